Background: an optimization exercise with open tools, aiming at small area, a short achievable clock period and few clock cycles per item. Do not read the settings as production practice.
Where RTL was checked, it was by simulation tests only, not by an equivalence proof against the original.
The runs stand in the order in which they began. Some may have run side by side, so a run need not build on the results above it, and the first need not be the original design.
The series may have gaps, and a smaller design here may also do less where the tests do not look.
The RTL of runs 2, 3, 5 to 8, 11, 16 to 18, 20 to 22, 27 and 28 was laid out without a check of its function.
Power and IR drop assume default switching activity.

--- run.sh ---
#!/bin/bash
# synth_recipe.tcl (not shown) runs the flow's synth.tcl, then flattens the netlist and writes it again
# the make line also repeats each setting of config.mk as NAME=value (left out here)
make -C /OpenROAD-flow-scripts/flow DESIGN_CONFIG=/design/flow/config.mk WORK_HOME=/design/flow/orfs CLKGATE_MAP_FILE= SYNTH_SCRIPT=/design/flow/synth_recipe.tcl finish
--- config.mk ---
export PLATFORM = sky130hd
export DESIGN_NAME = dsk_decoder
export DESIGN_NICKNAME = dsk_decoder
export VERILOG_FILES = /design/flow/design.v
export SDC_FILE = /design/flow/constraint.sdc
export NUM_CORES = 8
export LEC_CHECK = 0
export CAP_MARGIN = 20
export CORE_MARGIN = 2
export CORE_UTILIZATION = 40
export PLACE_DENSITY = 0.6
export SLEW_MARGIN = 20
--- constraint.sdc ---
create_clock -name core_clock -period 25.0 [get_ports {clk}]
set_input_delay 5.0000 -clock core_clock [delete_from_list [all_inputs] [get_ports {clk}]]
set_output_delay 5.0000 -clock core_clock [all_outputs]
set_load 0.01 [all_outputs]
--- design.v ---
module dsk_decoder (
    input  wire         clk,
    input  wire         rst,
    input  wire         in_valid,
    output wire         in_ready,
    input  wire [183:0] in_key,        
    input  wire [4:0]   in_klen,       
    output reg          out_valid,
    input  wire         out_ready,
    output reg          out_sign,      
    output reg  [1:0]   out_class,     
    output reg  [31:0]  out_exp,       
    output reg  [5:0]   out_dcnt,      
    output reg  [143:0] out_digits,    
    output reg  [2:0]   out_status,    
    output reg  [4:0]   out_detail     
);
    localparam integer DMAX = 36;
    localparam integer NGRP = DMAX / 3;
    localparam integer KMAX = 23;
    localparam integer MBITS = 30;
    localparam [31:0]  ELIM = 32'd999999999;
    localparam [2:0] ST_OK  = 3'd0;
    localparam [2:0] ST_INV = 3'd1;
    localparam [4:0] DT_NONE      = 5'd0;
    localparam [4:0] DT_EMPTY     = 5'd1;
    localparam [4:0] DT_UNKSPEC   = 5'd2;
    localparam [4:0] DT_BADSIGN   = 5'd3;
    localparam [4:0] DT_BADPAD    = 5'd4;
    localparam [4:0] DT_NEGZEXP   = 5'd5;
    localparam [4:0] DT_TRUNC     = 5'd6;
    localparam [4:0] DT_RUNLONG   = 5'd7;
    localparam [4:0] DT_EXPLARGE  = 5'd8;
    localparam [4:0] DT_TOOMANY   = 5'd9;
    localparam [4:0] DT_BADTAIL   = 5'd10;
    localparam [4:0] DT_BADDECLET = 5'd11;
    localparam [4:0] DT_ZEROLAST  = 5'd12;
    localparam [4:0] DT_BADLEAD   = 5'd13;
    localparam [4:0] DT_TOOLONG   = 5'd14;
    integer i;
    wire [7:0]   nbits_key = {in_klen, 3'b000};               
    wire [183:0] len_mask  = ~({184{1'b1}} >> nbits_key);
    wire [183:0] key       = in_key & len_mask;
    wire [7:0]   b0        = key[183:176];
    wire tbit = b0[4];    
    wire neg  = (b0[7:6] == 2'b00);
    reg       run_done;
    reg       run_trunc;
    reg       run_long;
    reg [5:0] term_pos;       
    always @* begin
        run_done  = 1'b0;
        run_trunc = 1'b0;
        run_long  = 1'b0;
        term_pos  = 6'd0;
        for (i = 4; i <= MBITS + 3; i = i + 1) begin
            if (!run_done) begin
                if (i >= nbits_key) begin
                    run_trunc = 1'b1;
                    run_done  = 1'b1;
                end else if (key[183 - i] != tbit) begin
                    term_pos = i;
                    run_done = 1'b1;
                end else if (i - 2 > MBITS) begin
                    run_long = 1'b1;
                    run_done = 1'b1;
                end
            end
        end
    end
    wire [5:0]  nexp      = term_pos - 6'd2;
    wire [7:0]  pay_end   = {1'b0, term_pos, 1'b0} - 8'd2;       
    wire        pay_trunc = (pay_end > nbits_key);
    reg [183:0] key_after_term;
    reg [31:0]  payload;
    reg [31:0]  eprime;
    always @* begin
        key_after_term = key << (term_pos + 6'd1);
        payload = key_after_term[183:152] >> (6'd33 - nexp);     
        if (!tbit)
            payload = payload ^ ((32'd1 << (nexp - 6'd1)) - 32'd1);
        eprime = (32'd1 << (nexp - 6'd1)) | payload;
    end
    wire [31:0] emag      = eprime - 32'd2;
    wire        exp_large = (emag > ELIM);
    wire [7:0] sig_off  = pay_end;                  
    wire [7:0] rem_bits = nbits_key - sig_off;      
    wire [4:0] ngroups  = rem_bits / 8'd10;
    wire [3:0] tailn    = rem_bits % 8'd10;
    wire [183:0] sig_stream = key << sig_off;       
    reg [9:0]  v [0:NGRP-1];
    reg        bad_declet;
    reg        done_declet;
    always @* begin
        bad_declet  = 1'b0;
        done_declet = 1'b0;
        for (i = 0; i < NGRP; i = i + 1) begin
            v[i] = sig_stream[183 - 10*i -: 10];
            if (i < ngroups && v[i] > 10'd999) bad_declet = 1'b1;
        end
    end
    wire [183:0] tail_stream = sig_stream << (10 * ngroups);
    wire         tail_nz     = (tail_stream != 184'd0);
    reg [9:0] last_group;
    always @* begin
        last_group = 10'd0;
        for (i = 0; i < NGRP; i = i + 1)
            if (ngroups == i + 1) last_group = v[i];
    end
    reg [3:0] dd [0:DMAX-1];
    always @* begin
        for (i = 0; i < NGRP; i = i + 1) begin
            dd[3*i]   = v[i] / 10'd100;
            dd[3*i+1] = (v[i] / 10'd10) % 10'd10;
            dd[3*i+2] = v[i] % 10'd10;
        end
    end
    reg [3:0] dm [0:DMAX-1];
    reg [3:0] cd [0:DMAX-1];
    reg       seen_nz;
    always @* begin
        for (i = 0; i < DMAX; i = i + 1)
            dm[i] = (i < 3 * ngroups) ? dd[i] : 4'd0;
        seen_nz = 1'b0;
        for (i = DMAX - 1; i >= 0; i = i - 1) begin
            if (!neg)
                cd[i] = dm[i];
            else if (seen_nz)
                cd[i] = (i < 3 * ngroups) ? 4'd9 - dm[i] : 4'd0;
            else if (dm[i] != 4'd0)
                cd[i] = 4'd10 - dm[i];
            else
                cd[i] = 4'd0;
            if (dm[i] != 4'd0) seen_nz = 1'b1;
        end
    end
    reg [143:0] fin_digits;
    always @* begin
        for (i = 0; i < DMAX; i = i + 1)
            fin_digits[4*i +: 4] = cd[i];
    end
    wire        adj_pos  = neg ? ~tbit : tbit;
    wire [32:0] adj_exp  = adj_pos ? {1'b0, emag} : (~{1'b0, emag} + 33'd1);
    wire [5:0]  fin_dcnt = 6'd3 * ngroups;
    wire [32:0] fin_exp  = adj_exp - {27'd0, fin_dcnt} + 33'd1;
    reg         r_sign;
    reg [1:0]   r_class;
    reg [31:0]  r_exp;
    reg [5:0]   r_dcnt;
    reg [143:0] r_digits;
    reg [2:0]   r_status;
    reg [4:0]   r_detail;
    always @* begin
        r_sign   = 1'b0;
        r_class  = 2'd0;
        r_exp    = 32'd0;
        r_dcnt   = 6'd0;
        r_digits = 144'd0;
        r_status = ST_INV;
        r_detail = DT_NONE;
        if (in_klen == 5'd0)
            r_detail = DT_EMPTY;
        else if (in_klen > KMAX)
            r_detail = DT_TOOLONG;
        else if (in_klen == 5'd1) begin
            r_status = ST_OK;
            case (b0)
                8'h00: begin r_sign = 1'b1; r_class = 2'd1; end
                8'h40: begin r_sign = 1'b1; r_dcnt = 6'd1; end
                8'h80: begin r_dcnt = 6'd1; end
                8'hC0: begin r_class = 2'd1; end
                8'hE0: begin r_class = 2'd2; end
                default: begin r_status = ST_INV; r_detail = DT_UNKSPEC; end
            endcase
        end
        else if (b0[6])
            r_detail = DT_BADSIGN;
        else if (b0[5])
            r_detail = DT_BADPAD;
        else if (b0[7:2] == 6'b100011 || b0[7:2] == 6'b000100)
            r_detail = DT_NEGZEXP;
        else if (run_trunc)
            r_detail = DT_TRUNC;
        else if (run_long)
            r_detail = DT_RUNLONG;
        else if (pay_trunc)
            r_detail = DT_TRUNC;
        else if (exp_large)
            r_detail = DT_EXPLARGE;
        else if (ngroups == 5'd0)
            r_detail = DT_TRUNC;
        else if (ngroups > NGRP)
            r_detail = DT_TOOMANY;
        else if (tailn >= 4'd8)
            r_detail = DT_BADTAIL;
        else if (bad_declet)
            r_detail = DT_BADDECLET;
        else if (tail_nz)
            r_detail = DT_BADTAIL;
        else if (last_group == 10'd0)
            r_detail = DT_ZEROLAST;
        else if (cd[0] == 4'd0)
            r_detail = DT_BADLEAD;
        else begin
            r_status = ST_OK;
            r_sign   = neg;
            r_exp    = fin_exp[31:0];
            r_dcnt   = fin_dcnt;
            r_digits = fin_digits;
        end
    end
    assign in_ready = !out_valid || out_ready;
    always @(posedge clk) begin
        if (rst) begin
            out_valid <= 1'b0;
        end else if (in_valid && in_ready) begin
            out_valid  <= 1'b1;
            out_sign   <= r_sign;
            out_class  <= r_class;
            out_exp    <= r_exp;
            out_dcnt   <= r_dcnt;
            out_digits <= r_digits;
            out_status <= r_status;
            out_detail <= r_detail;
        end else if (out_ready) begin
            out_valid <= 1'b0;
        end
    end
endmodule
==> metrics.yaml, run 1 <==
cts_tree: "built"
grt_pass1_vias: 97100
io_pins: 388
syn-instance-count: 12000
period_needed_ns: 23.67
die_h_um: 454
hold_viol: 0
worstPathArrival_ns: 23.94
crit_required_ns: 25.27
grt_max_degree: 169
port_buffers: 384
synth.area.top_cells: "edfxtp_1 (7.1%), mux2i_1 (6.3%), nand2_1 (6.0%)"
drc_errors: 0
dr.pass1.iters: 14
cts_setup_buffers: 0
outcome: "no timing/DRC/antenna violations"
clock_path_buffers: 2
ys_types: 153
insertion_delay_ns: 0.59
yosys_most_used_dff: "edfxtp_1"
worstHoldStart: "out_valid"
skew_ns: 0.0309
maxSlewViolCount: 0
ys_async_sr_fraction_pct: 0
vias: 108000
syn_to_final_growth_pct: 8.67
worstReg2RegEnd: "out_digits[53]"
crit_path_end_kind: "flop"
gp_congestion: 1.13
clk_pin_slew_ns: 0.08
die-width_um: 454
worstHoldPathType: "reg -> reg"
cp-start-kind: "input pin"
grt_util_all_layers_pct: 47.7
finalCritPeriodShare_pct: 94.7
synth_top_area_share_pct: 7.05
worstMarginPinSlew_ns: 1.40
reg2reg_from: "out_valid"
ys_ff_latch: 191
synth_edf_count: 190
synth.largest_area_cell: "edfxtp_1"
syn_area_per_cell_um2: 6.76
grt_setup_unrepaired: "no"
whs_path_depth: 3
clockRootBuffer: "clkbuf_16"
grt_pass1_wl_mm: 724
hold_end: "out_valid"
crit_top_cell: "buf_4"
fmax_mhz: 42.2
yosysWarnings: 5
via_per_inst: 7.44
cp_max_fo: 59
critical_path_class: "in -> reg"
holdBufCountCts: 0
postRouteAntennaNets: 0
maxCapViolations: 0
nets: 12300
finalSetupViolCount: 0
wl_mm: 518
slowest_stage: "nor2_1"
antenna_found_initial: 33
placementRows: 165
drt-initial-drc-count: 18800
relSlewSlack_pct: 5.88
synth-seq-area-share_pct: 7.08
drive_gt1_share_pct: 10.1
worstRegToRegCells: 4
final.setup.tns_ns: 0
n_fill_cell: 20900
cts.sink_count: 191
grt_overflow: 0
core_area_um2: 201000
die_area_um2: 206000
cts_made_buffers: 17
dp_hpwl_mm: 405
cts_resized: 0
max_stage_delay_ns: 1.02
detail_route.wl_per_cell_um: 35.7
netlist_area_um2: 80900
h-tree-depth: 4
reg2reg_slack_ns: 22.19
start_util_pct: 40.1
-- critical path, delay by kind of cell --
family	cells	cell delay (ns)
buffers and inverters	11	4.00
xor gates and xnor gates	2	0.29
AOI/OAI and AO/OA	21	7.48
adders and majority gates	3	0.81
muxes	3	1.09
and+or+nand+nor	15	5.12
-- cell type report --
type,instances,area [µm²],share of cell area [%]
Clock inverter,14,173,0.196
Antenna cell,18,45.0,0.0512
Inverter,354,1370,1.56
Clock buffer,18,429,0.488
Timing Repair Buffer,793,7140,8.12
Multi-Input combinational cell,10400,69700,79.3
Sequential cell,191,5730,6.51
Tap cell,2672,3340,3.80
-- per-stage QoR --
stage	instance area (µm²)	setup slack, ns	cells	hold WS, ns	utilization [%]
finish	87900	1.33	14500	0.646	43.6
global route	87900	0.756	14500	0.690	43.6
CTS	87800	2.35	14500	0.650	43.6
detailed placement	87200	1.78	14500	0.639	43.3
global placement	87100	1.85	14400	0.611	43.2
floorplan	80900	0.0564	12000	0.625	-
-- cells in the final DEF (no fill, tap or decap), types with 190 or more instances in the layout --
cell type | synthesis | final
a21oi_1 | 903 | 900
nor2_1 | 1230 | 1220
a211oi_1 | 299 | 282
xnor2_1 | 256 | 246
ha_1 | 257 | 254
inv_1 | 328 | 324
nand2_1 | 1293 | 1290
o21ai_0 | 756 | 748
nand3_1 | 466 | 465
mux2i_1 | 506 | 502
edfxtp_1 | 190 | 190
nor3_1 | 477 | 470
a31oi_1 | 216 | 213
clkdlybuf4s50_1 | 0 | 382
o211ai_1 | 304 | 304
buf_4 | 51 | 387
-- flip-flops by register name, indices dropped and copies added (netlist names) --
name	count
out_sign	1
out_exp	32
out_valid	1
out_class	2
out_detail	4
out_digits	144
out_dcnt	6
out_status	1
-- cell usage after synthesis (all sizes together), types with 44 or more instances --
master,n
a2111oi,58
a211o,78
a211oi,315
a21boi,47
a21o,131
a21oi,904
a221oi,79
a22oi,85
a311oi,71
a31o,44
a31oi,219
a32oi,59
and2,179
and3,124
buf,362
clkbuf,619
edfxtp,190
ha,257
inv,345
mux2,155
mux2i,507
mux4,148
nand2,1296
nand2b,102
nand3,467
nand4,170
nor2,1267
nor2b,59
nor3,484
nor4,123
o2111ai,48
o211ai,308
o21a,97
o21ai,813
o221ai,68
o22ai,140
o31ai,163
o32ai,44
or2,124
or3,96
xnor2,257
xor2,78
-- layer usage --
metal	routed length, µm	vias to the layer above	global-route usage (%)	part of all wire [%]
li1	-	45600	-	-
met1	203000	52000	62.1	39
met2	204000	8532	67.2	39
met3	72200	1771	16.7	14
met4	38300	24	28.4	7.4
met5	490	-	0.606	0.095
-- cell families after synthesis --
| group | Yosys count | synth area share, % |
|---|---|---|
| and+or+nand+nor | 4674 | 27.7 |
| xor gates and xnor gates | 336 | 3.68 |
| adders and majority gates | 292 | 4.45 |
| AOI/OAI and AO/OA | 4329 | 37.0 |
| muxes | 810 | 12.6 |
| buffers and inverters | 1338 | 7.61 |
| DFF | 191 | 7.08 |
| other | 1 | 0.00464 |
-- how the worst max path moves through the flow --
stage / depth (start not counted) / start / slack, ns / to
floorplan: 104 / in_klen[4] / 0.06 / out_exp[31]
global placement: 57 / in_klen[3] / 1.85 / out_digits[116]
detailed placement: 56 / in_klen[3] / 1.78 / out_digits[117]
CTS: 56 / in_klen[3] / 2.35 / out_digits[117]
global route: 68 / in_klen[3] / 0.76 / out_exp[31]
finish: 55 / in_klen[3] / 1.33 / out_digits[117]
Testbench counts, summed over its fixed seeds: cycles 16,008, items 16,000.
Power of run 1 is left out: the tool's default activity adds up to more than one toggle a clock period on the data nets, which glitch-free logic cannot reach.
==> inputs of run 2 (changes only) <==
==> design.v (replaced) <==
module dsk_decoder (
    input  wire         clk,
    input  wire         rst,
    input  wire         in_valid,
    output wire         in_ready,
    input  wire [183:0] in_key,
    input  wire [4:0]   in_klen,
    output reg          out_valid,
    input  wire         out_ready,
    output reg          out_sign,
    output reg  [1:0]   out_class,
    output reg  [31:0]  out_exp,
    output reg  [5:0]   out_dcnt,
    output reg  [143:0] out_digits,
    output wire [2:0]   out_status,
    output wire [4:0]   out_detail
);
    reg         s0_v;
    reg [183:0] s0_key;
    reg [4:0]   s0_klen;
    reg         s1_v;
    reg         s1_e1;
    reg [3:0]   s1_det1;
    reg         s1_sign;
    reg [1:0]   s1_cls;
    reg         s1_d1;
    reg         s1_adjpos;
    reg [30:0]  s1_ep;
    reg [119:0] s1_dec;
    reg [3:0]   s1_g;
    reg         s1_e2;
    reg [3:0]   s1_det2;
    reg         s1_tail;
    wire         a_e1;
    wire [3:0]   a_det1;
    wire         a_sign;
    wire [1:0]   a_cls;
    wire         a_d1;
    wire         a_adjpos;
    wire [30:0]  a_ep;
    wire [119:0] a_dec;
    wire [3:0]   a_g;
    wire         a_e2;
    wire [3:0]   a_det2;
    wire         a_tail;
    dsk_stage_a sa (
        .key(s0_key), .klen(s0_klen),
        .e1(a_e1), .det1(a_det1), .sign(a_sign), .cls(a_cls), .d1(a_d1),
        .adjpos(a_adjpos), .ep(a_ep), .dec(a_dec), .g(a_g),
        .e2(a_e2), .det2(a_det2), .tail(a_tail)
    );
    wire         b_sign;
    wire [1:0]   b_cls;
    wire [31:0]  b_exp;
    wire [5:0]   b_dcnt;
    wire [143:0] b_digits;
    wire         b_status;
    wire [3:0]   b_detail;
    dsk_stage_b sb (
        .e1(s1_e1), .det1(s1_det1), .sign_in(s1_sign), .cls_in(s1_cls), .d1(s1_d1),
        .adjpos(s1_adjpos), .ep(s1_ep), .dec(s1_dec), .g(s1_g),
        .e2(s1_e2), .det2(s1_det2), .tail(s1_tail),
        .sign(b_sign), .cls(b_cls), .exp(b_exp), .dcnt(b_dcnt),
        .digits(b_digits), .status(b_status), .detail(b_detail)
    );
    reg         out_st;
    reg [3:0]   out_det;
    reg         sk_v;
    reg         sk_sign;
    reg [1:0]   sk_cls;
    reg [31:0]  sk_exp;
    reg [5:0]   sk_dcnt;
    reg [143:0] sk_digits;
    reg         sk_st;
    reg [3:0]   sk_det;
    assign out_status = {2'b00, out_st};
    assign out_detail = {1'b0, out_det};
    wire adv  = ~sk_v;                  
    wire take = out_valid & out_ready;
    assign in_ready = adv;
    always @(posedge clk) begin
        if (adv) begin
            s0_key    <= in_key;
            s0_klen   <= in_klen;
            s1_e1     <= a_e1;
            s1_det1   <= a_det1;
            s1_sign   <= a_sign;
            s1_cls    <= a_cls;
            s1_d1     <= a_d1;
            s1_adjpos <= a_adjpos;
            s1_ep     <= a_ep;
            s1_dec    <= a_dec;
            s1_g      <= a_g;
            s1_e2     <= a_e2;
            s1_det2   <= a_det2;
            s1_tail   <= a_tail;
        end
        if (sk_v) begin
            if (take) begin
                out_sign   <= sk_sign;
                out_class  <= sk_cls;
                out_exp    <= sk_exp;
                out_dcnt   <= sk_dcnt;
                out_digits <= sk_digits;
                out_st     <= sk_st;
                out_det    <= sk_det;
            end
        end else if (!out_valid || out_ready) begin
            out_sign   <= b_sign;
            out_class  <= b_cls;
            out_exp    <= b_exp;
            out_dcnt   <= b_dcnt;
            out_digits <= b_digits;
            out_st     <= b_status;
            out_det    <= b_detail;
        end else begin
            sk_sign    <= b_sign;
            sk_cls     <= b_cls;
            sk_exp     <= b_exp;
            sk_dcnt    <= b_dcnt;
            sk_digits  <= b_digits;
            sk_st      <= b_status;
            sk_det     <= b_detail;
        end
    end
    always @(posedge clk) begin
        if (rst) begin
            s0_v      <= 1'b0;
            s1_v      <= 1'b0;
            out_valid <= 1'b0;
            sk_v      <= 1'b0;
        end else if (sk_v) begin
            if (take) begin
                out_valid <= 1'b1;
                sk_v      <= 1'b0;
            end
        end else begin
            s0_v <= in_valid;
            s1_v <= s0_v;
            if (!out_valid || out_ready)
                out_valid <= s1_v;
            else
                sk_v <= s1_v;
        end
    end
endmodule
module dsk_add3 (
    input  wire [3:0] i,
    output wire [3:0] o
);
    wire ge5 = i[3] | (i[2] & (i[1] | i[0]));
    assign o[3] = ge5;
    assign o[2] = (~ge5 & i[2]) | (i[3] & i[0]);
    assign o[1] = (~ge5 & i[1]) | (i[2] & i[1] & i[0]) | (i[3] & ~i[0]);
    assign o[0] = i[0] ^ ge5;
endmodule
module dsk_bcd10 (
    input  wire [9:0]  v,
    output wire [11:0] d
);
    wire [3:0] a1, a2, a3, a4, a5, a6, a7;
    wire [3:0] b1, b2, b3, b4;
    dsk_add3 c1 (.i({1'b0, v[9:7]}),  .o(a1));
    dsk_add3 c2 (.i({a1[2:0], v[6]}), .o(a2));
    dsk_add3 c3 (.i({a2[2:0], v[5]}), .o(a3));
    dsk_add3 c4 (.i({a3[2:0], v[4]}), .o(a4));
    dsk_add3 c5 (.i({a4[2:0], v[3]}), .o(a5));
    dsk_add3 c6 (.i({a5[2:0], v[2]}), .o(a6));
    dsk_add3 c7 (.i({a6[2:0], v[1]}), .o(a7));
    dsk_add3 t1 (.i({1'b0, a1[3], a2[3], a3[3]}), .o(b1));
    dsk_add3 t2 (.i({b1[2:0], a4[3]}), .o(b2));
    dsk_add3 t3 (.i({b2[2:0], a5[3]}), .o(b3));
    dsk_add3 t4 (.i({b3[2:0], a6[3]}), .o(b4));
    assign d[3:0]  = {a7[2:0], v[0]};
    assign d[7:4]  = {b4[2:0], a7[3]};
    assign d[11:8] = {b1[3], b2[3], b3[3], b4[3]};
endmodule
module dsk_digit (
    input  wire [3:0] d,
    input  wire       neg,
    input  wire       p1,
    input  wire       en,
    output wire [3:0] o
);
    wire [3:0] nine = {~(d[3] | d[2] | d[1]), d[2] ^ d[1], d[1], ~d[0]};
    wire [3:0] ten  = {~d[3] & ~d[2] & (d[1] ^ d[0]),
                       ~d[3] & (d[2] ^ (d[1] & d[0])),
                       (d[1] & d[0]) | (d[2] & ~d[1] & ~d[0]) | (d[3] & ~d[0]),
                       d[0]};
    assign o = {4{en}} & (neg ? (p1 ? ten : nine) : d);
endmodule
module dsk_stage_a (
    input  wire [183:0] key,
    input  wire [4:0]   klen,
    output wire         e1,         
    output wire [3:0]   det1,
    output wire         sign,
    output wire [1:0]   cls,
    output wire         d1,         
    output wire         adjpos,     
    output wire [30:0]  ep,         
    output wire [119:0] dec,        
    output wire [3:0]   g,          
    output wire         e2,         
    output wire [3:0]   det2,
    output wire         tail        
);
    integer i;
    genvar gk;
    wire [7:0] b0   = key[183:176];
    wire       tbit = key[180];
    wire [29:0] eq;
    wire [30:0] pre;               
    wire [29:0] ft;                
    assign pre[0] = 1'b1;
    generate
        for (gk = 0; gk < 30; gk = gk + 1) begin : g_eq
            assign eq[gk]    = key[179 - gk] ~^ tbit;
            assign pre[gk+1] = pre[gk] & eq[gk];
            assign ft[gk]    = pre[gk] & ~eq[gk];
        end
    endgenerate
    reg [4:0] u;
    always @* begin
        u = 5'd0;
        for (i = 0; i < 30; i = i + 1)
            u = u | ({5{ft[i]}} & i[4:0]);
    end
    wire L0 = (klen == 5'd0);
    wire L1 = (klen == 5'd1);
    wire L2 = (klen == 5'd2);
    wire L3 = (klen == 5'd3);
    wire L4 = (klen == 5'd4);
    wire Lbig = (klen > 5'd23);
    wire run_trunc = (L2 & pre[12]) | (L3 & pre[20]) | (L4 & pre[28]);
    wire run_long  = pre[30];
    wire [7:0] h = {1'b0, klen, 2'b00} - {3'b0, u} - 8'd3;
    wire       pay_trunc = h[7];
    wire [6:0] hh = h[6:0];
    reg [12:0] gge;                
    reg        r5is4, r5ge1, r5ge2, r5ge3;
    always @* begin
        for (i = 0; i < 13; i = i + 1)
            gge[i] = (hh >= 5 * (i + 1));
        r5is4 = 1'b0; r5ge1 = 1'b0; r5ge2 = 1'b0; r5ge3 = 1'b0;
        for (i = 0; i < 90; i = i + 1) begin
            if (i % 5 == 4)  r5is4 = r5is4 | (hh == i);
            if (i % 5 >= 1)  r5ge1 = r5ge1 | (hh == i);
            if (i % 5 >= 2)  r5ge2 = r5ge2 | (hh == i);
            if (i % 5 >= 3)  r5ge3 = r5ge3 | (hh == i);
        end
    end
    reg [3:0] gb;
    always @* begin
        gb = 4'd0;
        for (i = 1; i <= 12; i = i + 1)
            if (gge[i - 1] && !gge[i]) gb = i;
    end
    assign g = gb;
    wire [207:0] zs = {28'd0, key[179:0]};
    wire [207:0] sh = zs << {u, 1'b0};
    wire [149:0] xv = sh[207:58];
    assign dec = xv[119:0];
    assign ep[0] = xv[120] ^ ~tbit;
    generate
        for (gk = 1; gk < 31; gk = gk + 1) begin : g_ep
            if (gk < 30)
                assign ep[gk] = (pre[gk] & (xv[120 + gk] ^ ~tbit)) | ft[gk - 1];
            else
                assign ep[gk] = ft[gk - 1];
        end
    endgenerate
    assign adjpos = key[183] ~^ tbit;
    reg [5:0] lastb;
    always @* begin
        lastb = 6'd0;
        for (i = 0; i < 23; i = i + 1)
            lastb = lastb | ({6{klen == i + 1}} & key[181 - 8*i -: 6]);
    end
    assign tail = (r5ge1 & (|lastb[1:0])) | (r5ge2 & (|lastb[3:2])) | (r5ge3 & (|lastb[5:4]));
    reg       r_e1;
    reg [3:0] r_det1;
    reg       r_sign;
    reg [1:0] r_cls;
    reg       r_d1;
    always @* begin
        r_e1   = 1'b1;
        r_det1 = 4'd0;
        r_sign = 1'b0;
        r_cls  = 2'd0;
        r_d1   = 1'b0;
        if (L0)
            r_det1 = 4'd1;
        else if (Lbig)
            r_det1 = 4'd14;
        else if (L1) begin
            case (b0)
                8'h00: begin r_sign = 1'b1; r_cls = 2'd1; end
                8'h40: begin r_sign = 1'b1; r_d1 = 1'b1; end
                8'h80: begin r_d1 = 1'b1; end
                8'hC0: begin r_cls = 2'd1; end
                8'hE0: begin r_cls = 2'd2; end
                default: r_det1 = 4'd2;
            endcase
        end
        else if (b0[6])
            r_det1 = 4'd3;
        else if (b0[5])
            r_det1 = 4'd4;
        else if (b0[7:2] == 6'b100011 || b0[7:2] == 6'b000100)
            r_det1 = 4'd5;
        else if (run_trunc)
            r_det1 = 4'd6;
        else if (run_long)
            r_det1 = 4'd7;
        else if (pay_trunc)
            r_det1 = 4'd6;
        else begin
            r_e1   = 1'b0;
            r_sign = ~key[183];
        end
    end
    assign e1   = r_e1;
    assign det1 = r_det1;
    assign sign = r_sign;
    assign cls  = r_cls;
    assign d1   = r_d1;
    assign e2   = ~gge[0] | gge[12] | r5is4;
    assign det2 = ~gge[0] ? 4'd6 : gge[12] ? 4'd9 : 4'd10;
endmodule
module dsk_stage_b (
    input  wire         e1,
    input  wire [3:0]   det1,
    input  wire         sign_in,
    input  wire [1:0]   cls_in,
    input  wire         d1,
    input  wire         adjpos,
    input  wire [30:0]  ep,
    input  wire [119:0] dec,
    input  wire [3:0]   g,
    input  wire         e2,
    input  wire [3:0]   det2,
    input  wire         tail,
    output wire         sign,
    output wire [1:0]   cls,
    output wire [31:0]  exp,
    output wire [5:0]   dcnt,
    output wire [143:0] digits,
    output wire         status,
    output wire [3:0]   detail
);
    integer i;
    genvar gk;
    wire neg = sign_in;            
    reg [11:0] gvalid, glast;
    always @* begin
        for (i = 0; i < 12; i = i + 1) begin
            gvalid[i] = (g > i);
            glast[i]  = (g == i + 1);
        end
    end
    localparam [28:0] EREM = 29'd463129089;
    reg lo_gt, lo_eq;
    always @* begin
        lo_gt = 1'b0;
        lo_eq = 1'b1;
        for (i = 28; i >= 0; i = i - 1) begin
            if (!EREM[i]) lo_gt = lo_gt | (lo_eq & ep[i]);
            lo_eq = lo_eq & (ep[i] == EREM[i]);
        end
    end
    wire exp_large = ep[30] | (ep[29] & lo_gt);
    wire [5:0]  g3 = {g, 1'b0} + {2'b0, g};
    wire [31:0] xe = adjpos ? {1'b0, ep} : ~{1'b0, ep};
    wire [6:0]  ke = adjpos ? (7'd0 - {1'b0, g3} - 7'd1) : (7'd4 - {1'b0, g3});
    wire [7:0]  lo = {1'b0, xe[6:0]} + {1'b0, ke};
    reg  [24:0] hi;
    reg         allone, allzero;
    always @* begin
        allone = 1'b1; allzero = 1'b1;
        for (i = 0; i < 25; i = i + 1) begin
            if (ke[6])
                hi[i] = xe[7 + i] ^ (~lo[7] & allzero);
            else
                hi[i] = xe[7 + i] ^ (lo[7] & allone);
            allone  = allone & xe[7 + i];
            allzero = allzero & ~xe[7 + i];
        end
    end
    wire [31:0] fexp = {hi, lo[6:0]};
    reg [9:0] v [0:11];
    always @* begin
        for (i = 0; i < 12; i = i + 1)
            v[i] = dec[119 - 10*i -: 10];
    end
    reg bad_declet, zero_last;
    always @* begin
        bad_declet = 1'b0;
        zero_last  = 1'b0;
        for (i = 0; i < 12; i = i + 1) begin
            bad_declet = bad_declet | (gvalid[i] & (&v[i][9:5]) & (v[i][4] | v[i][3]));
            zero_last  = zero_last | (glast[i] & ~(|v[i]));
        end
    end
    wire [143:0] fd;
    generate
        for (gk = 0; gk < 12; gk = gk + 1) begin : g_dig
            wire [11:0] bd;
            dsk_bcd10 u_bcd (.v(v[gk]), .d(bd));
            wire zc  = ~(|bd[3:0]);
            wire zbc = zc & ~(|bd[7:4]);
            wire pl  = glast[gk];
            dsk_digit u_d0 (.d(bd[11:8]), .neg(neg), .p1(pl & zbc), .en(gvalid[gk]), .o(fd[12*gk + 3 -: 4]));
            dsk_digit u_d1 (.d(bd[7:4]),  .neg(neg), .p1(pl & zc),  .en(gvalid[gk]), .o(fd[12*gk + 7 -: 4]));
            dsk_digit u_d2 (.d(bd[3:0]),  .neg(neg), .p1(pl),       .en(gvalid[gk]), .o(fd[12*gk + 11 -: 4]));
        end
    endgenerate
    wire lead_bad = (fd[3:0] == 4'd0);
    reg [3:0] r_det;
    always @* begin
        if (e1)               r_det = det1;
        else if (exp_large)   r_det = 4'd8;
        else if (e2)          r_det = det2;
        else if (bad_declet)  r_det = 4'd11;
        else if (tail)        r_det = 4'd10;
        else if (zero_last)   r_det = 4'd12;
        else if (lead_bad)    r_det = 4'd13;
        else                  r_det = 4'd0;
    end
    wire ok = ~e1 & (r_det == 4'd0);
    assign detail = r_det;
    assign status = (r_det != 4'd0);
    assign sign   = (e1 | ok) & sign_in;
    assign cls    = cls_in;
    assign exp    = {32{ok}} & fexp;
    assign dcnt   = ok ? g3 : {5'd0, d1};
    assign digits = {144{ok}} & fd;
endmodule
--- a/config.mk
+++ b/config.mk
@@ -5,6 +5,7 @@
 export SDC_FILE = /design/flow/constraint.sdc
 export NUM_CORES = 8
 export LEC_CHECK = 0
+export ABC_AREA = 1
 export CAP_MARGIN = 20
 export CORE_MARGIN = 2
 export CORE_UTILIZATION = 40
==> run 2 against run 1 <==
  * Still clean on timing, DRC and antenna
  * Hold slack got worse by 0.19 ns
  * Clock skew down 0.0021 ns
  * Die area is 30% lower
  * Via count is 50% lower
  * Synthesized cell count shrank 33%
==> metrics.yaml, run 2 <==
multi_input_area_um2: 28600  # -59%
die_h_um: 379  # -17%
seq_area_um2: 22300  # +290%
start_util_pct: 40.3  # +0.12 points
vias: 54000  # -50%
yosys_most_used_dff: "edfxtp_1"
postPlaceCellArea_um2: 61200  # -30%
via_per_inst: 5.34  # -28%
drt-initial-drc-count: 6055  # -68%
wl_mm: 198  # -62%
worstHoldPathType: "reg -> reg"
syn-instance-count: 7973  # -33%
drive_gt1_share_pct: 4.18  # -5.9 points
final.setup.tns_ns: 0  # unchanged
cts_made_buffers: 82  # +65
holdBufCountCts: 0  # unchanged
cp-start-kind: "flop"
regMostFlops: "s0_key"
wl_met2_mm: 83.5  # -59%
grt_pass1_vias: 48400  # -50%
die-width_um: 379  # -17%
io_pins: 388  # unchanged
n_fill_cell: 14100  # -32%
netlist_area_um2: 56100  # -31%
syn_area_per_cell_um2: 7.04  # +4.2%
largestRegisters: "s0_key x184, out_digits x144, sk_digits x144"
layout_common_cells: "nand2_1 (2675), inv_1 (931), edfxtp_1 (740), nor2_1 (681), nand3_1 (483)"
ys_types: 70  # -54%
cts_resized: 0  # unchanged
ys_ff_latch: 744  # +290%
grt_overflow: 0  # unchanged
crit_path_end_kind: "flop"
period_needed_ns: 8.39  # -15.28 ns
reg2reg_slack_ns: 16.61  # -5.58 ns
antenna_found_initial: 8  # -76%
postRouteAntennaNets: 0  # unchanged
worstRegToRegCells: 52  # +48
grt_max_degree: 187  # +11%
worstPathArrival_ns: 8.95  # -14.99 ns
syn_to_final_growth_pct: 13.8
clk_pin_slew_ns: 0.06  # -0.02 ns
ys_async_sr_fraction_pct: 0  # unchanged
synthTopCellsByCount: "nand2_1 (2676), inv_1 (934), edfxtp_1 (740)"
clockRootBuffer: "clkbuf_16"
synth.largest_area_cell: "edfxtp_1"
grt_pass1_wl_mm: 296  # -59%
placementRows: 137  # -17%
yosysMostFrequentCell: "nand2_1"
dr.pass1.iters: 8  # -6
dp_hpwl_mm: 156  # -61%
cts.sink_count: 744  # +290%
maxSlewViolCount: 0  # unchanged
relSlewSlack_pct: 25.3  # +19 points
reg2reg_from: "s0_key[180]"
crit_required_ns: 25.56  # +0.29 ns
met1_length_mm: 94.6  # -53%
skew_ns: 0.0287  # -0.00214 ns
worst_hold_slack_ns: 0.455  # -0.191 ns
drc_errors: 0  # unchanged
finalCritPeriodShare_pct: 33.6  # -61 points
final_common_cell: "nand2_1"
finalSetupViolCount: 0  # unchanged
port_buffers: 384  # unchanged
synth_top_area_share_pct: 39.6  # +33 points
slowest_stage: "buf_4"
cts_setup_buffers: 0  # unchanged
fmax_mhz: 119  # +180%
worstReg2RegEnd: "s1_tail"
cp_max_fo: 63  # +6.8%
clock_path_buffers: 3  # +1
cts_tree: "built"
crit_path_end: "s1_tail"
die_area_um2: 143000  # -30%
gp_congestion: 0.972  # -14%
hold_viol: 0  # unchanged
detail_route.wl_per_cell_um: 19.6  # -45%
synth_edf_count: 740  # +290%
final_cell_area_um2: 63900  # -27%
grt_setup_unrepaired: "no"
worstMarginPinSlew_ns: 1.12  # -0.276 ns
crit_top_cell: "nand2_2"
nets: 8494  # -31%
grt_util_all_layers_pct: 27.1  # -21 points
synth.area.top_cells: "edfxtp_1 (40%), nand2_1 (18%), inv_1 (6.2%)"
yosysWarnings: 5  # unchanged
maxCapViolations: 0  # unchanged
route.top_layer_used: "met5"
outcome: "no timing/DRC/antenna violations"
insertion_delay_ns: 0.71  # +0.12 ns
startpoint: "s0_key[180]"
synth-seq-area-share_pct: 39.7  # +33 points
critical_path_class: "reg -> reg"
largest_reg_flops: 184  # +28%
h-tree-depth: 3  # -1
max_stage_delay_ns: 0.60  # -0.42 ns
wl_met3_mm: 13.6  # -81%
core_area_um2: 139000  # -31%
run 2: cell count changes in the layout (fill, tap and decap cells not counted), sizes merged, moves of 312 or more:
cell	before	now
edfxtp	190	740
mux2i	507	52
a211oi	315	3
buf	409	46
inv	350	988
nor2	1267	721
a21oi	904	151
nor3	484	118
nand2	1296	2694
run 2: cell families after synthesis:
kind of cell             synth area share (%)
buffers and inverters                    9.38
other                                 0.00668
XOR/XNOR                                 1.98
AND/OR/NAND/NOR                          32.6
adder cells (fa/ha/maj)                  2.98
AO/OA/AOI/OAI                            12.4
multiplexers                            0.928
flip-flops                               39.7
run 2: worst min path at each step:
stage	start	to	slack [ns]	cells past startpoint
4_1_cts	s1_cls[0]	sk_cls[0]	0.45	0
3_5_place_dp	s1_cls[0]	sk_cls[0]	0.44	0
3_3_place_gp	s1_cls[1]	sk_cls[1]	0.43	0
5_1_grt	s1_cls[0]	sk_cls[0]	0.46	0
2_1_floorplan	s1_cls[0]	sk_cls[0]	0.43	0
6_report	s1_cls[0]	sk_cls[0]	0.45	0
run 2: area by class of cell:
type | instances | share of cell area [%]
multi-input combinational | 5923 | 44.8
sequential | 744 | 34.9
timing repair buffer | 430 | 6.64
inverter | 988 | 5.84
tap | 1876 | 3.68
clock buffer | 98 | 3.34
clock inverter | 51 | 0.725
antenna | 3 | 0.0118
run 2: per-stage QoR:
stage,instances,utilization (%),setup WS [ns]
6_report,10100,45.8,16.61
5_1_grt,10100,45.8,15.76
4_1_cts,10100,45.8,16.75
3_5_place_dp,9960,43.9,16.34
3_3_place_gp,9960,43.9,16.32
2_1_floorplan,7975,-,9.17
run 2: per-layer routing:
metal  vias to the layer above  global-route usage, %
li1                      26800                      -
met3                       272                   2.77
met4                         2                   9.11
met2                      1964                   40.2
met5                         -                      0
met1                     24900                   40.8
run 2: critical path: cells and delay by family (launching register included):
kind,cells,cell delay [ns]
xor+xnor,1,0.37
simple gates,38,4.57
fa+ha+maj,3,0.99
compound gates,3,0.56
buf+inv,7,1.40
flops,1,0.32
Power of run 2 is not shown: the default activity estimate is doubtful for this run.
==> inputs of run 3 (changes only) <==
--- a/config.mk
+++ b/config.mk
@@ -5,7 +5,6 @@
 export SDC_FILE = /design/flow/constraint.sdc
 export NUM_CORES = 8
 export LEC_CHECK = 0
-export ABC_AREA = 1
 export CAP_MARGIN = 20
 export CORE_MARGIN = 2
 export CORE_UTILIZATION = 40
==> run 3 against run 2 <==
  * Hold slack worse by 0.00097 ns
  * Synthesized cell count is 10% lower
  * Non-clock buffer count is 38 higher
  * Setup slack better by 0.44 ns
  * Cell count is 8.5% lower
  * Design area is 9.3% higher
  * Synthesized area is 11% higher
  * Via count is 6.2% higher
  * Die area is 11% higher
  * Register-to-register slack better by 0.44 ns
  * Sequential share of layout area is 3.0 points lower
  * Clock-buffer cell count is 3 higher
==> metrics.yaml, run 3 <==
outcome: "no timing/DRC/antenna violations"
total_power_mw: 5.74
worstRegToRegCells: 21  # -60%
grt_max_degree: 155  # -17%
detail_route.wl_per_cell_um: 25.3  # +29%
layout_common_cells: "nand2_1 (935), edfxtp_1 (740), nor2_1 (616), mux2i_1 (564), o21ai_0 (478)"
hold_end: "sk_cls[0]"
gp_congestion: 1.02  # +5.0%
whs_path_depth: 0  # unchanged
dp_hpwl_mm: 178  # +14%
vias: 57400  # +6.2%
netlist_area_um2: 62400  # +11%
crit_path_end_kind: "flop"
io_pins: 388  # unchanged
peakVddDrop_mv: 0.0500
crit_top_cell: "nor2_1"
ys_async_sr_fraction_pct: 0  # unchanged
largestRegisters: "s0_key x184, out_digits x144, sk_digits x144"
cp-start-kind: "flop"
die_h_um: 399  # +5.4%
largest_reg_flops: 184  # unchanged
grt_overflow: 0  # unchanged
clkPwrFrac_pct: 22.7
drive_gt1_share_pct: 6.72  # +2.5 points
syn_area_per_cell_um2: 8.72  # +24%
synth.area.top_cells: "edfxtp_1 (36%), mux2i_1 (9.0%), nand2_1 (5.6%)"
holdBufCountCts: 0  # unchanged
finalSetupViolCount: 0  # unchanged
switching_share_pct: 43.3
regMostFlops: "s0_key"
final_common_cell: "nand2_1"
yosysMostFrequentCell: "nand2_1"
power_frac_comb_pct: 47.8
nets: 7466  # -12%
syn-instance-count: 7162  # -10%
power.internal_mw: 3.26
grt_util_all_layers_pct: 28.3  # +1.3 points
die-width_um: 399  # +5.4%
p_sw_mw: 2.48
via_per_inst: 6.20  # +16%
cts_tree: "built"
syn_to_final_growth_pct: 11.8
reg2reg_slack_ns: 17.05  # +0.44 ns
synth_top_area_share_pct: 35.6  # -4.0 points
cts_resized: 0  # unchanged
maxSlewViolCount: 0  # unchanged
cts_setup_buffers: 0  # unchanged
critical_path_class: "reg -> reg"
postRouteAntennaNets: 0  # unchanged
insertion_delay_ns: 0.71  # about the same
synth_edf_count: 740  # unchanged
core_area_um2: 155000  # +11%
worst_slack_ns: 17.05  # +0.439 ns
start_util_pct: 40.4  # +0.11 points
worstMarginPinSlew_ns: 1.15  # +0.0273 ns
period_needed_ns: 7.95  # -0.439 ns
relSlewSlack_pct: 22.7  # -2.6 points
grt_setup_unrepaired: "no"
hold_viol: 0  # unchanged
pre_cts_ws_ns: 17.17  # +0.825 ns
synth.largest_area_cell: "edfxtp_1"
fmax_mhz: 126  # +5.5%
synth-seq-area-share_pct: 35.7  # -4.0 points
clock_path_buffers: 3  # unchanged
ys_ff_latch: 744  # unchanged
clockRootBuffer: "clkbuf_16"
die_area_um2: 159000  # +11%
wl_mm: 234  # +18%
cts.sink_count: 744  # unchanged
powerDensity_nw_per_um2: 82.3
yosys_most_used_dff: "edfxtp_1"
antenna_found_initial: 13  # +5
p_leak_nw: 25.0
clk_pin_slew_ns: 0.06  # about the same
drc_errors: 0  # unchanged
placementRows: 144  # +5.1%
max_stage_delay_ns: 0.77  # +0.17 ns
utilization_pct: 45.2  # -0.66 points
slowest_stage: "xor2_1"
h-tree-depth: 3  # unchanged
finalCritPeriodShare_pct: 31.8  # -1.8 points
grt_pass1_vias: 52400  # +8.4%
synthTopCellsByCount: "nand2_1 (936), edfxtp_1 (740), nor2_1 (618)"
worstReg2RegEnd: "s1_g[0]"
cts_made_buffers: 85  # +3.7%
port_buffers: 384  # unchanged
drt-initial-drc-count: 6704  # +11%
cp_max_fo: 95  # +51%
dr.pass1.iters: 11  # +3
worstPathArrival_ns: 8.39  # -0.56 ns
worst_hold_slack_ns: 0.454  # -0.000973 ns
worstHoldStart: "s1_cls[0]"
path_cells: "buf_4 > nor4_1 > nor2_1 > a211oi_1 > o32ai_1 > and3_1 > buf_4 > nand2_8 > inv_2 > ha_1 > inv_1 > fa_1 > xor2_1 > nand2_1 > nor2_1 > nand2_1 > nor2_1 > o21ai_0 > a21oi_1 > nor2_1 > or3_1"
ys_types: 132  # +89%
maxCapViolations: 0  # unchanged
final.setup.tns_ns: 0  # unchanged
crit_required_ns: 25.44  # -0.12 ns
reg2reg_from: "s0_key[180]"
yosysWarnings: 5  # unchanged
grt_pass1_wl_mm: 343  # +16%
skew_ns: 0.0508  # +0.0221 ns
seqPwrFrac_pct: 29.5
worstHoldPathType: "reg -> reg"
==> run 3: changes by cell type after synthesis, moves of 88 or more <==
cell,delta
a21oi_1,+137
clkbuf_1,+195
inv_1,-715
mux2_2,+97
mux2i_1,+512
nand2_1,-1740
nand3_1,-290
nand4_1,-154
o21ai_0,+88
o21ai_1,-336
o31ai_1,+94
==> run 3: metrics by stage <==
| stage | std cells | area, µm² |
|---|---|---|
| 2_1_floorplan | 7164 | 62400 |
| 3_3_place_gp | 9095 | 66900 |
| 3_5_place_dp | 9095 | 66900 |
| 5_1_grt | 9251 | 69800 |
| 6_report | 9257 | 69800 |
| 4_1_cts | 9248 | 69700 |
==> run 3: power by group through the flow <==
stage	sequential, mW	clock, mW	combinational, mW
2_1_floorplan	1.54	0	2.09
3_3_place_gp	1.71	0	2.62
3_5_place_dp	1.71	0	2.68
4_1_cts	1.69	1.34	2.70
5_1_grt	1.71	1.38	3.02
6_report	1.69	1.30	2.75
==> run 3: metal layers <==
layer / track usage [%] / share of wire [%] / vias up
met2: 44.2 / 45 / 2399
met3: 4.39 / 7.1 / 460
li1: - / - / 26900
met4: 13.2 / 5.2 / 10
met5: 0 / 0.029 / -
met1: 38.5 / 43 / 27600
==> run 3: cell families (layout without fill, tap and decap cells) <==
| kind of cell | count (synthesis) | in the layout | synth area share (%) |
|---|---|---|---|
| and+or+nand+nor | 2701 | 2701 | 21.2 |
| AOI/OAI and AO/OA | 1947 | 1947 | 21.3 |
| buffers and inverters | 808 | 851 | 5.73 |
| DFF | 744 | 744 | 35.7 |
| muxes | 667 | 667 | 11.0 |
| adders and majority gates | 151 | 151 | 2.99 |
| xor gates and xnor gates | 143 | 143 | 2.01 |
| other | 1 | 9 | 0.00601 |
==> run 3: area by class of cell <==
| type | count | area, µm² |
|---|---|---|
| fillers | 15100 | 84800 |
| multi-input cells | 5612 | 36600 |
| flip-flops and latches | 744 | 22300 |
| repair buffers | 468 | 4510 |
| well taps | 2044 | 2560 |
| clock buffers | 101 | 2210 |
| inverters | 230 | 891 |
| clock inverters | 52 | 676 |
| diodes | 6 | 15.0 |
==> run 3: worst max-delay path: cells and delay by family, from the launching register on <==
family / cells / cell delay, ns
DFF: 1 / 0.31
xor gates and xnor gates: 1 / 0.77
and+or+nand+nor: 10 / 2.97
adders and majority gates: 2 / 0.76
AOI/OAI and AO/OA: 4 / 1.06
buffers and inverters: 4 / 1.76
==> run 3: worst max-delay path by stage <==
stage | start | end | slack [ns] | cells after the start
floorplan | sk_v | out_class[0] | 9.82 | 4
detailed placement | s0_key[180] | s1_g[0] | 17.17 | 21
finish | s0_key[180] | s1_g[0] | 17.05 | 21
CTS | s0_key[180] | s1_g[0] | 17.17 | 21
global placement | s0_key[180] | s1_g[0] | 17.16 | 21
global route | s0_key[180] | s1_g[0] | 16.45 | 21
==> inputs of run 4 (changes only) <==
--- a/design.v
+++ b/design.v
@@ -75,9 +75,10 @@
     reg [3:0]   sk_det;
     assign out_status = {2'b00, out_st};
     assign out_detail = {1'b0, out_det};
+    reg  rdy;                           
     wire adv  = ~sk_v;                  
     wire take = out_valid & out_ready;
-    assign in_ready = adv;
+    assign in_ready = rdy;
     always @(posedge clk) begin
         if (adv) begin
             s0_key    <= in_key;
@@ -129,18 +130,22 @@
             s1_v      <= 1'b0;
             out_valid <= 1'b0;
             sk_v      <= 1'b0;
+            rdy       <= 1'b1;
         end else if (sk_v) begin
             if (take) begin
                 out_valid <= 1'b1;
                 sk_v      <= 1'b0;
+                rdy       <= 1'b1;
             end
         end else begin
             s0_v <= in_valid;
             s1_v <= s0_v;
             if (!out_valid || out_ready)
                 out_valid <= s1_v;
-            else
+            else begin
                 sk_v <= s1_v;
+                rdy  <= ~s1_v;
+            end
         end
     end
 endmodule
@@ -205,61 +210,119 @@
     output wire [3:0]   det2,
     output wire         tail        
 );
-    integer i;
+    integer i, j;
     genvar gk;
     wire [7:0] b0   = key[183:176];
     wire       tbit = key[180];
     wire [29:0] eq;
-    wire [30:0] pre;               
-    wire [29:0] ft;                
-    assign pre[0] = 1'b1;
     generate
         for (gk = 0; gk < 30; gk = gk + 1) begin : g_eq
-            assign eq[gk]    = key[179 - gk] ~^ tbit;
-            assign pre[gk+1] = pre[gk] & eq[gk];
-            assign ft[gk]    = pre[gk] & ~eq[gk];
+            assign eq[gk] = key[179 - gk] ~^ tbit;
+        end
+    endgenerate
+    reg [30:0] pre;
+    reg [29:0] p1, p2, p4, p8;
+    always @* begin
+        for (i = 0; i < 30; i = i + 1) p1[i] = eq[i];
+        for (i = 0; i < 30; i = i + 1) p2[i] = (i >= 1) ? p1[i] & p1[i - 1] : p1[i];
+        for (i = 0; i < 30; i = i + 1) p4[i] = (i >= 2) ? p2[i] & p2[i - 2] : p2[i];
+        for (i = 0; i < 30; i = i + 1) p8[i] = (i >= 4) ? p4[i] & p4[i - 4] : p4[i];
+        pre[0] = 1'b1;
+        for (i = 0; i < 30; i = i + 1) pre[i + 1] = (i >= 8) ? p8[i] & p8[i - 8] : p8[i];
+        for (i = 16; i < 30; i = i + 1) pre[i + 1] = pre[i + 1] & pre[i - 15];
+    end
+    wire [29:0] ft;                
+    generate
+        for (gk = 0; gk < 30; gk = gk + 1) begin : g_ft
+            assign ft[gk] = pre[gk] & ~eq[gk];
         end
     endgenerate
     reg [4:0] u;
+    reg [5:0] uq;                  
+    reg [4:0] ur;                  
     always @* begin
         u = 5'd0;
-        for (i = 0; i < 30; i = i + 1)
+        uq = 6'd0;
+        ur = 5'd0;
+        for (i = 0; i < 30; i = i + 1) begin
             u = u | ({5{ft[i]}} & i[4:0]);
+            uq[i / 5] = uq[i / 5] | ft[i];
+            ur[i % 5] = ur[i % 5] | ft[i];
+        end
+    end
+    reg [22:0] lsel;               
+    always @* begin
+        for (i = 0; i < 23; i = i + 1)
+            lsel[i] = (klen == i + 1);
     end
-    wire L0 = (klen == 5'd0);
-    wire L1 = (klen == 5'd1);
-    wire L2 = (klen == 5'd2);
-    wire L3 = (klen == 5'd3);
-    wire L4 = (klen == 5'd4);
+    wire L0   = (klen == 5'd0);
+    wire L1   = lsel[0];
     wire Lbig = (klen > 5'd23);
-    wire run_trunc = (L2 & pre[12]) | (L3 & pre[20]) | (L4 & pre[28]);
+    wire run_trunc = (lsel[1] & pre[12]) | (lsel[2] & pre[20]) | (lsel[3] & pre[28]);
     wire run_long  = pre[30];
-    wire [7:0] h = {1'b0, klen, 2'b00} - {3'b0, u} - 8'd3;
-    wire       pay_trunc = h[7];
-    wire [6:0] hh = h[6:0];
-    reg [12:0] gge;                
-    reg        r5is4, r5ge1, r5ge2, r5ge3;
-    always @* begin
-        for (i = 0; i < 13; i = i + 1)
-            gge[i] = (hh >= 5 * (i + 1));
-        r5is4 = 1'b0; r5ge1 = 1'b0; r5ge2 = 1'b0; r5ge3 = 1'b0;
-        for (i = 0; i < 90; i = i + 1) begin
-            if (i % 5 == 4)  r5is4 = r5is4 | (hh == i);
-            if (i % 5 >= 1)  r5ge1 = r5ge1 | (hh == i);
-            if (i % 5 >= 2)  r5ge2 = r5ge2 | (hh == i);
-            if (i % 5 >= 3)  r5ge3 = r5ge3 | (hh == i);
-        end
-    end
-    reg [3:0] gb;
-    always @* begin
-        gb = 4'd0;
-        for (i = 1; i <= 12; i = i + 1)
-            if (gge[i - 1] && !gge[i]) gb = i;
-    end
-    assign g = gb;
-    wire [207:0] zs = {28'd0, key[179:0]};
-    wire [207:0] sh = zs << {u, 1'b0};
-    wire [149:0] xv = sh[207:58];
+    reg [4:0] qa;
+    reg [4:0] ra;                  
+    always @* begin
+        qa = 5'd0;
+        ra = 5'd0;
+        for (i = 2; i < 24; i = i + 1)
+            if (klen == i) begin
+                qa = (4 * i - 3) / 5;
+                ra[(4 * i - 3) % 5] = 1'b1;
+            end
+    end
+    reg borrow;
+    reg [4:0] r5;                  
+    always @* begin
+        borrow = 1'b0;
+        r5 = 5'd0;
+        for (i = 0; i < 5; i = i + 1)
+            for (j = 0; j < 5; j = j + 1) begin
+                if (i < j) borrow = borrow | (ra[i] & ur[j]);
+                r5[(i - j + 5) % 5] = r5[(i - j + 5) % 5] | (ra[i] & ur[j]);
+            end
+    end
+    reg [5:0] gq0 [0:5];
+    reg [5:0] gq1 [0:5];
+    reg [5:0] gsel;
+    always @* begin
+        gsel = 6'd0;
+        for (i = 0; i < 6; i = i + 1) begin
+            gq0[i] = {1'b0, qa} - i;
+            gq1[i] = {1'b0, qa} - i - 1;
+            gsel = gsel | ({6{uq[i]}} & (borrow ? gq1[i] : gq0[i]));
+        end
+    end
+    wire pay_trunc = gsel[5];
+    wire g_zero    = (gsel == 6'd0);
+    wire g_many    = (gsel[4:0] > 5'd12);
+    assign g = gsel[3:0];
+    wire [207:0] z = {28'd0, key[179:0]};
+    wire [179:0] s4;
+    wire [163:0] s3;
+    wire [155:0] s2;
+    wire [151:0] s1;
+    wire [149:0] xv;
+    generate
+        for (gk = 0; gk < 180; gk = gk + 1) begin : a4
+            if (gk + 32 <= 207)
+                assign s4[179 - gk] = u[4] ? z[207 - gk - 32] : z[207 - gk];
+            else
+                assign s4[179 - gk] = ~u[4] & z[207 - gk];
+        end
+        for (gk = 0; gk < 164; gk = gk + 1) begin : a3
+            assign s3[163 - gk] = u[3] ? s4[179 - gk - 16] : s4[179 - gk];
+        end
+        for (gk = 0; gk < 156; gk = gk + 1) begin : a2
+            assign s2[155 - gk] = u[2] ? s3[163 - gk - 8] : s3[163 - gk];
+        end
+        for (gk = 0; gk < 152; gk = gk + 1) begin : a1
+            assign s1[151 - gk] = u[1] ? s2[155 - gk - 4] : s2[155 - gk];
+        end
+        for (gk = 0; gk < 150; gk = gk + 1) begin : a0
+            assign xv[149 - gk] = u[0] ? s1[151 - gk - 2] : s1[151 - gk];
+        end
+    endgenerate
     assign dec = xv[119:0];
     assign ep[0] = xv[120] ^ ~tbit;
     generate
@@ -275,9 +338,10 @@
     always @* begin
         lastb = 6'd0;
         for (i = 0; i < 23; i = i + 1)
-            lastb = lastb | ({6{klen == i + 1}} & key[181 - 8*i -: 6]);
+            lastb = lastb | ({6{lsel[i]}} & key[181 - 8*i -: 6]);
     end
-    assign tail = (r5ge1 & (|lastb[1:0])) | (r5ge2 & (|lastb[3:2])) | (r5ge3 & (|lastb[5:4]));
+    assign tail = (~r5[0] & (|lastb[1:0])) | ((r5[2] | r5[3] | r5[4]) & (|lastb[3:2])) |
+                  ((r5[3] | r5[4]) & (|lastb[5:4]));
     reg       r_e1;
     reg [3:0] r_det1;
     reg       r_sign;
@@ -325,8 +389,8 @@
     assign sign = r_sign;
     assign cls  = r_cls;
     assign d1   = r_d1;
-    assign e2   = ~gge[0] | gge[12] | r5is4;
-    assign det2 = ~gge[0] ? 4'd6 : gge[12] ? 4'd9 : 4'd10;
+    assign e2   = g_zero | g_many | r5[4];
+    assign det2 = g_zero ? 4'd6 : g_many ? 4'd9 : 4'd10;
 endmodule
 module dsk_stage_b (
     input  wire         e1,
@@ -402,6 +466,22 @@
             zero_last  = zero_last | (glast[i] & ~(|v[i]));
         end
     end
+    localparam [9:0] C99 = 10'd99, C899 = 10'd899, C900 = 10'd900;
+    reg gt99, gt899, gt900, eq99, eq899, eq900;
+    always @* begin
+        gt99 = 1'b0; gt899 = 1'b0; gt900 = 1'b0;
+        eq99 = 1'b1; eq899 = 1'b1; eq900 = 1'b1;
+        for (i = 9; i >= 0; i = i - 1) begin
+            if (!C99[i])  gt99  = gt99  | (eq99  & v[0][i]);
+            if (!C899[i]) gt899 = gt899 | (eq899 & v[0][i]);
+            if (!C900[i]) gt900 = gt900 | (eq900 & v[0][i]);
+            eq99  = eq99  & (v[0][i] == C99[i]);
+            eq899 = eq899 & (v[0][i] == C899[i]);
+            eq900 = eq900 & (v[0][i] == C900[i]);
+        end
+    end
+    wire lead_bad = neg ? (glast[0] ? gt900 : gt899) : ~gt99;
+    wire ok = ~e1 & ~exp_large & ~e2 & ~bad_declet & ~tail & ~zero_last & ~lead_bad;
     wire [143:0] fd;
     generate
         for (gk = 0; gk < 12; gk = gk + 1) begin : g_dig
@@ -410,12 +490,12 @@
             wire zc  = ~(|bd[3:0]);
             wire zbc = zc & ~(|bd[7:4]);
             wire pl  = glast[gk];
-            dsk_digit u_d0 (.d(bd[11:8]), .neg(neg), .p1(pl & zbc), .en(gvalid[gk]), .o(fd[12*gk + 3 -: 4]));
-            dsk_digit u_d1 (.d(bd[7:4]),  .neg(neg), .p1(pl & zc),  .en(gvalid[gk]), .o(fd[12*gk + 7 -: 4]));
-            dsk_digit u_d2 (.d(bd[3:0]),  .neg(neg), .p1(pl),       .en(gvalid[gk]), .o(fd[12*gk + 11 -: 4]));
+            wire en  = gvalid[gk] & ok;
+            dsk_digit u_d0 (.d(bd[11:8]), .neg(neg), .p1(pl & zbc), .en(en), .o(fd[12*gk + 3 -: 4]));
+            dsk_digit u_d1 (.d(bd[7:4]),  .neg(neg), .p1(pl & zc),  .en(en), .o(fd[12*gk + 7 -: 4]));
+            dsk_digit u_d2 (.d(bd[3:0]),  .neg(neg), .p1(pl),       .en(en), .o(fd[12*gk + 11 -: 4]));
         end
     endgenerate
-    wire lead_bad = (fd[3:0] == 4'd0);
     reg [3:0] r_det;
     always @* begin
         if (e1)               r_det = det1;
@@ -427,12 +507,11 @@
         else if (lead_bad)    r_det = 4'd13;
         else                  r_det = 4'd0;
     end
-    wire ok = ~e1 & (r_det == 4'd0);
     assign detail = r_det;
     assign status = (r_det != 4'd0);
     assign sign   = (e1 | ok) & sign_in;
     assign cls    = cls_in;
     assign exp    = {32{ok}} & fexp;
     assign dcnt   = ok ? g3 : {5'd0, d1};
-    assign digits = {144{ok}} & fd;
+    assign digits = fd;
 endmodule
--- a/config.mk
+++ b/config.mk
@@ -5,6 +5,7 @@
 export SDC_FILE = /design/flow/constraint.sdc
 export NUM_CORES = 8
 export LEC_CHECK = 0
+export ABC_AREA = 1
 export CAP_MARGIN = 20
 export CORE_MARGIN = 2
 export CORE_UTILIZATION = 40
==> run 4 against run 3 <==
  * Non-clock buffer count decreased by 37
  * Synthesized area is 9.4% lower
  * Register-to-register slack gained 0.72 ns
  * Setup slack improved by 0.72 ns
  * Sequential share of layout area is 2.7 points higher
==> metrics.yaml, run 4 <==
outcome: "no timing/DRC/antenna violations"
synth.area.top_cells: "edfxtp_1 (39%), nand2_1 (18%), nand3_1 (8.4%)"
wl_mm: 194  # -17%
drive_gt1_share_pct: 4.72  # -2.0 points
io_pins: 388  # unchanged
period_needed_ns: 7.24  # -0.716 ns
ys_ff_latch: 745  # +0.13%
crit_required_ns: 25.56  # +0.12 ns
cts_setup_buffers: 0  # unchanged
worstRegToRegCells: 33  # +57%
hold_viol: 0  # unchanged
worstHoldStart: "s0_v"
peakVddDrop_mv: 0.0766  # +53%
drc_errors: 0  # unchanged
clk_pin_slew_ns: 0.06  # about the same
worstMarginPinSlew_ns: 1.15  # +0.000866 ns
worstReg2RegEnd: "out_exp[31]"
max_stage_delay_ns: 0.71  # -0.06 ns
powerDensity_nw_per_um2: 116  # +41%
postRouteAntennaNets: 0  # unchanged
layout_common_cells: "nand2_1 (2686), inv_1 (1034), nand3_1 (954), edfxtp_1 (740), nor2_1 (540)"
reg2reg_from: "s1_g[1]"
instances_no_fill: 10200  # +10%
grt_util_all_layers_pct: 26.0  # -2.4 points
placementRows: 137  # -4.9%
holdBufCountCts: 0  # unchanged
synth.largest_area_cell: "edfxtp_1"
grt_max_degree: 146  # -5.8%
cts_tree: "built"
die-width_um: 380  # -4.8%
worstHoldPathType: "reg -> reg"
syn_area_per_cell_um2: 7.05  # -19%
n_fill_cell: 14200  # -6.0%
start_util_pct: 40.4  # +0.046 points
grt_pass1_vias: 49500  # -5.6%
netlist_area_um2: 56500  # -9.4%
nets: 8609  # +15%
synth-seq-area-share_pct: 39.5  # +3.7 points
dr.pass1.iters: 8  # -3
insertion_delay_ns: 0.71  # about the same
detail_route.wl_per_cell_um: 19.0  # -25%
grt_pass1_wl_mm: 292  # -15%
grt_overflow: 0  # unchanged
vias: 54200  # -5.5%
grt_setup_unrepaired: "no"
ys_async_sr_fraction_pct: 0  # unchanged
largest_reg_flops: 184  # unchanged
synth_top_area_share_pct: 39.3  # +3.7 points
relSlewSlack_pct: 22.6  # -0.058 points
placed_cells: 10100  # +11%
maxCapViolations: 0  # unchanged
drt-initial-drc-count: 5264  # -21%
startpoint: "s1_g[1]"
cts.sink_count: 745  # +0.13%
cts_resized: 0  # unchanged
cts_made_buffers: 81  # -4.7%
yosysMostFrequentCell: "nand2_1"
port_buffers: 384  # unchanged
maxSlewViolCount: 0  # unchanged
p_leak_nw: 30.6  # +23%
clock_path_buffers: 3  # unchanged
syn_to_final_growth_pct: 13.8
syn-instance-count: 8022  # +12%
skew_ns: 0.0442  # -0.00658 ns
gp_congestion: 0.979  # -4.2%
finalSetupViolCount: 0  # unchanged
cp_max_fo: 11  # -88%
synth_edf_count: 740  # unchanged
largestRegisters: "s0_key x184, out_digits x144, sk_digits x144"
via_per_inst: 5.31  # -14%
final.setup.tns_ns: 0  # unchanged
dp_hpwl_mm: 153  # -14%
h-tree-depth: 3  # unchanged
final_common_cell: "nand2_1"
yosys_most_used_dff: "edfxtp_1"
regMostFlops: "s0_key"
cp-start-kind: "flop"
worstPathArrival_ns: 7.80  # -0.59 ns
critical_path_class: "reg -> reg"
crit_path_end: "out_exp[31]"
yosysWarnings: 7  # +2
slowest_stage: "nor2_1"
clockRootBuffer: "clkbuf_16"
synthTopCellsByCount: "nand2_1 (2687), inv_1 (1038), nand3_1 (954)"
die_h_um: 380  # -4.8%
finalCritPeriodShare_pct: 28.9  # -2.9 points
fmax_mhz: 138  # +9.9%
die_area_um2: 144000  # -9.3%
core_area_um2: 140000  # -9.5%
reg2reg_slack_ns: 17.76  # +0.72 ns
ys_types: 78  # -41%
crit_path_end_kind: "flop"
antenna_found_initial: 1  # -12
crit_top_cell: "nand2_1"
-- run 4: power breakdown --
part           internal (mW)  total [mW]  switching, mW
Sequential              1.49        1.60          0.114
Combinational           1.50        4.70           3.20
Clock                  0.677        1.18          0.507
-- run 4: how the worst min path moves through the flow --
stage / endpoint / depth (start not counted)
after floorplan: sk_cls[0] / 0
after global placement: s0_v / 2
after detailed placement: sk_cls[0] / 0
after CTS: s0_v / 2
after global routing: sk_cls[0] / 0
final: s0_v / 2
-- run 4: metal layers --
layer  routed length [µm]  share of wire [%]  up-vias  global-route usage (%)
met3                13000                6.7      296                    3.59
met5                    0                  0        -                       0
met1                89500                 46    25100                    36.9
met2                84000                 43     1843                    39.9
li1                     -                  -    27000                       -
met4                 7450                3.8        0                    10.2
-- run 4: cell type report --
| class | count | area, µm² | area share, % |
|---|---|---|---|
| Clock buffer | 98 | 2130 | 3.32 |
| Tap cell | 1876 | 2350 | 3.65 |
| Antenna cell | 1 | 2.50 | 0.00389 |
| Multi-Input combinational cell | 5903 | 28700 | 44.6 |
| Sequential cell | 745 | 22300 | 34.7 |
| Clock inverter | 43 | 409 | 0.636 |
| Timing Repair Buffer | 431 | 4210 | 6.54 |
| Inverter | 1120 | 4230 | 6.57 |
-- run 4: cell families (layout without fill, tap and decap cells) --
| logic type | count (synthesis) | count (layout) | synth area share [%] |
|---|---|---|---|
| AO/OA/AOI/OAI | 987 | 987 | 9.69 |
| XOR/XNOR | 102 | 102 | 1.59 |
| adder cells (fa/ha/maj) | 134 | 134 | 2.99 |
| buffers and inverters | 1376 | 1692 | 9.89 |
| flip-flops | 745 | 745 | 39.5 |
| multiplexers | 91 | 91 | 1.61 |
| other | 1 | 4 | 0.00663 |
| AND/OR/NAND/NOR | 4586 | 4586 | 34.8 |
-- run 4: critical path, delay by kind of cell (launching register included) --
kind	cells	cell delay, ns
AO/OA/AOI/OAI	2	0.72
XOR/XNOR	1	0.49
adder cells (fa/ha/maj)	3	1.22
buffers and inverters	2	0.55
flip-flops	1	0.54
AND/OR/NAND/NOR	25	3.59
-- run 4: metrics by stage --
| step | cell area, µm² | power (mW) | util (%) | hold slack, ns | setup slack, ns |
|---|---|---|---|---|---|
| 4_1_cts | 64300 | 7.46 | 46.0 | 0.468 | 17.90 |
| 2_1_floorplan | 56600 | 5.22 | - | 0.427 | 9.47 |
| 3_3_place_gp | 61800 | 6.08 | 44.2 | 0.456 | 17.26 |
| 3_5_place_dp | 61800 | 6.25 | 44.2 | 0.457 | 17.24 |
| 6_report | 64300 | 7.49 | 46.0 | 0.465 | 17.76 |
| 5_1_grt | 64300 | 8.30 | 46.0 | 0.480 | 17.07 |
Testbench counts for the RTL of run 4, summed over its fixed seeds: cycles 16,024, items 16,000.
==> inputs of run 5 (changes only) <==
--- a/design.v
+++ b/design.v
@@ -77,7 +77,6 @@
     assign out_detail = {1'b0, out_det};
     reg  rdy;                           
     wire adv  = ~sk_v;                  
-    wire take = out_valid & out_ready;
     assign in_ready = rdy;
     always @(posedge clk) begin
         if (adv) begin
@@ -95,33 +94,22 @@
             s1_e2     <= a_e2;
             s1_det2   <= a_det2;
             s1_tail   <= a_tail;
-        end
-        if (sk_v) begin
-            if (take) begin
-                out_sign   <= sk_sign;
-                out_class  <= sk_cls;
-                out_exp    <= sk_exp;
-                out_dcnt   <= sk_dcnt;
-                out_digits <= sk_digits;
-                out_st     <= sk_st;
-                out_det    <= sk_det;
-            end
-        end else if (!out_valid || out_ready) begin
-            out_sign   <= b_sign;
-            out_class  <= b_cls;
-            out_exp    <= b_exp;
-            out_dcnt   <= b_dcnt;
-            out_digits <= b_digits;
-            out_st     <= b_status;
-            out_det    <= b_detail;
-        end else begin
-            sk_sign    <= b_sign;
-            sk_cls     <= b_cls;
-            sk_exp     <= b_exp;
-            sk_dcnt    <= b_dcnt;
-            sk_digits  <= b_digits;
-            sk_st      <= b_status;
-            sk_det     <= b_detail;
+            sk_sign   <= b_sign;
+            sk_cls    <= b_cls;
+            sk_exp    <= b_exp;
+            sk_dcnt   <= b_dcnt;
+            sk_digits <= b_digits;
+            sk_st     <= b_status;
+            sk_det    <= b_detail;
+        end
+        if (out_ready || (!sk_v && !out_valid)) begin
+            out_sign   <= sk_v ? sk_sign   : b_sign;
+            out_class  <= sk_v ? sk_cls    : b_cls;
+            out_exp    <= sk_v ? sk_exp    : b_exp;
+            out_dcnt   <= sk_v ? sk_dcnt   : b_dcnt;
+            out_digits <= sk_v ? sk_digits : b_digits;
+            out_st     <= sk_v ? sk_st     : b_status;
+            out_det    <= sk_v ? sk_det    : b_detail;
         end
     end
     always @(posedge clk) begin
@@ -132,10 +120,9 @@
             sk_v      <= 1'b0;
             rdy       <= 1'b1;
         end else if (sk_v) begin
-            if (take) begin
-                out_valid <= 1'b1;
-                sk_v      <= 1'b0;
-                rdy       <= 1'b1;
+            if (out_ready) begin
+                sk_v <= 1'b0;
+                rdy  <= 1'b1;
             end
         end else begin
             s0_v <= in_valid;
@@ -180,20 +167,6 @@
     assign d[7:4]  = {b4[2:0], a7[3]};
     assign d[11:8] = {b1[3], b2[3], b3[3], b4[3]};
 endmodule
-module dsk_digit (
-    input  wire [3:0] d,
-    input  wire       neg,
-    input  wire       p1,
-    input  wire       en,
-    output wire [3:0] o
-);
-    wire [3:0] nine = {~(d[3] | d[2] | d[1]), d[2] ^ d[1], d[1], ~d[0]};
-    wire [3:0] ten  = {~d[3] & ~d[2] & (d[1] ^ d[0]),
-                       ~d[3] & (d[2] ^ (d[1] & d[0])),
-                       (d[1] & d[0]) | (d[2] & ~d[1] & ~d[0]) | (d[3] & ~d[0]),
-                       d[0]};
-    assign o = {4{en}} & (neg ? (p1 ? ten : nine) : d);
-endmodule
 module dsk_stage_a (
     input  wire [183:0] key,
     input  wire [4:0]   klen,
@@ -214,27 +187,46 @@
     genvar gk;
     wire [7:0] b0   = key[183:176];
     wire       tbit = key[180];
-    wire [29:0] eq;
+    wire [29:0] rb;                
     generate
-        for (gk = 0; gk < 30; gk = gk + 1) begin : g_eq
-            assign eq[gk] = key[179 - gk] ~^ tbit;
+        for (gk = 0; gk < 30; gk = gk + 1) begin : g_rb
+            assign rb[gk] = key[179 - gk];
         end
     endgenerate
-    reg [30:0] pre;
-    reg [29:0] p1, p2, p4, p8;
+    reg [30:0] po, pz;             
+    reg [29:0] o1, o2, o4, o8, z1, z2, z4, z8;
     always @* begin
-        for (i = 0; i < 30; i = i + 1) p1[i] = eq[i];
-        for (i = 0; i < 30; i = i + 1) p2[i] = (i >= 1) ? p1[i] & p1[i - 1] : p1[i];
-        for (i = 0; i < 30; i = i + 1) p4[i] = (i >= 2) ? p2[i] & p2[i - 2] : p2[i];
-        for (i = 0; i < 30; i = i + 1) p8[i] = (i >= 4) ? p4[i] & p4[i - 4] : p4[i];
-        pre[0] = 1'b1;
-        for (i = 0; i < 30; i = i + 1) pre[i + 1] = (i >= 8) ? p8[i] & p8[i - 8] : p8[i];
-        for (i = 16; i < 30; i = i + 1) pre[i + 1] = pre[i + 1] & pre[i - 15];
+        for (i = 0; i < 30; i = i + 1) begin o1[i] = rb[i]; z1[i] = ~rb[i]; end
+        for (i = 0; i < 30; i = i + 1) begin
+            o2[i] = (i >= 1) ? o1[i] & o1[i - 1] : o1[i];
+            z2[i] = (i >= 1) ? z1[i] & z1[i - 1] : z1[i];
+        end
+        for (i = 0; i < 30; i = i + 1) begin
+            o4[i] = (i >= 2) ? o2[i] & o2[i - 2] : o2[i];
+            z4[i] = (i >= 2) ? z2[i] & z2[i - 2] : z2[i];
+        end
+        for (i = 0; i < 30; i = i + 1) begin
+            o8[i] = (i >= 4) ? o4[i] & o4[i - 4] : o4[i];
+            z8[i] = (i >= 4) ? z4[i] & z4[i - 4] : z4[i];
+        end
+        po[0] = 1'b1; pz[0] = 1'b1;
+        for (i = 0; i < 30; i = i + 1) begin
+            po[i + 1] = (i >= 8) ? o8[i] & o8[i - 8] : o8[i];
+            pz[i + 1] = (i >= 8) ? z8[i] & z8[i - 8] : z8[i];
+        end
+        for (i = 16; i < 30; i = i + 1) begin
+            po[i + 1] = po[i + 1] & po[i - 15];
+            pz[i + 1] = pz[i + 1] & pz[i - 15];
+        end
     end
+    wire [30:0] pre;               
     wire [29:0] ft;                
     generate
+        for (gk = 0; gk < 31; gk = gk + 1) begin : g_pre
+            assign pre[gk] = tbit ? po[gk] : pz[gk];
+        end
         for (gk = 0; gk < 30; gk = gk + 1) begin : g_ft
-            assign ft[gk] = pre[gk] & ~eq[gk];
+            assign ft[gk] = tbit ? (po[gk] & ~rb[gk]) : (pz[gk] & rb[gk]);
         end
     endgenerate
     reg [4:0] u;
@@ -436,20 +428,44 @@
     wire exp_large = ep[30] | (ep[29] & lo_gt);
     wire [5:0]  g3 = {g, 1'b0} + {2'b0, g};
     wire [31:0] xe = adjpos ? {1'b0, ep} : ~{1'b0, ep};
-    wire [6:0]  ke = adjpos ? (7'd0 - {1'b0, g3} - 7'd1) : (7'd4 - {1'b0, g3});
+    reg  [6:0]  ke;
+    always @* begin
+        ke = 7'd0;
+        for (i = 1; i <= 12; i = i + 1)
+            if (g == i) ke = adjpos ? (7'd0 - 3 * i - 1) : (7'd4 - 3 * i);
+    end
     wire [7:0]  lo = {1'b0, xe[6:0]} + {1'b0, ke};
-    reg  [24:0] hi;
-    reg         allone, allzero;
+    wire [24:0] xh = xe[31:7];
+    reg  [24:0] pa1, pa2, pa4, pa8, pa16, pz1, pz2, pz4, pz8, pz16;
+    reg  [24:0] allone, allzero;   
     always @* begin
-        allone = 1'b1; allzero = 1'b1;
+        for (i = 0; i < 25; i = i + 1) begin pa1[i] = xh[i]; pz1[i] = ~xh[i]; end
         for (i = 0; i < 25; i = i + 1) begin
-            if (ke[6])
-                hi[i] = xe[7 + i] ^ (~lo[7] & allzero);
-            else
-                hi[i] = xe[7 + i] ^ (lo[7] & allone);
-            allone  = allone & xe[7 + i];
-            allzero = allzero & ~xe[7 + i];
+            pa2[i] = (i >= 1) ? pa1[i] & pa1[i - 1] : pa1[i];
+            pz2[i] = (i >= 1) ? pz1[i] & pz1[i - 1] : pz1[i];
+        end
+        for (i = 0; i < 25; i = i + 1) begin
+            pa4[i] = (i >= 2) ? pa2[i] & pa2[i - 2] : pa2[i];
+            pz4[i] = (i >= 2) ? pz2[i] & pz2[i - 2] : pz2[i];
         end
+        for (i = 0; i < 25; i = i + 1) begin
+            pa8[i] = (i >= 4) ? pa4[i] & pa4[i - 4] : pa4[i];
+            pz8[i] = (i >= 4) ? pz4[i] & pz4[i - 4] : pz4[i];
+        end
+        for (i = 0; i < 25; i = i + 1) begin
+            pa16[i] = (i >= 8) ? pa8[i] & pa8[i - 8] : pa8[i];
+            pz16[i] = (i >= 8) ? pz8[i] & pz8[i - 8] : pz8[i];
+        end
+        allone[0] = 1'b1; allzero[0] = 1'b1;
+        for (i = 1; i < 25; i = i + 1) begin
+            allone[i]  = (i >= 17) ? pa16[i - 1] & pa16[i - 17] : pa16[i - 1];
+            allzero[i] = (i >= 17) ? pz16[i - 1] & pz16[i - 17] : pz16[i - 1];
+        end
+    end
+    reg [24:0] hi;
+    always @* begin
+        for (i = 0; i < 25; i = i + 1)
+            hi[i] = xh[i] ^ (ke[6] ? (~lo[7] & allzero[i]) : (lo[7] & allone[i]));
     end
     wire [31:0] fexp = {hi, lo[6:0]};
     reg [9:0] v [0:11];
@@ -485,15 +501,13 @@
     wire [143:0] fd;
     generate
         for (gk = 0; gk < 12; gk = gk + 1) begin : g_dig
+            wire [9:0]  w = neg ? (10'd999 - v[gk] + {9'd0, glast[gk]}) : v[gk];
             wire [11:0] bd;
-            dsk_bcd10 u_bcd (.v(v[gk]), .d(bd));
-            wire zc  = ~(|bd[3:0]);
-            wire zbc = zc & ~(|bd[7:4]);
-            wire pl  = glast[gk];
-            wire en  = gvalid[gk] & ok;
-            dsk_digit u_d0 (.d(bd[11:8]), .neg(neg), .p1(pl & zbc), .en(en), .o(fd[12*gk + 3 -: 4]));
-            dsk_digit u_d1 (.d(bd[7:4]),  .neg(neg), .p1(pl & zc),  .en(en), .o(fd[12*gk + 7 -: 4]));
-            dsk_digit u_d2 (.d(bd[3:0]),  .neg(neg), .p1(pl),       .en(en), .o(fd[12*gk + 11 -: 4]));
+            dsk_bcd10 u_bcd (.v(w), .d(bd));
+            wire en = gvalid[gk] & ok;
+            assign fd[12*gk + 3 -: 4]  = {4{en}} & bd[11:8];
+            assign fd[12*gk + 7 -: 4]  = {4{en}} & bd[7:4];
+            assign fd[12*gk + 11 -: 4] = {4{en}} & bd[3:0];
         end
     endgenerate
     reg [3:0] r_det;
==> run 5 against run 4 <==
  * Synthesized area shrank 7.8%
  * Global-route usage rose by 3.5 points
  * Largest power group unchanged
  * Clock skew grew 0.0023 ns
  * Die area shrank 7.7%
  * Via count down 5.6%
  * Sequential cell count did not move
  * First-iteration DRC count up 0.40%
  * Setup slack lost 0.50 ns
  * Critical path type is now in -> reg
==> metrics.yaml, run 5 <==
worst_hold_slack_ns: 0.448  # -0.0164 ns
syn_to_final_growth_pct: 15.0
clk_pin_slew_ns: 0.06  # about the same
skew_ns: 0.0465  # +0.00231 ns
worstRegToRegCells: 20  # -39%
detail_route.wl_per_cell_um: 21.3  # +12%
relSlewSlack_pct: 25.3  # +2.7 points
slowest_stage: "buf_4"
ys_async_sr_fraction_pct: 0  # unchanged
path_cells: "clkdlybuf4s50_1 > inv_1 > o21ai_4 > buf_4 > buf_4 > buf_4"
hold_viol: 0  # unchanged
grt.busiest_layer: "met2"
die-width_um: 365  # -4.0%
max_stage_delay_ns: 0.75  # +0.04 ns
regMostFlops: "s0_key"
gp_congestion: 1.04  # +6.4%
yosysWarnings: 6  # -1
die_h_um: 365  # -4.0%
postPlaceCellArea_um2: 57200  # -7.4%
crit_required_ns: 25.35  # -0.21 ns
grt_util_all_layers_pct: 29.5  # +3.5 points
power.internal_mw: 3.06  # -16%
vias: 51200  # -5.6%
multi_input_area_um2: 27100  # -5.6%
wl_mm: 201  # +3.5%
finalSetupViolCount: 0  # unchanged
seqPwrFrac_pct: 26.5  # +5.1 points
insertion_delay_ns: 0.75  # +0.04 ns
drt-initial-drc-count: 5285  # +0.40%
dr.pass1.iters: 6  # -2
grtUsageMet1_pct: 39.7  # +2.8 points
holdBufCountCts: 0  # unchanged
instances_no_fill: 9414  # -7.9%
n_fill_cell: 13100  # -7.8%
synth.largest_area_cell: "edfxtp_1"
period_needed_ns: 7.73  # +0.498 ns
grt_setup_unrepaired: "no"
worstPathArrival_ns: 8.08  # +0.28 ns
maxCapViolations: 0  # unchanged
cts_resized: 0  # unchanged
power_frac_comb_pct: 52.0  # -11 points
switching_share_pct: 47.1  # -4.0 points
final_common_cell: "nand2_1"
postRouteAntennaNets: 0  # unchanged
grt_pass1_wl_mm: 296  # +1.1%
io_pins: 388  # unchanged
utilization_pct: 46.3  # +0.31 points
die_area_um2: 133000  # -7.7%
finalCritPeriodShare_pct: 30.9  # +2.0 points
placed_cells: 9264  # -8.0%
placementRows: 132  # -3.6%
h-tree-depth: 3  # unchanged
grtUsageMet2_pct: 46.9  # +7.0 points
peakVddDrop_mv: 0.0612  # -20%
fmax_mhz: 129  # -6.4%
crit_top_cell: "buf_4"
synth-seq-area-share_pct: 39.2  # -0.30 points
syn_area_per_cell_um2: 7.08  # +0.47%
reg2reg_slack_ns: 17.62  # -0.14 ns
ys_ff_latch: 745  # unchanged
outcome: "no timing/DRC/antenna violations"
worstMarginPinSlew_ns: 1.12  # -0.0280 ns
synthTopCellsByCount: "nand2_1 (2263), inv_1 (782), nand3_1 (762)"
antenna_found_initial: 4  # +3
largestRegisters: "s0_key x184, out_digits x144, sk_digits x144"
synth.area.top_cells: "edfxtp_1 (32%), nand2_1 (16%), dfxtp_1 (7.5%)"
yosysMostFrequentCell: "nand2_1"
grt_util_met3_pct: 4.15  # +0.56 points
cp_max_fo: 62  # +51
core_area_um2: 129000  # -7.4%
critical_path_class: "in -> reg"
grt_overflow: 0  # unchanged
worst_slack_ns: 17.27  # -0.498 ns
powerDensity_nw_per_um2: 96.4  # -17%
pre_cts_ws_ns: 16.49  # -0.755 ns
maxSlewViolCount: 0  # unchanged
yosys_most_used_dff: "edfxtp_1"
via_per_inst: 5.44  # +2.5%
clock_path_buffers: 3  # unchanged
cp-start-kind: "input pin"
ys_types: 77  # -1.3%
synth_edf_count: 550  # -26%
grt_max_degree: 115  # -21%
syn-instance-count: 7359  # -8.3%
final.setup.tns_ns: 0  # unchanged
layout_common_cells: "nand2_1 (2263), inv_1 (780), nand3_1 (761), edfxtp_1 (550), nor2_1 (517)"
largest_reg_flops: 184  # unchanged
dp_hpwl_mm: 161  # +5.2%
cts_tree: "built"
nets: 7862  # -8.7%
start_util_pct: 40.3  # -0.18 points
cts_setup_buffers: 0  # unchanged
clockRootBuffer: "clkbuf_16"
worstHoldPathType: "reg -> reg"
p_sw_mw: 2.72  # -29%
final_cell_area_um2: 60000  # -6.8%
crit_path_end_kind: "flop"
seq_area_um2: 20400  # -8.5%
whs_path_depth: 2  # unchanged
cts.sink_count: 745  # unchanged
synth_top_area_share_pct: 31.7  # -7.6 points
total_power_mw: 5.78  # -23%
drive_gt1_share_pct: 6.69  # +2.0 points
grt_pass1_vias: 47300  # -4.4%
cts_made_buffers: 82  # +1.2%
p_leak_nw: 27.1  # -12%
clkPwrFrac_pct: 21.6  # +5.8 points
port_buffers: 384  # unchanged
netlist_area_um2: 52100  # -7.8%
drc_errors: 0  # unchanged
run 5: final timing paths:
check,from,endpoint
hold / removal,sk_digits[119],sk_digits[119]
setup reg to reg,s0_key[165],s1_dec[1]
hold reg to reg,sk_digits[119],sk_digits[119]
setup / recovery,out_ready,out_digits[8]
run 5: critical path, delay by kind of cell:
| kind | cells | cell delay [ns] |
|---|---|---|
| AOI/OAI and AO/OA | 1 | 0.25 |
| buffers and inverters | 5 | 2.65 |
run 5: kinds of logic (layout without fill, tap and decap cells):
family,count (synthesis),in the layout,share of synthesized area (%)
AOI/OAI and AO/OA,1191,1191,13.7
xor gates and xnor gates,128,128,2.28
adders and majority gates,63,63,1.54
buffers and inverters,1158,1467,8.93
muxes,16,16,0.307
DFF,745,745,39.2
and+or+nand+nor,4057,4057,34.0
other,1,5,0.00719
run 5: layer usage:
metal / vias up / part of all wire, %
met3: 379 / 6.7
li1: 25100 / -
met5: - / 0.010
met1: 23900 / 44
met2: 1852 / 44
met4: 2 / 5.0
run 5: area by class of cell:
| class | instances | share of cell area [%] |
|---|---|---|
| diodes | 2 | 0.00835 |
| repair buffers | 423 | 6.91 |
| inverters | 896 | 5.64 |
| multi-input cells | 5458 | 45.2 |
| flip-flops and latches | 745 | 34.1 |
| well taps | 1742 | 3.63 |
| clock buffers | 108 | 3.72 |
| clock inverters | 40 | 0.864 |
run 5: power groups by stage:
stage | clock network (mW) | registers, mW | logic, mW
floorplan | 0 | 1.50 | 2.34
global placement | 0 | 1.55 | 2.88
detailed placement | 0 | 1.55 | 2.97
CTS | 1.27 | 1.53 | 2.98
global route | 1.32 | 1.53 | 3.45
finish | 1.25 | 1.53 | 3.00
==> inputs of run 6 (changes only) <==
==> flow/run.sh (new file) <==
#!/bin/bash
# The standard layout (standard.sh, standard synthesis included), with
# plain buffers on the ports instead of the default port buffer cell.
set -euo pipefail
bash standard.sh "BUFFER_PORTS_ARGS=-buffer_cell sky130_fd_sc_hd__buf_2" finish > standard_flow.log 2>&1
==> standard.sh (new file) <==
#!/bin/bash
# synth_recipe.tcl (not shown) runs the flow's synth.tcl, then flattens the netlist and writes it again
# the make line also repeats each setting of config.mk as NAME=value (left out here)
make -C /OpenROAD-flow-scripts/flow DESIGN_CONFIG=/design/flow/config.mk WORK_HOME=/design/flow/orfs CLKGATE_MAP_FILE= SYNTH_SCRIPT=/design/flow/synth_recipe.tcl "${@:-finish}"
removed: run.sh
==> run 6 against run 5 <==
  * Sequential power about the same
  * Maximum frequency increased by 9.5%
  * Power increased by 0.20%
  * Setup slack improved by 0.67 ns
  * Largest cell class unchanged
==> metrics.yaml, run 6 <==
grt_pass1_vias: 47300  # +0.097%
max_stage_delay_ns: 0.94  # +0.19 ns
worstRegToRegCells: 22  # +10%
port_buffers: 384  # unchanged
clock_path_buffers: 3  # unchanged
powerDensity_nw_per_um2: 99.7  # +3.4%
outcome: "no timing/DRC/antenna violations"
nets: 7862  # unchanged
grt_max_degree: 144  # +25%
yosysMostFrequentCell: "nand2_1"
maxCapViolations: 0  # unchanged
synth_edf_count: 550  # unchanged
insertion_delay_ns: 0.72  # -0.03 ns
clk_pin_slew_ns: 0.07  # about the same
syn_area_per_cell_um2: 7.08  # unchanged
netlist_area_um2: 52100  # unchanged
vias: 51700  # +0.98%
yosysWarnings: 6  # unchanged
cp-start-kind: "flop"
clockRootBuffer: "clkbuf_16"
cts.sink_count: 745  # unchanged
synth-seq-area-share_pct: 39.2  # unchanged
final.setup.tns_ns: 0  # unchanged
drc_errors: 0  # unchanged
largest_reg_flops: 184  # unchanged
drive_gt1_share_pct: 11.8  # +5.2 points
diodes: 0  # -2
postRouteAntennaNets: 0  # unchanged
synthTopCellsByCount: "nand2_1 (2263), inv_1 (782), nand3_1 (762)"
ys_ff_latch: 745  # unchanged
h-tree-depth: 3  # unchanged
start_util_pct: 40.3  # unchanged
holdBufCountCts: 0  # unchanged
worst_hold_slack_ns: 0.447  # -0.00148 ns
grt_pass1_wl_mm: 293  # -0.84%
worstHoldPathType: "reg -> reg"
maxSlewViolCount: 0  # unchanged
gp_congestion: 1.07  # +2.5%
grt_util_all_layers_pct: 29.1  # -0.39 points
antenna_found_initial: 3  # -1
slowest_stage: "buf_4"
cts_made_buffers: 84  # +2.4%
io_pins: 388  # unchanged
skew_ns: 0.0436  # -0.00295 ns
core_area_um2: 129000  # unchanged
cts_tree: "built"
dr.pass1.iters: 6  # unchanged
synth.largest_area_cell: "edfxtp_1"
finalSetupViolCount: 0  # unchanged
regMostFlops: "s0_key"
final_common_cell: "nand2_1"
wl_mm: 199  # -1.0%
synth_top_area_share_pct: 31.7  # unchanged
cts_resized: 0  # unchanged
hold_viol: 0  # unchanged
grt_setup_unrepaired: "no"
ys_types: 77  # unchanged
drt-initial-drc-count: 5564  # +5.3%
whs_path_depth: 2  # unchanged
grt_overflow: 0  # unchanged
finalCritPeriodShare_pct: 28.2  # -2.7 points
largestRegisters: "s0_key x184, out_digits x144, sk_digits x144"
path_cells: "inv_1 > nor4_1 > inv_1 > nor3_1 > nand2_1 > nor2_1 > inv_1 > nor2_1 > o21ai_2 > nand3_4 > inv_4 > nand2_8 > buf_4 > buf_4 > nor2_1 > a21oi_1 > nand2_1 > o21ai_0 > or2_1 > o211ai_1 > nand3_1 > nand2_1"
cts_setup_buffers: 0  # unchanged
relSlewSlack_pct: 22.8  # -2.5 points
critical_path_class: "reg -> reg"
worstPathArrival_ns: 7.49  # -0.59 ns
cp_max_fo: 108  # +74%
syn-instance-count: 7359  # unchanged
die-width_um: 365  # unchanged
crit_required_ns: 25.42  # +0.07 ns
crit_path_end_kind: "flop"
worstMarginPinSlew_ns: 1.16  # +0.0372 ns
period_needed_ns: 7.06  # -0.671 ns
die_h_um: 365  # unchanged
syn_to_final_growth_pct: 11.5
fmax_mhz: 142  # +9.5%
placementRows: 132  # unchanged
p_leak_nw: 27.5  # +1.6%
peakVddDrop_mv: 0.0711  # +16%
synth.area.top_cells: "edfxtp_1 (32%), nand2_1 (16%), dfxtp_1 (7.5%)"
dp_hpwl_mm: 159  # -1.3%
layout_common_cells: "nand2_1 (2263), inv_1 (780), nand3_1 (761), edfxtp_1 (550), nor2_1 (517)"
detail_route.wl_per_cell_um: 21.1  # -1.1%
ys_async_sr_fraction_pct: 0  # unchanged
die_area_um2: 133000  # unchanged
yosys_most_used_dff: "edfxtp_1"
via_per_inst: 5.49  # +0.96%
==> run 6: per-stage QoR <==
step	utilization [%]	cell area [µm²]	std cells	setup WS [ns]	power, mW
after detailed placement	42.7	55300	9262	17.46	4.50
after global routing	44.9	58100	9416	17.52	6.30
final	44.9	58100	9416	17.94	5.79
after CTS	44.9	58100	9416	18.16	5.79
after floorplan	-	52100	7361	10.18	3.84
after global placement	42.7	55300	9262	17.52	4.41
==> run 6: critical path, delay by kind of cell (launching register included) <==
kind                   cells  cell delay [ns]
AO/OA/AOI/OAI              4             1.14
buffers and inverters      6             2.37
flip-flops                 1             0.68
AND/OR/NAND/NOR           12             2.45
==> run 6: cells by family (layout without fill, tap and decap cells) <==
logic type	after synthesis	after routing	synth area share, %
other	1	3	0.00719
AO/OA/AOI/OAI	1191	1191	13.7
XOR/XNOR	128	128	2.28
buffers and inverters	1158	1471	8.93
multiplexers	16	16	0.307
flip-flops	745	745	39.2
AND/OR/NAND/NOR	4057	4057	34.0
adder cells (fa/ha/maj)	63	63	1.54
==> run 6: worst paths after layout <==
kind	slack (ns)	endpoint	start
worst min-delay path	0.45	sk_digits[10]	sk_digits[10]
worst min register to register	0.45	sk_digits[10]	sk_digits[10]
worst max register to register	17.94	s1_dec[99]	s0_key[163]
worst max-delay path	17.94	s1_dec[99]	s0_key[163]
==> run 6: power by group <==
| group | switching (mW) | total [mW] | internal (mW) | leakage [nW] |
|---|---|---|---|---|
| combinational | 2.08 | 2.99 | 0.913 | 18.5 |
| sequential | 0.105 | 1.53 | 1.42 | 7.70 |
| clock | 0.550 | 1.28 | 0.726 | 1.38 |
| total | 2.73 | 5.79 | 3.06 | 27.5 |
==> run 6: area by class of cell <==
cell class	instances	area (µm²)
fill	13400	71400
multi-input combinational	5458	27100
sequential	745	20400
inverter	896	3380
clock buffer	98	2250
timing repair buffer	421	2220
tap	1742	2180
clock inverter	56	573
==> run 6: metal layers <==
metal  track usage, %  wire length, µm  up-vias
li1                 -                -    25100
met1             39.4            86000    24100
met2             46.0            88000     2149
met3             3.99            14400      393
met4             13.7            10100        2
met5                0               13        -
==> inputs of run 7 (changes only) <==
--- a/config.mk
+++ b/config.mk
@@ -6,7 +6,7 @@
 export NUM_CORES = 8
 export LEC_CHECK = 0
 export ABC_AREA = 1
-export CAP_MARGIN = 20
+export CAP_MARGIN = 60
 export CORE_MARGIN = 2
 export CORE_UTILIZATION = 40
 export PLACE_DENSITY = 0.6
==> run 7 against run 6 <==
  * Still clean on timing, DRC and antenna
  * Clock power hardly changed
  * Design area rose by 2.0%
  * Synthesized cell count unchanged
  * Critical path depth up 18
  * Power is 0.75% higher
  * Via count rose by 0.36%
  * Routed wire length rose by 0.35%
  * Maximum frequency grew 4.1%
  * Highest routed layer unchanged
==> metrics.yaml, run 7 <==
cts_resized: 0  # unchanged
die-width_um: 365  # unchanged
die_h_um: 365  # unchanged
cts_made_buffers: 84  # unchanged
worstPathArrival_ns: 7.19  # -0.30 ns
crit_path_end_kind: "flop"
final_common_cell: "nand2_1"
period_needed_ns: 6.78  # -0.278 ns
max_stage_delay_ns: 0.54  # -0.40 ns
finalSetupViolCount: 0  # unchanged
wl_mm: 199  # +0.35%
power.internal_mw: 3.10  # +1.2%
die_area_um2: 133000  # unchanged
postRouteAntennaNets: 0  # unchanged
grtUsageMet2_pct: 46.0  # about the same
crit_top_cell: "nand2_1"
p_sw_mw: 2.74  # +0.22%
relSlewSlack_pct: 48.2  # +25 points
switching_share_pct: 46.9  # -0.25 points
grtUsageMet1_pct: 39.5  # +0.074 points
antenna_found_initial: 5  # +2
grt_pass1_wl_mm: 296  # +0.80%
syn_area_per_cell_um2: 7.08  # unchanged
cts.sink_count: 745  # unchanged
maxCapViolations: 0  # unchanged
finalCritPeriodShare_pct: 27.1  # -1.1 points
core_area_um2: 129000  # unchanged
synth.area.top_cells: "edfxtp_1 (32%), nand2_1 (16%), dfxtp_1 (7.5%)"
h-tree-depth: 3  # unchanged
synthTopCellsByCount: "nand2_1 (2263), inv_1 (782), nand3_1 (762)"
ys_types: 77  # unchanged
clock_path_buffers: 3  # unchanged
grt_max_degree: 144  # unchanged
grt.busiest_layer: "met2"
peakVddDrop_mv: 0.0614  # -14%
regMostFlops: "s0_key"
hold_viol: 0  # unchanged
diodes: 0  # unchanged
synth-seq-area-share_pct: 39.2  # unchanged
yosysWarnings: 6  # unchanged
grt_setup_unrepaired: "no"
p_leak_nw: 28.1  # +2.2%
seqPwrFrac_pct: 26.2  # -0.2 points
worst_hold_slack_ns: 0.448  # +0.00131 ns
worstHoldPathType: "reg -> reg"
yosysMostFrequentCell: "nand2_1"
cp_max_fo: 7  # -94%
insertion_delay_ns: 0.72  # about the same
slowest_stage: "edfxtp_1"
clk_pin_slew_ns: 0.06  # about the same
cts_setup_buffers: 0  # unchanged
crit_required_ns: 25.41  # about the same
port_buffers: 384  # unchanged
skew_ns: 0.0363  # -0.00726 ns
worstMarginPinSlew_ns: 0.769  # -0.389 ns
vias: 51900  # +0.36%
synth_edf_count: 550  # unchanged
critical_path_class: "reg -> reg"
placementRows: 132  # unchanged
fmax_mhz: 147  # +4.1%
clkPwrFrac_pct: 22.3  # +0.3 points
dr.pass1.iters: 6  # unchanged
ys_async_sr_fraction_pct: 0  # unchanged
nets: 7951  # +1.1%
detail_route.wl_per_cell_um: 21.0  # -0.58%
synth_top_area_share_pct: 31.7  # unchanged
drt-initial-drc-count: 5656  # +1.7%
holdBufCountCts: 0  # unchanged
largestRegisters: "s0_key x184, out_digits x144, sk_digits x144"
maxSlewViolCount: 0  # unchanged
yosys_most_used_dff: "edfxtp_1"
outcome: "no timing/DRC/antenna violations"
n_fill_cell: 13300  # -1.1%
syn_to_final_growth_pct: 13.7
grt_util_met3_pct: 4.01  # +0.024 points
final.setup.tns_ns: 0  # unchanged
gp_congestion: 1.07  # unchanged
cts_tree: "built"
ys_ff_latch: 745  # unchanged
syn-instance-count: 7359  # unchanged
drc_errors: 0  # unchanged
grt_overflow: 0  # unchanged
layout_common_cells: "nand2_1 (2263), inv_1 (780), nand3_1 (761), edfxtp_1 (550), nor2_1 (517)"
powerDensity_nw_per_um2: 98.5  # -1.2%
path_buf_inv: 4  # -2
synth.largest_area_cell: "edfxtp_1"
via_per_inst: 5.46  # -0.57%
netlist_area_um2: 52100  # unchanged
start_util_pct: 40.3  # unchanged
clockRootBuffer: "clkbuf_16"
grt_pass1_vias: 48000  # +1.4%
path_delay_family: "simple AND/OR/NAND/NOR gates"
largest_reg_flops: 184  # unchanged
grt_util_all_layers_pct: 29.3  # +0.16 points
io_pins: 388  # unchanged
dp_hpwl_mm: 162  # +2.0%
cp-start-kind: "flop"
drive_gt1_share_pct: 12.8  # +0.95 points
power_frac_comb_pct: 51.6  # about the same
## run 7: cell types whose count changed in the layout (fill, tap and decap cells not counted), moves of 2 or more
cell | previous run | this run
clkinv_4 | 1 | 7
inv_6 | 14 | 9
clkbuf_1 | 7 | 13
clkinv_2 | 18 | 14
clkinv_1 | 11 | 5
buf_2 | 384 | 418
buf_4 | 34 | 45
bufinv_16 | 7 | 9
buf_16 | 0 | 12
buf_12 | 1 | 22
clkdlybuf4s15_2 | 0 | 7
buf_1 | 0 | 3
## run 7: per-layer routing
layer	wire length [µm]	vias to the layer above	share of wire [%]
met1	86000	24100	43
li1	-	25300	-
met2	88000	2075	44
met3	14600	442	7.3
met5	67	-	0.034
met4	10800	10	5.4
## run 7: cells by family (layout without fill, tap and decap cells)
| logic type | count (synthesis) | in the layout | synth area share [%] |
|---|---|---|---|
| AOI/OAI and AO/OA | 1191 | 1191 | 13.7 |
| xor gates and xnor gates | 128 | 128 | 2.28 |
| adders and majority gates | 63 | 63 | 1.54 |
| buffers and inverters | 1158 | 1559 | 8.93 |
| DFF | 745 | 745 | 39.2 |
| muxes | 16 | 16 | 0.307 |
| other | 1 | 3 | 0.00719 |
| and+or+nand+nor | 4057 | 4057 | 34.0 |
## run 7: stage by stage
stage	power, mW	util (%)	setup WS [ns]	instances	instance area [µm²]
after floorplan	3.84	-	10.18	7361	52100
after global placement	4.41	42.7	17.52	9262	55300
after detailed placement	4.52	43.5	17.80	9350	56400
after CTS	5.83	45.8	18.26	9503	59200
after global routing	6.34	45.8	17.51	9504	59300
final	5.84	45.8	18.22	9504	59300
## run 7: tightest hold or removal path, cell delays in order, from the launching register on
cell     delay [ns]
dfxtp_1        0.30
nand2_1        0.05
nand2_1        0.07
## run 7: path summary, 6_finish.rpt
kind | from | endpoint | slack (ns) | cells after the start
max reg2reg | s1_g[2] | out_exp[29] | 18.22 | 40
min | sk_digits[23] | sk_digits[23] | 0.45 | 2
min reg2reg | sk_digits[23] | sk_digits[23] | 0.45 | 2
max | s1_g[2] | out_exp[29] | 18.22 | 40
## run 7: final cells by class
class / instances / area [µm²] / share of cell area [%]
tap: 1742 / 2180 / 3.68
multi-input combinational: 5458 / 27100 / 45.7
sequential: 745 / 20400 / 34.5
clock buffer: 103 / 2260 / 3.81
clock inverter: 50 / 616 / 1.04
timing repair buffer: 510 / 3320 / 5.60
inverter: 896 / 3380 / 5.71
## run 7: power by group through the flow
stage | logic (mW) | clock network (mW) | registers [mW]
floorplan | 2.34 | 0 | 1.50
global placement | 2.86 | 0 | 1.55
detailed placement | 2.97 | 0 | 1.55
CTS | 2.99 | 1.32 | 1.52
global route | 3.45 | 1.37 | 1.53
finish | 3.01 | 1.30 | 1.53
==> inputs of run 8 (changes only) <==
--- a/config.mk
+++ b/config.mk
@@ -6,8 +6,8 @@
 export NUM_CORES = 8
 export LEC_CHECK = 0
 export ABC_AREA = 1
-export CAP_MARGIN = 60
+export CAP_MARGIN = 20
 export CORE_MARGIN = 2
 export CORE_UTILIZATION = 40
 export PLACE_DENSITY = 0.6
-export SLEW_MARGIN = 20
+export SLEW_MARGIN = 60
==> run 8 against run 7 <==
  * Cell count down 0.65%
  * Setup slack worse by 0.072 ns
  * Largest cell class unchanged
  * Non-clock buffer count down 65
  * Clock power about the same
  * Maximum frequency down 1.0%
  * Clock-buffer cell count up 6
  * Design area down 0.32%
==> metrics.yaml, run 8 <==
slowest_stage: "edfxtp_1"
skew_ns: 0.0388  # +0.00245 ns
syn_area_per_cell_um2: 7.08  # unchanged
power_frac_comb_pct: 51.4  # -0.2 points
largestRegisters: "s0_key x184, out_digits x144, sk_digits x144"
insertion_delay_ns: 0.73  # about the same
period_needed_ns: 6.86  # +0.0717 ns
cts_resized: 0  # unchanged
pre_cts_ws_ns: 17.82  # +0.0236 ns
via_per_inst: 5.45  # -0.12%
cp-start-kind: "flop"
clkPwrFrac_pct: 22.5  # +0.2 points
io_pins: 388  # unchanged
maxSlewViolCount: 0  # unchanged
netlist_area_um2: 52100  # unchanged
relSlewSlack_pct: 48.4  # +0.26 points
worstMarginPinSlew_ns: 0.765  # -0.00392 ns
regMostFlops: "s0_key"
placed_cells: 9278  # -0.77%
finalCritPeriodShare_pct: 27.4  # +0.29 points
final.setup.tns_ns: 0  # unchanged
synth.largest_area_cell: "edfxtp_1"
clock_path_buffers: 3  # unchanged
port_buffers: 384  # unchanged
synth.area.top_cells: "edfxtp_1 (32%), nand2_1 (16%), dfxtp_1 (7.5%)"
p_sw_mw: 2.74  # about the same
synth_comb_area_leader: "simple AND/OR/NAND/NOR gates"
die_h_um: 365  # unchanged
final_cell_area_um2: 59100  # -0.32%
gp_congestion: 1.07  # unchanged
outcome: "no timing/DRC/antenna violations"
utilization_pct: 45.6  # -0.15 points
maxCapViolations: 0  # unchanged
synth-seq-area-share_pct: 39.2  # unchanged
clockRootBuffer: "clkbuf_16"
synth_top_area_share_pct: 31.7  # unchanged
total_power_mw: 5.85  # +0.21%
postPlaceCellArea_um2: 55900  # -0.90%
finalSetupViolCount: 0  # unchanged
worstPathArrival_ns: 7.29  # +0.10 ns
syn_to_final_growth_pct: 13.3
antenna_found_initial: 5  # unchanged
fmax_mhz: 146  # -1.0%
ys_types: 77  # unchanged
wl_mm: 199  # about the same
hold_viol: 0  # unchanged
nets: 7885  # -0.83%
p_leak_nw: 27.9  # -0.81%
dr.pass1.iters: 6  # unchanged
grt_pass1_vias: 47600  # -0.87%
worstHoldPathType: "reg -> reg"
switching_share_pct: 46.8  # -0.073 points
ys_async_sr_fraction_pct: 0  # unchanged
n_fill_cell: 13300  # +0.24%
placementRows: 132  # unchanged
synth_xor_area_share_pct: 2.28  # unchanged
largest_reg_flops: 184  # unchanged
crit_path_end_kind: "flop"
grt_setup_unrepaired: "no"
yosysWarnings: 6  # unchanged
grt_util_all_layers_pct: 29.2  # -0.078 points
drt-initial-drc-count: 5518  # -2.4%
cts_made_buffers: 83  # -1.2%
die-width_um: 365  # unchanged
powerDensity_nw_per_um2: 99.0  # +0.53%
synth-simple-area-share_pct: 34.0  # unchanged
dp_hpwl_mm: 160  # -1.3%
path_delay_family: "simple AND/OR/NAND/NOR gates"
crit_top_cell: "inv_1"
detail_route.wl_per_cell_um: 21.1  # +0.58%
grt_pass1_wl_mm: 294  # -0.51%
worst_hold_slack_ns: 0.446  # -0.00252 ns
synthAdderAreaFrac_pct: 1.54  # unchanged
drc_errors: 0  # unchanged
clk_pin_slew_ns: 0.06  # about the same
die_area_um2: 133000  # unchanged
muxShareOfSynthArea_pct: 0.307  # unchanged
synth_edf_count: 550  # unchanged
synthTopCellsByCount: "nand2_1 (2263), inv_1 (782), nand3_1 (762)"
syn-instance-count: 7359  # unchanged
cts_setup_buffers: 0  # unchanged
cts_tree: "built"
seqPwrFrac_pct: 26.1  # about the same
crit_required_ns: 25.43  # +0.02 ns
ys_ff_latch: 745  # unchanged
worst_slack_ns: 18.14  # -0.0717 ns
core_area_um2: 129000  # unchanged
holdBufCountCts: 0  # unchanged
yosysMostFrequentCell: "nand2_1"
peakVddDrop_mv: 0.0646  # +5.3%
instances_no_fill: 9442  # -0.65%
path_buf_inv: 7  # +3
start_util_pct: 40.3  # unchanged
grt_max_degree: 114  # -21%
grt_overflow: 0  # unchanged
critical_path_class: "reg -> reg"
synth_compound_area_share_pct: 13.7  # unchanged
power.internal_mw: 3.11  # +0.35%
layout_common_cells: "nand2_1 (2263), inv_1 (779), nand3_1 (761), edfxtp_1 (550), nor2_1 (501)"
yosys_most_used_dff: "edfxtp_1"
vias: 51500  # -0.77%
drive_gt1_share_pct: 12.8  # about the same
cp_max_fo: 7  # unchanged
max_stage_delay_ns: 0.50  # -0.04 ns
postRouteAntennaNets: 0  # unchanged
final_common_cell: "nand2_1"
cts.sink_count: 745  # unchanged
h-tree-depth: 3  # unchanged
[run 8: kinds of logic (layout without fill, tap and decap cells)]
kind of cell	after synthesis	after routing
simple gates	4057	4057
compound gates	1191	1191
buf+inv	1158	1496
flops	745	745
xor+xnor	128	128
fa+ha+maj	63	63
mux	16	16
other cells	1	4
[run 8: final timing paths]
path | from | to | slack (ns) | cells past startpoint
worst max-delay path | s1_g[3] | out_exp[28] | 18.14 | 33
worst min-delay path | sk_digits[23] | sk_digits[23] | 0.45 | 2
worst max register to register | s1_g[3] | out_exp[28] | 18.14 | 33
worst min register to register | sk_digits[23] | sk_digits[23] | 0.45 | 2
[run 8: final cells by class]
type                    instances  area, µm²  area share (%)
diodes                          1       2.50         0.00424
inverters                     896       3420            5.79
flip-flops and latches        745      20400            34.6
repair buffers                445       2820            4.77
well taps                    1742       2180            3.69
clock buffers                 109       2330            3.94
clock inverters                46        594            1.01
multi-input cells            5458      27300            46.2
[run 8: metal layers]
layer	track usage, %	wire length, µm	up-vias
met4	14.7	10700	10
met5	0	63	-
met3	4.35	14800	426
met2	45.7	87700	1962
met1	39.3	85800	23900
li1	-	-	25100
[run 8: worst register-to-register path: cells and delay by family, from the launching register on]
kind	cells	cell delay, ns
buffers and inverters	7	1.04
xor gates and xnor gates	1	0.16
AOI/OAI and AO/OA	10	1.54
adders and majority gates	2	0.75
and+or+nand+nor	13	2.56
DFF	1	0.50
[run 8: power by group through the flow]
stage / logic, mW / clock network, mW / registers (mW)
finish: 3.01 / 1.31 / 1.53
global route: 3.45 / 1.39 / 1.53
CTS: 2.98 / 1.34 / 1.52
detailed placement: 2.96 / 0 / 1.55
global placement: 2.86 / 0 / 1.55
floorplan: 2.34 / 0 / 1.50
==> inputs of run 9 (changes only) <==
--- a/design.v
+++ b/design.v
@@ -28,6 +28,7 @@
     reg [30:0]  s1_ep;
     reg [119:0] s1_dec;
     reg [3:0]   s1_g;
+    reg [6:0]   s1_ke;
     reg         s1_e2;
     reg [3:0]   s1_det2;
     reg         s1_tail;
@@ -40,13 +41,14 @@
     wire [30:0]  a_ep;
     wire [119:0] a_dec;
     wire [3:0]   a_g;
+    wire [6:0]   a_ke;
     wire         a_e2;
     wire [3:0]   a_det2;
     wire         a_tail;
     dsk_stage_a sa (
         .key(s0_key), .klen(s0_klen),
         .e1(a_e1), .det1(a_det1), .sign(a_sign), .cls(a_cls), .d1(a_d1),
-        .adjpos(a_adjpos), .ep(a_ep), .dec(a_dec), .g(a_g),
+        .adjpos(a_adjpos), .ep(a_ep), .dec(a_dec), .g(a_g), .ke(a_ke),
         .e2(a_e2), .det2(a_det2), .tail(a_tail)
     );
     wire         b_sign;
@@ -58,7 +60,7 @@
     wire [3:0]   b_detail;
     dsk_stage_b sb (
         .e1(s1_e1), .det1(s1_det1), .sign_in(s1_sign), .cls_in(s1_cls), .d1(s1_d1),
-        .adjpos(s1_adjpos), .ep(s1_ep), .dec(s1_dec), .g(s1_g),
+        .adjpos(s1_adjpos), .ep(s1_ep), .dec(s1_dec), .g(s1_g), .ke(s1_ke),
         .e2(s1_e2), .det2(s1_det2), .tail(s1_tail),
         .sign(b_sign), .cls(b_cls), .exp(b_exp), .dcnt(b_dcnt),
         .digits(b_digits), .status(b_status), .detail(b_detail)
@@ -75,6 +77,7 @@
     reg [3:0]   sk_det;
     assign out_status = {2'b00, out_st};
     assign out_detail = {1'b0, out_det};
+    reg  ovn;                           
     reg  rdy;                           
     wire adv  = ~sk_v;                  
     assign in_ready = rdy;
@@ -91,6 +94,7 @@
             s1_ep     <= a_ep;
             s1_dec    <= a_dec;
             s1_g      <= a_g;
+            s1_ke     <= a_ke;
             s1_e2     <= a_e2;
             s1_det2   <= a_det2;
             s1_tail   <= a_tail;
@@ -102,21 +106,26 @@
             sk_st     <= b_status;
             sk_det    <= b_detail;
         end
-        if (out_ready || (!sk_v && !out_valid)) begin
+        if (out_ready || ovn) begin
             out_sign   <= sk_v ? sk_sign   : b_sign;
             out_class  <= sk_v ? sk_cls    : b_cls;
             out_exp    <= sk_v ? sk_exp    : b_exp;
             out_dcnt   <= sk_v ? sk_dcnt   : b_dcnt;
-            out_digits <= sk_v ? sk_digits : b_digits;
             out_st     <= sk_v ? sk_st     : b_status;
             out_det    <= sk_v ? sk_det    : b_detail;
+            out_digits[143:112] <= sk_v ? sk_digits[143:112] : b_digits[143:112];
         end
+        if (out_ready || (ovn && !sk_v))
+            out_digits[111:56] <= sk_v ? sk_digits[111:56] : b_digits[111:56];
+        if (out_ready || (ovn && rdy))
+            out_digits[55:0] <= sk_v ? sk_digits[55:0] : b_digits[55:0];
     end
     always @(posedge clk) begin
         if (rst) begin
             s0_v      <= 1'b0;
             s1_v      <= 1'b0;
             out_valid <= 1'b0;
+            ovn       <= 1'b1;
             sk_v      <= 1'b0;
             rdy       <= 1'b1;
         end else if (sk_v) begin
@@ -127,8 +136,10 @@
         end else begin
             s0_v <= in_valid;
             s1_v <= s0_v;
-            if (!out_valid || out_ready)
+            if (ovn || out_ready) begin
                 out_valid <= s1_v;
+                ovn       <= ~s1_v;
+            end
             else begin
                 sk_v <= s1_v;
                 rdy  <= ~s1_v;
@@ -179,6 +190,7 @@
     output wire [30:0]  ep,         
     output wire [119:0] dec,        
     output wire [3:0]   g,          
+    output reg  [6:0]   ke,         
     output wire         e2,         
     output wire [3:0]   det2,
     output wire         tail        
@@ -229,7 +241,8 @@
             assign ft[gk] = tbit ? (po[gk] & ~rb[gk]) : (pz[gk] & rb[gk]);
         end
     endgenerate
-    reg [4:0] u;
+    reg [4:0] u;                   
+    reg [4:0] uc;                  
     reg [5:0] uq;                  
     reg [4:0] ur;                  
     always @* begin
@@ -241,6 +254,9 @@
             uq[i / 5] = uq[i / 5] | ft[i];
             ur[i % 5] = ur[i % 5] | ft[i];
         end
+        uc = 5'd0;
+        for (i = 1; i <= 30; i = i + 1)
+            uc = uc | ({5{pre[i] & ((i == 30) ? 1'b1 : ~pre[i + 1])}} & i[4:0]);
     end
     reg [22:0] lsel;               
     always @* begin
@@ -274,17 +290,13 @@
                 r5[(i - j + 5) % 5] = r5[(i - j + 5) % 5] | (ra[i] & ur[j]);
             end
     end
-    reg [5:0] gq0 [0:5];
-    reg [5:0] gq1 [0:5];
-    reg [5:0] gsel;
-    always @* begin
-        gsel = 6'd0;
-        for (i = 0; i < 6; i = i + 1) begin
-            gq0[i] = {1'b0, qa} - i;
-            gq1[i] = {1'b0, qa} - i - 1;
-            gsel = gsel | ({6{uq[i]}} & (borrow ? gq1[i] : gq0[i]));
-        end
+    reg [2:0] qb;                  
+    always @* begin
+        qb = 3'd0;
+        for (i = 0; i < 6; i = i + 1)
+            qb = qb | ({3{uq[i]}} & i[2:0]);
     end
+    wire [5:0] gsel = {1'b0, qa} - {3'b0, qb} - {5'b0, borrow};
     wire pay_trunc = gsel[5];
     wire g_zero    = (gsel == 6'd0);
     wire g_many    = (gsel[4:0] > 5'd12);
@@ -297,19 +309,23 @@
     wire [149:0] xv;
     generate
         for (gk = 0; gk < 180; gk = gk + 1) begin : a4
+            wire sel = (gk < 90) ? u[4] : uc[4];
             if (gk + 32 <= 207)
-                assign s4[179 - gk] = u[4] ? z[207 - gk - 32] : z[207 - gk];
+                assign s4[179 - gk] = sel ? z[207 - gk - 32] : z[207 - gk];
             else
-                assign s4[179 - gk] = ~u[4] & z[207 - gk];
+                assign s4[179 - gk] = ~sel & z[207 - gk];
         end
         for (gk = 0; gk < 164; gk = gk + 1) begin : a3
-            assign s3[163 - gk] = u[3] ? s4[179 - gk - 16] : s4[179 - gk];
+            wire sel = (gk < 82) ? u[3] : uc[3];
+            assign s3[163 - gk] = sel ? s4[179 - gk - 16] : s4[179 - gk];
         end
         for (gk = 0; gk < 156; gk = gk + 1) begin : a2
-            assign s2[155 - gk] = u[2] ? s3[163 - gk - 8] : s3[163 - gk];
+            wire sel = (gk < 78) ? u[2] : uc[2];
+            assign s2[155 - gk] = sel ? s3[163 - gk - 8] : s3[163 - gk];
         end
         for (gk = 0; gk < 152; gk = gk + 1) begin : a1
-            assign s1[151 - gk] = u[1] ? s2[155 - gk - 4] : s2[155 - gk];
+            wire sel = (gk < 76) ? u[1] : uc[1];
+            assign s1[151 - gk] = sel ? s2[155 - gk - 4] : s2[155 - gk];
         end
         for (gk = 0; gk < 150; gk = gk + 1) begin : a0
             assign xv[149 - gk] = u[0] ? s1[151 - gk - 2] : s1[151 - gk];
@@ -326,14 +342,19 @@
         end
     endgenerate
     assign adjpos = key[183] ~^ tbit;
-    reg [5:0] lastb;
     always @* begin
-        lastb = 6'd0;
+        ke = 7'd0;
+        for (i = 1; i <= 12; i = i + 1)
+            if (gsel[3:0] == i) ke = adjpos ? (7'd0 - 3 * i - 1) : (7'd4 - 3 * i);
+    end
+    reg [2:0] lastp;               
+    always @* begin
+        lastp = 3'd0;
         for (i = 0; i < 23; i = i + 1)
-            lastb = lastb | ({6{lsel[i]}} & key[181 - 8*i -: 6]);
+            lastp = lastp | ({3{lsel[i]}} & {|key[181 - 8*i -: 2], |key[179 - 8*i -: 2], |key[177 - 8*i -: 2]});
     end
-    assign tail = (~r5[0] & (|lastb[1:0])) | ((r5[2] | r5[3] | r5[4]) & (|lastb[3:2])) |
-                  ((r5[3] | r5[4]) & (|lastb[5:4]));
+    assign tail = (~r5[0] & lastp[0]) | ((r5[2] | r5[3] | r5[4]) & lastp[1]) |
+                  ((r5[3] | r5[4]) & lastp[2]);
     reg       r_e1;
     reg [3:0] r_det1;
     reg       r_sign;
@@ -394,6 +415,7 @@
     input  wire [30:0]  ep,
     input  wire [119:0] dec,
     input  wire [3:0]   g,
+    input  wire [6:0]   ke,
     input  wire         e2,
     input  wire [3:0]   det2,
     input  wire         tail,
@@ -428,12 +450,6 @@
     wire exp_large = ep[30] | (ep[29] & lo_gt);
     wire [5:0]  g3 = {g, 1'b0} + {2'b0, g};
     wire [31:0] xe = adjpos ? {1'b0, ep} : ~{1'b0, ep};
-    reg  [6:0]  ke;
-    always @* begin
-        ke = 7'd0;
-        for (i = 1; i <= 12; i = i + 1)
-            if (g == i) ke = adjpos ? (7'd0 - 3 * i - 1) : (7'd4 - 3 * i);
-    end
     wire [7:0]  lo = {1'b0, xe[6:0]} + {1'b0, ke};
     wire [24:0] xh = xe[31:7];
     reg  [24:0] pa1, pa2, pa4, pa8, pa16, pz1, pz2, pz4, pz8, pz16;
--- a/config.mk
+++ b/config.mk
@@ -6,7 +6,7 @@
 export NUM_CORES = 8
 export LEC_CHECK = 0
 export ABC_AREA = 1
-export CAP_MARGIN = 20
+export CAP_MARGIN = 60
 export CORE_MARGIN = 2
 export CORE_UTILIZATION = 40
 export PLACE_DENSITY = 0.6
==> run 9 against run 8 <==
  * Still clean on timing, DRC and antenna
  * Power grew 8.6%
  * Utilization about the same
  * First-iteration DRC count decreased by 15%
  * Register-to-register slack better by 0.14 ns
  * Sequential share of layout area up 3.5 points
  * Critical endpoint is now s1_ke[3]
  * Largest cell class unchanged
==> metrics.yaml, run 9 <==
power_frac_comb_pct: 53.4  # +2.0 points
gp_congestion: 1.00  # -5.9%
detail_route.wl_per_cell_um: 20.3  # -3.6%
ys_async_sr_fraction_pct: 0  # unchanged
diodes: 0  # -1
grt_pass1_vias: 45200  # -4.9%
crit_path_end: "s1_ke[3]"
synth.largest_area_cell: "edfxtp_1"
drc_errors: 0  # unchanged
synth-seq-area-share_pct: 43.2  # +4.0 points
powerDensity_nw_per_um2: 109  # +11%
drt-initial-drc-count: 4671  # -15%
relSlewSlack_pct: 57.5  # +9.1 points
syn-instance-count: 7022  # -4.6%
core_area_um2: 127000  # -1.8%
yosysMostFrequentCell: "nand2_1"
cts_setup_buffers: 0  # unchanged
holdBufCountCts: 0  # unchanged
clkPwrFrac_pct: 20.4  # -2.1 points
cts_made_buffers: 88  # +6.0%
antenna_found_initial: 2  # -3
cts_tree: "built"
cp-start-kind: "flop"
insertion_delay_ns: 0.74  # about the same
skew_ns: 0.0446  # +0.00585 ns
utilization_pct: 45.7  # about the same
clk_pin_slew_ns: 0.06  # about the same
dr.pass1.iters: 6  # unchanged
netlist_area_um2: 51100  # -1.9%
postRouteAntennaNets: 0  # unchanged
final_common_cell: "nand2_1"
grt_overflow: 0  # unchanged
largestRegisters: "s0_key x184, out_digits x144, sk_digits x144"
period_needed_ns: 6.72  # -0.140 ns
cts.sink_count: 753  # +1.1%
grt_setup_unrepaired: "no"
h-tree-depth: 3  # unchanged
hold_viol: 0  # unchanged
layout_common_cells: "nand2_1 (2381), inv_1 (784), nand3_1 (762), edfxtp_1 (701), nor2_1 (433)"
worstPathArrival_ns: 7.17  # -0.12 ns
start_util_pct: 40.2  # -0.062 points
yosysWarnings: 4  # -2
via_per_inst: 5.39  # -1.2%
dp_hpwl_mm: 146  # -8.4%
regMostFlops: "s0_key"
critical_path_class: "reg -> reg"
worstHoldStart: "sk_det[1]"
seqPwrFrac_pct: 26.2  # about the same
io_pins: 388  # unchanged
drive_gt1_share_pct: 9.84  # -3.0 points
worstRegToRegCells: 26  # -21%
clock_path_buffers: 3  # unchanged
grt_max_degree: 108  # -5.3%
port_buffers: 384  # unchanged
final.setup.tns_ns: 0  # unchanged
crit_required_ns: 25.45  # +0.02 ns
grt_pass1_wl_mm: 273  # -7.2%
placementRows: 131  # -0.76%
peakVddDrop_mv: 0.0656  # +1.5%
largest_reg_flops: 184  # unchanged
cp_max_fo: 47  # +40
maxCapViolations: 0  # unchanged
vias: 48800  # -5.2%
fmax_mhz: 149  # +2.1%
ys_ff_latch: 753  # +1.1%
die-width_um: 361  # -0.95%
synth_edf_count: 701  # +27%
worstMarginPinSlew_ns: 0.620  # -0.146 ns
p_leak_nw: 28.1  # +0.62%
crit_path_end_kind: "flop"
cts_resized: 0  # unchanged
worstHoldPathType: "reg -> reg"
wl_mm: 184  # -7.6%
synth_top_area_share_pct: 41.2  # +9.5 points
power.internal_mw: 3.25  # +4.6%
reg2reg_from: "s0_key[180]"
yosys_most_used_dff: "edfxtp_1"
syn_area_per_cell_um2: 7.28  # +2.8%
finalSetupViolCount: 0  # unchanged
reg2reg_slack_ns: 18.28  # +0.14 ns
die_h_um: 361  # -0.95%
ys_types: 69  # -10%
syn_to_final_growth_pct: 13.6
maxSlewViolCount: 0  # unchanged
finalCritPeriodShare_pct: 26.9  # -0.56 points
clockRootBuffer: "clkbuf_16"
switching_share_pct: 48.8  # +2.0 points
outcome: "no timing/DRC/antenna violations"
die_area_um2: 131000  # -1.9%
startpoint: "s0_key[180]"
worstReg2RegEnd: "s1_ke[3]"
synth.area.top_cells: "edfxtp_1 (41%), nand2_1 (18%), nand3_1 (7.5%)"
synthTopCellsByCount: "nand2_1 (2384), inv_1 (786), nand3_1 (762)"
worst_hold_slack_ns: 0.455  # +0.00917 ns
grt_util_all_layers_pct: 27.3  # -1.9 points
p_sw_mw: 3.10  # +13%
nets: 7567  # -4.0%
==> run 9: worst min-delay path by stage <==
stage / slack, ns / cells past startpoint / endpoint
global route: 0.47 / 2 / sk_det[1]
floorplan: 0.41 / 2 / sk_det[2]
CTS: 0.46 / 2 / sk_det[1]
detailed placement: 0.44 / 2 / sk_det[1]
finish: 0.45 / 2 / sk_det[1]
global placement: 0.44 / 2 / sk_det[0]
==> run 9: cell type report <==
class	instances	area, µm²
Clock buffer	104	2290
Clock inverter	56	568
Fill cell	13000	69100
Inverter	821	3110
Multi-Input combinational cell	5213	25100
Sequential cell	753	22100
Tap cell	1662	2080
Timing Repair Buffer	444	2800
==> run 9: cells by family (layout without fill, tap and decap cells) <==
group | Yosys count | in the layout | synth area share, %
compound gates | 1019 | 1019 | 11.1
xor+xnor | 144 | 144 | 2.47
fa+ha+maj | 53 | 53 | 1.36
buf+inv | 1058 | 1425 | 8.05
flops | 753 | 753 | 43.2
mux | 70 | 70 | 1.37
other cells | 1 | 3 | 0.00734
simple gates | 3924 | 3924 | 32.5
==> run 9: layer usage <==
metal / vias up / share of wire (%) / track usage [%]
met2: 1735 / 46 / 44.4
met5: - / 0.015 / 0
met3: 372 / 6.8 / 4.20
met4: 4 / 4.6 / 12.1
li1: 24100 / - / -
met1: 22600 / 43 / 35.9
==> run 9: critical path, stage by stage, from the launching register on <==
cell and delay, ns:
edfxtp_1 0.33, buf_6 0.36, clkinv_1 0.36, buf_4 0.41
nor3_1 0.30, a21oi_1 0.14, o21ai_0 0.22, nand2_1 0.18
a31oi_1 0.32, nand4_1 0.44, nand2_1 0.18, nand4_1 0.13
a2111o_1 0.35, fa_1 0.56, fa_1 0.50, xor2_1 0.18
inv_1 0.14, nor2_1 0.10, inv_1 0.16, nor2_1 0.08
nand2_1 0.11, o21ai_0 0.11, a21oi_1 0.16, nor2_1 0.06
o21ai_0 0.17, a21oi_1 0.08, or2_2 0.27
==> run 9: through the flow <==
step                      power, mW  std cells  worst slack, ns  instance area [µm²]
final                          6.35       9053            18.28                58100
after global routing           6.94       9053            17.91                58100
after CTS                      6.34       9048            18.44                57900
after detailed placement       5.03       8888            18.47                55000
after global placement         4.90       8875            17.98                54500
after floorplan                4.22       7024             9.30                51100
==> run 9: power by group through the flow <==
| stage | Sequential, mW | Combinational (mW) | Clock [mW] |
|---|---|---|---|
| floorplan | 1.59 | 2.63 | 0 |
| global placement | 1.68 | 3.22 | 0 |
| detailed placement | 1.68 | 3.34 | 0 |
| CTS | 1.66 | 3.35 | 1.33 |
| global route | 1.67 | 3.91 | 1.37 |
| finish | 1.66 | 3.39 | 1.30 |
Testbench counts for the RTL of run 9, summed over its fixed seeds: cycles 16,024, items 16,000.
==> inputs of run 10 (changes only) <==
--- a/config.mk
+++ b/config.mk
@@ -6,8 +6,8 @@
 export NUM_CORES = 8
 export LEC_CHECK = 0
 export ABC_AREA = 1
-export CAP_MARGIN = 60
+export CAP_MARGIN = 80
 export CORE_MARGIN = 2
 export CORE_UTILIZATION = 40
 export PLACE_DENSITY = 0.6
-export SLEW_MARGIN = 60
+export SLEW_MARGIN = 80
==> run 10 against run 9 <==
  * Still clean
  * Critical endpoint unchanged
  * Maximum frequency is 0.70% lower
  * Synthesized cell count unchanged
  * Clock-buffer cell count is 4 lower
  * Sequential power down 4%
  * Die area stayed put
  * Setup slack worse by 0.047 ns
  * Sequential cell count unchanged
  * Combinational power up 8.8%
==> metrics.yaml, run 10 <==
startpoint: "s0_key[179]"
die_area_um2: 131000  # unchanged
cts_resized: 0  # unchanged
final.setup.tns_ns: 0  # unchanged
worstRegToRegCells: 36  # +38%
synth.area.top_cells: "edfxtp_1 (41%), nand2_1 (18%), nand3_1 (7.5%)"
detail_route.wl_per_cell_um: 19.9  # -2.2%
critical_path_class: "reg -> reg"
placementRows: 131  # unchanged
antenna_found_initial: 5  # +3
slowest_stage: "edfxtp_1"
yosysWarnings: 4  # unchanged
path_delay_family: "simple AND/OR/NAND/NOR gates"
crit_required_ns: 25.44  # about the same
synth.largest_area_cell: "edfxtp_1"
clockRootBuffer: "clkbuf_16"
outcome: "no timing/DRC/antenna violations"
netlist_area_um2: 51100  # unchanged
via_per_inst: 5.37  # -0.39%
vias: 50100  # +2.7%
powerDensity_nw_per_um2: 102  # -6.3%
insertion_delay_ns: 0.73  # about the same
synth-seq-area-share_pct: 43.2  # unchanged
cp-start-kind: "flop"
postRouteAntennaNets: 0  # unchanged
path_buf_inv: 10  # +5
grt_util_all_layers_pct: 27.7  # +0.43 points
io_pins: 388  # unchanged
hold_viol: 0  # unchanged
skew_ns: 0.0474  # +0.00276 ns
reg2reg_from: "s0_key[179]"
crit_top_cell: "nor2_1"
worstPathArrival_ns: 7.20  # +0.03 ns
cts_made_buffers: 87  # -1.1%
worstHoldPathType: "reg -> reg"
cp_max_fo: 6  # -87%
ys_ff_latch: 753  # unchanged
syn_to_final_growth_pct: 25.7
port_buffers: 384  # unchanged
grt_overflow: 0  # unchanged
synthTopCellsByCount: "nand2_1 (2384), inv_1 (786), nand3_1 (762)"
ys_types: 69  # unchanged
synth_edf_count: 701  # unchanged
regMostFlops: "s0_key"
period_needed_ns: 6.76  # +0.0474 ns
largest_reg_flops: 184  # unchanged
cts.sink_count: 753  # unchanged
clk_pin_slew_ns: 0.07  # about the same
p_leak_nw: 30.3  # +8.0%
die-width_um: 361  # unchanged
crit_path_end: "s1_ke[3]"
drt-initial-drc-count: 4501  # -3.6%
dp_hpwl_mm: 151  # +3.5%
grt_pass1_vias: 46900  # +3.6%
final_common_cell: "nand2_1"
syn_area_per_cell_um2: 7.28  # unchanged
largestRegisters: "s0_key x184, out_digits x144, sk_digits x144"
utilization_pct: 50.5  # +4.8 points
drc_errors: 0  # unchanged
nets: 7846  # +3.7%
worstReg2RegEnd: "s1_ke[3]"
maxSlewViolCount: 0  # unchanged
peakVddDrop_mv: 0.0648  # -1.3%
clock_path_buffers: 3  # unchanged
layout_common_cells: "nand2_1 (2356), inv_1 (768), nand3_1 (755), edfxtp_1 (701), buf_2 (459)"
crit_path_end_kind: "flop"
finalSetupViolCount: 0  # unchanged
ys_async_sr_fraction_pct: 0  # unchanged
start_util_pct: 40.2  # unchanged
grt_max_degree: 55  # -49%
die_h_um: 361  # unchanged
fmax_mhz: 148  # -0.70%
synth_top_area_share_pct: 41.2  # unchanged
maxCapViolations: 0  # unchanged
cts_tree: "built"
gp_congestion: 1.00  # unchanged
yosysMostFrequentCell: "nand2_1"
max_stage_delay_ns: 0.47  # -0.09 ns
grt_pass1_wl_mm: 279  # +2.1%
dr.pass1.iters: 7  # +1
cts_setup_buffers: 0  # unchanged
core_area_um2: 127000  # unchanged
worst_hold_slack_ns: 0.449  # -0.00567 ns
drive_gt1_share_pct: 18.7  # +8.8 points
finalCritPeriodShare_pct: 27.1  # +0.19 points
grt_setup_unrepaired: "no"
cp.depth: 36  # +38%
holdBufCountCts: 0  # unchanged
h-tree-depth: 3  # unchanged
syn-instance-count: 7022  # unchanged
reg2reg_slack_ns: 18.24  # -0.05 ns
yosys_most_used_dff: "edfxtp_1"
wl_mm: 186  # +0.85%
==> run 10: cell counts after synthesis <==
Identical to the previous run, type by type.
==> run 10: area by class of cell <==
class                      instances  area (µm²)
multi-input combinational       5213       28300
clock inverter                    60         578
antenna                            1        2.50
tap                             1662        2080
inverter                         821        3180
clock buffer                     100        2280
sequential                       753       22100
timing repair buffer             724        5710
fill                           12300       63000
==> run 10: logic make-up after synthesis <==
logic type               after synthesis  share of synthesized area (%)
AO/OA/AOI/OAI                       1019                           11.1
buffers and inverters               1058                           8.05
other                                  1                        0.00734
XOR/XNOR                             144                           2.47
adder cells (fa/ha/maj)               53                           1.36
AND/OR/NAND/NOR                     3924                           32.5
flip-flops                           753                           43.2
multiplexers                          70                           1.37
==> run 10: worst min-delay path by stage <==
| stage | from | to | slack (ns) | depth (start not counted) |
|---|---|---|---|---|
| final | sk_det[0] | sk_det[0] | 0.45 | 2 |
| after global routing | sk_det[0] | sk_det[0] | 0.47 | 2 |
| after CTS | sk_exp[30] | sk_exp[30] | 0.45 | 2 |
| after detailed placement | sk_exp[30] | sk_exp[30] | 0.44 | 2 |
| after global placement | sk_det[0] | sk_det[0] | 0.44 | 2 |
| after floorplan | sk_det[2] | sk_det[2] | 0.41 | 2 |
==> run 10: stage by stage <==
stage	total power [mW]	std cells	area [µm²]	setup WS [ns]
global placement	4.90	8875	54500	17.98
floorplan	4.22	7024	51100	9.30
CTS	6.54	9314	63600	18.29
finish	6.58	9334	64200	18.24
detailed placement	5.22	9154	60700	18.37
global route	7.18	9333	64200	17.75
==> run 10: where the power goes <==
part	switching [mW]	internal, mW
combinational	2.54	1.15
sequential	0.0995	1.50
clock	0.567	0.727
==> run 10: worst register-to-register path, delay by kind of cell (launching register included) <==
kind | cells | cell delay [ns]
compound gates | 5 | 0.87
xor+xnor | 1 | 0.17
fa+ha+maj | 2 | 0.92
buf+inv | 10 | 1.29
flops | 1 | 0.47
simple gates | 18 | 2.77
==> run 10: metal layers <==
metal | vias to the layer above | wire length [µm] | track usage [%]
li1 | 24600 | - | -
met1 | 23400 | 79600 | 36.6
met2 | 1690 | 85600 | 45.2
met3 | 373 | 11600 | 3.87
met4 | 6 | 8860 | 12.5
met5 | - | 37 | 0
==> inputs of run 11 (changes only) <==
--- a/design.v
+++ b/design.v
@@ -342,10 +342,24 @@
         end
     endgenerate
     assign adjpos = key[183] ~^ tbit;
+    reg [6:0] kp, kn;              
     always @* begin
-        ke = 7'd0;
-        for (i = 1; i <= 12; i = i + 1)
-            if (gsel[3:0] == i) ke = adjpos ? (7'd0 - 3 * i - 1) : (7'd4 - 3 * i);
+        case (gsel[3:0])
+            4'd1: begin kp = 7'd124; kn = 7'd1; end
+            4'd2: begin kp = 7'd121; kn = 7'd126; end
+            4'd3: begin kp = 7'd118; kn = 7'd123; end
+            4'd4: begin kp = 7'd115; kn = 7'd120; end
+            4'd5: begin kp = 7'd112; kn = 7'd117; end
+            4'd6: begin kp = 7'd109; kn = 7'd114; end
+            4'd7: begin kp = 7'd106; kn = 7'd111; end
+            4'd8: begin kp = 7'd103; kn = 7'd108; end
+            4'd9: begin kp = 7'd100; kn = 7'd105; end
+            4'd10: begin kp = 7'd97; kn = 7'd102; end
+            4'd11: begin kp = 7'd94; kn = 7'd99; end
+            4'd12: begin kp = 7'd91; kn = 7'd96; end
+            default: begin kp = 7'd0; kn = 7'd0; end
+        endcase
+        ke = adjpos ? kp : kn;
     end
     reg [2:0] lastp;               
     always @* begin
--- a/config.mk
+++ b/config.mk
@@ -6,8 +6,8 @@
 export NUM_CORES = 8
 export LEC_CHECK = 0
 export ABC_AREA = 1
-export CAP_MARGIN = 80
+export CAP_MARGIN = 60
 export CORE_MARGIN = 2
 export CORE_UTILIZATION = 40
 export PLACE_DENSITY = 0.6
-export SLEW_MARGIN = 80
+export SLEW_MARGIN = 60
==> run 11 against run 10 <==
  * Highest routed layer unchanged
  * Clock power grew 6%
  * Critical endpoint is now s1_det2[3]
  * Global-route usage is 1.2 points lower
  * Register-to-register slack improved by 0.25 ns
  * Hold slack worse by 0.0016 ns
  * Still clean on timing, DRC and antenna
  * Non-clock buffer count shrank 286
  * Clock skew is 0.0027 ns lower
  * First-iteration DRC count grew 8.1%
==> metrics.yaml, run 11 <==
peakVddDrop_mv: 0.0657  # +1.5%
path_buf_inv: 8  # -2
utilization_pct: 45.5  # -5.0 points
hold_viol: 0  # unchanged
grt_util_all_layers_pct: 26.6  # -1.2 points
final_cell_area_um2: 58900  # -8.4%
largest_reg_flops: 184  # unchanged
crit_path_end: "s1_det2[3]"
powerDensity_nw_per_um2: 102  # -0.21%
regMostFlops: "s0_key"
yosysWarnings: 4  # unchanged
grt_pass1_vias: 45000  # -3.9%
drc_errors: 0  # unchanged
synth_edf_count: 701  # unchanged
maxSlewViolCount: 0  # unchanged
drive_gt1_share_pct: 9.92  # -8.8 points
grt_overflow: 0  # unchanged
clockRootBuffer: "clkbuf_16"
placementRows: 132  # +0.76%
port_buffers: 384  # unchanged
netlist_area_um2: 52100  # +1.9%
grt_setup_unrepaired: "no"
skew_ns: 0.0447  # -0.00273 ns
maxCapViolations: 0  # unchanged
crit_path_end_kind: "flop"
cp-start-kind: "flop"
fmax_mhz: 153  # +3.8%
relSlewSlack_pct: 53.7
grt_max_degree: 115  # +110%
cts.sink_count: 753  # unchanged
n_fill_cell: 13000  # +6.0%
gp_congestion: 1.03  # +2.6%
synth.largest_area_cell: "edfxtp_1"
cts_setup_buffers: 0  # unchanged
postPlaceCellArea_um2: 55700  # -8.3%
worst_slack_ns: 18.48  # +0.246 ns
reg2reg_slack_ns: 18.48  # +0.25 ns
holdBufCountCts: 0  # unchanged
slowest_stage: "edfxtp_1"
die-width_um: 365  # +0.95%
startpoint: "s0_key[179]"
worstHoldPathType: "reg -> reg"
dp_hpwl_mm: 143  # -5.7%
syn-instance-count: 7149  # +1.8%
finalSetupViolCount: 0  # unchanged
cts_tree: "built"
worstReg2RegEnd: "s1_det2[3]"
start_util_pct: 40.3  # +0.10 points
syn_area_per_cell_um2: 7.29  # +0.12%
worstHoldStart: "sk_exp[31]"
worstRegToRegCells: 32  # -11%
worstMarginPinSlew_ns: 0.690
synth.area.top_cells: "edfxtp_1 (40%), nand2_1 (18%), nand3_1 (7.1%)"
die_area_um2: 133000  # +1.9%
cp.depth: 32  # -11%
yosysMostFrequentCell: "nand2_1"
ys_types: 76  # +10%
io_pins: 388  # unchanged
pre_cts_ws_ns: 18.57  # +0.197 ns
dr.pass1.iters: 8  # +1
syn_to_final_growth_pct: 13.0
layout_common_cells: "nand2_1 (2502), inv_1 (809), nand3_1 (734), edfxtp_1 (701), o21ai_0 (440)"
die_h_um: 365  # +0.95%
cts_resized: 0  # unchanged
path_delay_family: "simple AND/OR/NAND/NOR gates"
nets: 7680  # -2.1%
clock_path_buffers: 3  # unchanged
antenna_found_initial: 4  # -1
drt-initial-drc-count: 4865  # +8.1%
insertion_delay_ns: 0.72  # about the same
core_area_um2: 129000  # +1.7%
finalCritPeriodShare_pct: 26.1  # -0.98 points
synth-seq-area-share_pct: 42.4  # -0.82 points
detail_route.wl_per_cell_um: 19.5  # -1.7%
h-tree-depth: 3  # unchanged
synth_top_area_share_pct: 40.4  # -0.78 points
placed_cells: 9078  # -0.83%
ys_async_sr_fraction_pct: 0  # unchanged
max_stage_delay_ns: 0.51  # +0.04 ns
final.setup.tns_ns: 0  # unchanged
p_leak_nw: 28.5  # -5.9%
via_per_inst: 5.35  # -0.36%
instances_no_fill: 9240  # -1.0%
postRouteAntennaNets: 0  # unchanged
outcome: "no timing/DRC/antenna violations"
largestRegisters: "s0_key x184, out_digits x144, sk_digits x144"
final_common_cell: "nand2_1"
clk_pin_slew_ns: 0.06  # about the same
synthTopCellsByCount: "nand2_1 (2503), inv_1 (812), nand3_1 (734)"
crit_required_ns: 25.46  # +0.02 ns
cp_max_fo: 9  # +3
wl_mm: 181  # -2.7%
yosys_most_used_dff: "edfxtp_1"
diodes: 0  # -1
period_needed_ns: 6.52  # -0.246 ns
grt_pass1_wl_mm: 270  # -3.0%
worstPathArrival_ns: 6.97  # -0.23 ns
vias: 49400  # -1.4%
critical_path_class: "reg -> reg"
reg2reg_from: "s0_key[179]"
ys_ff_latch: 753  # unchanged
cts_made_buffers: 87  # unchanged
[run 11: where the power goes]
group / leakage (nW) / internal (mW) / total [mW] / switching [mW]
registers: 8.40 / 1.50 / 1.61 / 0.115
logic: 18.7 / 0.896 / 3.03 / 2.14
clock network: 1.46 / 0.823 / 1.37 / 0.551
total: 28.5 / 3.22 / 6.02 / 2.80
[run 11: area by class of cell]
type                       count  area, µm²  area share (%)
inverter                     835       3170            5.38
sequential                   753      22100            37.5
multi-input combinational   5315      25700            43.7
clock buffer                 103       2290            3.89
clock inverter                54        749            1.27
timing repair buffer         438       2650            4.50
tap                         1742       2180            3.70
[run 11: logic make-up (layout without fill, tap and decap cells)]
group / count (synthesis) / count (layout) / share of synthesized area, %
adder cells (fa/ha/maj): 57 / 57 / 1.43
flip-flops: 753 / 753 / 42.4
XOR/XNOR: 116 / 116 / 1.95
AND/OR/NAND/NOR: 4030 / 4030 / 32.8
multiplexers: 83 / 83 / 1.62
buffers and inverters: 1083 / 1430 / 8.80
other: 1 / 3 / 0.00720
AO/OA/AOI/OAI: 1026 / 1026 / 11.0
[run 11: worst min-delay path, stage by stage, from the launching register on]
cell and delay [ns]:
dfxtp_1 0.30, nand2_1 0.04, nand2_1 0.07
[run 11: how the worst min path moves through the flow]
stage,endpoint,slack [ns],cells past startpoint
final,sk_exp[31],0.45,2
after detailed placement,sk_exp[31],0.44,2
after global placement,sk_exp[30],0.43,2
after floorplan,sk_cls[0],0.42,2
after global routing,sk_exp[31],0.48,2
after CTS,sk_exp[31],0.45,2
[run 11: layer usage]
| layer | track usage (%) | routed length, µm | part of all wire (%) |
|---|---|---|---|
| met4 | 12.5 | 8760 | 4.9 |
| met5 | 0 | 22 | 0.012 |
| met2 | 41.0 | 78400 | 43 |
| met3 | 3.70 | 12600 | 7.0 |
| met1 | 36.8 | 80900 | 45 |
[run 11: metrics by stage]
stage	hold slack (ns)	total power, mW
after floorplan	0.418	3.92
after global placement	0.433	4.50
after detailed placement	0.436	4.61
after CTS	0.450	6.00
after global routing	0.483	6.56
final	0.448	6.02
==> inputs of run 12 (changes only) <==
--- a/design.v
+++ b/design.v
@@ -290,13 +290,17 @@
                 r5[(i - j + 5) % 5] = r5[(i - j + 5) % 5] | (ra[i] & ur[j]);
             end
     end
-    reg [2:0] qb;                  
+    reg [5:0] gq0 [0:5];
+    reg [5:0] gq1 [0:5];
+    reg [5:0] gsel;
     always @* begin
-        qb = 3'd0;
-        for (i = 0; i < 6; i = i + 1)
-            qb = qb | ({3{uq[i]}} & i[2:0]);
+        gsel = 6'd0;
+        for (i = 0; i < 6; i = i + 1) begin
+            gq0[i] = {1'b0, qa} - i;
+            gq1[i] = {1'b0, qa} - i - 1;
+            gsel = gsel | ({6{uq[i]}} & (borrow ? gq1[i] : gq0[i]));
+        end
     end
-    wire [5:0] gsel = {1'b0, qa} - {3'b0, qb} - {5'b0, borrow};
     wire pay_trunc = gsel[5];
     wire g_zero    = (gsel == 6'd0);
     wire g_many    = (gsel[4:0] > 5'd12);
@@ -342,24 +346,10 @@
         end
     endgenerate
     assign adjpos = key[183] ~^ tbit;
-    reg [6:0] kp, kn;              
     always @* begin
-        case (gsel[3:0])
-            4'd1: begin kp = 7'd124; kn = 7'd1; end
-            4'd2: begin kp = 7'd121; kn = 7'd126; end
-            4'd3: begin kp = 7'd118; kn = 7'd123; end
-            4'd4: begin kp = 7'd115; kn = 7'd120; end
-            4'd5: begin kp = 7'd112; kn = 7'd117; end
-            4'd6: begin kp = 7'd109; kn = 7'd114; end
-            4'd7: begin kp = 7'd106; kn = 7'd111; end
-            4'd8: begin kp = 7'd103; kn = 7'd108; end
-            4'd9: begin kp = 7'd100; kn = 7'd105; end
-            4'd10: begin kp = 7'd97; kn = 7'd102; end
-            4'd11: begin kp = 7'd94; kn = 7'd99; end
-            4'd12: begin kp = 7'd91; kn = 7'd96; end
-            default: begin kp = 7'd0; kn = 7'd0; end
-        endcase
-        ke = adjpos ? kp : kn;
+        ke = 7'd0;
+        for (i = 1; i <= 12; i = i + 1)
+            if (gsel[3:0] == i) ke = adjpos ? (7'd0 - 3 * i - 1) : (7'd4 - 3 * i);
     end
     reg [2:0] lastp;               
     always @* begin
==> run 12 against run 11 <==
  * Still clean on timing, DRC and antenna
  * Utilization up 0.068 points
  * Non-clock buffer count up 4
  * Clock power down 9%
  * Combinational power up 12%
  * Critical endpoint is now out_digits[56]
  * Largest cell class unchanged
  * Highest routed layer unchanged
==> metrics.yaml, run 12 <==
clkPwrFrac_pct: 19.9  # -2.9 points
p_leak_nw: 29.1  # +2.1%
largestRegisters: "s0_key x184, out_digits x144, sk_digits x144"
grt_pass1_wl_mm: 274  # +1.2%
hold_viol: 0  # unchanged
reg2reg_slack_ns: 19.21  # +0.73 ns
cts_tree: "built"
worstReg2RegEnd: "s1_dec[21]"
gp_congestion: 0.999  # -3.0%
maxCapViolations: 0  # unchanged
cts_made_buffers: 87  # unchanged
hold_end: "sk_st"
cts_resized: 0  # unchanged
netlist_area_um2: 52800  # +1.3%
ys_types: 77  # +1.3%
antenna_found_initial: 2  # -2
die_area_um2: 135000  # +1.2%
cts_setup_buffers: 0  # unchanged
path_cells: "buf_2"
synth_top_area_share_pct: 39.9  # -0.50 points
path_delay_family: "flip-flops"
synth-simple-area-share_pct: 30.5  # -2.3 points
clockRootBuffer: "clkbuf_16"
drive_gt1_share_pct: 10.8  # +0.86 points
drc_errors: 0  # unchanged
synth.area.top_cells: "edfxtp_1 (40%), nand2_1 (18%), inv_1 (6.5%)"
clock_path_buffers: 3  # unchanged
synth_compound_area_share_pct: 11.9  # +0.87 points
h-tree-depth: 3  # unchanged
outcome: "no timing/DRC/antenna violations"
p_sw_mw: 3.06  # +9.1%
fmax_mhz: 158  # +3.0%
grt_util_all_layers_pct: 26.3  # -0.25 points
ys_ff_latch: 753  # unchanged
max_stage_delay_ns: 0.44  # -0.07 ns
grt_util_met3_pct: 3.11  # -0.59 points
worstRegToRegCells: 21  # -34%
core_area_um2: 131000  # +1.4%
port_buffers: 384  # unchanged
cts.sink_count: 753  # unchanged
synth-seq-area-share_pct: 41.9  # -0.52 points
cp-start-kind: "flop"
seq_area_um2: 22100  # unchanged
io_pins: 388  # unchanged
grtUsageMet2_pct: 42.4  # +1.4 points
dp_hpwl_mm: 145  # +1.8%
clk_pin_slew_ns: 0.06  # about the same
die-width_um: 367  # +0.62%
synth_comb_area_leader: "simple AND/OR/NAND/NOR gates"
n_fill_cell: 13300  # +2.5%
syn_to_final_growth_pct: 13.3
slowest_stage: "edfxtp_1"
nets: 7847  # +2.2%
regMostFlops: "s0_key"
switching_share_pct: 48.9  # +2.3 points
ys_async_sr_fraction_pct: 0  # unchanged
path_buf_inv: 1  # -7
diodes: 0  # unchanged
postRouteAntennaNets: 0  # unchanged
final.setup.tns_ns: 0  # unchanged
crit_required_ns: 20.00  # -5.46 ns
grt_overflow: 0  # unchanged
finalSetupViolCount: 0  # unchanged
worst_hold_slack_ns: 0.456  # +0.00868 ns
maxSlewViolCount: 0  # unchanged
die_h_um: 367  # +0.62%
wl_mm: 182  # +0.87%
period_needed_ns: 6.33  # -0.192 ns
whs_path_depth: 2  # unchanged
yosys_most_used_dff: "edfxtp_1"
worstPathArrival_ns: 1.33  # -5.64 ns
dr.pass1.iters: 6  # -2
skew_ns: 0.0503  # +0.00559 ns
powerDensity_nw_per_um2: 105  # +2.2%
multi_input_area_um2: 26300  # +2.1%
reg2reg_from: "s0_key[170]"
largest_reg_flops: 184  # unchanged
synth.largest_area_cell: "edfxtp_1"
worstMarginPinSlew_ns: 0.654  # -0.0358 ns
final_common_cell: "nand2_1"
holdBufCountCts: 0  # unchanged
grt_max_degree: 109  # -5.2%
yosysMostFrequentCell: "nand2_1"
power_frac_comb_pct: 54.3  # +3.9 points
vias: 49500  # +0.25%
worstHoldPathType: "reg -> reg"
synth_edf_count: 701  # unchanged
crit_path_end_kind: "output port"
peakVddDrop_mv: 0.0599  # -8.9%
cp_max_fo: 1  # -8
synthAdderAreaFrac_pct: 1.50  # +0.072 points
worstHoldStart: "sk_st"
synth_xor_area_share_pct: 2.54  # +0.59 points
syn-instance-count: 7291  # +2.0%
worst_slack_ns: 18.67  # +0.192 ns
layout_common_cells: "nand2_1 (2477), inv_1 (906), edfxtp_1 (701), nand3_1 (536), o21ai_0 (474)"
pre_cts_ws_ns: 18.02  # -0.543 ns
drt-initial-drc-count: 4268  # -12%
power.internal_mw: 3.19  # -0.72%
insertion_delay_ns: 0.72  # about the same
muxShareOfSynthArea_pct: 2.70  # +1.1 points
grt_pass1_vias: 45800  # +1.8%
critical_path_class: "reg -> out"
finalCritPeriodShare_pct: 25.3  # -0.77 points
grt.busiest_layer: "met2"
yosysWarnings: 6  # +2
start_util_pct: 40.2  # -0.060 points
relSlewSlack_pct: 55.9  # +2.3 points
synthTopCellsByCount: "nand2_1 (2479), inv_1 (910), edfxtp_1 (701)"
detail_route.wl_per_cell_um: 19.3  # -1.0%
via_per_inst: 5.26  # -1.6%
syn_area_per_cell_um2: 7.24  # -0.72%
grtUsageMet1_pct: 36.6  # -0.13 points
seqPwrFrac_pct: 25.9  # -0.9 points
placementRows: 133  # +0.76%
grt_setup_unrepaired: "no"
-- run 12: cell count changes in the layout (fill, tap and decap cells not counted), moves of 27 or more --
| cell | delta |
|---|---|
| o21ai_1 | +125 |
| nand3_1 | -198 |
| o211ai_1 | -47 |
| inv_1 | +97 |
| or2_2 | -37 |
| nand2_2 | +27 |
| nand4_1 | -27 |
| o21ai_0 | +34 |
| mux2i_1 | +59 |
| inv_2 | +36 |
-- run 12: layer usage --
metal / part of all wire, % / vias to the layer above
li1: - / 24700
met1: 46 / 23000
met2: 45 / 1601
met3: 5.6 / 285
met4: 3.6 / 2
met5: 0.0071 / -
-- run 12: area by class of cell --
| class | instances | share of cell area [%] |
|---|---|---|
| clock buffer | 109 | 3.88 |
| clock inverter | 51 | 0.739 |
| multi-input combinational | 5339 | 44.0 |
| tap | 1755 | 3.67 |
| sequential | 753 | 37.0 |
| timing repair buffer | 442 | 4.65 |
| inverter | 969 | 6.14 |
-- run 12: through the flow --
| stage | utilization [%] | total power [mW] | cell area [µm²] | cells |
|---|---|---|---|---|
| 2_1_floorplan | - | 4.20 | 52800 | 7293 |
| 3_3_place_gp | 42.8 | 4.83 | 56200 | 9240 |
| 3_5_place_dp | 43.2 | 4.97 | 56600 | 9247 |
| 4_1_cts | 45.3 | 6.23 | 59400 | 9407 |
| 5_1_grt | 45.6 | 6.84 | 59800 | 9418 |
| 6_report | 45.6 | 6.25 | 59800 | 9418 |
-- run 12: power by group through the flow --
stage / Sequential, mW / Combinational, mW / Clock [mW]
CTS: 1.61 / 3.35 / 1.28
floorplan: 1.57 / 2.63 / 0
detailed placement: 1.64 / 3.33 / 0
global route: 1.62 / 3.90 / 1.32
finish: 1.62 / 3.39 / 1.24
global placement: 1.64 / 3.19 / 0
-- run 12: how the worst max path moves through the flow --
stage / end / slack [ns] / from / depth (start not counted)
4_1_cts: out_digits[56] / 18.59 / out_digits[56] / 1
2_1_floorplan: s0_key[0] / 9.31 / sk_v / 4
5_1_grt: out_digits[56] / 18.61 / out_digits[56] / 1
3_5_place_dp: out_exp[12] / 18.02 / out_ready / 4
6_report: out_digits[56] / 18.67 / out_digits[56] / 1
3_3_place_gp: out_exp[12] / 17.94 / out_ready / 4
-- run 12: worst register-to-register path: cells and delay by family, from the launching register on --
family                 cells  cell delay [ns]
AOI/OAI and AO/OA          1             0.09
DFF                        1             0.62
and+or+nand+nor           11             2.46
muxes                      1             0.23
buffers and inverters      8             2.14
-- run 12: cells by family after synthesis --
group                    Yosys count
AO/OA/AOI/OAI                   1158
XOR/XNOR                         151
adder cells (fa/ha/maj)           62
buffers and inverters           1201
flip-flops                       753
multiplexers                     142
other                              1
AND/OR/NAND/NOR                 3823
Testbench counts for the RTL of run 12, summed over its fixed seeds: cycles 16,024, items 16,000.
==> inputs of run 13 (changes only) <==
--- a/config.mk
+++ b/config.mk
@@ -9,5 +9,8 @@
 export CAP_MARGIN = 60
 export CORE_MARGIN = 2
 export CORE_UTILIZATION = 40
+export CTS_BUF_LIST = sky130_fd_sc_hd__clkbuf_8
+export CTS_CLUSTER_DIAMETER = 60
+export CTS_CLUSTER_SIZE = 15
 export PLACE_DENSITY = 0.6
 export SLEW_MARGIN = 60
==> run 13 against run 12 <==
  * Sequential power is essentially flat
  * Global-route usage is essentially flat
  * Synthesized area is the same
  * Clock power shrank 29%
  * Non-clock buffer count shrank 1
  * Utilization shrank 0.84 points
  * Still clean
  * Routed wire length is essentially flat
  * Cell count shrank 0.24%
  * Combinational power is essentially flat
  * Sequential share of layout area grew 0.69 points
  * Register-to-register slack lost 0.06 ns
  * Clock-buffer cell count shrank 28
==> metrics.yaml, run 13 <==
die-width_um: 367  # unchanged
yosys_most_used_dff: "edfxtp_1"
netlist_area_um2: 52800  # unchanged
maxSlewViolCount: 0  # unchanged
die_area_um2: 135000  # unchanged
synth_compound_area_share_pct: 11.9  # unchanged
vias: 49300  # -0.42%
yosysWarnings: 6  # unchanged
worstHoldPathType: "reg -> reg"
dr.pass1.iters: 6  # unchanged
synthAdderAreaFrac_pct: 1.50  # unchanged
path_buf_inv: 1  # unchanged
synth_top_area_share_pct: 39.9  # unchanged
drive_gt1_share_pct: 10.7  # -0.043 points
synth_edf_count: 701  # unchanged
final_common_cell: "nand2_1"
grt_max_degree: 109  # unchanged
synth.largest_area_cell: "edfxtp_1"
relSlewSlack_pct: 55.2  # -0.74 points
h-tree-depth: 3  # unchanged
ys_async_sr_fraction_pct: 0  # unchanged
slowest_stage: "edfxtp_1"
cts_tree: "built"
skew_ns: 0.0803  # +0.0300 ns
cts_resized: 0  # unchanged
outcome: "no timing/DRC/antenna violations"
synth.area.top_cells: "edfxtp_1 (40%), nand2_1 (18%), inv_1 (6.5%)"
syn-instance-count: 7291  # unchanged
synthTopCellsByCount: "nand2_1 (2479), inv_1 (910), edfxtp_1 (701)"
ys_ff_latch: 753  # unchanged
regMostFlops: "s0_key"
start_util_pct: 40.2  # unchanged
synth-seq-area-share_pct: 41.9  # unchanged
ys_types: 77  # unchanged
antenna_found_initial: 4  # +2
peakVddDrop_mv: 0.0553  # -7.6%
nets: 7838  # -0.11%
cts_setup_buffers: 0  # unchanged
detail_route.wl_per_cell_um: 19.4  # +0.20%
crit_path_end_kind: "output port"
drt-initial-drc-count: 4266  # -0.047%
worstMarginPinSlew_ns: 0.665  # +0.0109 ns
dp_hpwl_mm: 145  # unchanged
cp_max_fo: 1  # unchanged
synth_xor_area_share_pct: 2.54  # unchanged
hold_viol: 0  # unchanged
core_area_um2: 131000  # unchanged
powerDensity_nw_per_um2: 100  # -4.0%
grt_overflow: 0  # unchanged
cts_made_buffers: 79  # -9.2%
drc_errors: 0  # unchanged
worstPathArrival_ns: 1.47  # +0.14 ns
grt_util_all_layers_pct: 26.3  # -0.028 points
pre_cts_ws_ns: 18.02  # unchanged
finalSetupViolCount: 0  # unchanged
grt_setup_unrepaired: "no"
critical_path_class: "reg -> out"
synth-simple-area-share_pct: 30.5  # unchanged
largest_reg_flops: 184  # unchanged
port_buffers: 384  # unchanged
crit_required_ns: 20.00  # about the same
gp_congestion: 0.999  # unchanged
wl_mm: 182  # about the same
worst_slack_ns: 18.53  # -0.141 ns
muxShareOfSynthArea_pct: 2.70  # unchanged
period_needed_ns: 6.47  # +0.141 ns
holdBufCountCts: 0  # unchanged
clockRootBuffer: "clkbuf_8"
cp-start-kind: "flop"
placementRows: 133  # unchanged
io_pins: 388  # unchanged
via_per_inst: 5.25  # -0.18%
path_cells: "buf_2"
final.setup.tns_ns: 0  # unchanged
die_h_um: 367  # unchanged
grt_pass1_wl_mm: 273  # -0.15%
synth_comb_area_leader: "simple AND/OR/NAND/NOR gates"
grt_pass1_vias: 45700  # -0.26%
postRouteAntennaNets: 0  # unchanged
largestRegisters: "s0_key x184, out_digits x144, sk_digits x144"
syn_to_final_growth_pct: 11.2
reg2reg_slack_ns: 19.15  # -0.06 ns
p_leak_nw: 28.7  # -1.6%
cts.sink_count: 753  # unchanged
max_stage_delay_ns: 0.45  # about the same
maxCapViolations: 0  # unchanged
clock_path_buffers: 3  # unchanged
finalCritPeriodShare_pct: 25.9  # +0.56 points
layout_common_cells: "nand2_1 (2477), inv_1 (914), edfxtp_1 (701), nand3_1 (536), o21ai_0 (474)"
clk_pin_slew_ns: 0.08  # +0.02 ns
insertion_delay_ns: 0.86  # +0.14 ns
path_delay_family: "flip-flops"
yosysMostFrequentCell: "nand2_1"
fmax_mhz: 155  # -2.2%
syn_area_per_cell_um2: 7.24  # unchanged
## run 13: kinds of logic after synthesis
group / count (synthesis)
AOI/OAI and AO/OA: 1158
buffers and inverters: 1201
and+or+nand+nor: 3823
other: 1
xor gates and xnor gates: 151
muxes: 142
DFF: 753
adders and majority gates: 62
## run 13: power breakdown
part	total (mW)	internal [mW]	switching, mW
Clock	0.881	0.368	0.513
Combinational	3.40	1.00	2.39
Sequential	1.61	1.49	0.124
## run 13: area by class of cell
| type | count | area [µm²] |
|---|---|---|
| Tap cell | 1755 | 2200 |
| Antenna cell | 2 | 5.00 |
| Sequential cell | 753 | 22100 |
| Clock buffer | 81 | 1110 |
| Fill cell | 13400 | 72400 |
| Clock inverter | 55 | 579 |
| Multi-Input combinational cell | 5339 | 26300 |
| Inverter | 969 | 3670 |
| Timing Repair Buffer | 441 | 2750 |
## run 13: path summary, 6_finish.rpt
check,start,to,cells past startpoint
hold / removal,sk_digits[36],out_digits[36],2
setup reg to reg,s0_key[170],s1_dec[35],21
setup / recovery,out_digits[56],out_digits[56],1
hold reg to reg,sk_digits[36],out_digits[36],2
## run 13: metal layers
| layer | vias to the layer above | track usage, % | routed length [µm] |
|---|---|---|---|
| li1 | 24600 | - | - |
| met2 | 1510 | 41.9 | 81600 |
| met5 | - | 0 | 13 |
| met1 | 22900 | 36.7 | 83500 |
| met3 | 269 | 3.16 | 10200 |
| met4 | 2 | 9.44 | 6700 |
## run 13: metrics by stage
step           power, mW  util, %  cell area, µm²  hold WS [ns]  std cells
6_report            5.89     44.8           58700         0.461       9395
5_1_grt             6.47     44.8           58700         0.492       9395
4_1_cts             5.87     44.5           58300         0.446       9383
3_5_place_dp        4.97     43.2           56600         0.444       9247
3_3_place_gp        4.83     42.8           56200         0.434       9240
2_1_floorplan       4.20        -           52800         0.418       7293
==> inputs of run 14 (changes only) <==
--- a/config.mk
+++ b/config.mk
@@ -9,8 +9,8 @@
 export CAP_MARGIN = 60
 export CORE_MARGIN = 2
 export CORE_UTILIZATION = 40
-export CTS_BUF_LIST = sky130_fd_sc_hd__clkbuf_8
-export CTS_CLUSTER_DIAMETER = 60
-export CTS_CLUSTER_SIZE = 15
+export CTS_BUF_LIST = sky130_fd_sc_hd__clkbuf_16
+export CTS_CLUSTER_DIAMETER = 80
+export CTS_CLUSTER_SIZE = 30
 export PLACE_DENSITY = 0.6
 export SLEW_MARGIN = 60
==> run 14 against run 13 <==
  * Hold slack better by 0.0048 ns
  * Clock power is 9.5% higher
  * Setup slack better by 0.14 ns
  * Still clean
  * Utilization is 0.17 points higher
  * Via count is 0.42% lower
  * Cell count is 0.52% lower
  * Largest power group unchanged
  * Routed wire length is 0.63% lower
  * Power is 1.4% higher
  * Critical path depth stayed put
  * Global-route usage is 0.26 points lower
==> metrics.yaml, run 14 <==
period_needed_ns: 6.32  # -0.143 ns
largest_reg_flops: 184  # unchanged
worstHoldPathType: "reg -> reg"
p_leak_nw: 28.7  # +0.11%
die-width_um: 367  # unchanged
fmax_mhz: 158  # +2.3%
peakVddDrop_mv: 0.0699  # +26%
dr.pass1.iters: 8  # +2
powerDensity_nw_per_um2: 101  # +1.0%
skew_ns: 0.0542  # -0.0260 ns
maxSlewViolCount: 0  # unchanged
syn-instance-count: 7291  # unchanged
cp_max_fo: 1  # unchanged
worstRegToRegCells: 21  # unchanged
io_pins: 388  # unchanged
netlist_area_um2: 52800  # unchanged
relSlewSlack_pct: 55.8  # +0.61 points
slowest_stage: "edfxtp_1"
cts.sink_count: 753  # unchanged
insertion_delay_ns: 0.71  # -0.15 ns
path_cells: "buf_2"
seq_area_um2: 22100  # unchanged
ys_types: 77  # unchanged
drt-initial-drc-count: 4265  # -0.023%
outcome: "no timing/DRC/antenna violations"
n_fill_cell: 13400  # -0.55%
diodes: 0  # -2
synth.area.top_cells: "edfxtp_1 (40%), nand2_1 (18%), inv_1 (6.5%)"
start_util_pct: 40.2  # unchanged
antenna_found_initial: 2  # -2
drive_gt1_share_pct: 10.3  # -0.43 points
h-tree-depth: 2  # -1
crit_required_ns: 20.00  # about the same
wl_mm: 181  # -0.63%
placementRows: 133  # unchanged
synth.largest_area_cell: "edfxtp_1"
path_delay_family: "flip-flops"
multi_input_area_um2: 26300  # unchanged
synthTopCellsByCount: "nand2_1 (2479), inv_1 (910), edfxtp_1 (701)"
synth_edf_count: 701  # unchanged
finalSetupViolCount: 0  # unchanged
cts_setup_buffers: 0  # unchanged
gp_congestion: 0.999  # unchanged
maxCapViolations: 0  # unchanged
largestRegisters: "s0_key x184, out_digits x144, sk_digits x144"
yosysMostFrequentCell: "nand2_1"
synth_top_area_share_pct: 39.9  # unchanged
yosys_most_used_dff: "edfxtp_1"
layout_common_cells: "nand2_1 (2477), inv_1 (908), edfxtp_1 (701), nand3_1 (536), o21ai_0 (474)"
clockRootBuffer: "clkbuf_16"
vias: 49100  # -0.42%
grt_setup_unrepaired: "no"
die_area_um2: 135000  # unchanged
synth-seq-area-share_pct: 41.9  # unchanged
final_common_cell: "nand2_1"
holdBufCountCts: 0  # unchanged
grt_max_degree: 109  # unchanged
die_h_um: 367  # unchanged
ys_ff_latch: 753  # unchanged
finalCritPeriodShare_pct: 25.3  # -0.57 points
worstMarginPinSlew_ns: 0.656  # -0.00901 ns
cts_made_buffers: 48  # -39%
regMostFlops: "s0_key"
cp-start-kind: "flop"
critical_path_class: "reg -> out"
cts_resized: 0  # unchanged
max_stage_delay_ns: 0.45  # about the same
placed_cells: 9247  # unchanged
path_buf_inv: 1  # unchanged
grt_pass1_wl_mm: 272  # -0.49%
yosysWarnings: 6  # unchanged
ys_async_sr_fraction_pct: 0  # unchanged
nets: 7807  # -0.40%
cts_tree: "built"
grt_overflow: 0  # unchanged
crit_path_end_kind: "output port"
postRouteAntennaNets: 0  # unchanged
syn_area_per_cell_um2: 7.24  # unchanged
via_per_inst: 5.26  # +0.10%
clk_pin_slew_ns: 0.10  # +0.02 ns
core_area_um2: 131000  # unchanged
grt_util_all_layers_pct: 26.0  # -0.26 points
syn_to_final_growth_pct: 11.7
dp_hpwl_mm: 145  # unchanged
instances_no_fill: 9346  # -0.52%
whs_path_depth: 2  # unchanged
clock_path_buffers: 3  # unchanged
port_buffers: 384  # unchanged
hold_viol: 0  # unchanged
drc_errors: 0  # unchanged
detail_route.wl_per_cell_um: 19.4  # -0.11%
cp.depth: 1  # unchanged
final.setup.tns_ns: 0  # unchanged
worstPathArrival_ns: 1.32  # -0.15 ns
grt_pass1_vias: 45400  # -0.72%
[run 14: cell counts after synthesis]
No cell type changed its count.
[run 14: worst min-delay path, cell delays in order, from the launching register on]
cell	delay, ns
dfxtp_1	0.32
o21ai_0	0.06
inv_1	0.06
[run 14: final cells by class]
cell class | count | share of cell area [%]
well taps | 1755 | 3.73
clock inverters | 41 | 1.21
flip-flops and latches | 753 | 37.5
repair buffers | 441 | 4.67
multi-input cells | 5339 | 44.6
inverters | 969 | 6.23
clock buffers | 48 | 2.04
[run 14: cells by family after synthesis]
logic type | count (synthesis) | share of synthesized area [%]
AND/OR/NAND/NOR | 3823 | 30.5
AO/OA/AOI/OAI | 1158 | 11.9
XOR/XNOR | 151 | 2.54
buffers and inverters | 1201 | 8.97
adder cells (fa/ha/maj) | 62 | 1.50
flip-flops | 753 | 41.9
multiplexers | 142 | 2.70
other | 1 | 0.00711
[run 14: metal layers]
layer	vias to the layer above	GRT usage [%]	wire length (µm)
met1	22900	36.5	83500
met4	2	7.83	5940
li1	24500	-	-
met5	-	0	13
met3	233	2.78	9720
met2	1465	42.2	81800
[run 14: power breakdown]
part | total (mW) | leakage (nW) | internal (mW) | switching (mW)
clock | 0.965 | 0.904 | 0.417 | 0.548
combinational | 3.39 | 19.4 | 1.00 | 2.39
sequential | 1.61 | 8.42 | 1.49 | 0.124
[run 14: path summary, 6_finish.rpt]
| check | to | slack [ns] | start |
|---|---|---|---|
| hold reg to reg | sk_st | 0.47 | sk_st |
| hold / removal | sk_st | 0.47 | sk_st |
| setup / recovery | out_digits[56] | 18.68 | out_digits[56] |
| setup reg to reg | s1_dec[35] | 19.17 | s0_key[170] |
[run 14: per-stage QoR]
stage / power (mW) / hold WS, ns / util (%) / worst slack, ns / instance area [µm²]
after floorplan: 4.20 / 0.418 / - / 9.31 / 52800
after global placement: 4.83 / 0.434 / 42.8 / 17.94 / 56200
after detailed placement: 4.97 / 0.444 / 43.2 / 18.02 / 56600
after CTS: 5.95 / 0.470 / 44.7 / 18.58 / 58600
after global routing: 6.54 / 0.493 / 44.9 / 18.61 / 58900
final: 5.97 / 0.465 / 44.9 / 18.68 / 58900
==> inputs of run 15 (changes only) <==
--- a/config.mk
+++ b/config.mk
@@ -8,9 +8,9 @@
 export ABC_AREA = 1
 export CAP_MARGIN = 60
 export CORE_MARGIN = 2
-export CORE_UTILIZATION = 40
+export CORE_UTILIZATION = 60
 export CTS_BUF_LIST = sky130_fd_sc_hd__clkbuf_16
 export CTS_CLUSTER_DIAMETER = 80
 export CTS_CLUSTER_SIZE = 30
-export PLACE_DENSITY = 0.6
+export PLACE_DENSITY = 0.7
 export SLEW_MARGIN = 60
==> run 15 against run 14 <==
  * Synthesized cell count did not move
  * Hold slack improved by 0.0032 ns
  * Clock-buffer cell count fell by 9
  * Via count rose by 4.1%
  * Die area fell by 33%
  * Routed wire length fell by 4.4%
  * Highest routed layer is now met4
  * Cell count fell by 6.7%
  * Still clean on timing, DRC and antenna
  * Clock power fell by 18%
==> metrics.yaml, run 15 <==
syn-instance-count: 7291  # unchanged
worstHoldPathType: "reg -> reg"
die_area_um2: 90300  # -33%
core_area_um2: 86900  # -34%
hold_viol: 0  # unchanged
synth_top_area_share_pct: 39.9  # unchanged
finalCritPeriodShare_pct: 25.1  # -0.18 points
synth_comb_area_leader: "simple AND/OR/NAND/NOR gates"
largestRegisters: "s0_key x184, out_digits x144, sk_digits x144"
drt-initial-drc-count: 5862  # +37%
synthTopCellsByCount: "nand2_1 (2479), inv_1 (910), edfxtp_1 (701)"
cts_made_buffers: 39  # -19%
final_common_cell: "nand2_1"
grt_pass1_vias: 46500  # +2.6%
grt_setup_unrepaired: "no"
synthAdderAreaFrac_pct: 1.50  # unchanged
yosys_most_used_dff: "edfxtp_1"
synth.largest_area_cell: "edfxtp_1"
worst_hold_slack_ns: 0.469  # +0.00324 ns
synth-simple-area-share_pct: 30.5  # unchanged
antenna_found_initial: 1  # -1
start_util_pct: 60.7  # +20 points
fmax_mhz: 159  # +0.73%
drc_errors: 0  # unchanged
detail_route.wl_per_cell_um: 19.8  # +2.5%
seq_area_um2: 22100  # unchanged
period_needed_ns: 6.28  # -0.0456 ns
port_buffers: 384  # unchanged
wl_mm: 173  # -4.4%
yosysMostFrequentCell: "nand2_1"
syn_area_per_cell_um2: 7.24  # unchanged
worst_slack_ns: 18.72  # +0.0456 ns
die_h_um: 301  # -18%
grt_pass1_wl_mm: 262  # -3.6%
grt_util_all_layers_pct: 37.3  # +11 points
seqPwrFrac_pct: 27.5  # +0.5 points
insertion_delay_ns: 0.66  # -0.05 ns
maxSlewViolCount: 0  # unchanged
largest_reg_flops: 184  # unchanged
ys_async_sr_fraction_pct: 0  # unchanged
path_buf_inv: 1  # unchanged
pre_cts_ws_ns: 18.27  # +0.251 ns
utilization_pct: 66.1  # +21 points
synth_edf_count: 701  # unchanged
cts_tree: "built"
power.internal_mw: 2.82  # -3.0%
ys_ff_latch: 753  # unchanged
worstPathArrival_ns: 1.28  # -0.04 ns
relSlewSlack_pct: 59.8  # +4.0 points
synth-seq-area-share_pct: 41.9  # unchanged
multi_input_area_um2: 26200  # -0.21%
power_frac_comb_pct: 59.0  # +2.2 points
clkPwrFrac_pct: 13.6  # -2.6 points
skew_ns: 0.0431  # -0.0111 ns
slowest_stage: "edfxtp_1"
p_sw_mw: 3.03  # -1.0%
io_pins: 388  # unchanged
die-width_um: 301  # -18%
holdBufCountCts: 0  # unchanged
h-tree-depth: 2  # unchanged
synth_xor_area_share_pct: 2.54  # unchanged
yosysWarnings: 6  # unchanged
p_leak_nw: 28.4  # -0.98%
cts.sink_count: 753  # unchanged
nets: 7791  # -0.20%
vias: 51100  # +4.1%
drive_gt1_share_pct: 9.77  # -0.53 points
netlist_area_um2: 52800  # unchanged
peakVddDrop_mv: 0.0906  # +30%
placementRows: 108  # -19%
cts_setup_buffers: 0  # unchanged
finalSetupViolCount: 0  # unchanged
synth_compound_area_share_pct: 11.9  # unchanged
critical_path_class: "reg -> out"
cp_max_fo: 1  # unchanged
diodes: 0  # unchanged
switching_share_pct: 51.8  # +0.51 points
synth.area.top_cells: "edfxtp_1 (40%), nand2_1 (18%), inv_1 (6.5%)"
crit_required_ns: 20.00  # about the same
cts_resized: 0  # unchanged
clock_path_buffers: 3  # unchanged
postRouteAntennaNets: 0  # unchanged
max_stage_delay_ns: 0.46  # about the same
dr.pass1.iters: 8  # unchanged
via_per_inst: 5.87  # +12%
regMostFlops: "s0_key"
outcome: "no timing/DRC/antenna violations"
maxCapViolations: 0  # unchanged
dp_hpwl_mm: 136  # -6.5%
clk_pin_slew_ns: 0.11  # about the same
grt_overflow: 0  # unchanged
cp-start-kind: "flop"
powerDensity_nw_per_um2: 102  # +0.47%
syn_to_final_growth_pct: 8.92
layout_common_cells: "nand2_1 (2476), inv_1 (911), edfxtp_1 (701), nand3_1 (536), o21ai_0 (476)"
n_fill_cell: 7524  # -44%
worstMarginPinSlew_ns: 0.586  # -0.0704 ns
ys_types: 77  # unchanged
muxShareOfSynthArea_pct: 2.70  # unchanged
path_delay_family: "flip-flops"
gp_congestion: 1.08  # +8.5%
path_cells: "buf_2"
final.setup.tns_ns: 0  # unchanged
grt_max_degree: 110  # +0.92%
total_power_mw: 5.85  # -2.0%
clockRootBuffer: "clkbuf_16"
crit_path_end_kind: "output port"
[run 15: cell counts after synthesis]
No cell type changed its count.
[run 15: worst paths after layout]
path / depth (start not counted) / to / slack (ns) / start
worst max-delay path: 1 / out_digits[111] / 18.72 / out_digits[111]
worst min-delay path: 2 / sk_cls[0] / 0.47 / sk_cls[0]
worst max register to register: 24 / s1_ep[7] / 19.16 / s0_key[165]
worst min register to register: 2 / sk_cls[0] / 0.47 / sk_cls[0]
[run 15: cells by family after synthesis]
kind of cell | Yosys count
and+or+nand+nor | 3823
xor gates and xnor gates | 151
AOI/OAI and AO/OA | 1158
other | 1
buffers and inverters | 1201
muxes | 142
DFF | 753
adders and majority gates | 62
[run 15: final cells by class]
class / count / share of cell area (%)
flip-flops and latches: 753 / 38.5
clock inverters: 29 / 0.725
multi-input cells: 5339 / 45.6
inverters: 969 / 6.40
repair buffers: 434 / 4.57
well taps: 1155 / 2.51
clock buffers: 39 / 1.70
[run 15: power groups by stage]
stage | Sequential, mW | Combinational, mW | Clock, mW
finish | 1.61 | 3.45 | 0.795
global route | 1.61 | 3.93 | 0.836
CTS | 1.60 | 3.37 | 0.800
detailed placement | 1.63 | 3.34 | 0
global placement | 1.63 | 3.16 | 0
floorplan | 1.57 | 2.63 | 0
[run 15: metrics by stage]
step	cells	cell area, µm²
global placement	8637	55400
detailed placement	8642	55800
global route	8718	57500
finish	8718	57500
CTS	8710	57200
floorplan	7293	52800
[run 15: worst min-delay path: stages (launching register included)]
cell and delay, ns:
dfxtp_1 0.32, nand2_1 0.05, nand2_1 0.06
[run 15: layer usage]
| layer | GRT usage, % | vias up | share of wire, % |
|---|---|---|---|
| met1 | 49.6 | 23600 | 40 |
| li1 | - | 24500 | - |
| met3 | 4.63 | 465 | 8.4 |
| met4 | 20.3 | 0 | 6.3 |
| met5 | 0 | - | 0 |
| met2 | 59.6 | 2549 | 45 |
==> inputs of run 16 (changes only) <==
--- a/design.v
+++ b/design.v
@@ -51,6 +51,32 @@
         .adjpos(a_adjpos), .ep(a_ep), .dec(a_dec), .g(a_g), .ke(a_ke),
         .e2(a_e2), .det2(a_det2), .tail(a_tail)
     );
+    reg          sk_e1;
+    reg [3:0]    sk_det1;
+    reg          sk_sign;
+    reg [1:0]    sk_cls;
+    reg          sk_d1;
+    reg          sk_adjpos;
+    reg [30:0]   sk_ep;
+    reg [119:0]  sk_dec;
+    reg [3:0]    sk_g;
+    reg [6:0]    sk_ke;
+    reg          sk_e2;
+    reg [3:0]    sk_det2;
+    reg          sk_tail;
+    wire          bi_e1 = sk_v ? sk_e1 : s1_e1;
+    wire [3:0]    bi_det1 = sk_v ? sk_det1 : s1_det1;
+    wire          bi_sign = sk_v ? sk_sign : s1_sign;
+    wire [1:0]    bi_cls = sk_v ? sk_cls : s1_cls;
+    wire          bi_d1 = sk_v ? sk_d1 : s1_d1;
+    wire          bi_adjpos = sk_v ? sk_adjpos : s1_adjpos;
+    wire [30:0]   bi_ep = sk_v ? sk_ep : s1_ep;
+    wire [119:0]  bi_dec = sk_v ? sk_dec : s1_dec;
+    wire [3:0]    bi_g = sk_v ? sk_g : s1_g;
+    wire [6:0]    bi_ke = sk_v ? sk_ke : s1_ke;
+    wire          bi_e2 = sk_v ? sk_e2 : s1_e2;
+    wire [3:0]    bi_det2 = sk_v ? sk_det2 : s1_det2;
+    wire          bi_tail = sk_v ? sk_tail : s1_tail;
     wire         b_sign;
     wire [1:0]   b_cls;
     wire [31:0]  b_exp;
@@ -59,22 +85,15 @@
     wire         b_status;
     wire [3:0]   b_detail;
     dsk_stage_b sb (
-        .e1(s1_e1), .det1(s1_det1), .sign_in(s1_sign), .cls_in(s1_cls), .d1(s1_d1),
-        .adjpos(s1_adjpos), .ep(s1_ep), .dec(s1_dec), .g(s1_g), .ke(s1_ke),
-        .e2(s1_e2), .det2(s1_det2), .tail(s1_tail),
+        .e1(bi_e1), .det1(bi_det1), .sign_in(bi_sign), .cls_in(bi_cls), .d1(bi_d1),
+        .adjpos(bi_adjpos), .ep(bi_ep), .dec(bi_dec), .g(bi_g), .ke(bi_ke),
+        .e2(bi_e2), .det2(bi_det2), .tail(bi_tail),
         .sign(b_sign), .cls(b_cls), .exp(b_exp), .dcnt(b_dcnt),
         .digits(b_digits), .status(b_status), .detail(b_detail)
     );
     reg         out_st;
     reg [3:0]   out_det;
     reg         sk_v;
-    reg         sk_sign;
-    reg [1:0]   sk_cls;
-    reg [31:0]  sk_exp;
-    reg [5:0]   sk_dcnt;
-    reg [143:0] sk_digits;
-    reg         sk_st;
-    reg [3:0]   sk_det;
     assign out_status = {2'b00, out_st};
     assign out_detail = {1'b0, out_det};
     reg  ovn;                           
@@ -98,27 +117,33 @@
             s1_e2     <= a_e2;
             s1_det2   <= a_det2;
             s1_tail   <= a_tail;
-            sk_sign   <= b_sign;
-            sk_cls    <= b_cls;
-            sk_exp    <= b_exp;
-            sk_dcnt   <= b_dcnt;
-            sk_digits <= b_digits;
-            sk_st     <= b_status;
-            sk_det    <= b_detail;
+            sk_e1      <= s1_e1;
+            sk_det1    <= s1_det1;
+            sk_sign    <= s1_sign;
+            sk_cls     <= s1_cls;
+            sk_d1      <= s1_d1;
+            sk_adjpos  <= s1_adjpos;
+            sk_ep      <= s1_ep;
+            sk_dec     <= s1_dec;
+            sk_g       <= s1_g;
+            sk_ke      <= s1_ke;
+            sk_e2      <= s1_e2;
+            sk_det2    <= s1_det2;
+            sk_tail    <= s1_tail;
         end
         if (out_ready || ovn) begin
-            out_sign   <= sk_v ? sk_sign   : b_sign;
-            out_class  <= sk_v ? sk_cls    : b_cls;
-            out_exp    <= sk_v ? sk_exp    : b_exp;
-            out_dcnt   <= sk_v ? sk_dcnt   : b_dcnt;
-            out_st     <= sk_v ? sk_st     : b_status;
-            out_det    <= sk_v ? sk_det    : b_detail;
-            out_digits[143:112] <= sk_v ? sk_digits[143:112] : b_digits[143:112];
+            out_sign   <= b_sign;
+            out_class  <= b_cls;
+            out_exp    <= b_exp;
+            out_dcnt   <= b_dcnt;
+            out_st     <= b_status;
+            out_det    <= b_detail;
+            out_digits[143:112] <= b_digits[143:112];
         end
         if (out_ready || (ovn && !sk_v))
-            out_digits[111:56] <= sk_v ? sk_digits[111:56] : b_digits[111:56];
+            out_digits[111:56] <= b_digits[111:56];
         if (out_ready || (ovn && rdy))
-            out_digits[55:0] <= sk_v ? sk_digits[55:0] : b_digits[55:0];
+            out_digits[55:0] <= b_digits[55:0];
     end
     always @(posedge clk) begin
         if (rst) begin
==> flow/run.sh (replaced) <==
#!/bin/bash
# The standard layout (standard.sh, standard synthesis included), with
# plain buffers on the ports instead of the default port buffer cell.
set -euo pipefail
bash standard.sh "BUFFER_PORTS_ARGS=-buffer_cell sky130_fd_sc_hd__buf_1" finish > standard_flow.log 2>&1
--- a/config.mk
+++ b/config.mk
@@ -11,6 +11,6 @@
 export CORE_UTILIZATION = 60
 export CTS_BUF_LIST = sky130_fd_sc_hd__clkbuf_16
 export CTS_CLUSTER_DIAMETER = 80
-export CTS_CLUSTER_SIZE = 30
+export CTS_CLUSTER_SIZE = 25
 export PLACE_DENSITY = 0.7
 export SLEW_MARGIN = 60
==> run 16 against run 15 <==
  * Sequential power is essentially flat
  * Setup slack lost 0.094 ns
  * Sequential cell count fell by 12
  * Die area is 0.74% lower
  * Register-to-register slack got worse by 0.53 ns
  * Clock power up 6.3%
  * Combinational power rose by 6.4%
  * Largest power group unchanged
  * Highest routed layer is now met5
==> metrics.yaml, run 16 <==
syn-instance-count: 7395  # +1.4%
holdBufCountCts: 0  # unchanged
grt_setup_unrepaired: "no"
drive_gt1_share_pct: 8.93  # -0.84 points
synth-seq-area-share_pct: 39.0  # -2.9 points
synth_top_area_share_pct: 31.9  # -8.0 points
hold_viol: 0  # unchanged
die_h_um: 299  # -0.37%
p_leak_nw: 27.0  # -4.9%
synth_edf_count: 557  # -21%
postPlaceCellArea_um2: 54800  # -1.7%
utilization_pct: 65.3  # -0.80 points
period_needed_ns: 6.37  # +0.0943 ns
h-tree-depth: 2  # unchanged
drc_errors: 0  # unchanged
regMostFlops: "s0_key"
grt_util_all_layers_pct: 36.8  # -0.53 points
finalCritPeriodShare_pct: 25.5  # +0.38 points
relSlewSlack_pct: 56.1  # -3.7 points
ys_async_sr_fraction_pct: 0  # unchanged
crit_path_end_kind: "flop"
worstMarginPinSlew_ns: 0.651  # +0.0653 ns
clock_path_buffers: 3  # unchanged
netlist_area_um2: 52400  # -0.75%
start_util_pct: 60.5  # -0.27 points
outcome: "no timing/DRC/antenna violations"
drt-initial-drc-count: 5789  # -1.2%
whs_path_depth: 2  # unchanged
cts_setup_buffers: 0  # unchanged
cts_resized: 0  # unchanged
cts_made_buffers: 44  # +13%
n_fill_cell: 7823  # +4.0%
ys_types: 84  # +9.1%
grt_pass1_wl_mm: 258  # -1.4%
nets: 7896  # +1.3%
peakVddDrop_mv: 0.129  # +43%
crit_top_cell: "nand2_1"
syn_to_final_growth_pct: 8.07
die-width_um: 299  # -0.37%
largestRegisters: "s0_key x184, out_digits x144"
via_per_inst: 5.76  # -1.9%
reg2reg_slack_ns: 18.63  # -0.53 ns
worstRegToRegCells: 23  # -4.2%
core_area_um2: 86600  # -0.31%
die_area_um2: 89600  # -0.74%
cp-start-kind: "flop"
synth.largest_area_cell: "edfxtp_1"
placed_cells: 8741  # +1.1%
worstHoldPathType: "reg -> reg"
max_stage_delay_ns: 0.57  # +0.11 ns
instances_no_fill: 8829  # +1.3%
path_cells: "buf_4 > inv_1 > buf_4 > nand3_1 > nor2_2 > nand3_1 > nor2_2 > nor2_1 > nand2_1 > nand3_1 > nand2_1 > nand2_1 > nor2_1 > nand2_2 > inv_2 > nor3_1 > a21oi_1 > o21ai_0 > nor3_1 > nand4_1 > nor3_1 > nand2_1 > a21oi_1"
layout_common_cells: "nand2_1 (2308), inv_1 (884), o21ai_0 (663), nand3_1 (569), edfxtp_1 (557)"
hold_end: "sk_det2[0]"
clockRootBuffer: "clkbuf_16"
yosysWarnings: 6  # unchanged
yosys_most_used_dff: "edfxtp_1"
skew_ns: 0.0576  # +0.0145 ns
ys_ff_latch: 741  # -1.6%
crit_required_ns: 25.39  # +5.39 ns
worstHoldStart: "sk_det2[0]"
postRouteAntennaNets: 0  # unchanged
yosysMostFrequentCell: "nand2_1"
worstPathArrival_ns: 6.77  # +5.49 ns
final_cell_area_um2: 56600  # -1.5%
critical_path_class: "reg -> reg"
antenna_found_initial: 4  # +3
worstReg2RegEnd: "s1_sign"
syn_area_per_cell_um2: 7.08  # -2.1%
cts.sink_count: 741  # -1.6%
fmax_mhz: 157  # -1.5%
wl_mm: 169  # -2.0%
powerDensity_nw_per_um2: 108  # +5.7%
grt_max_degree: 122  # +11%
finalSetupViolCount: 0  # unchanged
final_common_cell: "nand2_1"
cts_tree: "built"
reg2reg_from: "s0_key[180]"
maxCapViolations: 0  # unchanged
placementRows: 108  # unchanged
dp_hpwl_mm: 134  # -1.1%
gp_congestion: 1.07  # -1.4%
maxSlewViolCount: 0  # unchanged
final.setup.tns_ns: 0  # unchanged
dr.pass1.iters: 7  # -1
cp_max_fo: 41  # +40
grt_overflow: 0  # unchanged
synth.area.top_cells: "edfxtp_1 (32%), nand2_1 (17%), dfxtp_1 (7.0%)"
detail_route.wl_per_cell_um: 19.2  # -3.2%
vias: 50800  # -0.62%
port_buffers: 384  # unchanged
grt_pass1_vias: 46500  # -0.19%
slowest_stage: "a21oi_1"
total_power_mw: 6.09  # +4.1%
io_pins: 388  # unchanged
synthTopCellsByCount: "nand2_1 (2311), inv_1 (878), o21ai_0 (705)"
insertion_delay_ns: 0.69  # +0.03 ns
clk_pin_slew_ns: 0.10  # about the same
largest_reg_flops: 184  # unchanged
[run 16: changes by cell type in the layout (fill, tap and decap cells not counted), sizes merged, moves of 17 or more]
cell / previous run / this run
edfxtp: 701 / 557
dfxtp: 52 / 184
nand3: 555 / 634
nor2: 466 / 534
nand2: 2514 / 2455
or2: 39 / 98
a21oi: 151 / 209
xor2: 132 / 78
inv: 975 / 1005
mux2i: 142 / 115
xnor2: 19 / 44
nand4: 95 / 72
o21ai: 843 / 826
[run 16: worst max path at each step]
stage                        from       endpoint  cells past startpoint
floorplan                    sk_v    out_exp[25]                     38
global placement        out_ready   out_class[0]                      4
detailed placement      out_ready   out_class[0]                      4
CTS                 out_digits[8]  out_digits[8]                      1
global route          s0_key[180]        s1_sign                     23
finish                s0_key[180]        s1_sign                     23
[run 16: kinds of logic after synthesis]
group	share of synthesized area [%]
buffers and inverters	9.36
and+or+nand+nor	33.0
DFF	39.0
muxes	2.22
other	0.00716
adders and majority gates	1.56
AOI/OAI and AO/OA	12.6
xor gates and xnor gates	2.33
[run 16: worst max-delay path, delay by kind of cell, from the launching register on]
family | cells | cell delay [ns]
AND/OR/NAND/NOR | 16 | 3.47
buffers and inverters | 4 | 1.40
AO/OA/AOI/OAI | 3 | 0.84
flip-flops | 1 | 0.36
[run 16: final cells by class]
cell class / instances / area (µm²) / area share (%)
well taps: 1155 / 1450 / 2.55
multi-input cells: 5433 / 27300 / 48.3
diodes: 3 / 7.51 / 0.0133
clock buffers: 46 / 1150 / 2.03
clock inverters: 32 / 379 / 0.670
repair buffers: 435 / 2150 / 3.80
flip-flops and latches: 741 / 20400 / 36.1
inverters: 984 / 3730 / 6.59
[run 16: metrics by stage]
stage          setup slack (ns)  hold WS (ns)
4_1_cts                   18.68         0.464
5_1_grt                   18.45         0.486
2_1_floorplan              9.46         0.418
6_report                  18.63         0.461
3_3_place_gp              17.98         0.435
3_5_place_dp              18.23         0.438
[run 16: routing by layer]
layer  vias up  routed length, µm  global-route usage, %
met5         -                 40                      0
met4         6               9140                   16.9
met3       398              14100                   5.05
met2      2346              77300                   60.3
met1     23400              68900                   48.6
li1      24700                  -                      -
[run 16: where the power goes]
group          switching (mW)  internal [mW]
Sequential             0.0904           1.49
Clock                   0.473          0.372
Combinational            2.58           1.09
==> inputs of run 17 (changes only) <==
--- a/design.v
+++ b/design.v
@@ -546,13 +546,27 @@
     wire [143:0] fd;
     generate
         for (gk = 0; gk < 12; gk = gk + 1) begin : g_dig
-            wire [9:0]  w = neg ? (10'd999 - v[gk] + {9'd0, glast[gk]}) : v[gk];
+            wire       dc = neg & glast[gk];
+            wire [9:0] w;
+            genvar bk;
+            for (bk = 0; bk < 10; bk = bk + 1) begin : g_dec
+                if (bk == 0)
+                    assign w[bk] = v[gk][bk] ^ dc;
+                else
+                    assign w[bk] = v[gk][bk] ^ (dc & ~(|v[gk][bk - 1:0]));
+            end
             wire [11:0] bd;
             dsk_bcd10 u_bcd (.v(w), .d(bd));
             wire en = gvalid[gk] & ok;
-            assign fd[12*gk + 3 -: 4]  = {4{en}} & bd[11:8];
-            assign fd[12*gk + 7 -: 4]  = {4{en}} & bd[7:4];
-            assign fd[12*gk + 11 -: 4] = {4{en}} & bd[3:0];
+            genvar dk;
+            for (dk = 0; dk < 3; dk = dk + 1) begin : g_nine
+                wire [3:0] d = bd[11 - 4*dk -: 4];
+                wire [3:0] n = {neg ? ~(d[3] | d[2] | d[1]) : d[3],
+                                d[2] ^ (neg & d[1]),
+                                d[1],
+                                d[0] ^ neg};
+                assign fd[12*gk + 4*dk + 3 -: 4] = {4{en}} & n;
+            end
         end
     endgenerate
     reg [3:0] r_det;
==> run 17 against run 16 <==
  * Register-to-register slack better by 0.15 ns
  * Combinational power is 3% lower
  * Sequential cell count stayed put
  * Clock-buffer cell count is 1 lower
  * Cell count is 4.6% higher
  * Critical path type is now reg -> out
  * Clock skew is 0.0079 ns higher
==> metrics.yaml, run 17 <==
outcome: "no timing/DRC/antenna violations"
syn-instance-count: 7788  # +5.3%
maxSlewViolCount: 0  # unchanged
io_pins: 388  # unchanged
yosysMostFrequentCell: "nand2_1"
multi_input_area_um2: 28900  # +5.7%
max_stage_delay_ns: 0.36  # -0.21 ns
port_buffers: 384  # unchanged
syn_to_final_growth_pct: 7.75
path_cells: "buf_1"
core_area_um2: 89700  # +3.6%
utilization_pct: 65.0  # -0.36 points
cts.sink_count: 741  # unchanged
peakVddDrop_mv: 0.0812  # -37%
path_buf_inv: 1  # -3
ys_async_sr_fraction_pct: 0  # unchanged
n_fill_cell: 8011  # +2.4%
nets: 8263  # +4.6%
cts_resized: 0  # unchanged
fmax_mhz: 156  # -0.67%
synth.area.top_cells: "edfxtp_1 (31%), nand2_1 (16%), nand3_1 (7.1%)"
drt-initial-drc-count: 6418  # +11%
placementRows: 110  # +1.9%
worstMarginPinSlew_ns: 0.745  # +0.0945 ns
grt_pass1_wl_mm: 284  # +10%
grt.busiest_layer: "met2"
grtUsageMet1_pct: 49.0  # +0.46 points
syn_area_per_cell_um2: 6.95  # -1.9%
hold_viol: 0  # unchanged
powerDensity_nw_per_um2: 102  # -4.9%
synthTopCellsByCount: "nand2_1 (2372), inv_1 (842), nand3_1 (764)"
grt_pass1_vias: 49900  # +7.4%
antenna_found_initial: 2  # -2
drc_errors: 0  # unchanged
detail_route.wl_per_cell_um: 20.5  # +6.9%
holdBufCountCts: 0  # unchanged
dp_hpwl_mm: 151  # +12%
final.setup.tns_ns: 0  # unchanged
h-tree-depth: 2  # unchanged
die_area_um2: 92600  # +3.3%
clk_pin_slew_ns: 0.11  # about the same
cts_tree: "built"
drive_gt1_share_pct: 9.45  # +0.52 points
seq_area_um2: 20400  # unchanged
largestRegisters: "s0_key x184, out_digits x144"
final_common_cell: "nand2_1"
layout_common_cells: "nand2_1 (2368), inv_1 (845), nand3_1 (763), nor2_1 (583), edfxtp_1 (557)"
grt_max_degree: 127  # +4.1%
slowest_stage: "edfxtp_1"
start_util_pct: 60.3  # -0.16 points
wl_mm: 189  # +12%
insertion_delay_ns: 0.70  # about the same
yosysWarnings: 6  # unchanged
worstHoldPathType: "reg -> reg"
clockRootBuffer: "clkbuf_16"
ys_types: 76  # -9.5%
grt_overflow: 0  # unchanged
regMostFlops: "s0_key"
finalSetupViolCount: 0  # unchanged
die_h_um: 304  # +1.6%
dr.pass1.iters: 7  # unchanged
grt_util_met3_pct: 7.21  # +2.2 points
cp_max_fo: 1  # -98%
yosys_most_used_dff: "edfxtp_1"
cp-start-kind: "flop"
synth_edf_count: 557  # unchanged
grtUsageMet2_pct: 64.4  # +4.1 points
relSlewSlack_pct: 49.8  # -6.4 points
maxCapViolations: 0  # unchanged
via_per_inst: 5.94  # +3.2%
gp_congestion: 1.06  # -1.1%
postRouteAntennaNets: 0  # unchanged
netlist_area_um2: 54100  # +3.3%
grt_util_all_layers_pct: 39.4  # +2.6 points
synth_top_area_share_pct: 30.9  # -1.0 points
die-width_um: 304  # +1.6%
ys_ff_latch: 741  # unchanged
worstPathArrival_ns: 1.42  # -5.35 ns
grt_setup_unrepaired: "no"
cts_setup_buffers: 0  # unchanged
vias: 54800  # +7.9%
largest_reg_flops: 184  # unchanged
critical_path_class: "reg -> out"
crit_path_end_kind: "output port"
p_leak_nw: 27.7  # +2.4%
synth.largest_area_cell: "edfxtp_1"
skew_ns: 0.0655  # +0.00787 ns
clock_path_buffers: 3  # unchanged
period_needed_ns: 6.42  # +0.0430 ns
path_delay_family: "flip-flops"
crit_required_ns: 20.00  # -5.39 ns
finalCritPeriodShare_pct: 25.7  # +0.17 points
cts_made_buffers: 44  # unchanged
synth-seq-area-share_pct: 37.7  # -1.3 points
==> run 17: logic make-up after synthesis <==
family / after synthesis / share of synthesized area, %
AOI/OAI and AO/OA: 1185 / 12.8
xor gates and xnor gates: 105 / 1.73
adders and majority gates: 49 / 1.16
buffers and inverters: 1267 / 9.48
DFF: 741 / 37.7
muxes: 68 / 1.26
other: 1 / 0.00693
and+or+nand+nor: 4372 / 35.9
==> run 17: worst paths after layout <==
check / endpoint / cells past startpoint / startpoint / slack (ns)
setup / recovery: out_status[0] / 1 / out_st / 18.58
hold reg to reg: sk_det2[1] / 2 / sk_det2[1] / 0.47
setup reg to reg: s1_dec[77] / 27 / s0_key[180] / 18.78
hold / removal: sk_det2[1] / 2 / sk_det2[1] / 0.47
==> run 17: layer usage <==
layer	up-vias	wire length (µm)	share of wire, %
li1	26200	-	-
met1	25300	72400	38
met2	2716	86300	46
met3	588	17300	9.1
met4	0	13400	7.1
met5	-	0	0
==> run 17: worst reg2reg max path, delay by kind of cell, from the launching register on <==
kind	cells	cell delay [ns]
mux	1	0.32
simple gates	12	2.04
buf+inv	10	2.20
flops	1	0.33
compound gates	4	1.09
==> run 17: power breakdown <==
| group | total (mW) | switching, mW | internal, mW |
|---|---|---|---|
| Clock | 0.834 | 0.471 | 0.363 |
| Combinational | 3.55 | 2.49 | 1.06 |
| Sequential | 1.59 | 0.112 | 1.48 |
| Total | 5.97 | 3.07 | 2.90 |
==> run 17: layout make-up <==
class,count,share of cell area (%)
Antenna cell,2,0.00858
Clock buffer,45,1.93
Clock inverter,36,0.663
Inverter,1009,6.55
Multi-Input combinational cell,5782,49.5
Sequential cell,741,35.0
Tap cell,1176,2.52
Timing Repair Buffer,443,3.81
==> run 17: stage by stage <==
stage          power (mW)  hold slack (ns)  area, µm²  worst slack [ns]  instances
2_1_floorplan        4.30            0.418      54100              9.60       7790
3_3_place_gp         4.89            0.435      56100             17.98       9135
3_5_place_dp         5.06            0.448      56700             18.13       9150
4_1_cts              5.89            0.471      58200             18.58       9231
5_1_grt              6.48            0.498      58300             18.33       9232
6_report             5.97            0.468      58300             18.58       9234
==> inputs of run 18 (changes only) <==
--- a/design.v
+++ b/design.v
@@ -428,7 +428,7 @@
     end
     assign e1   = r_e1;
     assign det1 = r_det1;
-    assign sign = r_sign;
+    assign sign = L1 ? ((b0 == 8'h00) | (b0 == 8'h40)) : ~key[183];
     assign cls  = r_cls;
     assign d1   = r_d1;
     assign e2   = g_zero | g_many | r5[4];
@@ -546,27 +546,13 @@
     wire [143:0] fd;
     generate
         for (gk = 0; gk < 12; gk = gk + 1) begin : g_dig
-            wire       dc = neg & glast[gk];
-            wire [9:0] w;
-            genvar bk;
-            for (bk = 0; bk < 10; bk = bk + 1) begin : g_dec
-                if (bk == 0)
-                    assign w[bk] = v[gk][bk] ^ dc;
-                else
-                    assign w[bk] = v[gk][bk] ^ (dc & ~(|v[gk][bk - 1:0]));
-            end
+            wire [9:0]  w = neg ? (10'd999 - v[gk] + {9'd0, glast[gk]}) : v[gk];
             wire [11:0] bd;
             dsk_bcd10 u_bcd (.v(w), .d(bd));
             wire en = gvalid[gk] & ok;
-            genvar dk;
-            for (dk = 0; dk < 3; dk = dk + 1) begin : g_nine
-                wire [3:0] d = bd[11 - 4*dk -: 4];
-                wire [3:0] n = {neg ? ~(d[3] | d[2] | d[1]) : d[3],
-                                d[2] ^ (neg & d[1]),
-                                d[1],
-                                d[0] ^ neg};
-                assign fd[12*gk + 4*dk + 3 -: 4] = {4{en}} & n;
-            end
+            assign fd[12*gk + 3 -: 4]  = {4{en}} & bd[11:8];
+            assign fd[12*gk + 7 -: 4]  = {4{en}} & bd[7:4];
+            assign fd[12*gk + 11 -: 4] = {4{en}} & bd[3:0];
         end
     endgenerate
     reg [3:0] r_det;
@@ -582,7 +568,7 @@
     end
     assign detail = r_det;
     assign status = (r_det != 4'd0);
-    assign sign   = (e1 | ok) & sign_in;
+    assign sign   = (ok | (e1 & (det1 == 4'd0))) & sign_in;
     assign cls    = cls_in;
     assign exp    = {32{ok}} & fexp;
     assign dcnt   = ok ? g3 : {5'd0, d1};
==> run 18 against run 17 <==
  * Via count decreased by 8.9%
  * Clock power increased by 0.8%
  * Synthesized area decreased by 3.8%
  * Hold slack got worse by 0.0079 ns
  * Cell count decreased by 6.0%
  * Power increased by 9.1%
  * Global-route usage decreased by 2.8 points
  * Non-clock buffer count decreased by 14
  * Critical path depth increased by 23
  * Combinational power increased by 15%
  * Sequential power about the same
==> metrics.yaml, run 18 <==
h-tree-depth: 2  # unchanged
multi_input_area_um2: 27100  # -6.2%
dp_hpwl_mm: 133  # -12%
cts.sink_count: 741  # unchanged
utilization_pct: 65.0  # +0.067 points
placementRows: 108  # -1.8%
netlist_area_um2: 52100  # -3.8%
grt_overflow: 0  # unchanged
yosys_most_used_dff: "edfxtp_1"
insertion_delay_ns: 0.66  # -0.04 ns
layout_common_cells: "nand2_1 (2161), inv_1 (824), o21ai_0 (651), edfxtp_1 (557), nand3_1 (555)"
start_util_pct: 60.3  # about the same
yosysWarnings: 6  # unchanged
p_leak_nw: 26.2  # -5.2%
synthTopCellsByCount: "nand2_1 (2163), inv_1 (814), o21ai_0 (708)"
finalCritPeriodShare_pct: 25.3  # -0.35 points
hold_viol: 0  # unchanged
grt_util_all_layers_pct: 36.6  # -2.8 points
syn_to_final_growth_pct: 7.84  # about the same
fmax_mhz: 158  # +1.4%
final.setup.tns_ns: 0  # unchanged
worst_slack_ns: 18.67  # +0.0881 ns
worstHoldPathType: "reg -> reg"
core_area_um2: 86300  # -3.8%
cp-start-kind: "flop"
synth-seq-area-share_pct: 39.2  # +1.5 points
largest_reg_flops: 184  # unchanged
via_per_inst: 5.76  # -3.1%
instances_no_fill: 8682  # -6.0%
crit_path_end_kind: "flop"
final_common_cell: "nand2_1"
seq_area_um2: 20400  # unchanged
gp_congestion: 1.05  # -0.83%
peakVddDrop_mv: 0.108  # +33%
ys_async_sr_fraction_pct: 0  # unchanged
holdBufCountCts: 0  # unchanged
grt_setup_unrepaired: "no"
synth_edf_count: 557  # unchanged
relSlewSlack_pct: 56.2  # +6.4 points
cts_tree: "built"
clock_path_buffers: 3  # unchanged
crit_required_ns: 25.39  # +5.39 ns
outcome: "no timing/DRC/antenna violations"
finalSetupViolCount: 0  # unchanged
grt_max_degree: 115  # -9.4%
regMostFlops: "s0_key"
detail_route.wl_per_cell_um: 19.2  # -6.4%
worstPathArrival_ns: 6.71  # +5.29 ns
maxSlewViolCount: 0  # unchanged
n_fill_cell: 7727  # -3.5%
dr.pass1.iters: 7  # unchanged
cts_made_buffers: 44  # unchanged
cp_max_fo: 72  # +71
drc_errors: 0  # unchanged
worst_hold_slack_ns: 0.460  # -0.00787 ns
synth.area.top_cells: "edfxtp_1 (32%), nand2_1 (16%), dfxtp_1 (7.1%)"
syn_area_per_cell_um2: 7.18  # +3.3%
nets: 7747  # -6.2%
vias: 50000  # -8.9%
skew_ns: 0.0508  # -0.0147 ns
wl_mm: 167  # -12%
syn-instance-count: 7254  # -6.9%
worstMarginPinSlew_ns: 0.654  # -0.0917 ns
ys_ff_latch: 741  # unchanged
period_needed_ns: 6.33  # -0.0881 ns
clockRootBuffer: "clkbuf_16"
largestRegisters: "s0_key x184, out_digits x144"
final_cell_area_um2: 56200  # -3.7%
ys_types: 85  # +12%
maxCapViolations: 0  # unchanged
cts_setup_buffers: 0  # unchanged
synth_top_area_share_pct: 32.1  # +1.2 points
total_power_mw: 6.51  # +9.1%
port_buffers: 384  # unchanged
synth.largest_area_cell: "edfxtp_1"
io_pins: 388  # unchanged
die_h_um: 299  # -1.9%
die_area_um2: 89200  # -3.7%
grt_pass1_vias: 45500  # -8.7%
drive_gt1_share_pct: 9.45  # about the same
critical_path_class: "reg -> reg"
powerDensity_nw_per_um2: 116  # +13%
clk_pin_slew_ns: 0.09  # -0.02 ns
die-width_um: 299  # -1.9%
yosysMostFrequentCell: "nand2_1"
drt-initial-drc-count: 5570  # -13%
cts_resized: 0  # unchanged
placed_cells: 8595  # -6.1%
grt_pass1_wl_mm: 255  # -10%
pre_cts_ws_ns: 18.64  # +0.508 ns
antenna_found_initial: 2  # unchanged
postRouteAntennaNets: 0  # unchanged
postPlaceCellArea_um2: 54500  # -3.9%
## run 18: worst paths after layout
path | startpoint | endpoint | slack [ns] | cells past startpoint
worst max-delay path | s0_key[180] | s1_ep[1] | 18.67 | 24
worst min-delay path | sk_dec[70] | sk_dec[70] | 0.46 | 2
worst max register to register | s0_key[180] | s1_ep[1] | 18.67 | 24
worst min register to register | sk_dec[70] | sk_dec[70] | 0.46 | 2
## run 18: layer usage
layer | GRT usage, % | wire length, µm | up-vias
met5 | 0 | 9 | -
met2 | 58.7 | 75500 | 2231
met1 | 49.0 | 68300 | 23000
met4 | 18.7 | 9690 | 2
met3 | 4.39 | 13300 | 387
li1 | - | - | 24400
## run 18: layout make-up
cell class | instances | share of cell area [%]
Clock buffer | 46 | 2.05
Sequential cell | 741 | 36.3
Antenna cell | 1 | 0.00446
Timing Repair Buffer | 429 | 3.63
Tap cell | 1155 | 2.57
Inverter | 957 | 6.43
Clock inverter | 36 | 0.760
Multi-Input combinational cell | 5317 | 48.2
## run 18: report_power, final
| part | total (mW) | internal (mW) | leakage [nW] | switching, mW |
|---|---|---|---|---|
| Combinational | 4.10 | 1.21 | 17.7 | 2.89 |
| Sequential | 1.57 | 1.49 | 7.76 | 0.0841 |
| Clock | 0.841 | 0.376 | 0.799 | 0.465 |
## run 18: critical path, cell delays in order (launching register included)
cell	delay [ns]
edfxtp_1	0.33
buf_4	0.37
inv_1	0.17
buf_4	0.35
nor4_2	0.54
nand2_1	0.15
nor2_1	0.17
nand2_1	0.11
nand3_1	0.21
nand4_1	0.32
nor2_4	0.30
nand2_8	0.30
inv_2	0.52
buf_4	0.45
o21ai_0	0.18
nand2_1	0.08
o21ai_0	0.08
inv_1	0.13
o21ai_0	0.13
nand2_1	0.12
nand2_1	0.15
o21ai_0	0.55
nand2_1	0.10
o21ai_0	0.14
inv_1	0.08
## run 18: kinds of logic after synthesis
logic type | share of synthesized area, %
mux | 2.84
flops | 39.2
xor+xnor | 2.43
buf+inv | 9.36
other cells | 0.00720
compound gates | 12.9
simple gates | 31.7
fa+ha+maj | 1.57
==> inputs of run 19 (changes only) <==
==> design.v: back to that of run 12 <==
--- a/config.mk
+++ b/config.mk
@@ -11,6 +11,6 @@
 export CORE_UTILIZATION = 60
 export CTS_BUF_LIST = sky130_fd_sc_hd__clkbuf_16
 export CTS_CLUSTER_DIAMETER = 80
-export CTS_CLUSTER_SIZE = 25
+export CTS_CLUSTER_SIZE = 30
 export PLACE_DENSITY = 0.7
 export SLEW_MARGIN = 60
==> run 19 against run 18 <==
  * Critical endpoint is now out_digits[111]
  * Sequential cell count increased by 12
  * Routed wire length increased by 1.7%
  * Largest cell class unchanged
  * Via count increased by 1.1%
  * Largest power group unchanged
  * Still clean on timing, DRC and antenna
  * Clock skew decreased by 0.017 ns
==> metrics.yaml, run 19 <==
outcome: "no timing/DRC/antenna violations"
placementRows: 108  # unchanged
synth_top_area_share_pct: 39.9  # +7.8 points
start_util_pct: 60.7  # +0.41 points
finalCritPeriodShare_pct: 25.0  # -0.31 points
h-tree-depth: 2  # unchanged
wl_met2_mm: 76.7  # +1.6%
synth.largest_area_cell: "edfxtp_1"
muxShareOfSynthArea_pct: 2.70  # -0.14 points
synth_edf_count: 701  # +26%
switching_share_pct: 51.9  # -0.89 points
synth-seq-area-share_pct: 41.9  # +2.7 points
skew_ns: 0.0338  # -0.0170 ns
via_per_inst: 5.80  # +0.77%
syn-instance-count: 7291  # +0.51%
worstPathArrival_ns: 1.25  # -5.46 ns
port_buffers: 384  # unchanged
grt_max_degree: 136  # +18%
synthTopCellsByCount: "nand2_1 (2479), inv_1 (910), edfxtp_1 (701)"
path_buf_inv: 1  # -6
syn_to_final_growth_pct: 7.50
yosysMostFrequentCell: "nand2_1"
nets: 7785  # +0.49%
die_h_um: 301  # +0.64%
drive_gt1_share_pct: 4.57  # -4.9 points
grt_overflow: 0  # unchanged
gp_congestion: 1.10  # +4.9%
layout_common_cells: "nand2_1 (2476), inv_1 (911), edfxtp_1 (701), nand3_1 (536), o21ai_0 (479)"
yosys_most_used_dff: "edfxtp_1"
wl_mm: 170  # +1.7%
peakVddDrop_mv: 0.0924  # -15%
io_pins: 388  # unchanged
core_area_um2: 86900  # +0.63%
clk_pin_slew_ns: 0.10  # about the same
worstHoldPathType: "reg -> reg"
grt_util_all_layers_pct: 36.6  # about the same
detail_route.wl_per_cell_um: 19.5  # +1.4%
synth-simple-area-share_pct: 30.5  # -1.2 points
final.setup.tns_ns: 0  # unchanged
drc_errors: 0  # unchanged
cts_resized: 0  # unchanged
hold_viol: 0  # unchanged
cts.sink_count: 753  # +1.6%
die-width_um: 301  # +0.64%
vias: 50500  # +1.1%
grt_pass1_vias: 46200  # +1.4%
maxCapViolations: 0  # unchanged
largest_reg_flops: 184  # unchanged
maxSlewViolCount: 0  # unchanged
synth.area.top_cells: "edfxtp_1 (40%), nand2_1 (18%), inv_1 (6.5%)"
cts_setup_buffers: 0  # unchanged
netlist_area_um2: 52800  # +1.3%
drt-initial-drc-count: 5463  # -1.9%
path_delay_family: "flip-flops"
synth_comb_area_leader: "simple AND/OR/NAND/NOR gates"
cts_tree: "built"
synth_compound_area_share_pct: 11.9  # -1.0 points
regMostFlops: "s0_key"
max_stage_delay_ns: 0.47  # -0.08 ns
power.internal_mw: 2.77  # -9.8%
diodes: 0  # -1
p_leak_nw: 26.9  # +2.8%
met1_length_mm: 69.4  # +1.6%
seqPwrFrac_pct: 27.9  # +3.7 points
syn_area_per_cell_um2: 7.24  # +0.79%
wl_met3_mm: 13.5  # +1.4%
fmax_mhz: 160  # +1.3%
ys_async_sr_fraction_pct: 0  # unchanged
clkPwrFrac_pct: 12.5  # -0.4 points
worst_hold_slack_ns: 0.466  # +0.00547 ns
slowest_stage: "edfxtp_1"
ys_ff_latch: 753  # +1.6%
worstMarginPinSlew_ns: 0.613  # -0.0412 ns
cp_max_fo: 1  # -99%
cp-start-kind: "flop"
grt_pass1_wl_mm: 258  # +0.97%
power_frac_comb_pct: 59.6  # -3.3 points
ys_types: 77  # -9.4%
powerDensity_nw_per_um2: 102  # -12%
cts_made_buffers: 37  # -16%
antenna_found_initial: 1  # -1
p_sw_mw: 2.99  # -13%
crit_path_end_kind: "output port"
period_needed_ns: 6.25  # -0.0785 ns
critical_path_class: "reg -> out"
crit_required_ns: 20.00  # -5.39 ns
largestRegisters: "s0_key x184, out_digits x144, sk_digits x144"
dr.pass1.iters: 8  # +1
insertion_delay_ns: 0.63  # -0.03 ns
synth_xor_area_share_pct: 2.54  # +0.11 points
route.top_layer_used: "met5"
yosysWarnings: 6  # unchanged
clockRootBuffer: "clkbuf_16"
synthAdderAreaFrac_pct: 1.50  # -0.068 points
grt_setup_unrepaired: "no"
dp_hpwl_mm: 134  # +1.0%
final_common_cell: "nand2_1"
path_cells: "buf_1"
finalSetupViolCount: 0  # unchanged
holdBufCountCts: 0  # unchanged
die_area_um2: 90300  # +1.3%
relSlewSlack_pct: 58.7  # +2.5 points
postRouteAntennaNets: 0  # unchanged
clock_path_buffers: 3  # unchanged
## run 19: changes by cell type after synthesis, sizes merged, moves of 30 or more
cell / change
nand3: -40
edfxtp: +144
nor2: -51
nand2: +212
or2: -69
dfxtp: -132
buf: -30
xor2: +41
## run 19: power groups by stage
stage	Combinational (mW)	Sequential, mW	Clock [mW]
2_1_floorplan	2.63	1.57	0
3_3_place_gp	3.15	1.63	0
3_5_place_dp	3.33	1.63	0
4_1_cts	3.35	1.60	0.729
5_1_grt	3.91	1.61	0.768
6_report	3.44	1.61	0.721
## run 19: cells by family (layout without fill, tap and decap cells)
| family | Yosys count | count (layout) |
|---|---|---|
| AOI/OAI and AO/OA | 1158 | 1158 |
| xor gates and xnor gates | 151 | 151 |
| adders and majority gates | 62 | 62 |
| buffers and inverters | 1201 | 1462 |
| DFF | 753 | 753 |
| muxes | 142 | 142 |
| other | 1 | 3 |
| and+or+nand+nor | 3823 | 3823 |
## run 19: routing by layer
layer  global-route usage (%)  vias up
li1                         -    24500
met1                     48.4    23200
met2                     59.2     2350
met3                     4.86      429
met4                     18.6        2
met5                        0        -
## run 19: final cells by class
cell class	instances	area, µm²
clock buffers	37	926
fillers	7641	30200
flip-flops and latches	753	22100
inverters	969	3680
well taps	1155	1450
clock inverters	26	298
repair buffers	430	2050
multi-input cells	5339	26200
## run 19: worst paths after layout
path	from	to	slack [ns]	cells past startpoint
worst min register to register	sk_exp[31]	sk_exp[31]	0.47	2
worst min-delay path	sk_exp[31]	sk_exp[31]	0.47	2
worst max register to register	s0_key[178]	s1_ep[7]	19.06	25
worst max-delay path	out_digits[111]	out_digits[111]	18.75	1
## run 19: tightest hold or removal path: stages, from the launching register on
cell and delay (ns):
dfxtp_1 0.32, nand2_1 0.06, nand2_1 0.05
## run 19: stage by stage
stage / cells / utilization (%) / instance area [µm²] / setup slack, ns / total power, mW
2_1_floorplan: 7293 / - / 52800 / 9.31 / 4.20
3_3_place_gp: 8636 / 63.2 / 54900 / 18.18 / 4.77
3_5_place_dp: 8642 / 63.7 / 55300 / 18.20 / 4.96
4_1_cts: 8705 / 65.1 / 56500 / 18.73 / 5.68
5_1_grt: 8709 / 65.3 / 56700 / 18.70 / 6.29
6_report: 8709 / 65.3 / 56700 / 18.75 / 5.76
Testbench counts for the RTL of run 19, summed over its fixed seeds: cycles 16,024, items 16,000.
==> inputs of run 20 (changes only) <==
--- a/design.v
+++ b/design.v
@@ -18,6 +18,7 @@
     reg         s0_v;
     reg [183:0] s0_key;
     reg [4:0]   s0_klen;
+    reg         s0_tn;                  
     reg         s1_v;
     reg         s1_e1;
     reg [3:0]   s1_det1;
@@ -46,11 +47,37 @@
     wire [3:0]   a_det2;
     wire         a_tail;
     dsk_stage_a sa (
-        .key(s0_key), .klen(s0_klen),
+        .key(s0_key), .klen(s0_klen), .tn(s0_tn),
         .e1(a_e1), .det1(a_det1), .sign(a_sign), .cls(a_cls), .d1(a_d1),
         .adjpos(a_adjpos), .ep(a_ep), .dec(a_dec), .g(a_g), .ke(a_ke),
         .e2(a_e2), .det2(a_det2), .tail(a_tail)
     );
+    reg          sk_e1;
+    reg [3:0]    sk_det1;
+    reg          sk_sign;
+    reg [1:0]    sk_cls;
+    reg          sk_d1;
+    reg          sk_adjpos;
+    reg [30:0]   sk_ep;
+    reg [119:0]  sk_dec;
+    reg [3:0]    sk_g;
+    reg [6:0]    sk_ke;
+    reg          sk_e2;
+    reg [3:0]    sk_det2;
+    reg          sk_tail;
+    wire          bi_e1 = sk_v ? sk_e1 : s1_e1;
+    wire [3:0]    bi_det1 = sk_v ? sk_det1 : s1_det1;
+    wire          bi_sign = sk_v ? sk_sign : s1_sign;
+    wire [1:0]    bi_cls = sk_v ? sk_cls : s1_cls;
+    wire          bi_d1 = sk_v ? sk_d1 : s1_d1;
+    wire          bi_adjpos = sk_v ? sk_adjpos : s1_adjpos;
+    wire [30:0]   bi_ep = sk_v ? sk_ep : s1_ep;
+    wire [119:0]  bi_dec = sk_v ? sk_dec : s1_dec;
+    wire [3:0]    bi_g = sk_v ? sk_g : s1_g;
+    wire [6:0]    bi_ke = sk_v ? sk_ke : s1_ke;
+    wire          bi_e2 = sk_v ? sk_e2 : s1_e2;
+    wire [3:0]    bi_det2 = sk_v ? sk_det2 : s1_det2;
+    wire          bi_tail = sk_v ? sk_tail : s1_tail;
     wire         b_sign;
     wire [1:0]   b_cls;
     wire [31:0]  b_exp;
@@ -59,22 +86,15 @@
     wire         b_status;
     wire [3:0]   b_detail;
     dsk_stage_b sb (
-        .e1(s1_e1), .det1(s1_det1), .sign_in(s1_sign), .cls_in(s1_cls), .d1(s1_d1),
-        .adjpos(s1_adjpos), .ep(s1_ep), .dec(s1_dec), .g(s1_g), .ke(s1_ke),
-        .e2(s1_e2), .det2(s1_det2), .tail(s1_tail),
+        .e1(bi_e1), .det1(bi_det1), .sign_in(bi_sign), .cls_in(bi_cls), .d1(bi_d1),
+        .adjpos(bi_adjpos), .ep(bi_ep), .dec(bi_dec), .g(bi_g), .ke(bi_ke),
+        .e2(bi_e2), .det2(bi_det2), .tail(bi_tail),
         .sign(b_sign), .cls(b_cls), .exp(b_exp), .dcnt(b_dcnt),
         .digits(b_digits), .status(b_status), .detail(b_detail)
     );
     reg         out_st;
     reg [3:0]   out_det;
     reg         sk_v;
-    reg         sk_sign;
-    reg [1:0]   sk_cls;
-    reg [31:0]  sk_exp;
-    reg [5:0]   sk_dcnt;
-    reg [143:0] sk_digits;
-    reg         sk_st;
-    reg [3:0]   sk_det;
     assign out_status = {2'b00, out_st};
     assign out_detail = {1'b0, out_det};
     reg  ovn;                           
@@ -85,6 +105,7 @@
         if (adv) begin
             s0_key    <= in_key;
             s0_klen   <= in_klen;
+            s0_tn     <= ~in_key[180];
             s1_e1     <= a_e1;
             s1_det1   <= a_det1;
             s1_sign   <= a_sign;
@@ -98,27 +119,33 @@
             s1_e2     <= a_e2;
             s1_det2   <= a_det2;
             s1_tail   <= a_tail;
-            sk_sign   <= b_sign;
-            sk_cls    <= b_cls;
-            sk_exp    <= b_exp;
-            sk_dcnt   <= b_dcnt;
-            sk_digits <= b_digits;
-            sk_st     <= b_status;
-            sk_det    <= b_detail;
+            sk_e1      <= s1_e1;
+            sk_det1    <= s1_det1;
+            sk_sign    <= s1_sign;
+            sk_cls     <= s1_cls;
+            sk_d1      <= s1_d1;
+            sk_adjpos  <= s1_adjpos;
+            sk_ep      <= s1_ep;
+            sk_dec     <= s1_dec;
+            sk_g       <= s1_g;
+            sk_ke      <= s1_ke;
+            sk_e2      <= s1_e2;
+            sk_det2    <= s1_det2;
+            sk_tail    <= s1_tail;
         end
         if (out_ready || ovn) begin
-            out_sign   <= sk_v ? sk_sign   : b_sign;
-            out_class  <= sk_v ? sk_cls    : b_cls;
-            out_exp    <= sk_v ? sk_exp    : b_exp;
-            out_dcnt   <= sk_v ? sk_dcnt   : b_dcnt;
-            out_st     <= sk_v ? sk_st     : b_status;
-            out_det    <= sk_v ? sk_det    : b_detail;
-            out_digits[143:112] <= sk_v ? sk_digits[143:112] : b_digits[143:112];
+            out_sign   <= b_sign;
+            out_class  <= b_cls;
+            out_exp    <= b_exp;
+            out_dcnt   <= b_dcnt;
+            out_st     <= b_status;
+            out_det    <= b_detail;
+            out_digits[143:112] <= b_digits[143:112];
         end
         if (out_ready || (ovn && !sk_v))
-            out_digits[111:56] <= sk_v ? sk_digits[111:56] : b_digits[111:56];
+            out_digits[111:56] <= b_digits[111:56];
         if (out_ready || (ovn && rdy))
-            out_digits[55:0] <= sk_v ? sk_digits[55:0] : b_digits[55:0];
+            out_digits[55:0] <= b_digits[55:0];
     end
     always @(posedge clk) begin
         if (rst) begin
@@ -181,6 +208,7 @@
 module dsk_stage_a (
     input  wire [183:0] key,
     input  wire [4:0]   klen,
+    input  wire         tn,         
     output wire         e1,         
     output wire [3:0]   det1,
     output wire         sign,
@@ -336,16 +364,16 @@
         end
     endgenerate
     assign dec = xv[119:0];
-    assign ep[0] = xv[120] ^ ~tbit;
+    assign ep[0] = xv[120] ^ tn;
     generate
         for (gk = 1; gk < 31; gk = gk + 1) begin : g_ep
             if (gk < 30)
-                assign ep[gk] = (pre[gk] & (xv[120 + gk] ^ ~tbit)) | ft[gk - 1];
+                assign ep[gk] = (pre[gk] & (xv[120 + gk] ^ tn)) | ft[gk - 1];
             else
                 assign ep[gk] = ft[gk - 1];
         end
     endgenerate
-    assign adjpos = key[183] ~^ tbit;
+    assign adjpos = key[183] ^ tn;
     always @* begin
         ke = 7'd0;
         for (i = 1; i <= 12; i = i + 1)
@@ -403,7 +431,7 @@
     end
     assign e1   = r_e1;
     assign det1 = r_det1;
-    assign sign = r_sign;
+    assign sign = L1 ? ((b0 == 8'h00) | (b0 == 8'h40)) : ~key[183];
     assign cls  = r_cls;
     assign d1   = r_d1;
     assign e2   = g_zero | g_many | r5[4];
@@ -543,7 +571,7 @@
     end
     assign detail = r_det;
     assign status = (r_det != 4'd0);
-    assign sign   = (e1 | ok) & sign_in;
+    assign sign   = (ok | (e1 & (det1 == 4'd0))) & sign_in;
     assign cls    = cls_in;
     assign exp    = {32{ok}} & fexp;
     assign dcnt   = ok ? g3 : {5'd0, d1};
--- a/config.mk
+++ b/config.mk
@@ -11,6 +11,6 @@
 export CORE_UTILIZATION = 60
 export CTS_BUF_LIST = sky130_fd_sc_hd__clkbuf_16
 export CTS_CLUSTER_DIAMETER = 80
-export CTS_CLUSTER_SIZE = 30
+export CTS_CLUSTER_SIZE = 25
 export PLACE_DENSITY = 0.7
 export SLEW_MARGIN = 60
==> run 20 against run 19 <==
  * Still clean
  * Non-clock buffer count increased by 2
  * Cell count about the same
  * Clock power increased by 14%
  * Clock skew decreased by 0.0035 ns
  * Utilization decreased by 0.17 points
  * First-iteration DRC count increased by 4.6%
  * Via count decreased by 0.71%
  * Critical endpoint is now out_digits[8]
  * Largest cell class unchanged
==> metrics.yaml, run 20 <==
outcome: "no timing/DRC/antenna violations"
worstMarginPinSlew_ns: 0.656  # +0.0433 ns
cts_made_buffers: 44  # +19%
critical_path_class: "reg -> out"
start_util_pct: 60.6  # -0.15 points
final_common_cell: "nand2_1"
syn_area_per_cell_um2: 7.22  # -0.20%
synth-simple-area-share_pct: 32.5  # +2.0 points
grt_pass1_wl_mm: 258  # about the same
port_buffers: 384  # unchanged
core_area_um2: 86800  # -0.16%
total_power_mw: 6.66  # +16%
powerDensity_nw_per_um2: 118  # +16%
drc_errors: 0  # unchanged
max_stage_delay_ns: 0.45  # -0.02 ns
worst_hold_slack_ns: 0.474  # +0.00850 ns
crit_path_end_kind: "output port"
placementRows: 108  # unchanged
seqPwrFrac_pct: 24.1  # -3.8 points
grt_util_all_layers_pct: 36.9  # +0.28 points
synth_edf_count: 558  # -20%
synthAdderAreaFrac_pct: 1.53  # +0.030 points
cts.sink_count: 742  # -1.5%
yosysMostFrequentCell: "nand2_1"
p_sw_mw: 3.54  # +19%
largestRegisters: "s0_key x184, out_digits x144"
yosysWarnings: 6  # unchanged
path_cells: "buf_1"
clock_path_buffers: 3  # unchanged
maxSlewViolCount: 0  # unchanged
drive_gt1_share_pct: 9.58  # +5.0 points
final.setup.tns_ns: 0  # unchanged
crit_required_ns: 20.00  # about the same
netlist_area_um2: 52500  # -0.41%
hold_viol: 0  # unchanged
worst_slack_ns: 18.73  # -0.0257 ns
synth-seq-area-share_pct: 38.9  # -3.0 points
detail_route.wl_per_cell_um: 19.5  # about the same
finalSetupViolCount: 0  # unchanged
muxShareOfSynthArea_pct: 3.05  # +0.35 points
clkPwrFrac_pct: 12.4  # about the same
insertion_delay_ns: 0.68  # +0.05 ns
relSlewSlack_pct: 55.8  # -2.9 points
syn-instance-count: 7276  # -0.21%
synth_xor_area_share_pct: 2.35  # -0.18 points
path_buf_inv: 1  # unchanged
synth_top_area_share_pct: 31.9  # -8.0 points
holdBufCountCts: 0  # unchanged
vias: 50200  # -0.71%
power.internal_mw: 3.12  # +12%
finalCritPeriodShare_pct: 25.1  # +0.10 points
h-tree-depth: 2  # unchanged
synthTopCellsByCount: "nand2_1 (2195), inv_1 (842), o21ai_0 (627)"
grt_max_degree: 149  # +9.6%
nets: 7780  # -0.064%
cts_setup_buffers: 0  # unchanged
grt_pass1_vias: 46100  # -0.15%
syn_to_final_growth_pct: 7.49  # about the same
die_area_um2: 90000  # -0.40%
utilization_pct: 65.1  # -0.17 points
layout_common_cells: "nand2_1 (2193), inv_1 (846), o21ai_0 (596), nand3_1 (566), edfxtp_1 (558)"
power_frac_comb_pct: 63.5  # +3.9 points
wl_mm: 170  # about the same
cts_tree: "built"
regMostFlops: "s0_key"
clockRootBuffer: "clkbuf_16"
via_per_inst: 5.75  # -0.78%
drt-initial-drc-count: 5714  # +4.6%
ys_async_sr_fraction_pct: 0  # unchanged
cp_max_fo: 1  # unchanged
ys_ff_latch: 742  # -1.5%
synth.largest_area_cell: "edfxtp_1"
largest_reg_flops: 184  # unchanged
path_delay_family: "flip-flops"
postRouteAntennaNets: 0  # unchanged
p_leak_nw: 26.7  # -1.0%
yosys_most_used_dff: "edfxtp_1"
clk_pin_slew_ns: 0.10  # about the same
switching_share_pct: 53.2  # +1.3 points
die-width_um: 300  # -0.20%
cts_resized: 0  # unchanged
grt_setup_unrepaired: "no"
antenna_found_initial: 1  # unchanged
cp-start-kind: "flop"
pre_cts_ws_ns: 18.05  # -0.146 ns
worstHoldPathType: "reg -> reg"
maxCapViolations: 0  # unchanged
synth_compound_area_share_pct: 12.1  # +0.24 points
dp_hpwl_mm: 134  # about the same
period_needed_ns: 6.27  # +0.0257 ns
dr.pass1.iters: 8  # unchanged
grt_overflow: 0  # unchanged
slowest_stage: "edfxtp_1"
io_pins: 388  # unchanged
skew_ns: 0.0303  # -0.00347 ns
gp_congestion: 1.06  # -3.2%
fmax_mhz: 159  # -0.41%
synth_comb_area_leader: "simple AND/OR/NAND/NOR gates"
peakVddDrop_mv: 0.135  # +46%
synth.area.top_cells: "edfxtp_1 (32%), nand2_1 (16%), dfxtp_1 (7.0%)"
worstPathArrival_ns: 1.27  # +0.02 ns
ys_types: 79  # +2.6%
die_h_um: 300  # -0.20%
-- run 20: power by group through the flow --
stage	Combinational (mW)	Clock [mW]	Sequential (mW)
after detailed placement	4.14	0	1.63
after global routing	4.80	0.869	1.61
final	4.23	0.825	1.60
after CTS	4.16	0.830	1.60
after floorplan	3.33	0	1.58
after global placement	3.93	0	1.62
-- run 20: final cells by class --
class                   instances  area (µm²)
diodes                          2        5.00
clock buffers                  45        1130
clock inverters                35         362
fillers                      7729       30300
inverters                     972        3700
multi-input cells            5332       27300
flip-flops and latches        742       20400
well taps                    1155        1450
repair buffers                432        2070
-- run 20: final timing paths --
path	slack, ns	cells after the start	from	to
setup reg to reg	18.80	40	sk_v	out_digits[142]
setup / recovery	18.73	1	out_digits[8]	out_digits[8]
hold / removal	0.47	2	sk_ke[5]	sk_ke[5]
hold reg to reg	0.47	2	sk_ke[5]	sk_ke[5]
-- run 20: layer usage --
layer	vias up	part of all wire, %	global-route usage [%]
met5	-	0	0
met4	0	5.5	17.8
met3	395	8.4	5.48
met2	2254	45	59.5
met1	23100	41	48.8
li1	24400	-	-
-- run 20: per-stage QoR --
stage	instances	area [µm²]
global placement	8616	54400
global route	8713	56500
finish	8715	56500
floorplan	7278	52500
CTS	8710	56300
detailed placement	8630	54800
-- run 20: logic make-up (layout without fill, tap and decap cells) --
family          after synthesis  after routing
buf+inv                    1204           1484
compound gates             1137           1137
flops                       742            742
simple gates               3840           3840
other cells                   1              5
xor+xnor                    129            129
fa+ha+maj                    63             63
mux                         160            160
==> inputs of run 21 (changes only) <==
--- a/design.v
+++ b/design.v
@@ -52,32 +52,6 @@
         .adjpos(a_adjpos), .ep(a_ep), .dec(a_dec), .g(a_g), .ke(a_ke),
         .e2(a_e2), .det2(a_det2), .tail(a_tail)
     );
-    reg          sk_e1;
-    reg [3:0]    sk_det1;
-    reg          sk_sign;
-    reg [1:0]    sk_cls;
-    reg          sk_d1;
-    reg          sk_adjpos;
-    reg [30:0]   sk_ep;
-    reg [119:0]  sk_dec;
-    reg [3:0]    sk_g;
-    reg [6:0]    sk_ke;
-    reg          sk_e2;
-    reg [3:0]    sk_det2;
-    reg          sk_tail;
-    wire          bi_e1 = sk_v ? sk_e1 : s1_e1;
-    wire [3:0]    bi_det1 = sk_v ? sk_det1 : s1_det1;
-    wire          bi_sign = sk_v ? sk_sign : s1_sign;
-    wire [1:0]    bi_cls = sk_v ? sk_cls : s1_cls;
-    wire          bi_d1 = sk_v ? sk_d1 : s1_d1;
-    wire          bi_adjpos = sk_v ? sk_adjpos : s1_adjpos;
-    wire [30:0]   bi_ep = sk_v ? sk_ep : s1_ep;
-    wire [119:0]  bi_dec = sk_v ? sk_dec : s1_dec;
-    wire [3:0]    bi_g = sk_v ? sk_g : s1_g;
-    wire [6:0]    bi_ke = sk_v ? sk_ke : s1_ke;
-    wire          bi_e2 = sk_v ? sk_e2 : s1_e2;
-    wire [3:0]    bi_det2 = sk_v ? sk_det2 : s1_det2;
-    wire          bi_tail = sk_v ? sk_tail : s1_tail;
     wire         b_sign;
     wire [1:0]   b_cls;
     wire [31:0]  b_exp;
@@ -86,15 +60,22 @@
     wire         b_status;
     wire [3:0]   b_detail;
     dsk_stage_b sb (
-        .e1(bi_e1), .det1(bi_det1), .sign_in(bi_sign), .cls_in(bi_cls), .d1(bi_d1),
-        .adjpos(bi_adjpos), .ep(bi_ep), .dec(bi_dec), .g(bi_g), .ke(bi_ke),
-        .e2(bi_e2), .det2(bi_det2), .tail(bi_tail),
+        .e1(s1_e1), .det1(s1_det1), .sign_in(s1_sign), .cls_in(s1_cls), .d1(s1_d1),
+        .adjpos(s1_adjpos), .ep(s1_ep), .dec(s1_dec), .g(s1_g), .ke(s1_ke),
+        .e2(s1_e2), .det2(s1_det2), .tail(s1_tail),
         .sign(b_sign), .cls(b_cls), .exp(b_exp), .dcnt(b_dcnt),
         .digits(b_digits), .status(b_status), .detail(b_detail)
     );
     reg         out_st;
     reg [3:0]   out_det;
     reg         sk_v;
+    reg         sk_sign;
+    reg [1:0]   sk_cls;
+    reg [31:0]  sk_exp;
+    reg [5:0]   sk_dcnt;
+    reg [143:0] sk_digits;
+    reg         sk_st;
+    reg [3:0]   sk_det;
     assign out_status = {2'b00, out_st};
     assign out_detail = {1'b0, out_det};
     reg  ovn;                           
@@ -119,33 +100,27 @@
             s1_e2     <= a_e2;
             s1_det2   <= a_det2;
             s1_tail   <= a_tail;
-            sk_e1      <= s1_e1;
-            sk_det1    <= s1_det1;
-            sk_sign    <= s1_sign;
-            sk_cls     <= s1_cls;
-            sk_d1      <= s1_d1;
-            sk_adjpos  <= s1_adjpos;
-            sk_ep      <= s1_ep;
-            sk_dec     <= s1_dec;
-            sk_g       <= s1_g;
-            sk_ke      <= s1_ke;
-            sk_e2      <= s1_e2;
-            sk_det2    <= s1_det2;
-            sk_tail    <= s1_tail;
+            sk_sign   <= b_sign;
+            sk_cls    <= b_cls;
+            sk_exp    <= b_exp;
+            sk_dcnt   <= b_dcnt;
+            sk_digits <= b_digits;
+            sk_st     <= b_status;
+            sk_det    <= b_detail;
         end
         if (out_ready || ovn) begin
-            out_sign   <= b_sign;
-            out_class  <= b_cls;
-            out_exp    <= b_exp;
-            out_dcnt   <= b_dcnt;
-            out_st     <= b_status;
-            out_det    <= b_detail;
-            out_digits[143:112] <= b_digits[143:112];
+            out_sign   <= sk_v ? sk_sign   : b_sign;
+            out_class  <= sk_v ? sk_cls    : b_cls;
+            out_exp    <= sk_v ? sk_exp    : b_exp;
+            out_dcnt   <= sk_v ? sk_dcnt   : b_dcnt;
+            out_st     <= sk_v ? sk_st     : b_status;
+            out_det    <= sk_v ? sk_det    : b_detail;
+            out_digits[143:112] <= sk_v ? sk_digits[143:112] : b_digits[143:112];
         end
         if (out_ready || (ovn && !sk_v))
-            out_digits[111:56] <= b_digits[111:56];
+            out_digits[111:56] <= sk_v ? sk_digits[111:56] : b_digits[111:56];
         if (out_ready || (ovn && rdy))
-            out_digits[55:0] <= b_digits[55:0];
+            out_digits[55:0] <= sk_v ? sk_digits[55:0] : b_digits[55:0];
     end
     always @(posedge clk) begin
         if (rst) begin
==> run 21 against run 20 <==
  * Synthesized cell count up 2.5%
  * Critical path type unchanged
  * Global-route usage fell by 0.16 points
  * Cell count increased by 2.1%
  * Setup slack got worse by 0.034 ns
  * Utilization is essentially flat
==> metrics.yaml, run 21 <==
fmax_mhz: 158  # -0.54%
crit_path_end_kind: "output port"
cts_tree: "built"
period_needed_ns: 6.31  # +0.0343 ns
synth-seq-area-share_pct: 41.6  # +2.7 points
insertion_delay_ns: 0.68  # about the same
max_stage_delay_ns: 0.47  # +0.02 ns
grt_pass1_wl_mm: 259  # +0.52%
syn-instance-count: 7461  # +2.5%
maxSlewViolCount: 0  # unchanged
postRouteAntennaNets: 0  # unchanged
dp_hpwl_mm: 135  # +0.40%
peakVddDrop_mv: 0.0909  # -33%
worstPathArrival_ns: 1.31  # +0.04 ns
grt_pass1_vias: 46400  # +0.70%
die_h_um: 302  # +0.54%
yosys_most_used_dff: "edfxtp_1"
h-tree-depth: 2  # unchanged
cts_setup_buffers: 0  # unchanged
worstReg2RegEnd: "s1_ep[12]"
instances_no_fill: 8895  # +2.1%
worst_slack_ns: 18.69  # -0.0343 ns
grt_max_degree: 100  # -33%
maxCapViolations: 0  # unchanged
largest_reg_flops: 184  # unchanged
dr.pass1.iters: 7  # -1
worstMarginPinSlew_ns: 0.638  # -0.0178 ns
reg2reg_from: "s0_key[180]"
crit_required_ns: 20.00  # about the same
syn_area_per_cell_um2: 7.12  # -1.4%
ys_types: 72  # -8.9%
start_util_pct: 60.3  # -0.28 points
diodes: 0  # -2
via_per_inst: 5.81  # +1.0%
die-width_um: 302  # +0.54%
drc_errors: 0  # unchanged
final_cell_area_um2: 57300  # +1.5%
synth_edf_count: 702  # +26%
relSlewSlack_pct: 57.0  # +1.2 points
antenna_found_initial: 1  # unchanged
clock_path_buffers: 3  # unchanged
drive_gt1_share_pct: 5.43  # -4.1 points
regMostFlops: "s0_key"
core_area_um2: 88100  # +1.6%
grt.busiest_layer: "met2"
clockRootBuffer: "clkbuf_16"
netlist_area_um2: 53100  # +1.1%
path_cells: "buf_1"
gp_congestion: 1.07  # +0.51%
cts_resized: 0  # unchanged
synth.area.top_cells: "edfxtp_1 (40%), nand2_1 (19%), nand3_1 (6.6%)"
io_pins: 388  # unchanged
vias: 51700  # +3.1%
cp.depth: 1  # unchanged
reg2reg_slack_ns: 19.35  # +0.55 ns
yosysWarnings: 6  # unchanged
path_buf_inv: 1  # unchanged
outcome: "no timing/DRC/antenna violations"
largestRegisters: "s0_key x184, out_digits x144, sk_digits x144"
grt_setup_unrepaired: "no"
slowest_stage: "edfxtp_1"
placed_cells: 8816  # +2.2%
worst_hold_slack_ns: 0.457  # -0.0173 ns
placementRows: 109  # +0.93%
synthTopCellsByCount: "nand2_1 (2663), inv_1 (849), edfxtp_1 (702), nand3_1 (702), o21ai_0 (547)"
finalCritPeriodShare_pct: 25.2  # +0.14 points
p_leak_nw: 27.7  # +3.7%
grt_util_met3_pct: 5.78  # +0.30 points
yosysMostFrequentCell: "nand2_1"
ys_ff_latch: 754  # +1.6%
worstHoldPathType: "reg -> reg"
worstRegToRegCells: 24  # -40%
synth.largest_area_cell: "edfxtp_1"
hold_viol: 0  # unchanged
utilization_pct: 65.1  # about the same
port_buffers: 384  # unchanged
grt_overflow: 0  # unchanged
nets: 7956  # +2.3%
postPlaceCellArea_um2: 55700  # +1.5%
drt-initial-drc-count: 6425  # +12%
n_fill_cell: 7913  # +2.4%
die_area_um2: 90900  # +1.1%
total_power_mw: 6.20  # -7.0%
grtUsageMet2_pct: 58.1  # -1.4 points
critical_path_class: "reg -> out"
skew_ns: 0.0417  # +0.0114 ns
clk_pin_slew_ns: 0.10  # about the same
syn_to_final_growth_pct: 7.91
finalSetupViolCount: 0  # unchanged
powerDensity_nw_per_um2: 108  # -8.3%
layout_common_cells: "nand2_1 (2662), inv_1 (854), edfxtp_1 (702), nand3_1 (700), o21ai_0 (515)"
final.setup.tns_ns: 0  # unchanged
cts.sink_count: 754  # +1.6%
synth_top_area_share_pct: 39.7  # +7.8 points
cts_made_buffers: 44  # unchanged
holdBufCountCts: 0  # unchanged
grt_util_all_layers_pct: 36.7  # -0.16 points
wl_mm: 171  # +0.82%
crit_path_end: "out_digits[52]"
cp_max_fo: 1  # unchanged
detail_route.wl_per_cell_um: 19.2  # -1.2%
cp-start-kind: "flop"
startpoint: "out_digits[52]"
ys_async_sr_fraction_pct: 0  # unchanged
path_delay_family: "flip-flops"
pre_cts_ws_ns: 18.51  # +0.460 ns
final_common_cell: "nand2_1"
grtUsageMet1_pct: 49.3  # +0.49 points
## run 21: cell types whose count changed after synthesis, sizes merged, moves of 35 or more
cell    delta
nand2    +337
edfxtp   +144
nor2      -47
or2       -38
a21oi     -35
dfxtp    -132
inv       -49
nand3    +108
mux2i     -94
## run 21: how the worst min path moves through the flow
stage	from	to	slack, ns	depth (start not counted)
after floorplan	sk_cls[0]	sk_cls[0]	0.42	2
after global placement	sk_sign	sk_sign	0.43	2
after detailed placement	sk_exp[31]	sk_exp[31]	0.44	2
after CTS	sk_cls[0]	sk_cls[0]	0.46	2
after global routing	sk_cls[0]	sk_cls[0]	0.48	2
final	sk_cls[0]	sk_cls[0]	0.46	2
## run 21: area by class of cell
cell class              instances  area (µm²)  share of cell area (%)
well taps                    1165        1460                    2.54
clock buffers                  46        1150                    2.01
repair buffers                435        2110                    3.69
multi-input cells            5545       26700                    46.5
inverters                     921        3480                    6.08
flip-flops and latches        754       22100                    38.6
clock inverters                29         325                   0.568
## run 21: power breakdown
group / internal [mW] / switching (mW)
registers: 1.49 / 0.126
clock network: 0.356 / 0.462
logic: 1.09 / 2.68
total: 2.93 / 3.26
## run 21: metal layers
layer | wire length [µm] | up-vias | share of wire (%)
met4 | 9560 | 2 | 5.6
met5 | 18 | - | 0.011
met2 | 76500 | 2480 | 45
met3 | 15300 | 434 | 9.0
met1 | 69600 | 23700 | 41
li1 | - | 25100 | -
## run 21: tightest hold or removal path: stages (launching register included)
cell and delay (ns):
dfxtp_1 0.31, nand2_1 0.05, nand2_1 0.07
## run 21: cell families (layout without fill, tap and decap cells)
| family | after synthesis | count (layout) | share of synthesized area, % |
|---|---|---|---|
| XOR/XNOR | 130 | 130 | 2.16 |
| multiplexers | 66 | 66 | 1.24 |
| other | 1 | 3 | 0.00706 |
| adder cells (fa/ha/maj) | 62 | 62 | 1.49 |
| flip-flops | 754 | 754 | 41.6 |
| AO/OA/AOI/OAI | 1065 | 1065 | 11.0 |
| AND/OR/NAND/NOR | 4219 | 4219 | 33.8 |
| buffers and inverters | 1164 | 1431 | 8.64 |
==> inputs of run 22 (changes only) <==
--- a/config.mk
+++ b/config.mk
@@ -11,6 +11,6 @@
 export CORE_UTILIZATION = 60
 export CTS_BUF_LIST = sky130_fd_sc_hd__clkbuf_16
 export CTS_CLUSTER_DIAMETER = 80
-export CTS_CLUSTER_SIZE = 25
+export CTS_CLUSTER_SIZE = 30
 export PLACE_DENSITY = 0.7
 export SLEW_MARGIN = 60
==> run 22 against run 21 <==
  * Synthesized cell count unchanged
  * Clock-buffer cell count down 5
  * Die area unchanged
  * Power down 0.20%
  * Highest routed layer unchanged
  * Synthesized area unchanged
  * Still clean on timing, DRC and antenna
  * Maximum frequency up 0.18%
  * Hold slack better by 0.0012 ns
  * Critical path type unchanged
  * Non-clock buffer count down 1
  * Cell count about the same
  * Global-route usage about the same
  * Sequential cell count unchanged
==> metrics.yaml, run 22 <==
outcome: "no timing/DRC/antenna violations"
cts.sink_count: 754  # unchanged
start_util_pct: 60.3  # unchanged
total_power_mw: 6.19  # -0.20%
reg2reg_slack_ns: 19.33  # -0.02 ns
grt_overflow: 0  # unchanged
cp_max_fo: 1  # unchanged
final_common_cell: "nand2_1"
nets: 7951  # -0.063%
critical_path_class: "reg -> out"
largest_reg_flops: 184  # unchanged
die_h_um: 302  # unchanged
yosysMostFrequentCell: "nand2_1"
maxSlewViolCount: 0  # unchanged
ys_async_sr_fraction_pct: 0  # unchanged
regMostFlops: "s0_key"
syn-instance-count: 7461  # unchanged
synthTopCellsByCount: "nand2_1 (2663), inv_1 (849), edfxtp_1 (702), nand3_1 (702), o21ai_0 (547)"
dp_hpwl_mm: 135  # unchanged
path_delay_family: "flip-flops"
largestRegisters: "s0_key x184, out_digits x144, sk_digits x144"
clkPwrFrac_pct: 13.1  # about the same
wl_mm: 170  # -0.30%
path_buf_inv: 1  # unchanged
worstRegToRegCells: 23  # -4.2%
fmax_mhz: 159  # +0.18%
worstPathArrival_ns: 1.30  # about the same
antenna_found_initial: 1  # unchanged
maxCapViolations: 0  # unchanged
core_area_um2: 88100  # unchanged
p_sw_mw: 3.26  # -0.12%
ys_types: 72  # unchanged
grt_pass1_vias: 46300  # -0.16%
io_pins: 388  # unchanged
layout_common_cells: "nand2_1 (2662), inv_1 (849), edfxtp_1 (702), nand3_1 (700), o21ai_0 (514)"
vias: 51600  # -0.13%
peakVddDrop_mv: 0.0921  # +1.4%
syn_to_final_growth_pct: 7.84  # about the same
insertion_delay_ns: 0.68  # about the same
grt_setup_unrepaired: "no"
port_buffers: 384  # unchanged
hold_viol: 0  # unchanged
grt_max_degree: 100  # unchanged
slowest_stage: "edfxtp_1"
power_frac_comb_pct: 60.9  # about the same
drt-initial-drc-count: 6526  # +1.6%
syn_area_per_cell_um2: 7.12  # unchanged
power.internal_mw: 2.93  # -0.28%
clockRootBuffer: "clkbuf_16"
ys_ff_latch: 754  # unchanged
p_leak_nw: 27.6  # -0.17%
grt_util_all_layers_pct: 36.7  # about the same
drc_errors: 0  # unchanged
crit_required_ns: 20.00  # about the same
reg2reg_from: "s0_key[180]"
worstReg2RegEnd: "s1_ep[2]"
powerDensity_nw_per_um2: 108  # -0.13%
diodes: 0  # unchanged
die-width_um: 302  # unchanged
crit_path_end_kind: "output port"
path_cells: "buf_1"
max_stage_delay_ns: 0.46  # about the same
holdBufCountCts: 0  # unchanged
cts_made_buffers: 40  # -9.1%
finalSetupViolCount: 0  # unchanged
die_area_um2: 90900  # unchanged
skew_ns: 0.0404  # -0.00126 ns
synth.largest_area_cell: "edfxtp_1"
n_fill_cell: 7903  # -0.13%
period_needed_ns: 6.30  # -0.0116 ns
cts_tree: "built"
netlist_area_um2: 53100  # unchanged
finalCritPeriodShare_pct: 25.2  # -0.046 points
switching_share_pct: 52.7  # about the same
clk_pin_slew_ns: 0.10  # about the same
postRouteAntennaNets: 0  # unchanged
synth_top_area_share_pct: 39.7  # unchanged
cp-start-kind: "flop"
yosysWarnings: 6  # unchanged
seqPwrFrac_pct: 26.1  # about the same
synth-seq-area-share_pct: 41.6  # unchanged
placementRows: 109  # unchanged
gp_congestion: 1.07  # unchanged
crit_path_end: "out_digits[52]"
grt_pass1_wl_mm: 259  # -0.10%
startpoint: "out_digits[52]"
cp.depth: 1  # unchanged
clock_path_buffers: 3  # unchanged
cts_setup_buffers: 0  # unchanged
synth.area.top_cells: "edfxtp_1 (40%), nand2_1 (19%), nand3_1 (6.6%)"
drive_gt1_share_pct: 5.43  # -0.0080 points
worstHoldPathType: "reg -> reg"
yosys_most_used_dff: "edfxtp_1"
dr.pass1.iters: 7  # unchanged
detail_route.wl_per_cell_um: 19.2  # -0.23%
via_per_inst: 5.81  # about the same
relSlewSlack_pct: 56.2  # -0.78 points
cts_resized: 0  # unchanged
final.setup.tns_ns: 0  # unchanged
worstMarginPinSlew_ns: 0.650  # +0.0116 ns
h-tree-depth: 2  # unchanged
synth_edf_count: 702  # unchanged
-- run 22: cell counts after synthesis --
No cell type changed its count.
-- run 22: through the flow --
| step | hold WS, ns | area, µm² | setup slack (ns) | utilization (%) | instances |
|---|---|---|---|---|---|
| 2_1_floorplan | 0.418 | 53100 | 9.29 | - | 7463 |
| 3_3_place_gp | 0.431 | 55200 | 18.37 | 62.7 | 8808 |
| 3_5_place_dp | 0.444 | 55700 | 18.51 | 63.2 | 8816 |
| 4_1_cts | 0.462 | 57100 | 18.67 | 64.8 | 8885 |
| 5_1_grt | 0.478 | 57300 | 18.69 | 65.0 | 8888 |
| 6_report | 0.458 | 57300 | 18.70 | 65.0 | 8888 |
-- run 22: layout make-up --
cell class	instances	area, µm²	share of cell area [%]
tap	1165	1460	2.54
inverter	921	3480	6.08
sequential	754	22100	38.6
timing repair buffer	434	2100	3.66
clock buffer	41	1030	1.79
multi-input combinational	5545	26700	46.6
clock inverter	28	419	0.732
-- run 22: power groups by stage --
stage	clock, mW	sequential [mW]	combinational [mW]
2_1_floorplan	0	1.57	2.93
5_1_grt	0.857	1.61	4.31
4_1_cts	0.820	1.60	3.68
6_report	0.809	1.61	3.76
3_5_place_dp	0	1.63	3.67
3_3_place_gp	0	1.63	3.49
-- run 22: worst min-delay path by stage --
| stage | startpoint | endpoint | slack [ns] | depth (start not counted) |
|---|---|---|---|---|
| after floorplan | sk_cls[0] | sk_cls[0] | 0.42 | 2 |
| after global placement | sk_sign | sk_sign | 0.43 | 2 |
| after detailed placement | sk_exp[31] | sk_exp[31] | 0.44 | 2 |
| after CTS | sk_cls[0] | sk_cls[0] | 0.46 | 2 |
| after global routing | sk_cls[0] | sk_cls[0] | 0.48 | 2 |
| final | sk_cls[0] | sk_cls[0] | 0.46 | 2 |
-- run 22: logic make-up after synthesis --
logic type | Yosys count | synth area share (%)
simple gates | 4219 | 33.8
buf+inv | 1164 | 8.64
compound gates | 1065 | 11.0
flops | 754 | 41.6
xor+xnor | 130 | 2.16
mux | 66 | 1.24
fa+ha+maj | 62 | 1.49
other cells | 1 | 0.00706
-- run 22: layer usage --
metal / global-route usage [%] / wire (µm)
met1: 49.3 / 69100
met2: 57.8 / 76400
met3: 6.04 / 15400
met4: 17.9 / 9580
met5: 0 / 18
==> inputs of run 23 (changes only) <==
--- a/design.v
+++ b/design.v
@@ -18,7 +18,6 @@
     reg         s0_v;
     reg [183:0] s0_key;
     reg [4:0]   s0_klen;
-    reg         s0_tn;                  
     reg         s1_v;
     reg         s1_e1;
     reg [3:0]   s1_det1;
@@ -47,7 +46,7 @@
     wire [3:0]   a_det2;
     wire         a_tail;
     dsk_stage_a sa (
-        .key(s0_key), .klen(s0_klen), .tn(s0_tn),
+        .key(s0_key), .klen(s0_klen),
         .e1(a_e1), .det1(a_det1), .sign(a_sign), .cls(a_cls), .d1(a_d1),
         .adjpos(a_adjpos), .ep(a_ep), .dec(a_dec), .g(a_g), .ke(a_ke),
         .e2(a_e2), .det2(a_det2), .tail(a_tail)
@@ -86,7 +85,6 @@
         if (adv) begin
             s0_key    <= in_key;
             s0_klen   <= in_klen;
-            s0_tn     <= ~in_key[180];
             s1_e1     <= a_e1;
             s1_det1   <= a_det1;
             s1_sign   <= a_sign;
@@ -183,7 +181,6 @@
 module dsk_stage_a (
     input  wire [183:0] key,
     input  wire [4:0]   klen,
-    input  wire         tn,         
     output wire         e1,         
     output wire [3:0]   det1,
     output wire         sign,
@@ -339,16 +336,16 @@
         end
     endgenerate
     assign dec = xv[119:0];
-    assign ep[0] = xv[120] ^ tn;
+    assign ep[0] = xv[120] ^ ~tbit;
     generate
         for (gk = 1; gk < 31; gk = gk + 1) begin : g_ep
             if (gk < 30)
-                assign ep[gk] = (pre[gk] & (xv[120 + gk] ^ tn)) | ft[gk - 1];
+                assign ep[gk] = (pre[gk] & (xv[120 + gk] ^ ~tbit)) | ft[gk - 1];
             else
                 assign ep[gk] = ft[gk - 1];
         end
     endgenerate
-    assign adjpos = key[183] ^ tn;
+    assign adjpos = key[183] ~^ tbit;
     always @* begin
         ke = 7'd0;
         for (i = 1; i <= 12; i = i + 1)
@@ -406,7 +403,7 @@
     end
     assign e1   = r_e1;
     assign det1 = r_det1;
-    assign sign = L1 ? ((b0 == 8'h00) | (b0 == 8'h40)) : ~key[183];
+    assign sign = r_sign;
     assign cls  = r_cls;
     assign d1   = r_d1;
     assign e2   = g_zero | g_many | r5[4];
@@ -546,7 +543,7 @@
     end
     assign detail = r_det;
     assign status = (r_det != 4'd0);
-    assign sign   = (ok | (e1 & (det1 == 4'd0))) & sign_in;
+    assign sign   = (e1 | ok) & sign_in;
     assign cls    = cls_in;
     assign exp    = {32{ok}} & fexp;
     assign dcnt   = ok ? g3 : {5'd0, d1};
--- a/config.mk
+++ b/config.mk
@@ -12,5 +12,5 @@
 export CTS_BUF_LIST = sky130_fd_sc_hd__clkbuf_16
 export CTS_CLUSTER_DIAMETER = 80
 export CTS_CLUSTER_SIZE = 30
-export PLACE_DENSITY = 0.7
+export PLACE_DENSITY = 0.65
 export SLEW_MARGIN = 60
==> run 23 against run 22 <==
  * Largest cell class unchanged
  * Clock-buffer cell count down 4
  * Setup slack better by 0.048 ns
  * Design area decreased by 0.99%
  * Still clean on timing, DRC and antenna
  * Critical path type unchanged
  * Combinational power down 8.5%
  * Routed wire length shrank 0.50%
  * Maximum frequency up 0.77%
  * Highest routed layer unchanged
  * Clock skew is 0.0066 ns lower
==> metrics.yaml, run 23 <==
ys_async_sr_fraction_pct: 0  # unchanged
synth.largest_area_cell: "edfxtp_1"
peakVddDrop_mv: 0.0924  # +0.32%
critical_path_class: "reg -> out"
outcome: "no timing/DRC/antenna violations"
insertion_delay_ns: 0.63  # -0.05 ns
placementRows: 108  # -0.92%
finalSetupViolCount: 0  # unchanged
detail_route.wl_per_cell_um: 19.5  # +1.5%
diodes: 0  # unchanged
power.internal_mw: 2.77  # -5.2%
maxSlewViolCount: 0  # unchanged
synth_top_area_share_pct: 39.9  # +0.21 points
grt_setup_unrepaired: "no"
netlist_area_um2: 52800  # -0.67%
die_area_um2: 90300  # -0.67%
largest_reg_flops: 184  # unchanged
slowest_stage: "edfxtp_1"
synth-seq-area-share_pct: 41.9  # +0.23 points
nets: 7785  # -2.1%
worstPathArrival_ns: 1.25  # -0.05 ns
worstReg2RegEnd: "s1_ep[7]"
clockRootBuffer: "clkbuf_16"
clkPwrFrac_pct: 12.5  # -0.6 points
worstRegToRegCells: 25  # +8.7%
grt_util_all_layers_pct: 36.6  # -0.099 points
cts.sink_count: 753  # -0.13%
crit_path_end_kind: "output port"
drive_gt1_share_pct: 4.57  # -0.86 points
fmax_mhz: 160  # +0.77%
core_area_um2: 86900  # -1.4%
yosys_most_used_dff: "edfxtp_1"
yosysMostFrequentCell: "nand2_1"
start_util_pct: 60.7  # +0.43 points
skew_ns: 0.0338  # -0.00663 ns
yosysWarnings: 6  # unchanged
grt_max_degree: 136  # +36%
reg2reg_slack_ns: 19.06  # -0.27 ns
p_leak_nw: 26.9  # -2.4%
muxShareOfSynthArea_pct: 2.70  # +1.5 points
ys_types: 77  # +6.9%
grt_pass1_vias: 46200  # -0.38%
final.setup.tns_ns: 0  # unchanged
drc_errors: 0  # unchanged
finalCritPeriodShare_pct: 25.0  # -0.19 points
crit_required_ns: 20.00  # about the same
ys_ff_latch: 753  # -0.13%
worstHoldPathType: "reg -> reg"
grt_pass1_wl_mm: 258  # -0.48%
hold_end: "sk_exp[31]"
largestRegisters: "s0_key x184, out_digits x144, sk_digits x144"
cts_resized: 0  # unchanged
total_power_mw: 5.76  # -6.8%
antenna_found_initial: 1  # unchanged
dp_hpwl_mm: 134  # -0.46%
synthAdderAreaFrac_pct: 1.50  # +0.010 points
cts_made_buffers: 37  # -7.5%
port_buffers: 384  # unchanged
syn_area_per_cell_um2: 7.24  # +1.6%
reg2reg_from: "s0_key[178]"
worstMarginPinSlew_ns: 0.613  # -0.0372 ns
postRouteAntennaNets: 0  # unchanged
switching_share_pct: 51.9  # -0.83 points
synth_comb_area_leader: "simple AND/OR/NAND/NOR gates"
p_sw_mw: 2.99  # -8.3%
whs_path_depth: 2  # unchanged
relSlewSlack_pct: 58.7  # +2.5 points
clock_path_buffers: 3  # unchanged
max_stage_delay_ns: 0.47  # about the same
synth-simple-area-share_pct: 30.5  # -3.3 points
clk_pin_slew_ns: 0.10  # about the same
holdBufCountCts: 0  # unchanged
via_per_inst: 5.80  # -0.15%
hold_viol: 0  # unchanged
syn-instance-count: 7291  # -2.3%
dr.pass1.iters: 8  # +1
maxCapViolations: 0  # unchanged
worstHoldStart: "sk_exp[31]"
seqPwrFrac_pct: 27.9  # +1.8 points
cp-start-kind: "flop"
syn_to_final_growth_pct: 7.50
die_h_um: 301  # -0.33%
path_cells: "buf_1"
power_frac_comb_pct: 59.6  # -1.3 points
die-width_um: 301  # -0.33%
io_pins: 388  # unchanged
worst_slack_ns: 18.75  # +0.0484 ns
cts_tree: "built"
path_buf_inv: 1  # unchanged
h-tree-depth: 2  # unchanged
final_common_cell: "nand2_1"
pre_cts_ws_ns: 18.20  # -0.313 ns
synth_xor_area_share_pct: 2.54  # +0.38 points
postPlaceCellArea_um2: 55300  # -0.60%
synthTopCellsByCount: "nand2_1 (2479), inv_1 (910), edfxtp_1 (701)"
powerDensity_nw_per_um2: 102  # -5.9%
synth_compound_area_share_pct: 11.9  # +0.91 points
layout_common_cells: "nand2_1 (2476), inv_1 (911), edfxtp_1 (701), nand3_1 (536), o21ai_0 (479)"
final_cell_area_um2: 56700  # -0.99%
grt_overflow: 0  # unchanged
cp_max_fo: 1  # unchanged
path_delay_family: "flip-flops"
vias: 50500  # -2.2%
period_needed_ns: 6.25  # -0.0484 ns
synth.area.top_cells: "edfxtp_1 (40%), nand2_1 (18%), inv_1 (6.5%)"
drt-initial-drc-count: 5463  # -16%
regMostFlops: "s0_key"
gp_congestion: 1.10  # +2.7%
wl_mm: 170  # -0.50%
cts_setup_buffers: 0  # unchanged
synth_edf_count: 701  # -0.14%
run 23: cell families (layout without fill, tap and decap cells):
kind of cell	after synthesis	after routing
flops	753	753
fa+ha+maj	62	62
xor+xnor	151	151
mux	142	142
compound gates	1158	1158
buf+inv	1201	1462
simple gates	3823	3823
other cells	1	3
run 23: area by class of cell:
type / instances / area [µm²]
inverter: 969 / 3680
timing repair buffer: 430 / 2050
clock buffer: 37 / 926
clock inverter: 26 / 298
tap: 1155 / 1450
multi-input combinational: 5339 / 26200
sequential: 753 / 22100
fill: 7641 / 30200
run 23: worst min-delay path: cells and delay by family, from the launching register on:
family,cells,cell delay (ns)
and+or+nand+nor,2,0.11
DFF,1,0.32
run 23: power groups by stage:
stage,combinational [mW],sequential (mW),clock [mW]
finish,3.44,1.61,0.721
global route,3.91,1.61,0.768
CTS,3.35,1.60,0.729
detailed placement,3.33,1.63,0
global placement,3.15,1.63,0
floorplan,2.63,1.57,0
run 23: worst max-delay path by stage:
| stage | startpoint | to | slack (ns) | depth (start not counted) |
|---|---|---|---|---|
| 6_report | out_digits[111] | out_digits[111] | 18.75 | 1 |
| 5_1_grt | s0_key[178] | s1_ep[7] | 18.70 | 25 |
| 4_1_cts | out_digits[111] | out_digits[111] | 18.73 | 1 |
| 3_5_place_dp | out_ready | out_exp[8] | 18.20 | 4 |
| 3_3_place_gp | out_ready | out_exp[8] | 18.18 | 4 |
| 2_1_floorplan | sk_v | s0_key[0] | 9.31 | 4 |
run 23: metrics by stage:
step | util (%) | std cells | hold WS (ns)
2_1_floorplan | - | 7293 | 0.418
3_3_place_gp | 63.2 | 8636 | 0.434
3_5_place_dp | 63.7 | 8642 | 0.445
4_1_cts | 65.1 | 8705 | 0.469
5_1_grt | 65.3 | 8709 | 0.487
6_report | 65.3 | 8709 | 0.466
run 23: routing by layer:
metal	vias up	share of wire [%]	track usage, %
li1	24500	-	-
met2	2350	45	59.2
met1	23200	41	48.4
met3	429	7.9	4.86
met4	2	6.0	18.6
met5	-	0.0053	0
Testbench counts for the RTL of run 23, summed over its fixed seeds: cycles 16,024, items 16,000.
==> inputs of run 24 (changes only) <==
--- a/config.mk
+++ b/config.mk
@@ -6,11 +6,11 @@
 export NUM_CORES = 8
 export LEC_CHECK = 0
 export ABC_AREA = 1
-export CAP_MARGIN = 60
+export CAP_MARGIN = 40
 export CORE_MARGIN = 2
 export CORE_UTILIZATION = 60
 export CTS_BUF_LIST = sky130_fd_sc_hd__clkbuf_16
 export CTS_CLUSTER_DIAMETER = 80
 export CTS_CLUSTER_SIZE = 30
-export PLACE_DENSITY = 0.65
-export SLEW_MARGIN = 60
+export PLACE_DENSITY = 0.7
+export SLEW_MARGIN = 40
==> run 24 against run 23 <==
  * Global-route usage hardly changed
  * Clock skew is 0.014 ns higher
  * Cell count hardly changed
  * Sequential power hardly changed
  * Clock power is 3% higher
  * Hold slack hardly changed
  * Setup slack worse by 0.031 ns
  * Largest cell class unchanged
==> metrics.yaml, run 24 <==
powerDensity_nw_per_um2: 102  # +0.75%
port_buffers: 384  # unchanged
clk_pin_slew_ns: 0.11  # about the same
cts_resized: 0  # unchanged
worstRegToRegCells: 27  # +8.0%
yosysMostFrequentCell: "nand2_1"
synth_edf_count: 701  # unchanged
finalCritPeriodShare_pct: 25.1  # +0.12 points
diodes: 0  # unchanged
final_common_cell: "nand2_1"
cp_max_fo: 84  # +83
dp_hpwl_mm: 134  # -0.56%
grt_util_all_layers_pct: 36.6  # +0.042 points
ys_ff_latch: 753  # unchanged
grt_pass1_vias: 45900  # -0.58%
reg2reg_from: "s0_key[180]"
grt_max_degree: 136  # unchanged
grt_pass1_wl_mm: 257  # -0.28%
grt_setup_unrepaired: "no"
p_leak_nw: 26.8  # -0.52%
via_per_inst: 5.79  # -0.15%
clock_path_buffers: 3  # unchanged
seqPwrFrac_pct: 27.9  # about the same
worstPathArrival_ns: 6.64  # +5.39 ns
cts_made_buffers: 37  # unchanged
synth_compound_area_share_pct: 11.9  # unchanged
worst_hold_slack_ns: 0.466  # +0.000481 ns
detail_route.wl_per_cell_um: 19.4  # -0.39%
worstHoldPathType: "reg -> reg"
antenna_found_initial: 1  # unchanged
peakVddDrop_mv: 0.0840  # -9.1%
outcome: "no timing/DRC/antenna violations"
relSlewSlack_pct: 36.5  # -22 points
holdBufCountCts: 0  # unchanged
final.setup.tns_ns: 0  # unchanged
worstReg2RegEnd: "s1_dec[56]"
cts.sink_count: 753  # unchanged
synth.largest_area_cell: "edfxtp_1"
die-width_um: 301  # unchanged
netlist_area_um2: 52800  # unchanged
largestRegisters: "s0_key x184, out_digits x144, sk_digits x144"
layout_common_cells: "nand2_1 (2478), inv_1 (912), edfxtp_1 (701), nand3_1 (537), o21ai_0 (502)"
ys_types: 77  # unchanged
yosys_most_used_dff: "edfxtp_1"
synthTopCellsByCount: "nand2_1 (2479), inv_1 (910), edfxtp_1 (701)"
io_pins: 388  # unchanged
cts_tree: "built"
regMostFlops: "s0_key"
h-tree-depth: 2  # unchanged
drt-initial-drc-count: 5353  # -2.0%
start_util_pct: 60.7  # unchanged
crit_path_end_kind: "flop"
worstHoldStart: "sk_exp[31]"
critical_path_class: "reg -> reg"
max_stage_delay_ns: 0.51  # +0.04 ns
power.internal_mw: 2.79  # +0.57%
clockRootBuffer: "clkbuf_16"
die_area_um2: 90300  # unchanged
cts_setup_buffers: 0  # unchanged
path_buf_inv: 10  # +9
nets: 7778  # -0.090%
hold_viol: 0  # unchanged
switching_share_pct: 51.6  # -0.27 points
finalSetupViolCount: 0  # unchanged
largest_reg_flops: 184  # unchanged
gp_congestion: 1.10  # unchanged
skew_ns: 0.0474  # +0.0136 ns
die_h_um: 301  # unchanged
drive_gt1_share_pct: 4.00  # -0.57 points
synth_xor_area_share_pct: 2.54  # unchanged
postRouteAntennaNets: 0  # unchanged
synth-simple-area-share_pct: 30.5  # unchanged
maxSlewViolCount: 0  # unchanged
dr.pass1.iters: 9  # +1
power_frac_comb_pct: 59.3  # -0.3 points
synthAdderAreaFrac_pct: 1.50  # unchanged
period_needed_ns: 6.28  # +0.0309 ns
cp-start-kind: "flop"
clkPwrFrac_pct: 12.8  # +0.3 points
synth-seq-area-share_pct: 41.9  # unchanged
p_sw_mw: 2.97  # -0.51%
drc_errors: 0  # unchanged
whs_path_depth: 2  # unchanged
maxCapViolations: 0  # unchanged
cp.depth: 27  # +26
syn-instance-count: 7291  # unchanged
syn_area_per_cell_um2: 7.24  # unchanged
reg2reg_slack_ns: 18.72  # -0.34 ns
insertion_delay_ns: 0.63  # about the same
crit_top_cell: "nand2_1"
n_fill_cell: 7662  # +0.27%
synth_top_area_share_pct: 39.9  # unchanged
yosysWarnings: 6  # unchanged
path_delay_family: "buffers and inverters"
hold_end: "sk_exp[31]"
startpoint: "s0_key[180]"
placementRows: 108  # unchanged
synth.area.top_cells: "edfxtp_1 (40%), nand2_1 (18%), inv_1 (6.5%)"
ys_async_sr_fraction_pct: 0  # unchanged
fmax_mhz: 159  # -0.49%
crit_required_ns: 25.36  # +5.36 ns
core_area_um2: 86900  # unchanged
wl_mm: 169  # -0.46%
slowest_stage: "buf_4"
synth_comb_area_leader: "simple AND/OR/NAND/NOR gates"
vias: 50400  # -0.22%
syn_to_final_growth_pct: 6.71
muxShareOfSynthArea_pct: 2.70  # unchanged
grt_overflow: 0  # unchanged
worstMarginPinSlew_ns: 0.950  # +0.337 ns
-- run 24: cell type report --
type / count / area (µm²) / share of cell area (%)
inverter: 969 / 3660 / 6.50
timing repair buffer: 423 / 1800 / 3.20
sequential: 753 / 22100 / 39.2
tap: 1155 / 1450 / 2.57
multi-input combinational: 5339 / 26000 / 46.2
clock buffer: 39 / 976 / 1.73
clock inverter: 25 / 304 / 0.540
-- run 24: how the worst max path moves through the flow --
stage,endpoint,slack [ns]
finish,s1_dec[56],18.72
global route,s1_dec[55],18.21
CTS,s1_dec[5],18.64
detailed placement,out_exp[8],18.08
global placement,out_exp[8],18.18
floorplan,s0_key[0],9.31
-- run 24: power groups by stage --
stage | sequential [mW] | combinational, mW | clock, mW
2_1_floorplan | 1.57 | 2.63 | 0
3_3_place_gp | 1.63 | 3.15 | 0
3_5_place_dp | 1.63 | 3.32 | 0
4_1_cts | 1.60 | 3.34 | 0.748
5_1_grt | 1.61 | 3.89 | 0.789
6_report | 1.61 | 3.42 | 0.740
-- run 24: per-stage QoR --
stage | power, mW | instances | utilization, % | area (µm²) | worst slack [ns]
after floorplan | 4.20 | 7293 | - | 52800 | 9.31
after global placement | 4.77 | 8636 | 63.2 | 54900 | 18.18
after detailed placement | 4.95 | 8639 | 63.3 | 55000 | 18.08
after CTS | 5.69 | 8703 | 64.8 | 56300 | 18.64
after global routing | 6.29 | 8703 | 64.8 | 56300 | 18.21
final | 5.76 | 8703 | 64.8 | 56300 | 18.72
-- run 24: per-layer routing --
metal / global-route usage (%) / part of all wire [%] / vias to the layer above
met5: 0 / 0.0077 / -
met1: 48.6 / 41 / 23200
met3: 4.74 / 8.0 / 407
met2: 59.4 / 45 / 2285
met4: 18.3 / 5.8 / 2
li1: - / - / 24500
-- run 24: worst reg2reg max path: cells and delay by family, from the launching register on --
| family | cells | cell delay (ns) |
|---|---|---|
| and+or+nand+nor | 14 | 1.97 |
| AOI/OAI and AO/OA | 3 | 0.56 |
| buffers and inverters | 10 | 3.12 |
| DFF | 1 | 0.34 |
-- run 24: cells by family (layout without fill, tap and decap cells) --
group	count (synthesis)	after routing
xor gates and xnor gates	151	151
muxes	142	142
adders and majority gates	62	62
other	1	3
DFF	753	753
AOI/OAI and AO/OA	1158	1158
buffers and inverters	1201	1456
and+or+nand+nor	3823	3823
==> inputs of run 25 (changes only) <==
--- a/config.mk
+++ b/config.mk
@@ -6,11 +6,11 @@
 export NUM_CORES = 8
 export LEC_CHECK = 0
 export ABC_AREA = 1
-export CAP_MARGIN = 40
+export CAP_MARGIN = 60
 export CORE_MARGIN = 2
 export CORE_UTILIZATION = 60
 export CTS_BUF_LIST = sky130_fd_sc_hd__clkbuf_16
 export CTS_CLUSTER_DIAMETER = 80
 export CTS_CLUSTER_SIZE = 30
 export PLACE_DENSITY = 0.7
-export SLEW_MARGIN = 40
+export SLEW_MARGIN = 70
==> run 25 against run 24 <==
  * Synthesized area unchanged
  * Hold slack lost 0.0019 ns
  * Power increased by 1.4%
  * Largest power group unchanged
  * Highest routed layer unchanged
==> metrics.yaml, run 25 <==
outcome: "no timing/DRC/antenna violations"
layout_common_cells: "nand2_1 (2473), inv_1 (909), edfxtp_1 (701), nand3_1 (535), o21ai_0 (419)"
port_buffers: 384  # unchanged
p_leak_nw: 27.4  # +2.2%
netlist_area_um2: 52800  # unchanged
grt_max_degree: 88  # -35%
wl_mm: 170  # +0.63%
regMostFlops: "s0_key"
grt_pass1_wl_mm: 258  # +0.27%
worstMarginPinSlew_ns: 0.496  # -0.454 ns
hold_viol: 0  # unchanged
grt_setup_unrepaired: "no"
worstRegToRegCells: 26  # -3.7%
synth.area.top_cells: "edfxtp_1 (40%), nand2_1 (18%), inv_1 (6.5%)"
ys_async_sr_fraction_pct: 0  # unchanged
reg2reg_from: "s0_key[178]"
start_util_pct: 60.7  # unchanged
ys_types: 77  # unchanged
pre_cts_ws_ns: 18.42  # +0.342 ns
cp-start-kind: "flop"
synthTopCellsByCount: "nand2_1 (2479), inv_1 (910), edfxtp_1 (701)"
crit_path_end_kind: "output port"
cp_max_fo: 1  # -99%
synth_edf_count: 701  # unchanged
slowest_stage: "edfxtp_1"
largestRegisters: "s0_key x184, out_digits x144, sk_digits x144"
powerDensity_nw_per_um2: 101  # -1.4%
critical_path_class: "reg -> out"
synth-seq-area-share_pct: 41.9  # unchanged
peakVddDrop_mv: 0.0986  # +17%
drc_errors: 0  # unchanged
yosysWarnings: 6  # unchanged
synth.largest_area_cell: "edfxtp_1"
clk_pin_slew_ns: 0.11  # about the same
drive_gt1_share_pct: 6.07  # +2.1 points
synth_top_area_share_pct: 39.9  # unchanged
fmax_mhz: 159  # -0.40%
cts_tree: "built"
worstHoldPathType: "reg -> reg"
core_area_um2: 86900  # unchanged
reg2reg_slack_ns: 19.41  # +0.69 ns
insertion_delay_ns: 0.64  # about the same
drt-initial-drc-count: 5259  # -1.8%
die_h_um: 301  # unchanged
syn_to_final_growth_pct: 9.72
period_needed_ns: 6.31  # +0.0255 ns
dp_hpwl_mm: 136  # +1.6%
finalSetupViolCount: 0  # unchanged
detail_route.wl_per_cell_um: 19.4  # +0.14%
antenna_found_initial: 2  # +1
cts_setup_buffers: 0  # unchanged
maxCapViolations: 0  # unchanged
vias: 50600  # +0.43%
grt_pass1_vias: 46200  # +0.69%
h-tree-depth: 2  # unchanged
placementRows: 108  # unchanged
gp_congestion: 1.10  # unchanged
finalCritPeriodShare_pct: 25.2  # +0.10 points
whs_path_depth: 2  # unchanged
path_buf_inv: 1  # -9
n_fill_cell: 7469  # -2.5%
clockRootBuffer: "clkbuf_16"
worst_slack_ns: 18.69  # -0.0255 ns
hold_end: "sk_exp[31]"
yosysMostFrequentCell: "nand2_1"
grt_overflow: 0  # unchanged
holdBufCountCts: 0  # unchanged
cp.depth: 1  # -96%
ys_ff_latch: 753  # unchanged
nets: 7820  # +0.54%
final.setup.tns_ns: 0  # unchanged
relSlewSlack_pct: 66.0  # +30 points
diodes: 0  # unchanged
syn-instance-count: 7291  # unchanged
path_cells: "buf_1"
via_per_inst: 5.79  # about the same
skew_ns: 0.0363  # -0.0111 ns
worstHoldStart: "sk_exp[31]"
final_common_cell: "nand2_1"
largest_reg_flops: 184  # unchanged
path_delay_family: "flip-flops"
cts_made_buffers: 38  # +2.7%
clock_path_buffers: 3  # unchanged
io_pins: 388  # unchanged
die_area_um2: 90300  # unchanged
max_stage_delay_ns: 0.49  # -0.02 ns
maxSlewViolCount: 0  # unchanged
cts.sink_count: 753  # unchanged
die-width_um: 301  # unchanged
postRouteAntennaNets: 0  # unchanged
worstPathArrival_ns: 1.31  # -5.33 ns
dr.pass1.iters: 9  # unchanged
crit_required_ns: 20.00  # -5.36 ns
cts_resized: 0  # unchanged
grt_util_all_layers_pct: 36.7  # +0.090 points
worstReg2RegEnd: "s1_ep[7]"
yosys_most_used_dff: "edfxtp_1"
syn_area_per_cell_um2: 7.24  # unchanged
[run 25: worst max path at each step]
stage                     from              end  slack [ns]
2_1_floorplan             sk_v        s0_key[0]        9.31
3_3_place_gp         out_ready       out_exp[8]       18.18
3_5_place_dp         out_ready       out_exp[8]       18.42
4_1_cts        out_digits[111]  out_digits[111]       18.69
5_1_grt        out_digits[111]  out_digits[111]       18.68
6_report       out_digits[111]  out_digits[111]       18.69
[run 25: cell type report]
type | count | area, µm² | share of cell area (%)
tap | 1155 | 1450 | 2.50
multi-input combinational | 5339 | 26700 | 46.1
timing repair buffer | 464 | 2600 | 4.49
clock inverter | 24 | 319 | 0.551
clock buffer | 41 | 1030 | 1.77
sequential | 753 | 22100 | 38.2
inverter | 969 | 3690 | 6.38
[run 25: kinds of logic (layout without fill, tap and decap cells)]
family                     count (synthesis)  after routing  synth area share (%)
other                                      1              3               0.00711
and+or+nand+nor                         3823           3823                  30.5
AOI/OAI and AO/OA                       1158           1158                  11.9
xor gates and xnor gates                 151            151                  2.54
muxes                                    142            142                  2.70
DFF                                      753            753                  41.9
buffers and inverters                   1201           1498                  8.97
adders and majority gates                 62             62                  1.50
[run 25: where the power goes]
part           total (mW)  leakage, nW  internal, mW  switching [mW]
logic                3.47         18.3          1.01            2.46
registers            1.60         8.42          1.49           0.114
clock network       0.766        0.665         0.330           0.437
[run 25: per-stage QoR]
stage / utilization, % / power, mW / hold slack [ns] / cell area [µm²] / instances
global placement: 63.2 / 4.77 / 0.434 / 54900 / 8636
CTS: 66.1 / 5.75 / 0.469 / 57400 / 8732
floorplan: - / 4.20 / 0.418 / 52800 / 7293
detailed placement: 64.5 / 4.98 / 0.443 / 56100 / 8667
global route: 66.6 / 6.37 / 0.491 / 57900 / 8745
finish: 66.6 / 5.84 / 0.464 / 57900 / 8745
[run 25: metal layers]
metal  share of wire [%]  GRT usage [%]  up-vias
met4                 5.8           18.9        2
met3                 7.9           4.81      425
met1                  41           48.3    23300
met5              0.0065              0        -
met2                  46           59.6     2336
li1                    -              -    24600
==> inputs of run 26 (changes only) <==
--- a/config.mk
+++ b/config.mk
@@ -8,9 +8,9 @@
 export ABC_AREA = 1
 export CAP_MARGIN = 60
 export CORE_MARGIN = 2
-export CORE_UTILIZATION = 60
+export CORE_UTILIZATION = 55
 export CTS_BUF_LIST = sky130_fd_sc_hd__clkbuf_16
 export CTS_CLUSTER_DIAMETER = 80
 export CTS_CLUSTER_SIZE = 30
 export PLACE_DENSITY = 0.7
-export SLEW_MARGIN = 70
+export SLEW_MARGIN = 60
==> run 26 against run 25 <==
  * Combinational power is 3% lower
  * Still clean on timing, DRC and antenna
  * Routed wire length grew 0.95%
  * Sequential cell count did not move
  * First-iteration DRC count rose by 3.2%
  * Power fell by 0.28%
  * Clock-buffer cell count grew 2
==> metrics.yaml, run 26 <==
outcome: "no timing/DRC/antenna violations"
cp_max_fo: 1  # unchanged
peakVddDrop_mv: 0.0776  # -21%
die-width_um: 314  # +4.4%
netlist_area_um2: 52800  # unchanged
insertion_delay_ns: 0.70  # +0.06 ns
postPlaceCellArea_um2: 55500  # -0.98%
final.setup.tns_ns: 0  # unchanged
antenna_found_initial: 0  # -2
syn_area_per_cell_um2: 7.24  # unchanged
postRouteAntennaNets: 0  # unchanged
placementRows: 113  # +4.6%
n_fill_cell: 8916  # +19%
crit_required_ns: 20.00  # about the same
port_buffers: 384  # unchanged
path_buf_inv: 1  # unchanged
cts_setup_buffers: 0  # unchanged
p_sw_mw: 2.99  # -0.67%
grt_overflow: 0  # unchanged
skew_ns: 0.0469  # +0.0106 ns
drt-initial-drc-count: 5426  # +3.2%
wl_mm: 171  # +0.95%
period_needed_ns: 6.30  # -0.00810 ns
grt_util_all_layers_pct: 34.0  # -2.7 points
synth_top_area_share_pct: 39.9  # unchanged
h-tree-depth: 2  # unchanged
worstPathArrival_ns: 1.30  # about the same
clockRootBuffer: "clkbuf_16"
drive_gt1_share_pct: 4.82  # -1.3 points
synthTopCellsByCount: "nand2_1 (2479), inv_1 (910), edfxtp_1 (701)"
layout_common_cells: "nand2_1 (2476), inv_1 (910), edfxtp_1 (701), nand3_1 (537), o21ai_0 (475)"
critical_path_class: "reg -> out"
crit_path_end_kind: "output port"
synth.largest_area_cell: "edfxtp_1"
via_per_inst: 5.65  # -2.4%
vias: 49900  # -1.4%
cts_made_buffers: 42  # +11%
yosys_most_used_dff: "edfxtp_1"
fmax_mhz: 159  # +0.13%
power_frac_comb_pct: 58.0  # -1.5 points
max_stage_delay_ns: 0.45  # -0.04 ns
worstMarginPinSlew_ns: 0.649  # +0.153 ns
gp_congestion: 1.06  # -3.7%
syn_to_final_growth_pct: 8.49
power.internal_mw: 2.83  # +0.13%
detail_route.wl_per_cell_um: 19.4  # about the same
seqPwrFrac_pct: 27.6  # +0.2 points
holdBufCountCts: 0  # unchanged
yosysMostFrequentCell: "nand2_1"
core_area_um2: 95000  # +9.3%
yosysWarnings: 6  # unchanged
ys_async_sr_fraction_pct: 0  # unchanged
p_leak_nw: 27.1  # -1.1%
syn-instance-count: 7291  # unchanged
maxSlewViolCount: 0  # unchanged
largestRegisters: "s0_key x184, out_digits x144, sk_digits x144"
largest_reg_flops: 184  # unchanged
switching_share_pct: 51.4  # -0.20 points
cts_resized: 0  # unchanged
die_h_um: 314  # +4.4%
dr.pass1.iters: 8  # -1
grt_setup_unrepaired: "no"
diodes: 0  # unchanged
path_delay_family: "flip-flops"
synth.area.top_cells: "edfxtp_1 (40%), nand2_1 (18%), inv_1 (6.5%)"
powerDensity_nw_per_um2: 102  # +0.85%
synth-seq-area-share_pct: 41.9  # unchanged
synth_edf_count: 701  # unchanged
cts.sink_count: 753  # unchanged
ys_ff_latch: 753  # unchanged
grt_max_degree: 107  # +22%
die_area_um2: 98400  # +9.0%
maxCapViolations: 0  # unchanged
finalCritPeriodShare_pct: 25.2  # -0.032 points
relSlewSlack_pct: 56.3  # -9.7 points
cp-start-kind: "flop"
finalSetupViolCount: 0  # unchanged
clk_pin_slew_ns: 0.12  # about the same
regMostFlops: "s0_key"
dp_hpwl_mm: 136  # +0.28%
grt_pass1_vias: 45500  # -1.5%
io_pins: 388  # unchanged
slowest_stage: "edfxtp_1"
nets: 7794  # -0.33%
final_common_cell: "nand2_1"
drc_errors: 0  # unchanged
final_cell_area_um2: 57200  # -1.1%
clkPwrFrac_pct: 14.4  # +1.3 points
worstHoldPathType: "reg -> reg"
ys_types: 77  # unchanged
grt_pass1_wl_mm: 261  # +1.1%
start_util_pct: 55.5  # -5.2 points
cts_tree: "built"
hold_viol: 0  # unchanged
path_cells: "buf_1"
clock_path_buffers: 3  # unchanged
[run 26: cell count changes in the layout (fill, tap and decap cells not counted), sizes merged]
cell,change
clkinv,+3
clkbuf,+2
bufinv,-1
clkinvlp,+1
inv,+6
buf,-30
[run 26: metrics by stage]
step | util, % | worst slack, ns | total power [mW] | cells | hold WS (ns)
floorplan | - | 9.31 | 4.20 | 7293 | 0.418
global placement | 57.9 | 18.16 | 4.80 | 8749 | 0.432
detailed placement | 58.4 | 18.25 | 4.94 | 8755 | 0.438
CTS | 60.0 | 18.67 | 5.78 | 8831 | 0.465
global route | 60.2 | 18.66 | 6.38 | 8836 | 0.486
finish | 60.2 | 18.70 | 5.83 | 8836 | 0.462
[run 26: worst paths after layout]
check	from	end	slack (ns)	depth (start not counted)
max reg2reg	s0_key[179]	s1_ep[17]	19.15	25
min reg2reg	sk_exp[30]	sk_exp[30]	0.46	2
min	sk_exp[30]	sk_exp[30]	0.46	2
max	out_digits[120]	out_digits[120]	18.70	1
[run 26: kinds of logic (layout without fill, tap and decap cells)]
logic type	after synthesis	after routing	share of synthesized area, %
simple gates	3823	3823	30.5
buf+inv	1201	1479	8.97
compound gates	1158	1158	11.9
flops	753	753	41.9
xor+xnor	151	151	2.54
mux	142	142	2.70
fa+ha+maj	62	62	1.50
other cells	1	3	0.00711
[run 26: metal layers]
| metal | vias up | GRT usage [%] | wire [µm] |
|---|---|---|---|
| met5 | - | 0 | 0 |
| met4 | 0 | 16.6 | 9710 |
| met3 | 354 | 3.95 | 12300 |
| met2 | 2023 | 54.2 | 76600 |
| met1 | 23000 | 46.4 | 72900 |
| li1 | 24500 | - | - |
[run 26: area by class of cell]
| class | count | area, µm² | area share [%] |
|---|---|---|---|
| clock buffers | 43 | 1080 | 1.88 |
| clock inverters | 33 | 464 | 0.811 |
| inverters | 969 | 3660 | 6.40 |
| multi-input cells | 5339 | 26200 | 45.8 |
| flip-flops and latches | 753 | 22100 | 38.6 |
| well taps | 1265 | 1580 | 2.77 |
| repair buffers | 434 | 2150 | 3.75 |
[run 26: power groups by stage]
| stage | Sequential (mW) | Clock [mW] | Combinational (mW) |
|---|---|---|---|
| 2_1_floorplan | 1.57 | 0 | 2.63 |
| 3_3_place_gp | 1.63 | 0 | 3.17 |
| 3_5_place_dp | 1.63 | 0 | 3.30 |
| 4_1_cts | 1.60 | 0.852 | 3.32 |
| 5_1_grt | 1.61 | 0.895 | 3.87 |
| 6_report | 1.61 | 0.838 | 3.38 |
==> inputs of run 27 (changes only) <==
--- a/design.v
+++ b/design.v
@@ -28,7 +28,6 @@
     reg [30:0]  s1_ep;
     reg [119:0] s1_dec;
     reg [3:0]   s1_g;
-    reg [6:0]   s1_ke;
     reg         s1_e2;
     reg [3:0]   s1_det2;
     reg         s1_tail;
@@ -41,14 +40,13 @@
     wire [30:0]  a_ep;
     wire [119:0] a_dec;
     wire [3:0]   a_g;
-    wire [6:0]   a_ke;
     wire         a_e2;
     wire [3:0]   a_det2;
     wire         a_tail;
     dsk_stage_a sa (
         .key(s0_key), .klen(s0_klen),
         .e1(a_e1), .det1(a_det1), .sign(a_sign), .cls(a_cls), .d1(a_d1),
-        .adjpos(a_adjpos), .ep(a_ep), .dec(a_dec), .g(a_g), .ke(a_ke),
+        .adjpos(a_adjpos), .ep(a_ep), .dec(a_dec), .g(a_g),
         .e2(a_e2), .det2(a_det2), .tail(a_tail)
     );
     wire         b_sign;
@@ -60,7 +58,7 @@
     wire [3:0]   b_detail;
     dsk_stage_b sb (
         .e1(s1_e1), .det1(s1_det1), .sign_in(s1_sign), .cls_in(s1_cls), .d1(s1_d1),
-        .adjpos(s1_adjpos), .ep(s1_ep), .dec(s1_dec), .g(s1_g), .ke(s1_ke),
+        .adjpos(s1_adjpos), .ep(s1_ep), .dec(s1_dec), .g(s1_g),
         .e2(s1_e2), .det2(s1_det2), .tail(s1_tail),
         .sign(b_sign), .cls(b_cls), .exp(b_exp), .dcnt(b_dcnt),
         .digits(b_digits), .status(b_status), .detail(b_detail)
@@ -94,7 +92,6 @@
             s1_ep     <= a_ep;
             s1_dec    <= a_dec;
             s1_g      <= a_g;
-            s1_ke     <= a_ke;
             s1_e2     <= a_e2;
             s1_det2   <= a_det2;
             s1_tail   <= a_tail;
@@ -190,7 +187,6 @@
     output wire [30:0]  ep,         
     output wire [119:0] dec,        
     output wire [3:0]   g,          
-    output reg  [6:0]   ke,         
     output wire         e2,         
     output wire [3:0]   det2,
     output wire         tail        
@@ -290,17 +286,13 @@
                 r5[(i - j + 5) % 5] = r5[(i - j + 5) % 5] | (ra[i] & ur[j]);
             end
     end
-    reg [5:0] gq0 [0:5];
-    reg [5:0] gq1 [0:5];
-    reg [5:0] gsel;
-    always @* begin
-        gsel = 6'd0;
-        for (i = 0; i < 6; i = i + 1) begin
-            gq0[i] = {1'b0, qa} - i;
-            gq1[i] = {1'b0, qa} - i - 1;
-            gsel = gsel | ({6{uq[i]}} & (borrow ? gq1[i] : gq0[i]));
-        end
+    reg [2:0] qb;                  
+    always @* begin
+        qb = 3'd0;
+        for (i = 0; i < 6; i = i + 1)
+            qb = qb | ({3{uq[i]}} & i[2:0]);
     end
+    wire [5:0] gsel = {1'b0, qa} - {3'b0, qb} - {5'b0, borrow};
     wire pay_trunc = gsel[5];
     wire g_zero    = (gsel == 6'd0);
     wire g_many    = (gsel[4:0] > 5'd12);
@@ -346,11 +338,6 @@
         end
     endgenerate
     assign adjpos = key[183] ~^ tbit;
-    always @* begin
-        ke = 7'd0;
-        for (i = 1; i <= 12; i = i + 1)
-            if (gsel[3:0] == i) ke = adjpos ? (7'd0 - 3 * i - 1) : (7'd4 - 3 * i);
-    end
     reg [2:0] lastp;               
     always @* begin
         lastp = 3'd0;
@@ -403,7 +390,7 @@
     end
     assign e1   = r_e1;
     assign det1 = r_det1;
-    assign sign = r_sign;
+    assign sign = L1 ? ((b0 == 8'h00) | (b0 == 8'h40)) : ~key[183];
     assign cls  = r_cls;
     assign d1   = r_d1;
     assign e2   = g_zero | g_many | r5[4];
@@ -419,7 +406,6 @@
     input  wire [30:0]  ep,
     input  wire [119:0] dec,
     input  wire [3:0]   g,
-    input  wire [6:0]   ke,
     input  wire         e2,
     input  wire [3:0]   det2,
     input  wire         tail,
@@ -454,6 +440,25 @@
     wire exp_large = ep[30] | (ep[29] & lo_gt);
     wire [5:0]  g3 = {g, 1'b0} + {2'b0, g};
     wire [31:0] xe = adjpos ? {1'b0, ep} : ~{1'b0, ep};
+    reg [6:0] kp, kn;
+    always @* begin
+        case (g)
+            4'd1: begin kp = 7'd124; kn = 7'd1; end
+            4'd2: begin kp = 7'd121; kn = 7'd126; end
+            4'd3: begin kp = 7'd118; kn = 7'd123; end
+            4'd4: begin kp = 7'd115; kn = 7'd120; end
+            4'd5: begin kp = 7'd112; kn = 7'd117; end
+            4'd6: begin kp = 7'd109; kn = 7'd114; end
+            4'd7: begin kp = 7'd106; kn = 7'd111; end
+            4'd8: begin kp = 7'd103; kn = 7'd108; end
+            4'd9: begin kp = 7'd100; kn = 7'd105; end
+            4'd10: begin kp = 7'd97; kn = 7'd102; end
+            4'd11: begin kp = 7'd94; kn = 7'd99; end
+            4'd12: begin kp = 7'd91; kn = 7'd96; end
+            default: begin kp = 7'd0; kn = 7'd0; end
+        endcase
+    end
+    wire [6:0] ke = adjpos ? kp : kn;
     wire [7:0]  lo = {1'b0, xe[6:0]} + {1'b0, ke};
     wire [24:0] xh = xe[31:7];
     reg  [24:0] pa1, pa2, pa4, pa8, pa16, pz1, pz2, pz4, pz8, pz16;
@@ -543,7 +548,7 @@
     end
     assign detail = r_det;
     assign status = (r_det != 4'd0);
-    assign sign   = (e1 | ok) & sign_in;
+    assign sign   = (ok | (e1 & (det1 == 4'd0))) & sign_in;
     assign cls    = cls_in;
     assign exp    = {32{ok}} & fexp;
     assign dcnt   = ok ? g3 : {5'd0, d1};
--- a/config.mk
+++ b/config.mk
@@ -8,7 +8,7 @@
 export ABC_AREA = 1
 export CAP_MARGIN = 60
 export CORE_MARGIN = 2
-export CORE_UTILIZATION = 55
+export CORE_UTILIZATION = 65
 export CTS_BUF_LIST = sky130_fd_sc_hd__clkbuf_16
 export CTS_CLUSTER_DIAMETER = 80
 export CTS_CLUSTER_SIZE = 30
==> run 27 against run 26 <==
  * Register-to-register slack got worse by 0.62 ns
  * Hold slack worse by 0.0032 ns
  * Cell count decreased by 3.0%
  * Sequential share of layout area up 0.67 points
  * Design area is 1.5% lower
  * Sequential cell count increased by 6
  * Clock-buffer cell count down 2
  * First-iteration DRC count grew 29%
  * Largest power group unchanged
==> metrics.yaml, run 27 <==
outcome: "no timing/DRC/antenna violations"
clk_pin_slew_ns: 0.11  # about the same
dr.pass1.iters: 9  # +1
worstRegToRegCells: 30  # +20%
antenna_found_initial: 0  # unchanged
regMostFlops: "s0_key"
p_sw_mw: 3.79  # +27%
power_frac_comb_pct: 64.4  # +6.4 points
yosysWarnings: 4  # -2
start_util_pct: 65.3  # +9.7 points
layout_common_cells: "nand2_1 (2443), nand3_1 (976), inv_1 (834), edfxtp_1 (694), nor2_1 (400)"
cp-start-kind: "flop"
cts_made_buffers: 40  # -4.8%
worstReg2RegEnd: "sb.kp[4]"
postRouteAntennaNets: 0  # unchanged
cts_setup_buffers: 0  # unchanged
largest_reg_flops: 184  # unchanged
netlist_area_um2: 52300  # -0.85%
maxSlewViolCount: 0  # unchanged
cts_resized: 0  # unchanged
synth-seq-area-share_pct: 42.3  # +0.46 points
ys_ff_latch: 759  # +0.80%
yosys_most_used_dff: "edfxtp_1"
powerDensity_nw_per_um2: 123  # +21%
nets: 7732  # -0.80%
ys_async_sr_fraction_pct: 0  # unchanged
finalCritPeriodShare_pct: 25.9  # +0.68 points
worstHoldPathType: "reg -> reg"
syn-instance-count: 7262  # -0.40%
placementRows: 104  # -8.0%
seqPwrFrac_pct: 23.8  # -3.8 points
grt_setup_unrepaired: "no"
power.internal_mw: 3.14  # +11%
gp_congestion: 1.08  # +1.7%
hold_end: "sk_sign"
crit_required_ns: 25.53  # +5.53 ns
final_cell_area_um2: 56400  # -1.5%
period_needed_ns: 6.47  # +0.170 ns
clockRootBuffer: "clkbuf_16"
syn_to_final_growth_pct: 7.79
p_leak_nw: 26.7  # -1.4%
crit_top_cell: "inv_1"
via_per_inst: 6.06  # +7.2%
die-width_um: 288  # -8.3%
dp_hpwl_mm: 133  # -2.4%
final.setup.tns_ns: 0  # unchanged
worstHoldStart: "sk_sign"
die_h_um: 288  # -8.3%
drive_gt1_share_pct: 4.16  # -0.67 points
total_power_mw: 6.93  # +19%
synthTopCellsByCount: "nand2_1 (2446), nand3_1 (976), inv_1 (836)"
relSlewSlack_pct: 55.7  # -0.64 points
grt_pass1_wl_mm: 257  # -1.3%
maxCapViolations: 0  # unchanged
syn_area_per_cell_um2: 7.20  # -0.46%
io_pins: 388  # unchanged
synth_top_area_share_pct: 39.8  # -0.059 points
clock_path_buffers: 3  # unchanged
drt-initial-drc-count: 6999  # +29%
worstMarginPinSlew_ns: 0.658  # +0.00948 ns
wl_mm: 170  # -0.64%
yosysMostFrequentCell: "nand2_1"
peakVddDrop_mv: 0.0885  # +14%
core_area_um2: 80200  # -16%
max_stage_delay_ns: 0.49  # +0.04 ns
cts_tree: "built"
skew_ns: 0.0434  # -0.00349 ns
clkPwrFrac_pct: 11.8  # -2.6 points
final_common_cell: "nand2_1"
insertion_delay_ns: 0.66  # -0.04 ns
h-tree-depth: 2  # unchanged
synth_xor_area_share_pct: 2.44  # -0.091 points
holdBufCountCts: 0  # unchanged
synth_edf_count: 694  # -1.0%
synth_comb_area_leader: "simple AND/OR/NAND/NOR gates"
die_area_um2: 82800  # -16%
synth_compound_area_share_pct: 10.2  # -1.7 points
crit_path_end_kind: "flop"
grt_util_all_layers_pct: 39.9  # +5.9 points
vias: 51900  # +3.9%
finalSetupViolCount: 0  # unchanged
synth-simple-area-share_pct: 34.5  # +4.0 points
reg2reg_from: "s0_key[180]"
cp_max_fo: 56  # +55
port_buffers: 384  # unchanged
synthAdderAreaFrac_pct: 1.42  # -0.078 points
synth.largest_area_cell: "edfxtp_1"
detail_route.wl_per_cell_um: 19.9  # +2.4%
worstPathArrival_ns: 7.00  # +5.70 ns
postPlaceCellArea_um2: 54600  # -1.6%
switching_share_pct: 54.7  # +3.4 points
synth.area.top_cells: "edfxtp_1 (40%), nand2_1 (18%), nand3_1 (9.3%)"
slowest_stage: "o21ai_0"
critical_path_class: "reg -> reg"
largestRegisters: "s0_key x184, out_digits x144, sk_digits x144"
muxShareOfSynthArea_pct: 0.612  # -2.1 points
whs_path_depth: 2  # unchanged
ys_types: 66  # -14%
grt_pass1_vias: 46500  # +2.2%
grt_overflow: 0  # unchanged
cts.sink_count: 759  # +0.80%
drc_errors: 0  # unchanged
hold_viol: 0  # unchanged
fmax_mhz: 155  # -2.6%
grt_max_degree: 137  # +28%
reg2reg_slack_ns: 18.53  # -0.62 ns
[run 27: cell count changes after synthesis, sizes merged, moves of 13 or more]
cell and delta:
nand3 +428, o21ai -311, mux2i -110, inv -105, o211ai +99, or2 +83, nand2 -60, nor2 -44
buf +35, nor3 -30, a21oi -22, dfxtp +13, nor4 +13
[run 27: critical path: cells and delay by family (launching register included)]
kind	cells	cell delay, ns
AO/OA/AOI/OAI	7	1.91
buffers and inverters	10	1.58
AND/OR/NAND/NOR	10	1.57
adder cells (fa/ha/maj)	2	0.73
flip-flops	1	0.36
XOR/XNOR	1	0.13
[run 27: layout make-up]
| cell class | count | area, µm² |
|---|---|---|
| well taps | 1060 | 1330 |
| fillers | 6470 | 23800 |
| clock inverters | 28 | 438 |
| flip-flops and latches | 759 | 22100 |
| repair buffers | 433 | 2190 |
| inverters | 868 | 3290 |
| diodes | 1 | 2.50 |
| clock buffers | 41 | 1030 |
| multi-input cells | 5380 | 26000 |
[run 27: power groups by stage]
stage          Sequential [mW]  Combinational, mW  Clock, mW
2_1_floorplan             1.61               3.38          0
3_3_place_gp              1.67               3.95          0
3_5_place_dp              1.67               4.28          0
4_1_cts                   1.64               4.34      0.815
5_1_grt                   1.66               5.05      0.853
6_report                  1.65               4.47      0.815
[run 27: layer usage]
metal  wire, µm  vias to the layer above  share of wire, %  track usage [%]
met3      17600                      567                10             5.67
met2      76700                     3187                45             63.2
met5          0                        -                 0                0
met4      11700                        0               6.8             22.6
met1      64400                    23500                38             52.8
li1           -                    24600                 -                -
[run 27: cell families (layout without fill, tap and decap cells)]
| logic type | after synthesis | in the layout |
|---|---|---|
| compound gates | 925 | 925 |
| xor+xnor | 146 | 146 |
| fa+ha+maj | 57 | 57 |
| buf+inv | 1125 | 1370 |
| flops | 759 | 759 |
| mux | 32 | 32 |
| other cells | 1 | 4 |
| simple gates | 4217 | 4217 |
[run 27: through the flow]
stage	utilization, %	hold WS (ns)	setup slack, ns	cells
2_1_floorplan	-	0.418	9.19	7264
3_3_place_gp	67.7	0.431	18.34	8487
3_5_place_dp	68.2	0.439	18.38	8491
4_1_cts	70.0	0.461	18.67	8560
5_1_grt	70.3	0.495	18.15	8569
6_report	70.3	0.459	18.53	8570
[run 27: worst max path at each step]
| stage | startpoint | end | slack [ns] | depth (start not counted) |
|---|---|---|---|---|
| after global routing | s0_key[180] | sb.kp[4] | 18.15 | 30 |
| final | s0_key[180] | sb.kp[4] | 18.53 | 30 |
| after detailed placement | out_ready | out_exp[7] | 18.38 | 4 |
| after CTS | out_digits[12] | out_digits[12] | 18.67 | 1 |
| after global placement | out_ready | out_exp[10] | 18.34 | 4 |
| after floorplan | sk_v | s0_key[0] | 9.19 | 5 |
==> inputs of run 28 (changes only) <==
--- a/config.mk
+++ b/config.mk
@@ -8,7 +8,7 @@
 export ABC_AREA = 1
 export CAP_MARGIN = 60
 export CORE_MARGIN = 2
-export CORE_UTILIZATION = 65
+export CORE_UTILIZATION = 60
 export CTS_BUF_LIST = sky130_fd_sc_hd__clkbuf_16
 export CTS_CLUSTER_DIAMETER = 80
 export CTS_CLUSTER_SIZE = 30
==> run 28 against run 27 <==
  * Still clean on timing, DRC and antenna
  * Largest power group unchanged
  * Clock-buffer cell count increased by 2
  * Maximum frequency increased by 2.0%
  * Sequential power about the same
  * Synthesized cell count unchanged
  * Die area increased by 8.2%
  * Power decreased by 1.3%
  * Setup slack improved by 0.13 ns
  * Register-to-register slack improved by 0.13 ns
  * Highest routed layer unchanged
  * Critical endpoint unchanged
==> metrics.yaml, run 28 <==
synth.area.top_cells: "edfxtp_1 (40%), nand2_1 (18%), nand3_1 (9.3%)"
maxCapViolations: 0  # unchanged
ys_types: 66  # unchanged
regMostFlops: "s0_key"
outcome: "no timing/DRC/antenna violations"
cp_max_fo: 56  # unchanged
dr.pass1.iters: 8  # -1
critical_path_class: "reg -> reg"
h-tree-depth: 2  # unchanged
drc_errors: 0  # unchanged
die_h_um: 299  # +4.0%
grt_util_all_layers_pct: 37.1  # -2.8 points
cts_tree: "built"
holdBufCountCts: 0  # unchanged
cts_resized: 0  # unchanged
antenna_found_initial: 1  # +1
grt_setup_unrepaired: "no"
max_stage_delay_ns: 0.46  # -0.03 ns
hold_end: "sk_exp[31]"
yosysMostFrequentCell: "nand2_1"
power_frac_comb_pct: 63.6  # -0.8 points
seqPwrFrac_pct: 24.1  # +0.3 points
crit_top_cell: "inv_1"
syn_to_final_growth_pct: 8.25
worstHoldPathType: "reg -> reg"
wl_mm: 172  # +0.78%
reg2reg_from: "s0_key[180]"
worstPathArrival_ns: 6.87  # -0.13 ns
io_pins: 388  # unchanged
placementRows: 108  # +3.8%
synth.largest_area_cell: "edfxtp_1"
layout_common_cells: "nand2_1 (2444), nand3_1 (976), inv_1 (837), edfxtp_1 (694), nor2_1 (400)"
nets: 7730  # -0.026%
synthTopCellsByCount: "nand2_1 (2446), nand3_1 (976), inv_1 (836)"
clkPwrFrac_pct: 12.3  # +0.5 points
cts_made_buffers: 42  # +5.0%
ys_async_sr_fraction_pct: 0  # unchanged
p_sw_mw: 3.69  # -2.9%
dp_hpwl_mm: 135  # +1.6%
netlist_area_um2: 52300  # unchanged
grt_pass1_wl_mm: 259  # +0.68%
via_per_inst: 5.90  # -2.6%
final.setup.tns_ns: 0  # unchanged
worstReg2RegEnd: "sb.kp[4]"
switching_share_pct: 53.9  # -0.86 points
peakVddDrop_mv: 0.0960  # +8.5%
gp_congestion: 1.06  # -1.4%
synth_edf_count: 694  # unchanged
whs_path_depth: 2  # unchanged
grt_pass1_vias: 45800  # -1.7%
powerDensity_nw_per_um2: 121  # -1.7%
die_area_um2: 89600  # +8.2%
seq_area_um2: 22100  # unchanged
skew_ns: 0.0584  # +0.0150 ns
largest_reg_flops: 184  # unchanged
final_common_cell: "nand2_1"
vias: 51100  # -1.5%
finalCritPeriodShare_pct: 25.4  # -0.50 points
reg2reg_slack_ns: 18.66  # +0.13 ns
worst_slack_ns: 18.66  # +0.125 ns
worstRegToRegCells: 30  # unchanged
cp-start-kind: "flop"
crit_path_end_kind: "flop"
worstMarginPinSlew_ns: 0.606  # -0.0523 ns
n_fill_cell: 7513  # +16%
largestRegisters: "s0_key x184, out_digits x144, sk_digits x144"
fmax_mhz: 158  # +2.0%
syn_area_per_cell_um2: 7.20  # unchanged
relSlewSlack_pct: 58.5  # +2.8 points
cts_setup_buffers: 0  # unchanged
clock_path_buffers: 3  # unchanged
synth-seq-area-share_pct: 42.3  # unchanged
slowest_stage: "o21ai_1"
die-width_um: 299  # +4.0%
pre_cts_ws_ns: 18.58  # +0.191 ns
postRouteAntennaNets: 0  # unchanged
drt-initial-drc-count: 6266  # -10%
yosysWarnings: 4  # unchanged
hold_viol: 0  # unchanged
ys_ff_latch: 759  # unchanged
grt_overflow: 0  # unchanged
synth_top_area_share_pct: 39.8  # unchanged
core_area_um2: 86600  # +8.1%
drive_gt1_share_pct: 4.25  # +0.093 points
maxSlewViolCount: 0  # unchanged
grt_max_degree: 142  # +3.6%
syn-instance-count: 7262  # unchanged
port_buffers: 384  # unchanged
cts.sink_count: 759  # unchanged
clk_pin_slew_ns: 0.11  # about the same
multi_input_area_um2: 26000  # +0.27%
finalSetupViolCount: 0  # unchanged
power.internal_mw: 3.16  # +0.56%
period_needed_ns: 6.34  # -0.125 ns
crit_required_ns: 25.53  # about the same
clockRootBuffer: "clkbuf_16"
worstHoldStart: "sk_exp[31]"
detail_route.wl_per_cell_um: 19.8  # -0.33%
yosys_most_used_dff: "edfxtp_1"
p_leak_nw: 26.8  # +0.22%
start_util_pct: 60.4  # -4.9 points
insertion_delay_ns: 0.66  # about the same
[run 28: cell type report]
type / instances / area share, %
Sequential cell: 759 / 39.1
Clock inverter: 30 / 0.837
Clock buffer: 43 / 1.90
Antenna cell: 1 / 0.00442
Inverter: 868 / 5.82
Tap cell: 1155 / 2.55
Multi-Input combinational cell: 5380 / 46.0
Timing Repair Buffer: 429 / 3.79
[run 28: layer usage]
layer / wire [µm] / GRT usage, % / vias to the layer above / part of all wire [%]
met2: 76700 / 58.3 / 2688 / 45
met3: 16100 / 5.41 / 453 / 9.4
met1: 68300 / 50.1 / 23400 / 40
met4: 10700 / 19.7 / 0 / 6.2
met5: 0 / 0 / - / 0
li1: - / - / 24600 / -
[run 28: metrics by stage]
stage	cell area, µm²	hold slack (ns)	total power [mW]	std cells	utilization (%)
after CTS	56500	0.468	6.76	8662	65.2
after floorplan	52300	0.418	4.98	7264	-
after global placement	54400	0.433	5.67	8581	62.8
after detailed placement	54900	0.443	5.90	8589	63.4
after global routing	56600	0.482	7.52	8664	65.4
final	56600	0.465	6.84	8665	65.4
[run 28: how the worst max path moves through the flow]
stage / start / to / slack, ns
floorplan: sk_v / s0_key[0] / 9.19
global placement: out_ready / out_exp[11] / 18.43
detailed placement: out_ready / out_exp[10] / 18.58
CTS: s0_key[180] / sb.kp[4] / 18.61
global route: s0_key[180] / sb.kp[4] / 17.95
finish: s0_key[180] / sb.kp[4] / 18.66
[run 28: critical path, delay by kind of cell (launching register included)]
kind / cells / cell delay [ns]
buffers and inverters: 10 / 1.60
AOI/OAI and AO/OA: 7 / 1.67
DFF: 1 / 0.35
adders and majority gates: 2 / 0.64
xor gates and xnor gates: 1 / 0.34
and+or+nand+nor: 10 / 1.58
[run 28: cell families after synthesis]
group | after synthesis | synth area share [%]
other | 1 | 0.00717
and+or+nand+nor | 4217 | 34.5
muxes | 32 | 0.612
buffers and inverters | 1125 | 8.49
DFF | 759 | 42.3
AOI/OAI and AO/OA | 925 | 10.2
xor gates and xnor gates | 146 | 2.44
adders and majority gates | 57 | 1.42
[run 28: power by group through the flow]
stage	Combinational, mW	Clock, mW	Sequential (mW)
after CTS	4.26	0.850	1.64
after floorplan	3.38	0	1.61
after global routing	4.98	0.890	1.66
after detailed placement	4.23	0	1.67
after global placement	4.00	0	1.67
final	4.35	0.840	1.65
==> inputs of run 29 (changes only) <==
==> design.v: back to that of run 12 <==
--- a/config.mk
+++ b/config.mk
@@ -13,4 +13,4 @@
 export CTS_CLUSTER_DIAMETER = 80
 export CTS_CLUSTER_SIZE = 30
 export PLACE_DENSITY = 0.7
-export SLEW_MARGIN = 60
+export SLEW_MARGIN = 50
==> run 29 against run 28 <==
  * Still clean on timing, DRC and antenna
  * Maximum frequency rose by 1.5%
  * Cell count grew 1.3%
  * Synthesized area increased by 0.86%
  * Non-clock buffer count is 69 higher
  * Sequential share of layout area is 0.52 points lower
  * Critical endpoint is now out_digits[111]
  * Highest routed layer is now met5
==> metrics.yaml, run 29 <==
powerDensity_nw_per_um2: 101  # -16%
clkPwrFrac_pct: 12.6  # +0.3 points
finalCritPeriodShare_pct: 25.0  # -0.37 points
total_power_mw: 5.78  # -15%
outcome: "no timing/DRC/antenna violations"
synth_edf_count: 701  # +1.0%
maxCapViolations: 0  # unchanged
die_area_um2: 90300  # +0.85%
largestRegisters: "s0_key x184, out_digits x144, sk_digits x144"
crit_required_ns: 20.00  # -5.53 ns
drive_gt1_share_pct: 4.88  # +0.63 points
core_area_um2: 86900  # +0.31%
syn_area_per_cell_um2: 7.24  # +0.46%
cp_max_fo: 1  # -98%
dr.pass1.iters: 8  # unchanged
vias: 50800  # -0.60%
largest_reg_flops: 184  # unchanged
max_stage_delay_ns: 0.47  # about the same
clock_path_buffers: 3  # unchanged
p_sw_mw: 2.99  # -19%
whs_path_depth: 2  # unchanged
yosysMostFrequentCell: "nand2_1"
die-width_um: 301  # +0.42%
cp-start-kind: "flop"
synthAdderAreaFrac_pct: 1.50  # +0.078 points
synth-seq-area-share_pct: 41.9  # -0.46 points
hold_viol: 0  # unchanged
ys_async_sr_fraction_pct: 0  # unchanged
seq_area_um2: 22100  # -0.23%
cts_resized: 0  # unchanged
yosys_most_used_dff: "edfxtp_1"
dp_hpwl_mm: 136  # +0.84%
regMostFlops: "s0_key"
synth_comb_area_leader: "simple AND/OR/NAND/NOR gates"
multi_input_area_um2: 26000  # about the same
port_buffers: 384  # unchanged
grt_max_degree: 97  # -32%
n_fill_cell: 7618  # +1.4%
die_h_um: 301  # +0.42%
skew_ns: 0.0430  # -0.0154 ns
p_leak_nw: 27.3  # +2.0%
worstRegToRegCells: 23  # -23%
syn_to_final_growth_pct: 8.53
power.internal_mw: 2.79  # -11%
drt-initial-drc-count: 5619  # -10%
critical_path_class: "reg -> out"
final.setup.tns_ns: 0  # unchanged
muxShareOfSynthArea_pct: 2.70  # +2.1 points
cts_tree: "built"
insertion_delay_ns: 0.63  # -0.03 ns
layout_common_cells: "nand2_1 (2478), inv_1 (912), edfxtp_1 (701), nand3_1 (537), o21ai_0 (496)"
cts_made_buffers: 37  # -12%
period_needed_ns: 6.25  # -0.0934 ns
grt_pass1_vias: 46500  # +1.6%
synth-simple-area-share_pct: 30.5  # -4.0 points
path_buf_inv: 1  # -9
synth_compound_area_share_pct: 11.9  # +1.7 points
grt_util_all_layers_pct: 36.6  # -0.53 points
syn-instance-count: 7291  # +0.40%
grt_overflow: 0  # unchanged
ys_types: 77  # +17%
holdBufCountCts: 0  # unchanged
slowest_stage: "edfxtp_1"
crit_path_end_kind: "output port"
detail_route.wl_per_cell_um: 19.4  # -2.3%
io_pins: 388  # unchanged
final_common_cell: "nand2_1"
synth.area.top_cells: "edfxtp_1 (40%), nand2_1 (18%), inv_1 (6.5%)"
antenna_found_initial: 1  # unchanged
instances_no_fill: 8778  # +1.3%
clk_pin_slew_ns: 0.10  # about the same
worstPathArrival_ns: 1.25  # -5.62 ns
relSlewSlack_pct: 54.2  # -4.2 points
synth.largest_area_cell: "edfxtp_1"
worstHoldPathType: "reg -> reg"
maxSlewViolCount: 0  # unchanged
path_delay_family: "flip-flops"
placed_cells: 8692  # +1.2%
switching_share_pct: 51.7  # -2.2 points
finalSetupViolCount: 0  # unchanged
postRouteAntennaNets: 0  # unchanged
nets: 7853  # +1.6%
grt_pass1_wl_mm: 258  # -0.40%
power_frac_comb_pct: 59.6  # -4.0 points
clockRootBuffer: "clkbuf_16"
gp_congestion: 1.10  # +3.5%
ys_ff_latch: 753  # -0.79%
seqPwrFrac_pct: 27.8  # +3.7 points
yosysWarnings: 6  # +2
start_util_pct: 60.7  # +0.33 points
synthTopCellsByCount: "nand2_1 (2479), inv_1 (910), edfxtp_1 (701)"
worstMarginPinSlew_ns: 0.686  # +0.0806 ns
drc_errors: 0  # unchanged
path_cells: "buf_1"
cts_setup_buffers: 0  # unchanged
synth_top_area_share_pct: 39.9  # +0.059 points
cp.depth: 1  # -97%
via_per_inst: 5.79  # -1.9%
peakVddDrop_mv: 0.105  # +9.4%
synth_xor_area_share_pct: 2.54  # +0.091 points
cts.sink_count: 753  # -0.79%
wl_mm: 170  # -1.0%
fmax_mhz: 160  # +1.5%
placementRows: 108  # unchanged
grt_setup_unrepaired: "no"
h-tree-depth: 2  # unchanged
netlist_area_um2: 52800  # +0.86%
[run 29: cell count changes after synthesis, moves of 74 or more]
cell	previous run	this run
mux2i_1	32	141
nand3_1	976	537
o21ai_0	418	504
o21ai_1	107	330
o211ai_1	136	39
inv_1	836	910
[run 29: metal layers]
layer	track usage (%)	share of wire, %	vias to the layer above
met3	4.72	7.9	418
met1	48.3	41	23400
li1	-	-	24600
met4	17.6	5.6	2
met5	0	0.0076	-
met2	59.9	46	2280
[run 29: logic make-up after synthesis]
family	count (synthesis)
adders and majority gates	62
buffers and inverters	1201
AOI/OAI and AO/OA	1158
other	1
xor gates and xnor gates	151
muxes	142
and+or+nand+nor	3823
DFF	753
[run 29: path summary, 6_finish.rpt]
path / start / end / slack [ns]
setup / recovery: out_digits[111] / out_digits[111] / 18.75
hold / removal: sk_exp[28] / sk_exp[28] / 0.48
setup reg to reg: s0_key[179] / s1_ep[7] / 19.20
hold reg to reg: sk_exp[28] / sk_exp[28] / 0.48
[run 29: final cells by class]
class	count	area share (%)
multi-input cells	5339	45.5
flip-flops and latches	753	38.6
inverters	969	6.40
repair buffers	498	4.84
well taps	1155	2.52
clock buffers	38	1.66
clock inverters	25	0.498
diodes	1	0.00437
[run 29: power groups by stage]
stage          Clock (mW)  Combinational, mW  Sequential (mW)
6_report            0.729               3.45             1.60
3_3_place_gp            0               3.15             1.63
2_1_floorplan           0               2.63             1.57
3_5_place_dp            0               3.34             1.63
4_1_cts             0.735               3.36             1.60
5_1_grt             0.773               3.91             1.61
[run 29: stage by stage]
step,utilization [%],area (µm²),hold slack (ns),worst slack [ns]
after global placement,63.2,54900,0.434,18.18
after floorplan,-,52800,0.418,9.31
after detailed placement,64.2,55700,0.444,18.19
after CTS,65.6,57000,0.470,18.72
final,65.9,57300,0.476,18.75
after global routing,65.9,57300,0.491,18.65
Testbench counts for the RTL of run 29, summed over its fixed seeds: cycles 16,024, items 16,000.
==> inputs of run 30 (changes only) <==
--- a/config.mk
+++ b/config.mk
@@ -11,6 +11,6 @@
 export CORE_UTILIZATION = 60
 export CTS_BUF_LIST = sky130_fd_sc_hd__clkbuf_16
 export CTS_CLUSTER_DIAMETER = 80
-export CTS_CLUSTER_SIZE = 30
+export CTS_CLUSTER_SIZE = 25
 export PLACE_DENSITY = 0.7
-export SLEW_MARGIN = 50
+export SLEW_MARGIN = 60
==> run 30 against run 29 <==
  * Clock skew fell by 0.0074 ns
  * Combinational power hardly changed
  * Non-clock buffer count decreased by 67
  * Sequential share of layout area rose by 0.21 points
  * Register-to-register slack lost 0.07 ns
  * Die area did not move
  * Cell count shrank 0.65%
  * Hold slack got worse by 0.0091 ns
  * Clock power rose by 8.4%
  * Critical path depth is the same
  * Power increased by 1.0%
  * Critical path type unchanged
==> metrics.yaml, run 30 <==
worstReg2RegEnd: "s1_ep[7]"
largestRegisters: "s0_key x184, out_digits x144, sk_digits x144"
critical_path_class: "reg -> out"
largest_reg_flops: 184  # unchanged
hold_end: "sk_exp[31]"
dp_hpwl_mm: 134  # -1.3%
max_stage_delay_ns: 0.47  # about the same
ys_async_sr_fraction_pct: 0  # unchanged
hold_viol: 0  # unchanged
fmax_mhz: 160  # -0.25%
worstPathArrival_ns: 1.26  # about the same
crit_path_end_kind: "output port"
reg2reg_slack_ns: 19.13  # -0.07 ns
pre_cts_ws_ns: 18.20  # +0.00920 ns
io_pins: 388  # unchanged
worstHoldStart: "sk_exp[31]"
vias: 50700  # -0.19%
maxSlewViolCount: 0  # unchanged
core_area_um2: 86900  # unchanged
clockRootBuffer: "clkbuf_16"
via_per_inst: 5.81  # +0.46%
ys_types: 77  # unchanged
h-tree-depth: 2  # unchanged
yosysMostFrequentCell: "nand2_1"
worst_slack_ns: 18.74  # -0.0159 ns
grt_util_all_layers_pct: 36.7  # +0.071 points
cts_made_buffers: 43  # +16%
die_area_um2: 90300  # unchanged
synth_top_area_share_pct: 39.9  # unchanged
peakVddDrop_mv: 0.0877  # -17%
nets: 7792  # -0.78%
path_delay_family: "flip-flops"
die_h_um: 301  # unchanged
cts_setup_buffers: 0  # unchanged
port_buffers: 384  # unchanged
cp-start-kind: "flop"
antenna_found_initial: 2  # +1
cts_resized: 0  # unchanged
postRouteAntennaNets: 0  # unchanged
dr.pass1.iters: 8  # unchanged
grt_pass1_wl_mm: 259  # +0.18%
drc_errors: 0  # unchanged
powerDensity_nw_per_um2: 103  # +1.6%
grt_setup_unrepaired: "no"
slowest_stage: "edfxtp_1"
whs_path_depth: 2  # unchanged
worst_hold_slack_ns: 0.467  # -0.00910 ns
outcome: "no timing/DRC/antenna violations"
cts_tree: "built"
drt-initial-drc-count: 5611  # -0.14%
final.setup.tns_ns: 0  # unchanged
reg2reg_from: "s0_key[178]"
clock_path_buffers: 3  # unchanged
placementRows: 108  # unchanged
skew_ns: 0.0355  # -0.00744 ns
p_leak_nw: 27.1  # -0.97%
finalSetupViolCount: 0  # unchanged
synth-seq-area-share_pct: 41.9  # unchanged
cp_max_fo: 1  # unchanged
yosys_most_used_dff: "edfxtp_1"
utilization_pct: 65.5  # -0.35 points
detail_route.wl_per_cell_um: 19.5  # +0.55%
ys_ff_latch: 753  # unchanged
cts.sink_count: 753  # unchanged
syn-instance-count: 7291  # unchanged
path_buf_inv: 1  # unchanged
path_cells: "buf_1"
syn_to_final_growth_pct: 7.94
cp.depth: 1  # unchanged
synth_edf_count: 701  # unchanged
crit_required_ns: 20.00  # about the same
holdBufCountCts: 0  # unchanged
yosysWarnings: 6  # unchanged
period_needed_ns: 6.26  # +0.0159 ns
syn_area_per_cell_um2: 7.24  # unchanged
finalCritPeriodShare_pct: 25.1  # +0.064 points
grt_pass1_vias: 46300  # -0.45%
diodes: 0  # -1
synth.area.top_cells: "edfxtp_1 (40%), nand2_1 (18%), inv_1 (6.5%)"
grt_overflow: 0  # unchanged
gp_congestion: 1.10  # unchanged
grt_max_degree: 136  # +40%
startpoint: "out_digits[111]"
worstHoldPathType: "reg -> reg"
worstMarginPinSlew_ns: 0.689  # +0.00299 ns
relSlewSlack_pct: 53.9  # -0.37 points
layout_common_cells: "nand2_1 (2476), inv_1 (916), edfxtp_1 (701), nand3_1 (536), o21ai_0 (479)"
maxCapViolations: 0  # unchanged
netlist_area_um2: 52800  # unchanged
insertion_delay_ns: 0.64  # about the same
synthTopCellsByCount: "nand2_1 (2479), inv_1 (910), edfxtp_1 (701)"
n_fill_cell: 7592  # -0.34%
wl_mm: 170  # -0.10%
die-width_um: 301  # unchanged
start_util_pct: 60.7  # unchanged
clk_pin_slew_ns: 0.10  # about the same
synth.largest_area_cell: "edfxtp_1"
regMostFlops: "s0_key"
final_common_cell: "nand2_1"
worstRegToRegCells: 25  # +8.7%
drive_gt1_share_pct: 4.71  # -0.18 points
-- run 30: cell counts after synthesis --
Identical to the previous run, type by type.
-- run 30: worst max-delay path by stage --
stage	slack (ns)	to
final	18.74	out_digits[111]
after floorplan	9.31	s0_key[0]
after global routing	18.71	s1_ep[7]
after detailed placement	18.20	out_exp[8]
after global placement	18.18	out_exp[8]
after CTS	18.72	out_digits[111]
-- run 30: logic make-up after synthesis --
kind of cell | after synthesis | synth area share, %
simple gates | 3823 | 30.5
buf+inv | 1201 | 8.97
compound gates | 1158 | 11.9
flops | 753 | 41.9
xor+xnor | 151 | 2.54
mux | 142 | 2.70
fa+ha+maj | 62 | 1.50
other cells | 1 | 0.00711
-- run 30: area by class of cell --
| class | instances | area [µm²] | area share (%) |
|---|---|---|---|
| Inverter | 969 | 3680 | 6.47 |
| Timing Repair Buffer | 431 | 2080 | 3.65 |
| Multi-Input combinational cell | 5339 | 26200 | 46.0 |
| Clock inverter | 31 | 345 | 0.606 |
| Tap cell | 1155 | 1450 | 2.54 |
| Sequential cell | 753 | 22100 | 38.8 |
| Clock buffer | 43 | 1080 | 1.89 |
-- run 30: per-stage QoR --
stage / std cells / instance area, µm² / power (mW)
global route: 8721 / 56900 / 6.36
floorplan: 7293 / 52800 / 4.20
global placement: 8636 / 54900 / 4.77
CTS: 8716 / 56700 / 5.76
finish: 8721 / 56900 / 5.84
detailed placement: 8642 / 55300 / 4.96
-- run 30: worst min-delay path, delay by kind of cell (launching register included) --
family | cells | cell delay [ns]
DFF | 1 | 0.32
and+or+nand+nor | 2 | 0.12
-- run 30: where the power goes --
part           switching [mW]  internal (mW)  total (mW)
Combinational            2.45          0.993        3.44
Clock                   0.446          0.344       0.790
Sequential              0.117           1.49        1.61
Total                    3.01           2.83        5.84
-- run 30: metal layers --
layer  vias to the layer above  wire (µm)  track usage [%]
met3                       441      13500             4.73
met5                         -         27                0
met4                         4       9910             18.1
met1                     23400      69400             48.6
li1                      24500          -                -
met2                      2373      77000             59.6

[afterwards: timing with drivers on the ports]
How much do the figures lean on ideal ports? The routed layouts below were timed once more, with nothing changed but the port constraints. Step 1 assumes that a clkbuf_16 drives the clock port and a buf_2 every other input. Step 2 also shifts input and output timing later by t, the mid clock arrival at the registers, as if the neighbouring blocks saw the same clock. Slacks: ideal / step 1 / step 2; pairs: ideal / step 1.
run	t, ns	setup WS [ns]	worst data-port slew with drivers (ns)
run 1	0.667	1.330 / 1.403 / 0.736	0.06
run 2	0.778	16.609 / 16.609 / 16.326	0.06
run 3	0.770	17.048 / 17.048 / 17.048	0.06
run 4	0.774	17.765 / 17.765 / 17.199	0.06
run 5	0.809	17.267 / 17.322 / 16.513	0.12
run 6	0.778	17.938 / 17.938 / 17.481	0.07
run 7	0.788	18.215 / 18.215 / 17.815	0.07
run 8	0.790	18.144 / 18.144 / 17.820	0.07
run 9	0.798	18.284 / 18.284 / 18.284	0.05
run 10	0.785	18.236 / 18.236 / 18.236	0.06
run 11	0.768	18.482 / 18.482 / 18.482	0.07
run 12	0.778	18.674 / 18.597 / 18.558	0.05
run 13	0.897	18.533 / 18.452 / 18.530	0.05
run 14	0.767	18.676 / 18.596 / 18.552	0.06
run 15	0.707	18.721 / 18.650 / 18.191	0.05
run 16	0.738	18.627 / 18.617 / 18.427	0.07
run 17	0.741	18.584 / 18.511 / 18.443	0.07
run 18	0.713	18.672 / 18.646 / 18.555	0.05
run 19	0.681	18.751 / 18.681 / 18.309	0.06
run 20	0.732	18.725 / 18.653 / 18.398	0.06
run 21	0.734	18.691 / 18.616 / 18.489	0.08
run 22	0.730	18.702 / 18.628 / 18.509	0.08
run 23	0.681	18.751 / 18.681 / 18.309	0.06
run 24	0.681	18.720 / 18.652 / 18.080	0.06
run 25	0.698	18.694 / 18.621 / 18.325	0.05
run 26	0.748	18.702 / 18.627 / 18.158	0.06
run 27	0.710	18.533 / 18.533 / 18.270	0.04
run 28	0.710	18.658 / 18.627 / 18.542	0.05
run 29	0.677	18.752 / 18.681 / 18.122	0.06
run 30	0.699	18.736 / 18.660 / 18.296	0.05
After both steps setup and hold are still met in every run listed. The setup slack of run 5, which loses most, moves by +0.055 ns with the drivers and by -0.754 ns with both steps.
